From an optimization exercise on the open Yosys and OpenROAD flow, aimed at small area, a short achievable clock period and few clock cycles; shortcuts taken in it are not production practice. RTL that was checked went through simulation tests only; none was proved equivalent to the original. Order is by start time. A run may have started before the one above it ended, and the first run may already hold edits. The series may have gaps, and a smaller design here may also do less where the tests do not look. The RTL of runs 1 to 4, 8, 9 and 11 to 14 was laid out without a check of its function. Power figures rest on the tool's default switching activity, not on a simulated workload.

<file path="design/flow/config.mk">
export PLATFORM = sky130hd
export DESIGN_NAME = pgc_units
export DESIGN_NICKNAME = pgc_units
export VERILOG_FILES = /design/flow/design.v
export SDC_FILE = /design/flow/constraint.sdc
export NUM_CORES = 4
export LEC_CHECK = 0
export CAP_MARGIN = 20
export CORE_MARGIN = 2
export CORE_UTILIZATION = 40
export SETUP_SLACK_MARGIN = 5
export SLEW_MARGIN = 20
</file>
<file path="design/flow/constraint.sdc">
create_clock -name core_clock -period 8.0 [get_ports {clk}]
set_input_delay 1.6000 -clock core_clock [delete_from_list [all_inputs] [get_ports {clk}]]
set_output_delay 1.6000 -clock core_clock [all_outputs]
set_load 0.01 [all_outputs]
</file>
<file path="design/flow/design.v">
module pgc_units (
    input  wire        clk,
    input  wire        rst,           
    input  wire        cmd_valid,
    output wire        cmd_ready,
    input  wire [3:0]  cmd_op,
    input  wire [31:0] cmd_opa,
    output reg         rsp_valid,
    output reg         rsp_refused,
    output reg  [31:0] rsp_res
);
    localparam [3:0] OP_CRC_NEW   = 4'h1;
    localparam [3:0] OP_CRC_UPD   = 4'h2;
    localparam [3:0] OP_CRC_SUM16 = 4'h3;
    localparam [3:0] OP_CIPH_NEW  = 4'h4;
    localparam [3:0] OP_CIPH_ENC  = 4'h5;
    localparam [15:0] CRC_INIT     = 16'hC387;
    localparam [15:0] CRC_FEEDBACK = 16'hC37B;
    localparam [31:0] KEY          = 32'h43202F2F;
    localparam [29:0] POS_INIT     = 30'h3F7FFFD0;   
    reg [15:0] crc;
    reg [31:0] lcg;
    reg [29:0] pos;
    reg        busy;      
    function [15:0] crc_update;
        input [15:0] c_in;
        input [7:0]  b;
        reg   [15:0] c;
        integer      i;
        begin
            c = c_in ^ {8'h00, b};
            for (i = 0; i < 8; i = i + 1)
                c = c[0] ? ((c >> 1) ^ CRC_FEEDBACK) : (c >> 1);
            crc_update = c;
        end
    endfunction
    wire [31:0] lcg_next;
    wire [31:0] res_next;
    wire a_s0 = lcg[4] ^ lcg[0];
    wire a_c0 = lcg[4] & lcg[0];
    wire a_s1 = lcg[5] ^ ~lcg[3] ^ lcg[1];
    wire a_c1 = (lcg[5] & ~lcg[3]) | (lcg[5] & lcg[1]) | (~lcg[3] & lcg[1]);
    wire a_s2 = lcg[6] ^ ~lcg[4] ^ lcg[2];
    wire a_c2 = (lcg[6] & ~lcg[4]) | (lcg[6] & lcg[2]) | (~lcg[4] & lcg[2]);
    wire a_s3 = lcg[7] ^ lcg[3];
    wire a_c3 = lcg[7] & lcg[3];
    wire a_s4 = ~lcg[5] ^ lcg[0] ^ a_c2;
    wire a_c4 = (~lcg[5] & lcg[0]) | (~lcg[5] & a_c2) | (lcg[0] & a_c2);
    wire a_s5 = lcg[8] ^ lcg[4] ^ lcg[1];
    wire a_c5 = (lcg[8] & lcg[4]) | (lcg[8] & lcg[1]) | (lcg[4] & lcg[1]);
    wire a_s6 = ~lcg[6] ^ a_c3 ^ a_s5;
    wire a_c6 = (~lcg[6] & a_c3) | (~lcg[6] & a_s5) | (a_c3 & a_s5);
    wire a_s7 = lcg[9] ^ lcg[5];
    wire a_c7 = lcg[9] & lcg[5];
    wire a_s8 = ~lcg[7] ^ lcg[2] ^ lcg[0];
    wire a_c8 = (~lcg[7] & lcg[2]) | (~lcg[7] & lcg[0]) | (lcg[2] & lcg[0]);
    wire a_s9 = a_c5 ^ a_s7 ^ a_s8;
    wire a_c9 = (a_c5 & a_s7) | (a_c5 & a_s8) | (a_s7 & a_s8);
    wire a_s10 = lcg[10] ^ lcg[6] ^ lcg[3];
    wire a_c10 = (lcg[10] & lcg[6]) | (lcg[10] & lcg[3]) | (lcg[6] & lcg[3]);
    wire a_s11 = ~lcg[8] ^ lcg[1] ^ a_c7;
    wire a_c11 = (~lcg[8] & lcg[1]) | (~lcg[8] & a_c7) | (lcg[1] & a_c7);
    wire a_s12 = a_c8 ^ a_s10 ^ a_s11;
    wire a_c12 = (a_c8 & a_s10) | (a_c8 & a_s11) | (a_s10 & a_s11);
    wire a_s13 = lcg[11] ^ lcg[7] ^ lcg[4];
    wire a_c13 = (lcg[11] & lcg[7]) | (lcg[11] & lcg[4]) | (lcg[7] & lcg[4]);
    wire a_s14 = lcg[9] ^ ~lcg[2] ^ lcg[0];
    wire a_c14 = (lcg[9] & ~lcg[2]) | (lcg[9] & lcg[0]) | (~lcg[2] & lcg[0]);
    wire a_s15 = a_c10 ^ a_s13 ^ ~a_s14;
    wire a_c15 = (a_c10 & a_s13) | (a_c10 & ~a_s14) | (a_s13 & ~a_s14);
    wire a_s16 = a_c11 ^ a_s15 ^ a_c12;
    wire a_c16 = (a_c11 & a_s15) | (a_c11 & a_c12) | (a_s15 & a_c12);
    wire a_s17 = lcg[12] ^ lcg[8] ^ lcg[5];
    wire a_c17 = (lcg[12] & lcg[8]) | (lcg[12] & lcg[5]) | (lcg[8] & lcg[5]);
    wire a_s18 = lcg[10] ^ ~lcg[3] ^ lcg[1];
    wire a_c18 = (lcg[10] & ~lcg[3]) | (lcg[10] & lcg[1]) | (~lcg[3] & lcg[1]);
    wire a_s19 = a_c13 ^ ~a_c14 ^ a_s17;
    wire a_c19 = (a_c13 & ~a_c14) | (a_c13 & a_s17) | (~a_c14 & a_s17);
    wire a_s20 = ~a_s18 ^ a_c15 ^ a_s19;
    wire a_c20 = (~a_s18 & a_c15) | (~a_s18 & a_s19) | (a_c15 & a_s19);
    wire a_s21 = lcg[13] ^ lcg[9];
    wire a_c21 = lcg[13] & lcg[9];
    wire a_s22 = lcg[6] ^ lcg[4] ^ lcg[0];
    wire a_c22 = (lcg[6] & lcg[4]) | (lcg[6] & lcg[0]) | (lcg[4] & lcg[0]);
    wire a_s23 = lcg[11] ^ lcg[2] ^ a_c18;
    wire a_c23 = (lcg[11] & lcg[2]) | (lcg[11] & a_c18) | (lcg[2] & a_c18);
    wire a_s24 = a_c17 ^ a_s21 ^ a_s22;
    wire a_c24 = (a_c17 & a_s21) | (a_c17 & a_s22) | (a_s21 & a_s22);
    wire a_s25 = a_c19 ^ ~a_s23 ^ a_s24;
    wire a_c25 = (a_c19 & ~a_s23) | (a_c19 & a_s24) | (~a_s23 & a_s24);
    wire a_s26 = lcg[14] ^ lcg[10] ^ lcg[7];
    wire a_c26 = (lcg[14] & lcg[10]) | (lcg[14] & lcg[7]) | (lcg[10] & lcg[7]);
    wire a_s27 = lcg[12] ^ ~lcg[5] ^ lcg[3];
    wire a_c27 = (lcg[12] & ~lcg[5]) | (lcg[12] & lcg[3]) | (~lcg[5] & lcg[3]);
    wire a_s28 = lcg[1] ^ a_c21 ^ a_c22;
    wire a_c28 = (lcg[1] & a_c21) | (lcg[1] & a_c22) | (a_c21 & a_c22);
    wire a_s29 = ~a_s26 ^ a_s27 ^ a_c23;
    wire a_c29 = (~a_s26 & a_s27) | (~a_s26 & a_c23) | (a_s27 & a_c23);
    wire a_s30 = a_c24 ^ a_s28 ^ a_c25;
    wire a_c30 = (a_c24 & a_s28) | (a_c24 & a_c25) | (a_s28 & a_c25);
    wire a_s31 = lcg[15] ^ lcg[11] ^ lcg[8];
    wire a_c31 = (lcg[15] & lcg[11]) | (lcg[15] & lcg[8]) | (lcg[11] & lcg[8]);
    wire a_s32 = lcg[13] ^ lcg[4] ^ lcg[0];
    wire a_c32 = (lcg[13] & lcg[4]) | (lcg[13] & lcg[0]) | (lcg[4] & lcg[0]);
    wire a_s33 = lcg[6] ^ lcg[2] ^ a_c26;
    wire a_c33 = (lcg[6] & lcg[2]) | (lcg[6] & a_c26) | (lcg[2] & a_c26);
    wire a_s34 = a_c27 ^ ~a_s31 ^ a_s32;
    wire a_c34 = (a_c27 & ~a_s31) | (a_c27 & a_s32) | (~a_s31 & a_s32);
    wire a_s35 = a_c28 ^ a_s33 ^ ~a_s34;
    wire a_c35 = (a_c28 & a_s33) | (a_c28 & ~a_s34) | (a_s33 & ~a_s34);
    wire a_s36 = lcg[16] ^ lcg[12] ^ lcg[9];
    wire a_c36 = (lcg[16] & lcg[12]) | (lcg[16] & lcg[9]) | (lcg[12] & lcg[9]);
    wire a_s37 = lcg[14] ^ lcg[5] ^ lcg[1];
    wire a_c37 = (lcg[14] & lcg[5]) | (lcg[14] & lcg[1]) | (lcg[5] & lcg[1]);
    wire a_s38 = lcg[7] ^ lcg[3] ^ a_c31;
    wire a_c38 = (lcg[7] & lcg[3]) | (lcg[7] & a_c31) | (lcg[3] & a_c31);
    wire a_s39 = a_c32 ^ ~a_s36 ^ a_s37;
    wire a_c39 = (a_c32 & ~a_s36) | (a_c32 & a_s37) | (~a_s36 & a_s37);
    wire a_s40 = a_c33 ^ a_s38 ^ ~a_c34;
    wire a_c40 = (a_c33 & a_s38) | (a_c33 & ~a_c34) | (a_s38 & ~a_c34);
    wire a_s41 = ~a_s39 ^ a_s40 ^ a_c35;
    wire a_c41 = (~a_s39 & a_s40) | (~a_s39 & a_c35) | (a_s40 & a_c35);
    wire a_s42 = lcg[17] ^ lcg[13] ^ lcg[10];
    wire a_c42 = (lcg[17] & lcg[13]) | (lcg[17] & lcg[10]) | (lcg[13] & lcg[10]);
    wire a_s43 = lcg[15] ^ lcg[6] ^ lcg[2];
    wire a_c43 = (lcg[15] & lcg[6]) | (lcg[15] & lcg[2]) | (lcg[6] & lcg[2]);
    wire a_s44 = lcg[8] ^ lcg[4] ^ a_c36;
    wire a_c44 = (lcg[8] & lcg[4]) | (lcg[8] & a_c36) | (lcg[4] & a_c36);
    wire a_s45 = a_c37 ^ ~a_s42 ^ a_s43;
    wire a_c45 = (a_c37 & ~a_s42) | (a_c37 & a_s43) | (~a_s42 & a_s43);
    wire a_s46 = a_c38 ^ a_s44 ^ ~a_c39;
    wire a_c46 = (a_c38 & a_s44) | (a_c38 & ~a_c39) | (a_s44 & ~a_c39);
    wire a_s47 = ~a_s45 ^ a_c40 ^ a_s46;
    wire a_c47 = (~a_s45 & a_c40) | (~a_s45 & a_s46) | (a_c40 & a_s46);
    wire a_s48 = lcg[18] ^ lcg[14] ^ lcg[11];
    wire a_c48 = (lcg[18] & lcg[14]) | (lcg[18] & lcg[11]) | (lcg[14] & lcg[11]);
    wire a_s49 = lcg[16] ^ lcg[7] ^ lcg[3];
    wire a_c49 = (lcg[16] & lcg[7]) | (lcg[16] & lcg[3]) | (lcg[7] & lcg[3]);
    wire a_s50 = lcg[9] ^ lcg[5] ^ ~lcg[0];
    wire a_c50 = (lcg[9] & lcg[5]) | (lcg[9] & ~lcg[0]) | (lcg[5] & ~lcg[0]);
    wire a_s51 = a_c42 ^ ~a_c43 ^ a_s48;
    wire a_c51 = (a_c42 & ~a_c43) | (a_c42 & a_s48) | (~a_c43 & a_s48);
    wire a_s52 = ~a_s49 ^ a_s50 ^ a_c44;
    wire a_c52 = (~a_s49 & a_s50) | (~a_s49 & a_c44) | (a_s50 & a_c44);
    wire a_s53 = ~a_c45 ^ a_s51 ^ a_s52;
    wire a_c53 = (~a_c45 & a_s51) | (~a_c45 & a_s52) | (a_s51 & a_s52);
    wire a_s54 = lcg[19] ^ lcg[15] ^ lcg[12];
    wire a_c54 = (lcg[19] & lcg[15]) | (lcg[19] & lcg[12]) | (lcg[15] & lcg[12]);
    wire a_s55 = lcg[17] ^ lcg[8] ^ lcg[4];
    wire a_c55 = (lcg[17] & lcg[8]) | (lcg[17] & lcg[4]) | (lcg[8] & lcg[4]);
    wire a_s56 = lcg[10] ^ lcg[6] ^ ~lcg[1];
    wire a_c56 = (lcg[10] & lcg[6]) | (lcg[10] & ~lcg[1]) | (lcg[6] & ~lcg[1]);
    wire a_s57 = a_c48 ^ ~a_c49 ^ a_c50;
    wire a_c57 = (a_c48 & ~a_c49) | (a_c48 & a_c50) | (~a_c49 & a_c50);
    wire a_s58 = a_s54 ^ ~a_s55 ^ a_s56;
    wire a_c58 = (a_s54 & ~a_s55) | (a_s54 & a_s56) | (~a_s55 & a_s56);
    wire a_s59 = a_c51 ^ a_s57 ^ a_s58;
    wire a_c59 = (a_c51 & a_s57) | (a_c51 & a_s58) | (a_s57 & a_s58);
    wire a_s60 = a_c52 ^ a_s59 ^ a_c53;
    wire a_c60 = (a_c52 & a_s59) | (a_c52 & a_c53) | (a_s59 & a_c53);
    wire a_s61 = lcg[20] ^ lcg[16] ^ lcg[13];
    wire a_c61 = (lcg[20] & lcg[16]) | (lcg[20] & lcg[13]) | (lcg[16] & lcg[13]);
    wire a_s62 = lcg[18] ^ lcg[9] ^ lcg[5];
    wire a_c62 = (lcg[18] & lcg[9]) | (lcg[18] & lcg[5]) | (lcg[9] & lcg[5]);
    wire a_s63 = lcg[11] ^ lcg[7] ^ ~lcg[2];
    wire a_c63 = (lcg[11] & lcg[7]) | (lcg[11] & ~lcg[2]) | (lcg[7] & ~lcg[2]);
    wire a_s64 = a_c54 ^ ~a_c55 ^ a_c56;
    wire a_c64 = (a_c54 & ~a_c55) | (a_c54 & a_c56) | (~a_c55 & a_c56);
    wire a_s65 = a_s61 ^ ~a_s62 ^ a_s63;
    wire a_c65 = (a_s61 & ~a_s62) | (a_s61 & a_s63) | (~a_s62 & a_s63);
    wire a_s66 = a_c57 ^ a_c58 ^ a_s64;
    wire a_c66 = (a_c57 & a_c58) | (a_c57 & a_s64) | (a_c58 & a_s64);
    wire a_s67 = a_s65 ^ a_c59 ^ a_s66;
    wire a_c67 = (a_s65 & a_c59) | (a_s65 & a_s66) | (a_c59 & a_s66);
    wire a_s68 = lcg[21] ^ lcg[17];
    wire a_c68 = lcg[21] & lcg[17];
    wire a_s69 = lcg[19] ^ lcg[10] ^ lcg[6];
    wire a_c69 = (lcg[19] & lcg[10]) | (lcg[19] & lcg[6]) | (lcg[10] & lcg[6]);
    wire a_s70 = lcg[14] ^ lcg[12] ^ lcg[8];
    wire a_c70 = (lcg[14] & lcg[12]) | (lcg[14] & lcg[8]) | (lcg[12] & lcg[8]);
    wire a_s71 = ~lcg[3] ^ lcg[0] ^ a_c61;
    wire a_c71 = (~lcg[3] & lcg[0]) | (~lcg[3] & a_c61) | (lcg[0] & a_c61);
    wire a_s72 = a_c63 ^ a_s68 ^ a_s70;
    wire a_c72 = (a_c63 & a_s68) | (a_c63 & a_s70) | (a_s68 & a_s70);
    wire a_s73 = ~a_c62 ^ a_c64 ^ a_s71;
    wire a_c73 = (~a_c62 & a_c64) | (~a_c62 & a_s71) | (a_c64 & a_s71);
    wire a_s74 = ~a_s69 ^ a_c65 ^ a_s72;
    wire a_c74 = (~a_s69 & a_c65) | (~a_s69 & a_s72) | (a_c65 & a_s72);
    wire a_s75 = a_c66 ^ a_s73 ^ a_s74;
    wire a_c75 = (a_c66 & a_s73) | (a_c66 & a_s74) | (a_s73 & a_s74);
    wire a_s76 = lcg[22] ^ lcg[18] ^ lcg[15];
    wire a_c76 = (lcg[22] & lcg[18]) | (lcg[22] & lcg[15]) | (lcg[18] & lcg[15]);
    wire a_s77 = lcg[20] ^ lcg[11] ^ lcg[7];
    wire a_c77 = (lcg[20] & lcg[11]) | (lcg[20] & lcg[7]) | (lcg[11] & lcg[7]);
    wire a_s78 = lcg[13] ^ lcg[9] ^ lcg[1];
    wire a_c78 = (lcg[13] & lcg[9]) | (lcg[13] & lcg[1]) | (lcg[9] & lcg[1]);
    wire a_s79 = ~lcg[4] ^ a_c68 ^ a_c70;
    wire a_c79 = (~lcg[4] & a_c68) | (~lcg[4] & a_c70) | (a_c68 & a_c70);
    wire a_s80 = ~a_c69 ^ a_s76 ^ a_s78;
    wire a_c80 = (~a_c69 & a_s76) | (~a_c69 & a_s78) | (a_s76 & a_s78);
    wire a_s81 = a_c71 ^ a_c72 ^ a_s79;
    wire a_c81 = (a_c71 & a_c72) | (a_c71 & a_s79) | (a_c72 & a_s79);
    wire a_s82 = ~a_s77 ^ a_s80 ^ a_c73;
    wire a_c82 = (~a_s77 & a_s80) | (~a_s77 & a_c73) | (a_s80 & a_c73);
    wire a_s83 = lcg[23] ^ lcg[19];
    wire a_c83 = lcg[23] & lcg[19];
    wire a_s84 = lcg[21] ^ lcg[12] ^ lcg[8];
    wire a_c84 = (lcg[21] & lcg[12]) | (lcg[21] & lcg[8]) | (lcg[12] & lcg[8]);
    wire a_s85 = lcg[16] ^ lcg[14] ^ lcg[10];
    wire a_c85 = (lcg[16] & lcg[14]) | (lcg[16] & lcg[10]) | (lcg[14] & lcg[10]);
    wire a_s86 = ~lcg[5] ^ lcg[2] ^ lcg[0];
    wire a_c86 = (~lcg[5] & lcg[2]) | (~lcg[5] & lcg[0]) | (lcg[2] & lcg[0]);
    wire a_s87 = a_c76 ^ ~a_c77 ^ a_c78;
    wire a_c87 = (a_c76 & ~a_c77) | (a_c76 & a_c78) | (~a_c77 & a_c78);
    wire a_s88 = a_s83 ^ a_s85 ^ a_s86;
    wire a_c88 = (a_s83 & a_s85) | (a_s83 & a_s86) | (a_s85 & a_s86);
    wire a_s89 = ~a_s84 ^ a_c79 ^ a_c80;
    wire a_c89 = (~a_s84 & a_c79) | (~a_s84 & a_c80) | (a_c79 & a_c80);
    wire a_s90 = a_s87 ^ a_s88 ^ a_c81;
    wire a_c90 = (a_s87 & a_s88) | (a_s87 & a_c81) | (a_s88 & a_c81);
    wire a_s91 = lcg[24] ^ lcg[20] ^ lcg[17];
    wire a_c91 = (lcg[24] & lcg[20]) | (lcg[24] & lcg[17]) | (lcg[20] & lcg[17]);
    wire a_s92 = lcg[22] ^ lcg[13] ^ lcg[9];
    wire a_c92 = (lcg[22] & lcg[13]) | (lcg[22] & lcg[9]) | (lcg[13] & lcg[9]);
    wire a_s93 = lcg[15] ^ lcg[11] ^ lcg[3];
    wire a_c93 = (lcg[15] & lcg[11]) | (lcg[15] & lcg[3]) | (lcg[11] & lcg[3]);
    wire a_s94 = lcg[1] ^ a_c83 ^ a_c85;
    wire a_c94 = (lcg[1] & a_c83) | (lcg[1] & a_c85) | (a_c83 & a_c85);
    wire a_s95 = lcg[6] ^ a_c84 ^ a_s92;
    wire a_c95 = (lcg[6] & a_c84) | (lcg[6] & a_s92) | (a_c84 & a_s92);
    wire a_s96 = a_c86 ^ a_s91 ^ a_s93;
    wire a_c96 = (a_c86 & a_s91) | (a_c86 & a_s93) | (a_s91 & a_s93);
    wire a_s97 = a_c87 ^ a_s94 ^ a_c88;
    wire a_c97 = (a_c87 & a_s94) | (a_c87 & a_c88) | (a_s94 & a_c88);
    wire a_s98 = ~a_s95 ^ a_s96 ^ a_c89;
    wire a_c98 = (~a_s95 & a_s96) | (~a_s95 & a_c89) | (a_s96 & a_c89);
    wire a_s99 = lcg[25] ^ lcg[21] ^ lcg[18];
    wire a_c99 = (lcg[25] & lcg[21]) | (lcg[25] & lcg[18]) | (lcg[21] & lcg[18]);
    wire a_s100 = lcg[23] ^ lcg[14] ^ lcg[10];
    wire a_c100 = (lcg[23] & lcg[14]) | (lcg[23] & lcg[10]) | (lcg[14] & lcg[10]);
    wire a_s101 = lcg[16] ^ lcg[12] ^ lcg[4];
    wire a_c101 = (lcg[16] & lcg[12]) | (lcg[16] & lcg[4]) | (lcg[12] & lcg[4]);
    wire a_s102 = lcg[2] ^ a_c91 ^ a_c93;
    wire a_c102 = (lcg[2] & a_c91) | (lcg[2] & a_c93) | (a_c91 & a_c93);
    wire a_s103 = lcg[7] ^ a_c92 ^ a_s100;
    wire a_c103 = (lcg[7] & a_c92) | (lcg[7] & a_s100) | (a_c92 & a_s100);
    wire a_s104 = a_s99 ^ a_s101 ^ a_c94;
    wire a_c104 = (a_s99 & a_s101) | (a_s99 & a_c94) | (a_s101 & a_c94);
    wire a_s105 = ~a_c95 ^ a_c96 ^ a_s102;
    wire a_c105 = (~a_c95 & a_c96) | (~a_c95 & a_s102) | (a_c96 & a_s102);
    wire a_s106 = ~a_s103 ^ a_s104 ^ a_c97;
    wire a_c106 = (~a_s103 & a_s104) | (~a_s103 & a_c97) | (a_s104 & a_c97);
    wire a_s107 = lcg[26] ^ lcg[22] ^ lcg[19];
    wire a_c107 = (lcg[26] & lcg[22]) | (lcg[26] & lcg[19]) | (lcg[22] & lcg[19]);
    wire a_s108 = lcg[24] ^ lcg[15] ^ lcg[11];
    wire a_c108 = (lcg[24] & lcg[15]) | (lcg[24] & lcg[11]) | (lcg[15] & lcg[11]);
    wire a_s109 = lcg[17] ^ lcg[13] ^ lcg[5];
    wire a_c109 = (lcg[17] & lcg[13]) | (lcg[17] & lcg[5]) | (lcg[13] & lcg[5]);
    wire a_s110 = lcg[3] ^ a_c99 ^ a_c101;
    wire a_c110 = (lcg[3] & a_c99) | (lcg[3] & a_c101) | (a_c99 & a_c101);
    wire a_s111 = lcg[8] ^ a_c100 ^ a_s108;
    wire a_c111 = (lcg[8] & a_c100) | (lcg[8] & a_s108) | (a_c100 & a_s108);
    wire a_s112 = a_s107 ^ a_s109 ^ a_c102;
    wire a_c112 = (a_s107 & a_s109) | (a_s107 & a_c102) | (a_s109 & a_c102);
    wire a_s113 = a_c103 ^ ~a_s110 ^ a_s111;
    wire a_c113 = (a_c103 & ~a_s110) | (a_c103 & a_s111) | (~a_s110 & a_s111);
    wire a_s114 = a_c104 ^ a_s112 ^ a_c105;
    wire a_c114 = (a_c104 & a_s112) | (a_c104 & a_c105) | (a_s112 & a_c105);
    wire a_s115 = lcg[27] ^ lcg[23] ^ lcg[20];
    wire a_c115 = (lcg[27] & lcg[23]) | (lcg[27] & lcg[20]) | (lcg[23] & lcg[20]);
    wire a_s116 = lcg[25] ^ lcg[16] ^ lcg[12];
    wire a_c116 = (lcg[25] & lcg[16]) | (lcg[25] & lcg[12]) | (lcg[16] & lcg[12]);
    wire a_s117 = lcg[18] ^ lcg[14] ^ lcg[6];
    wire a_c117 = (lcg[18] & lcg[14]) | (lcg[18] & lcg[6]) | (lcg[14] & lcg[6]);
    wire a_s118 = lcg[4] ^ a_c107 ^ a_c109;
    wire a_c118 = (lcg[4] & a_c107) | (lcg[4] & a_c109) | (a_c107 & a_c109);
    wire a_s119 = lcg[9] ^ a_c108 ^ a_s116;
    wire a_c119 = (lcg[9] & a_c108) | (lcg[9] & a_s116) | (a_c108 & a_s116);
    wire a_s120 = a_s115 ^ a_s117 ^ a_c110;
    wire a_c120 = (a_s115 & a_s117) | (a_s115 & a_c110) | (a_s117 & a_c110);
    wire a_s121 = a_c111 ^ ~a_s118 ^ a_s119;
    wire a_c121 = (a_c111 & ~a_s118) | (a_c111 & a_s119) | (~a_s118 & a_s119);
    wire a_s122 = a_c112 ^ a_s120 ^ ~a_c113;
    wire a_c122 = (a_c112 & a_s120) | (a_c112 & ~a_c113) | (a_s120 & ~a_c113);
    wire a_s123 = lcg[28] ^ lcg[24];
    wire a_c123 = lcg[28] & lcg[24];
    wire a_s124 = lcg[26] ^ lcg[17] ^ lcg[13];
    wire a_c124 = (lcg[26] & lcg[17]) | (lcg[26] & lcg[13]) | (lcg[17] & lcg[13]);
    wire a_s125 = lcg[21] ^ lcg[19] ^ lcg[15];
    wire a_c125 = (lcg[21] & lcg[19]) | (lcg[21] & lcg[15]) | (lcg[19] & lcg[15]);
    wire a_s126 = lcg[7] ^ lcg[5] ^ lcg[0];
    wire a_c126 = (lcg[7] & lcg[5]) | (lcg[7] & lcg[0]) | (lcg[5] & lcg[0]);
    wire a_s127 = ~lcg[10] ^ a_c115 ^ a_c117;
    wire a_c127 = (~lcg[10] & a_c115) | (~lcg[10] & a_c117) | (a_c115 & a_c117);
    wire a_s128 = a_s123 ^ a_s125 ^ a_s126;
    wire a_c128 = (a_s123 & a_s125) | (a_s123 & a_s126) | (a_s125 & a_s126);
    wire a_s129 = a_c116 ^ a_s124 ^ ~a_c118;
    wire a_c129 = (a_c116 & a_s124) | (a_c116 & ~a_c118) | (a_s124 & ~a_c118);
    wire a_s130 = ~a_c119 ^ a_s127 ^ a_s128;
    wire a_c130 = (~a_c119 & a_s127) | (~a_c119 & a_s128) | (a_s127 & a_s128);
    wire a_s131 = ~a_c120 ^ a_s129 ^ a_c121;
    wire a_c131 = (~a_c120 & a_s129) | (~a_c120 & a_c121) | (a_s129 & a_c121);
    wire a_s132 = lcg[29] ^ lcg[25] ^ lcg[22];
    wire a_c132 = (lcg[29] & lcg[25]) | (lcg[29] & lcg[22]) | (lcg[25] & lcg[22]);
    wire a_s133 = lcg[27] ^ lcg[18] ^ lcg[14];
    wire a_c133 = (lcg[27] & lcg[18]) | (lcg[27] & lcg[14]) | (lcg[18] & lcg[14]);
    wire a_s134 = lcg[20] ^ lcg[16] ^ lcg[8];
    wire a_c134 = (lcg[20] & lcg[16]) | (lcg[20] & lcg[8]) | (lcg[16] & lcg[8]);
    wire a_s135 = ~lcg[11] ^ lcg[6] ^ lcg[1];
    wire a_c135 = (~lcg[11] & lcg[6]) | (~lcg[11] & lcg[1]) | (lcg[6] & lcg[1]);
    wire a_s136 = a_c123 ^ a_c125 ^ a_c126;
    wire a_c136 = (a_c123 & a_c125) | (a_c123 & a_c126) | (a_c125 & a_c126);
    wire a_s137 = ~a_c124 ^ a_s132 ^ a_s134;
    wire a_c137 = (~a_c124 & a_s132) | (~a_c124 & a_s134) | (a_s132 & a_s134);
    wire a_s138 = ~a_s133 ^ a_s135 ^ a_c127;
    wire a_c138 = (~a_s133 & a_s135) | (~a_s133 & a_c127) | (a_s135 & a_c127);
    wire a_s139 = a_c128 ^ a_s136 ^ a_s137;
    wire a_c139 = (a_c128 & a_s136) | (a_c128 & a_s137) | (a_s136 & a_s137);
    wire a_s140 = ~a_c129 ^ a_s138 ^ a_c130;
    wire a_c140 = (~a_c129 & a_s138) | (~a_c129 & a_c130) | (a_s138 & a_c130);
    wire a_s141 = lcg[30] ^ lcg[26] ^ lcg[23];
    wire a_c141 = (lcg[30] & lcg[26]) | (lcg[30] & lcg[23]) | (lcg[26] & lcg[23]);
    wire a_s142 = lcg[28] ^ lcg[19] ^ lcg[15];
    wire a_c142 = (lcg[28] & lcg[19]) | (lcg[28] & lcg[15]) | (lcg[19] & lcg[15]);
    wire a_s143 = lcg[21] ^ lcg[17] ^ lcg[9];
    wire a_c143 = (lcg[21] & lcg[17]) | (lcg[21] & lcg[9]) | (lcg[17] & lcg[9]);
    wire a_s144 = ~lcg[12] ^ lcg[7] ^ lcg[2];
    wire a_c144 = (~lcg[12] & lcg[7]) | (~lcg[12] & lcg[2]) | (lcg[7] & lcg[2]);
    wire a_s145 = a_c132 ^ a_c134 ^ a_c135;
    wire a_c145 = (a_c132 & a_c134) | (a_c132 & a_c135) | (a_c134 & a_c135);
    wire a_s146 = ~a_c133 ^ a_s141 ^ a_s143;
    wire a_c146 = (~a_c133 & a_s141) | (~a_c133 & a_s143) | (a_s141 & a_s143);
    wire a_s147 = ~a_s142 ^ a_s144 ^ a_c136;
    wire a_c147 = (~a_s142 & a_s144) | (~a_s142 & a_c136) | (a_s144 & a_c136);
    wire a_s148 = a_c137 ^ a_s145 ^ a_s146;
    wire a_c148 = (a_c137 & a_s145) | (a_c137 & a_s146) | (a_s145 & a_s146);
    wire a_s149 = a_c138 ^ a_s147 ^ a_c139;
    wire a_c149 = (a_c138 & a_s147) | (a_c138 & a_c139) | (a_s147 & a_c139);
    wire a_s150 = lcg[31] ^ lcg[27] ^ lcg[24];
    wire a_s151 = lcg[29] ^ lcg[20] ^ lcg[16];
    wire a_s152 = lcg[22] ^ lcg[18] ^ lcg[10];
    wire a_s153 = ~lcg[13] ^ lcg[8] ^ lcg[3];
    wire a_s154 = ~lcg[0] ^ a_c141 ^ a_c143;
    wire a_s155 = a_c144 ^ a_s150 ^ a_s152;
    wire a_s156 = a_c142 ^ a_s151 ^ ~a_s153;
    wire a_s157 = a_c145 ^ a_c146 ^ a_s154;
    wire a_s158 = a_s155 ^ ~a_s156 ^ a_c147;
    wire a_s159 = a_c148 ^ a_s157 ^ a_s158;
    wire [9:0] a_lo;
    wire a_p0 = ~lcg[0];
    wire a_p1 = ~lcg[1] ^ 1'b1;
    wire a_g1 = ~lcg[1] & 1'b1;
    wire a_p2 = ~lcg[2] ^ lcg[0];
    wire a_g2 = ~lcg[2] & lcg[0];
    wire a_p3 = ~lcg[3] ^ lcg[1];
    wire a_g3 = ~lcg[3] & lcg[1];
    wire a_p4 = lcg[2] ^ ~a_s0;
    wire a_g4 = lcg[2] & ~a_s0;
    wire a_p5 = ~a_c0 ^ ~a_s1;
    wire a_g5 = ~a_c0 & ~a_s1;
    wire a_p6 = ~a_c1 ^ ~a_s2;
    wire a_g6 = ~a_c1 & ~a_s2;
    wire a_p7 = ~a_s3 ^ ~a_s4;
    wire a_g7 = ~a_s3 & ~a_s4;
    wire a_p8 = ~a_c4 ^ ~a_s6;
    wire a_g8 = ~a_c4 & ~a_s6;
    wire a_p9 = ~a_c6 ^ ~a_s9;
    wire a_g9 = ~a_c6 & ~a_s9;
    wire a_Gs0_1 = a_g1;
    wire a_Ps0_1 = (a_p1 & a_p0);
    wire a_Gs0_3 = (a_g3 | (a_p3 & a_g2));
    wire a_Ps0_3 = (a_p3 & a_p2);
    wire a_Gs0_5 = (a_g5 | (a_p5 & a_g4));
    wire a_Ps0_5 = (a_p5 & a_p4);
    wire a_Gs0_7 = (a_g7 | (a_p7 & a_g6));
    wire a_Ps0_7 = (a_p7 & a_p6);
    wire a_Gs0_9 = (a_g9 | (a_p9 & a_g8));
    wire a_Ps0_9 = (a_p9 & a_p8);
    wire a_Gs1_2 = (a_g2 | (a_p2 & a_Gs0_1));
    wire a_Ps1_2 = (a_p2 & a_Ps0_1);
    wire a_Gs1_3 = (a_Gs0_3 | (a_Ps0_3 & a_Gs0_1));
    wire a_Ps1_3 = (a_Ps0_3 & a_Ps0_1);
    wire a_Gs1_6 = (a_g6 | (a_p6 & a_Gs0_5));
    wire a_Ps1_6 = (a_p6 & a_Ps0_5);
    wire a_Gs1_7 = (a_Gs0_7 | (a_Ps0_7 & a_Gs0_5));
    wire a_Ps1_7 = (a_Ps0_7 & a_Ps0_5);
    wire a_Gs2_4 = (a_g4 | (a_p4 & a_Gs1_3));
    wire a_Ps2_4 = (a_p4 & a_Ps1_3);
    wire a_Gs2_5 = (a_Gs0_5 | (a_Ps0_5 & a_Gs1_3));
    wire a_Ps2_5 = (a_Ps0_5 & a_Ps1_3);
    wire a_Gs2_6 = (a_Gs1_6 | (a_Ps1_6 & a_Gs1_3));
    wire a_Ps2_6 = (a_Ps1_6 & a_Ps1_3);
    wire a_Gs2_7 = (a_Gs1_7 | (a_Ps1_7 & a_Gs1_3));
    wire a_Ps2_7 = (a_Ps1_7 & a_Ps1_3);
    wire a_Gs3_8 = (a_g8 | (a_p8 & a_Gs2_7));
    wire a_Ps3_8 = (a_p8 & a_Ps2_7);
    wire a_Gs3_9 = (a_Gs0_9 | (a_Ps0_9 & a_Gs2_7));
    wire a_Ps3_9 = (a_Ps0_9 & a_Ps2_7);
    assign a_lo[0] = a_p0;
    assign a_lo[1] = a_p1;
    assign a_lo[2] = a_p2 ^ a_Gs0_1;
    assign a_lo[3] = a_p3 ^ a_Gs1_2;
    assign a_lo[4] = a_p4 ^ a_Gs1_3;
    assign a_lo[5] = a_p5 ^ a_Gs2_4;
    assign a_lo[6] = a_p6 ^ a_Gs2_5;
    assign a_lo[7] = a_p7 ^ a_Gs2_6;
    assign a_lo[8] = a_p8 ^ a_Gs2_7;
    assign a_lo[9] = a_p9 ^ a_Gs3_8;
    wire a_lo_c = a_Gs3_9;
    wire [63:0] pc_d;
    reg  [63:0] pc_q;
    assign pc_d[0] = a_lo[0];
    assign pc_d[1] = a_lo[1];
    assign pc_d[2] = a_lo[2];
    assign pc_d[3] = a_lo[3];
    assign pc_d[4] = a_lo[4];
    assign pc_d[5] = a_lo[5];
    assign pc_d[6] = a_lo[6];
    assign pc_d[7] = a_lo[7];
    assign pc_d[8] = a_lo[8];
    assign pc_d[9] = a_lo[9];
    assign pc_d[10] = a_lo_c;
    assign pc_d[11] = a_c9;
    assign pc_d[12] = a_s12;
    assign pc_d[13] = a_s16;
    assign pc_d[14] = a_c16;
    assign pc_d[15] = a_s20;
    assign pc_d[16] = a_c20;
    assign pc_d[17] = a_s25;
    assign pc_d[18] = a_s29;
    assign pc_d[19] = a_s30;
    assign pc_d[20] = a_c29;
    assign pc_d[21] = a_s35;
    assign pc_d[22] = a_c30;
    assign pc_d[23] = a_s41;
    assign pc_d[24] = a_c41;
    assign pc_d[25] = a_s47;
    assign pc_d[26] = a_c46;
    assign pc_d[27] = a_s53;
    assign pc_d[28] = a_c47;
    assign pc_d[29] = a_s60;
    assign pc_d[30] = a_c60;
    assign pc_d[31] = a_s67;
    assign pc_d[32] = a_c67;
    assign pc_d[33] = a_s75;
    assign pc_d[34] = a_c74;
    assign pc_d[35] = a_s81;
    assign pc_d[36] = a_s82;
    assign pc_d[37] = a_c75;
    assign pc_d[38] = a_s89;
    assign pc_d[39] = a_c82;
    assign pc_d[40] = a_s90;
    assign pc_d[41] = a_s97;
    assign pc_d[42] = a_c90;
    assign pc_d[43] = a_s98;
    assign pc_d[44] = a_s105;
    assign pc_d[45] = a_c98;
    assign pc_d[46] = a_s106;
    assign pc_d[47] = a_s113;
    assign pc_d[48] = a_c106;
    assign pc_d[49] = a_s114;
    assign pc_d[50] = a_s121;
    assign pc_d[51] = a_c114;
    assign pc_d[52] = a_s122;
    assign pc_d[53] = a_s130;
    assign pc_d[54] = a_c122;
    assign pc_d[55] = a_s131;
    assign pc_d[56] = a_s139;
    assign pc_d[57] = a_c131;
    assign pc_d[58] = a_s140;
    assign pc_d[59] = a_s148;
    assign pc_d[60] = a_c140;
    assign pc_d[61] = a_s149;
    assign pc_d[62] = a_c149;
    assign pc_d[63] = a_s159;
    wire b_s0 = ~pc_q[10] ^ pc_q[11] ^ pc_q[12];
    wire b_c0 = (~pc_q[10] & pc_q[11]) | (~pc_q[10] & pc_q[12]) | (pc_q[11] & pc_q[12]);
    wire b_s1 = ~pc_q[20] ^ pc_q[21] ^ pc_q[22];
    wire b_c1 = (~pc_q[20] & pc_q[21]) | (~pc_q[20] & pc_q[22]) | (pc_q[21] & pc_q[22]);
    wire b_s2 = pc_q[26] ^ pc_q[27] ^ pc_q[28];
    wire b_c2 = (pc_q[26] & pc_q[27]) | (pc_q[26] & pc_q[28]) | (pc_q[27] & pc_q[28]);
    wire b_s3 = pc_q[34] ^ pc_q[35] ^ pc_q[36];
    wire b_c3 = (pc_q[34] & pc_q[35]) | (pc_q[34] & pc_q[36]) | (pc_q[35] & pc_q[36]);
    wire b_s4 = pc_q[38] ^ pc_q[39] ^ pc_q[40];
    wire b_c4 = (pc_q[38] & pc_q[39]) | (pc_q[38] & pc_q[40]) | (pc_q[39] & pc_q[40]);
    wire b_s5 = pc_q[41] ^ pc_q[42] ^ pc_q[43];
    wire b_c5 = (pc_q[41] & pc_q[42]) | (pc_q[41] & pc_q[43]) | (pc_q[42] & pc_q[43]);
    wire b_s6 = pc_q[44] ^ pc_q[45] ^ pc_q[46];
    wire b_c6 = (pc_q[44] & pc_q[45]) | (pc_q[44] & pc_q[46]) | (pc_q[45] & pc_q[46]);
    wire b_s7 = ~pc_q[47] ^ pc_q[48] ^ pc_q[49];
    wire b_c7 = (~pc_q[47] & pc_q[48]) | (~pc_q[47] & pc_q[49]) | (pc_q[48] & pc_q[49]);
    wire b_s8 = ~pc_q[50] ^ pc_q[51] ^ pc_q[52];
    wire b_c8 = (~pc_q[50] & pc_q[51]) | (~pc_q[50] & pc_q[52]) | (pc_q[51] & pc_q[52]);
    wire b_s9 = pc_q[53] ^ pc_q[54] ^ ~pc_q[55];
    wire b_c9 = (pc_q[53] & pc_q[54]) | (pc_q[53] & ~pc_q[55]) | (pc_q[54] & ~pc_q[55]);
    wire b_s10 = pc_q[56] ^ ~pc_q[57] ^ pc_q[58];
    wire b_c10 = (pc_q[56] & ~pc_q[57]) | (pc_q[56] & pc_q[58]) | (~pc_q[57] & pc_q[58]);
    wire b_s11 = pc_q[59] ^ pc_q[60] ^ pc_q[61];
    wire b_c11 = (pc_q[59] & pc_q[60]) | (pc_q[59] & pc_q[61]) | (pc_q[60] & pc_q[61]);
    wire b_s12 = pc_q[62] ^ pc_q[63] ^ b_c11;
    wire b_p0 = pc_q[0];
    wire b_p1 = pc_q[1];
    wire b_p2 = pc_q[2];
    wire b_p3 = pc_q[3];
    wire b_p4 = pc_q[4];
    wire b_p5 = pc_q[5];
    wire b_p6 = pc_q[6];
    wire b_p7 = pc_q[7];
    wire b_p8 = pc_q[8];
    wire b_p9 = pc_q[9];
    wire b_p10 = ~b_s0;
    wire b_p11 = ~pc_q[13] ^ ~b_c0;
    wire b_g11 = ~pc_q[13] & ~b_c0;
    wire b_p12 = ~pc_q[14] ^ ~pc_q[15];
    wire b_g12 = ~pc_q[14] & ~pc_q[15];
    wire b_p13 = ~pc_q[16] ^ ~pc_q[17];
    wire b_g13 = ~pc_q[16] & ~pc_q[17];
    wire b_p14 = pc_q[18] ^ ~pc_q[19];
    wire b_g14 = pc_q[18] & ~pc_q[19];
    wire b_p15 = ~b_s1;
    wire b_p16 = ~pc_q[23] ^ ~b_c1;
    wire b_g16 = ~pc_q[23] & ~b_c1;
    wire b_p17 = ~pc_q[24] ^ ~pc_q[25];
    wire b_g17 = ~pc_q[24] & ~pc_q[25];
    wire b_p18 = ~b_s2;
    wire b_p19 = ~pc_q[29] ^ ~b_c2;
    wire b_g19 = ~pc_q[29] & ~b_c2;
    wire b_p20 = ~pc_q[30] ^ ~pc_q[31];
    wire b_g20 = ~pc_q[30] & ~pc_q[31];
    wire b_p21 = ~pc_q[32] ^ ~pc_q[33];
    wire b_g21 = ~pc_q[32] & ~pc_q[33];
    wire b_p22 = ~pc_q[37] ^ ~b_s3;
    wire b_g22 = ~pc_q[37] & ~b_s3;
    wire b_p23 = ~b_c3 ^ ~b_s4;
    wire b_g23 = ~b_c3 & ~b_s4;
    wire b_p24 = ~b_c4 ^ ~b_s5;
    wire b_g24 = ~b_c4 & ~b_s5;
    wire b_p25 = ~b_c5 ^ ~b_s6;
    wire b_g25 = ~b_c5 & ~b_s6;
    wire b_p26 = ~b_c6 ^ ~b_s7;
    wire b_g26 = ~b_c6 & ~b_s7;
    wire b_p27 = ~b_c7 ^ ~b_s8;
    wire b_g27 = ~b_c7 & ~b_s8;
    wire b_p28 = ~b_c8 ^ ~b_s9;
    wire b_g28 = ~b_c8 & ~b_s9;
    wire b_p29 = ~b_c9 ^ ~b_s10;
    wire b_g29 = ~b_c9 & ~b_s10;
    wire b_p30 = ~b_c10 ^ ~b_s11;
    wire b_g30 = ~b_c10 & ~b_s11;
    wire b_p31 = ~b_s12;
    wire b_Ps0_1 = (b_p1 & b_p0);
    wire b_Ps0_3 = (b_p3 & b_p2);
    wire b_Ps0_5 = (b_p5 & b_p4);
    wire b_Ps0_7 = (b_p7 & b_p6);
    wire b_Ps0_9 = (b_p9 & b_p8);
    wire b_Gs0_11 = b_g11;
    wire b_Ps0_11 = (b_p11 & b_p10);
    wire b_Gs0_13 = (b_g13 | (b_p13 & b_g12));
    wire b_Ps0_13 = (b_p13 & b_p12);
    wire b_Gs0_15 = (b_p15 & b_g14);
    wire b_Ps0_15 = (b_p15 & b_p14);
    wire b_Gs0_17 = (b_g17 | (b_p17 & b_g16));
    wire b_Ps0_17 = (b_p17 & b_p16);
    wire b_Gs0_19 = b_g19;
    wire b_Ps0_19 = (b_p19 & b_p18);
    wire b_Gs0_21 = (b_g21 | (b_p21 & b_g20));
    wire b_Ps0_21 = (b_p21 & b_p20);
    wire b_Gs0_23 = (b_g23 | (b_p23 & b_g22));
    wire b_Ps0_23 = (b_p23 & b_p22);
    wire b_Gs0_25 = (b_g25 | (b_p25 & b_g24));
    wire b_Ps0_25 = (b_p25 & b_p24);
    wire b_Gs0_27 = (b_g27 | (b_p27 & b_g26));
    wire b_Ps0_27 = (b_p27 & b_p26);
    wire b_Gs0_29 = (b_g29 | (b_p29 & b_g28));
    wire b_Ps0_29 = (b_p29 & b_p28);
    wire b_Gs0_31 = (b_p31 & b_g30);
    wire b_Ps0_31 = (b_p31 & b_p30);
    wire b_Ps1_2 = (b_p2 & b_Ps0_1);
    wire b_Ps1_3 = (b_Ps0_3 & b_Ps0_1);
    wire b_Ps1_6 = (b_p6 & b_Ps0_5);
    wire b_Ps1_7 = (b_Ps0_7 & b_Ps0_5);
    wire b_Ps1_10 = (b_p10 & b_Ps0_9);
    wire b_Gs1_11 = b_Gs0_11;
    wire b_Ps1_11 = (b_Ps0_11 & b_Ps0_9);
    wire b_Gs1_14 = (b_g14 | (b_p14 & b_Gs0_13));
    wire b_Ps1_14 = (b_p14 & b_Ps0_13);
    wire b_Gs1_15 = (b_Gs0_15 | (b_Ps0_15 & b_Gs0_13));
    wire b_Ps1_15 = (b_Ps0_15 & b_Ps0_13);
    wire b_Gs1_18 = (b_p18 & b_Gs0_17);
    wire b_Ps1_18 = (b_p18 & b_Ps0_17);
    wire b_Gs1_19 = (b_Gs0_19 | (b_Ps0_19 & b_Gs0_17));
    wire b_Ps1_19 = (b_Ps0_19 & b_Ps0_17);
    wire b_Gs1_22 = (b_g22 | (b_p22 & b_Gs0_21));
    wire b_Ps1_22 = (b_p22 & b_Ps0_21);
    wire b_Gs1_23 = (b_Gs0_23 | (b_Ps0_23 & b_Gs0_21));
    wire b_Ps1_23 = (b_Ps0_23 & b_Ps0_21);
    wire b_Gs1_26 = (b_g26 | (b_p26 & b_Gs0_25));
    wire b_Ps1_26 = (b_p26 & b_Ps0_25);
    wire b_Gs1_27 = (b_Gs0_27 | (b_Ps0_27 & b_Gs0_25));
    wire b_Ps1_27 = (b_Ps0_27 & b_Ps0_25);
    wire b_Gs1_30 = (b_g30 | (b_p30 & b_Gs0_29));
    wire b_Ps1_30 = (b_p30 & b_Ps0_29);
    wire b_Gs1_31 = (b_Gs0_31 | (b_Ps0_31 & b_Gs0_29));
    wire b_Ps1_31 = (b_Ps0_31 & b_Ps0_29);
    wire b_Ps2_4 = (b_p4 & b_Ps1_3);
    wire b_Ps2_5 = (b_Ps0_5 & b_Ps1_3);
    wire b_Ps2_6 = (b_Ps1_6 & b_Ps1_3);
    wire b_Ps2_7 = (b_Ps1_7 & b_Ps1_3);
    wire b_Gs2_12 = (b_g12 | (b_p12 & b_Gs1_11));
    wire b_Ps2_12 = (b_p12 & b_Ps1_11);
    wire b_Gs2_13 = (b_Gs0_13 | (b_Ps0_13 & b_Gs1_11));
    wire b_Ps2_13 = (b_Ps0_13 & b_Ps1_11);
    wire b_Gs2_14 = (b_Gs1_14 | (b_Ps1_14 & b_Gs1_11));
    wire b_Ps2_14 = (b_Ps1_14 & b_Ps1_11);
    wire b_Gs2_15 = (b_Gs1_15 | (b_Ps1_15 & b_Gs1_11));
    wire b_Ps2_15 = (b_Ps1_15 & b_Ps1_11);
    wire b_Gs2_20 = (b_g20 | (b_p20 & b_Gs1_19));
    wire b_Ps2_20 = (b_p20 & b_Ps1_19);
    wire b_Gs2_21 = (b_Gs0_21 | (b_Ps0_21 & b_Gs1_19));
    wire b_Ps2_21 = (b_Ps0_21 & b_Ps1_19);
    wire b_Gs2_22 = (b_Gs1_22 | (b_Ps1_22 & b_Gs1_19));
    wire b_Ps2_22 = (b_Ps1_22 & b_Ps1_19);
    wire b_Gs2_23 = (b_Gs1_23 | (b_Ps1_23 & b_Gs1_19));
    wire b_Ps2_23 = (b_Ps1_23 & b_Ps1_19);
    wire b_Gs2_28 = (b_g28 | (b_p28 & b_Gs1_27));
    wire b_Ps2_28 = (b_p28 & b_Ps1_27);
    wire b_Gs2_29 = (b_Gs0_29 | (b_Ps0_29 & b_Gs1_27));
    wire b_Ps2_29 = (b_Ps0_29 & b_Ps1_27);
    wire b_Gs2_30 = (b_Gs1_30 | (b_Ps1_30 & b_Gs1_27));
    wire b_Ps2_30 = (b_Ps1_30 & b_Ps1_27);
    wire b_Gs2_31 = (b_Gs1_31 | (b_Ps1_31 & b_Gs1_27));
    wire b_Ps2_31 = (b_Ps1_31 & b_Ps1_27);
    wire b_Ps3_8 = (b_p8 & b_Ps2_7);
    wire b_Ps3_9 = (b_Ps0_9 & b_Ps2_7);
    wire b_Ps3_10 = (b_Ps1_10 & b_Ps2_7);
    wire b_Gs3_11 = b_Gs1_11;
    wire b_Ps3_11 = (b_Ps1_11 & b_Ps2_7);
    wire b_Gs3_12 = b_Gs2_12;
    wire b_Ps3_12 = (b_Ps2_12 & b_Ps2_7);
    wire b_Gs3_13 = b_Gs2_13;
    wire b_Ps3_13 = (b_Ps2_13 & b_Ps2_7);
    wire b_Gs3_14 = b_Gs2_14;
    wire b_Ps3_14 = (b_Ps2_14 & b_Ps2_7);
    wire b_Gs3_15 = b_Gs2_15;
    wire b_Ps3_15 = (b_Ps2_15 & b_Ps2_7);
    wire b_Gs3_24 = (b_g24 | (b_p24 & b_Gs2_23));
    wire b_Ps3_24 = (b_p24 & b_Ps2_23);
    wire b_Gs3_25 = (b_Gs0_25 | (b_Ps0_25 & b_Gs2_23));
    wire b_Ps3_25 = (b_Ps0_25 & b_Ps2_23);
    wire b_Gs3_26 = (b_Gs1_26 | (b_Ps1_26 & b_Gs2_23));
    wire b_Ps3_26 = (b_Ps1_26 & b_Ps2_23);
    wire b_Gs3_27 = (b_Gs1_27 | (b_Ps1_27 & b_Gs2_23));
    wire b_Ps3_27 = (b_Ps1_27 & b_Ps2_23);
    wire b_Gs3_28 = (b_Gs2_28 | (b_Ps2_28 & b_Gs2_23));
    wire b_Ps3_28 = (b_Ps2_28 & b_Ps2_23);
    wire b_Gs3_29 = (b_Gs2_29 | (b_Ps2_29 & b_Gs2_23));
    wire b_Ps3_29 = (b_Ps2_29 & b_Ps2_23);
    wire b_Gs3_30 = (b_Gs2_30 | (b_Ps2_30 & b_Gs2_23));
    wire b_Ps3_30 = (b_Ps2_30 & b_Ps2_23);
    wire b_Gs3_31 = (b_Gs2_31 | (b_Ps2_31 & b_Gs2_23));
    wire b_Ps3_31 = (b_Ps2_31 & b_Ps2_23);
    wire b_Gs4_16 = (b_g16 | (b_p16 & b_Gs3_15));
    wire b_Ps4_16 = (b_p16 & b_Ps3_15);
    wire b_Gs4_17 = (b_Gs0_17 | (b_Ps0_17 & b_Gs3_15));
    wire b_Ps4_17 = (b_Ps0_17 & b_Ps3_15);
    wire b_Gs4_18 = (b_Gs1_18 | (b_Ps1_18 & b_Gs3_15));
    wire b_Ps4_18 = (b_Ps1_18 & b_Ps3_15);
    wire b_Gs4_19 = (b_Gs1_19 | (b_Ps1_19 & b_Gs3_15));
    wire b_Ps4_19 = (b_Ps1_19 & b_Ps3_15);
    wire b_Gs4_20 = (b_Gs2_20 | (b_Ps2_20 & b_Gs3_15));
    wire b_Ps4_20 = (b_Ps2_20 & b_Ps3_15);
    wire b_Gs4_21 = (b_Gs2_21 | (b_Ps2_21 & b_Gs3_15));
    wire b_Ps4_21 = (b_Ps2_21 & b_Ps3_15);
    wire b_Gs4_22 = (b_Gs2_22 | (b_Ps2_22 & b_Gs3_15));
    wire b_Ps4_22 = (b_Ps2_22 & b_Ps3_15);
    wire b_Gs4_23 = (b_Gs2_23 | (b_Ps2_23 & b_Gs3_15));
    wire b_Ps4_23 = (b_Ps2_23 & b_Ps3_15);
    wire b_Gs4_24 = (b_Gs3_24 | (b_Ps3_24 & b_Gs3_15));
    wire b_Ps4_24 = (b_Ps3_24 & b_Ps3_15);
    wire b_Gs4_25 = (b_Gs3_25 | (b_Ps3_25 & b_Gs3_15));
    wire b_Ps4_25 = (b_Ps3_25 & b_Ps3_15);
    wire b_Gs4_26 = (b_Gs3_26 | (b_Ps3_26 & b_Gs3_15));
    wire b_Ps4_26 = (b_Ps3_26 & b_Ps3_15);
    wire b_Gs4_27 = (b_Gs3_27 | (b_Ps3_27 & b_Gs3_15));
    wire b_Ps4_27 = (b_Ps3_27 & b_Ps3_15);
    wire b_Gs4_28 = (b_Gs3_28 | (b_Ps3_28 & b_Gs3_15));
    wire b_Ps4_28 = (b_Ps3_28 & b_Ps3_15);
    wire b_Gs4_29 = (b_Gs3_29 | (b_Ps3_29 & b_Gs3_15));
    wire b_Ps4_29 = (b_Ps3_29 & b_Ps3_15);
    wire b_Gs4_30 = (b_Gs3_30 | (b_Ps3_30 & b_Gs3_15));
    wire b_Ps4_30 = (b_Ps3_30 & b_Ps3_15);
    wire b_Gs4_31 = (b_Gs3_31 | (b_Ps3_31 & b_Gs3_15));
    wire b_Ps4_31 = (b_Ps3_31 & b_Ps3_15);
    assign lcg_next[0] = b_p0;
    assign res_next[0] = b_p0 ^ rsp_res[0];
    assign lcg_next[1] = b_p1;
    assign res_next[1] = b_p1 ^ rsp_res[1];
    assign lcg_next[2] = b_p2;
    assign res_next[2] = b_p2 ^ rsp_res[2];
    assign lcg_next[3] = b_p3;
    assign res_next[3] = b_p3 ^ rsp_res[3];
    assign lcg_next[4] = b_p4;
    assign res_next[4] = b_p4 ^ rsp_res[4];
    assign lcg_next[5] = b_p5;
    assign res_next[5] = b_p5 ^ rsp_res[5];
    assign lcg_next[6] = b_p6;
    assign res_next[6] = b_p6 ^ rsp_res[6];
    assign lcg_next[7] = b_p7;
    assign res_next[7] = b_p7 ^ rsp_res[7];
    assign lcg_next[8] = b_p8;
    assign res_next[8] = b_p8 ^ rsp_res[8];
    assign lcg_next[9] = b_p9;
    assign res_next[9] = b_p9 ^ rsp_res[9];
    assign lcg_next[10] = b_p10;
    assign res_next[10] = b_p10 ^ rsp_res[10];
    assign lcg_next[11] = b_p11;
    assign res_next[11] = b_p11 ^ rsp_res[11];
    assign lcg_next[12] = b_p12 ^ b_Gs3_11;
    assign res_next[12] = b_p12 ^ rsp_res[12] ^ b_Gs3_11;
    assign lcg_next[13] = b_p13 ^ b_Gs3_12;
    assign res_next[13] = b_p13 ^ rsp_res[13] ^ b_Gs3_12;
    assign lcg_next[14] = b_p14 ^ b_Gs3_13;
    assign res_next[14] = b_p14 ^ rsp_res[14] ^ b_Gs3_13;
    assign lcg_next[15] = b_p15 ^ b_Gs3_14;
    assign res_next[15] = b_p15 ^ rsp_res[15] ^ b_Gs3_14;
    assign lcg_next[16] = b_p16 ^ b_Gs3_15;
    assign res_next[16] = b_p16 ^ rsp_res[16] ^ b_Gs3_15;
    assign lcg_next[17] = b_p17 ^ b_Gs4_16;
    assign res_next[17] = b_p17 ^ rsp_res[17] ^ b_Gs4_16;
    assign lcg_next[18] = b_p18 ^ b_Gs4_17;
    assign res_next[18] = b_p18 ^ rsp_res[18] ^ b_Gs4_17;
    assign lcg_next[19] = b_p19 ^ b_Gs4_18;
    assign res_next[19] = b_p19 ^ rsp_res[19] ^ b_Gs4_18;
    assign lcg_next[20] = b_p20 ^ b_Gs4_19;
    assign res_next[20] = b_p20 ^ rsp_res[20] ^ b_Gs4_19;
    assign lcg_next[21] = b_p21 ^ b_Gs4_20;
    assign res_next[21] = b_p21 ^ rsp_res[21] ^ b_Gs4_20;
    assign lcg_next[22] = b_p22 ^ b_Gs4_21;
    assign res_next[22] = b_p22 ^ rsp_res[22] ^ b_Gs4_21;
    assign lcg_next[23] = b_p23 ^ b_Gs4_22;
    assign res_next[23] = b_p23 ^ rsp_res[23] ^ b_Gs4_22;
    assign lcg_next[24] = b_p24 ^ b_Gs4_23;
    assign res_next[24] = b_p24 ^ rsp_res[24] ^ b_Gs4_23;
    assign lcg_next[25] = b_p25 ^ b_Gs4_24;
    assign res_next[25] = b_p25 ^ rsp_res[25] ^ b_Gs4_24;
    assign lcg_next[26] = b_p26 ^ b_Gs4_25;
    assign res_next[26] = b_p26 ^ rsp_res[26] ^ b_Gs4_25;
    assign lcg_next[27] = b_p27 ^ b_Gs4_26;
    assign res_next[27] = b_p27 ^ rsp_res[27] ^ b_Gs4_26;
    assign lcg_next[28] = b_p28 ^ b_Gs4_27;
    assign res_next[28] = b_p28 ^ rsp_res[28] ^ b_Gs4_27;
    assign lcg_next[29] = b_p29 ^ b_Gs4_28;
    assign res_next[29] = b_p29 ^ rsp_res[29] ^ b_Gs4_28;
    assign lcg_next[30] = b_p30 ^ b_Gs4_29;
    assign res_next[30] = b_p30 ^ rsp_res[30] ^ b_Gs4_29;
    assign lcg_next[31] = b_p31 ^ b_Gs4_30;
    assign res_next[31] = b_p31 ^ rsp_res[31] ^ b_Gs4_30;
    assign cmd_ready = ~busy;
    wire accept     = cmd_valid & ~busy;
    wire is_crc_new = cmd_op == OP_CRC_NEW;
    wire is_crc_upd = cmd_op == OP_CRC_UPD;
    wire is_sum16   = cmd_op == OP_CRC_SUM16;
    wire is_new     = cmd_op == OP_CIPH_NEW;
    wire is_enc     = cmd_op == OP_CIPH_ENC;
    wire [29:0] pos_zero;     
    assign pos_zero[0] = 1'b1;
    genvar gi;
    generate for (gi = 1; gi < 30; gi = gi + 1) begin : g_pos
        assign pos_zero[gi] = pos_zero[gi-1] & ~pos[gi-1];
    end endgenerate
    always @(posedge clk) begin
        pc_q <= pc_d;
        if (rst) begin
            rsp_valid <= 1'b0;
            busy      <= 1'b0;
        end else begin
            rsp_valid <= busy | (accept & ~is_enc);
            busy      <= accept & is_enc;
        end
        rsp_refused <= ~busy & (cmd_op[3] | (cmd_op[2] & cmd_op[1]));
        if (busy)
            rsp_res <= res_next;
        else if (is_sum16)
            rsp_res <= {16'h0000, crc};
        else
            rsp_res <= cmd_opa ^ {pos, 2'b00} ^ KEY;
        if (accept) begin
            if (is_crc_new) crc <= CRC_INIT;
            if (is_crc_upd) crc <= crc_update(crc, cmd_opa[7:0]);
            if (is_new)     lcg <= cmd_opa;
        end
        if (busy) lcg <= lcg_next;
        pos <= (accept & is_new) ? POS_INIT : pos ^ (pos_zero & {30{busy}});
    end
endmodule
</file>
<file path="design/flow/run.sh">
#!/bin/bash
# synth_recipe.tcl (not shown) runs the flow's synth.tcl, then flattens the netlist and writes it again
# the make line also repeats each setting of config.mk as NAME=value (left out here)
make -C /OpenROAD-flow-scripts/flow DESIGN_CONFIG=/design/flow/config.mk WORK_HOME=/design/flow/orfs CLKGATE_MAP_FILE= SYNTH_SCRIPT=/design/flow/synth_recipe.tcl finish
</file>
==> summary.md, run 1 <==
| Metric | Value |
|---|---|
| R2R Setup Slk | `4510 ps` |
| Detailed Route WL | `29500 um` |
| Post-synth cell types | `46` |
| Row count | `62` |
| Synth top area share | `27.6%` |
| Maximum clock rate | `0.286 GHz` |
| Gpl congestion | `0.828` |
| Clk pin slew, worst setup/hold paths | `80 ps` |
| Critical Path Start | `pos[1]` |
| Total die area | `30400 um2` |
| Final Cell Area | `14600 um2` |
| Count leader, synth | `inv_1` |
| Synth cell count leaders | `179 x inv_1, 160 x fa_1, 129 x dfxtp_1` |
| Sequential share of power | `33.1%` |
| Number of DRC markers in iteration 0 | `352` |
| WP data arrival | `3820 ps` |
| Vias per Instance | `4.79` |
| Setup CP Type | `reg -> reg` |
| Worst skew pair latency | `450 ps` |
| Initial Utilization | `40.5%` |
| Ranking of synthesized cells by area | `fa_1 28%, dfxtp_1 22%, edfxtp_1 12%` |
| Slew @ Worst Pin | `957 ps` |
| Overall Power | `0.00330 W` |
| Seq/Total Area, Yosys | `34.7%` |
| Combinational family with the most area after synthesis | `adder cells` |
| Multi-input gate area | `7420 um2` |
| Register area | `4040 um2` |
| Overall routing resource usage | `20.7%` |
| Average wire per standard cell | `18.7 um` |
| Avg Inst Size Synth | `11.2 um2` |
| Core area | `28600 um2` |
| Sw Ratio | `35.5%` |
| Fin Setup TNS | `0 ps` |
| Via count | `7571` |
| Status | `finished clean` |
| Synth area leader | `fa_1` |
| Clock buffer count from CTS | `17` |
| Total gr overflow | `0` |
| Final setup fails | `0` |
| Internal power component | `0.00213 W` |
| Synth warn | `1` |
| Fin crit period | `3490 ps` |
| Largest net degree at the start of global routing | `82` |
| Initial antenna violation count | `0` |
| Root buf cell | `clkbuf_16` |
| Mapped cell area | `11600 um2` |
| Final Hold Fails | `0` |
| Relative max-transition margin | `36.2%` |
| Hold-fix buffers, CTS | `0` |
| CP endpoint kind | `register` |
| Vias in the first global route | `8142` |
| Reg2reg start | `pos[1]` |
| Leakage | `6.23 nW` |
| Count of pins over their slew limit | `0` |
| Worst R2R End | `pos[28]` |
| Number of flops mapped to enable cells by yosys | `48` |
| Final nets | `1418` |
| Die Wd | `174 um` |
| Port bufs | `73` |
| Startpoint types | `register` |
| HP Class | `reg -> reg` |
| Adder-cell area share of the yosys netlist | `31.4%` |
| Non-filler cells, final | `1581` |
| Max cap viols | `0` |
| Main synth FF type | `dfxtp_1` |
| Cell Count Post-Placement | `1473` |
| Syn Inst Count | `1036` |
| CTS tree | `built` |
| Layout cell share with drive strength beyond 1 | `19.1%` |
| Io pins | `74` |
| Combinational Power Share | `41.2%` |
| Synthesized flop and latch total | `177` |
| DRT Pass-1 Iters | `5` |
| Ys async rst share | `0%` |
| Placed inst area | `12900 um2` |
| Simple-gate share of the synthesized area | `7.09%` |
| Clock share of power | `25.8%` |
| Synthesized net count | `1270` |
| RSZ-0062 raised after global routing | `true` |
| Req. time, crit path | `8330 ps` |
| Drt drc | `0` |
| Mux cell area share after synthesis | `2.62%` |
| NetSw | `0.00117 W` |
| XOR/XNOR Fraction of Synth Area | `12.6%` |
| Max IR drop VDD | `0.130 mV` |
| Compound-Gate Fraction of Synth Area | `5.02%` |
| DP HPWL | `21200 um` |
| Clock Skews | `17.3 ps` |
| Sink Count | `177` |
| Die H | `174 um` |
| Critical path endpoint | `pos[28]` |
| Worst-case reg-to-reg path depth | `8` |
| Fin crit share | `43.7%` |
| First-pass GRT wire length | `46500 um` |
| Crit-path max FO | `4` |
| Final core occ | `51.1%` |
| Post-route ant nets | `0` |
| H-tree depth | `4` |
| Layout area overhead | `26.0%` |
| Diode count | `0` |
| CTS max path bufs | `2` |
| PD cells | `226 nW/um2` |
| Filler cells | `2511` |
layout make-up:
| class | instances | area share (%) |
|---|---|---|
| Sequential cell | 177 | 27.6 |
| Clock buffer | 17 | 2.91 |
| Clock inverter | 15 | 1.13 |
| Inverter | 180 | 4.70 |
| Timing Repair Buffer | 151 | 9.56 |
| Tap cell | 384 | 3.29 |
| Multi-Input combinational cell | 657 | 50.8 |
kinds of logic after synthesis:
| logic type | count (synthesis) |
|---|---|
| fa+ha+maj | 195 |
| mux | 27 |
| xor+xnor | 164 |
| simple gates | 170 |
| buf+inv | 203 |
| compound gates | 100 |
| flops | 177 |
layer usage:
layer	part of all wire (%)	wire (um)	vias up	global-route usage [%]
met5	0	0	-	0
met4	2.0	584	0	5.92
met3	5.3	1570	37	4.48
met2	48	14200	179	33.4
met1	45	13200	3811	28.1
li1	-	-	3544	-
repair_timing:
| item | in CTS | in global routing |
|---|---|---|
| pin swaps | 31 | 32 |
| endpoints found under the setup margin | 147 | 82 |
| resized for setup | 64 | 73 |
| setup buffers | 55 | 20 |
| gates cloned | 1 | 0 |
worst max-delay path, cell delays in order, from the launching register on:
cell     delay [ps]
dfxtp_4         360
nor4_4          310
or4b_4          510
or4_4           440
or3_4           350
or4_4           430
or4_4           440
o21a_1          180
or3_1           340
how the worst min path moves through the flow:
stage                           from         end  cells after the start
final                        pos[29]     pos[29]                      2
after floorplan              pos[23]     pos[23]                      2
after CTS                    pos[29]     pos[29]                      2
after global placement       pos[29]     pos[29]                      2
after global routing      rsp_res[3]  rsp_res[3]                      2
after detailed placement     pos[29]     pos[29]                      2
cell usage in the layout, fill, tap and decap left out, types with 5 or more instances in the layout:
cell and instances:
a21oi_4 5, dfxtp_2 5, nand3_1 22, nor2_1 42
a211oi_1 10, dfxtp_1 121, clkdlybuf4s50_1 52, xnor2_4 7
xnor2_2 10, mux2_2 26, buf_4 69, xor2_1 51
nand2_1 44, buf_6 7, dlymetal6s2s_1 12, a21o_1 7
clkbuf_16 17, edfxtp_1 48, fa_1 157, a21oi_1 29
nor3_1 13, o21ai_0 29, ha_1 32, inv_1 173
xnor2_1 87, inv_6 6
sequential cells by signal, summed over array words and instances (netlist names):
register and flops:
pc_q 64, lcg 32, rsp_res 32, pos 30, crc 16, busy 1
rsp_refused 1, rsp_valid 1
power groups by stage:
| stage | Sequential [W] | Combinational (W) | Clock (W) |
|---|---|---|---|
| finish | 0.00109 | 0.00136 | 0.000850 |
| global route | 0.00110 | 0.00150 | 0.000895 |
| CTS | 0.00109 | 0.00122 | 0.000867 |
| detailed placement | 0.00112 | 0.00110 | 0 |
| global placement | 0.00112 | 0.00110 | 0 |
| floorplan | 0.00111 | 0.000803 | 0 |
per-stage QoR:
stage	hold WS [ps]	worst slack (ps)
2_1_floorplan	469	4440
3_3_place_gp	504	3990
3_5_place_dp	509	3960
4_1_cts	528	4520
5_1_grt	589	4430
6_report	522	4510
==> run 2, diff against run 1 <==
--- a/design/flow/config.mk
+++ b/design/flow/config.mk
@@ -8,5 +8,6 @@
 export CAP_MARGIN = 20
 export CORE_MARGIN = 2
 export CORE_UTILIZATION = 40
-export SETUP_SLACK_MARGIN = 5
+export CTS_BUF_LIST = sky130_fd_sc_hd__clkbuf_4 sky130_fd_sc_hd__clkbuf_8
+export SETUP_SLACK_MARGIN = 4.5
 export SLEW_MARGIN = 20
==> run 2 against run 1 <==
  * Still clean on timing, DRC and antenna
  * Critical path depth unchanged
  * Maximum frequency down 0.71%
  * Clock-buffer cell count up 3
  * Register-to-register slack worse by 20 ps
  * Core utilization decreased by 3.8 points
  * Total power decreased by 12%
  * Die area stayed put
==> summary.md, run 2 <==
| Metric | Value |
|---|---|
| Status | `finished clean` |
| DP HPWL | `21400 um` |
| Die H | `174 um` |
| Combinational family with the most area after synthesis | `adder cells` |
| Synth area leader | `fa_1` |
| Final setup fails | `0` |
| Crit-path max FO | `5` |
| Largest Register | `pc_q` |
| PD cells | `215 nW/um2` |
| CP endpoint kind | `register` |
| Initial Utilization | `40.5%` |
| Layout area overhead | `16.6%` |
| Leakage | `5.68 nW` |
| Adder-cell area share of the yosys netlist | `31.4%` |
| Syn Inst Count | `1036` |
| Row count | `62` |
| Hold Path End | `pos[29]` |
| Reg2reg start | `pos[1]` |
| Ys async rst share | `0%` |
| WP data arrival | `3890 ps` |
| Worst-case reg-to-reg path depth | `8` |
| Mux cell area share after synthesis | `2.62%` |
| Mapped cell area | `11600 um2` |
| Most frequent cells in the layout | `179 x inv_1, 160 x fa_1, 126 x dfxtp_1, 93 x xnor2_1, 71 x clkdlybuf4s50_1` |
| Final Hold Fails | `0` |
| Count of pins over their slew limit | `0` |
| Number of flops mapped to enable cells by yosys | `48` |
| Max IR drop VDD | `0.102 mV` |
| Clock Skews | `17.6 ps` |
| Main synth FF type | `dfxtp_1` |
| Req. time, crit path | `8370 ps` |
| CTS max path bufs | `2` |
| Via count | `7304` |
| Layout cell share with drive strength beyond 1 | `10.6%` |
| Number of DRC markers in iteration 0 | `388` |
| Final core occ | `47.3%` |
| Commonest non-fill, non-tap cell in the layout | `inv_1` |
| Placed inst area | `12800 um2` |
| Detailed Route WL | `27900 um` |
| Count leader, synth | `inv_1` |
| Synth warn | `1` |
| CTS tree | `built` |
| Die Wd | `174 um` |
| Maximum clock rate | `0.284 GHz` |
| Post-synth cell types | `46` |
| Seq/Total Area, Yosys | `34.7%` |
| Sink Count | `177` |
| Slew @ Worst Pin | `1020 ps` |
| R2R Setup Slk | `4480 ps` |
| Average wire per standard cell | `18.3 um` |
| Total gr overflow | `0` |
| Vias per Instance | `4.78` |
| Synth top area share | `27.6%` |
| Drt drc | `0` |
| Worst R2R End | `pos[28]` |
| Largest net degree at the start of global routing | `62` |
| Pre-CTS setup slack | `3650 ps` |
| Cell Count Post-Placement | `1475` |
| Compound-Gate Fraction of Synth Area | `5.02%` |
| Final WS setup | `4480 ps` |
| Non-filler cells, final | `1528` |
| Diode count | `0` |
| Core area | `28600 um2` |
| HP Class | `reg -> reg` |
| Setup CP Type | `reg -> reg` |
| Sw Ratio | `35.7%` |
| First-pass GRT wire length | `44100 um` |
| Clock share of power | `22.6%` |
| Fin crit period | `3520 ps` |
| Fin crit share | `44.0%` |
| Vias in the first global route | `7802` |
| Hold path depth | `2` |
| Ranking of synthesized cells by area | `fa_1 28%, dfxtp_1 22%, edfxtp_1 12%` |
| Combinational Power Share | `39.5%` |
| Initial antenna violation count | `0` |
| Gpl congestion | `0.839` |
| Worst skew pair latency | `480 ps` |
| Total die area | `30400 um2` |
| RSZ-0062 raised after global routing | `true` |
| Clock buffer count from CTS | `17` |
| Root buf cell | `clkbuf_8` |
| Sequential share of power | `37.9%` |
| Port bufs | `73` |
| H-tree depth | `4` |
| Fin Setup TNS | `0 ps` |
| Largest register FFs | `64` |
| Synthesized net count | `1270` |
| Max cap viols | `0` |
| Final Cell Area | `13500 um2` |
| Clk pin slew, worst setup/hold paths | `100 ps` |
| NetSw | `0.00104 W` |
| XOR/XNOR Fraction of Synth Area | `12.6%` |
| Final nets | `1365` |
| Post-route ant nets | `0` |
| Internal power component | `0.00187 W` |
| Simple-gate share of the synthesized area | `7.09%` |
| Hold-fix buffers, CTS | `0` |
| Io pins | `74` |
| Avg Inst Size Synth | `11.2 um2` |
| Overall routing resource usage | `19.5%` |
| Largest regs | `pc_q: 64 flops, lcg: 32 flops, rsp_res: 32 flops` |
| Synth cell count leaders | `179 x inv_1, 160 x fa_1, 129 x dfxtp_1` |
| Synthesized flop and latch total | `177` |
| DRT Pass-1 Iters | `4` |
| Relative max-transition margin | `31.7%` |
| Startpoint types | `register` |
| Min-delay src | `pos[29]` |
run 2: metrics by stage:
stage | power (W) | hold slack (ps)
after global routing | 0.00310 | 563
after floorplan | 0.00190 | 469
final | 0.00290 | 524
after global placement | 0.00220 | 501
after CTS | 0.00290 | 535
after detailed placement | 0.00221 | 503
run 2: logic make-up after synthesis:
kind of cell,count (synthesis)
flops,177
fa+ha+maj,195
compound gates,100
xor+xnor,164
buf+inv,203
mux,27
simple gates,170
run 2: power groups by stage:
| stage | Sequential [W] | Clock (W) | Combinational (W) |
|---|---|---|---|
| floorplan | 0.00111 | 0 | 0.000787 |
| global placement | 0.00112 | 0 | 0.00108 |
| detailed placement | 0.00112 | 0 | 0.00109 |
| CTS | 0.00110 | 0.000673 | 0.00112 |
| global route | 0.00111 | 0.000705 | 0.00128 |
| finish | 0.00110 | 0.000657 | 0.00115 |
run 2: timing repair:
action	CTS	global route
setup buffers	5	15
pin swaps	3	7
endpoints found under the setup margin	9	29
resized for setup	15	12
run 2: worst max-delay path by stage:
| stage | endpoint | cells after the start | startpoint | slack [ps] |
|---|---|---|---|---|
| floorplan | pos[28] | 10 | pos[1] | 4440 |
| detailed placement | crc[8] | 8 | cmd_opa[1] | 3650 |
| global placement | crc[8] | 8 | cmd_opa[1] | 3670 |
| finish | pos[28] | 8 | pos[1] | 4480 |
| global route | pos[28] | 8 | pos[2] | 4420 |
| CTS | pos[28] | 8 | pos[2] | 4460 |
run 2: per-layer routing:
metal | GRT usage [%] | up-vias | part of all wire [%]
met2 | 32.1 | 186 | 48
met5 | 0 | - | 0
met1 | 26.0 | 3653 | 45
li1 | - | 3433 | -
met4 | 5.74 | 0 | 2.0
met3 | 4.13 | 32 | 5.8
run 2: worst max-delay path: stages, from the launching register on:
cell	delay, ps
dfxtp_2	390
nor4_4	290
or4b_4	500
or4_4	450
or3_4	350
or4_4	460
or4_4	470
o21a_1	180
or3_1	330
run 2: cell type report:
| type | count | area (um2) |
|---|---|---|
| Clock buffer | 20 | 263 |
| Clock inverter | 12 | 145 |
| Fill cell | 2622 | 15100 |
| Inverter | 180 | 676 |
| Multi-Input combinational cell | 656 | 7000 |
| Sequential cell | 177 | 4030 |
| Tap cell | 384 | 480 |
| Timing Repair Buffer | 99 | 937 |
==> run 3, diff against run 2 <==
--- a/design/flow/design.v
+++ b/design/flow/design.v
@@ -36,6 +36,107 @@
     endfunction
     wire [31:0] lcg_next;
     wire [31:0] res_next;
+    wire pz0_1 = ~pos[1] & ~pos[0];
+    wire pz0_3 = ~pos[3] & ~pos[2];
+    wire pz0_5 = ~pos[5] & ~pos[4];
+    wire pz0_7 = ~pos[7] & ~pos[6];
+    wire pz0_9 = ~pos[9] & ~pos[8];
+    wire pz0_11 = ~pos[11] & ~pos[10];
+    wire pz0_13 = ~pos[13] & ~pos[12];
+    wire pz0_15 = ~pos[15] & ~pos[14];
+    wire pz0_17 = ~pos[17] & ~pos[16];
+    wire pz0_19 = ~pos[19] & ~pos[18];
+    wire pz0_21 = ~pos[21] & ~pos[20];
+    wire pz0_23 = ~pos[23] & ~pos[22];
+    wire pz0_25 = ~pos[25] & ~pos[24];
+    wire pz0_27 = ~pos[27] & ~pos[26];
+    wire pz0_29 = ~pos[29] & ~pos[28];
+    wire pz1_2 = ~pos[2] & pz0_1;
+    wire pz1_3 = pz0_3 & pz0_1;
+    wire pz1_6 = ~pos[6] & pz0_5;
+    wire pz1_7 = pz0_7 & pz0_5;
+    wire pz1_10 = ~pos[10] & pz0_9;
+    wire pz1_11 = pz0_11 & pz0_9;
+    wire pz1_14 = ~pos[14] & pz0_13;
+    wire pz1_15 = pz0_15 & pz0_13;
+    wire pz1_18 = ~pos[18] & pz0_17;
+    wire pz1_19 = pz0_19 & pz0_17;
+    wire pz1_22 = ~pos[22] & pz0_21;
+    wire pz1_23 = pz0_23 & pz0_21;
+    wire pz1_26 = ~pos[26] & pz0_25;
+    wire pz1_27 = pz0_27 & pz0_25;
+    wire pz2_4 = ~pos[4] & pz1_3;
+    wire pz2_5 = pz0_5 & pz1_3;
+    wire pz2_6 = pz1_6 & pz1_3;
+    wire pz2_7 = pz1_7 & pz1_3;
+    wire pz2_12 = ~pos[12] & pz1_11;
+    wire pz2_13 = pz0_13 & pz1_11;
+    wire pz2_14 = pz1_14 & pz1_11;
+    wire pz2_15 = pz1_15 & pz1_11;
+    wire pz2_20 = ~pos[20] & pz1_19;
+    wire pz2_21 = pz0_21 & pz1_19;
+    wire pz2_22 = pz1_22 & pz1_19;
+    wire pz2_23 = pz1_23 & pz1_19;
+    wire pz2_28 = ~pos[28] & pz1_27;
+    wire pz2_29 = pz0_29 & pz1_27;
+    wire pz3_8 = ~pos[8] & pz2_7;
+    wire pz3_9 = pz0_9 & pz2_7;
+    wire pz3_10 = pz1_10 & pz2_7;
+    wire pz3_11 = pz1_11 & pz2_7;
+    wire pz3_12 = pz2_12 & pz2_7;
+    wire pz3_13 = pz2_13 & pz2_7;
+    wire pz3_14 = pz2_14 & pz2_7;
+    wire pz3_15 = pz2_15 & pz2_7;
+    wire pz3_24 = ~pos[24] & pz2_23;
+    wire pz3_25 = pz0_25 & pz2_23;
+    wire pz3_26 = pz1_26 & pz2_23;
+    wire pz3_27 = pz1_27 & pz2_23;
+    wire pz3_28 = pz2_28 & pz2_23;
+    wire pz3_29 = pz2_29 & pz2_23;
+    wire pz4_16 = ~pos[16] & pz3_15;
+    wire pz4_17 = pz0_17 & pz3_15;
+    wire pz4_18 = pz1_18 & pz3_15;
+    wire pz4_19 = pz1_19 & pz3_15;
+    wire pz4_20 = pz2_20 & pz3_15;
+    wire pz4_21 = pz2_21 & pz3_15;
+    wire pz4_22 = pz2_22 & pz3_15;
+    wire pz4_23 = pz2_23 & pz3_15;
+    wire pz4_24 = pz3_24 & pz3_15;
+    wire pz4_25 = pz3_25 & pz3_15;
+    wire pz4_26 = pz3_26 & pz3_15;
+    wire pz4_27 = pz3_27 & pz3_15;
+    wire pz4_28 = pz3_28 & pz3_15;
+    wire pz4_29 = pz3_29 & pz3_15;
+    assign pos_zero[0] = 1'b1;
+    assign pos_zero[1] = ~pos[0];
+    assign pos_zero[2] = pz0_1;
+    assign pos_zero[3] = pz1_2;
+    assign pos_zero[4] = pz1_3;
+    assign pos_zero[5] = pz2_4;
+    assign pos_zero[6] = pz2_5;
+    assign pos_zero[7] = pz2_6;
+    assign pos_zero[8] = pz2_7;
+    assign pos_zero[9] = pz3_8;
+    assign pos_zero[10] = pz3_9;
+    assign pos_zero[11] = pz3_10;
+    assign pos_zero[12] = pz3_11;
+    assign pos_zero[13] = pz3_12;
+    assign pos_zero[14] = pz3_13;
+    assign pos_zero[15] = pz3_14;
+    assign pos_zero[16] = pz3_15;
+    assign pos_zero[17] = pz4_16;
+    assign pos_zero[18] = pz4_17;
+    assign pos_zero[19] = pz4_18;
+    assign pos_zero[20] = pz4_19;
+    assign pos_zero[21] = pz4_20;
+    assign pos_zero[22] = pz4_21;
+    assign pos_zero[23] = pz4_22;
+    assign pos_zero[24] = pz4_23;
+    assign pos_zero[25] = pz4_24;
+    assign pos_zero[26] = pz4_25;
+    assign pos_zero[27] = pz4_26;
+    assign pos_zero[28] = pz4_27;
+    assign pos_zero[29] = pz4_28;
     wire a_s0 = lcg[4] ^ lcg[0];
     wire a_c0 = lcg[4] & lcg[0];
     wire a_s1 = lcg[5] ^ ~lcg[3] ^ lcg[1];
@@ -763,11 +864,6 @@
     wire is_new     = cmd_op == OP_CIPH_NEW;
     wire is_enc     = cmd_op == OP_CIPH_ENC;
     wire [29:0] pos_zero;     
-    assign pos_zero[0] = 1'b1;
-    genvar gi;
-    generate for (gi = 1; gi < 30; gi = gi + 1) begin : g_pos
-        assign pos_zero[gi] = pos_zero[gi-1] & ~pos[gi-1];
-    end endgenerate
     always @(posedge clk) begin
         pc_q <= pc_d;
         if (rst) begin
--- a/design/flow/config.mk
+++ b/design/flow/config.mk
@@ -8,6 +8,5 @@
 export CAP_MARGIN = 20
 export CORE_MARGIN = 2
 export CORE_UTILIZATION = 40
-export CTS_BUF_LIST = sky130_fd_sc_hd__clkbuf_4 sky130_fd_sc_hd__clkbuf_8
-export SETUP_SLACK_MARGIN = 4.5
+export SETUP_SLACK_MARGIN = 5
 export SLEW_MARGIN = 20
==> run 3 against run 2 <==
  * Combinational power is 13% higher
  * Still clean
  * Largest cell class unchanged
  * Hold slack got worse by 3.3 ps
  * Total power rose by 10%
  * Via count rose by 5.1%
  * Sequential share of layout area down 2.1 points
  * Non-clock buffer count up 51
  * Highest routed layer unchanged
  * First-iteration DRC count up 19%
==> summary.md, run 3 <==
| Metric | Value |
|---|---|
| Status | `finished clean` |
| Syn Inst Count | `1070` |
| CTS tree | `built` |
| Largest net degree at the start of global routing | `38` |
| Final Cell Area | `14500 um2` |
| Die Wd | `176 um` |
| Hold-fix buffers, CTS | `0` |
| Main synth FF type | `dfxtp_1` |
| Seq/Total Area, Yosys | `34.1%` |
| Synth cell count leaders | `197 x inv_1, 160 x fa_1, 129 x dfxtp_1` |
| Gpl congestion | `0.874` |
| Initial antenna violation count | `0` |
| Final WS setup | `5020 ps` |
| Req. time, crit path | `8180 ps` |
| Detailed Route WL | `30100 um` |
| Multi-input gate area | `7310 um2` |
| PD cells | `221 nW/um2` |
| RSZ-0062 raised after global routing | `true` |
| Die H | `176 um` |
| Total gr overflow | `0` |
| Fin crit period | `2980 ps` |
| Synthesized net count | `1304` |
| First-pass GRT wire length | `46900 um` |
| Ys async rst share | `0%` |
| Diode count | `0` |
| Setup CP Type | `reg -> reg` |
| Clk pin slew, worst setup/hold paths | `80 ps` |
| Internal power component | `0.00205 W` |
| Row count | `62` |
| Post-synth cell types | `51` |
| Total die area | `30900 um2` |
| Layout cell share with drive strength beyond 1 | `15.9%` |
| Core area | `28900 um2` |
| Max IR drop VDD | `0.138 mV` |
| Clock Skews | `26.7 ps` |
| Maximum clock rate | `0.336 GHz` |
| Synth top area share | `27.1%` |
| Root buf cell | `clkbuf_16` |
| HP Class | `reg -> reg` |
| Final setup fails | `0` |
| Largest Register | `pc_q` |
| Crit-path max FO | `3` |
| CTS max path bufs | `2` |
| Sink Count | `177` |
| Relative max-transition margin | `57.9%` |
| Placed inst area | `13000 um2` |
| Vias in the first global route | `8255` |
| DRT Pass-1 Iters | `4` |
| Leakage | `6.21 nW` |
| Filler cells | `2649` |
| Post-route ant nets | `0` |
| Cell Count Post-Placement | `1506` |
| WP data arrival | `3160 ps` |
| Largest register FFs | `64` |
| Most frequent cells in the layout | `193 x inv_1, 159 x fa_1, 123 x dfxtp_1, 106 x xnor2_1, 73 x buf_4` |
| Layout area overhead | `23.3%` |
| Average wire per standard cell | `18.7 um` |
| Drt drc | `0` |
| Non-filler cells, final | `1611` |
| Pre-CTS setup slack | `4110 ps` |
| Max cap viols | `0` |
| Ranking of synthesized cells by area | `fa_1 27%, dfxtp_1 22%, edfxtp_1 12%` |
| Overall routing resource usage | `20.5%` |
| Synthesized flop and latch total | `177` |
| Number of DRC markers in iteration 0 | `460` |
| Worst skew pair latency | `450 ps` |
| Count leader, synth | `inv_1` |
| Initial Utilization | `40.9%` |
| Vias per Instance | `4.76` |
| Commonest non-fill, non-tap cell in the layout | `inv_1` |
| Avg Inst Size Synth | `11.0 um2` |
| Sequential share of power | `34.0%` |
| Via count | `7673` |
| Final Hold Fails | `0` |
| CP endpoint kind | `register` |
| Synth area leader | `fa_1` |
| Fin Setup TNS | `0 ps` |
| Largest regs | `pc_q: 64 flops, lcg: 32 flops, rsp_res: 32 flops` |
| Io pins | `74` |
| Slew @ Worst Pin | `630 ps` |
| DP HPWL | `22100 um` |
| Count of pins over their slew limit | `0` |
| Clock share of power | `25.4%` |
| Fin crit share | `37.2%` |
| Combinational Power Share | `40.6%` |
| Port bufs | `73` |
| Final nets | `1448` |
| Startpoint types | `register` |
| Number of flops mapped to enable cells by yosys | `48` |
| Sw Ratio | `36.1%` |
| Register area | `4030 um2` |
| Clock buffer count from CTS | `17` |
| Mapped cell area | `11800 um2` |
| Synth warn | `1` |
| NetSw | `0.00116 W` |
| H-tree depth | `4` |
-- run 3: cell count changes in the layout (fill, tap and decap cells not counted), moves of 14 or more --
cell,delta
clkdlybuf4s50_1,-22
clkbuf_8,-18
dlymetal6s2s_1,+14
inv_1,+14
buf_4,+48
xor2_1,-16
clkbuf_16,+17
-- run 3: critical path: stages (launching register included) --
cell	delay (ps)
dfxtp_1	310
inv_1	50
fa_1	470
ha_4	320
nand4_1	200
o21bai_1	240
a21boi_0	370
o21a_1	250
o311ai_1	190
mux2_2	320
-- run 3: cells by family (layout without fill, tap and decap cells) --
| family | count (synthesis) | in the layout | synth area share (%) |
|---|---|---|---|
| AOI/OAI and AO/OA | 98 | 98 | 5.08 |
| and+or+nand+nor | 180 | 181 | 7.40 |
| muxes | 27 | 27 | 2.58 |
| xor gates and xnor gates | 169 | 169 | 12.8 |
| buffers and inverters | 224 | 380 | 7.20 |
| adders and majority gates | 195 | 195 | 30.9 |
| DFF | 177 | 177 | 34.1 |
-- run 3: metrics by stage --
stage                     hold slack, ps  util, %  total power, W
after floorplan                      466        -         0.00192
after CTS                            522     49.1         0.00316
after detailed placement             510     45.2         0.00227
after global placement               515     45.2         0.00226
after global routing                 545     50.4         0.00340
final                                521     50.4         0.00321
-- run 3: final timing paths --
kind,start,to,slack (ps),cells past startpoint
setup / recovery,pc_q[26],lcg[23],5020,9
hold / removal,pos[11],pos[11],520,2
setup reg to reg,pc_q[26],lcg[23],5020,9
hold reg to reg,pos[11],pos[11],520,2
-- run 3: power by group through the flow --
| stage | registers (W) | clock network [W] | logic (W) |
|---|---|---|---|
| CTS | 0.00109 | 0.000828 | 0.00123 |
| finish | 0.00109 | 0.000814 | 0.00130 |
| global placement | 0.00112 | 0 | 0.00114 |
| detailed placement | 0.00112 | 0 | 0.00116 |
| floorplan | 0.00110 | 0 | 0.000812 |
| global route | 0.00110 | 0.000865 | 0.00143 |
-- run 3: layout make-up --
class / count / share of cell area (%)
tap: 384 / 3.30
inverter: 198 / 5.19
clock buffer: 19 / 3.04
sequential: 177 / 27.7
timing repair buffer: 150 / 9.59
clock inverter: 13 / 0.860
multi-input combinational: 670 / 50.3
-- run 3: per-layer routing --
layer | up-vias | global-route usage (%) | wire length (um)
li1 | 3625 | - | -
met1 | 3819 | 27.2 | 13500
met2 | 180 | 34.2 | 14400
met3 | 49 | 3.46 | 1220
met4 | 0 | 7.13 | 923
met5 | - | 0 | 0
-- run 3: timing repair --
| action | in CTS | in global routing |
|---|---|---|
| endpoints found under the setup margin | 132 | 85 |
| cloned | 2 | 0 |
| setup buffers | 41 | 30 |
| pin swaps | 15 | 11 |
| gates resized for setup | 46 | 40 |
==> run 4, diff against run 3 <==
--- a/design/flow/config.mk
+++ b/design/flow/config.mk
@@ -8,5 +8,5 @@
 export CAP_MARGIN = 20
 export CORE_MARGIN = 2
 export CORE_UTILIZATION = 40
-export SETUP_SLACK_MARGIN = 5
+export SETUP_SLACK_MARGIN = 4.5
 export SLEW_MARGIN = 20
==> run 4 against run 3 <==
  * Setup slack got worse by 450 ps
  * Critical path depth fell by 6
  * Core utilization fell by 2.9 points
  * Cell area fell by 5.8%
  * Non-clock buffer count fell by 57
  * Total power fell by 4.9%
  * Synthesized cell count did not move
  * Critical endpoint is now cmd_ready
  * Largest cell class unchanged
  * Largest power group unchanged
==> summary.md, run 4 <==
| Metric | Value |
|---|---|
| Status | `finished clean` |
| Synth cell count leaders | `197 x inv_1, 160 x fa_1, 129 x dfxtp_1` |
| Max IR drop VDD | `0.149 mV` |
| Layout cell share with drive strength beyond 1 | `8.21%` |
| Hold path depth | `2` |
| Count leader, synth | `inv_1` |
| Overall routing resource usage | `19.7%` |
| Leakage | `5.69 nW` |
| Crit-path max FO | `79` |
| Row count | `62` |
| Root buf cell | `clkbuf_16` |
| Maximum clock rate | `0.292 GHz` |
| Hold Path End | `pos[29]` |
| Largest Register | `pc_q` |
| Initial antenna violation count | `1` |
| Fin Setup TNS | `0 ps` |
| Avg Inst Size Synth | `11.0 um2` |
| Synth area leader | `fa_1` |
| Core area | `28900 um2` |
| Slew @ Worst Pin | `897 ps` |
| Hold-fix buffers, CTS | `0` |
| R2R Setup Slk | `4750 ps` |
| DP HPWL | `21800 um` |
| Via count | `7421` |
| Filler cells | `2675` |
| Synth warn | `1` |
| CTS max path bufs | `2` |
| Vias per Instance | `4.78` |
| Relative max-transition margin | `40.1%` |
| Final Hold Fails | `0` |
| Synthesized net count | `1304` |
| Worst path slowest cell | `clkdlybuf4s50_1` |
| Fin crit period | `3430 ps` |
| Count of pins over their slew limit | `0` |
| Critical Path Start | `busy` |
| Clock Skews | `13.6 ps` |
| Largest net degree at the start of global routing | `80` |
| Detailed Route WL | `28200 um` |
| CTS tree | `built` |
| Average wire per standard cell | `18.2 um` |
| Largest regs | `pc_q: 64 flops, lcg: 32 flops, rsp_res: 32 flops` |
| Ranking of synthesized cells by area | `fa_1 27%, dfxtp_1 22%, edfxtp_1 12%` |
| Final setup fails | `0` |
| Most frequent cells in the layout | `196 x inv_1, 160 x fa_1, 128 x dfxtp_1, 115 x xnor2_1, 73 x clkdlybuf4s50_1` |
| Max cap viols | `0` |
| RSZ-0062 raised after global routing | `true` |
| Commonest non-fill, non-tap cell in the layout | `inv_1` |
| Clock buffer count from CTS | `17` |
| Syn Inst Count | `1070` |
| Seq/Total Area, Yosys | `34.1%` |
| Synth top area share | `27.1%` |
| Clk pin slew, worst setup/hold paths | `80 ps` |
| First-pass GRT wire length | `45100 um` |
| Slowest stage delay, CP | `500 ps` |
| PD cells | `223 nW/um2` |
| Number of flops mapped to enable cells by yosys | `48` |
| Largest register FFs | `64` |
| Setup CP Type | `reg -> out` |
| DRT Pass-1 Iters | `6` |
| Worst R2R End | `pc_q[29]` |
| Mapped cell area | `11800 um2` |
| Post-route ant nets | `0` |
| HP Class | `reg -> reg` |
| Vias in the first global route | `8124` |
| Main synth FF type | `dfxtp_1` |
| Worst skew pair latency | `440 ps` |
| Sink Count | `177` |
| Die Wd | `176 um` |
| Overall Power | `0.00305 W` |
| Total gr overflow | `0` |
| Ys async rst share | `0%` |
| Final nets | `1390` |
| Req. time, crit path | `6400 ps` |
| Synthesized flop and latch total | `177` |
| WP data arrival | `1830 ps` |
| Startpoint types | `register` |
| Total die area | `30900 um2` |
| Gpl congestion | `0.847` |
| Drt drc | `0` |
| H-tree depth | `4` |
| Number of DRC markers in iteration 0 | `432` |
| Reg2reg start | `lcg[12]` |
| Post-synth cell types | `51` |
| Fin crit share | `42.8%` |
| Worst-case reg-to-reg path depth | `6` |
| Port bufs | `73` |
| Layout area overhead | `16.2%` |
| Hold WS | `526 ps` |
| Worst path cell trace | `buf_12 > clkinv_1 > clkdlybuf4s50_1` |
| CP endpoint kind | `primary output` |
| Initial Utilization | `40.9%` |
| Io pins | `74` |
| Final core occ | `47.5%` |
| Die H | `176 um` |
| Min-delay src | `pos[29]` |
[run 4: cell types whose count changed in the layout (fill, tap and decap cells not counted), sizes merged, moves of 3 or more]
cell and delta:
buf -56, clkbuf -3, clkdlybuf4s50 +24, clkinvlp -4, dlygate4sd2 -6, dlymetal6s2s -16
inv +4
[run 4: cell families (layout without fill, tap and decap cells)]
| family | count (synthesis) | count (layout) | synth area share [%] |
|---|---|---|---|
| buffers and inverters | 224 | 323 | 7.20 |
| adder cells (fa/ha/maj) | 195 | 195 | 30.9 |
| AND/OR/NAND/NOR | 180 | 180 | 7.40 |
| flip-flops | 177 | 177 | 34.1 |
| XOR/XNOR | 169 | 169 | 12.8 |
| AO/OA/AOI/OAI | 98 | 98 | 5.08 |
| multiplexers | 27 | 27 | 2.58 |
| other | 0 | 1 | 0 |
[run 4: per-layer routing]
metal  part of all wire [%]  vias to the layer above  wire length (um)  global-route usage (%)
li1                       -                     3507                 -                       -
met1                     44                     3715             12500                    25.5
met2                     49                      168             13900                    33.6
met3                    4.7                       31              1310                    4.22
met4                    1.7                        0               492                    4.79
met5                      0                        -                 0                       0
[run 4: area by class of cell]
type	count	area, um2	area share, %
multi-input combinational	669	6990	51.0
inverter	198	747	5.45
antenna	1	2.50	0.0183
clock buffer	17	425	3.10
timing repair buffer	93	893	6.52
sequential	177	4030	29.4
tap	384	480	3.51
clock inverter	15	144	1.05
[run 4: how the worst max path moves through the flow]
stage | endpoint | slack, ps
2_1_floorplan | crc[7] | 4560
3_3_place_gp | crc[7] | 3860
5_1_grt | cmd_ready | 4450
3_5_place_dp | crc[7] | 3800
4_1_cts | cmd_ready | 4470
6_report | cmd_ready | 4570
[run 4: power by group]
group | total [W] | internal (W) | switching [W]
registers | 0.00110 | 0.00102 | 0.0000745
logic | 0.00113 | 0.000525 | 0.000605
clock network | 0.000825 | 0.000415 | 0.000410
[run 4: worst max-delay path: cells and delay by family (launching register included)]
family	cells	cell delay, ps
buffers and inverters	3	940
DFF	1	360
[run 4: metrics by stage]
stage               instance area (um2)  setup slack (ps)  std cells
floorplan                         11800              4560       1070
global placement                  12900              3860       1506
detailed placement                12900              3800       1506
CTS                               13600              4470       1542
global route                      13700              4450       1553
finish                            13700              4570       1554
[run 4: timing repair]
action,4_1_cts,5_1_grt
resized for setup,6,6
pin swaps,0,2
setup endpoints to repair,7,9
setup buffers,4,11
==> run 5, diff against run 4 <==
--- a/design/flow/design.v
+++ b/design/flow/design.v
@@ -137,316 +137,326 @@
     assign pos_zero[27] = pz4_26;
     assign pos_zero[28] = pz4_27;
     assign pos_zero[29] = pz4_28;
-    wire a_s0 = lcg[4] ^ lcg[0];
-    wire a_c0 = lcg[4] & lcg[0];
-    wire a_s1 = lcg[5] ^ ~lcg[3] ^ lcg[1];
-    wire a_c1 = (lcg[5] & ~lcg[3]) | (lcg[5] & lcg[1]) | (~lcg[3] & lcg[1]);
-    wire a_s2 = lcg[6] ^ ~lcg[4] ^ lcg[2];
-    wire a_c2 = (lcg[6] & ~lcg[4]) | (lcg[6] & lcg[2]) | (~lcg[4] & lcg[2]);
-    wire a_s3 = lcg[7] ^ lcg[3];
-    wire a_c3 = lcg[7] & lcg[3];
-    wire a_s4 = ~lcg[5] ^ lcg[0] ^ a_c2;
-    wire a_c4 = (~lcg[5] & lcg[0]) | (~lcg[5] & a_c2) | (lcg[0] & a_c2);
-    wire a_s5 = lcg[8] ^ lcg[4] ^ lcg[1];
-    wire a_c5 = (lcg[8] & lcg[4]) | (lcg[8] & lcg[1]) | (lcg[4] & lcg[1]);
-    wire a_s6 = ~lcg[6] ^ a_c3 ^ a_s5;
-    wire a_c6 = (~lcg[6] & a_c3) | (~lcg[6] & a_s5) | (a_c3 & a_s5);
-    wire a_s7 = lcg[9] ^ lcg[5];
-    wire a_c7 = lcg[9] & lcg[5];
-    wire a_s8 = ~lcg[7] ^ lcg[2] ^ lcg[0];
-    wire a_c8 = (~lcg[7] & lcg[2]) | (~lcg[7] & lcg[0]) | (lcg[2] & lcg[0]);
-    wire a_s9 = a_c5 ^ a_s7 ^ a_s8;
-    wire a_c9 = (a_c5 & a_s7) | (a_c5 & a_s8) | (a_s7 & a_s8);
-    wire a_s10 = lcg[10] ^ lcg[6] ^ lcg[3];
-    wire a_c10 = (lcg[10] & lcg[6]) | (lcg[10] & lcg[3]) | (lcg[6] & lcg[3]);
-    wire a_s11 = ~lcg[8] ^ lcg[1] ^ a_c7;
-    wire a_c11 = (~lcg[8] & lcg[1]) | (~lcg[8] & a_c7) | (lcg[1] & a_c7);
-    wire a_s12 = a_c8 ^ a_s10 ^ a_s11;
-    wire a_c12 = (a_c8 & a_s10) | (a_c8 & a_s11) | (a_s10 & a_s11);
-    wire a_s13 = lcg[11] ^ lcg[7] ^ lcg[4];
-    wire a_c13 = (lcg[11] & lcg[7]) | (lcg[11] & lcg[4]) | (lcg[7] & lcg[4]);
-    wire a_s14 = lcg[9] ^ ~lcg[2] ^ lcg[0];
-    wire a_c14 = (lcg[9] & ~lcg[2]) | (lcg[9] & lcg[0]) | (~lcg[2] & lcg[0]);
-    wire a_s15 = a_c10 ^ a_s13 ^ ~a_s14;
-    wire a_c15 = (a_c10 & a_s13) | (a_c10 & ~a_s14) | (a_s13 & ~a_s14);
-    wire a_s16 = a_c11 ^ a_s15 ^ a_c12;
-    wire a_c16 = (a_c11 & a_s15) | (a_c11 & a_c12) | (a_s15 & a_c12);
-    wire a_s17 = lcg[12] ^ lcg[8] ^ lcg[5];
-    wire a_c17 = (lcg[12] & lcg[8]) | (lcg[12] & lcg[5]) | (lcg[8] & lcg[5]);
-    wire a_s18 = lcg[10] ^ ~lcg[3] ^ lcg[1];
-    wire a_c18 = (lcg[10] & ~lcg[3]) | (lcg[10] & lcg[1]) | (~lcg[3] & lcg[1]);
-    wire a_s19 = a_c13 ^ ~a_c14 ^ a_s17;
-    wire a_c19 = (a_c13 & ~a_c14) | (a_c13 & a_s17) | (~a_c14 & a_s17);
-    wire a_s20 = ~a_s18 ^ a_c15 ^ a_s19;
-    wire a_c20 = (~a_s18 & a_c15) | (~a_s18 & a_s19) | (a_c15 & a_s19);
-    wire a_s21 = lcg[13] ^ lcg[9];
-    wire a_c21 = lcg[13] & lcg[9];
-    wire a_s22 = lcg[6] ^ lcg[4] ^ lcg[0];
-    wire a_c22 = (lcg[6] & lcg[4]) | (lcg[6] & lcg[0]) | (lcg[4] & lcg[0]);
-    wire a_s23 = lcg[11] ^ lcg[2] ^ a_c18;
-    wire a_c23 = (lcg[11] & lcg[2]) | (lcg[11] & a_c18) | (lcg[2] & a_c18);
-    wire a_s24 = a_c17 ^ a_s21 ^ a_s22;
-    wire a_c24 = (a_c17 & a_s21) | (a_c17 & a_s22) | (a_s21 & a_s22);
-    wire a_s25 = a_c19 ^ ~a_s23 ^ a_s24;
-    wire a_c25 = (a_c19 & ~a_s23) | (a_c19 & a_s24) | (~a_s23 & a_s24);
-    wire a_s26 = lcg[14] ^ lcg[10] ^ lcg[7];
-    wire a_c26 = (lcg[14] & lcg[10]) | (lcg[14] & lcg[7]) | (lcg[10] & lcg[7]);
-    wire a_s27 = lcg[12] ^ ~lcg[5] ^ lcg[3];
-    wire a_c27 = (lcg[12] & ~lcg[5]) | (lcg[12] & lcg[3]) | (~lcg[5] & lcg[3]);
-    wire a_s28 = lcg[1] ^ a_c21 ^ a_c22;
-    wire a_c28 = (lcg[1] & a_c21) | (lcg[1] & a_c22) | (a_c21 & a_c22);
-    wire a_s29 = ~a_s26 ^ a_s27 ^ a_c23;
-    wire a_c29 = (~a_s26 & a_s27) | (~a_s26 & a_c23) | (a_s27 & a_c23);
-    wire a_s30 = a_c24 ^ a_s28 ^ a_c25;
-    wire a_c30 = (a_c24 & a_s28) | (a_c24 & a_c25) | (a_s28 & a_c25);
-    wire a_s31 = lcg[15] ^ lcg[11] ^ lcg[8];
-    wire a_c31 = (lcg[15] & lcg[11]) | (lcg[15] & lcg[8]) | (lcg[11] & lcg[8]);
-    wire a_s32 = lcg[13] ^ lcg[4] ^ lcg[0];
-    wire a_c32 = (lcg[13] & lcg[4]) | (lcg[13] & lcg[0]) | (lcg[4] & lcg[0]);
-    wire a_s33 = lcg[6] ^ lcg[2] ^ a_c26;
-    wire a_c33 = (lcg[6] & lcg[2]) | (lcg[6] & a_c26) | (lcg[2] & a_c26);
-    wire a_s34 = a_c27 ^ ~a_s31 ^ a_s32;
-    wire a_c34 = (a_c27 & ~a_s31) | (a_c27 & a_s32) | (~a_s31 & a_s32);
-    wire a_s35 = a_c28 ^ a_s33 ^ ~a_s34;
-    wire a_c35 = (a_c28 & a_s33) | (a_c28 & ~a_s34) | (a_s33 & ~a_s34);
-    wire a_s36 = lcg[16] ^ lcg[12] ^ lcg[9];
-    wire a_c36 = (lcg[16] & lcg[12]) | (lcg[16] & lcg[9]) | (lcg[12] & lcg[9]);
-    wire a_s37 = lcg[14] ^ lcg[5] ^ lcg[1];
-    wire a_c37 = (lcg[14] & lcg[5]) | (lcg[14] & lcg[1]) | (lcg[5] & lcg[1]);
-    wire a_s38 = lcg[7] ^ lcg[3] ^ a_c31;
-    wire a_c38 = (lcg[7] & lcg[3]) | (lcg[7] & a_c31) | (lcg[3] & a_c31);
-    wire a_s39 = a_c32 ^ ~a_s36 ^ a_s37;
-    wire a_c39 = (a_c32 & ~a_s36) | (a_c32 & a_s37) | (~a_s36 & a_s37);
-    wire a_s40 = a_c33 ^ a_s38 ^ ~a_c34;
-    wire a_c40 = (a_c33 & a_s38) | (a_c33 & ~a_c34) | (a_s38 & ~a_c34);
-    wire a_s41 = ~a_s39 ^ a_s40 ^ a_c35;
-    wire a_c41 = (~a_s39 & a_s40) | (~a_s39 & a_c35) | (a_s40 & a_c35);
-    wire a_s42 = lcg[17] ^ lcg[13] ^ lcg[10];
-    wire a_c42 = (lcg[17] & lcg[13]) | (lcg[17] & lcg[10]) | (lcg[13] & lcg[10]);
-    wire a_s43 = lcg[15] ^ lcg[6] ^ lcg[2];
-    wire a_c43 = (lcg[15] & lcg[6]) | (lcg[15] & lcg[2]) | (lcg[6] & lcg[2]);
-    wire a_s44 = lcg[8] ^ lcg[4] ^ a_c36;
-    wire a_c44 = (lcg[8] & lcg[4]) | (lcg[8] & a_c36) | (lcg[4] & a_c36);
-    wire a_s45 = a_c37 ^ ~a_s42 ^ a_s43;
-    wire a_c45 = (a_c37 & ~a_s42) | (a_c37 & a_s43) | (~a_s42 & a_s43);
-    wire a_s46 = a_c38 ^ a_s44 ^ ~a_c39;
-    wire a_c46 = (a_c38 & a_s44) | (a_c38 & ~a_c39) | (a_s44 & ~a_c39);
-    wire a_s47 = ~a_s45 ^ a_c40 ^ a_s46;
-    wire a_c47 = (~a_s45 & a_c40) | (~a_s45 & a_s46) | (a_c40 & a_s46);
-    wire a_s48 = lcg[18] ^ lcg[14] ^ lcg[11];
-    wire a_c48 = (lcg[18] & lcg[14]) | (lcg[18] & lcg[11]) | (lcg[14] & lcg[11]);
-    wire a_s49 = lcg[16] ^ lcg[7] ^ lcg[3];
-    wire a_c49 = (lcg[16] & lcg[7]) | (lcg[16] & lcg[3]) | (lcg[7] & lcg[3]);
-    wire a_s50 = lcg[9] ^ lcg[5] ^ ~lcg[0];
-    wire a_c50 = (lcg[9] & lcg[5]) | (lcg[9] & ~lcg[0]) | (lcg[5] & ~lcg[0]);
-    wire a_s51 = a_c42 ^ ~a_c43 ^ a_s48;
-    wire a_c51 = (a_c42 & ~a_c43) | (a_c42 & a_s48) | (~a_c43 & a_s48);
-    wire a_s52 = ~a_s49 ^ a_s50 ^ a_c44;
-    wire a_c52 = (~a_s49 & a_s50) | (~a_s49 & a_c44) | (a_s50 & a_c44);
-    wire a_s53 = ~a_c45 ^ a_s51 ^ a_s52;
-    wire a_c53 = (~a_c45 & a_s51) | (~a_c45 & a_s52) | (a_s51 & a_s52);
-    wire a_s54 = lcg[19] ^ lcg[15] ^ lcg[12];
-    wire a_c54 = (lcg[19] & lcg[15]) | (lcg[19] & lcg[12]) | (lcg[15] & lcg[12]);
-    wire a_s55 = lcg[17] ^ lcg[8] ^ lcg[4];
-    wire a_c55 = (lcg[17] & lcg[8]) | (lcg[17] & lcg[4]) | (lcg[8] & lcg[4]);
-    wire a_s56 = lcg[10] ^ lcg[6] ^ ~lcg[1];
-    wire a_c56 = (lcg[10] & lcg[6]) | (lcg[10] & ~lcg[1]) | (lcg[6] & ~lcg[1]);
-    wire a_s57 = a_c48 ^ ~a_c49 ^ a_c50;
-    wire a_c57 = (a_c48 & ~a_c49) | (a_c48 & a_c50) | (~a_c49 & a_c50);
-    wire a_s58 = a_s54 ^ ~a_s55 ^ a_s56;
-    wire a_c58 = (a_s54 & ~a_s55) | (a_s54 & a_s56) | (~a_s55 & a_s56);
-    wire a_s59 = a_c51 ^ a_s57 ^ a_s58;
-    wire a_c59 = (a_c51 & a_s57) | (a_c51 & a_s58) | (a_s57 & a_s58);
-    wire a_s60 = a_c52 ^ a_s59 ^ a_c53;
-    wire a_c60 = (a_c52 & a_s59) | (a_c52 & a_c53) | (a_s59 & a_c53);
-    wire a_s61 = lcg[20] ^ lcg[16] ^ lcg[13];
-    wire a_c61 = (lcg[20] & lcg[16]) | (lcg[20] & lcg[13]) | (lcg[16] & lcg[13]);
-    wire a_s62 = lcg[18] ^ lcg[9] ^ lcg[5];
-    wire a_c62 = (lcg[18] & lcg[9]) | (lcg[18] & lcg[5]) | (lcg[9] & lcg[5]);
-    wire a_s63 = lcg[11] ^ lcg[7] ^ ~lcg[2];
-    wire a_c63 = (lcg[11] & lcg[7]) | (lcg[11] & ~lcg[2]) | (lcg[7] & ~lcg[2]);
-    wire a_s64 = a_c54 ^ ~a_c55 ^ a_c56;
-    wire a_c64 = (a_c54 & ~a_c55) | (a_c54 & a_c56) | (~a_c55 & a_c56);
-    wire a_s65 = a_s61 ^ ~a_s62 ^ a_s63;
-    wire a_c65 = (a_s61 & ~a_s62) | (a_s61 & a_s63) | (~a_s62 & a_s63);
-    wire a_s66 = a_c57 ^ a_c58 ^ a_s64;
-    wire a_c66 = (a_c57 & a_c58) | (a_c57 & a_s64) | (a_c58 & a_s64);
-    wire a_s67 = a_s65 ^ a_c59 ^ a_s66;
-    wire a_c67 = (a_s65 & a_c59) | (a_s65 & a_s66) | (a_c59 & a_s66);
-    wire a_s68 = lcg[21] ^ lcg[17];
-    wire a_c68 = lcg[21] & lcg[17];
-    wire a_s69 = lcg[19] ^ lcg[10] ^ lcg[6];
-    wire a_c69 = (lcg[19] & lcg[10]) | (lcg[19] & lcg[6]) | (lcg[10] & lcg[6]);
-    wire a_s70 = lcg[14] ^ lcg[12] ^ lcg[8];
-    wire a_c70 = (lcg[14] & lcg[12]) | (lcg[14] & lcg[8]) | (lcg[12] & lcg[8]);
-    wire a_s71 = ~lcg[3] ^ lcg[0] ^ a_c61;
-    wire a_c71 = (~lcg[3] & lcg[0]) | (~lcg[3] & a_c61) | (lcg[0] & a_c61);
-    wire a_s72 = a_c63 ^ a_s68 ^ a_s70;
-    wire a_c72 = (a_c63 & a_s68) | (a_c63 & a_s70) | (a_s68 & a_s70);
-    wire a_s73 = ~a_c62 ^ a_c64 ^ a_s71;
-    wire a_c73 = (~a_c62 & a_c64) | (~a_c62 & a_s71) | (a_c64 & a_s71);
-    wire a_s74 = ~a_s69 ^ a_c65 ^ a_s72;
-    wire a_c74 = (~a_s69 & a_c65) | (~a_s69 & a_s72) | (a_c65 & a_s72);
-    wire a_s75 = a_c66 ^ a_s73 ^ a_s74;
-    wire a_c75 = (a_c66 & a_s73) | (a_c66 & a_s74) | (a_s73 & a_s74);
-    wire a_s76 = lcg[22] ^ lcg[18] ^ lcg[15];
-    wire a_c76 = (lcg[22] & lcg[18]) | (lcg[22] & lcg[15]) | (lcg[18] & lcg[15]);
-    wire a_s77 = lcg[20] ^ lcg[11] ^ lcg[7];
-    wire a_c77 = (lcg[20] & lcg[11]) | (lcg[20] & lcg[7]) | (lcg[11] & lcg[7]);
-    wire a_s78 = lcg[13] ^ lcg[9] ^ lcg[1];
-    wire a_c78 = (lcg[13] & lcg[9]) | (lcg[13] & lcg[1]) | (lcg[9] & lcg[1]);
-    wire a_s79 = ~lcg[4] ^ a_c68 ^ a_c70;
-    wire a_c79 = (~lcg[4] & a_c68) | (~lcg[4] & a_c70) | (a_c68 & a_c70);
-    wire a_s80 = ~a_c69 ^ a_s76 ^ a_s78;
-    wire a_c80 = (~a_c69 & a_s76) | (~a_c69 & a_s78) | (a_s76 & a_s78);
-    wire a_s81 = a_c71 ^ a_c72 ^ a_s79;
-    wire a_c81 = (a_c71 & a_c72) | (a_c71 & a_s79) | (a_c72 & a_s79);
-    wire a_s82 = ~a_s77 ^ a_s80 ^ a_c73;
-    wire a_c82 = (~a_s77 & a_s80) | (~a_s77 & a_c73) | (a_s80 & a_c73);
-    wire a_s83 = lcg[23] ^ lcg[19];
-    wire a_c83 = lcg[23] & lcg[19];
-    wire a_s84 = lcg[21] ^ lcg[12] ^ lcg[8];
-    wire a_c84 = (lcg[21] & lcg[12]) | (lcg[21] & lcg[8]) | (lcg[12] & lcg[8]);
-    wire a_s85 = lcg[16] ^ lcg[14] ^ lcg[10];
-    wire a_c85 = (lcg[16] & lcg[14]) | (lcg[16] & lcg[10]) | (lcg[14] & lcg[10]);
-    wire a_s86 = ~lcg[5] ^ lcg[2] ^ lcg[0];
-    wire a_c86 = (~lcg[5] & lcg[2]) | (~lcg[5] & lcg[0]) | (lcg[2] & lcg[0]);
-    wire a_s87 = a_c76 ^ ~a_c77 ^ a_c78;
-    wire a_c87 = (a_c76 & ~a_c77) | (a_c76 & a_c78) | (~a_c77 & a_c78);
-    wire a_s88 = a_s83 ^ a_s85 ^ a_s86;
-    wire a_c88 = (a_s83 & a_s85) | (a_s83 & a_s86) | (a_s85 & a_s86);
-    wire a_s89 = ~a_s84 ^ a_c79 ^ a_c80;
-    wire a_c89 = (~a_s84 & a_c79) | (~a_s84 & a_c80) | (a_c79 & a_c80);
-    wire a_s90 = a_s87 ^ a_s88 ^ a_c81;
-    wire a_c90 = (a_s87 & a_s88) | (a_s87 & a_c81) | (a_s88 & a_c81);
-    wire a_s91 = lcg[24] ^ lcg[20] ^ lcg[17];
-    wire a_c91 = (lcg[24] & lcg[20]) | (lcg[24] & lcg[17]) | (lcg[20] & lcg[17]);
-    wire a_s92 = lcg[22] ^ lcg[13] ^ lcg[9];
-    wire a_c92 = (lcg[22] & lcg[13]) | (lcg[22] & lcg[9]) | (lcg[13] & lcg[9]);
-    wire a_s93 = lcg[15] ^ lcg[11] ^ lcg[3];
-    wire a_c93 = (lcg[15] & lcg[11]) | (lcg[15] & lcg[3]) | (lcg[11] & lcg[3]);
-    wire a_s94 = lcg[1] ^ a_c83 ^ a_c85;
-    wire a_c94 = (lcg[1] & a_c83) | (lcg[1] & a_c85) | (a_c83 & a_c85);
-    wire a_s95 = lcg[6] ^ a_c84 ^ a_s92;
-    wire a_c95 = (lcg[6] & a_c84) | (lcg[6] & a_s92) | (a_c84 & a_s92);
-    wire a_s96 = a_c86 ^ a_s91 ^ a_s93;
-    wire a_c96 = (a_c86 & a_s91) | (a_c86 & a_s93) | (a_s91 & a_s93);
-    wire a_s97 = a_c87 ^ a_s94 ^ a_c88;
-    wire a_c97 = (a_c87 & a_s94) | (a_c87 & a_c88) | (a_s94 & a_c88);
-    wire a_s98 = ~a_s95 ^ a_s96 ^ a_c89;
-    wire a_c98 = (~a_s95 & a_s96) | (~a_s95 & a_c89) | (a_s96 & a_c89);
-    wire a_s99 = lcg[25] ^ lcg[21] ^ lcg[18];
-    wire a_c99 = (lcg[25] & lcg[21]) | (lcg[25] & lcg[18]) | (lcg[21] & lcg[18]);
-    wire a_s100 = lcg[23] ^ lcg[14] ^ lcg[10];
-    wire a_c100 = (lcg[23] & lcg[14]) | (lcg[23] & lcg[10]) | (lcg[14] & lcg[10]);
-    wire a_s101 = lcg[16] ^ lcg[12] ^ lcg[4];
-    wire a_c101 = (lcg[16] & lcg[12]) | (lcg[16] & lcg[4]) | (lcg[12] & lcg[4]);
-    wire a_s102 = lcg[2] ^ a_c91 ^ a_c93;
-    wire a_c102 = (lcg[2] & a_c91) | (lcg[2] & a_c93) | (a_c91 & a_c93);
-    wire a_s103 = lcg[7] ^ a_c92 ^ a_s100;
-    wire a_c103 = (lcg[7] & a_c92) | (lcg[7] & a_s100) | (a_c92 & a_s100);
-    wire a_s104 = a_s99 ^ a_s101 ^ a_c94;
-    wire a_c104 = (a_s99 & a_s101) | (a_s99 & a_c94) | (a_s101 & a_c94);
-    wire a_s105 = ~a_c95 ^ a_c96 ^ a_s102;
-    wire a_c105 = (~a_c95 & a_c96) | (~a_c95 & a_s102) | (a_c96 & a_s102);
-    wire a_s106 = ~a_s103 ^ a_s104 ^ a_c97;
-    wire a_c106 = (~a_s103 & a_s104) | (~a_s103 & a_c97) | (a_s104 & a_c97);
-    wire a_s107 = lcg[26] ^ lcg[22] ^ lcg[19];
-    wire a_c107 = (lcg[26] & lcg[22]) | (lcg[26] & lcg[19]) | (lcg[22] & lcg[19]);
-    wire a_s108 = lcg[24] ^ lcg[15] ^ lcg[11];
-    wire a_c108 = (lcg[24] & lcg[15]) | (lcg[24] & lcg[11]) | (lcg[15] & lcg[11]);
-    wire a_s109 = lcg[17] ^ lcg[13] ^ lcg[5];
-    wire a_c109 = (lcg[17] & lcg[13]) | (lcg[17] & lcg[5]) | (lcg[13] & lcg[5]);
-    wire a_s110 = lcg[3] ^ a_c99 ^ a_c101;
-    wire a_c110 = (lcg[3] & a_c99) | (lcg[3] & a_c101) | (a_c99 & a_c101);
-    wire a_s111 = lcg[8] ^ a_c100 ^ a_s108;
-    wire a_c111 = (lcg[8] & a_c100) | (lcg[8] & a_s108) | (a_c100 & a_s108);
-    wire a_s112 = a_s107 ^ a_s109 ^ a_c102;
-    wire a_c112 = (a_s107 & a_s109) | (a_s107 & a_c102) | (a_s109 & a_c102);
-    wire a_s113 = a_c103 ^ ~a_s110 ^ a_s111;
-    wire a_c113 = (a_c103 & ~a_s110) | (a_c103 & a_s111) | (~a_s110 & a_s111);
-    wire a_s114 = a_c104 ^ a_s112 ^ a_c105;
-    wire a_c114 = (a_c104 & a_s112) | (a_c104 & a_c105) | (a_s112 & a_c105);
-    wire a_s115 = lcg[27] ^ lcg[23] ^ lcg[20];
-    wire a_c115 = (lcg[27] & lcg[23]) | (lcg[27] & lcg[20]) | (lcg[23] & lcg[20]);
-    wire a_s116 = lcg[25] ^ lcg[16] ^ lcg[12];
-    wire a_c116 = (lcg[25] & lcg[16]) | (lcg[25] & lcg[12]) | (lcg[16] & lcg[12]);
-    wire a_s117 = lcg[18] ^ lcg[14] ^ lcg[6];
-    wire a_c117 = (lcg[18] & lcg[14]) | (lcg[18] & lcg[6]) | (lcg[14] & lcg[6]);
-    wire a_s118 = lcg[4] ^ a_c107 ^ a_c109;
-    wire a_c118 = (lcg[4] & a_c107) | (lcg[4] & a_c109) | (a_c107 & a_c109);
-    wire a_s119 = lcg[9] ^ a_c108 ^ a_s116;
-    wire a_c119 = (lcg[9] & a_c108) | (lcg[9] & a_s116) | (a_c108 & a_s116);
-    wire a_s120 = a_s115 ^ a_s117 ^ a_c110;
-    wire a_c120 = (a_s115 & a_s117) | (a_s115 & a_c110) | (a_s117 & a_c110);
-    wire a_s121 = a_c111 ^ ~a_s118 ^ a_s119;
-    wire a_c121 = (a_c111 & ~a_s118) | (a_c111 & a_s119) | (~a_s118 & a_s119);
-    wire a_s122 = a_c112 ^ a_s120 ^ ~a_c113;
-    wire a_c122 = (a_c112 & a_s120) | (a_c112 & ~a_c113) | (a_s120 & ~a_c113);
-    wire a_s123 = lcg[28] ^ lcg[24];
-    wire a_c123 = lcg[28] & lcg[24];
-    wire a_s124 = lcg[26] ^ lcg[17] ^ lcg[13];
-    wire a_c124 = (lcg[26] & lcg[17]) | (lcg[26] & lcg[13]) | (lcg[17] & lcg[13]);
-    wire a_s125 = lcg[21] ^ lcg[19] ^ lcg[15];
-    wire a_c125 = (lcg[21] & lcg[19]) | (lcg[21] & lcg[15]) | (lcg[19] & lcg[15]);
-    wire a_s126 = lcg[7] ^ lcg[5] ^ lcg[0];
-    wire a_c126 = (lcg[7] & lcg[5]) | (lcg[7] & lcg[0]) | (lcg[5] & lcg[0]);
-    wire a_s127 = ~lcg[10] ^ a_c115 ^ a_c117;
-    wire a_c127 = (~lcg[10] & a_c115) | (~lcg[10] & a_c117) | (a_c115 & a_c117);
-    wire a_s128 = a_s123 ^ a_s125 ^ a_s126;
-    wire a_c128 = (a_s123 & a_s125) | (a_s123 & a_s126) | (a_s125 & a_s126);
-    wire a_s129 = a_c116 ^ a_s124 ^ ~a_c118;
-    wire a_c129 = (a_c116 & a_s124) | (a_c116 & ~a_c118) | (a_s124 & ~a_c118);
-    wire a_s130 = ~a_c119 ^ a_s127 ^ a_s128;
-    wire a_c130 = (~a_c119 & a_s127) | (~a_c119 & a_s128) | (a_s127 & a_s128);
-    wire a_s131 = ~a_c120 ^ a_s129 ^ a_c121;
-    wire a_c131 = (~a_c120 & a_s129) | (~a_c120 & a_c121) | (a_s129 & a_c121);
-    wire a_s132 = lcg[29] ^ lcg[25] ^ lcg[22];
-    wire a_c132 = (lcg[29] & lcg[25]) | (lcg[29] & lcg[22]) | (lcg[25] & lcg[22]);
-    wire a_s133 = lcg[27] ^ lcg[18] ^ lcg[14];
-    wire a_c133 = (lcg[27] & lcg[18]) | (lcg[27] & lcg[14]) | (lcg[18] & lcg[14]);
-    wire a_s134 = lcg[20] ^ lcg[16] ^ lcg[8];
-    wire a_c134 = (lcg[20] & lcg[16]) | (lcg[20] & lcg[8]) | (lcg[16] & lcg[8]);
-    wire a_s135 = ~lcg[11] ^ lcg[6] ^ lcg[1];
-    wire a_c135 = (~lcg[11] & lcg[6]) | (~lcg[11] & lcg[1]) | (lcg[6] & lcg[1]);
-    wire a_s136 = a_c123 ^ a_c125 ^ a_c126;
-    wire a_c136 = (a_c123 & a_c125) | (a_c123 & a_c126) | (a_c125 & a_c126);
-    wire a_s137 = ~a_c124 ^ a_s132 ^ a_s134;
-    wire a_c137 = (~a_c124 & a_s132) | (~a_c124 & a_s134) | (a_s132 & a_s134);
-    wire a_s138 = ~a_s133 ^ a_s135 ^ a_c127;
-    wire a_c138 = (~a_s133 & a_s135) | (~a_s133 & a_c127) | (a_s135 & a_c127);
-    wire a_s139 = a_c128 ^ a_s136 ^ a_s137;
-    wire a_c139 = (a_c128 & a_s136) | (a_c128 & a_s137) | (a_s136 & a_s137);
-    wire a_s140 = ~a_c129 ^ a_s138 ^ a_c130;
-    wire a_c140 = (~a_c129 & a_s138) | (~a_c129 & a_c130) | (a_s138 & a_c130);
-    wire a_s141 = lcg[30] ^ lcg[26] ^ lcg[23];
-    wire a_c141 = (lcg[30] & lcg[26]) | (lcg[30] & lcg[23]) | (lcg[26] & lcg[23]);
-    wire a_s142 = lcg[28] ^ lcg[19] ^ lcg[15];
-    wire a_c142 = (lcg[28] & lcg[19]) | (lcg[28] & lcg[15]) | (lcg[19] & lcg[15]);
-    wire a_s143 = lcg[21] ^ lcg[17] ^ lcg[9];
-    wire a_c143 = (lcg[21] & lcg[17]) | (lcg[21] & lcg[9]) | (lcg[17] & lcg[9]);
-    wire a_s144 = ~lcg[12] ^ lcg[7] ^ lcg[2];
-    wire a_c144 = (~lcg[12] & lcg[7]) | (~lcg[12] & lcg[2]) | (lcg[7] & lcg[2]);
-    wire a_s145 = a_c132 ^ a_c134 ^ a_c135;
-    wire a_c145 = (a_c132 & a_c134) | (a_c132 & a_c135) | (a_c134 & a_c135);
-    wire a_s146 = ~a_c133 ^ a_s141 ^ a_s143;
-    wire a_c146 = (~a_c133 & a_s141) | (~a_c133 & a_s143) | (a_s141 & a_s143);
-    wire a_s147 = ~a_s142 ^ a_s144 ^ a_c136;
-    wire a_c147 = (~a_s142 & a_s144) | (~a_s142 & a_c136) | (a_s144 & a_c136);
-    wire a_s148 = a_c137 ^ a_s145 ^ a_s146;
-    wire a_c148 = (a_c137 & a_s145) | (a_c137 & a_s146) | (a_s145 & a_s146);
-    wire a_s149 = a_c138 ^ a_s147 ^ a_c139;
-    wire a_c149 = (a_c138 & a_s147) | (a_c138 & a_c139) | (a_s147 & a_c139);
-    wire a_s150 = lcg[31] ^ lcg[27] ^ lcg[24];
-    wire a_s151 = lcg[29] ^ lcg[20] ^ lcg[16];
-    wire a_s152 = lcg[22] ^ lcg[18] ^ lcg[10];
-    wire a_s153 = ~lcg[13] ^ lcg[8] ^ lcg[3];
-    wire a_s154 = ~lcg[0] ^ a_c141 ^ a_c143;
-    wire a_s155 = a_c144 ^ a_s150 ^ a_s152;
-    wire a_s156 = a_c142 ^ a_s151 ^ ~a_s153;
-    wire a_s157 = a_c145 ^ a_c146 ^ a_s154;
-    wire a_s158 = a_s155 ^ ~a_s156 ^ a_c147;
-    wire a_s159 = a_c148 ^ a_s157 ^ a_s158;
+    wire a_s0, a_c0;
+    pgc_ha a_ha0 (.a(lcg[4]), .b(lcg[0]), .s(a_s0), .co(a_c0));
+    wire a_s1, a_c1;
+    pgc_fa a_fa1 (.a(lcg[5]), .b(~lcg[3]), .c(lcg[1]), .s(a_s1), .co(a_c1));
+    wire a_s2, a_c2;
+    pgc_fa a_fa2 (.a(lcg[6]), .b(~lcg[4]), .c(lcg[2]), .s(a_s2), .co(a_c2));
+    wire a_s3, a_c3;
+    pgc_ha a_ha3 (.a(lcg[7]), .b(lcg[3]), .s(a_s3), .co(a_c3));
+    wire a_s4, a_c4;
+    pgc_fa a_fa4 (.a(~lcg[5]), .b(lcg[0]), .c(a_c2), .s(a_s4), .co(a_c4));
+    wire a_s5, a_c5;
+    pgc_fa a_fa5 (.a(lcg[8]), .b(lcg[4]), .c(lcg[1]), .s(a_s5), .co(a_c5));
+    wire a_s6, a_c6;
+    pgc_fa a_fa6 (.a(~lcg[6]), .b(a_c3), .c(a_s5), .s(a_s6), .co(a_c6));
+    wire a_s7, a_c7;
+    pgc_ha a_ha7 (.a(lcg[9]), .b(lcg[5]), .s(a_s7), .co(a_c7));
+    wire a_s8, a_c8;
+    pgc_fa a_fa8 (.a(~lcg[7]), .b(lcg[2]), .c(lcg[0]), .s(a_s8), .co(a_c8));
+    wire a_s9, a_c9;
+    pgc_fa a_fa9 (.a(a_c5), .b(a_s7), .c(a_s8), .s(a_s9), .co(a_c9));
+    wire a_s10, a_c10;
+    pgc_fa a_fa10 (.a(lcg[10]), .b(lcg[6]), .c(lcg[3]), .s(a_s10), .co(a_c10));
+    wire a_s11, a_c11;
+    pgc_fa a_fa11 (.a(~lcg[8]), .b(lcg[1]), .c(a_c7), .s(a_s11), .co(a_c11));
+    wire a_s12, a_c12;
+    pgc_fa a_fa12 (.a(a_c8), .b(a_s10), .c(a_s11), .s(a_s12), .co(a_c12));
+    wire a_s13, a_c13;
+    pgc_fa a_fa13 (.a(lcg[11]), .b(lcg[7]), .c(lcg[4]), .s(a_s13), .co(a_c13));
+    wire a_s14, a_c14;
+    pgc_fa a_fa14 (.a(lcg[9]), .b(~lcg[2]), .c(lcg[0]), .s(a_s14), .co(a_c14));
+    wire a_s15, a_c15;
+    pgc_fa a_fa15 (.a(a_c10), .b(a_s13), .c(~a_s14), .s(a_s15), .co(a_c15));
+    wire a_s16, a_c16;
+    pgc_fa a_fa16 (.a(a_c11), .b(a_s15), .c(a_c12), .s(a_s16), .co(a_c16));
+    wire a_s17, a_c17;
+    pgc_fa a_fa17 (.a(lcg[12]), .b(lcg[8]), .c(lcg[5]), .s(a_s17), .co(a_c17));
+    wire a_s18, a_c18;
+    pgc_fa a_fa18 (.a(lcg[10]), .b(~lcg[3]), .c(lcg[1]), .s(a_s18), .co(a_c18));
+    wire a_s19, a_c19;
+    pgc_fa a_fa19 (.a(a_c13), .b(~a_c14), .c(a_s17), .s(a_s19), .co(a_c19));
+    wire a_s20, a_c20;
+    pgc_fa a_fa20 (.a(~a_s18), .b(a_c15), .c(a_s19), .s(a_s20), .co(a_c20));
+    wire a_s21, a_c21;
+    pgc_ha a_ha21 (.a(lcg[13]), .b(lcg[9]), .s(a_s21), .co(a_c21));
+    wire a_s22, a_c22;
+    pgc_fa a_fa22 (.a(lcg[6]), .b(lcg[4]), .c(lcg[0]), .s(a_s22), .co(a_c22));
+    wire a_s23, a_c23;
+    pgc_fa a_fa23 (.a(lcg[11]), .b(lcg[2]), .c(a_c18), .s(a_s23), .co(a_c23));
+    wire a_s24, a_c24;
+    pgc_fa a_fa24 (.a(a_c17), .b(a_s21), .c(a_s22), .s(a_s24), .co(a_c24));
+    wire a_s25, a_c25;
+    pgc_fa a_fa25 (.a(a_c19), .b(~a_s23), .c(a_s24), .s(a_s25), .co(a_c25));
+    wire a_s26, a_c26;
+    pgc_fa a_fa26 (.a(lcg[14]), .b(lcg[10]), .c(lcg[7]), .s(a_s26), .co(a_c26));
+    wire a_s27, a_c27;
+    pgc_fa a_fa27 (.a(lcg[12]), .b(~lcg[5]), .c(lcg[3]), .s(a_s27), .co(a_c27));
+    wire a_s28, a_c28;
+    pgc_fa a_fa28 (.a(lcg[1]), .b(a_c21), .c(a_c22), .s(a_s28), .co(a_c28));
+    wire a_s29, a_c29;
+    pgc_fa a_fa29 (.a(~a_s26), .b(a_s27), .c(a_c23), .s(a_s29), .co(a_c29));
+    wire a_s30, a_c30;
+    pgc_fa a_fa30 (.a(a_c24), .b(a_s28), .c(a_c25), .s(a_s30), .co(a_c30));
+    wire a_s31, a_c31;
+    pgc_fa a_fa31 (.a(lcg[15]), .b(lcg[11]), .c(lcg[8]), .s(a_s31), .co(a_c31));
+    wire a_s32, a_c32;
+    pgc_fa a_fa32 (.a(lcg[13]), .b(lcg[4]), .c(lcg[0]), .s(a_s32), .co(a_c32));
+    wire a_s33, a_c33;
+    pgc_fa a_fa33 (.a(lcg[6]), .b(lcg[2]), .c(a_c26), .s(a_s33), .co(a_c33));
+    wire a_s34, a_c34;
+    pgc_fa a_fa34 (.a(a_c27), .b(~a_s31), .c(a_s32), .s(a_s34), .co(a_c34));
+    wire a_s35, a_c35;
+    pgc_fa a_fa35 (.a(a_c28), .b(a_s33), .c(~a_s34), .s(a_s35), .co(a_c35));
+    wire a_s36, a_c36;
+    pgc_fa a_fa36 (.a(lcg[16]), .b(lcg[12]), .c(lcg[9]), .s(a_s36), .co(a_c36));
+    wire a_s37, a_c37;
+    pgc_fa a_fa37 (.a(lcg[14]), .b(lcg[5]), .c(lcg[1]), .s(a_s37), .co(a_c37));
+    wire a_s38, a_c38;
+    pgc_fa a_fa38 (.a(lcg[7]), .b(lcg[3]), .c(a_c31), .s(a_s38), .co(a_c38));
+    wire a_s39, a_c39;
+    pgc_fa a_fa39 (.a(a_c32), .b(~a_s36), .c(a_s37), .s(a_s39), .co(a_c39));
+    wire a_s40, a_c40;
+    pgc_fa a_fa40 (.a(a_c33), .b(a_s38), .c(~a_c34), .s(a_s40), .co(a_c40));
+    wire a_s41, a_c41;
+    pgc_fa a_fa41 (.a(~a_s39), .b(a_s40), .c(a_c35), .s(a_s41), .co(a_c41));
+    wire a_s42, a_c42;
+    pgc_fa a_fa42 (.a(lcg[17]), .b(lcg[13]), .c(lcg[10]), .s(a_s42), .co(a_c42));
+    wire a_s43, a_c43;
+    pgc_fa a_fa43 (.a(lcg[15]), .b(lcg[6]), .c(lcg[2]), .s(a_s43), .co(a_c43));
+    wire a_s44, a_c44;
+    pgc_fa a_fa44 (.a(lcg[8]), .b(lcg[4]), .c(a_c36), .s(a_s44), .co(a_c44));
+    wire a_s45, a_c45;
+    pgc_fa a_fa45 (.a(a_c37), .b(~a_s42), .c(a_s43), .s(a_s45), .co(a_c45));
+    wire a_s46, a_c46;
+    pgc_fa a_fa46 (.a(a_c38), .b(a_s44), .c(~a_c39), .s(a_s46), .co(a_c46));
+    wire a_s47, a_c47;
+    pgc_fa a_fa47 (.a(~a_s45), .b(a_c40), .c(a_s46), .s(a_s47), .co(a_c47));
+    wire a_s48, a_c48;
+    pgc_fa a_fa48 (.a(lcg[18]), .b(lcg[14]), .c(lcg[11]), .s(a_s48), .co(a_c48));
+    wire a_s49, a_c49;
+    pgc_fa a_fa49 (.a(lcg[16]), .b(lcg[7]), .c(lcg[3]), .s(a_s49), .co(a_c49));
+    wire a_s50, a_c50;
+    pgc_fa a_fa50 (.a(lcg[9]), .b(lcg[5]), .c(~lcg[0]), .s(a_s50), .co(a_c50));
+    wire a_s51, a_c51;
+    pgc_fa a_fa51 (.a(a_c42), .b(~a_c43), .c(a_s48), .s(a_s51), .co(a_c51));
+    wire a_s52, a_c52;
+    pgc_fa a_fa52 (.a(~a_s49), .b(a_s50), .c(a_c44), .s(a_s52), .co(a_c52));
+    wire a_s53, a_c53;
+    pgc_fa a_fa53 (.a(~a_c45), .b(a_s51), .c(a_s52), .s(a_s53), .co(a_c53));
+    wire a_s54, a_c54;
+    pgc_fa a_fa54 (.a(lcg[19]), .b(lcg[15]), .c(lcg[12]), .s(a_s54), .co(a_c54));
+    wire a_s55, a_c55;
+    pgc_fa a_fa55 (.a(lcg[17]), .b(lcg[8]), .c(lcg[4]), .s(a_s55), .co(a_c55));
+    wire a_s56, a_c56;
+    pgc_fa a_fa56 (.a(lcg[10]), .b(lcg[6]), .c(~lcg[1]), .s(a_s56), .co(a_c56));
+    wire a_s57, a_c57;
+    pgc_fa a_fa57 (.a(a_c48), .b(~a_c49), .c(a_c50), .s(a_s57), .co(a_c57));
+    wire a_s58, a_c58;
+    pgc_fa a_fa58 (.a(a_s54), .b(~a_s55), .c(a_s56), .s(a_s58), .co(a_c58));
+    wire a_s59, a_c59;
+    pgc_fa a_fa59 (.a(a_c51), .b(a_s57), .c(a_s58), .s(a_s59), .co(a_c59));
+    wire a_s60, a_c60;
+    pgc_fa a_fa60 (.a(a_c52), .b(a_s59), .c(a_c53), .s(a_s60), .co(a_c60));
+    wire a_s61, a_c61;
+    pgc_fa a_fa61 (.a(lcg[20]), .b(lcg[16]), .c(lcg[13]), .s(a_s61), .co(a_c61));
+    wire a_s62, a_c62;
+    pgc_fa a_fa62 (.a(lcg[18]), .b(lcg[9]), .c(lcg[5]), .s(a_s62), .co(a_c62));
+    wire a_s63, a_c63;
+    pgc_fa a_fa63 (.a(lcg[11]), .b(lcg[7]), .c(~lcg[2]), .s(a_s63), .co(a_c63));
+    wire a_s64, a_c64;
+    pgc_fa a_fa64 (.a(a_c54), .b(~a_c55), .c(a_c56), .s(a_s64), .co(a_c64));
+    wire a_s65, a_c65;
+    pgc_fa a_fa65 (.a(a_s61), .b(~a_s62), .c(a_s63), .s(a_s65), .co(a_c65));
+    wire a_s66, a_c66;
+    pgc_fa a_fa66 (.a(a_c57), .b(a_c58), .c(a_s64), .s(a_s66), .co(a_c66));
+    wire a_s67, a_c67;
+    pgc_fa a_fa67 (.a(a_s65), .b(a_c59), .c(a_s66), .s(a_s67), .co(a_c67));
+    wire a_s68, a_c68;
+    pgc_ha a_ha68 (.a(lcg[21]), .b(lcg[17]), .s(a_s68), .co(a_c68));
+    wire a_s69, a_c69;
+    pgc_fa a_fa69 (.a(lcg[19]), .b(lcg[10]), .c(lcg[6]), .s(a_s69), .co(a_c69));
+    wire a_s70, a_c70;
+    pgc_fa a_fa70 (.a(lcg[14]), .b(lcg[12]), .c(lcg[8]), .s(a_s70), .co(a_c70));
+    wire a_s71, a_c71;
+    pgc_fa a_fa71 (.a(~lcg[3]), .b(lcg[0]), .c(a_c61), .s(a_s71), .co(a_c71));
+    wire a_s72, a_c72;
+    pgc_fa a_fa72 (.a(a_c63), .b(a_s68), .c(a_s70), .s(a_s72), .co(a_c72));
+    wire a_s73, a_c73;
+    pgc_fa a_fa73 (.a(~a_c62), .b(a_c64), .c(a_s71), .s(a_s73), .co(a_c73));
+    wire a_s74, a_c74;
+    pgc_fa a_fa74 (.a(~a_s69), .b(a_c65), .c(a_s72), .s(a_s74), .co(a_c74));
+    wire a_s75, a_c75;
+    pgc_fa a_fa75 (.a(a_c66), .b(a_s73), .c(a_s74), .s(a_s75), .co(a_c75));
+    wire a_s76, a_c76;
+    pgc_fa a_fa76 (.a(lcg[22]), .b(lcg[18]), .c(lcg[15]), .s(a_s76), .co(a_c76));
+    wire a_s77, a_c77;
+    pgc_fa a_fa77 (.a(lcg[20]), .b(lcg[11]), .c(lcg[7]), .s(a_s77), .co(a_c77));
+    wire a_s78, a_c78;
+    pgc_fa a_fa78 (.a(lcg[13]), .b(lcg[9]), .c(lcg[1]), .s(a_s78), .co(a_c78));
+    wire a_s79, a_c79;
+    pgc_fa a_fa79 (.a(~lcg[4]), .b(a_c68), .c(a_c70), .s(a_s79), .co(a_c79));
+    wire a_s80, a_c80;
+    pgc_fa a_fa80 (.a(~a_c69), .b(a_s76), .c(a_s78), .s(a_s80), .co(a_c80));
+    wire a_s81, a_c81;
+    pgc_fa a_fa81 (.a(a_c71), .b(a_c72), .c(a_s79), .s(a_s81), .co(a_c81));
+    wire a_s82, a_c82;
+    pgc_fa a_fa82 (.a(~a_s77), .b(a_s80), .c(a_c73), .s(a_s82), .co(a_c82));
+    wire a_s83, a_c83;
+    pgc_ha a_ha83 (.a(lcg[23]), .b(lcg[19]), .s(a_s83), .co(a_c83));
+    wire a_s84, a_c84;
+    pgc_fa a_fa84 (.a(lcg[21]), .b(lcg[12]), .c(lcg[8]), .s(a_s84), .co(a_c84));
+    wire a_s85, a_c85;
+    pgc_fa a_fa85 (.a(lcg[16]), .b(lcg[14]), .c(lcg[10]), .s(a_s85), .co(a_c85));
+    wire a_s86, a_c86;
+    pgc_fa a_fa86 (.a(~lcg[5]), .b(lcg[2]), .c(lcg[0]), .s(a_s86), .co(a_c86));
+    wire a_s87, a_c87;
+    pgc_fa a_fa87 (.a(a_c76), .b(~a_c77), .c(a_c78), .s(a_s87), .co(a_c87));
+    wire a_s88, a_c88;
+    pgc_fa a_fa88 (.a(a_s83), .b(a_s85), .c(a_s86), .s(a_s88), .co(a_c88));
+    wire a_s89, a_c89;
+    pgc_fa a_fa89 (.a(~a_s84), .b(a_c79), .c(a_c80), .s(a_s89), .co(a_c89));
+    wire a_s90, a_c90;
+    pgc_fa a_fa90 (.a(a_s87), .b(a_s88), .c(a_c81), .s(a_s90), .co(a_c90));
+    wire a_s91, a_c91;
+    pgc_fa a_fa91 (.a(lcg[24]), .b(lcg[20]), .c(lcg[17]), .s(a_s91), .co(a_c91));
+    wire a_s92, a_c92;
+    pgc_fa a_fa92 (.a(lcg[22]), .b(lcg[13]), .c(lcg[9]), .s(a_s92), .co(a_c92));
+    wire a_s93, a_c93;
+    pgc_fa a_fa93 (.a(lcg[15]), .b(lcg[11]), .c(lcg[3]), .s(a_s93), .co(a_c93));
+    wire a_s94, a_c94;
+    pgc_fa a_fa94 (.a(lcg[1]), .b(a_c83), .c(a_c85), .s(a_s94), .co(a_c94));
+    wire a_s95, a_c95;
+    pgc_fa a_fa95 (.a(lcg[6]), .b(a_c84), .c(a_s92), .s(a_s95), .co(a_c95));
+    wire a_s96, a_c96;
+    pgc_fa a_fa96 (.a(a_c86), .b(a_s91), .c(a_s93), .s(a_s96), .co(a_c96));
+    wire a_s97, a_c97;
+    pgc_fa a_fa97 (.a(a_c87), .b(a_s94), .c(a_c88), .s(a_s97), .co(a_c97));
+    wire a_s98, a_c98;
+    pgc_fa a_fa98 (.a(~a_s95), .b(a_s96), .c(a_c89), .s(a_s98), .co(a_c98));
+    wire a_s99, a_c99;
+    pgc_fa a_fa99 (.a(lcg[25]), .b(lcg[21]), .c(lcg[18]), .s(a_s99), .co(a_c99));
+    wire a_s100, a_c100;
+    pgc_fa a_fa100 (.a(lcg[23]), .b(lcg[14]), .c(lcg[10]), .s(a_s100), .co(a_c100));
+    wire a_s101, a_c101;
+    pgc_fa a_fa101 (.a(lcg[16]), .b(lcg[12]), .c(lcg[4]), .s(a_s101), .co(a_c101));
+    wire a_s102, a_c102;
+    pgc_fa a_fa102 (.a(lcg[2]), .b(a_c91), .c(a_c93), .s(a_s102), .co(a_c102));
+    wire a_s103, a_c103;
+    pgc_fa a_fa103 (.a(lcg[7]), .b(a_c92), .c(a_s100), .s(a_s103), .co(a_c103));
+    wire a_s104, a_c104;
+    pgc_fa a_fa104 (.a(a_s99), .b(a_s101), .c(a_c94), .s(a_s104), .co(a_c104));
+    wire a_s105, a_c105;
+    pgc_fa a_fa105 (.a(~a_c95), .b(a_c96), .c(a_s102), .s(a_s105), .co(a_c105));
+    wire a_s106, a_c106;
+    pgc_fa a_fa106 (.a(~a_s103), .b(a_s104), .c(a_c97), .s(a_s106), .co(a_c106));
+    wire a_s107, a_c107;
+    pgc_fa a_fa107 (.a(lcg[26]), .b(lcg[22]), .c(lcg[19]), .s(a_s107), .co(a_c107));
+    wire a_s108, a_c108;
+    pgc_fa a_fa108 (.a(lcg[24]), .b(lcg[15]), .c(lcg[11]), .s(a_s108), .co(a_c108));
+    wire a_s109, a_c109;
+    pgc_fa a_fa109 (.a(lcg[17]), .b(lcg[13]), .c(lcg[5]), .s(a_s109), .co(a_c109));
+    wire a_s110, a_c110;
+    pgc_fa a_fa110 (.a(lcg[3]), .b(a_c99), .c(a_c101), .s(a_s110), .co(a_c110));
+    wire a_s111, a_c111;
+    pgc_fa a_fa111 (.a(lcg[8]), .b(a_c100), .c(a_s108), .s(a_s111), .co(a_c111));
+    wire a_s112, a_c112;
+    pgc_fa a_fa112 (.a(a_s107), .b(a_s109), .c(a_c102), .s(a_s112), .co(a_c112));
+    wire a_s113, a_c113;
+    pgc_fa a_fa113 (.a(a_c103), .b(~a_s110), .c(a_s111), .s(a_s113), .co(a_c113));
+    wire a_s114, a_c114;
+    pgc_fa a_fa114 (.a(a_c104), .b(a_s112), .c(a_c105), .s(a_s114), .co(a_c114));
+    wire a_s115, a_c115;
+    pgc_fa a_fa115 (.a(lcg[27]), .b(lcg[23]), .c(lcg[20]), .s(a_s115), .co(a_c115));
+    wire a_s116, a_c116;
+    pgc_fa a_fa116 (.a(lcg[25]), .b(lcg[16]), .c(lcg[12]), .s(a_s116), .co(a_c116));
+    wire a_s117, a_c117;
+    pgc_fa a_fa117 (.a(lcg[18]), .b(lcg[14]), .c(lcg[6]), .s(a_s117), .co(a_c117));
+    wire a_s118, a_c118;
+    pgc_fa a_fa118 (.a(lcg[4]), .b(a_c107), .c(a_c109), .s(a_s118), .co(a_c118));
+    wire a_s119, a_c119;
+    pgc_fa a_fa119 (.a(lcg[9]), .b(a_c108), .c(a_s116), .s(a_s119), .co(a_c119));
+    wire a_s120, a_c120;
+    pgc_fa a_fa120 (.a(a_s115), .b(a_s117), .c(a_c110), .s(a_s120), .co(a_c120));
+    wire a_s121, a_c121;
+    pgc_fa a_fa121 (.a(a_c111), .b(~a_s118), .c(a_s119), .s(a_s121), .co(a_c121));
+    wire a_s122, a_c122;
+    pgc_fa a_fa122 (.a(a_c112), .b(a_s120), .c(~a_c113), .s(a_s122), .co(a_c122));
+    wire a_s123, a_c123;
+    pgc_ha a_ha123 (.a(lcg[28]), .b(lcg[24]), .s(a_s123), .co(a_c123));
+    wire a_s124, a_c124;
+    pgc_fa a_fa124 (.a(lcg[26]), .b(lcg[17]), .c(lcg[13]), .s(a_s124), .co(a_c124));
+    wire a_s125, a_c125;
+    pgc_fa a_fa125 (.a(lcg[21]), .b(lcg[19]), .c(lcg[15]), .s(a_s125), .co(a_c125));
+    wire a_s126, a_c126;
+    pgc_fa a_fa126 (.a(lcg[7]), .b(lcg[5]), .c(lcg[0]), .s(a_s126), .co(a_c126));
+    wire a_s127, a_c127;
+    pgc_fa a_fa127 (.a(~lcg[10]), .b(a_c115), .c(a_c117), .s(a_s127), .co(a_c127));
+    wire a_s128, a_c128;
+    pgc_fa a_fa128 (.a(a_s123), .b(a_s125), .c(a_s126), .s(a_s128), .co(a_c128));
+    wire a_s129, a_c129;
+    pgc_fa a_fa129 (.a(a_c116), .b(a_s124), .c(~a_c118), .s(a_s129), .co(a_c129));
+    wire a_s130, a_c130;
+    pgc_fa a_fa130 (.a(~a_c119), .b(a_s127), .c(a_s128), .s(a_s130), .co(a_c130));
+    wire a_s131, a_c131;
+    pgc_fa a_fa131 (.a(~a_c120), .b(a_s129), .c(a_c121), .s(a_s131), .co(a_c131));
+    wire a_s132, a_c132;
+    pgc_fa a_fa132 (.a(lcg[29]), .b(lcg[25]), .c(lcg[22]), .s(a_s132), .co(a_c132));
+    wire a_s133, a_c133;
+    pgc_fa a_fa133 (.a(lcg[27]), .b(lcg[18]), .c(lcg[14]), .s(a_s133), .co(a_c133));
+    wire a_s134, a_c134;
+    pgc_fa a_fa134 (.a(lcg[20]), .b(lcg[16]), .c(lcg[8]), .s(a_s134), .co(a_c134));
+    wire a_s135, a_c135;
+    pgc_fa a_fa135 (.a(~lcg[11]), .b(lcg[6]), .c(lcg[1]), .s(a_s135), .co(a_c135));
+    wire a_s136, a_c136;
+    pgc_fa a_fa136 (.a(a_c123), .b(a_c125), .c(a_c126), .s(a_s136), .co(a_c136));
+    wire a_s137, a_c137;
+    pgc_fa a_fa137 (.a(~a_c124), .b(a_s132), .c(a_s134), .s(a_s137), .co(a_c137));
+    wire a_s138, a_c138;
+    pgc_fa a_fa138 (.a(~a_s133), .b(a_s135), .c(a_c127), .s(a_s138), .co(a_c138));
+    wire a_s139, a_c139;
+    pgc_fa a_fa139 (.a(a_c128), .b(a_s136), .c(a_s137), .s(a_s139), .co(a_c139));
+    wire a_s140, a_c140;
+    pgc_fa a_fa140 (.a(~a_c129), .b(a_s138), .c(a_c130), .s(a_s140), .co(a_c140));
+    wire a_s141, a_c141;
+    pgc_fa a_fa141 (.a(lcg[30]), .b(lcg[26]), .c(lcg[23]), .s(a_s141), .co(a_c141));
+    wire a_s142, a_c142;
+    pgc_fa a_fa142 (.a(lcg[28]), .b(lcg[19]), .c(lcg[15]), .s(a_s142), .co(a_c142));
+    wire a_s143, a_c143;
+    pgc_fa a_fa143 (.a(lcg[21]), .b(lcg[17]), .c(lcg[9]), .s(a_s143), .co(a_c143));
+    wire a_s144, a_c144;
+    pgc_fa a_fa144 (.a(~lcg[12]), .b(lcg[7]), .c(lcg[2]), .s(a_s144), .co(a_c144));
+    wire a_s145, a_c145;
+    pgc_fa a_fa145 (.a(a_c132), .b(a_c134), .c(a_c135), .s(a_s145), .co(a_c145));
+    wire a_s146, a_c146;
+    pgc_fa a_fa146 (.a(~a_c133), .b(a_s141), .c(a_s143), .s(a_s146), .co(a_c146));
+    wire a_s147, a_c147;
+    pgc_fa a_fa147 (.a(~a_s142), .b(a_s144), .c(a_c136), .s(a_s147), .co(a_c147));
+    wire a_s148, a_c148;
+    pgc_fa a_fa148 (.a(a_c137), .b(a_s145), .c(a_s146), .s(a_s148), .co(a_c148));
+    wire a_s149, a_c149;
+    pgc_fa a_fa149 (.a(a_c138), .b(a_s147), .c(a_c139), .s(a_s149), .co(a_c149));
+    wire a_s150, a_c150;
+    pgc_fa a_fa150 (.a(lcg[31]), .b(lcg[27]), .c(lcg[24]), .s(a_s150), .co(a_c150));
+    wire a_s151, a_c151;
+    pgc_fa a_fa151 (.a(lcg[29]), .b(lcg[20]), .c(lcg[16]), .s(a_s151), .co(a_c151));
+    wire a_s152, a_c152;
+    pgc_fa a_fa152 (.a(lcg[22]), .b(lcg[18]), .c(lcg[10]), .s(a_s152), .co(a_c152));
+    wire a_s153, a_c153;
+    pgc_fa a_fa153 (.a(~lcg[13]), .b(lcg[8]), .c(lcg[3]), .s(a_s153), .co(a_c153));
+    wire a_s154, a_c154;
+    pgc_fa a_fa154 (.a(~lcg[0]), .b(a_c141), .c(a_c143), .s(a_s154), .co(a_c154));
+    wire a_s155, a_c155;
+    pgc_fa a_fa155 (.a(a_c144), .b(a_s150), .c(a_s152), .s(a_s155), .co(a_c155));
+    wire a_s156, a_c156;
+    pgc_fa a_fa156 (.a(a_c142), .b(a_s151), .c(~a_s153), .s(a_s156), .co(a_c156));
+    wire a_s157, a_c157;
+    pgc_fa a_fa157 (.a(a_c145), .b(a_c146), .c(a_s154), .s(a_s157), .co(a_c157));
+    wire a_s158, a_c158;
+    pgc_fa a_fa158 (.a(a_s155), .b(~a_s156), .c(a_c147), .s(a_s158), .co(a_c158));
+    wire a_s159, a_c159;
+    pgc_fa a_fa159 (.a(a_c148), .b(a_s157), .c(a_s158), .s(a_s159), .co(a_c159));
     wire [9:0] a_lo;
     wire a_p0 = ~lcg[0];
     wire a_p1 = ~lcg[1] ^ 1'b1;
@@ -574,31 +584,32 @@
     assign pc_d[61] = a_s149;
     assign pc_d[62] = a_c149;
     assign pc_d[63] = a_s159;
-    wire b_s0 = ~pc_q[10] ^ pc_q[11] ^ pc_q[12];
-    wire b_c0 = (~pc_q[10] & pc_q[11]) | (~pc_q[10] & pc_q[12]) | (pc_q[11] & pc_q[12]);
-    wire b_s1 = ~pc_q[20] ^ pc_q[21] ^ pc_q[22];
-    wire b_c1 = (~pc_q[20] & pc_q[21]) | (~pc_q[20] & pc_q[22]) | (pc_q[21] & pc_q[22]);
-    wire b_s2 = pc_q[26] ^ pc_q[27] ^ pc_q[28];
-    wire b_c2 = (pc_q[26] & pc_q[27]) | (pc_q[26] & pc_q[28]) | (pc_q[27] & pc_q[28]);
-    wire b_s3 = pc_q[34] ^ pc_q[35] ^ pc_q[36];
-    wire b_c3 = (pc_q[34] & pc_q[35]) | (pc_q[34] & pc_q[36]) | (pc_q[35] & pc_q[36]);
-    wire b_s4 = pc_q[38] ^ pc_q[39] ^ pc_q[40];
-    wire b_c4 = (pc_q[38] & pc_q[39]) | (pc_q[38] & pc_q[40]) | (pc_q[39] & pc_q[40]);
-    wire b_s5 = pc_q[41] ^ pc_q[42] ^ pc_q[43];
-    wire b_c5 = (pc_q[41] & pc_q[42]) | (pc_q[41] & pc_q[43]) | (pc_q[42] & pc_q[43]);
-    wire b_s6 = pc_q[44] ^ pc_q[45] ^ pc_q[46];
-    wire b_c6 = (pc_q[44] & pc_q[45]) | (pc_q[44] & pc_q[46]) | (pc_q[45] & pc_q[46]);
-    wire b_s7 = ~pc_q[47] ^ pc_q[48] ^ pc_q[49];
-    wire b_c7 = (~pc_q[47] & pc_q[48]) | (~pc_q[47] & pc_q[49]) | (pc_q[48] & pc_q[49]);
-    wire b_s8 = ~pc_q[50] ^ pc_q[51] ^ pc_q[52];
-    wire b_c8 = (~pc_q[50] & pc_q[51]) | (~pc_q[50] & pc_q[52]) | (pc_q[51] & pc_q[52]);
-    wire b_s9 = pc_q[53] ^ pc_q[54] ^ ~pc_q[55];
-    wire b_c9 = (pc_q[53] & pc_q[54]) | (pc_q[53] & ~pc_q[55]) | (pc_q[54] & ~pc_q[55]);
-    wire b_s10 = pc_q[56] ^ ~pc_q[57] ^ pc_q[58];
-    wire b_c10 = (pc_q[56] & ~pc_q[57]) | (pc_q[56] & pc_q[58]) | (~pc_q[57] & pc_q[58]);
-    wire b_s11 = pc_q[59] ^ pc_q[60] ^ pc_q[61];
-    wire b_c11 = (pc_q[59] & pc_q[60]) | (pc_q[59] & pc_q[61]) | (pc_q[60] & pc_q[61]);
-    wire b_s12 = pc_q[62] ^ pc_q[63] ^ b_c11;
+    wire b_s0, b_c0;
+    pgc_fa b_fa0 (.a(~pc_q[10]), .b(pc_q[11]), .c(pc_q[12]), .s(b_s0), .co(b_c0));
+    wire b_s1, b_c1;
+    pgc_fa b_fa1 (.a(~pc_q[20]), .b(pc_q[21]), .c(pc_q[22]), .s(b_s1), .co(b_c1));
+    wire b_s2, b_c2;
+    pgc_fa b_fa2 (.a(pc_q[26]), .b(pc_q[27]), .c(pc_q[28]), .s(b_s2), .co(b_c2));
+    wire b_s3, b_c3;
+    pgc_fa b_fa3 (.a(pc_q[34]), .b(pc_q[35]), .c(pc_q[36]), .s(b_s3), .co(b_c3));
+    wire b_s4, b_c4;
+    pgc_fa b_fa4 (.a(pc_q[38]), .b(pc_q[39]), .c(pc_q[40]), .s(b_s4), .co(b_c4));
+    wire b_s5, b_c5;
+    pgc_fa b_fa5 (.a(pc_q[41]), .b(pc_q[42]), .c(pc_q[43]), .s(b_s5), .co(b_c5));
+    wire b_s6, b_c6;
+    pgc_fa b_fa6 (.a(pc_q[44]), .b(pc_q[45]), .c(pc_q[46]), .s(b_s6), .co(b_c6));
+    wire b_s7, b_c7;
+    pgc_fa b_fa7 (.a(~pc_q[47]), .b(pc_q[48]), .c(pc_q[49]), .s(b_s7), .co(b_c7));
+    wire b_s8, b_c8;
+    pgc_fa b_fa8 (.a(~pc_q[50]), .b(pc_q[51]), .c(pc_q[52]), .s(b_s8), .co(b_c8));
+    wire b_s9, b_c9;
+    pgc_fa b_fa9 (.a(pc_q[53]), .b(pc_q[54]), .c(~pc_q[55]), .s(b_s9), .co(b_c9));
+    wire b_s10, b_c10;
+    pgc_fa b_fa10 (.a(pc_q[56]), .b(~pc_q[57]), .c(pc_q[58]), .s(b_s10), .co(b_c10));
+    wire b_s11, b_c11;
+    pgc_fa b_fa11 (.a(pc_q[59]), .b(pc_q[60]), .c(pc_q[61]), .s(b_s11), .co(b_c11));
+    wire b_s12, b_c12;
+    pgc_fa b_fa12 (.a(pc_q[62]), .b(pc_q[63]), .c(b_c11), .s(b_s12), .co(b_c12));
     wire b_p0 = pc_q[0];
     wire b_p1 = pc_q[1];
     wire b_p2 = pc_q[2];
@@ -889,3 +900,22 @@
         pos <= (accept & is_new) ? POS_INIT : pos ^ (pos_zero & {30{busy}});
     end
 endmodule
+module pgc_fa (
+    input  wire a,
+    input  wire b,
+    input  wire c,
+    output wire s,
+    output wire co
+);
+    assign s  = a ^ b ^ c;
+    assign co = (a & b) | (a & c) | (b & c);
+endmodule
+module pgc_ha (
+    input  wire a,
+    input  wire b,
+    output wire s,
+    output wire co
+);
+    assign s  = a ^ b;
+    assign co = a & b;
+endmodule
--- a/design/flow/config.mk
+++ b/design/flow/config.mk
@@ -8,5 +8,7 @@
 export CAP_MARGIN = 20
 export CORE_MARGIN = 2
 export CORE_UTILIZATION = 40
-export SETUP_SLACK_MARGIN = 4.5
+export CTS_BUF_LIST = sky130_fd_sc_hd__clkbuf_4 sky130_fd_sc_hd__clkbuf_8
+export SETUP_SLACK_MARGIN = 5
 export SLEW_MARGIN = 20
+export SYNTH_HIERARCHICAL = 1
==> run 5 against run 4 <==
  * Highest routed layer unchanged
  * Clock power is about 20% lower
  * Critical path type is now in -> reg
  * Register-to-register slack better by 340 ps
  * Clock skew grew 3.5 ps
  * Still clean on timing, DRC and antenna
  * Largest cell class unchanged
==> summary.md, run 5 <==
| Metric | Value |
|---|---|
| Most used cell, CP | `nor2_1` |
| Max IR drop VDD | `0.115 mV` |
| Worst R2R End | `lcg[30]` |
| Gpl congestion | `0.833` |
| Worst path slowest cell | `and3_4` |
| Reg2reg start | `pc_q[44]` |
| Row count | `62` |
| Vias in the first global route | `8030` |
| Post-synth cell types | `54` |
| Sink Count | `177` |
| Filler cells | `2552` |
| Combinational family with the most area after synthesis | `adder cells` |
| Worst path cell trace | `clkdlybuf4s50_1 > nor2_1 > and3_4 > nor2_1 > a211oi_1 > a21oi_1` |
| H-tree depth | `4` |
| Maximum clock rate | `0.336 GHz` |
| Layout area overhead | `24.0%` |
| Drt drc | `0` |
| Mux cell area share after synthesis | `2.33%` |
| Largest net degree at the start of global routing | `66` |
| Initial Utilization | `40.4%` |
| WP data arrival | `3350 ps` |
| CTS max path bufs | `2` |
| Main synth FF type | `dfxtp_1` |
| Core area | `28500 um2` |
| Count leader, synth | `fa_1` |
| Die H | `174 um` |
| Adder-cell area share of the yosys netlist | `33.4%` |
| Post-route ant nets | `0` |
| Synth warn | `7` |
| Total gr overflow | `0` |
| Clock Skews | `17.1 ps` |
| Synthesized flop and latch total | `177` |
| Ranking of synthesized cells by area | `fa_1 30%, dfxtp_1 22%, edfxtp_1 13%` |
| Ys async rst share | `0%` |
| Min-delay src | `rsp_res[25]` |
| XOR/XNOR Fraction of Synth Area | `11.5%` |
| Final Cell Area | `14300 um2` |
| Number of flops mapped to enable cells by yosys | `48` |
| Fin Setup TNS | `0 ps` |
| Root buf cell | `clkbuf_8` |
| DRT Pass-1 Iters | `5` |
| Overall routing resource usage | `20.0%` |
| Final setup fails | `0` |
| RSZ-0062 raised after global routing | `true` |
| Crit-path max FO | `48` |
| Io pins | `74` |
| Clock buffer count from CTS | `17` |
| Mapped cell area | `11500 um2` |
| CTS tree | `built` |
| Most frequent cells in the layout | `171 x fa_1, 122 x dfxtp_1, 115 x inv_1, 80 x buf_4, 77 x xnor2_1` |
| Critical path endpoint | `rsp_res[5]` |
| Largest Register | `pc_q` |
| Pre-CTS setup slack | `4020 ps` |
| Final Hold Fails | `0` |
| Compound-Gate Fraction of Synth Area | `6.37%` |
| Fin crit period | `2970 ps` |
| R2R Setup Slk | `5090 ps` |
| Simple-gate share of the synthesized area | `6.91%` |
| Synth area leader | `fa_1` |
| Final WS setup | `5030 ps` |
| Avg Inst Size Synth | `11.8 um2` |
| Relative max-transition margin | `51.2%` |
| First-pass GRT wire length | `45300 um` |
| Max cap viols | `0` |
| Layout cell share with drive strength beyond 1 | `17.8%` |
| Worst-case reg-to-reg path depth | `11` |
| Syn Inst Count | `977` |
| HP Class | `reg -> reg` |
| Detailed Route WL | `29200 um` |
| Clk pin slew, worst setup/hold paths | `110 ps` |
| Average wire per standard cell | `18.9 um` |
| Largest regs | `pc_q: 64 flops, lcg: 32 flops, rsp_res: 32 flops` |
| Vias per Instance | `4.83` |
| Largest register FFs | `64` |
| Slew @ Worst Pin | `732 ps` |
| Placed inst area | `12800 um2` |
| Overall Power | `0.00306 W` |
| Port bufs | `73` |
| Slowest stage delay, CP | `600 ps` |
| Total die area | `30200 um2` |
| Worst skew pair latency | `490 ps` |
| Status | `finished clean` |
| Req. time, crit path | `8370 ps` |
| PD cells | `214 nW/um2` |
| Critical Path Start | `cmd_op[2]` |
| DP HPWL | `20800 um` |
| Commonest non-fill, non-tap cell in the layout | `fa_1` |
| Final nets | `1385` |
| Setup CP Type | `in -> reg` |
| Startpoint types | `input port` |
| Synth cell count leaders | `171 x fa_1, 129 x dfxtp_1, 116 x inv_1` |
| CP endpoint kind | `register` |
| Leakage | `5.98 nW` |
| Seq/Total Area, Yosys | `34.9%` |
| Synthesized net count | `1221` |
| Synth top area share | `29.7%` |
| Initial antenna violation count | `0` |
| Fin crit share | `37.2%` |
| Via count | `7438` |
| Die Wd | `174 um` |
| Number of DRC markers in iteration 0 | `360` |
| Count of pins over their slew limit | `0` |
-- run 5: cell type report --
class                   instances  area (um2)  share of cell area [%]
clock inverters                14         165                    1.16
clock buffers                  18         248                    1.73
repair buffers                167        1590                    11.1
diodes                          1        2.50                  0.0175
inverters                     116         439                    3.07
flip-flops and latches        177        4040                    28.2
multi-input cells             662        7340                    51.3
well taps                     384         480                    3.36
-- run 5: cells by family (layout without fill, tap and decap cells) --
logic type,Yosys count,count (layout)
other,0,1
xor gates and xnor gates,144,144
and+or+nand+nor,167,168
buffers and inverters,139,315
adders and majority gates,205,205
DFF,177,177
AOI/OAI and AO/OA,121,121
muxes,24,24
-- run 5: per-layer routing --
metal | global-route usage (%) | up-vias | wire length, um
met5 | 0 | - | 0
met4 | 5.22 | 0 | 643
met3 | 4.89 | 38 | 1580
met2 | 34.3 | 190 | 14400
met1 | 25.3 | 3722 | 12500
li1 | - | 3488 | -
-- run 5: worst min path at each step --
stage                             end  slack, ps  cells after the start
after global routing           pos[3]        560                      2
final                     rsp_res[25]        510                      2
after detailed placement  rsp_res[25]        510                      2
after CTS                 rsp_res[25]        520                      2
after floorplan                pos[5]        470                      2
after global placement    rsp_res[25]        490                      2
-- run 5: critical path, delay by kind of cell --
kind            cells  cell delay [ps]
buf+inv             1              500
simple gates        3              890
compound gates      2              340
-- run 5: stage by stage --
step / hold slack (ps) / cells / util (%)
after floorplan: 471 / 977 / -
after global placement: 490 / 1413 / 45.0
after detailed placement: 507 / 1413 / 45.0
after CTS: 524 / 1506 / 48.8
after global routing: 565 / 1538 / 50.1
final: 511 / 1539 / 50.1
-- run 5: timing repair --
item / CTS / global route
setup endpoints to repair: 171 / 109
pin swaps: 25 / 19
setup buffers: 60 / 31
hold buffers: 0 / 0
resized for setup: 68 / 29
cloned: 1 / 1
-- run 5: Yosys stat by module, one instance, submodules excluded --
module | flops+latches | copies in the design | area [um2] | cells
pgc_ha | 0 | 7 | 12.5 | 1
pgc_units | 177 | 1 | 8120 | 804
pgc_fa | 0 | 166 | 20.0 | 1
-- run 5: power breakdown --
group          internal, W  switching [W]
Sequential         0.00102      0.0000718
Clock             0.000273       0.000386
Combinational     0.000632       0.000671
Total              0.00193        0.00113
Testbench counts for the RTL of run 5, summed over its fixed seeds: cycles 25,286.
==> run 6, diff against run 5 <==
==> design/flow/flow/run.sh (new file) <==
#!/bin/bash
# The standard layout, with one change: the buffer that buffer_ports puts on
# every input and output port is the smallest plain buffer (buf_1) rather
# than the one it picks by default. Each port still gets its own buffer.
set -euo pipefail
export BUFFER_PORTS_ARGS="-buffer_cell sky130_fd_sc_hd__buf_1"
bash standard.sh > standard.log 2>&1
==> design/flow/standard.sh (new file) <==
#!/bin/bash
# synth_recipe.tcl (not shown) runs the flow's synth.tcl, then flattens the netlist and writes it again
# the make line also repeats each setting of config.mk as NAME=value (left out here)
make -C /OpenROAD-flow-scripts/flow DESIGN_CONFIG=/design/flow/config.mk WORK_HOME=/design/flow/orfs CLKGATE_MAP_FILE= SYNTH_SCRIPT=/design/flow/synth_recipe.tcl "${@:-finish}"
removed: design/flow/run.sh
==> run 6 against run 5 <==
  * Setup slack improved by 17 ps
  * Synthesized area unchanged
  * Hold slack improved by 25 ps
  * Clock skew decreased by 2.8 ps
  * Sequential share of layout area increased by 1.6 points
  * Sequential cell count unchanged
  * Sequential power about the same
  * Via count decreased by 0.79%
  * Core utilization decreased by 2.7 points
  * Die area unchanged
  * Critical endpoint is now pc_q[63]
  * Largest power group unchanged
==> summary.md, run 6 <==
| Metric | Value |
|---|---|
| Diode count | `0` |
| Drt drc | `0` |
| Layout cell share with drive strength beyond 1 | `14.7%` |
| Gpl congestion | `0.836` |
| Adder-cell area share of the yosys netlist | `33.4%` |
| DRT Pass-1 Iters | `6` |
| Mux cell area share after synthesis | `2.33%` |
| Commonest non-fill, non-tap cell in the layout | `fa_1` |
| Hold WS | `536 ps` |
| Fin crit period | `2960 ps` |
| Multi-input gate area | `7290 um2` |
| Vias per Instance | `4.88` |
| Largest net degree at the start of global routing | `97` |
| Compound-Gate Fraction of Synth Area | `6.37%` |
| Worst skew pair latency | `470 ps` |
| Setup CP Type | `reg -> reg` |
| Count leader, synth | `fa_1` |
| Synthesized flop and latch total | `177` |
| Final Hold Fails | `0` |
| CTS tree | `built` |
| Req. time, crit path | `8350 ps` |
| Root buf cell | `clkbuf_8` |
| Number of DRC markers in iteration 0 | `319` |
| Clock buffer count from CTS | `17` |
| Seq/Total Area, Yosys | `34.9%` |
| RSZ-0062 raised after global routing | `true` |
| Status | `finished clean` |
| Initial Utilization | `40.4%` |
| Filler cells | `2637` |
| Crit-path max FO | `7` |
| Via count | `7379` |
| Combinational family with the most area after synthesis | `adder cells` |
| Port bufs | `73` |
| HP Class | `reg -> reg` |
| Mapped cell area | `11500 um2` |
| Post-synth cell types | `54` |
| Sink Count | `177` |
| CTS max path bufs | `2` |
| Total gr overflow | `0` |
| CP endpoint kind | `register` |
| Ranking of synthesized cells by area | `fa_1 30%, dfxtp_1 22%, edfxtp_1 13%` |
| Clock Skews | `14.3 ps` |
| Die H | `174 um` |
| Register area | `4030 um2` |
| Layout area overhead | `17.3%` |
| Final setup fails | `0` |
| R2R Setup Slk | `5040 ps` |
| Total die area | `30200 um2` |
| Number of flops mapped to enable cells by yosys | `48` |
| Slew @ Worst Pin | `1050 ps` |
| Fin crit share | `37.0%` |
| Synth warn | `7` |
| Startpoint types | `register` |
| Row count | `62` |
| Die Wd | `174 um` |
| Detailed Route WL | `28000 um` |
| Max IR drop VDD | `0.111 mV` |
| XOR/XNOR Fraction of Synth Area | `11.5%` |
| Overall routing resource usage | `19.5%` |
| Synth cell count leaders | `171 x fa_1, 129 x dfxtp_1, 116 x inv_1` |
| Largest regs | `pc_q: 64 flops, lcg: 32 flops, rsp_res: 32 flops` |
| Clk pin slew, worst setup/hold paths | `100 ps` |
| Largest register FFs | `64` |
| Syn Inst Count | `977` |
| Count of pins over their slew limit | `0` |
| Post-route ant nets | `0` |
| Io pins | `74` |
| Largest Register | `pc_q` |
| First-pass GRT wire length | `44300 um` |
| Core area | `28500 um2` |
| Maximum clock rate | `0.338 GHz` |
| Relative max-transition margin | `30.1%` |
| Final nets | `1359` |
| Most frequent cells in the layout | `171 x fa_1, 125 x dfxtp_1, 115 x inv_1, 80 x xnor2_1, 72 x buf_1` |
| PD cells | `222 nW/um2` |
| Main synth FF type | `dfxtp_1` |
| Synth area leader | `fa_1` |
| Simple-gate share of the synthesized area | `6.91%` |
| Ys async rst share | `0%` |
| Leakage | `5.42 nW` |
| Synthesized net count | `1221` |
| Vias in the first global route | `7813` |
| DP HPWL | `20600 um` |
| Synth top area share | `29.7%` |
| Fin Setup TNS | `0 ps` |
| Average wire per standard cell | `18.5 um` |
| H-tree depth | `4` |
| WP data arrival | `3310 ps` |
| Initial antenna violation count | `0` |
| Avg Inst Size Synth | `11.8 um2` |
| Max cap viols | `0` |
| Hold-fix buffers, CTS | `0` |
[run 6: area by class of cell]
cell class	instances	share of cell area [%]
Multi-Input combinational cell	661	53.9
Sequential cell	177	29.8
Timing Repair Buffer	142	6.54
Tap cell	384	3.55
Inverter	116	3.25
Clock buffer	17	1.73
Clock inverter	15	1.20
[run 6: logic make-up after synthesis]
group           after synthesis
xor+xnor                    144
compound gates              121
buf+inv                     139
fa+ha+maj                   205
mux                          24
simple gates                167
flops                       177
[run 6: through the flow]
step,util (%),worst slack (ps),instance area (um2),instances,power (W)
2_1_floorplan,-,4800,11700,977,0.00194
3_3_place_gp,43.4,4460,12400,1416,0.00221
3_5_place_dp,43.4,4420,12400,1416,0.00223
4_1_cts,46.4,5000,13200,1494,0.00294
5_1_grt,47.4,4950,13500,1512,0.00320
6_report,47.4,5040,13500,1512,0.00300
[run 6: timing repair]
action | 4_1_cts | 5_1_grt
setup buffers | 46 | 17
endpoints found under the setup margin | 40 | 56
gates resized for setup | 19 | 22
pin swaps | 7 | 12
[run 6: final timing paths]
path / cells after the start / startpoint / endpoint
setup / recovery: 4 / lcg[18] / pc_q[63]
hold / removal: 2 / pos[16] / pos[16]
setup reg to reg: 4 / lcg[18] / pc_q[63]
hold reg to reg: 2 / pos[16] / pos[16]
[run 6: critical path: stages (launching register included)]
cell      delay (ps)
edfxtp_1         800
fa_1             550
fa_1             490
fa_1             580
fa_1             420
[run 6: report_power, final]
group / switching, W / total [W] / internal, W
registers: 0.0000709 / 0.00109 / 0.00102
logic: 0.000662 / 0.00127 / 0.000605
clock network: 0.000378 / 0.000641 / 0.000263
[run 6: per-module statistics from Yosys, one instance, submodules excluded]
module,times used,flops+latches
pgc_ha,7,0
pgc_units,1,177
pgc_fa,166,0
[run 6: metal layers]
metal / share of wire [%] / GRT usage (%) / up-vias / routed length [um]
met1: 43 / 26.0 / 3753 / 12100
met5: 0 / 0 / - / 0
met3: 4.4 / 3.77 / 37 / 1240
met2: 50 / 33.2 / 164 / 14100
met4: 1.9 / 4.34 / 0 / 518
li1: - / - / 3425 / -
==> run 7, diff against run 6 <==
==> design/flow/flow/run.sh (replaced) <==
#!/bin/bash
set -euo pipefail
export BUFFER_PORTS_ARGS="-buffer_cell sky130_fd_sc_hd__buf_1"
bash standard.sh SETUP_SLACK_MARGIN=5.3 finish > standard.log 2>&1
==> run 7 against run 6 <==
  * Core utilization is 4.2 points higher
  * Highest routed layer is now met5
  * Critical endpoint is now pos[29]
  * Maximum frequency is 0.91% lower
  * Critical path type unchanged
  * Non-clock buffer count is 66 higher
  * Via count is 4.4% higher
  * Critical path depth is 4 higher
  * Largest cell class unchanged
  * Synthesized cell count stayed put
  * Sequential share of layout area is 2.4 points lower
==> summary.md, run 7 <==
| Metric | Value |
|---|---|
| Status | `finished clean` |
| Row count | `62` |
| Initial Utilization | `40.4%` |
| Crit-path max FO | `3` |
| Startpoint types | `register` |
| Maximum clock rate | `0.335 GHz` |
| Final Hold Fails | `0` |
| Req. time, crit path | `8380 ps` |
| Slew @ Worst Pin | `695 ps` |
| Setup CP Type | `reg -> reg` |
| Final WS setup | `5020 ps` |
| Clock share of power | `21.1%` |
| Largest regs | `pc_q: 64 flops, lcg: 32 flops, rsp_res: 32 flops` |
| CP endpoint kind | `register` |
| Synth area leader | `fa_1` |
| Count of pins over their slew limit | `0` |
| Total die area | `30200 um2` |
| Largest register FFs | `64` |
| PD cells | `223 nW/um2` |
| Final nets | `1425` |
| Seq/Total Area, Yosys | `34.9%` |
| CTS max path bufs | `2` |
| Drt drc | `0` |
| Diode count | `0` |
| Die Wd | `174 um` |
| Io pins | `74` |
| Post-synth cell types | `54` |
| Syn Inst Count | `977` |
| Initial antenna violation count | `1` |
| DP HPWL | `20500 um` |
| Ys async rst share | `0%` |
| Average wire per standard cell | `18.7 um` |
| Die H | `174 um` |
| Register area | `4040 um2` |
| Worst skew pair latency | `490 ps` |
| Filler cells | `2484` |
| Final setup fails | `0` |
| Most frequent cells in the layout | `128 x fa_1, 123 x dfxtp_1, 102 x inv_1, 99 x buf_4, 73 x xnor2_1` |
| Synth cell count leaders | `171 x fa_1, 129 x dfxtp_1, 116 x inv_1` |
| H-tree depth | `4` |
| Sink Count | `177` |
| Detailed Route WL | `29500 um` |
| Synth top area share | `29.7%` |
| Root buf cell | `clkbuf_8` |
| Overall routing resource usage | `20.2%` |
| Main synth FF type | `dfxtp_1` |
| Fin Setup TNS | `0 ps` |
| HP Class | `reg -> reg` |
| CTS tree | `built` |
| Ranking of synthesized cells by area | `fa_1 30%, dfxtp_1 22%, edfxtp_1 13%` |
| Clock Skews | `20.9 ps` |
| Largest Register | `pc_q` |
| Gpl congestion | `0.850` |
| Count leader, synth | `fa_1` |
| Overall Power | `0.00328 W` |
| Via count | `7702` |
| Clk pin slew, worst setup/hold paths | `110 ps` |
| Non-filler cells, final | `1578` |
| Max IR drop VDD | `0.145 mV` |
| Internal power component | `0.00211 W` |
| Number of DRC markers in iteration 0 | `363` |
| Synthesized flop and latch total | `177` |
| Combinational Power Share | `45.6%` |
| Number of flops mapped to enable cells by yosys | `48` |
| Commonest non-fill, non-tap cell in the layout | `fa_1` |
| Layout area overhead | `27.7%` |
| Synthesized net count | `1221` |
| Layout cell share with drive strength beyond 1 | `28.7%` |
| First-pass GRT wire length | `46000 um` |
| Fin crit period | `2980 ps` |
| Largest net degree at the start of global routing | `66` |
| Sequential share of power | `33.3%` |
| Core area | `28500 um2` |
| Port bufs | `73` |
| Multi-input gate area | `7740 um2` |
| Vias per Instance | `4.88` |
| Avg Inst Size Synth | `11.8 um2` |
| Clock buffer count from CTS | `17` |
| Pre-CTS setup slack | `4380 ps` |
| Vias in the first global route | `8220` |
| WP data arrival | `3360 ps` |
| Post-route ant nets | `0` |
| Relative max-transition margin | `53.6%` |
| Total gr overflow | `0` |
| Placed inst area | `12400 um2` |
| Sw Ratio | `35.7%` |
| Synth warn | `7` |
| Max cap viols | `0` |
| Final Cell Area | `14700 um2` |
| Mapped cell area | `11500 um2` |
| Cell Count Post-Placement | `1413` |
| DRT Pass-1 Iters | `4` |
| Fin crit share | `37.3%` |
| Leakage | `5.93 nW` |
| RSZ-0062 raised after global routing | `true` |
| NetSw | `0.00117 W` |
run 7: changes by cell type in the layout (fill, tap and decap cells not counted), sizes merged:
cell	before	now
clkbuf	18	26
clkinv	3	1
clkinvlp	1	2
buf	141	201
inv	126	122
bufinv	1	3
bufbuf	0	1
run 7: final cells by class:
cell class              instances  area share (%)
flip-flops and latches        177            27.4
well taps                     384            3.26
inverters                     116            3.03
clock inverters                12            1.16
multi-input cells             661            52.6
repair buffers                208            10.8
clock buffers                  20            1.78
run 7: cell families (layout without fill, tap and decap cells):
logic type | Yosys count | after routing | share of synthesized area [%]
AOI/OAI and AO/OA | 121 | 121 | 6.37
DFF | 177 | 177 | 34.9
xor gates and xnor gates | 144 | 144 | 11.5
adders and majority gates | 205 | 205 | 33.4
and+or+nand+nor | 167 | 167 | 6.91
buffers and inverters | 139 | 356 | 4.54
muxes | 24 | 24 | 2.33
run 7: power groups by stage:
stage | clock (W) | combinational, W | sequential (W)
2_1_floorplan | 0 | 0.000857 | 0.00111
3_5_place_dp | 0 | 0.00111 | 0.00113
3_3_place_gp | 0 | 0.00110 | 0.00113
6_report | 0.000694 | 0.00150 | 0.00109
5_1_grt | 0.000740 | 0.00165 | 0.00110
4_1_cts | 0.000705 | 0.00140 | 0.00109
run 7: final timing paths:
check | to | from | slack (ps) | cells past startpoint
hold reg to reg | rsp_res[25] | rsp_res[25] | 520 | 2
setup / recovery | pos[29] | pos[0] | 5020 | 8
setup reg to reg | pos[29] | pos[0] | 5020 | 8
hold / removal | rsp_res[25] | rsp_res[25] | 520 | 2
run 7: per-layer routing:
metal | share of wire, % | global-route usage [%] | vias up
li1 | - | - | 3561
met1 | 43 | 26.0 | 3909
met2 | 49 | 33.4 | 170
met3 | 4.5 | 4.76 | 60
met4 | 3.2 | 7.18 | 2
met5 | 0.044 | 0 | -
run 7: per-module statistics from Yosys (local to each module, per instance):
module / cells inside / flops+latches / times used / area [um2]
pgc_ha: 1 / 0 / 7 / 12.5
pgc_fa: 1 / 0 / 166 / 20.0
pgc_units: 804 / 177 / 1 / 8120
run 7: metrics by stage:
step,hold slack [ps],utilization (%)
floorplan,475,-
global placement,494,43.6
detailed placement,505,43.6
CTS,521,49.7
global route,554,51.6
finish,518,51.6
run 7: critical path, cell delays in order, from the launching register on:
cell,delay (ps)
dfxtp_4,360
or4_4,550
or4_4,600
or4_4,450
or3_4,370
buf_12,140
nor3_4,190
xnor2_1,140
nand2_1,60
run 7: what timing repair did:
action,CTS,global route
endpoints found under the setup margin,110,109
cloned,1,0
pin swaps,39,47
hold buffers,0,0
setup buffers,104,27
resized for setup,99,79
==> run 8, diff against run 7 <==
--- a/design/flow/design.v
+++ b/design/flow/design.v
@@ -22,6 +22,8 @@
     reg [31:0] lcg;
     reg [29:0] pos;
     reg        busy;      
+    reg  [7:0] crc_b;
+    reg        crc_p;
     function [15:0] crc_update;
         input [15:0] c_in;
         input [7:0]  b;
@@ -867,6 +869,8 @@
     assign res_next[30] = b_p30 ^ rsp_res[30] ^ b_Gs4_29;
     assign lcg_next[31] = b_p31 ^ b_Gs4_30;
     assign res_next[31] = b_p31 ^ rsp_res[31] ^ b_Gs4_30;
+    wire [15:0] crc_upd = crc_update(crc, crc_b);
+    wire [15:0] crc_cur = crc_p ? crc_upd : crc;
     assign cmd_ready = ~busy;
     wire accept     = cmd_valid & ~busy;
     wire is_crc_new = cmd_op == OP_CRC_NEW;
@@ -888,15 +892,19 @@
         if (busy)
             rsp_res <= res_next;
         else if (is_sum16)
-            rsp_res <= {16'h0000, crc};
+            rsp_res <= {16'h0000, crc_cur};
         else
             rsp_res <= cmd_opa ^ {pos, 2'b00} ^ KEY;
         if (accept) begin
-            if (is_crc_new) crc <= CRC_INIT;
-            if (is_crc_upd) crc <= crc_update(crc, cmd_opa[7:0]);
             if (is_new)     lcg <= cmd_opa;
         end
         if (busy) lcg <= lcg_next;
+        crc_b <= cmd_opa[7:0];
+        crc_p <= accept & is_crc_upd;
+        if (accept & is_crc_new)
+            crc <= CRC_INIT;
+        else if (crc_p)
+            crc <= crc_upd;
         pos <= (accept & is_new) ? POS_INIT : pos ^ (pos_zero & {30{busy}});
     end
 endmodule
==> design/flow/flow/run.sh (replaced) <==
#!/bin/bash
# The standard layout, with one change: the buffer that buffer_ports puts on
# every input and output port is the smallest plain buffer (buf_1) rather
# than the one it picks by default. Each port still gets its own buffer.
set -euo pipefail
export BUFFER_PORTS_ARGS="-buffer_cell sky130_fd_sc_hd__buf_1"
bash standard.sh > standard.log 2>&1
==> run 8 against run 7 <==
  * Maximum frequency down 0.48%
  * Via count decreased by 2.4%
  * Highest routed layer is now met4
  * Clock-buffer cell count fell by 3
  * Clock power fell by 11%
  * Critical endpoint is now lcg[30]
  * Setup slack worse by 14 ps
==> summary.md, run 8 <==
| Metric | Value |
|---|---|
| Status | `finished clean` |
| Main synth FF type | `dfxtp_1` |
| Hold-fix buffers, CTS | `0` |
| Ranking of synthesized cells by area | `fa_1 29%, dfxtp_1 26%, edfxtp_1 8.2%` |
| Mapped cell area | `11700 um2` |
| Combinational family with the most area after synthesis | `adder cells` |
| Vias per Instance | `4.84` |
| Largest Register | `pc_q` |
| Io pins | `74` |
| Seq/Total Area, Yosys | `34.6%` |
| Gpl congestion | `0.848` |
| Relative max-transition margin | `34.8%` |
| Synth cell count leaders | `171 x fa_1, 154 x dfxtp_1, 119 x inv_1` |
| Hold path depth | `2` |
| Sink Count | `186` |
| Filler cells | `2619` |
| XOR/XNOR Fraction of Synth Area | `11.2%` |
| Detailed Route WL | `29500 um` |
| Simple-gate share of the synthesized area | `7.97%` |
| Startpoint types | `register` |
| Die Wd | `175 um` |
| Register area | `4060 um2` |
| Max IR drop VDD | `0.199 mV` |
| Syn Inst Count | `1011` |
| Slew @ Worst Pin | `977 ps` |
| Mux cell area share after synthesis | `3.09%` |
| Req. time, crit path | `8250 ps` |
| Worst-case reg-to-reg path depth | `10` |
| Total gr overflow | `0` |
| Synth top area share | `29.3%` |
| Drt drc | `0` |
| DRT Pass-1 Iters | `4` |
| CP endpoint kind | `register` |
| RSZ-0062 raised after global routing | `true` |
| Largest register FFs | `64` |
| Fin crit share | `37.5%` |
| Post-synth cell types | `59` |
| Most frequent cells in the layout | `171 x fa_1, 146 x dfxtp_1, 115 x inv_1, 92 x xnor2_1, 72 x buf_1` |
| Average wire per standard cell | `19.0 um` |
| Initial Utilization | `40.6%` |
| Synthesized net count | `1255` |
| First-pass GRT wire length | `45400 um` |
| Overall routing resource usage | `19.9%` |
| Max cap viols | `0` |
| WP data arrival | `3250 ps` |
| Multi-input gate area | `7290 um2` |
| Count leader, synth | `fa_1` |
| Clock Skews | `19.7 ps` |
| Avg Inst Size Synth | `11.6 um2` |
| Commonest non-fill, non-tap cell in the layout | `fa_1` |
| Die H | `175 um` |
| Initial antenna violation count | `0` |
| Synth area leader | `fa_1` |
| Post-route ant nets | `0` |
| Layout area overhead | `17.4%` |
| Row count | `62` |
| Port bufs | `73` |
| Final setup fails | `0` |
| Final nets | `1400` |
| Placed inst area | `12400 um2` |
| Clock buffer count from CTS | `17` |
| CTS tree | `built` |
| Synth warn | `7` |
| HP Class | `reg -> reg` |
| Count of pins over their slew limit | `0` |
| Final Hold Fails | `0` |
| Largest regs | `pc_q: 64 flops, lcg: 32 flops, rsp_res: 32 flops` |
| Via count | `7521` |
| Total die area | `30600 um2` |
| Synthesized flop and latch total | `186` |
| Clk pin slew, worst setup/hold paths | `100 ps` |
| Setup CP Type | `reg -> reg` |
| Ys async rst share | `0%` |
| Layout cell share with drive strength beyond 1 | `15.8%` |
| Diode count | `0` |
| Crit-path max FO | `4` |
| Vias in the first global route | `7864` |
| PD cells | `273 nW/um2` |
| Worst skew pair latency | `490 ps` |
| Leakage | `5.56 nW` |
| Final Cell Area | `13700 um2` |
| H-tree depth | `4` |
| Largest net degree at the start of global routing | `38` |
| Adder-cell area share of the yosys netlist | `32.9%` |
| Maximum clock rate | `0.333 GHz` |
| Number of flops mapped to enable cells by yosys | `32` |
| CTS max path bufs | `2` |
| Compound-Gate Fraction of Synth Area | `5.49%` |
| DP HPWL | `21200 um` |
| Number of DRC markers in iteration 0 | `471` |
| Fin Setup TNS | `0 ps` |
| Core area | `28800 um2` |
| Root buf cell | `clkbuf_8` |
| Fin crit period | `3000 ps` |
-- run 8: cell types whose count changed in the layout (fill, tap and decap cells not counted), moves of 10 or more --
cell	change
xnor2_1	+19
fa_1	+43
buf_1	+14
inv_1	+13
buf_4	-31
fa_2	-43
edfxtp_1	-16
dfxtp_1	+23
nand3_1	+20
nand2_1	-10
o21ai_0	+13
buf_6	-23
-- run 8: path summary, 6_finish.rpt --
check        startpoint       to  slack [ps]
max            pc_q[40]  lcg[30]        5000
min              crc[7]   crc[7]         530
max reg2reg    pc_q[40]  lcg[30]        5000
min reg2reg      crc[7]   crc[7]         530
-- run 8: cell families (layout without fill, tap and decap cells) --
family,after synthesis,after routing
fa+ha+maj,205,205
flops,186,186
simple gates,187,187
buf+inv,147,305
xor+xnor,145,145
mux,33,33
compound gates,108,108
-- run 8: cell type report --
class	instances	area share, %
multi-input cells	678	53.1
flip-flops and latches	186	29.6
repair buffers	154	7.85
well taps	384	3.50
inverters	119	3.28
clock buffers	17	1.70
clock inverters	15	1.01
-- run 8: per-module statistics from Yosys, one instance, submodules excluded --
module     times used  cell area, um2  flops+latches  cells
pgc_ha              7            12.5              0      1
pgc_fa            166            20.0              0      1
pgc_units           1            8290            186    838
-- run 8: timing repair --
action / 4_1_cts / 5_1_grt
endpoints found under the setup margin: 48 / 49
gates cloned: 2 / 2
gates resized for setup: 28 / 25
setup buffers: 52 / 21
pin swaps: 10 / 16
-- run 8: worst max-delay path, cell delays in order, from the launching register on --
cell	delay (ps)
dfxtp_2	330
fa_1	550
inv_2	50
ha_4	220
a21o_1	190
a221oi_4	330
nor3b_2	220
nand3_1	150
a31o_4	290
xor2_2	160
mux2_4	260
-- run 8: per-layer routing --
metal / vias to the layer above / track usage, % / share of wire (%) / routed length (um)
met5: - / 0 / 0 / 0
met4: 0 / 4.97 / 1.6 / 465
met3: 33 / 3.37 / 4.0 / 1190
met2: 149 / 32.1 / 49 / 14400
met1: 3807 / 27.9 / 46 / 13500
li1: 3532 / - / - / -
-- run 8: where the power goes --
group	leakage, nW	switching, W	total, W	internal [W]
combinational	3.79	0.00101	0.00193	0.000918
clock	0.183	0.000366	0.000617	0.000251
sequential	1.58	0.000106	0.00120	0.00110
-- run 8: metrics by stage --
step	std cells	util [%]	setup WS [ps]	hold slack (ps)	power (W)
finish	1553	47.7	5000	528	0.00375
detailed placement	1444	43.0	4480	501	0.00291
global route	1553	47.7	4900	558	0.00399
CTS	1530	46.6	4860	525	0.00366
floorplan	1011	-	5020	475	0.00249
global placement	1444	43.0	4510	503	0.00290
==> run 9, diff against run 8 <==
--- a/design/flow/design.v
+++ b/design/flow/design.v
@@ -22,8 +22,6 @@
     reg [31:0] lcg;
     reg [29:0] pos;
     reg        busy;      
-    reg  [7:0] crc_b;
-    reg        crc_p;
     function [15:0] crc_update;
         input [15:0] c_in;
         input [7:0]  b;
@@ -38,107 +36,6 @@
     endfunction
     wire [31:0] lcg_next;
     wire [31:0] res_next;
-    wire pz0_1 = ~pos[1] & ~pos[0];
-    wire pz0_3 = ~pos[3] & ~pos[2];
-    wire pz0_5 = ~pos[5] & ~pos[4];
-    wire pz0_7 = ~pos[7] & ~pos[6];
-    wire pz0_9 = ~pos[9] & ~pos[8];
-    wire pz0_11 = ~pos[11] & ~pos[10];
-    wire pz0_13 = ~pos[13] & ~pos[12];
-    wire pz0_15 = ~pos[15] & ~pos[14];
-    wire pz0_17 = ~pos[17] & ~pos[16];
-    wire pz0_19 = ~pos[19] & ~pos[18];
-    wire pz0_21 = ~pos[21] & ~pos[20];
-    wire pz0_23 = ~pos[23] & ~pos[22];
-    wire pz0_25 = ~pos[25] & ~pos[24];
-    wire pz0_27 = ~pos[27] & ~pos[26];
-    wire pz0_29 = ~pos[29] & ~pos[28];
-    wire pz1_2 = ~pos[2] & pz0_1;
-    wire pz1_3 = pz0_3 & pz0_1;
-    wire pz1_6 = ~pos[6] & pz0_5;
-    wire pz1_7 = pz0_7 & pz0_5;
-    wire pz1_10 = ~pos[10] & pz0_9;
-    wire pz1_11 = pz0_11 & pz0_9;
-    wire pz1_14 = ~pos[14] & pz0_13;
-    wire pz1_15 = pz0_15 & pz0_13;
-    wire pz1_18 = ~pos[18] & pz0_17;
-    wire pz1_19 = pz0_19 & pz0_17;
-    wire pz1_22 = ~pos[22] & pz0_21;
-    wire pz1_23 = pz0_23 & pz0_21;
-    wire pz1_26 = ~pos[26] & pz0_25;
-    wire pz1_27 = pz0_27 & pz0_25;
-    wire pz2_4 = ~pos[4] & pz1_3;
-    wire pz2_5 = pz0_5 & pz1_3;
-    wire pz2_6 = pz1_6 & pz1_3;
-    wire pz2_7 = pz1_7 & pz1_3;
-    wire pz2_12 = ~pos[12] & pz1_11;
-    wire pz2_13 = pz0_13 & pz1_11;
-    wire pz2_14 = pz1_14 & pz1_11;
-    wire pz2_15 = pz1_15 & pz1_11;
-    wire pz2_20 = ~pos[20] & pz1_19;
-    wire pz2_21 = pz0_21 & pz1_19;
-    wire pz2_22 = pz1_22 & pz1_19;
-    wire pz2_23 = pz1_23 & pz1_19;
-    wire pz2_28 = ~pos[28] & pz1_27;
-    wire pz2_29 = pz0_29 & pz1_27;
-    wire pz3_8 = ~pos[8] & pz2_7;
-    wire pz3_9 = pz0_9 & pz2_7;
-    wire pz3_10 = pz1_10 & pz2_7;
-    wire pz3_11 = pz1_11 & pz2_7;
-    wire pz3_12 = pz2_12 & pz2_7;
-    wire pz3_13 = pz2_13 & pz2_7;
-    wire pz3_14 = pz2_14 & pz2_7;
-    wire pz3_15 = pz2_15 & pz2_7;
-    wire pz3_24 = ~pos[24] & pz2_23;
-    wire pz3_25 = pz0_25 & pz2_23;
-    wire pz3_26 = pz1_26 & pz2_23;
-    wire pz3_27 = pz1_27 & pz2_23;
-    wire pz3_28 = pz2_28 & pz2_23;
-    wire pz3_29 = pz2_29 & pz2_23;
-    wire pz4_16 = ~pos[16] & pz3_15;
-    wire pz4_17 = pz0_17 & pz3_15;
-    wire pz4_18 = pz1_18 & pz3_15;
-    wire pz4_19 = pz1_19 & pz3_15;
-    wire pz4_20 = pz2_20 & pz3_15;
-    wire pz4_21 = pz2_21 & pz3_15;
-    wire pz4_22 = pz2_22 & pz3_15;
-    wire pz4_23 = pz2_23 & pz3_15;
-    wire pz4_24 = pz3_24 & pz3_15;
-    wire pz4_25 = pz3_25 & pz3_15;
-    wire pz4_26 = pz3_26 & pz3_15;
-    wire pz4_27 = pz3_27 & pz3_15;
-    wire pz4_28 = pz3_28 & pz3_15;
-    wire pz4_29 = pz3_29 & pz3_15;
-    assign pos_zero[0] = 1'b1;
-    assign pos_zero[1] = ~pos[0];
-    assign pos_zero[2] = pz0_1;
-    assign pos_zero[3] = pz1_2;
-    assign pos_zero[4] = pz1_3;
-    assign pos_zero[5] = pz2_4;
-    assign pos_zero[6] = pz2_5;
-    assign pos_zero[7] = pz2_6;
-    assign pos_zero[8] = pz2_7;
-    assign pos_zero[9] = pz3_8;
-    assign pos_zero[10] = pz3_9;
-    assign pos_zero[11] = pz3_10;
-    assign pos_zero[12] = pz3_11;
-    assign pos_zero[13] = pz3_12;
-    assign pos_zero[14] = pz3_13;
-    assign pos_zero[15] = pz3_14;
-    assign pos_zero[16] = pz3_15;
-    assign pos_zero[17] = pz4_16;
-    assign pos_zero[18] = pz4_17;
-    assign pos_zero[19] = pz4_18;
-    assign pos_zero[20] = pz4_19;
-    assign pos_zero[21] = pz4_20;
-    assign pos_zero[22] = pz4_21;
-    assign pos_zero[23] = pz4_22;
-    assign pos_zero[24] = pz4_23;
-    assign pos_zero[25] = pz4_24;
-    assign pos_zero[26] = pz4_25;
-    assign pos_zero[27] = pz4_26;
-    assign pos_zero[28] = pz4_27;
-    assign pos_zero[29] = pz4_28;
     wire a_s0, a_c0;
     pgc_ha a_ha0 (.a(lcg[4]), .b(lcg[0]), .s(a_s0), .co(a_c0));
     wire a_s1, a_c1;
@@ -869,8 +766,6 @@
     assign res_next[30] = b_p30 ^ rsp_res[30] ^ b_Gs4_29;
     assign lcg_next[31] = b_p31 ^ b_Gs4_30;
     assign res_next[31] = b_p31 ^ rsp_res[31] ^ b_Gs4_30;
-    wire [15:0] crc_upd = crc_update(crc, crc_b);
-    wire [15:0] crc_cur = crc_p ? crc_upd : crc;
     assign cmd_ready = ~busy;
     wire accept     = cmd_valid & ~busy;
     wire is_crc_new = cmd_op == OP_CRC_NEW;
@@ -878,7 +773,21 @@
     wire is_sum16   = cmd_op == OP_CRC_SUM16;
     wire is_new     = cmd_op == OP_CIPH_NEW;
     wire is_enc     = cmd_op == OP_CIPH_ENC;
-    wire [29:0] pos_zero;     
+    reg  [4:1]  pos_gz;
+    wire [4:1]  pos_gz_d;
+    wire [29:0] pos_zero;
+    genvar gi, gj;
+    generate for (gi = 0; gi < 5; gi = gi + 1) begin : g_pos
+        if (gi == 0) begin : g_first
+            assign pos_zero[0] = 1'b1;
+        end else begin : g_rest
+            assign pos_gz_d[gi] = ~|pos[6*gi-1:0];
+            assign pos_zero[6*gi] = pos_gz[gi];
+        end
+        for (gj = 1; gj < 6; gj = gj + 1) begin : g_bit
+            assign pos_zero[6*gi+gj] = pos_zero[6*gi+gj-1] & ~pos[6*gi+gj-1];
+        end
+    end endgenerate
     always @(posedge clk) begin
         pc_q <= pc_d;
         if (rst) begin
@@ -892,20 +801,17 @@
         if (busy)
             rsp_res <= res_next;
         else if (is_sum16)
-            rsp_res <= {16'h0000, crc_cur};
+            rsp_res <= {16'h0000, crc};
         else
             rsp_res <= cmd_opa ^ {pos, 2'b00} ^ KEY;
         if (accept) begin
+            if (is_crc_new) crc <= CRC_INIT;
+            if (is_crc_upd) crc <= crc_update(crc, cmd_opa[7:0]);
             if (is_new)     lcg <= cmd_opa;
         end
         if (busy) lcg <= lcg_next;
-        crc_b <= cmd_opa[7:0];
-        crc_p <= accept & is_crc_upd;
-        if (accept & is_crc_new)
-            crc <= CRC_INIT;
-        else if (crc_p)
-            crc <= crc_upd;
         pos <= (accept & is_new) ? POS_INIT : pos ^ (pos_zero & {30{busy}});
+        pos_gz <= (accept & is_new) ? 4'b0000 : pos_gz_d;    
     end
 endmodule
 module pgc_fa (
==> run 9 against run 8 <==
  * Cell count increased by 0.13%
  * Sequential cell count decreased by 5
  * Non-clock buffer count decreased by 6
  * Via count increased by 3.3%
  * Clock-buffer cell count increased by 1
  * Still clean
  * Hold slack got worse by 2.6 ps
  * Maximum frequency increased by 0.12%
  * Clock skew increased by 10 ps
  * Critical path type unchanged
  * Clock power increased by 3%
  * Largest power group unchanged
==> summary.md, run 9 <==
| Metric | Value |
|---|---|
| Main synth FF type | `dfxtp_1` |
| Hold path depth | `2` |
| Fin crit share | `37.4%` |
| Cell Count Post-Placement | `1450` |
| Startpoint types | `register` |
| Worst-case reg-to-reg path depth | `10` |
| Vias in the first global route | `7917` |
| Clk pin slew, worst setup/hold paths | `100 ps` |
| Pre-CTS setup slack | `4170 ps` |
| Syn Inst Count | `1016` |
| Worst R2R End | `lcg[31]` |
| Number of flops mapped to enable cells by yosys | `48` |
| Initial antenna violation count | `0` |
| Most frequent cells in the layout | `170 x fa_1, 129 x dfxtp_1, 115 x inv_1, 78 x xnor2_1, 72 x buf_1` |
| Reg2reg start | `pc_q[34]` |
| Average wire per standard cell | `19.2 um` |
| Leakage | `5.53 nW` |
| Min-delay src | `pos[9]` |
| Non-filler cells, final | `1555` |
| Worst path cell trace | `fa_1 > inv_2 > ha_4 > and3_4 > a221o_2 > buf_4 > o2111ai_2 > a21boi_2 > or3_1 > a31oi_2` |
| Layout area overhead | `17.3%` |
| First-pass GRT wire length | `45400 um` |
| Maximum clock rate | `0.334 GHz` |
| H-tree depth | `4` |
| Final nets | `1402` |
| Max IR drop VDD | `0.114 mV` |
| Worst skew pair latency | `490 ps` |
| Count leader, synth | `fa_1` |
| Critical Path Start | `pc_q[34]` |
| Ranking of synthesized cells by area | `fa_1 29%, dfxtp_1 23%, edfxtp_1 12%` |
| Row count | `62` |
| Mapped cell area | `11800 um2` |
| Sink Count | `181` |
| Post-route ant nets | `0` |
| DRT Pass-1 Iters | `7` |
| Total die area | `30900 um2` |
| Worst path slowest cell | `fa_1` |
| Gpl congestion | `0.811` |
| Synth cell count leaders | `171 x fa_1, 133 x dfxtp_1, 118 x inv_1` |
| RSZ-0062 raised after global routing | `true` |
| Post-synth cell types | `58` |
| Core area | `28900 um2` |
| Commonest non-fill, non-tap cell in the layout | `fa_1` |
| Slew @ Worst Pin | `771 ps` |
| Clock buffer count from CTS | `17` |
| Vias per Instance | `5.00` |
| Synth warn | `7` |
| Port bufs | `73` |
| Overall Power | `0.00316 W` |
| Drt drc | `0` |
| Die Wd | `176 um` |
| Die H | `176 um` |
| Total gr overflow | `0` |
| Via count | `7771` |
| Avg Inst Size Synth | `11.6 um2` |
| Final core occ | `48.0%` |
| Ys async rst share | `0%` |
| Layout cell share with drive strength beyond 1 | `16.2%` |
| Max cap viols | `0` |
| Status | `finished clean` |
| Final WS setup | `5000 ps` |
| Synthesized flop and latch total | `181` |
| Synth top area share | `29.0%` |
| Buffers plus inverters on the worst setup path | `2` |
| Largest regs | `pc_q: 64 flops, lcg: 32 flops, rsp_res: 32 flops` |
| Final setup fails | `0` |
| R2R Setup Slk | `5000 ps` |
| Initial Utilization | `40.9%` |
| Largest net degree at the start of global routing | `72` |
| Largest Register | `pc_q` |
| Relative max-transition margin | `48.6%` |
| Critical path endpoint | `lcg[31]` |
| Detailed Route WL | `29900 um` |
| Number of DRC markers in iteration 0 | `474` |
| Fin crit period | `3000 ps` |
| Largest register FFs | `64` |
| Fin Setup TNS | `0 ps` |
| Diode count | `0` |
| Synthesized net count | `1260` |
| Slowest stage delay, CP | `540 ps` |
| Synth area leader | `fa_1` |
| CTS tree | `built` |
| Io pins | `74` |
| Root buf cell | `clkbuf_8` |
| WP data arrival | `3310 ps` |
| Setup CP Type | `reg -> reg` |
| CP endpoint kind | `register` |
| PD cells | `228 nW/um2` |
| Final Hold Fails | `0` |
| Count of pins over their slew limit | `0` |
| Top delay family on crit path | `compound AO/OA/AOI/OAI gates` |
| DP HPWL | `21600 um` |
| CTS max path bufs | `2` |
| Overall routing resource usage | `19.8%` |
| Seq/Total Area, Yosys | `34.7%` |
| Clock Skews | `29.8 ps` |
| Req. time, crit path | `8320 ps` |
| Crit-path max FO | `5` |
| HP Class | `reg -> reg` |
| Critical path depth | `10` |
-- run 9: changes by cell type after synthesis, sizes merged, moves of 11 or more --
cell,change
dfxtp,-21
edfxtp,+16
nor3,+15
or3,+12
nand3,-11
xnor2,-11
-- run 9: final cells by class --
class / instances / area (um2)
Inverter: 119 / 463
Timing Repair Buffer: 148 / 920
Sequential cell: 181 / 4110
Clock inverter: 14 / 146
Multi-Input combinational cell: 691 / 7490
Tap cell: 384 / 480
Fill cell: 2644 / 15000
Clock buffer: 18 / 241
-- run 9: worst min-delay path by stage --
stage,to
detailed placement,pos[9]
CTS,pos[9]
global placement,pos[27]
global route,pos[9]
finish,pos[9]
floorplan,pos[27]
-- run 9: cell families (layout without fill, tap and decap cells) --
family                     Yosys count  in the layout  synth area share [%]
AOI/OAI and AO/OA                  132            132                  6.95
xor gates and xnor gates           133            133                  10.4
adders and majority gates          205            205                  32.6
buffers and inverters              145            299                  4.87
DFF                                181            181                  34.7
muxes                               23             23                  2.19
and+or+nand+nor                    197            198                  8.27
-- run 9: power breakdown --
part           total (W)  internal (W)  switching (W)
logic            0.00136      0.000621       0.000738
registers        0.00117       0.00106       0.000102
clock network   0.000636      0.000259       0.000376
-- run 9: timing repair --
item / 4_1_cts / 5_1_grt
pin swaps: 6 / 15
endpoints found under the setup margin: 61 / 65
gates cloned: 0 / 1
hold buffers: 0 / 0
setup buffers: 41 / 30
gates resized for setup: 22 / 35
-- run 9: worst reg2reg max path: cells and delay by family (launching register included) --
| kind | cells | cell delay (ps) |
|---|---|---|
| compound gates | 4 | 1030 |
| fa+ha+maj | 2 | 760 |
| buf+inv | 2 | 210 |
| flops | 1 | 330 |
| simple gates | 2 | 500 |
-- run 9: modules after synthesis (local to each module, per instance) --
module | times used | cells
pgc_fa | 166 | 1
pgc_units | 1 | 843
pgc_ha | 7 | 1
-- run 9: per-layer routing --
metal / track usage, % / part of all wire (%) / wire length [um] / vias to the layer above
met5: 0 / 0 / 0 / -
met4: 5.96 / 2.3 / 687 / 0
met3: 4.68 / 6.1 / 1810 / 36
met2: 32.6 / 48 / 14500 / 209
met1: 26.0 / 43 / 13000 / 3925
li1: - / - / - / 3601
-- run 9: per-stage QoR --
| step | hold slack, ps | area, um2 |
|---|---|---|
| floorplan | 473 | 12000 |
| global placement | 501 | 12600 |
| detailed placement | 512 | 12600 |
| CTS | 526 | 13500 |
| global route | 539 | 13900 |
| finish | 526 | 13900 |
==> run 10, diff against run 9 <==
==> design/flow/design.v: back to that of run 5 <==
--- a/design/flow/config.mk
+++ b/design/flow/config.mk
@@ -7,7 +7,7 @@
 export LEC_CHECK = 0
 export CAP_MARGIN = 20
 export CORE_MARGIN = 2
-export CORE_UTILIZATION = 40
+export CORE_UTILIZATION = 55
 export CTS_BUF_LIST = sky130_fd_sc_hd__clkbuf_4 sky130_fd_sc_hd__clkbuf_8
 export SETUP_SLACK_MARGIN = 5
 export SLEW_MARGIN = 20
==> run 10 against run 9 <==
  * Cell count decreased by 9.3%
  * Non-clock buffer count grew 5
  * First-iteration DRC count fell by 8.0%
  * Maximum frequency grew 1.6%
  * Largest power group unchanged
  * Hold slack lost 14 ps
  * Still clean on timing, DRC and antenna
  * Highest routed layer unchanged
  * Critical endpoint is now crc[6]
  * Global-route usage increased by 7.5 points
  * Total power is 4.6% lower
==> summary.md, run 10 <==
| Metric | Value |
|---|---|
| Detailed Route WL | `28100 um` |
| Die H | `149 um` |
| Combinational Power Share | `42.4%` |
| Req. time, crit path | `8250 ps` |
| Crit-path max FO | `4` |
| Vias in the first global route | `7699` |
| Number of DRC markers in iteration 0 | `436` |
| Non-filler cells, final | `1410` |
| CP endpoint kind | `register` |
| Layout area overhead | `16.2%` |
| Ranking of synthesized cells by area | `fa_1 30%, dfxtp_1 22%, edfxtp_1 13%` |
| Initial antenna violation count | `0` |
| DRT Pass-1 Iters | `5` |
| Drt drc | `0` |
| Max IR drop VDD | `0.117 mV` |
| Synth cell count leaders | `171 x fa_1, 129 x dfxtp_1, 116 x inv_1` |
| Leakage | `5.45 nW` |
| Synth warn | `7` |
| Total die area | `22100 um2` |
| Final nets | `1371` |
| Slew @ Worst Pin | `1070 ps` |
| Synthesized net count | `1221` |
| Main synth FF type | `dfxtp_1` |
| HP Class | `reg -> reg` |
| Final Hold Fails | `0` |
| Sw Ratio | `38.4%` |
| Largest net degree at the start of global routing | `97` |
| Clock share of power | `21.2%` |
| WP data arrival | `3190 ps` |
| Multi-input gate area | `7230 um2` |
| NetSw | `0.00116 W` |
| Post-synth cell types | `54` |
| Clock buffer count from CTS | `17` |
| Gpl congestion | `0.837` |
| Synth top area share | `29.7%` |
| Count leader, synth | `fa_1` |
| Syn Inst Count | `977` |
| RSZ-0062 raised after global routing | `false` |
| Maximum clock rate | `0.339 GHz` |
| PD cells | `225 nW/um2` |
| Internal power component | `0.00186 W` |
| Mapped cell area | `11500 um2` |
| Port bufs | `73` |
| Startpoint types | `input port` |
| Post-route ant nets | `0` |
| Diode count | `0` |
| Io pins | `74` |
| Vias per Instance | `5.19` |
| Total gr overflow | `0` |
| Most frequent cells in the layout | `171 x fa_1, 126 x dfxtp_1, 114 x inv_1, 82 x xnor2_1, 75 x buf_4` |
| Clock Skews | `17.7 ps` |
| DP HPWL | `20100 um` |
| Row count | `52` |
| Synth area leader | `fa_1` |
| H-tree depth | `4` |
| Synthesized flop and latch total | `177` |
| Avg Inst Size Synth | `11.8 um2` |
| Largest regs | `pc_q: 64 flops, lcg: 32 flops, rsp_res: 32 flops` |
| Clk pin slew, worst setup/hold paths | `110 ps` |
| Average wire per standard cell | `19.9 um` |
| Fin crit share | `36.8%` |
| Register area | `4030 um2` |
| Sequential share of power | `36.4%` |
| Fin crit period | `2950 ps` |
| Count of pins over their slew limit | `0` |
| Overall routing resource usage | `27.3%` |
| Initial Utilization | `56.4%` |
| Fin Setup TNS | `0 ps` |
| Largest register FFs | `64` |
| Via count | `7320` |
| Filler cells | `1645` |
| Number of flops mapped to enable cells by yosys | `48` |
| First-pass GRT wire length | `44100 um` |
| Max cap viols | `0` |
| Core area | `20400 um2` |
| CTS max path bufs | `2` |
| Sink Count | `177` |
| Final setup fails | `0` |
| Commonest non-fill, non-tap cell in the layout | `fa_1` |
| Seq/Total Area, Yosys | `34.9%` |
| Status | `finished clean` |
| Setup CP Type | `in -> reg` |
| Worst skew pair latency | `480 ps` |
| Root buf cell | `clkbuf_8` |
| Cell Count Post-Placement | `1300` |
| Ys async rst share | `0%` |
| Relative max-transition margin | `28.4%` |
| Die Wd | `149 um` |
| Layout cell share with drive strength beyond 1 | `15.9%` |
| CTS tree | `built` |
| Largest Register | `pc_q` |
run 10: stage by stage:
stage | util, % | setup WS, ps | hold WS [ps] | cell area, um2 | total power [W]
finish | 65.5 | 5050 | 512 | 13400 | 0.00302
CTS | 64.3 | 4980 | 514 | 13100 | 0.00298
global route | 65.5 | 4960 | 528 | 13400 | 0.00322
detailed placement | 59.9 | 4380 | 501 | 12200 | 0.00225
global placement | 59.9 | 4460 | 495 | 12200 | 0.00225
floorplan | - | 4800 | 471 | 11700 | 0.00194
run 10: cells by family (layout without fill, tap and decap cells):
group	count (synthesis)	after routing	synth area share, %
DFF	177	177	34.9
xor gates and xnor gates	144	144	11.5
and+or+nand+nor	167	167	6.91
buffers and inverters	139	302	4.54
adders and majority gates	205	205	33.4
AOI/OAI and AO/OA	121	121	6.37
muxes	24	24	2.33
run 10: power groups by stage:
stage               Clock [W]  Sequential [W]  Combinational, W
detailed placement          0         0.00112           0.00112
CTS                  0.000657         0.00110           0.00122
global placement            0         0.00112           0.00112
floorplan                   0         0.00111          0.000835
finish               0.000641         0.00110           0.00128
global route         0.000692         0.00111           0.00142
run 10: cell type report:
cell class,instances,area share (%)
clock buffer,17,1.75
tap,270,2.52
multi-input combinational,661,54.0
sequential,177,30.1
timing repair buffer,153,6.98
clock inverter,15,1.26
timing repair inverter,1,0.0374
inverter,116,3.31
run 10: Yosys stat by module, one instance, submodules excluded:
| module | cell area, um2 | times used | flops+latches | cells inside |
|---|---|---|---|---|
| pgc_ha | 12.5 | 7 | 0 | 1 |
| pgc_units | 8120 | 1 | 177 | 804 |
| pgc_fa | 20.0 | 166 | 0 | 1 |
run 10: routing by layer:
metal / vias up / wire length [um] / global-route usage (%)
li1: 3465 / - / -
met1: 3671 / 14100 / 42.8
met2: 160 / 12400 / 40.0
met3: 24 / 1250 / 5.44
met4: 0 / 279 / 5.38
met5: - / 0 / 0
run 10: repair_timing:
action / 4_1_cts / 5_1_grt
endpoints found under the setup margin: 38 / 62
setup buffers: 54 / 23
pin swaps: 7 / 6
hold buffers: 0 / 0
resized for setup: 16 / 20
cloned: 1 / 0
run 10: final timing paths:
path	start	to	slack, ps	depth (start not counted)
worst max register to register	pc_q[34]	lcg[30]	5100	10
worst min-delay path	rsp_res[25]	rsp_res[25]	510	2
worst max-delay path	cmd_opa[3]	crc[6]	5050	8
worst min register to register	rsp_res[25]	rsp_res[25]	510	2
run 10: worst max-delay path, cell delays in order:
cell,delay [ps]
buf_1,300
xnor2_4,200
xnor2_1,150
xnor2_2,310
xor2_2,270
xnor2_1,170
xnor2_1,140
nor2_1,50
Testbench counts for the RTL of run 10, summed over its fixed seeds: cycles 25,286.
==> run 11, diff against run 10 <==
==> design/flow/design.v: back to that of run 9 <==
==> design/flow/flow/run.sh (replaced) <==
#!/bin/bash
set -euo pipefail
export BUFFER_PORTS_ARGS="-buffer_cell sky130_fd_sc_hd__buf_1"
bash standard.sh SETUP_SLACK_MARGIN=5.3 finish > standard.log 2>&1
--- a/design/flow/config.mk
+++ b/design/flow/config.mk
@@ -7,7 +7,7 @@
 export LEC_CHECK = 0
 export CAP_MARGIN = 20
 export CORE_MARGIN = 2
-export CORE_UTILIZATION = 55
+export CORE_UTILIZATION = 40
 export CTS_BUF_LIST = sky130_fd_sc_hd__clkbuf_4 sky130_fd_sc_hd__clkbuf_8
 export SETUP_SLACK_MARGIN = 5
 export SLEW_MARGIN = 20
==> run 11 against run 10 <==
  * Cell count is 15% higher
  * Clock power is 0.6% higher
  * Hold slack gained 28 ps
  * Maximum frequency is 0.75% lower
  * Sequential power grew 6%
  * Combinational power grew 23%
  * Register-to-register slack worse by 70 ps
  * Largest power group unchanged
  * Largest cell class unchanged
  * Routed wire length increased by 17%
  * Still clean
  * Synthesized area is 2.5% higher
  * Synthesized cell count increased by 4.0%
  * Highest routed layer unchanged
  * Non-clock buffer count increased by 53
==> summary.md, run 11 <==
| Metric | Value |
|---|---|
| Max cap viols | `0` |
| Worst skew pair latency | `470 ps` |
| CP endpoint kind | `register` |
| Req. time, crit path | `8210 ps` |
| Final setup fails | `0` |
| Final WS setup | `5030 ps` |
| Most frequent cells in the layout | `128 x fa_1, 117 x dfxtp_1, 103 x inv_1, 95 x buf_4, 65 x xnor2_1` |
| Port bufs | `73` |
| Average wire per standard cell | `20.3 um` |
| H-tree depth | `4` |
| Via count | `8166` |
| Crit-path max FO | `6` |
| Filler cells | `2501` |
| First-pass GRT wire length | `49500 um` |
| Final nets | `1463` |
| Drt drc | `0` |
| DP HPWL | `21700 um` |
| Core area | `28900 um2` |
| Root buf cell | `clkbuf_8` |
| Post-synth cell types | `58` |
| Die H | `176 um` |
| Gpl congestion | `0.842` |
| Avg Inst Size Synth | `11.6 um2` |
| DRT Pass-1 Iters | `4` |
| Startpoint types | `register` |
| Pre-CTS setup slack | `4490 ps` |
| Post-route ant nets | `0` |
| Io pins | `74` |
| Setup CP Type | `reg -> reg` |
| Mapped cell area | `11800 um2` |
| Main synth FF type | `dfxtp_1` |
| Largest Register | `pc_q` |
| Clock buffer count from CTS | `17` |
| Count leader, synth | `fa_1` |
| Sink Count | `181` |
| Worst-case reg-to-reg path depth | `10` |
| Ys async rst share | `0%` |
| Synth area leader | `fa_1` |
| Max IR drop VDD | `0.127 mV` |
| Fin crit share | `37.1%` |
| Die Wd | `176 um` |
| Number of DRC markers in iteration 0 | `469` |
| Number of flops mapped to enable cells by yosys | `48` |
| WP data arrival | `3180 ps` |
| Largest net degree at the start of global routing | `91` |
| Seq/Total Area, Yosys | `34.7%` |
| Detailed Route WL | `32800 um` |
| HP Class | `reg -> reg` |
| PD cells | `225 nW/um2` |
| RSZ-0062 raised after global routing | `true` |
| Synth warn | `7` |
| Hold path depth | `2` |
| Clk pin slew, worst setup/hold paths | `100 ps` |
| Synth top area share | `29.0%` |
| Relative max-transition margin | `53.4%` |
| Commonest non-fill, non-tap cell in the layout | `fa_1` |
| Clock Skews | `19.7 ps` |
| Status | `finished clean` |
| Fin Setup TNS | `0 ps` |
| Total die area | `30900 um2` |
| Largest regs | `pc_q: 64 flops, lcg: 32 flops, rsp_res: 32 flops` |
| CTS tree | `built` |
| Layout area overhead | `27.1%` |
| Hold-fix buffers, CTS | `0` |
| Synthesized net count | `1260` |
| Initial antenna violation count | `1` |
| Maximum clock rate | `0.337 GHz` |
| Layout cell share with drive strength beyond 1 | `29.8%` |
| Fin crit period | `2970 ps` |
| Ranking of synthesized cells by area | `fa_1 29%, dfxtp_1 23%, edfxtp_1 12%` |
| Vias in the first global route | `8618` |
| Leakage | `6.00 nW` |
| Syn Inst Count | `1016` |
| Overall routing resource usage | `21.5%` |
| Count of pins over their slew limit | `0` |
| Vias per Instance | `5.05` |
| Final Hold Fails | `0` |
| Slew @ Worst Pin | `699 ps` |
| Total gr overflow | `0` |
| Largest register FFs | `64` |
| Synthesized flop and latch total | `181` |
| Synth cell count leaders | `171 x fa_1, 133 x dfxtp_1, 118 x inv_1` |
| CTS max path bufs | `2` |
| Row count | `62` |
| Initial Utilization | `40.9%` |
run 11: worst max-delay path, cell delays in order (launching register included):
cell and delay [ps]:
dfxtp_2 340, fa_2 380, inv_2 70, ha_4 190, nor2b_4 120, a21o_1 170
a221o_2 440, o2111a_2 340, o31ai_4 260, a21oi_2 110, mux2_4 270
run 11: per-stage QoR:
stage / utilization, % / hold WS (ps) / cells / cell area, um2 / total power [W]
detailed placement: 44.2 / 521 / 1450 / 12800 / 0.00240
floorplan: - / 473 / 1016 / 12100 / 0.00206
CTS: 50.3 / 536 / 1593 / 14500 / 0.00329
global route: 52.1 / 551 / 1617 / 15000 / 0.00360
finish: 52.1 / 540 / 1617 / 15000 / 0.00339
global placement: 44.2 / 509 / 1450 / 12800 / 0.00239
run 11: cells by family (layout without fill, tap and decap cells):
group	after synthesis	count (layout)	share of synthesized area (%)
adder cells (fa/ha/maj)	205	205	32.6
AND/OR/NAND/NOR	197	200	8.27
flip-flops	181	181	34.7
buffers and inverters	145	358	4.87
XOR/XNOR	133	133	10.4
AO/OA/AOI/OAI	132	132	6.95
multiplexers	23	23	2.19
other	0	1	0
run 11: area by class of cell:
cell class / instances / area (um2) / share of cell area (%)
antenna: 1 / 2.50 / 0.0167
clock buffer: 18 / 241 / 1.61
clock inverter: 14 / 160 / 1.07
inverter: 119 / 477 / 3.17
multi-input combinational: 693 / 7990 / 53.2
sequential: 181 / 4130 / 27.5
tap: 384 / 480 / 3.20
timing repair buffer: 206 / 1540 / 10.2
timing repair inverter: 1 / 8.76 / 0.0583
run 11: repair_timing:
action / CTS / global route
resized for setup: 103 / 103
pin swaps: 39 / 49
gates cloned: 2 / 2
setup buffers: 109 / 21
setup endpoints to repair: 147 / 111
run 11: report_power, final:
| group | internal, W | switching [W] | total, W |
|---|---|---|---|
| Clock | 0.000266 | 0.000378 | 0.000645 |
| Combinational | 0.000737 | 0.000834 | 0.00157 |
| Sequential | 0.00107 | 0.000105 | 0.00117 |
run 11: worst paths after layout:
check            from  endpoint  slack, ps
max          pc_q[28]   lcg[29]       5030
min            pos[9]    pos[9]        540
max reg2reg  pc_q[28]   lcg[29]       5030
min reg2reg    pos[9]    pos[9]        540
run 11: layer usage:
layer | vias up | GRT usage [%] | share of wire (%)
met5 | - | 0 | 0
met4 | 0 | 6.03 | 1.9
met3 | 34 | 5.54 | 6.9
met2 | 237 | 35.4 | 49
met1 | 4158 | 28.3 | 42
li1 | 3737 | - | -
run 11: per-module statistics from Yosys (local to each module, per instance):
module / flip-flops and latches / area, um2 / cells
pgc_fa: 0 / 20.0 / 1
pgc_ha: 0 / 12.5 / 1
pgc_units: 181 / 8410 / 843
==> run 12, diff against run 11 <==
==> design/flow/flow/run.sh (replaced) <==
#!/bin/bash
set -euo pipefail
export BUFFER_PORTS_ARGS="-buffer_cell sky130_fd_sc_hd__buf_1"
bash standard.sh SETUP_SLACK_MARGIN=5.6 finish > standard.log 2>&1
==> run 12 against run 11 <==
  * Synthesized area did not move
  * Via count rose by 6.4%
  * Still clean on timing, DRC and antenna
  * Die area did not move
  * Hold slack got worse by 14 ps
  * Core utilization rose by 6.2 points
  * Critical endpoint is now lcg[28]
  * Routed wire length rose by 9.3%
  * Total power rose by 10%
  * Setup slack improved by 31 ps
  * Clock power rose by 3%
==> summary.md, run 12 <==
| Metric | Value |
|---|---|
| Sink Count | `181` |
| WP data arrival | `3170 ps` |
| Clock Skews | `28.3 ps` |
| Relative max-transition margin | `69.7%` |
| Req. time, crit path | `8230 ps` |
| Vias per Instance | `5.08` |
| RSZ-0062 raised after global routing | `true` |
| Via count | `8692` |
| Synth warn | `7` |
| Synth cell count leaders | `171 x fa_1, 133 x dfxtp_1, 118 x inv_1` |
| Largest regs | `pc_q: 64 flops, lcg: 32 flops, rsp_res: 32 flops` |
| Initial Utilization | `40.9%` |
| Cell Count Post-Placement | `1452` |
| Mapped cell area | `11800 um2` |
| Initial antenna violation count | `2` |
| Synth top area share | `29.0%` |
| PD cells | `222 nW/um2` |
| Final Hold Fails | `0` |
| DRT Pass-1 Iters | `5` |
| Non-filler cells, final | `1710` |
| Compound-Gate Fraction of Synth Area | `6.95%` |
| Fin crit share | `36.7%` |
| Layout area overhead | `42.3%` |
| Synth area leader | `fa_1` |
| R2R Setup Slk | `5060 ps` |
| Leakage | `6.75 nW` |
| Vias in the first global route | `9301` |
| Max cap viols | `0` |
| Slew @ Worst Pin | `454 ps` |
| Commonest non-fill, non-tap cell in the layout | `buf_4` |
| Total gr overflow | `0` |
| First-pass GRT wire length | `53300 um` |
| Total die area | `30900 um2` |
| Adder-cell area share of the yosys netlist | `32.6%` |
| Largest register FFs | `64` |
| Core area | `28900 um2` |
| Gpl congestion | `0.827` |
| Ys async rst share | `0%` |
| Root buf cell | `clkbuf_8` |
| Combinational family with the most area after synthesis | `adder cells` |
| Final core occ | `58.3%` |
| Port bufs | `73` |
| Layout cell share with drive strength beyond 1 | `46.7%` |
| Mux cell area share after synthesis | `2.19%` |
| Number of flops mapped to enable cells by yosys | `48` |
| Avg Inst Size Synth | `11.6 um2` |
| DP HPWL | `22200 um` |
| Syn Inst Count | `1016` |
| Startpoint types | `register` |
| Maximum clock rate | `0.340 GHz` |
| Clock buffer count from CTS | `17` |
| Final setup fails | `0` |
| CTS tree | `built` |
| Crit-path max FO | `4` |
| Setup CP Type | `reg -> reg` |
| CTS max path bufs | `2` |
| Fin crit period | `2940 ps` |
| Ranking of synthesized cells by area | `fa_1 29%, dfxtp_1 23%, edfxtp_1 12%` |
| Largest Register | `pc_q` |
| Count leader, synth | `fa_1` |
| Most frequent cells in the layout | `144 x buf_4, 101 x buf_6, 96 x inv_1, 92 x dfxtp_1, 86 x fa_1` |
| Io pins | `74` |
| CP endpoint kind | `register` |
| Drt drc | `0` |
| XOR/XNOR Fraction of Synth Area | `10.4%` |
| H-tree depth | `4` |
| Synthesized net count | `1260` |
| Detailed Route WL | `35800 um` |
| Fin Setup TNS | `0 ps` |
| Simple-gate share of the synthesized area | `8.27%` |
| Post-synth cell types | `58` |
| HP Class | `reg -> reg` |
| Synthesized flop and latch total | `181` |
| Count of pins over their slew limit | `0` |
| Final nets | `1556` |
| Die H | `176 um` |
| Seq/Total Area, Yosys | `34.7%` |
| Average wire per standard cell | `21.0 um` |
| Overall routing resource usage | `23.3%` |
| Status | `finished clean` |
| Number of DRC markers in iteration 0 | `548` |
| Max IR drop VDD | `0.128 mV` |
| Main synth FF type | `dfxtp_1` |
| Hold-fix buffers, CTS | `0` |
| Row count | `62` |
| Clk pin slew, worst setup/hold paths | `110 ps` |
| Largest net degree at the start of global routing | `69` |
| Post-route ant nets | `0` |
| Die Wd | `176 um` |
| Worst skew pair latency | `490 ps` |
-- run 12: cell counts after synthesis --
Identical to the previous run, type by type.
-- run 12: kinds of logic after synthesis --
family / count (synthesis)
flip-flops: 181
XOR/XNOR: 133
multiplexers: 23
AO/OA/AOI/OAI: 132
buffers and inverters: 145
adder cells (fa/ha/maj): 205
AND/OR/NAND/NOR: 197
-- run 12: final cells by class --
class,count,area [um2]
fill,2309,12000
multi-input combinational,695,8500
clock buffer,18,241
timing repair buffer,297,2770
sequential,181,4170
antenna,1,2.50
tap,384,480
timing repair inverter,1,11.3
clock inverter,14,161
inverter,119,490
-- run 12: per-module statistics from Yosys (local to each module, per instance) --
module / cells / flops+latches
pgc_units: 843 / 181
pgc_fa: 1 / 0
pgc_ha: 1 / 0
-- run 12: report_power, final --
part | switching [W] | internal (W) | total, W
Combinational | 0.000929 | 0.000972 | 0.00190
Clock | 0.000398 | 0.000266 | 0.000664
Sequential | 0.000104 | 0.00107 | 0.00118
Total | 0.00143 | 0.00231 | 0.00374
-- run 12: what timing repair did --
item | CTS | global route
pin swaps | 90 | 80
resized for setup | 275 | 101
endpoints found under the setup margin | 219 | 179
cloned | 5 | 2
setup buffers | 158 | 60
hold endpoints to repair | 0 | 0
-- run 12: worst max-delay path: stages (launching register included) --
cell	delay (ps)
dfxtp_2	340
fa_2	380
inv_2	70
ha_4	190
nor2b_4	130
a21o_1	180
a221o_2	450
o2111a_2	330
nor3_4	210
xnor2_1	120
mux2_2	290
-- run 12: routing by layer --
layer / vias up / share of wire [%] / GRT usage, %
li1: 3926 / - / -
met1: 4476 / 42 / 29.9
met2: 241 / 51 / 40.1
met3: 49 / 5.3 / 5.00
met4: 0 / 2.3 / 6.10
met5: - / 0 / 0
-- run 12: path summary, 6_finish.rpt --
kind                 start  endpoint  cells after the start
hold / removal     pos[27]   pos[27]                      2
setup / recovery  pc_q[28]   lcg[28]                     10
setup reg to reg  pc_q[28]   lcg[28]                     10
hold reg to reg    pos[27]   pos[27]                      2
-- run 12: through the flow --
stage / area [um2] / worst slack (ps) / hold WS (ps) / power (W)
final: 16800 / 5060 / 526 / 0.00374
after floorplan: 12600 / 4920 / 464 / 0.00214
after detailed placement: 13200 / 4390 / 514 / 0.00249
after CTS: 15900 / 5080 / 530 / 0.00352
after global routing: 16800 / 4980 / 561 / 0.00396
after global placement: 13200 / 4450 / 510 / 0.00247
==> run 13, diff against run 12 <==
--- a/design/flow/design.v
+++ b/design/flow/design.v
@@ -703,69 +703,69 @@
     wire b_Gs4_31 = (b_Gs3_31 | (b_Ps3_31 & b_Gs3_15));
     wire b_Ps4_31 = (b_Ps3_31 & b_Ps3_15);
     assign lcg_next[0] = b_p0;
-    assign res_next[0] = b_p0 ^ rsp_res[0];
+    assign res_next[0] = lcg_next[0] ^ rsp_res[0];
     assign lcg_next[1] = b_p1;
-    assign res_next[1] = b_p1 ^ rsp_res[1];
+    assign res_next[1] = lcg_next[1] ^ rsp_res[1];
     assign lcg_next[2] = b_p2;
-    assign res_next[2] = b_p2 ^ rsp_res[2];
+    assign res_next[2] = lcg_next[2] ^ rsp_res[2];
     assign lcg_next[3] = b_p3;
-    assign res_next[3] = b_p3 ^ rsp_res[3];
+    assign res_next[3] = lcg_next[3] ^ rsp_res[3];
     assign lcg_next[4] = b_p4;
-    assign res_next[4] = b_p4 ^ rsp_res[4];
+    assign res_next[4] = lcg_next[4] ^ rsp_res[4];
     assign lcg_next[5] = b_p5;
-    assign res_next[5] = b_p5 ^ rsp_res[5];
+    assign res_next[5] = lcg_next[5] ^ rsp_res[5];
     assign lcg_next[6] = b_p6;
-    assign res_next[6] = b_p6 ^ rsp_res[6];
+    assign res_next[6] = lcg_next[6] ^ rsp_res[6];
     assign lcg_next[7] = b_p7;
-    assign res_next[7] = b_p7 ^ rsp_res[7];
+    assign res_next[7] = lcg_next[7] ^ rsp_res[7];
     assign lcg_next[8] = b_p8;
-    assign res_next[8] = b_p8 ^ rsp_res[8];
+    assign res_next[8] = lcg_next[8] ^ rsp_res[8];
     assign lcg_next[9] = b_p9;
-    assign res_next[9] = b_p9 ^ rsp_res[9];
+    assign res_next[9] = lcg_next[9] ^ rsp_res[9];
     assign lcg_next[10] = b_p10;
-    assign res_next[10] = b_p10 ^ rsp_res[10];
+    assign res_next[10] = lcg_next[10] ^ rsp_res[10];
     assign lcg_next[11] = b_p11;
-    assign res_next[11] = b_p11 ^ rsp_res[11];
+    assign res_next[11] = lcg_next[11] ^ rsp_res[11];
     assign lcg_next[12] = b_p12 ^ b_Gs3_11;
-    assign res_next[12] = b_p12 ^ rsp_res[12] ^ b_Gs3_11;
+    assign res_next[12] = lcg_next[12] ^ rsp_res[12];
     assign lcg_next[13] = b_p13 ^ b_Gs3_12;
-    assign res_next[13] = b_p13 ^ rsp_res[13] ^ b_Gs3_12;
+    assign res_next[13] = lcg_next[13] ^ rsp_res[13];
     assign lcg_next[14] = b_p14 ^ b_Gs3_13;
-    assign res_next[14] = b_p14 ^ rsp_res[14] ^ b_Gs3_13;
+    assign res_next[14] = lcg_next[14] ^ rsp_res[14];
     assign lcg_next[15] = b_p15 ^ b_Gs3_14;
-    assign res_next[15] = b_p15 ^ rsp_res[15] ^ b_Gs3_14;
+    assign res_next[15] = lcg_next[15] ^ rsp_res[15];
     assign lcg_next[16] = b_p16 ^ b_Gs3_15;
-    assign res_next[16] = b_p16 ^ rsp_res[16] ^ b_Gs3_15;
+    assign res_next[16] = lcg_next[16] ^ rsp_res[16];
     assign lcg_next[17] = b_p17 ^ b_Gs4_16;
-    assign res_next[17] = b_p17 ^ rsp_res[17] ^ b_Gs4_16;
+    assign res_next[17] = lcg_next[17] ^ rsp_res[17];
     assign lcg_next[18] = b_p18 ^ b_Gs4_17;
-    assign res_next[18] = b_p18 ^ rsp_res[18] ^ b_Gs4_17;
+    assign res_next[18] = lcg_next[18] ^ rsp_res[18];
     assign lcg_next[19] = b_p19 ^ b_Gs4_18;
-    assign res_next[19] = b_p19 ^ rsp_res[19] ^ b_Gs4_18;
+    assign res_next[19] = lcg_next[19] ^ rsp_res[19];
     assign lcg_next[20] = b_p20 ^ b_Gs4_19;
-    assign res_next[20] = b_p20 ^ rsp_res[20] ^ b_Gs4_19;
+    assign res_next[20] = lcg_next[20] ^ rsp_res[20];
     assign lcg_next[21] = b_p21 ^ b_Gs4_20;
-    assign res_next[21] = b_p21 ^ rsp_res[21] ^ b_Gs4_20;
+    assign res_next[21] = lcg_next[21] ^ rsp_res[21];
     assign lcg_next[22] = b_p22 ^ b_Gs4_21;
-    assign res_next[22] = b_p22 ^ rsp_res[22] ^ b_Gs4_21;
+    assign res_next[22] = lcg_next[22] ^ rsp_res[22];
     assign lcg_next[23] = b_p23 ^ b_Gs4_22;
-    assign res_next[23] = b_p23 ^ rsp_res[23] ^ b_Gs4_22;
+    assign res_next[23] = lcg_next[23] ^ rsp_res[23];
     assign lcg_next[24] = b_p24 ^ b_Gs4_23;
-    assign res_next[24] = b_p24 ^ rsp_res[24] ^ b_Gs4_23;
+    assign res_next[24] = lcg_next[24] ^ rsp_res[24];
     assign lcg_next[25] = b_p25 ^ b_Gs4_24;
-    assign res_next[25] = b_p25 ^ rsp_res[25] ^ b_Gs4_24;
+    assign res_next[25] = lcg_next[25] ^ rsp_res[25];
     assign lcg_next[26] = b_p26 ^ b_Gs4_25;
-    assign res_next[26] = b_p26 ^ rsp_res[26] ^ b_Gs4_25;
+    assign res_next[26] = lcg_next[26] ^ rsp_res[26];
     assign lcg_next[27] = b_p27 ^ b_Gs4_26;
-    assign res_next[27] = b_p27 ^ rsp_res[27] ^ b_Gs4_26;
+    assign res_next[27] = lcg_next[27] ^ rsp_res[27];
     assign lcg_next[28] = b_p28 ^ b_Gs4_27;
-    assign res_next[28] = b_p28 ^ rsp_res[28] ^ b_Gs4_27;
+    assign res_next[28] = lcg_next[28] ^ rsp_res[28];
     assign lcg_next[29] = b_p29 ^ b_Gs4_28;
-    assign res_next[29] = b_p29 ^ rsp_res[29] ^ b_Gs4_28;
+    assign res_next[29] = lcg_next[29] ^ rsp_res[29];
     assign lcg_next[30] = b_p30 ^ b_Gs4_29;
-    assign res_next[30] = b_p30 ^ rsp_res[30] ^ b_Gs4_29;
+    assign res_next[30] = lcg_next[30] ^ rsp_res[30];
     assign lcg_next[31] = b_p31 ^ b_Gs4_30;
-    assign res_next[31] = b_p31 ^ rsp_res[31] ^ b_Gs4_30;
+    assign res_next[31] = lcg_next[31] ^ rsp_res[31];
     assign cmd_ready = ~busy;
     wire accept     = cmd_valid & ~busy;
     wire is_crc_new = cmd_op == OP_CRC_NEW;
==> design/flow/flow/run.sh (replaced) <==
#!/bin/bash
# The standard layout, with one change: the buffer that buffer_ports puts on
# every input and output port is the smallest plain buffer (buf_1) rather
# than the one it picks by default. Each port still gets its own buffer.
set -euo pipefail
export BUFFER_PORTS_ARGS="-buffer_cell sky130_fd_sc_hd__buf_1"
bash standard.sh > standard.log 2>&1
==> run 13 against run 12 <==
  * Still clean
  * Global-route usage decreased by 4.1 points
  * Via count decreased by 16%
  * Setup slack got worse by 88 ps
  * Maximum frequency decreased by 2.9%
  * First-iteration DRC count decreased by 24%
  * Die area decreased by 2.1%
  * Clock-buffer cell count unchanged
  * Cell area decreased by 20%
  * Critical path depth decreased by 3
  * Clock skew decreased by 7.6 ps
  * Register-to-register slack improved by 20 ps
  * Sequential share of layout area increased by 5.6 points
  * Critical path type is now in -> reg
  * Highest routed layer unchanged
==> summary.md, run 13 <==
| Metric | Value |
|---|---|
| Fin crit period | `3030 ps` |
| Root buf cell | `clkbuf_8` |
| Max cap viols | `0` |
| Pre-CTS setup slack | `4090 ps` |
| Maximum clock rate | `0.330 GHz` |
| Largest register FFs | `64` |
| CP endpoint kind | `register` |
| DRT Pass-1 Iters | `4` |
| Post-route ant nets | `0` |
| Slowest stage delay, CP | `420 ps` |
| Final setup fails | `0` |
| Total die area | `30300 um2` |
| Die Wd | `174 um` |
| Layout cell share with drive strength beyond 1 | `14.7%` |
| Synthesized flop and latch total | `181` |
| Vias in the first global route | `7947` |
| Avg Inst Size Synth | `11.7 um2` |
| Ranking of synthesized cells by area | `fa_1 30%, dfxtp_1 23%, edfxtp_1 12%` |
| Slew @ Worst Pin | `1040 ps` |
| Detailed Route WL | `27500 um` |
| Combinational family with the most area after synthesis | `adder cells` |
| Core area | `28500 um2` |
| First-pass GRT wire length | `44100 um` |
| CTS max path bufs | `2` |
| Met3 Use GR | `4.29%` |
| Vias per Instance | `4.77` |
| Register area | `4110 um2` |
| Synth area leader | `fa_1` |
| Leakage | `5.45 nW` |
| Die H | `174 um` |
| Largest net degree at the start of global routing | `79` |
| Fin Setup TNS | `0 ps` |
| Drt drc | `0` |
| Initial antenna violation count | `2` |
| Final Hold Fails | `0` |
| Hold-fix buffers, CTS | `0` |
| Filler cells | `2652` |
| Via count | `7295` |
| Commonest non-fill, non-tap cell in the layout | `fa_1` |
| Synth warn | `7` |
| Synth top area share | `29.6%` |
| Max IR drop VDD | `0.120 mV` |
| GRT met1 Usage | `24.9%` |
| Port bufs | `73` |
| Mapped cell area | `11600 um2` |
| Number of DRC markers in iteration 0 | `418` |
| Most frequent cells in the layout | `171 x fa_1, 132 x dfxtp_1, 118 x inv_1, 84 x xnor2_1, 71 x buf_1` |
| Clock buffer count from CTS | `17` |
| Average wire per standard cell | `18.0 um` |
| Req. time, crit path | `8380 ps` |
| Simple-gate share of the synthesized area | `7.21%` |
| Largest regs | `pc_q: 64 flops, lcg: 32 flops, rsp_res: 32 flops` |
| Most Crowded Layer GR | `met2` |
| Worst path slowest cell | `or3_1` |
| XOR/XNOR Fraction of Synth Area | `11.2%` |
| Ys async rst share | `0%` |
| Fin crit share | `37.8%` |
| Compound-Gate Fraction of Synth Area | `5.75%` |
| Post-synth cell types | `44` |
| Synthesized net count | `1229` |
| Adder-cell area share of the yosys netlist | `33.3%` |
| RSZ-0062 raised after global routing | `true` |
| Status | `finished clean` |
| Count of pins over their slew limit | `0` |
| Total gr overflow | `0` |
| CTS tree | `built` |
| Clk pin slew, worst setup/hold paths | `100 ps` |
| Initial Utilization | `40.5%` |
| Io pins | `74` |
| Main synth FF type | `dfxtp_1` |
| Number of flops mapped to enable cells by yosys | `48` |
| Row count | `62` |
| Worst path cell trace | `buf_1 > nor4b_2 > nand3_4 > nand3_1 > or3_1 > nor4_2 > nor4b_1` |
| Count leader, synth | `fa_1` |
| Seq/Total Area, Yosys | `35.5%` |
| Relative max-transition margin | `29.9%` |
| Met2 track demand over resource | `32.2%` |
| Overall Power | `0.00298 W` |
| Multi-input gate area | `7140 um2` |
| Final nets | `1372` |
| Sink Count | `181` |
| Mux cell area share after synthesis | `2.43%` |
| Layout area overhead | `16.8%` |
| Overall routing resource usage | `19.2%` |
| HP Class | `reg -> reg` |
| Syn Inst Count | `985` |
| Setup CP Type | `in -> reg` |
| H-tree depth | `4` |
| Synth cell count leaders | `171 x fa_1, 133 x dfxtp_1, 119 x inv_1` |
| WP data arrival | `3400 ps` |
| Crit-path max FO | `15` |
| PD cells | `221 nW/um2` |
| Gpl congestion | `0.813` |
| Worst skew pair latency | `470 ps` |
| Largest Register | `pc_q` |
| Final WS setup | `4970 ps` |
| Clock Skews | `20.7 ps` |
| Startpoint types | `input port` |
| DP HPWL | `20100 um` |
-- run 13: cell count changes in the layout (fill, tap and decap cells not counted), moves of 11 or more --
cell	delta
buf_6	-100
fa_1	+85
fa_2	-85
buf_4	-79
buf_1	+44
dfxtp_1	+40
dfxtp_2	-36
xnor2_1	+25
inv_1	+22
inv_2	-18
ha_1	+11
nor2_1	+11
xor2_1	+11
-- run 13: per-module statistics from Yosys (local to each module, per instance) --
module     flip-flops and latches  cell area, um2  copies in the design  cells
pgc_units                     181            8150                     1    812
pgc_fa                          0            20.0                   166      1
pgc_ha                          0            12.5                     7      1
-- run 13: final cells by class --
cell class                      count  share of cell area (%)
Timing Repair Buffer              147                    6.90
Antenna cell                        3                  0.0556
Multi-Input combinational cell    662                    52.9
Clock buffer                       18                    1.84
Inverter                          119                    3.34
Clock inverter                     14                    1.00
Tap cell                          384                    3.56
Sequential cell                   181                    30.4
-- run 13: path summary, 6_finish.rpt --
check | depth (start not counted) | to | start | slack [ps]
worst max-delay path | 7 | pos_gz[4] | cmd_op[3] | 4970
worst min-delay path | 1 | pos_gz[4] | pos[23] | 500
worst max register to register | 7 | pc_q[63] | lcg[3] | 5080
worst min register to register | 1 | pos_gz[4] | pos[23] | 500
-- run 13: kinds of logic after synthesis --
kind of cell    count (synthesis)
buf+inv                       142
compound gates                116
xor+xnor                      144
fa+ha+maj                     205
simple gates                  172
flops                         181
mux                            25
-- run 13: repair_timing --
item | 4_1_cts | 5_1_grt
endpoints found under the setup margin | 77 | 25
gates resized for setup | 17 | 18
pin swaps | 6 | 9
setup buffers | 58 | 12
-- run 13: stage by stage --
step / utilization (%) / cells / hold slack, ps / instance area, um2
6_report: 47.3 / 1528 / 505 / 13500
5_1_grt: 47.3 / 1525 / 529 / 13500
4_1_cts: 46.6 / 1513 / 501 / 13300
3_5_place_dp: 43.2 / 1423 / 488 / 12300
3_3_place_gp: 43.2 / 1423 / 494 / 12300
2_1_floorplan: - / 985 / 452 / 11600
-- run 13: per-layer routing --
| metal | part of all wire (%) | up-vias | routed length [um] |
|---|---|---|---|
| met5 | 0 | - | 0 |
| met4 | 2.6 | 0 | 724 |
| met3 | 4.8 | 44 | 1330 |
| met2 | 49 | 154 | 13400 |
| met1 | 44 | 3649 | 12000 |
| li1 | - | 3448 | - |
-- run 13: worst max-delay path: cells and delay by family --
family        cells  cell delay, ps
simple gates      6            1540
buf+inv           1             240
-- run 13: power by group --
part           total [W]  internal (W)  switching, W
logic            0.00121      0.000550      0.000660
registers        0.00116       0.00106     0.0000941
clock network   0.000611      0.000239      0.000372
total            0.00298       0.00185       0.00113
==> run 14, diff against run 13 <==
==> design/flow/design.v (replaced) <==
module pgc_units (
    input  wire        clk,
    input  wire        rst,           
    input  wire        cmd_valid,
    output wire        cmd_ready,
    input  wire [3:0]  cmd_op,
    input  wire [31:0] cmd_opa,
    output reg         rsp_valid,
    output reg         rsp_refused,
    output reg  [31:0] rsp_res
);
    localparam [3:0] OP_CRC_NEW   = 4'h1;
    localparam [3:0] OP_CRC_UPD   = 4'h2;
    localparam [3:0] OP_CRC_SUM16 = 4'h3;
    localparam [3:0] OP_CIPH_NEW  = 4'h4;
    localparam [3:0] OP_CIPH_ENC  = 4'h5;
    localparam [15:0] CRC_INIT     = 16'hC387;
    localparam [15:0] CRC_FEEDBACK = 16'hC37B;
    localparam [31:0] KEY          = 32'h43202F2F;
    localparam [29:0] POS_INIT     = 30'h3F7FFFD0;   
    reg [15:0] crc;
    reg [31:0] lcg;
    reg [29:0] pos;
    reg        busy;      
    function [15:0] crc_update;
        input [15:0] c_in;
        input [7:0]  b;
        reg   [15:0] c;
        integer      i;
        begin
            c = c_in ^ {8'h00, b};
            for (i = 0; i < 8; i = i + 1)
                c = c[0] ? ((c >> 1) ^ CRC_FEEDBACK) : (c >> 1);
            crc_update = c;
        end
    endfunction
    wire [31:0] lcg_next;
    wire [31:0] res_next;
    wire a_s0, a_c0;
    pgc_ha a_ha0 (.a(lcg[4]), .b(lcg[0]), .s(a_s0), .co(a_c0));
    wire a_s1, a_c1;
    pgc_fa a_fa1 (.a(lcg[5]), .b(~lcg[3]), .c(lcg[1]), .s(a_s1), .co(a_c1));
    wire a_s2, a_c2;
    pgc_fa a_fa2 (.a(lcg[6]), .b(~lcg[4]), .c(lcg[2]), .s(a_s2), .co(a_c2));
    wire a_s3, a_c3;
    pgc_ha a_ha3 (.a(lcg[7]), .b(lcg[3]), .s(a_s3), .co(a_c3));
    wire a_s4, a_c4;
    pgc_fa a_fa4 (.a(~lcg[5]), .b(lcg[0]), .c(a_c2), .s(a_s4), .co(a_c4));
    wire a_s5, a_c5;
    pgc_fa a_fa5 (.a(lcg[8]), .b(lcg[4]), .c(lcg[1]), .s(a_s5), .co(a_c5));
    wire a_s6, a_c6;
    pgc_fa a_fa6 (.a(~lcg[6]), .b(a_c3), .c(a_s5), .s(a_s6), .co(a_c6));
    wire a_s7, a_c7;
    pgc_ha a_ha7 (.a(lcg[9]), .b(lcg[5]), .s(a_s7), .co(a_c7));
    wire a_s8, a_c8;
    pgc_fa a_fa8 (.a(~lcg[7]), .b(lcg[2]), .c(lcg[0]), .s(a_s8), .co(a_c8));
    wire a_s9, a_c9;
    pgc_fa a_fa9 (.a(a_c5), .b(a_s7), .c(a_s8), .s(a_s9), .co(a_c9));
    wire a_s10, a_c10;
    pgc_fa a_fa10 (.a(lcg[10]), .b(lcg[6]), .c(lcg[3]), .s(a_s10), .co(a_c10));
    wire a_s11, a_c11;
    pgc_fa a_fa11 (.a(~lcg[8]), .b(lcg[1]), .c(a_c7), .s(a_s11), .co(a_c11));
    wire a_s12, a_c12;
    pgc_fa a_fa12 (.a(a_c8), .b(a_s10), .c(a_s11), .s(a_s12), .co(a_c12));
    wire a_s13, a_c13;
    pgc_fa a_fa13 (.a(lcg[11]), .b(lcg[7]), .c(lcg[4]), .s(a_s13), .co(a_c13));
    wire a_s14, a_c14;
    pgc_fa a_fa14 (.a(lcg[9]), .b(~lcg[2]), .c(lcg[0]), .s(a_s14), .co(a_c14));
    wire a_s15, a_c15;
    pgc_fa a_fa15 (.a(a_c10), .b(a_s13), .c(~a_s14), .s(a_s15), .co(a_c15));
    wire a_s16, a_c16;
    pgc_fa a_fa16 (.a(a_c11), .b(a_s15), .c(a_c12), .s(a_s16), .co(a_c16));
    wire a_s17, a_c17;
    pgc_fa a_fa17 (.a(lcg[12]), .b(lcg[8]), .c(lcg[5]), .s(a_s17), .co(a_c17));
    wire a_s18, a_c18;
    pgc_fa a_fa18 (.a(lcg[10]), .b(~lcg[3]), .c(lcg[1]), .s(a_s18), .co(a_c18));
    wire a_s19, a_c19;
    pgc_fa a_fa19 (.a(a_c13), .b(~a_c14), .c(a_s17), .s(a_s19), .co(a_c19));
    wire a_s20, a_c20;
    pgc_fa a_fa20 (.a(~a_s18), .b(a_c15), .c(a_s19), .s(a_s20), .co(a_c20));
    wire a_s21, a_c21;
    pgc_ha a_ha21 (.a(lcg[13]), .b(lcg[9]), .s(a_s21), .co(a_c21));
    wire a_s22, a_c22;
    pgc_fa a_fa22 (.a(lcg[6]), .b(lcg[4]), .c(lcg[0]), .s(a_s22), .co(a_c22));
    wire a_s23, a_c23;
    pgc_fa a_fa23 (.a(lcg[11]), .b(lcg[2]), .c(a_c18), .s(a_s23), .co(a_c23));
    wire a_s24, a_c24;
    pgc_fa a_fa24 (.a(a_c17), .b(a_s21), .c(a_s22), .s(a_s24), .co(a_c24));
    wire a_s25, a_c25;
    pgc_fa a_fa25 (.a(a_c19), .b(~a_s23), .c(a_s24), .s(a_s25), .co(a_c25));
    wire a_s26, a_c26;
    pgc_fa a_fa26 (.a(lcg[14]), .b(lcg[10]), .c(lcg[7]), .s(a_s26), .co(a_c26));
    wire a_s27, a_c27;
    pgc_fa a_fa27 (.a(lcg[12]), .b(~lcg[5]), .c(lcg[3]), .s(a_s27), .co(a_c27));
    wire a_s28, a_c28;
    pgc_fa a_fa28 (.a(lcg[1]), .b(a_c21), .c(a_c22), .s(a_s28), .co(a_c28));
    wire a_s29, a_c29;
    pgc_fa a_fa29 (.a(~a_s26), .b(a_s27), .c(a_c23), .s(a_s29), .co(a_c29));
    wire a_s30, a_c30;
    pgc_fa a_fa30 (.a(a_c24), .b(a_s28), .c(a_c25), .s(a_s30), .co(a_c30));
    wire a_s31, a_c31;
    pgc_fa a_fa31 (.a(lcg[15]), .b(lcg[11]), .c(lcg[8]), .s(a_s31), .co(a_c31));
    wire a_s32, a_c32;
    pgc_fa a_fa32 (.a(lcg[13]), .b(lcg[4]), .c(lcg[0]), .s(a_s32), .co(a_c32));
    wire a_s33, a_c33;
    pgc_fa a_fa33 (.a(lcg[6]), .b(lcg[2]), .c(a_c26), .s(a_s33), .co(a_c33));
    wire a_s34, a_c34;
    pgc_fa a_fa34 (.a(a_c27), .b(~a_s31), .c(a_s32), .s(a_s34), .co(a_c34));
    wire a_s35, a_c35;
    pgc_fa a_fa35 (.a(a_c28), .b(a_s33), .c(~a_s34), .s(a_s35), .co(a_c35));
    wire a_s36, a_c36;
    pgc_fa a_fa36 (.a(~a_c29), .b(a_s35), .c(a_c30), .s(a_s36), .co(a_c36));
    wire a_s37, a_c37;
    pgc_fa a_fa37 (.a(lcg[16]), .b(lcg[12]), .c(lcg[9]), .s(a_s37), .co(a_c37));
    wire a_s38, a_c38;
    pgc_fa a_fa38 (.a(lcg[14]), .b(lcg[5]), .c(lcg[1]), .s(a_s38), .co(a_c38));
    wire a_s39, a_c39;
    pgc_fa a_fa39 (.a(lcg[7]), .b(lcg[3]), .c(a_c31), .s(a_s39), .co(a_c39));
    wire a_s40, a_c40;
    pgc_fa a_fa40 (.a(a_c32), .b(~a_s37), .c(a_s38), .s(a_s40), .co(a_c40));
    wire a_s41, a_c41;
    pgc_fa a_fa41 (.a(a_c33), .b(a_s39), .c(~a_c34), .s(a_s41), .co(a_c41));
    wire a_s42, a_c42;
    pgc_fa a_fa42 (.a(~a_s40), .b(a_s41), .c(a_c35), .s(a_s42), .co(a_c42));
    wire a_s43, a_c43;
    pgc_fa a_fa43 (.a(lcg[17]), .b(lcg[13]), .c(lcg[10]), .s(a_s43), .co(a_c43));
    wire a_s44, a_c44;
    pgc_fa a_fa44 (.a(lcg[15]), .b(lcg[6]), .c(lcg[2]), .s(a_s44), .co(a_c44));
    wire a_s45, a_c45;
    pgc_fa a_fa45 (.a(lcg[8]), .b(lcg[4]), .c(a_c37), .s(a_s45), .co(a_c45));
    wire a_s46, a_c46;
    pgc_fa a_fa46 (.a(a_c38), .b(~a_s43), .c(a_s44), .s(a_s46), .co(a_c46));
    wire a_s47, a_c47;
    pgc_fa a_fa47 (.a(a_c39), .b(a_s45), .c(~a_c40), .s(a_s47), .co(a_c47));
    wire a_s48, a_c48;
    pgc_fa a_fa48 (.a(~a_s46), .b(a_c41), .c(a_s47), .s(a_s48), .co(a_c48));
    wire a_s49, a_c49;
    pgc_fa a_fa49 (.a(lcg[18]), .b(lcg[14]), .c(lcg[11]), .s(a_s49), .co(a_c49));
    wire a_s50, a_c50;
    pgc_fa a_fa50 (.a(lcg[16]), .b(lcg[7]), .c(lcg[3]), .s(a_s50), .co(a_c50));
    wire a_s51, a_c51;
    pgc_fa a_fa51 (.a(lcg[9]), .b(lcg[5]), .c(~lcg[0]), .s(a_s51), .co(a_c51));
    wire a_s52, a_c52;
    pgc_fa a_fa52 (.a(a_c43), .b(~a_c44), .c(a_s49), .s(a_s52), .co(a_c52));
    wire a_s53, a_c53;
    pgc_fa a_fa53 (.a(~a_s50), .b(a_s51), .c(a_c45), .s(a_s53), .co(a_c53));
    wire a_s54, a_c54;
    pgc_fa a_fa54 (.a(~a_c46), .b(a_s52), .c(a_s53), .s(a_s54), .co(a_c54));
    wire a_s55, a_c55;
    pgc_fa a_fa55 (.a(a_c47), .b(a_s54), .c(a_c48), .s(a_s55), .co(a_c55));
    wire a_s56, a_c56;
    pgc_fa a_fa56 (.a(lcg[19]), .b(lcg[15]), .c(lcg[12]), .s(a_s56), .co(a_c56));
    wire a_s57, a_c57;
    pgc_fa a_fa57 (.a(lcg[17]), .b(lcg[8]), .c(lcg[4]), .s(a_s57), .co(a_c57));
    wire a_s58, a_c58;
    pgc_fa a_fa58 (.a(lcg[10]), .b(lcg[6]), .c(~lcg[1]), .s(a_s58), .co(a_c58));
    wire a_s59, a_c59;
    pgc_fa a_fa59 (.a(a_c49), .b(~a_c50), .c(a_c51), .s(a_s59), .co(a_c59));
    wire a_s60, a_c60;
    pgc_fa a_fa60 (.a(a_s56), .b(~a_s57), .c(a_s58), .s(a_s60), .co(a_c60));
    wire a_s61, a_c61;
    pgc_fa a_fa61 (.a(a_c52), .b(a_s59), .c(a_s60), .s(a_s61), .co(a_c61));
    wire a_s62, a_c62;
    pgc_fa a_fa62 (.a(a_c53), .b(a_s61), .c(a_c54), .s(a_s62), .co(a_c62));
    wire a_s63, a_c63;
    pgc_fa a_fa63 (.a(lcg[20]), .b(lcg[16]), .c(lcg[13]), .s(a_s63), .co(a_c63));
    wire a_s64, a_c64;
    pgc_fa a_fa64 (.a(lcg[18]), .b(lcg[9]), .c(lcg[5]), .s(a_s64), .co(a_c64));
    wire a_s65, a_c65;
    pgc_fa a_fa65 (.a(lcg[11]), .b(lcg[7]), .c(~lcg[2]), .s(a_s65), .co(a_c65));
    wire a_s66, a_c66;
    pgc_fa a_fa66 (.a(a_c56), .b(~a_c57), .c(a_c58), .s(a_s66), .co(a_c66));
    wire a_s67, a_c67;
    pgc_fa a_fa67 (.a(a_s63), .b(~a_s64), .c(a_s65), .s(a_s67), .co(a_c67));
    wire a_s68, a_c68;
    pgc_fa a_fa68 (.a(a_c59), .b(a_c60), .c(a_s66), .s(a_s68), .co(a_c68));
    wire a_s69, a_c69;
    pgc_fa a_fa69 (.a(a_s67), .b(a_c61), .c(a_s68), .s(a_s69), .co(a_c69));
    wire a_s70, a_c70;
    pgc_ha a_ha70 (.a(lcg[21]), .b(lcg[17]), .s(a_s70), .co(a_c70));
    wire a_s71, a_c71;
    pgc_fa a_fa71 (.a(lcg[19]), .b(lcg[10]), .c(lcg[6]), .s(a_s71), .co(a_c71));
    wire a_s72, a_c72;
    pgc_fa a_fa72 (.a(lcg[14]), .b(lcg[12]), .c(lcg[8]), .s(a_s72), .co(a_c72));
    wire a_s73, a_c73;
    pgc_fa a_fa73 (.a(~lcg[3]), .b(lcg[0]), .c(a_c63), .s(a_s73), .co(a_c73));
    wire a_s74, a_c74;
    pgc_fa a_fa74 (.a(a_c65), .b(a_s70), .c(a_s72), .s(a_s74), .co(a_c74));
    wire a_s75, a_c75;
    pgc_fa a_fa75 (.a(~a_c64), .b(a_c66), .c(a_s73), .s(a_s75), .co(a_c75));
    wire a_s76, a_c76;
    pgc_fa a_fa76 (.a(~a_s71), .b(a_c67), .c(a_s74), .s(a_s76), .co(a_c76));
    wire a_s77, a_c77;
    pgc_fa a_fa77 (.a(a_c68), .b(a_s75), .c(a_s76), .s(a_s77), .co(a_c77));
    wire a_s78, a_c78;
    pgc_fa a_fa78 (.a(lcg[22]), .b(lcg[18]), .c(lcg[15]), .s(a_s78), .co(a_c78));
    wire a_s79, a_c79;
    pgc_fa a_fa79 (.a(lcg[20]), .b(lcg[11]), .c(lcg[7]), .s(a_s79), .co(a_c79));
    wire a_s80, a_c80;
    pgc_fa a_fa80 (.a(lcg[13]), .b(lcg[9]), .c(lcg[1]), .s(a_s80), .co(a_c80));
    wire a_s81, a_c81;
    pgc_fa a_fa81 (.a(~lcg[4]), .b(a_c70), .c(a_c72), .s(a_s81), .co(a_c81));
    wire a_s82, a_c82;
    pgc_fa a_fa82 (.a(~a_c71), .b(a_s78), .c(a_s80), .s(a_s82), .co(a_c82));
    wire a_s83, a_c83;
    pgc_fa a_fa83 (.a(a_c73), .b(a_c74), .c(a_s81), .s(a_s83), .co(a_c83));
    wire a_s84, a_c84;
    pgc_fa a_fa84 (.a(~a_s79), .b(a_s82), .c(a_c75), .s(a_s84), .co(a_c84));
    wire a_s85, a_c85;
    pgc_fa a_fa85 (.a(a_c76), .b(a_s83), .c(a_s84), .s(a_s85), .co(a_c85));
    wire a_s86, a_c86;
    pgc_ha a_ha86 (.a(lcg[23]), .b(lcg[19]), .s(a_s86), .co(a_c86));
    wire a_s87, a_c87;
    pgc_fa a_fa87 (.a(lcg[21]), .b(lcg[12]), .c(lcg[8]), .s(a_s87), .co(a_c87));
    wire a_s88, a_c88;
    pgc_fa a_fa88 (.a(lcg[16]), .b(lcg[14]), .c(lcg[10]), .s(a_s88), .co(a_c88));
    wire a_s89, a_c89;
    pgc_fa a_fa89 (.a(~lcg[5]), .b(lcg[2]), .c(lcg[0]), .s(a_s89), .co(a_c89));
    wire a_s90, a_c90;
    pgc_fa a_fa90 (.a(a_c78), .b(~a_c79), .c(a_c80), .s(a_s90), .co(a_c90));
    wire a_s91, a_c91;
    pgc_fa a_fa91 (.a(a_s86), .b(a_s88), .c(a_s89), .s(a_s91), .co(a_c91));
    wire a_s92, a_c92;
    pgc_fa a_fa92 (.a(~a_s87), .b(a_c81), .c(a_c82), .s(a_s92), .co(a_c92));
    wire a_s93, a_c93;
    pgc_fa a_fa93 (.a(a_s90), .b(a_s91), .c(a_c83), .s(a_s93), .co(a_c93));
    wire a_s94, a_c94;
    pgc_fa a_fa94 (.a(a_s92), .b(a_c84), .c(a_s93), .s(a_s94), .co(a_c94));
    wire a_s95, a_c95;
    pgc_fa a_fa95 (.a(lcg[24]), .b(lcg[20]), .c(lcg[17]), .s(a_s95), .co(a_c95));
    wire a_s96, a_c96;
    pgc_fa a_fa96 (.a(lcg[22]), .b(lcg[13]), .c(lcg[9]), .s(a_s96), .co(a_c96));
    wire a_s97, a_c97;
    pgc_fa a_fa97 (.a(lcg[15]), .b(lcg[11]), .c(lcg[3]), .s(a_s97), .co(a_c97));
    wire a_s98, a_c98;
    pgc_fa a_fa98 (.a(lcg[1]), .b(a_c86), .c(a_c88), .s(a_s98), .co(a_c98));
    wire a_s99, a_c99;
    pgc_fa a_fa99 (.a(lcg[6]), .b(a_c87), .c(a_s96), .s(a_s99), .co(a_c99));
    wire a_s100, a_c100;
    pgc_fa a_fa100 (.a(a_c89), .b(a_s95), .c(a_s97), .s(a_s100), .co(a_c100));
    wire a_s101, a_c101;
    pgc_fa a_fa101 (.a(a_c90), .b(a_s98), .c(a_c91), .s(a_s101), .co(a_c101));
    wire a_s102, a_c102;
    pgc_fa a_fa102 (.a(~a_s99), .b(a_s100), .c(a_c92), .s(a_s102), .co(a_c102));
    wire a_s103, a_c103;
    pgc_fa a_fa103 (.a(a_s101), .b(a_c93), .c(a_s102), .s(a_s103), .co(a_c103));
    wire a_s104, a_c104;
    pgc_fa a_fa104 (.a(lcg[25]), .b(lcg[21]), .c(lcg[18]), .s(a_s104), .co(a_c104));
    wire a_s105, a_c105;
    pgc_fa a_fa105 (.a(lcg[23]), .b(lcg[14]), .c(lcg[10]), .s(a_s105), .co(a_c105));
    wire a_s106, a_c106;
    pgc_fa a_fa106 (.a(lcg[16]), .b(lcg[12]), .c(lcg[4]), .s(a_s106), .co(a_c106));
    wire a_s107, a_c107;
    pgc_fa a_fa107 (.a(lcg[2]), .b(a_c95), .c(a_c97), .s(a_s107), .co(a_c107));
    wire a_s108, a_c108;
    pgc_fa a_fa108 (.a(lcg[7]), .b(a_c96), .c(a_s105), .s(a_s108), .co(a_c108));
    wire a_s109, a_c109;
    pgc_fa a_fa109 (.a(a_s104), .b(a_s106), .c(a_c98), .s(a_s109), .co(a_c109));
    wire a_s110, a_c110;
    pgc_fa a_fa110 (.a(~a_c99), .b(a_c100), .c(a_s107), .s(a_s110), .co(a_c110));
    wire a_s111, a_c111;
    pgc_fa a_fa111 (.a(~a_s108), .b(a_s109), .c(a_c101), .s(a_s111), .co(a_c111));
    wire a_s112, a_c112;
    pgc_fa a_fa112 (.a(a_s110), .b(a_c102), .c(a_s111), .s(a_s112), .co(a_c112));
    wire a_s113, a_c113;
    pgc_fa a_fa113 (.a(lcg[26]), .b(lcg[22]), .c(lcg[19]), .s(a_s113), .co(a_c113));
    wire a_s114, a_c114;
    pgc_fa a_fa114 (.a(lcg[24]), .b(lcg[15]), .c(lcg[11]), .s(a_s114), .co(a_c114));
    wire a_s115, a_c115;
    pgc_fa a_fa115 (.a(lcg[17]), .b(lcg[13]), .c(lcg[5]), .s(a_s115), .co(a_c115));
    wire a_s116, a_c116;
    pgc_fa a_fa116 (.a(lcg[3]), .b(a_c104), .c(a_c106), .s(a_s116), .co(a_c116));
    wire a_s117, a_c117;
    pgc_fa a_fa117 (.a(lcg[8]), .b(a_c105), .c(a_s114), .s(a_s117), .co(a_c117));
    wire a_s118, a_c118;
    pgc_fa a_fa118 (.a(a_s113), .b(a_s115), .c(a_c107), .s(a_s118), .co(a_c118));
    wire a_s119, a_c119;
    pgc_fa a_fa119 (.a(a_c108), .b(~a_s116), .c(a_s117), .s(a_s119), .co(a_c119));
    wire a_s120, a_c120;
    pgc_fa a_fa120 (.a(a_c109), .b(a_s118), .c(a_c110), .s(a_s120), .co(a_c120));
    wire a_s121, a_c121;
    pgc_fa a_fa121 (.a(~a_s119), .b(a_c111), .c(a_s120), .s(a_s121), .co(a_c121));
    wire a_s122, a_c122;
    pgc_fa a_fa122 (.a(lcg[27]), .b(lcg[23]), .c(lcg[20]), .s(a_s122), .co(a_c122));
    wire a_s123, a_c123;
    pgc_fa a_fa123 (.a(lcg[25]), .b(lcg[16]), .c(lcg[12]), .s(a_s123), .co(a_c123));
    wire a_s124, a_c124;
    pgc_fa a_fa124 (.a(lcg[18]), .b(lcg[14]), .c(lcg[6]), .s(a_s124), .co(a_c124));
    wire a_s125, a_c125;
    pgc_fa a_fa125 (.a(lcg[4]), .b(a_c113), .c(a_c115), .s(a_s125), .co(a_c125));
    wire a_s126, a_c126;
    pgc_fa a_fa126 (.a(lcg[9]), .b(a_c114), .c(a_s123), .s(a_s126), .co(a_c126));
    wire a_s127, a_c127;
    pgc_fa a_fa127 (.a(a_s122), .b(a_s124), .c(a_c116), .s(a_s127), .co(a_c127));
    wire a_s128, a_c128;
    pgc_fa a_fa128 (.a(a_c117), .b(~a_s125), .c(a_s126), .s(a_s128), .co(a_c128));
    wire a_s129, a_c129;
    pgc_fa a_fa129 (.a(a_c118), .b(a_s127), .c(~a_c119), .s(a_s129), .co(a_c129));
    wire a_s130, a_c130;
    pgc_fa a_fa130 (.a(~a_s128), .b(a_c120), .c(a_s129), .s(a_s130), .co(a_c130));
    wire a_s131, a_c131;
    pgc_ha a_ha131 (.a(lcg[28]), .b(lcg[24]), .s(a_s131), .co(a_c131));
    wire a_s132, a_c132;
    pgc_fa a_fa132 (.a(lcg[26]), .b(lcg[17]), .c(lcg[13]), .s(a_s132), .co(a_c132));
    wire a_s133, a_c133;
    pgc_fa a_fa133 (.a(lcg[21]), .b(lcg[19]), .c(lcg[15]), .s(a_s133), .co(a_c133));
    wire a_s134, a_c134;
    pgc_fa a_fa134 (.a(lcg[7]), .b(lcg[5]), .c(lcg[0]), .s(a_s134), .co(a_c134));
    wire a_s135, a_c135;
    pgc_fa a_fa135 (.a(~lcg[10]), .b(a_c122), .c(a_c124), .s(a_s135), .co(a_c135));
    wire a_s136, a_c136;
    pgc_fa a_fa136 (.a(a_s131), .b(a_s133), .c(a_s134), .s(a_s136), .co(a_c136));
    wire a_s137, a_c137;
    pgc_fa a_fa137 (.a(a_c123), .b(a_s132), .c(~a_c125), .s(a_s137), .co(a_c137));
    wire a_s138, a_c138;
    pgc_fa a_fa138 (.a(~a_c126), .b(a_s135), .c(a_s136), .s(a_s138), .co(a_c138));
    wire a_s139, a_c139;
    pgc_fa a_fa139 (.a(~a_c127), .b(a_s137), .c(a_c128), .s(a_s139), .co(a_c139));
    wire a_s140, a_c140;
    pgc_fa a_fa140 (.a(a_s138), .b(a_c129), .c(~a_s139), .s(a_s140), .co(a_c140));
    wire a_s141, a_c141;
    pgc_fa a_fa141 (.a(lcg[29]), .b(lcg[25]), .c(lcg[22]), .s(a_s141), .co(a_c141));
    wire a_s142, a_c142;
    pgc_fa a_fa142 (.a(lcg[27]), .b(lcg[18]), .c(lcg[14]), .s(a_s142), .co(a_c142));
    wire a_s143, a_c143;
    pgc_fa a_fa143 (.a(lcg[20]), .b(lcg[16]), .c(lcg[8]), .s(a_s143), .co(a_c143));
    wire a_s144, a_c144;
    pgc_fa a_fa144 (.a(~lcg[11]), .b(lcg[6]), .c(lcg[1]), .s(a_s144), .co(a_c144));
    wire a_s145, a_c145;
    pgc_fa a_fa145 (.a(a_c131), .b(a_c133), .c(a_c134), .s(a_s145), .co(a_c145));
    wire a_s146, a_c146;
    pgc_fa a_fa146 (.a(~a_c132), .b(a_s141), .c(a_s143), .s(a_s146), .co(a_c146));
    wire a_s147, a_c147;
    pgc_fa a_fa147 (.a(~a_s142), .b(a_s144), .c(a_c135), .s(a_s147), .co(a_c147));
    wire a_s148, a_c148;
    pgc_fa a_fa148 (.a(a_c136), .b(a_s145), .c(a_s146), .s(a_s148), .co(a_c148));
    wire a_s149, a_c149;
    pgc_fa a_fa149 (.a(~a_c137), .b(a_s147), .c(a_c138), .s(a_s149), .co(a_c149));
    wire a_s150, a_c150;
    pgc_fa a_fa150 (.a(a_s148), .b(~a_c139), .c(a_s149), .s(a_s150), .co(a_c150));
    wire a_s151, a_c151;
    pgc_fa a_fa151 (.a(lcg[30]), .b(lcg[26]), .c(lcg[23]), .s(a_s151), .co(a_c151));
    wire a_s152, a_c152;
    pgc_fa a_fa152 (.a(lcg[28]), .b(lcg[19]), .c(lcg[15]), .s(a_s152), .co(a_c152));
    wire a_s153, a_c153;
    pgc_fa a_fa153 (.a(lcg[21]), .b(lcg[17]), .c(lcg[9]), .s(a_s153), .co(a_c153));
    wire a_s154, a_c154;
    pgc_fa a_fa154 (.a(~lcg[12]), .b(lcg[7]), .c(lcg[2]), .s(a_s154), .co(a_c154));
    wire a_s155, a_c155;
    pgc_fa a_fa155 (.a(a_c141), .b(a_c143), .c(a_c144), .s(a_s155), .co(a_c155));
    wire a_s156, a_c156;
    pgc_fa a_fa156 (.a(~a_c142), .b(a_s151), .c(a_s153), .s(a_s156), .co(a_c156));
    wire a_s157, a_c157;
    pgc_fa a_fa157 (.a(~a_s152), .b(a_s154), .c(a_c145), .s(a_s157), .co(a_c157));
    wire a_s158, a_c158;
    pgc_fa a_fa158 (.a(a_c146), .b(a_s155), .c(a_s156), .s(a_s158), .co(a_c158));
    wire a_s159, a_c159;
    pgc_fa a_fa159 (.a(a_c147), .b(a_s157), .c(a_c148), .s(a_s159), .co(a_c159));
    wire a_s160, a_c160;
    pgc_fa a_fa160 (.a(a_s158), .b(a_c149), .c(a_s159), .s(a_s160), .co(a_c160));
    wire a_s161, a_c161;
    pgc_fa a_fa161 (.a(lcg[31]), .b(lcg[27]), .c(lcg[24]), .s(a_s161), .co(a_c161));
    wire a_s162, a_c162;
    pgc_fa a_fa162 (.a(lcg[29]), .b(lcg[20]), .c(lcg[16]), .s(a_s162), .co(a_c162));
    wire a_s163, a_c163;
    pgc_fa a_fa163 (.a(lcg[22]), .b(lcg[18]), .c(lcg[10]), .s(a_s163), .co(a_c163));
    wire a_s164, a_c164;
    pgc_fa a_fa164 (.a(~lcg[13]), .b(lcg[8]), .c(lcg[3]), .s(a_s164), .co(a_c164));
    wire a_s165, a_c165;
    pgc_fa a_fa165 (.a(~lcg[0]), .b(a_c151), .c(a_c153), .s(a_s165), .co(a_c165));
    wire a_s166, a_c166;
    pgc_fa a_fa166 (.a(a_c154), .b(a_s161), .c(a_s163), .s(a_s166), .co(a_c166));
    wire a_s167, a_c167;
    pgc_fa a_fa167 (.a(a_c152), .b(a_s162), .c(~a_s164), .s(a_s167), .co(a_c167));
    wire a_s168, a_c168;
    pgc_fa a_fa168 (.a(a_c155), .b(a_c156), .c(a_s165), .s(a_s168), .co(a_c168));
    wire a_s169, a_c169;
    pgc_fa a_fa169 (.a(a_s166), .b(~a_s167), .c(a_c157), .s(a_s169), .co(a_c169));
    wire a_s170, a_c170;
    pgc_fa a_fa170 (.a(a_c158), .b(a_s168), .c(a_s169), .s(a_s170), .co(a_c170));
    wire [9:0] a_lo;
    wire a_p0 = ~lcg[0];
    wire a_p1 = ~lcg[1] ^ 1'b1;
    wire a_g1 = ~lcg[1] & 1'b1;
    wire a_p2 = ~lcg[2] ^ lcg[0];
    wire a_g2 = ~lcg[2] & lcg[0];
    wire a_p3 = ~lcg[3] ^ lcg[1];
    wire a_g3 = ~lcg[3] & lcg[1];
    wire a_p4 = lcg[2] ^ ~a_s0;
    wire a_g4 = lcg[2] & ~a_s0;
    wire a_p5 = ~a_c0 ^ ~a_s1;
    wire a_g5 = ~a_c0 & ~a_s1;
    wire a_p6 = ~a_c1 ^ ~a_s2;
    wire a_g6 = ~a_c1 & ~a_s2;
    wire a_p7 = ~a_s3 ^ ~a_s4;
    wire a_g7 = ~a_s3 & ~a_s4;
    wire a_p8 = ~a_c4 ^ ~a_s6;
    wire a_g8 = ~a_c4 & ~a_s6;
    wire a_p9 = ~a_c6 ^ ~a_s9;
    wire a_g9 = ~a_c6 & ~a_s9;
    wire a_Gs0_1 = a_g1;
    wire a_Ps0_1 = (a_p1 & a_p0);
    wire a_Gs0_3 = (a_g3 | (a_p3 & a_g2));
    wire a_Ps0_3 = (a_p3 & a_p2);
    wire a_Gs0_5 = (a_g5 | (a_p5 & a_g4));
    wire a_Ps0_5 = (a_p5 & a_p4);
    wire a_Gs0_7 = (a_g7 | (a_p7 & a_g6));
    wire a_Ps0_7 = (a_p7 & a_p6);
    wire a_Gs0_9 = (a_g9 | (a_p9 & a_g8));
    wire a_Ps0_9 = (a_p9 & a_p8);
    wire a_Gs1_2 = (a_g2 | (a_p2 & a_Gs0_1));
    wire a_Ps1_2 = (a_p2 & a_Ps0_1);
    wire a_Gs1_3 = (a_Gs0_3 | (a_Ps0_3 & a_Gs0_1));
    wire a_Ps1_3 = (a_Ps0_3 & a_Ps0_1);
    wire a_Gs1_6 = (a_g6 | (a_p6 & a_Gs0_5));
    wire a_Ps1_6 = (a_p6 & a_Ps0_5);
    wire a_Gs1_7 = (a_Gs0_7 | (a_Ps0_7 & a_Gs0_5));
    wire a_Ps1_7 = (a_Ps0_7 & a_Ps0_5);
    wire a_Gs2_4 = (a_g4 | (a_p4 & a_Gs1_3));
    wire a_Ps2_4 = (a_p4 & a_Ps1_3);
    wire a_Gs2_5 = (a_Gs0_5 | (a_Ps0_5 & a_Gs1_3));
    wire a_Ps2_5 = (a_Ps0_5 & a_Ps1_3);
    wire a_Gs2_6 = (a_Gs1_6 | (a_Ps1_6 & a_Gs1_3));
    wire a_Ps2_6 = (a_Ps1_6 & a_Ps1_3);
    wire a_Gs2_7 = (a_Gs1_7 | (a_Ps1_7 & a_Gs1_3));
    wire a_Ps2_7 = (a_Ps1_7 & a_Ps1_3);
    wire a_Gs3_8 = (a_g8 | (a_p8 & a_Gs2_7));
    wire a_Ps3_8 = (a_p8 & a_Ps2_7);
    wire a_Gs3_9 = (a_Gs0_9 | (a_Ps0_9 & a_Gs2_7));
    wire a_Ps3_9 = (a_Ps0_9 & a_Ps2_7);
    assign a_lo[0] = a_p0;
    assign a_lo[1] = a_p1;
    assign a_lo[2] = a_p2 ^ a_Gs0_1;
    assign a_lo[3] = a_p3 ^ a_Gs1_2;
    assign a_lo[4] = a_p4 ^ a_Gs1_3;
    assign a_lo[5] = a_p5 ^ a_Gs2_4;
    assign a_lo[6] = a_p6 ^ a_Gs2_5;
    assign a_lo[7] = a_p7 ^ a_Gs2_6;
    assign a_lo[8] = a_p8 ^ a_Gs2_7;
    assign a_lo[9] = a_p9 ^ a_Gs3_8;
    wire a_lo_c = a_Gs3_9;
    wire [52:0] pc_d;
    reg  [52:0] pc_q;
    assign pc_d[0] = a_lo[0];
    assign pc_d[1] = a_lo[1];
    assign pc_d[2] = a_lo[2];
    assign pc_d[3] = a_lo[3];
    assign pc_d[4] = a_lo[4];
    assign pc_d[5] = a_lo[5];
    assign pc_d[6] = a_lo[6];
    assign pc_d[7] = a_lo[7];
    assign pc_d[8] = a_lo[8];
    assign pc_d[9] = a_lo[9];
    assign pc_d[10] = a_lo_c;
    assign pc_d[11] = a_c9;
    assign pc_d[12] = a_s12;
    assign pc_d[13] = a_s16;
    assign pc_d[14] = a_c16;
    assign pc_d[15] = a_s20;
    assign pc_d[16] = a_c20;
    assign pc_d[17] = a_s25;
    assign pc_d[18] = a_s29;
    assign pc_d[19] = a_s30;
    assign pc_d[20] = a_s36;
    assign pc_d[21] = a_c36;
    assign pc_d[22] = a_s42;
    assign pc_d[23] = a_c42;
    assign pc_d[24] = a_s48;
    assign pc_d[25] = a_s55;
    assign pc_d[26] = a_c55;
    assign pc_d[27] = a_s62;
    assign pc_d[28] = a_c62;
    assign pc_d[29] = a_s69;
    assign pc_d[30] = a_c69;
    assign pc_d[31] = a_s77;
    assign pc_d[32] = a_c77;
    assign pc_d[33] = a_s85;
    assign pc_d[34] = a_c85;
    assign pc_d[35] = a_s94;
    assign pc_d[36] = a_c94;
    assign pc_d[37] = a_s103;
    assign pc_d[38] = a_c103;
    assign pc_d[39] = a_s112;
    assign pc_d[40] = a_c112;
    assign pc_d[41] = a_s121;
    assign pc_d[42] = a_c121;
    assign pc_d[43] = a_s130;
    assign pc_d[44] = a_c130;
    assign pc_d[45] = a_s140;
    assign pc_d[46] = a_c140;
    assign pc_d[47] = a_s150;
    assign pc_d[48] = a_c150;
    assign pc_d[49] = a_s160;
    assign pc_d[50] = a_c159;
    assign pc_d[51] = a_s170;
    assign pc_d[52] = a_c160;
    wire b_s0, b_c0;
    pgc_fa b_fa0 (.a(~pc_q[10]), .b(pc_q[11]), .c(pc_q[12]), .s(b_s0), .co(b_c0));
    wire b_s1, b_c1;
    pgc_fa b_fa1 (.a(pc_q[50]), .b(pc_q[51]), .c(pc_q[52]), .s(b_s1), .co(b_c1));
    wire b_p0 = pc_q[0];
    wire b_p1 = pc_q[1];
    wire b_p2 = pc_q[2];
    wire b_p3 = pc_q[3];
    wire b_p4 = pc_q[4];
    wire b_p5 = pc_q[5];
    wire b_p6 = pc_q[6];
    wire b_p7 = pc_q[7];
    wire b_p8 = pc_q[8];
    wire b_p9 = pc_q[9];
    wire b_p10 = ~b_s0;
    wire b_p11 = ~pc_q[13] ^ ~b_c0;
    wire b_g11 = ~pc_q[13] & ~b_c0;
    wire b_p12 = ~pc_q[14] ^ ~pc_q[15];
    wire b_g12 = ~pc_q[14] & ~pc_q[15];
    wire b_p13 = ~pc_q[16] ^ ~pc_q[17];
    wire b_g13 = ~pc_q[16] & ~pc_q[17];
    wire b_p14 = pc_q[18] ^ ~pc_q[19];
    wire b_g14 = pc_q[18] & ~pc_q[19];
    wire b_p15 = ~pc_q[20];
    wire b_p16 = ~pc_q[21] ^ ~pc_q[22];
    wire b_g16 = ~pc_q[21] & ~pc_q[22];
    wire b_p17 = ~pc_q[23] ^ ~pc_q[24];
    wire b_g17 = ~pc_q[23] & ~pc_q[24];
    wire b_p18 = ~pc_q[25];
    wire b_p19 = ~pc_q[26] ^ ~pc_q[27];
    wire b_g19 = ~pc_q[26] & ~pc_q[27];
    wire b_p20 = ~pc_q[28] ^ ~pc_q[29];
    wire b_g20 = ~pc_q[28] & ~pc_q[29];
    wire b_p21 = ~pc_q[30] ^ ~pc_q[31];
    wire b_g21 = ~pc_q[30] & ~pc_q[31];
    wire b_p22 = ~pc_q[32] ^ ~pc_q[33];
    wire b_g22 = ~pc_q[32] & ~pc_q[33];
    wire b_p23 = ~pc_q[34] ^ ~pc_q[35];
    wire b_g23 = ~pc_q[34] & ~pc_q[35];
    wire b_p24 = ~pc_q[36] ^ ~pc_q[37];
    wire b_g24 = ~pc_q[36] & ~pc_q[37];
    wire b_p25 = ~pc_q[38] ^ ~pc_q[39];
    wire b_g25 = ~pc_q[38] & ~pc_q[39];
    wire b_p26 = ~pc_q[40] ^ ~pc_q[41];
    wire b_g26 = ~pc_q[40] & ~pc_q[41];
    wire b_p27 = ~pc_q[42] ^ ~pc_q[43];
    wire b_g27 = ~pc_q[42] & ~pc_q[43];
    wire b_p28 = ~pc_q[44] ^ ~pc_q[45];
    wire b_g28 = ~pc_q[44] & ~pc_q[45];
    wire b_p29 = ~pc_q[46] ^ ~pc_q[47];
    wire b_g29 = ~pc_q[46] & ~pc_q[47];
    wire b_p30 = ~pc_q[48] ^ ~pc_q[49];
    wire b_g30 = ~pc_q[48] & ~pc_q[49];
    wire b_p31 = ~b_s1;
    wire b_Ps0_1 = (b_p1 & b_p0);
    wire b_Ps0_3 = (b_p3 & b_p2);
    wire b_Ps0_5 = (b_p5 & b_p4);
    wire b_Ps0_7 = (b_p7 & b_p6);
    wire b_Ps0_9 = (b_p9 & b_p8);
    wire b_Gs0_11 = b_g11;
    wire b_Ps0_11 = (b_p11 & b_p10);
    wire b_Gs0_13 = (b_g13 | (b_p13 & b_g12));
    wire b_Ps0_13 = (b_p13 & b_p12);
    wire b_Gs0_15 = (b_p15 & b_g14);
    wire b_Ps0_15 = (b_p15 & b_p14);
    wire b_Gs0_17 = (b_g17 | (b_p17 & b_g16));
    wire b_Ps0_17 = (b_p17 & b_p16);
    wire b_Gs0_19 = b_g19;
    wire b_Ps0_19 = (b_p19 & b_p18);
    wire b_Gs0_21 = (b_g21 | (b_p21 & b_g20));
    wire b_Ps0_21 = (b_p21 & b_p20);
    wire b_Gs0_23 = (b_g23 | (b_p23 & b_g22));
    wire b_Ps0_23 = (b_p23 & b_p22);
    wire b_Gs0_25 = (b_g25 | (b_p25 & b_g24));
    wire b_Ps0_25 = (b_p25 & b_p24);
    wire b_Gs0_27 = (b_g27 | (b_p27 & b_g26));
    wire b_Ps0_27 = (b_p27 & b_p26);
    wire b_Gs0_29 = (b_g29 | (b_p29 & b_g28));
    wire b_Ps0_29 = (b_p29 & b_p28);
    wire b_Gs0_31 = (b_p31 & b_g30);
    wire b_Ps0_31 = (b_p31 & b_p30);
    wire b_Ps1_2 = (b_p2 & b_Ps0_1);
    wire b_Ps1_3 = (b_Ps0_3 & b_Ps0_1);
    wire b_Ps1_6 = (b_p6 & b_Ps0_5);
    wire b_Ps1_7 = (b_Ps0_7 & b_Ps0_5);
    wire b_Ps1_10 = (b_p10 & b_Ps0_9);
    wire b_Gs1_11 = b_Gs0_11;
    wire b_Ps1_11 = (b_Ps0_11 & b_Ps0_9);
    wire b_Gs1_14 = (b_g14 | (b_p14 & b_Gs0_13));
    wire b_Ps1_14 = (b_p14 & b_Ps0_13);
    wire b_Gs1_15 = (b_Gs0_15 | (b_Ps0_15 & b_Gs0_13));
    wire b_Ps1_15 = (b_Ps0_15 & b_Ps0_13);
    wire b_Gs1_18 = (b_p18 & b_Gs0_17);
    wire b_Ps1_18 = (b_p18 & b_Ps0_17);
    wire b_Gs1_19 = (b_Gs0_19 | (b_Ps0_19 & b_Gs0_17));
    wire b_Ps1_19 = (b_Ps0_19 & b_Ps0_17);
    wire b_Gs1_22 = (b_g22 | (b_p22 & b_Gs0_21));
    wire b_Ps1_22 = (b_p22 & b_Ps0_21);
    wire b_Gs1_23 = (b_Gs0_23 | (b_Ps0_23 & b_Gs0_21));
    wire b_Ps1_23 = (b_Ps0_23 & b_Ps0_21);
    wire b_Gs1_26 = (b_g26 | (b_p26 & b_Gs0_25));
    wire b_Ps1_26 = (b_p26 & b_Ps0_25);
    wire b_Gs1_27 = (b_Gs0_27 | (b_Ps0_27 & b_Gs0_25));
    wire b_Ps1_27 = (b_Ps0_27 & b_Ps0_25);
    wire b_Gs1_30 = (b_g30 | (b_p30 & b_Gs0_29));
    wire b_Ps1_30 = (b_p30 & b_Ps0_29);
    wire b_Gs1_31 = (b_Gs0_31 | (b_Ps0_31 & b_Gs0_29));
    wire b_Ps1_31 = (b_Ps0_31 & b_Ps0_29);
    wire b_Ps2_4 = (b_p4 & b_Ps1_3);
    wire b_Ps2_5 = (b_Ps0_5 & b_Ps1_3);
    wire b_Ps2_6 = (b_Ps1_6 & b_Ps1_3);
    wire b_Ps2_7 = (b_Ps1_7 & b_Ps1_3);
    wire b_Gs2_12 = (b_g12 | (b_p12 & b_Gs1_11));
    wire b_Ps2_12 = (b_p12 & b_Ps1_11);
    wire b_Gs2_13 = (b_Gs0_13 | (b_Ps0_13 & b_Gs1_11));
    wire b_Ps2_13 = (b_Ps0_13 & b_Ps1_11);
    wire b_Gs2_14 = (b_Gs1_14 | (b_Ps1_14 & b_Gs1_11));
    wire b_Ps2_14 = (b_Ps1_14 & b_Ps1_11);
    wire b_Gs2_15 = (b_Gs1_15 | (b_Ps1_15 & b_Gs1_11));
    wire b_Ps2_15 = (b_Ps1_15 & b_Ps1_11);
    wire b_Gs2_20 = (b_g20 | (b_p20 & b_Gs1_19));
    wire b_Ps2_20 = (b_p20 & b_Ps1_19);
    wire b_Gs2_21 = (b_Gs0_21 | (b_Ps0_21 & b_Gs1_19));
    wire b_Ps2_21 = (b_Ps0_21 & b_Ps1_19);
    wire b_Gs2_22 = (b_Gs1_22 | (b_Ps1_22 & b_Gs1_19));
    wire b_Ps2_22 = (b_Ps1_22 & b_Ps1_19);
    wire b_Gs2_23 = (b_Gs1_23 | (b_Ps1_23 & b_Gs1_19));
    wire b_Ps2_23 = (b_Ps1_23 & b_Ps1_19);
    wire b_Gs2_28 = (b_g28 | (b_p28 & b_Gs1_27));
    wire b_Ps2_28 = (b_p28 & b_Ps1_27);
    wire b_Gs2_29 = (b_Gs0_29 | (b_Ps0_29 & b_Gs1_27));
    wire b_Ps2_29 = (b_Ps0_29 & b_Ps1_27);
    wire b_Gs2_30 = (b_Gs1_30 | (b_Ps1_30 & b_Gs1_27));
    wire b_Ps2_30 = (b_Ps1_30 & b_Ps1_27);
    wire b_Gs2_31 = (b_Gs1_31 | (b_Ps1_31 & b_Gs1_27));
    wire b_Ps2_31 = (b_Ps1_31 & b_Ps1_27);
    wire b_Ps3_8 = (b_p8 & b_Ps2_7);
    wire b_Ps3_9 = (b_Ps0_9 & b_Ps2_7);
    wire b_Ps3_10 = (b_Ps1_10 & b_Ps2_7);
    wire b_Gs3_11 = b_Gs1_11;
    wire b_Ps3_11 = (b_Ps1_11 & b_Ps2_7);
    wire b_Gs3_12 = b_Gs2_12;
    wire b_Ps3_12 = (b_Ps2_12 & b_Ps2_7);
    wire b_Gs3_13 = b_Gs2_13;
    wire b_Ps3_13 = (b_Ps2_13 & b_Ps2_7);
    wire b_Gs3_14 = b_Gs2_14;
    wire b_Ps3_14 = (b_Ps2_14 & b_Ps2_7);
    wire b_Gs3_15 = b_Gs2_15;
    wire b_Ps3_15 = (b_Ps2_15 & b_Ps2_7);
    wire b_Gs3_24 = (b_g24 | (b_p24 & b_Gs2_23));
    wire b_Ps3_24 = (b_p24 & b_Ps2_23);
    wire b_Gs3_25 = (b_Gs0_25 | (b_Ps0_25 & b_Gs2_23));
    wire b_Ps3_25 = (b_Ps0_25 & b_Ps2_23);
    wire b_Gs3_26 = (b_Gs1_26 | (b_Ps1_26 & b_Gs2_23));
    wire b_Ps3_26 = (b_Ps1_26 & b_Ps2_23);
    wire b_Gs3_27 = (b_Gs1_27 | (b_Ps1_27 & b_Gs2_23));
    wire b_Ps3_27 = (b_Ps1_27 & b_Ps2_23);
    wire b_Gs3_28 = (b_Gs2_28 | (b_Ps2_28 & b_Gs2_23));
    wire b_Ps3_28 = (b_Ps2_28 & b_Ps2_23);
    wire b_Gs3_29 = (b_Gs2_29 | (b_Ps2_29 & b_Gs2_23));
    wire b_Ps3_29 = (b_Ps2_29 & b_Ps2_23);
    wire b_Gs3_30 = (b_Gs2_30 | (b_Ps2_30 & b_Gs2_23));
    wire b_Ps3_30 = (b_Ps2_30 & b_Ps2_23);
    wire b_Gs3_31 = (b_Gs2_31 | (b_Ps2_31 & b_Gs2_23));
    wire b_Ps3_31 = (b_Ps2_31 & b_Ps2_23);
    wire b_Gs4_16 = (b_g16 | (b_p16 & b_Gs3_15));
    wire b_Ps4_16 = (b_p16 & b_Ps3_15);
    wire b_Gs4_17 = (b_Gs0_17 | (b_Ps0_17 & b_Gs3_15));
    wire b_Ps4_17 = (b_Ps0_17 & b_Ps3_15);
    wire b_Gs4_18 = (b_Gs1_18 | (b_Ps1_18 & b_Gs3_15));
    wire b_Ps4_18 = (b_Ps1_18 & b_Ps3_15);
    wire b_Gs4_19 = (b_Gs1_19 | (b_Ps1_19 & b_Gs3_15));
    wire b_Ps4_19 = (b_Ps1_19 & b_Ps3_15);
    wire b_Gs4_20 = (b_Gs2_20 | (b_Ps2_20 & b_Gs3_15));
    wire b_Ps4_20 = (b_Ps2_20 & b_Ps3_15);
    wire b_Gs4_21 = (b_Gs2_21 | (b_Ps2_21 & b_Gs3_15));
    wire b_Ps4_21 = (b_Ps2_21 & b_Ps3_15);
    wire b_Gs4_22 = (b_Gs2_22 | (b_Ps2_22 & b_Gs3_15));
    wire b_Ps4_22 = (b_Ps2_22 & b_Ps3_15);
    wire b_Gs4_23 = (b_Gs2_23 | (b_Ps2_23 & b_Gs3_15));
    wire b_Ps4_23 = (b_Ps2_23 & b_Ps3_15);
    wire b_Gs4_24 = (b_Gs3_24 | (b_Ps3_24 & b_Gs3_15));
    wire b_Ps4_24 = (b_Ps3_24 & b_Ps3_15);
    wire b_Gs4_25 = (b_Gs3_25 | (b_Ps3_25 & b_Gs3_15));
    wire b_Ps4_25 = (b_Ps3_25 & b_Ps3_15);
    wire b_Gs4_26 = (b_Gs3_26 | (b_Ps3_26 & b_Gs3_15));
    wire b_Ps4_26 = (b_Ps3_26 & b_Ps3_15);
    wire b_Gs4_27 = (b_Gs3_27 | (b_Ps3_27 & b_Gs3_15));
    wire b_Ps4_27 = (b_Ps3_27 & b_Ps3_15);
    wire b_Gs4_28 = (b_Gs3_28 | (b_Ps3_28 & b_Gs3_15));
    wire b_Ps4_28 = (b_Ps3_28 & b_Ps3_15);
    wire b_Gs4_29 = (b_Gs3_29 | (b_Ps3_29 & b_Gs3_15));
    wire b_Ps4_29 = (b_Ps3_29 & b_Ps3_15);
    wire b_Gs4_30 = (b_Gs3_30 | (b_Ps3_30 & b_Gs3_15));
    wire b_Ps4_30 = (b_Ps3_30 & b_Ps3_15);
    wire b_Gs4_31 = (b_Gs3_31 | (b_Ps3_31 & b_Gs3_15));
    wire b_Ps4_31 = (b_Ps3_31 & b_Ps3_15);
    assign lcg_next[0] = b_p0;
    assign res_next[0] = b_p0 ^ rsp_res[0];
    assign lcg_next[1] = b_p1;
    assign res_next[1] = b_p1 ^ rsp_res[1];
    assign lcg_next[2] = b_p2;
    assign res_next[2] = b_p2 ^ rsp_res[2];
    assign lcg_next[3] = b_p3;
    assign res_next[3] = b_p3 ^ rsp_res[3];
    assign lcg_next[4] = b_p4;
    assign res_next[4] = b_p4 ^ rsp_res[4];
    assign lcg_next[5] = b_p5;
    assign res_next[5] = b_p5 ^ rsp_res[5];
    assign lcg_next[6] = b_p6;
    assign res_next[6] = b_p6 ^ rsp_res[6];
    assign lcg_next[7] = b_p7;
    assign res_next[7] = b_p7 ^ rsp_res[7];
    assign lcg_next[8] = b_p8;
    assign res_next[8] = b_p8 ^ rsp_res[8];
    assign lcg_next[9] = b_p9;
    assign res_next[9] = b_p9 ^ rsp_res[9];
    assign lcg_next[10] = b_p10;
    assign res_next[10] = b_p10 ^ rsp_res[10];
    assign lcg_next[11] = b_p11;
    assign res_next[11] = b_p11 ^ rsp_res[11];
    assign lcg_next[12] = b_p12 ^ b_Gs3_11;
    assign res_next[12] = b_p12 ^ rsp_res[12] ^ b_Gs3_11;
    assign lcg_next[13] = b_p13 ^ b_Gs3_12;
    assign res_next[13] = b_p13 ^ rsp_res[13] ^ b_Gs3_12;
    assign lcg_next[14] = b_p14 ^ b_Gs3_13;
    assign res_next[14] = b_p14 ^ rsp_res[14] ^ b_Gs3_13;
    assign lcg_next[15] = b_p15 ^ b_Gs3_14;
    assign res_next[15] = b_p15 ^ rsp_res[15] ^ b_Gs3_14;
    assign lcg_next[16] = b_p16 ^ b_Gs3_15;
    assign res_next[16] = b_p16 ^ rsp_res[16] ^ b_Gs3_15;
    assign lcg_next[17] = b_p17 ^ b_Gs4_16;
    assign res_next[17] = b_p17 ^ rsp_res[17] ^ b_Gs4_16;
    assign lcg_next[18] = b_p18 ^ b_Gs4_17;
    assign res_next[18] = b_p18 ^ rsp_res[18] ^ b_Gs4_17;
    assign lcg_next[19] = b_p19 ^ b_Gs4_18;
    assign res_next[19] = b_p19 ^ rsp_res[19] ^ b_Gs4_18;
    assign lcg_next[20] = b_p20 ^ b_Gs4_19;
    assign res_next[20] = b_p20 ^ rsp_res[20] ^ b_Gs4_19;
    assign lcg_next[21] = b_p21 ^ b_Gs4_20;
    assign res_next[21] = b_p21 ^ rsp_res[21] ^ b_Gs4_20;
    assign lcg_next[22] = b_p22 ^ b_Gs4_21;
    assign res_next[22] = b_p22 ^ rsp_res[22] ^ b_Gs4_21;
    assign lcg_next[23] = b_p23 ^ b_Gs4_22;
    assign res_next[23] = b_p23 ^ rsp_res[23] ^ b_Gs4_22;
    assign lcg_next[24] = b_p24 ^ b_Gs4_23;
    assign res_next[24] = b_p24 ^ rsp_res[24] ^ b_Gs4_23;
    assign lcg_next[25] = b_p25 ^ b_Gs4_24;
    assign res_next[25] = b_p25 ^ rsp_res[25] ^ b_Gs4_24;
    assign lcg_next[26] = b_p26 ^ b_Gs4_25;
    assign res_next[26] = b_p26 ^ rsp_res[26] ^ b_Gs4_25;
    assign lcg_next[27] = b_p27 ^ b_Gs4_26;
    assign res_next[27] = b_p27 ^ rsp_res[27] ^ b_Gs4_26;
    assign lcg_next[28] = b_p28 ^ b_Gs4_27;
    assign res_next[28] = b_p28 ^ rsp_res[28] ^ b_Gs4_27;
    assign lcg_next[29] = b_p29 ^ b_Gs4_28;
    assign res_next[29] = b_p29 ^ rsp_res[29] ^ b_Gs4_28;
    assign lcg_next[30] = b_p30 ^ b_Gs4_29;
    assign res_next[30] = b_p30 ^ rsp_res[30] ^ b_Gs4_29;
    assign lcg_next[31] = b_p31 ^ b_Gs4_30;
    assign res_next[31] = b_p31 ^ rsp_res[31] ^ b_Gs4_30;
    assign cmd_ready = ~busy;
    wire accept     = cmd_valid & ~busy;
    wire is_crc_new = cmd_op == OP_CRC_NEW;
    wire is_crc_upd = cmd_op == OP_CRC_UPD;
    wire is_sum16   = cmd_op == OP_CRC_SUM16;
    wire is_new     = cmd_op == OP_CIPH_NEW;
    wire is_enc     = cmd_op == OP_CIPH_ENC;
    reg  [4:1]  pos_gz;
    wire [4:1]  pos_gz_d;
    wire [29:0] pos_zero;
    genvar gi, gj;
    generate for (gi = 0; gi < 5; gi = gi + 1) begin : g_pos
        if (gi == 0) begin : g_first
            assign pos_zero[0] = 1'b1;
        end else begin : g_rest
            assign pos_gz_d[gi] = ~|pos[6*gi-1:0];
            assign pos_zero[6*gi] = pos_gz[gi];
        end
        for (gj = 1; gj < 6; gj = gj + 1) begin : g_bit
            assign pos_zero[6*gi+gj] = pos_zero[6*gi+gj-1] & ~pos[6*gi+gj-1];
        end
    end endgenerate
    always @(posedge clk) begin
        pc_q <= pc_d;
        if (rst) begin
            rsp_valid <= 1'b0;
            busy      <= 1'b0;
        end else begin
            rsp_valid <= busy | (accept & ~is_enc);
            busy      <= accept & is_enc;
        end
        rsp_refused <= ~busy & (cmd_op[3] | (cmd_op[2] & cmd_op[1]));
        if (busy)
            rsp_res <= res_next;
        else if (is_sum16)
            rsp_res <= {16'h0000, crc};
        else
            rsp_res <= cmd_opa ^ {pos, 2'b00} ^ KEY;
        if (accept) begin
            if (is_crc_new) crc <= CRC_INIT;
            if (is_crc_upd) crc <= crc_update(crc, cmd_opa[7:0]);
            if (is_new)     lcg <= cmd_opa;
        end
        if (busy) lcg <= lcg_next;
        pos <= (accept & is_new) ? POS_INIT : pos ^ (pos_zero & {30{busy}});
        pos_gz <= (accept & is_new) ? 4'b0000 : pos_gz_d;    
    end
endmodule
module pgc_fa (
    input  wire a,
    input  wire b,
    input  wire c,
    output wire s,
    output wire co
);
    assign s  = a ^ b ^ c;
    assign co = (a & b) | (a & c) | (b & c);
endmodule
module pgc_ha (
    input  wire a,
    input  wire b,
    output wire s,
    output wire co
);
    assign s  = a ^ b;
    assign co = a & b;
endmodule
==> run 14 against run 13 <==
  * Still clean on timing, DRC and antenna
  * Register-to-register slack got worse by 150 ps
  * Via count rose by 0.16%
  * Clock-buffer cell count fell by 1
  * Critical path type is now reg -> reg
  * Highest routed layer unchanged
==> summary.md, run 14 <==
| Metric | Value |
|---|---|
| Largest regs | `pc_q: 53 flops, lcg: 32 flops, rsp_res: 32 flops` |
| Clock buffer count from CTS | `17` |
| Post-synth cell types | `48` |
| Total gr overflow | `0` |
| Hold WS | `399 ps` |
| Io pins | `74` |
| Commonest non-fill, non-tap cell in the layout | `fa_1` |
| Min-delay src | `lcg[1]` |
| Worst R2R End | `pc_q[47]` |
| Hold Path End | `pc_q[1]` |
| CP endpoint kind | `register` |
| Drt drc | `0` |
| Via count | `7307` |
| Max cap viols | `0` |
| Largest net degree at the start of global routing | `69` |
| Req. time, crit path | `8350 ps` |
| Syn Inst Count | `957` |
| Count leader, synth | `fa_1` |
| Final Hold Fails | `0` |
| Status | `finished clean` |
| Synth cell count leaders | `171 x fa_1, 122 x dfxtp_1, 116 x inv_1` |
| Vias per Instance | `4.81` |
| Detailed Route WL | `28700 um` |
| Leakage | `5.54 nW` |
| Crit-path max FO | `3` |
| Total die area | `29700 um2` |
| Setup CP Type | `reg -> reg` |
| Die H | `172 um` |
| PD cells | `218 nW/um2` |
| RSZ-0062 raised after global routing | `true` |
| Largest Register | `pc_q` |
| Maximum clock rate | `0.326 GHz` |
| Port bufs | `73` |
| Ranking of synthesized cells by area | `fa_1 30%, dfxtp_1 22%, edfxtp_1 13%` |
| DP HPWL | `20300 um` |
| Non-filler cells, final | `1518` |
| Fin Setup TNS | `0 ps` |
| Number of DRC markers in iteration 0 | `421` |
| Die Wd | `172 um` |
| Gpl congestion | `0.849` |
| Core area | `27900 um2` |
| Synthesized flop and latch total | `170` |
| Worst skew pair latency | `490 ps` |
| Overall routing resource usage | `20.7%` |
| Final setup fails | `0` |
| Synth area leader | `fa_1` |
| CTS tree | `built` |
| Average wire per standard cell | `18.9 um` |
| Final nets | `1371` |
| First-pass GRT wire length | `44600 um` |
| Post-route ant nets | `0` |
| Diode count | `0` |
| Layout area overhead | `21.3%` |
| Clock Skews | `23.0 ps` |
| Sink Count | `170` |
| H-tree depth | `4` |
| WP data arrival | `3420 ps` |
| Hold path depth | `0` |
| HP Class | `reg -> reg` |
| Final WS setup | `4930 ps` |
| Seq/Total Area, Yosys | `34.2%` |
| Critical Path Start | `lcg[5]` |
| Number of flops mapped to enable cells by yosys | `48` |
| Ys async rst share | `0%` |
| Main synth FF type | `dfxtp_1` |
| Slew @ Worst Pin | `1020 ps` |
| Initial antenna violation count | `1` |
| Reg2reg start | `lcg[5]` |
| Most frequent cells in the layout | `125 x fa_1, 116 x dfxtp_1, 108 x inv_1, 83 x xnor2_1, 81 x buf_4` |
| Worst-case reg-to-reg path depth | `6` |
| Max IR drop VDD | `0.119 mV` |
| R2R Setup Slk | `4930 ps` |
| Relative max-transition margin | `31.2%` |
| Initial Utilization | `40.7%` |
| Mapped cell area | `11300 um2` |
| Pre-CTS setup slack | `4350 ps` |
| Largest register FFs | `53` |
| Startpoint types | `register` |
| Row count | `61` |
| Synth top area share | `30.2%` |
| Clk pin slew, worst setup/hold paths | `100 ps` |
| Synthesized net count | `1201` |
| Layout cell share with drive strength beyond 1 | `22.8%` |
| Synth warn | `7` |
| Fin crit share | `38.3%` |
| DRT Pass-1 Iters | `4` |
| CTS max path bufs | `2` |
| Vias in the first global route | `7761` |
| Cell Count Post-Placement | `1388` |
| Overall Power | `0.00300 W` |
| Count of pins over their slew limit | `0` |
| Fin crit period | `3070 ps` |
| Avg Inst Size Synth | `11.9 um2` |
| Root buf cell | `clkbuf_8` |
==> run 14: what timing repair did <==
action,in CTS,in global routing
hold endpoints to repair,0,0
hold buffers,0,0
pin swaps,13,37
setup buffers,72,25
cloned,1,0
setup endpoints to repair,73,83
resized for setup,29,58
==> run 14: final cells by class <==
class	count	area [um2]
Clock inverter	15	150
Inverter	116	442
Tap cell	378	473
Fill cell	2493	14100
Sequential cell	170	3890
Timing Repair Buffer	173	1180
Clock buffer	17	234
Multi-Input combinational cell	649	7390
==> run 14: cell families (layout without fill, tap and decap cells) <==
kind of cell | Yosys count | after routing | synth area share [%]
adder cells (fa/ha/maj) | 205 | 205 | 33.9
AO/OA/AOI/OAI | 111 | 111 | 6.08
multiplexers | 25 | 25 | 2.48
buffers and inverters | 139 | 321 | 4.60
XOR/XNOR | 144 | 144 | 11.6
AND/OR/NAND/NOR | 163 | 164 | 7.09
flip-flops | 170 | 170 | 34.2
==> run 14: metal layers <==
layer | share of wire [%] | vias to the layer above | global-route usage, % | routed length (um)
met1 | 43 | 3639 | 26.4 | 12300
met2 | 48 | 195 | 33.9 | 13800
met4 | 3.8 | 0 | 8.88 | 1090
met3 | 4.9 | 39 | 4.49 | 1420
met5 | 0 | - | 0 | 0
li1 | - | 3434 | - | -
==> run 14: modules after synthesis (local to each module, per instance) <==
module     copies in the design  flops+latches
pgc_fa                      166              0
pgc_ha                        7              0
pgc_units                     1            170
==> run 14: how the worst max path moves through the flow <==
stage | end | slack, ps | cells after the start
2_1_floorplan | crc[0] | 4790 | 8
3_3_place_gp | pos_gz[4] | 4400 | 7
3_5_place_dp | pos_gz[4] | 4350 | 7
4_1_cts | lcg[30] | 4910 | 12
5_1_grt | pc_q[45] | 4890 | 7
6_report | pc_q[47] | 4930 | 6
==> run 14: report_power, final <==
group          internal, W  total [W]  leakage (nW)  switching, W
Combinational     0.000619    0.00128          3.89      0.000658
Sequential         0.00102    0.00111          1.45     0.0000940
Clock             0.000233   0.000611         0.198      0.000379
==> run 14: critical path: stages, from the launching register on <==
cell and delay [ps]:
edfxtp_1 440, buf_4 180, fa_2 560, fa_2 470, fa_2 360, fa_1 520
fa_1 420
==> run 14: per-stage QoR <==
stage	util, %	area, um2
6_report	49.4	13800
3_5_place_dp	43.8	12200
5_1_grt	49.4	13800
3_3_place_gp	43.8	12200
2_1_floorplan	-	11500
4_1_cts	47.9	13300

-- re-timing with driven ports --
The flow's constraints put no driver on any port. The routed layouts listed below were extracted and timed again, unchanged, in two steps.
Step 1 (the two cells are an assumption about what drives the block):
set clk [get_ports {clk}]
set_driving_cell -lib_cell sky130_fd_sc_hd__clkbuf_16 $clk
set_driving_cell -lib_cell sky130_fd_sc_hd__buf_2 [delete_from_list [all_inputs] $clk]
Step 2 adds t to the input delays and takes it off the output delays; t is the mean of the earliest and latest rising clock arrival at the registers after step 1. Input paths then give back, and output paths get back, about the clock's delay inside the block.
Slacks: no drivers / after step 1 / after step 2; pairs: no drivers / after step 1.
| run | shift t [ns] | setup slack, ns | clock arrival spread, ns |
|---|---|---|---|
| run 1 | 0.489 | 4.506 / 4.506 / 4.506 | 0.020 / 0.019 |
| run 2 | 0.511 | 4.481 / 4.481 / 4.093 | 0.018 / 0.018 |
| run 3 | 0.486 | 5.023 / 4.983 / 4.587 | 0.026 / 0.027 |
| run 4 | 0.482 | 4.573 / 4.524 / 4.144 | 0.015 / 0.014 |
| run 5 | 0.520 | 5.026 / 5.023 / 4.527 | 0.018 / 0.017 |
| run 6 | 0.512 | 5.043 / 5.043 / 4.561 | 0.014 / 0.014 |
| run 7 | 0.520 | 5.016 / 5.016 / 4.550 | 0.022 / 0.022 |
| run 8 | 0.524 | 5.001 / 4.962 / 4.814 | 0.020 / 0.019 |
| run 9 | 0.518 | 5.005 / 5.005 / 4.618 | 0.031 / 0.031 |
| run 10 | 0.520 | 5.052 / 5.073 / 4.553 | 0.019 / 0.019 |
| run 11 | 0.510 | 5.030 / 5.030 / 4.740 | 0.020 / 0.021 |
| run 12 | 0.524 | 5.061 / 5.061 / 4.750 | 0.029 / 0.029 |
| run 13 | 0.511 | 4.973 / 4.952 / 4.441 | 0.022 / 0.022 |
| run 14 | 0.516 | 4.933 / 4.933 / 4.554 | 0.025 / 0.025 |
After both steps every run listed still meets setup and hold. The setup slack of run 13, which loses most, moves by -0.021 ns with the drivers and by -0.532 ns with both steps.
